This is an optimization exercise on Yosys and OpenROAD, whose aim is small area, a short achievable clock period and few clock cycles, not a production implementation.
At most, simulation tests tie the RTL to the original design; equivalence was not proved.
Order is by start time. A run may have started before the one above it ended, and the first run may already hold edits.
The series may have gaps, and a smaller design here may also do less where the tests do not look.
Function not checked in runs 3 to 7, 12, 14, 16 to 20, 23, 27, 29, 30, 32 to 37, 41 and 42: the RTL went through the layout flow alone.
Power and IR drop assume default switching activity.

--- flow/config.mk ---
export PLATFORM = sky130hd
export DESIGN_NAME = sw_link_core
export DESIGN_NICKNAME = sw_link_core
export VERILOG_FILES = /design/flow/design.v
export SDC_FILE = /design/flow/constraint.sdc
export NUM_CORES = 4
export LEC_CHECK = 0
export CAP_MARGIN = 20
export CORE_MARGIN = 2
export CORE_UTILIZATION = 35
export SLEW_MARGIN = 20
--- flow/constraint.sdc ---
create_clock -name core_clock -period 5.0 [get_ports {clk}]
set_input_delay 1.0000 -clock core_clock [delete_from_list [all_inputs] [get_ports {clk}]]
set_output_delay 1.0000 -clock core_clock [all_outputs]
set_load 0.01 [all_outputs]
--- flow/run.sh ---
#!/bin/bash
# synth_recipe.tcl (not shown) runs the flow's synth.tcl, then flattens the netlist and writes it again
# the make line also repeats each setting of config.mk as NAME=value (left out here)
make -C /OpenROAD-flow-scripts/flow DESIGN_CONFIG=/design/flow/config.mk WORK_HOME=/design/flow/orfs CLKGATE_MAP_FILE= SYNTH_SCRIPT=/design/flow/synth_recipe.tcl finish
--- flow/design.v ---
module sw_link_core (
    input  wire         clk,
    input  wire         rst,             
    input  wire [7:0]   cfg_self_addr,   
    input  wire [7:0]   cfg_peer_addr,   
    input  wire [6:0]   prog_len,        
    output wire [5:0]   prog_addr,       
    input  wire [7:0]   prog_data,       
    output wire         call_valid,
    output wire [3:0]   call_op,
    output wire [3:0]   call_len,
    output wire [111:0] call_data,
    input  wire         call_ready,
    input  wire         resp_ok,
    input  wire [1:0]   resp_mode,
    input  wire [3:0]   resp_len,
    input  wire [111:0] resp_data,
    input  wire         irq_rx,          
    input  wire         host_req,        
    input  wire [23:0]  host_slots,
    output wire [5:0]   err,
    output wire [1:0]   rej_reason,
    output wire [1:0]   lsm_state,
    output wire [5:0]   ord_code,
    output wire         halted
);
    localparam [3:0] OP_ENTER_RX    = 4'd0,
                     OP_TX_NONEMPTY = 4'd1,
                     OP_FLUSH_TX    = 4'd2,
                     OP_SEND        = 4'd3,
                     OP_READ_STATUS = 4'd4,
                     OP_RX_NONEMPTY = 4'd5,
                     OP_FLUSH_RX    = 4'd6,
                     OP_RECEIVE     = 4'd7,
                     OP_SAMPLE      = 4'd8,
                     OP_EMIT        = 4'd9;
    localparam [1:0] M_IDLE = 2'd0, M_RX = 2'd1, M_TX = 2'd2, M_REC = 2'd3;
    localparam [7:0] I_NOP        = 8'h00,
                     I_DELAY      = 8'h01,
                     I_SAMPLE     = 8'h02,
                     I_HOSTFWD    = 8'h03,
                     I_ORDREQ_ACK = 8'h04,
                     I_ENC_VALUE  = 8'h10,
                     I_ENC_ORDER  = 8'h11,
                     I_DEC_VALUE  = 8'h12,
                     I_DEC_ORDER  = 8'h13,
                     I_ORD_PACK   = 8'h20,
                     I_ORD_TAGCUR = 8'h21,
                     I_ORD_UNPACK = 8'h22,
                     I_ORD_APPLY  = 8'h23,
                     I_LINK_INIT  = 8'h30,
                     I_LINK_SEND  = 8'h31,
                     I_LINK_REARM = 8'h32,
                     I_LINK_RECV  = 8'h33,
                     I_LINK_RXDONE= 8'h34;
    localparam [7:0] CH_T = 8'h54, CH_L = 8'h4C, CH_H = 8'h48;
    localparam [3:0] SPIN_CAP        = 4'd8;
    localparam [7:0] STALL_THRESHOLD = 8'd10;
    localparam [1:0] S_FETCH = 2'd0, S_EXEC = 2'd1, S_CALL = 2'd2, S_HALT = 2'd3;
    function known;
        input [7:0] b;
        known = (b == CH_T) || (b == CH_L) || (b == CH_H);
    endfunction
    function [1:0] code_of;
        input [7:0] b;
        code_of = (b == CH_T) ? 2'b00 : (b == CH_L) ? 2'b01 : 2'b10;
    endfunction
    function [7:0] letter_of;
        input [1:0] c;
        letter_of = (c == 2'b00) ? CH_T : (c == 2'b01) ? CH_L : CH_H;
    endfunction
    function legal;
        input [7:0] w;
        begin
            case (w)
                I_NOP, I_DELAY, I_SAMPLE, I_HOSTFWD, I_ORDREQ_ACK,
                I_ENC_VALUE, I_ENC_ORDER, I_DEC_VALUE, I_DEC_ORDER,
                I_ORD_PACK, I_ORD_TAGCUR, I_ORD_UNPACK, I_ORD_APPLY,
                I_LINK_INIT, I_LINK_SEND, I_LINK_REARM, I_LINK_RECV,
                I_LINK_RXDONE: legal = 1'b1;
                default:       legal = w[7];
            endcase
        end
    endfunction
    reg [1:0]   state;
    reg [5:0]   pc;
    reg [7:0]   ir;
    reg [3:0]   cop;           
    reg [3:0]   spin_n;        
    reg [7:0]   op_tag;
    reg [31:0]  op_temp;
    reg [15:0]  op_hum;
    reg [31:0]  op_lux;
    reg [7:0]   op_slot0, op_slot1, op_slot2;
    reg [7:0]   res_tag;
    reg [31:0]  res_temp;
    reg [15:0]  res_hum;
    reg [31:0]  res_lux;
    reg [7:0]   res_slot0, res_slot1, res_slot2;
    reg [111:0] txbuf;
    reg [3:0]   txlen;
    reg [111:0] rxbuf;
    reg [3:0]   rxlen;
    reg         rx_pend, order_pend, res_valid, rx_ok, ord_ok;
    reg [1:0]   lsm;
    reg [7:0]   stall_cnt;
    reg [5:0]   err_r;
    reg [1:0]   rej_r;
    reg [1:0]   ord0, ord1, ord2;
    assign prog_addr  = pc;
    assign call_valid = (state == S_CALL);
    assign call_op    = cop;
    assign call_len   = txlen;
    assign call_data  = (cop == OP_EMIT) ? {32'd0, res_hum, res_lux, res_temp} : txbuf;
    assign err        = err_r;
    assign rej_reason = rej_r;
    assign lsm_state  = lsm;
    assign ord_code   = {ord2, ord1, ord0};
    assign halted     = (state == S_HALT);
    wire [5:0]  pc_next  = pc + 6'd1;
    wire [5:0]  pc_skip  = pc + 6'd1 + {2'b00, ir[3:0]};
    wire [7:0]  stall_inc = stall_cnt + 8'd1;
    wire [7:0]  rx_dst  = rxbuf[15:8];
    wire [7:0]  rx_b3   = rxbuf[31:24];
    wire [7:0]  rx_b4   = rxbuf[39:32];
    wire [7:0]  rx_b5   = rxbuf[47:40];
    wire [1:0]  t_cls = res_tag[7:6];
    wire [1:0]  t_c0  = res_tag[5:4];
    wire [1:0]  t_c1  = res_tag[3:2];
    wire [1:0]  t_c2  = res_tag[1:0];
    always @(posedge clk) begin
        if (rst) begin
            state      <= S_FETCH;
            pc         <= 6'd0;
            ir         <= 8'd0;
            cop        <= 4'd0;
            spin_n     <= 4'd0;
            op_tag     <= 8'd0;
            op_temp    <= 32'd0;
            op_hum     <= 16'd0;
            op_lux     <= 32'd0;
            op_slot0   <= 8'd0;
            op_slot1   <= 8'd0;
            op_slot2   <= 8'd0;
            res_tag    <= 8'd0;
            res_temp   <= 32'd0;
            res_hum    <= 16'd0;
            res_lux    <= 32'd0;
            res_slot0  <= 8'd0;
            res_slot1  <= 8'd0;
            res_slot2  <= 8'd0;
            txbuf      <= 112'd0;
            txlen      <= 4'd0;
            rxbuf      <= 112'd0;
            rxlen      <= 4'd0;
            rx_pend    <= 1'b0;
            order_pend <= 1'b0;
            res_valid  <= 1'b0;
            rx_ok      <= 1'b0;
            ord_ok     <= 1'b0;
            lsm        <= M_IDLE;
            stall_cnt  <= 8'd0;
            err_r      <= 6'd0;
            rej_r      <= 2'd0;
            ord0       <= 2'b00;      
            ord1       <= 2'b01;      
            ord2       <= 2'b10;      
        end else begin
            case (state)
            S_FETCH: begin
                if ({1'b0, pc} >= prog_len || !legal(prog_data)) begin
                    err_r[5] <= 1'b1;
                    state    <= S_HALT;
                end else begin
                    ir    <= prog_data;
                    state <= S_EXEC;
                end
            end
            S_EXEC: begin
                pc    <= pc_next;
                state <= S_FETCH;
                if (ir[7:6] == 2'b11) begin
                    pc <= ir[5:0];
                end else if (ir[7:6] == 2'b10) begin
                    case (ir[5:4])
                        2'd0: if (!rx_pend)    pc <= pc_skip;
                        2'd1: if (!order_pend) pc <= pc_skip;
                        2'd2: if (!res_valid)  pc <= pc_skip;
                        2'd3: if (!ord_ok)     pc <= pc_skip;
                    endcase
                end else begin
                    case (ir)
                    I_SAMPLE: begin
                        pc <= pc; cop <= OP_SAMPLE; state <= S_CALL;
                    end
                    I_HOSTFWD: begin
                        pc <= pc; cop <= OP_EMIT; state <= S_CALL;
                    end
                    I_ORDREQ_ACK: order_pend <= 1'b0;
                    I_ENC_VALUE: begin
                        txbuf <= {op_lux, op_hum, op_temp, op_tag,
                                  cfg_self_addr, cfg_peer_addr, 8'd13};
                        txlen <= 4'd14;
                    end
                    I_ENC_ORDER: begin
                        txbuf[47:0] <= {op_slot2, op_slot1, op_slot0,
                                        cfg_self_addr, cfg_peer_addr, 8'd5};
                        txlen <= 4'd6;
                    end
                    I_DEC_VALUE: begin
                        if (rx_ok && rxlen >= 4'd14 && rx_dst == cfg_self_addr) begin
                            res_valid <= 1'b1;
                            res_tag   <= rx_b3;
                            res_temp  <= rxbuf[63:32];
                            res_hum   <= rxbuf[79:64];
                            res_lux   <= rxbuf[111:80];
                        end else begin
                            res_valid <= 1'b0;
                        end
                    end
                    I_DEC_ORDER: begin
                        if (rx_ok && rxlen >= 4'd6 && rx_dst == cfg_self_addr) begin
                            res_valid <= 1'b1;
                            res_slot0 <= rx_b3;
                            res_slot1 <= rx_b4;
                            res_slot2 <= rx_b5;
                        end else begin
                            res_valid <= 1'b0;
                        end
                    end
                    I_ORD_PACK: begin
                        if (!known(op_slot0) || !known(op_slot1) || !known(op_slot2))
                            err_r[4] <= 1'b1;
                        else
                            op_tag <= {2'b00, code_of(op_slot0), code_of(op_slot1),
                                       code_of(op_slot2)};
                    end
                    I_ORD_TAGCUR: op_tag <= {2'b00, ord0, ord1, ord2};
                    I_ORD_UNPACK: begin
                        if (t_cls[1]) begin
                            ord_ok <= 1'b0; rej_r <= 2'd1; err_r[3] <= 1'b1;
                        end else if (t_c0 == t_c1 || t_c0 == t_c2 || t_c1 == t_c2) begin
                            ord_ok <= 1'b0; rej_r <= 2'd2; err_r[3] <= 1'b1;
                        end else if (t_c0 == 2'b11 || t_c1 == 2'b11 || t_c2 == 2'b11) begin
                            ord_ok <= 1'b0; rej_r <= 2'd3; err_r[3] <= 1'b1;
                        end else begin
                            ord_ok    <= 1'b1;
                            res_slot0 <= letter_of(t_c0);
                            res_slot1 <= letter_of(t_c1);
                            res_slot2 <= letter_of(t_c2);
                        end
                    end
                    I_ORD_APPLY: begin
                        if (res_slot0 == res_slot1 || res_slot0 == res_slot2 ||
                            res_slot1 == res_slot2) begin
                            ord_ok <= 1'b0; rej_r <= 2'd2; err_r[3] <= 1'b1;
                        end else if (!known(res_slot0) || !known(res_slot1) ||
                                     !known(res_slot2)) begin
                            ord_ok <= 1'b0; rej_r <= 2'd3; err_r[3] <= 1'b1;
                        end else begin
                            ord_ok <= 1'b1;
                            ord0   <= code_of(res_slot0);
                            ord1   <= code_of(res_slot1);
                            ord2   <= code_of(res_slot2);
                        end
                    end
                    I_LINK_INIT, I_LINK_RXDONE: begin
                        pc <= pc; cop <= OP_ENTER_RX; state <= S_CALL;
                    end
                    I_LINK_SEND: begin
                        if (txlen == 4'd0) begin
                            err_r[4] <= 1'b1;
                        end else begin
                            pc <= pc; cop <= OP_TX_NONEMPTY; state <= S_CALL;
                        end
                    end
                    I_LINK_REARM: begin
                        pc <= pc; cop <= OP_READ_STATUS; spin_n <= 4'd0;
                        state <= S_CALL;
                    end
                    I_LINK_RECV: begin
                        pc <= pc; cop <= OP_RECEIVE; state <= S_CALL;
                    end
                    default: ;    
                    endcase
                end
            end
            S_CALL: begin
                if (call_ready) begin
                    pc    <= pc_next;
                    state <= S_FETCH;
                    case (cop)
                    OP_SAMPLE: begin
                        op_temp <= resp_data[31:0];
                        op_hum  <= resp_data[47:32];
                        op_lux  <= resp_data[79:48];
                    end
                    OP_EMIT: ;
                    OP_ENTER_RX: begin
                        lsm <= M_RX;
                        if (ir == I_LINK_INIT) begin
                            stall_cnt <= 8'd0;
                        end else if (ir == I_LINK_RXDONE) begin
                            rx_pend <= 1'b0;
                        end else begin
                            stall_cnt <= 8'd0;
                            err_r[2]  <= 1'b1;
                        end
                    end
                    OP_TX_NONEMPTY: begin
                        pc <= pc; state <= S_CALL;
                        cop <= resp_ok ? OP_FLUSH_TX : OP_SEND;
                    end
                    OP_FLUSH_TX: begin
                        pc <= pc; state <= S_CALL; cop <= OP_SEND;
                    end
                    OP_SEND: begin
                        if (!resp_ok) err_r[0] <= 1'b1;
                        lsm    <= M_TX;
                        spin_n <= 4'd0;
                        pc <= pc; state <= S_CALL; cop <= OP_READ_STATUS;
                    end
                    OP_READ_STATUS: begin
                        if (resp_mode == M_TX && spin_n + 4'd1 != SPIN_CAP) begin
                            spin_n <= spin_n + 4'd1;
                            pc <= pc; state <= S_CALL;
                        end else if (ir == I_LINK_SEND) begin
                            if (resp_mode == M_TX) err_r[2] <= 1'b1;
                            else                   lsm <= M_IDLE;
                        end else begin
                            if (resp_mode == M_TX) err_r[2] <= 1'b1;
                            if (resp_mode == M_RX) begin
                                stall_cnt <= 8'd0;
                                lsm       <= M_RX;
                            end else if (stall_inc > STALL_THRESHOLD) begin
                                pc <= pc; state <= S_CALL; cop <= OP_RX_NONEMPTY;
                            end else begin
                                stall_cnt <= stall_inc;
                                lsm       <= M_REC;
                            end
                        end
                    end
                    OP_RX_NONEMPTY: begin
                        pc <= pc; state <= S_CALL;
                        cop <= resp_ok ? OP_FLUSH_RX : OP_ENTER_RX;
                    end
                    OP_FLUSH_RX: begin
                        pc <= pc; state <= S_CALL; cop <= OP_ENTER_RX;
                    end
                    OP_RECEIVE: begin
                        if (resp_ok) begin
                            rxbuf <= resp_data;
                            rxlen <= resp_len;
                            rx_ok <= 1'b1;
                        end else begin
                            err_r[1] <= 1'b1;
                            rx_ok    <= 1'b0;
                        end
                    end
                    default: ;
                    endcase
                end
            end
            default: ;    
            endcase
            if (irq_rx)
                rx_pend <= 1'b1;
            if (host_req) begin
                op_slot0   <= host_slots[7:0];
                op_slot1   <= host_slots[15:8];
                op_slot2   <= host_slots[23:16];
                order_pend <= 1'b1;
            end
        end
    end
endmodule
==> run summary, run 1 <==
Global Route Usage Sum=0.214; CP Data Arrival Time=between 3 and 4 ns; CTS H-tree depth=2; hold path startpoint=op_lux[31]$_SDFFE_PP0P_; number of synthesized flops with an enable pin=0; fraction of layout cells with a size suffix above 1=0.0780; Slew Viols, Final=0; share of flip-flops with an asynchronous set or reset=0; root buffer cell=clkbuf_16; grt total ovfl=0; Top FF cell, synth=dfxtp_1; fin util=0.447; Row Count=89; Least-Margin Pin Slew=1.11 ns; gpl congestion=0.864; Fin Clk Skew=0.0207 ns; worst skew pair latency=0.61 ns; first-pass GRT wire length=between 100000 and 150000 um; TritonCTS clock tree=built; Avg Inst Size Synth=8.08 um^2; final hold violations=0; Seq cells post-synth=479; total CTS buffers=54; clock sinks=479; deepest clock path buffer count=3; routed length per instance=18.8 um; Synth Instances=2558; die area=0.0610 mm^2; multi-input logic area=0.0102 mm^2; DR pass1 iterations=6; Seq/Total Area, Yosys=0.464; worst rel slew slack=0.262; total power=9.70 mW; setup TNS=0 ns; initial antenna violation count=2; Max Clk Rate=between 200 and 250 MHz; DP Wirelength=45500 um; Nets=2962; Startpoint Class=register; R2R Setup Slk=1.54 ns; complex-gate fraction of the synthesized area=0.148; vias in the first global route=about 18000; post-synthesis mux area share=0.0715; final antenna-violating net count=0; Peak VDD IR=0.265 mV; r2r endpoint=op_temp[28]$_SDFFE_PP0P_; die height=247 um; Port Buffers=320; Comb pwr share=0.143; leak pwr=a little over 9 nW; Core ar.=0.0587 mm^2; crit-path max FO=31; DRC viols=0; Initial Utilization=0.352; final period utilization=0.878; critical path type=register to output port; largest family of logic cells by synthesized area=simple AND/OR/NAND/NOR gates; fillcell total=5829; Worst Hold Class=register to register; post-synthesis adder-cell area fraction=0.0125; Hold-fix buffers, CTS=0; Pwr per Cell Area=370 mW/mm^2; xor/xnor share of the synthesized area=0.0212; status=finished clean; Sequential Power Share=0.422; Worst EP required=4.00 ns; Int Pwr=7.07 mW; largest net degree at the start of global routing=200; R2R cell count=7; DR vias/cell=5.11; clock-pin transition on the worst setup and hold timing paths=approximately 0.060 ns; I/O Pins=323; sw power=2.63 mW; Synth Cell Area=approximately 0.021 mm^2; Area growth, synth to finish=26.9%; Net Sw Frac=0.272; hold endpoint=txbuf[111]$_SDFFE_PP0P_; Worst setup EP type=output port; part of the power in the clock network=0.434; post_cts resized=0; YS warnings=1; total wire length=67200 um; simple-gate share of the synthesized area=0.239; Die Wd=247 um; Distinct cells, synth=89; r2r startpoint=state[0]$_SDFFE_PP0P_; Final setup viols=0; Post-CTS Setup Inserts=0; max_cap viols=0; flip-flop and latch area=0.00959 mm^2; hold depth=2; Tmin final=4.39 ns; 1st-iter DRT viols=1371; RSZ-0062 raised after global routing=no; Vias=18300
-- logic make-up (layout without fill, tap and decap cells) --
| logic type | after synthesis | after routing |
|---|---|---|
| xor gates and xnor gates | 50 | 50 |
| AOI/OAI and AO/OA | 520 | 520 |
| and+or+nand+nor | 1135 | 1135 |
| DFF | 479 | 479 |
| adders and majority gates | 20 | 20 |
| buffers and inverters | 219 | 468 |
| muxes | 134 | 134 |
| other | 1 | 5 |
-- layout make-up --
class                   count  share of cell area
diodes                      4            0.000382
clock buffers              76              0.0566
clock inverters            24              0.0154
inverters                  29             0.00415
multi-input cells        1860               0.390
flip-flops and latches    479               0.366
well taps                 773              0.0369
repair buffers            339               0.131
-- sequential cells by signal, summed over array words and instances, names as in the netlist, 3 cells and up --
| name | flops |
|---|---|
| res_temp | 32 |
| op_lux | 32 |
| op_slot0 | 8 |
| rxlen | 3 |
| res_hum | 16 |
| ir | 8 |
| res_slot0 | 8 |
| res_slot2 | 8 |
| err_r | 6 |
| spin_n | 4 |
| op_temp | 32 |
| op_tag | 6 |
| res_slot1 | 8 |
| res_lux | 32 |
| op_hum | 16 |
| cop | 4 |
| txbuf | 105 |
| res_tag | 7 |
| op_slot2 | 8 |
| stall_cnt | 8 |
| rxbuf | 96 |
| op_slot1 | 8 |
| pc | 6 |
-- routing by layer --
metal	up-vias	GRT usage	wire length, um
li1	9017	-	-
met1	8734	0.287	30700
met2	456	0.344	30700
met3	99	0.0498	4350
met4	4	0.0604	1470
met5	-	0	25
-- metrics by stage --
stage | setup slack, ns | cells | area [um^2] | hold WS, ns
6_report | 0.609 | 3584 | 26200 | 0.443
5_1_grt | 0.408 | 3580 | 26200 | 0.461
4_1_cts | 0.596 | 3579 | 26200 | 0.432
3_5_place_dp | 1.26 | 3479 | 24300 | 0.443
3_3_place_gp | 1.25 | 3479 | 24300 | 0.436
2_1_floorplan | 2.10 | 2558 | 20700 | 0.432
-- power groups by stage --
stage	combinational (mW)	sequential (mW)	clock [mW]
final	1.39	4.10	4.22
after global routing	1.52	4.11	4.48
after CTS	1.39	4.10	4.32
after detailed placement	1.38	4.18	0
after global placement	1.37	4.17	0
after floorplan	0.895	4.09	0
-- worst max-delay path: stages (launching register included) --
cell             delay, ns
dfxtp_1               0.76
and3_4                0.64
buf_4                 0.45
mux2_2                0.38
clkdlybuf4s50_1       0.53
-- cells in the mapped netlist, types with 10 or more instances --
master	number	area, um^2
mux2i_1	53	531
a311oi_1	25	219
clkbuf_1	153	574
a211oi_1	10	75.1
buf_4	14	105
xor2_1	20	175
nor2_1	111	417
o21ai_0	18	90.1
nor2b_1	46	288
nand2b_1	22	138
mux2_2	74	833
nor3_1	28	140
nor4_1	11	68.8
nand2_1	780	2930
and3_1	10	62.6
xnor2_1	30	263
nand3_1	53	265
and2_1	16	100
inv_1	28	105
ha_1	19	238
a21oi_1	383	1920
buf_2	12	60.1
dfxtp_1	479	9590
o211ai_1	11	82.6
nand4_1	16	100
-- cells in the final DEF (no fill, tap or decap), types with 5 or more instances in the layout --
cell type,count
mux2_4,5
o31ai_1,5
buf_4,13
dfxtp_1,479
a22oi_1,7
nand3b_1,5
and3_1,8
clkdlybuf4s50_1,319
o211ai_1,11
nand3_1,52
nor4_1,10
nor2b_1,46
nand2b_1,21
buf_12,6
and2_1,16
ha_1,19
inv_1,28
a211oi_1,10
nand2_1,779
mux2i_1,53
clkbuf_1,17
xor2_1,20
mux2_2,74
o21ai_0,18
clkbuf_16,54
a311oi_1,25
clkinv_2,8
xnor2_1,30
a21o_1,8
a21oi_1,383
o211a_1,5
nor2_1,111
clkbuf_8,5
nor3_1,28
bufinv_16,9
nand4_1,16
-- how the worst max path moves through the flow --
stage,to,from,cells after the start
finish,call_data[29],cop[3]$_SDFFE_PP0P_,4
CTS,call_data[24],cop[1]$_SDFFE_PP0P_,5
global route,call_data[24],cop[1]$_SDFFE_PP0P_,5
detailed placement,res_slot1[4]$_SDFFE_PP0P_,cfg_self_addr[4],7
floorplan,call_data[50],cop[1]$_SDFFE_PP0P_,6
global placement,call_data[64],cop[3]$_SDFFE_PP0P_,4
Testbench counts, summed over its fixed seeds: cycles 67,598.
==> inputs of run 2 (changes only) <==
==> flow/design.v (replaced) <==
module sw_link_core (
    input  wire         clk,
    input  wire         rst,             
    input  wire [7:0]   cfg_self_addr,   
    input  wire [7:0]   cfg_peer_addr,   
    input  wire [6:0]   prog_len,        
    output wire [5:0]   prog_addr,       
    input  wire [7:0]   prog_data,       
    output wire         call_valid,
    output wire [3:0]   call_op,
    output wire [3:0]   call_len,
    output wire [111:0] call_data,
    input  wire         call_ready,
    input  wire         resp_ok,
    input  wire [1:0]   resp_mode,
    input  wire [3:0]   resp_len,
    input  wire [111:0] resp_data,
    input  wire         irq_rx,          
    input  wire         host_req,        
    input  wire [23:0]  host_slots,
    output wire [5:0]   err,
    output wire [1:0]   rej_reason,
    output wire [1:0]   lsm_state,
    output wire [5:0]   ord_code,
    output wire         halted
);
    localparam [3:0] OP_ENTER_RX    = 4'd0,
                     OP_TX_NONEMPTY = 4'd1,
                     OP_FLUSH_TX    = 4'd2,
                     OP_SEND        = 4'd3,
                     OP_READ_STATUS = 4'd4,
                     OP_RX_NONEMPTY = 4'd5,
                     OP_FLUSH_RX    = 4'd6,
                     OP_RECEIVE     = 4'd7,
                     OP_SAMPLE      = 4'd8,
                     OP_EMIT        = 4'd9;
    localparam [1:0] M_IDLE = 2'd0, M_RX = 2'd1, M_TX = 2'd2, M_REC = 2'd3;
    localparam [4:0] X_NOP        = 5'b00_000,
                     X_SAMPLE     = 5'b00_010,
                     X_HOSTFWD    = 5'b00_011,
                     X_ORDREQ_ACK = 5'b00_100,
                     X_ENC_VALUE  = 5'b01_000,
                     X_ENC_ORDER  = 5'b01_001,
                     X_DEC_VALUE  = 5'b01_010,
                     X_DEC_ORDER  = 5'b01_011,
                     X_ORD_PACK   = 5'b10_000,
                     X_ORD_TAGCUR = 5'b10_001,
                     X_ORD_UNPACK = 5'b10_010,
                     X_ORD_APPLY  = 5'b10_011,
                     X_LINK_INIT  = 5'b11_000,
                     X_LINK_SEND  = 5'b11_001,
                     X_LINK_REARM = 5'b11_010,
                     X_LINK_RECV  = 5'b11_011,
                     X_LINK_RXDONE= 5'b11_100;
    localparam [7:0] CH_T = 8'h54, CH_L = 8'h4C, CH_H = 8'h48;
    function known;
        input [7:0] b;
        known = (b == CH_T) || (b == CH_L) || (b == CH_H);
    endfunction
    function [1:0] code_of;
        input [7:0] b;
        code_of = (b == CH_T) ? 2'b00 : (b == CH_L) ? 2'b01 : 2'b10;
    endfunction
    reg [5:0]   pc;
    reg         halt_r;
    reg [4:0]   ir;            
    reg         cv;            
    reg [3:0]   cop;           
    reg [2:0]   spin_n;        
    reg [7:0]   self_q, peer_q;
    reg [5:0]   op_tag;
    reg [31:0]  op_temp;
    reg [15:0]  op_hum;
    reg [31:0]  op_lux;
    reg [7:0]   op_slot0, op_slot1, op_slot2;
    reg [7:0]   res_tag;
    reg [31:0]  res_temp;
    reg [15:0]  res_hum;
    reg [31:0]  res_lux;
    reg [1:0]   rs_c0, rs_c1, rs_c2;
    reg         rs_e01, rs_e02, rs_e12;
    reg [87:0]  txb;
    reg         tx_nz, tx_14;
    reg [87:0]  rxb;
    reg         rx_vok, rx_ook;
    reg         rx_pend, order_pend, res_valid, ord_ok;
    reg [1:0]   lsm;
    reg [3:0]   stall_cnt;
    reg [5:0]   err_r;
    reg [1:0]   rej_r;
    reg [1:0]   ord0, ord1, ord2;
    wire        emit = (cop == OP_EMIT);
    assign prog_addr  = pc;
    assign call_valid = cv;
    assign call_op    = cop;
    assign call_len   = {tx_14, 2'b11, 1'b0};
    assign call_data  = {txb[87:56],
                         emit ? {res_hum, res_lux, res_temp[31:24]} : txb[55:0],
                         emit ? res_temp[23:0] :
                                {self_q, peer_q, 4'b0000, tx_14, 3'b101}};
    assign err        = err_r;
    assign rej_reason = rej_r;
    assign lsm_state  = lsm;
    assign ord_code   = {ord2, ord1, ord0};
    assign halted     = halt_r;
    wire        hs = cv & call_ready;
    wire        rs_tx    = (resp_mode == M_TX);
    wire        rs_rx    = (resp_mode == M_RX);
    wire        spin_more = rs_tx & (spin_n != 3'd7);
    wire        is_send  = (ir == X_LINK_SEND);
    wire        is_rearm = (ir == X_LINK_REARM);
    wire        forced   = ~rs_rx & (stall_cnt >= 4'd10);
    reg         last;
    always @(*) begin
        case (cop)
            OP_TX_NONEMPTY, OP_FLUSH_TX, OP_SEND,
            OP_RX_NONEMPTY, OP_FLUSH_RX:   last = 1'b0;
            OP_READ_STATUS:                last = ~spin_more & ~(is_rearm & forced);
            default:                       last = 1'b1;
        endcase
    end
    wire        adv = ~cv | (call_ready & last);
    wire [1:0]  t_c0 = res_tag[5:4];
    wire [1:0]  t_c1 = res_tag[3:2];
    wire [1:0]  t_c2 = res_tag[1:0];
    wire        un_r1 = res_tag[7];
    wire        un_r2 = (t_c0 == t_c1) | (t_c0 == t_c2) | (t_c1 == t_c2);
    wire        un_r3 = (&t_c0) | (&t_c1) | (&t_c2);
    wire        un_ok = ~un_r1 & ~un_r2 & ~un_r3;
    wire        ap_r2 = rs_e01 | rs_e02 | rs_e12;
    wire        ap_r3 = (&rs_c0) | (&rs_c1) | (&rs_c2);
    wire        ap_ok = ~ap_r2 & ~ap_r3;
    wire        pk_ok = known(op_slot0) & known(op_slot1) & known(op_slot2);
    wire [7:0]  rx_b3 = rxb[7:0];
    wire [7:0]  rx_b4 = rxb[15:8];
    wire [7:0]  rx_b5 = rxb[23:16];
    function [1:0] code3;
        input [7:0] b;
        code3 = known(b) ? code_of(b) : 2'b11;
    endfunction
    reg         rx_pend_d, order_pend_d, res_valid_d, ord_ok_d;
    always @(*) begin
        rx_pend_d = rx_pend;
        if (hs && cop == OP_ENTER_RX && ir == X_LINK_RXDONE) rx_pend_d = 1'b0;
        if (irq_rx) rx_pend_d = 1'b1;
        order_pend_d = order_pend;
        if (ir == X_ORDREQ_ACK) order_pend_d = 1'b0;
        if (host_req) order_pend_d = 1'b1;
        res_valid_d = res_valid;
        if (ir == X_DEC_VALUE) res_valid_d = rx_vok;
        if (ir == X_DEC_ORDER) res_valid_d = rx_ook;
        ord_ok_d = ord_ok;
        if (ir == X_ORD_UNPACK) ord_ok_d = un_ok;
        if (ir == X_ORD_APPLY)  ord_ok_d = ap_ok;
    end
    wire        tx_nz_d = tx_nz | (ir == X_ENC_VALUE) | (ir == X_ENC_ORDER);
    wire [7:0]  w = prog_data;
    reg         w_legal;
    always @(*) begin
        case (w)
            8'h00, 8'h01, 8'h02, 8'h03, 8'h04,
            8'h10, 8'h11, 8'h12, 8'h13,
            8'h20, 8'h21, 8'h22, 8'h23,
            8'h30, 8'h31, 8'h32, 8'h33, 8'h34: w_legal = 1'b1;
            default:                           w_legal = w[7];
        endcase
    end
    wire        f_halt = ({1'b0, pc} >= prog_len) | ~w_legal;
    wire        w_ctl  = w[7] | (w[7:1] == 7'd0);      
    reg         skip_no;     
    always @(*) begin
        case (w[5:4])
            2'd0: skip_no = ~rx_pend_d;
            2'd1: skip_no = ~order_pend_d;
            2'd2: skip_no = ~res_valid_d;
            default: skip_no = ~ord_ok_d;
        endcase
    end
    wire [5:0]  pc_inc  = pc + 6'd1;
    wire [5:0]  pc_skip = pc + 6'd1 + {2'b00, w[3:0]};
    wire [5:0]  pc_nxt  = (w[7:6] == 2'b11)            ? w[5:0]  :
                          (w[7:6] == 2'b10 && skip_no) ? pc_skip : pc_inc;
    reg         w_call;
    reg [3:0]   w_op;
    always @(*) begin
        w_call = 1'b1;
        case (w[5:0])
            6'h02:   w_op = OP_SAMPLE;
            6'h03:   w_op = OP_EMIT;
            6'h31:   begin w_op = OP_TX_NONEMPTY; w_call = tx_nz_d; end
            6'h32:   w_op = OP_READ_STATUS;
            6'h33:   w_op = OP_RECEIVE;
            6'h30,
            6'h34:   w_op = OP_ENTER_RX;
            default: begin w_op = OP_ENTER_RX; w_call = 1'b0; end
        endcase
        if (w_ctl) w_call = 1'b0;
    end
    always @(posedge clk) begin
        self_q <= cfg_self_addr;
        peer_q <= cfg_peer_addr;
    end
    always @(posedge clk) begin
        if (rst) begin
            pc     <= 6'd0;
            halt_r <= 1'b0;
            ir     <= X_NOP;
            cv     <= 1'b0;
            cop    <= OP_ENTER_RX;
            spin_n <= 3'd0;
        end else begin
            if (hs) begin
                case (cop)
                    OP_TX_NONEMPTY: cop <= resp_ok ? OP_FLUSH_TX : OP_SEND;
                    OP_FLUSH_TX:    cop <= OP_SEND;
                    OP_SEND:        begin cop <= OP_READ_STATUS; spin_n <= 3'd0; end
                    OP_READ_STATUS: begin
                        spin_n <= spin_n + 3'd1;
                        if (!spin_more) cop <= OP_RX_NONEMPTY;
                    end
                    OP_RX_NONEMPTY: cop <= resp_ok ? OP_FLUSH_RX : OP_ENTER_RX;
                    OP_FLUSH_RX:    cop <= OP_ENTER_RX;
                    default: ;
                endcase
            end
            if (adv) begin
                if (halt_r || f_halt || w_ctl) begin
                    ir <= X_NOP;
                    cv <= 1'b0;
                end else begin
                    ir     <= {w[5:4], w[2:0]};
                    cv     <= w_call;
                    cop    <= w_op;
                    spin_n <= 3'd0;
                end
                if (!halt_r) begin
                    if (f_halt) halt_r <= 1'b1;
                    else        pc     <= pc_nxt;
                end
            end
        end
    end
    always @(posedge clk) begin
        if (rst) begin
            op_tag     <= 6'd0;
            op_temp    <= 32'd0;
            op_hum     <= 16'd0;
            op_lux     <= 32'd0;
            op_slot0   <= 8'd0;
            op_slot1   <= 8'd0;
            op_slot2   <= 8'd0;
            res_tag    <= 8'd0;
            res_temp   <= 32'd0;
            res_hum    <= 16'd0;
            res_lux    <= 32'd0;
            rs_c0      <= 2'b11;
            rs_c1      <= 2'b11;
            rs_c2      <= 2'b11;
            rs_e01     <= 1'b1;
            rs_e02     <= 1'b1;
            rs_e12     <= 1'b1;
            tx_nz      <= 1'b0;
            tx_14      <= 1'b0;
            rx_vok     <= 1'b0;
            rx_ook     <= 1'b0;
            lsm        <= M_IDLE;
            stall_cnt  <= 4'd0;
            err_r      <= 6'd0;
            rej_r      <= 2'd0;
            ord0       <= 2'b00;      
            ord1       <= 2'b01;      
            ord2       <= 2'b10;      
        end else begin
            case (ir)
            X_ENC_VALUE: begin
                tx_nz <= 1'b1;
                tx_14 <= 1'b1;
            end
            X_ENC_ORDER: begin
                tx_nz <= 1'b1;
                tx_14 <= 1'b0;
            end
            X_DEC_VALUE: if (rx_vok) begin
                res_tag  <= rx_b3;
                res_temp <= rxb[39:8];
                res_hum  <= rxb[55:40];
                res_lux  <= rxb[87:56];
            end
            X_DEC_ORDER: if (rx_ook) begin
                rs_c0  <= code3(rx_b3);
                rs_c1  <= code3(rx_b4);
                rs_c2  <= code3(rx_b5);
                rs_e01 <= (rx_b3 == rx_b4);
                rs_e02 <= (rx_b3 == rx_b5);
                rs_e12 <= (rx_b4 == rx_b5);
            end
            X_ORD_PACK: begin
                if (!pk_ok)
                    err_r[4] <= 1'b1;
                else
                    op_tag <= {code_of(op_slot0), code_of(op_slot1), code_of(op_slot2)};
            end
            X_ORD_TAGCUR: op_tag <= {ord0, ord1, ord2};
            X_ORD_UNPACK: begin
                if (un_ok) begin
                    rs_c0  <= t_c0;
                    rs_c1  <= t_c1;
                    rs_c2  <= t_c2;
                    rs_e01 <= 1'b0;
                    rs_e02 <= 1'b0;
                    rs_e12 <= 1'b0;
                end else begin
                    rej_r    <= un_r1 ? 2'd1 : un_r2 ? 2'd2 : 2'd3;
                    err_r[3] <= 1'b1;
                end
            end
            X_ORD_APPLY: begin
                if (ap_ok) begin
                    ord0 <= rs_c0;
                    ord1 <= rs_c1;
                    ord2 <= rs_c2;
                end else begin
                    rej_r    <= ap_r2 ? 2'd2 : 2'd3;
                    err_r[3] <= 1'b1;
                end
            end
            X_LINK_SEND: if (!cv) err_r[4] <= 1'b1;    
            default: ;
            endcase
            if (hs) begin
                case (cop)
                OP_SAMPLE: begin
                    op_temp <= resp_data[31:0];
                    op_hum  <= resp_data[47:32];
                    op_lux  <= resp_data[79:48];
                end
                OP_ENTER_RX: begin
                    lsm <= M_RX;
                    if (ir != X_LINK_RXDONE) stall_cnt <= 4'd0;
                    if (ir == X_LINK_REARM)  err_r[2]  <= 1'b1;
                end
                OP_SEND: begin
                    if (!resp_ok) err_r[0] <= 1'b1;
                    lsm <= M_TX;
                end
                OP_READ_STATUS: if (!spin_more) begin
                    if (rs_tx) err_r[2] <= 1'b1;
                    if (is_send) begin
                        if (!rs_tx) lsm <= M_IDLE;
                    end else if (rs_rx) begin
                        stall_cnt <= 4'd0;
                        lsm       <= M_RX;
                    end else if (!forced) begin
                        stall_cnt <= stall_cnt + 4'd1;
                        lsm       <= M_REC;
                    end
                end
                OP_RECEIVE: begin
                    if (resp_ok) begin
                        rx_vok <= (resp_len >= 4'd14) && (resp_data[15:8] == self_q);
                        rx_ook <= (resp_len >= 4'd6)  && (resp_data[15:8] == self_q);
                    end else begin
                        err_r[1] <= 1'b1;
                        rx_vok   <= 1'b0;
                        rx_ook   <= 1'b0;
                    end
                end
                default: ;
                endcase
            end
            if (host_req) begin
                op_slot0 <= host_slots[7:0];
                op_slot1 <= host_slots[15:8];
                op_slot2 <= host_slots[23:16];
            end
            if (f_halt && adv && !halt_r) err_r[5] <= 1'b1;
        end
    end
    always @(posedge clk) begin
        if (rst) begin
            rx_pend    <= 1'b0;
            order_pend <= 1'b0;
            res_valid  <= 1'b0;
            ord_ok     <= 1'b0;
        end else begin
            rx_pend    <= rx_pend_d;
            order_pend <= order_pend_d;
            res_valid  <= res_valid_d;
            ord_ok     <= ord_ok_d;
        end
    end
    always @(posedge clk) begin
        case (ir)
        X_ENC_VALUE: txb <= {op_lux, op_hum, op_temp, 2'b00, op_tag};
        X_ENC_ORDER: txb[23:0] <= {op_slot2, op_slot1, op_slot0};
        default: ;
        endcase
        if (hs && cop == OP_RECEIVE && resp_ok)
            rxb <= resp_data[111:24];
    end
endmodule
==> run 2 against run 1 <==
Effect of this change: still clean on timing, DRC and antenna; clock power decreased by 19%; setup slack improved by 0.30 ns; routed wire length decreased by 25%; total power decreased by 20%; area after synthesis down 14%; critical path type unchanged; largest power group is now sequential cells.
==> run summary, run 2 <==
status=finished clean; total wire length=50400 um (-25%); Seq/Total Area, Yosys=0.599 (+0.135); Die Wd=230 um (-6.9%); leak pwr=7.85 nW (-13%); setup TNS=0 ns (unchanged); DR pass1 iterations=5 (-1); fillcell total=4758 (-18%); Fin Clk Skew=0.0175 ns (-0.00316 ns); root buffer cell=clkbuf_16; Peak VDD IR=0.247 mV (-7.0%); pre-CTS setup slack=1.23 ns (-0.0303 ns); Hold-fix buffers, CTS=0 (unchanged); I/O Pins=323 (unchanged); Area contributors post-synth=dfxtp_1 30%, edfxtp_1 30%, nand2_1 8.0%; Vias=13200 (-28%); largest net degree at the start of global routing=97 (-52%); Worst Hold Class=register to register; Worst setup EP type=output port; first-pass GRT wire length=76300 um (-26%); YS warnings=1 (unchanged); number of synthesized flops with an enable pin=176 (+176); deepest clock path buffer count=3 (unchanged); gpl congestion=0.862 (-0.20%); Slew Viols, Final=0 (unchanged); Nets=2151 (-27%); DP Wirelength=33500 um (-26%); Post-CTS Setup Inserts=0 (unchanged); fin util=0.457 (+0.00981); die area=0.0528 mm^2 (-13%); Area growth, synth to finish=28.5%; total CTS buffers=49 (-9.3%); total power=7.74 mW (-20%); worst setup margin=0.914 ns (+0.304 ns); Core ar.=0.0503 mm^2 (-14%); DR vias/cell=4.94 (-3.2%); CTS H-tree depth=2 (unchanged); Initial Utilization=0.355 (+0.00313); Global Route Usage Sum=0.185 (-0.0291); final antenna-violating net count=0 (unchanged); CP Data Arrival Time=3.09 ns (-0.30 ns); fraction of layout cells with a size suffix above 1=0.0921 (+0.0141); flip-flop and latch area=0.0107 mm^2 (+11%); Final setup viols=0 (unchanged); Avg Inst Size Synth=10.5 um^2 (+30%); Seq cells post-synth=446 (-6.9%); TritonCTS clock tree=built; final period utilization=0.817 (-0.0608); share of flip-flops with an asynchronous set or reset=0 (unchanged); Row Count=82 (-7.9%); Distinct cells, synth=71 (-20%); DRC viols=0 (unchanged); most frequent cell after synthesis=nand2_1; Worst EP required=4.00 ns (about the same); crit-path max FO=80 (+160%); routed length per instance=18.9 um (+0.59%); Max Clk Rate=245 MHz (+7.4%); Tmin final=4.09 ns (-0.304 ns); worst skew pair latency=0.59 ns (-0.02 ns); critical path type=register to output port; largest registers=rxb: 88 flops, txb: 88 flops; final hold violations=0 (unchanged); Synth Cell Area=0.0179 mm^2 (-14%); Slowest-stage cell, CP=dfxtp_1; Yosys top cell area share=0.303 (-0.161); Fin Hold WS=0.416 ns (-0.0267 ns); initial antenna violation count=3 (+1); worst path cell trace=nor4b_2 > buf_12 > mux2_2 > clkdlybuf4s50_1; Commonest cells post-synth=379 x nand2_1, 270 x dfxtp_1, 207 x a21oi_1; Pwr per Cell Area=337 mW/mm^2 (-8.9%); Startpoint Class=register; Port Buffers=318 (-0.63%); Least-Margin Pin Slew=1.09 ns (-0.0145 ns); post_cts resized=0 (unchanged); grt total ovfl=0 (unchanged); ant diodes=0 (-4); die height=230 um (-6.9%); Max stage delay on crit path=0.64 ns (-0.12 ns); max_cap viols=0 (unchanged); clock sinks=446 (-6.9%); multi-input logic area=0.00647 mm^2 (-37%); clock-pin transition on the worst setup and hold timing paths=0.06 ns (about the same); Synth Instances=1707 (-33%); RSZ-0062 raised after global routing=no; WP buf/inv=2 (unchanged); commonest non-fill, non-tap cell in the layout=nand2_1; delay-heaviest family, CP=buffers and inverters; Top FF cell, synth=dfxtp_1; most frequent cells in the layout=378 x nand2_1, 316 x clkdlybuf4s50_1, 270 x dfxtp_1; worst rel slew slack=0.272 (+0.00966); 1st-iter DRT viols=847 (-38%); vias in the first global route=13100 (-26%); largest area contributor in the netlist=dfxtp_1
[run 2: cell types whose count changed in the layout (fill, tap and decap cells not counted), moves of 13 or more]
cell	delta
nor2b_1	-34
a311oi_1	-20
mux2i_1	-15
nand2_1	-401
nand3_1	-29
xnor2_1	-18
nor2_1	-14
edfxtp_1	+176
mux2_1	+21
dfxtp_1	-209
xor2_1	+13
a21oi_1	-176
[run 2: path summary, 6_finish.rpt]
path                                     endpoint  cells past startpoint  slack [ns]                      from
worst min register to register  txb[39]$_DFFE_PP_                      0        0.42  op_temp[31]$_SDFFE_PP0P_
worst max-delay path                call_data[63]                      4        0.91         cop[0]$_SDFF_PP0_
worst min-delay path            txb[39]$_DFFE_PP_                      0        0.42  op_temp[31]$_SDFFE_PP0P_
worst max register to register  cop[1]$_SDFF_PP0_                      8        1.75         cop[2]$_SDFF_PP0_
[run 2: worst register-to-register path, stage by stage, from the launching register on]
cell      delay (ns)
dfxtp_1         0.67
nor4b_2         0.67
nand3_1         0.26
o211ai_1        0.32
a211o_1         0.50
a211oi_2        0.06
buf_4           0.21
a2111o_1        0.39
a21oi_1         0.11
[run 2: area by class of cell]
| cell class | count | area share |
|---|---|---|
| clock buffers | 67 | 0.0586 |
| clock inverters | 25 | 0.00785 |
| inverters | 23 | 0.00376 |
| multi-input cells | 1102 | 0.282 |
| flip-flops and latches | 446 | 0.466 |
| well taps | 672 | 0.0366 |
| repair buffers | 334 | 0.146 |
[run 2: cells by family after synthesis]
logic type / after synthesis / synth area share
AOI/OAI and AO/OA: 296 / 0.0955
muxes: 137 / 0.0837
buffers and inverters: 160 / 0.0415
adders and majority gates: 16 / 0.0116
other: 2 / 0.000421
xor gates and xnor gates: 45 / 0.0221
DFF: 446 / 0.599
and+or+nand+nor: 605 / 0.146
[run 2: routing by layer]
layer | routed length, um | GRT usage | up-vias
li1 | - | - | 6398
met5 | 33 | 0 | -
met1 | 22200 | 0.244 | 6348
met4 | 1040 | 0.0538 | 6
met2 | 23200 | 0.295 | 373
met3 | 3930 | 0.0556 | 69
[run 2: stage by stage]
stage,cell area [um^2],cells
after floorplan,17900,1708
after global placement,21400,2577
final,23000,2669
after detailed placement,21400,2577
after CTS,22900,2669
after global routing,23000,2669
[run 2: report_power, final]
| group | switching [mW] | internal (mW) |
|---|---|---|
| clock network | 1.47 | 1.94 |
| registers | 0.0397 | 3.81 |
| logic | 0.214 | 0.258 |
Testbench counts for the RTL of run 2, summed over its fixed seeds: cycles 32,362.
==> inputs of run 3 (changes only) <==
--- a/flow/design.v
+++ b/flow/design.v
@@ -89,7 +89,7 @@
     reg [5:0]   err_r;
     reg [1:0]   rej_r;
     reg [1:0]   ord0, ord1, ord2;
-    wire        emit = (cop == OP_EMIT);
+    reg         emit;          
     assign prog_addr  = pc;
     assign call_valid = cv;
     assign call_op    = cop;
@@ -207,6 +207,7 @@
             ir     <= X_NOP;
             cv     <= 1'b0;
             cop    <= OP_ENTER_RX;
+            emit   <= 1'b0;
             spin_n <= 3'd0;
         end else begin
             if (hs) begin
@@ -231,6 +232,7 @@
                     ir     <= {w[5:4], w[2:0]};
                     cv     <= w_call;
                     cop    <= w_op;
+                    emit   <= (w_op == OP_EMIT);
                     spin_n <= 3'd0;
                 end
                 if (!halt_r) begin
==> flow/flow/run.sh (new file) <==
#!/bin/bash
# Standard layout, with the port buffers made of the smallest buffer cell.
set -euo pipefail
export BUFFER_PORTS_ARGS="-buffer_cell sky130_fd_sc_hd__buf_1"
bash standard.sh > standard_flow.log 2>&1
==> flow/standard.sh (new file) <==
#!/bin/bash
# synth_recipe.tcl (not shown) runs the flow's synth.tcl, then flattens the netlist and writes it again
# the make line also repeats each setting of config.mk as NAME=value (left out here)
make -C /OpenROAD-flow-scripts/flow DESIGN_CONFIG=/design/flow/config.mk WORK_HOME=/design/flow/orfs CLKGATE_MAP_FILE= SYNTH_SCRIPT=/design/flow/synth_recipe.tcl "${@:-finish}"
--- a/flow/config.mk
+++ b/flow/config.mk
@@ -8,4 +8,5 @@
 export CAP_MARGIN = 20
 export CORE_MARGIN = 2
 export CORE_UTILIZATION = 35
+export SETUP_SLACK_MARGIN = 2.2
 export SLEW_MARGIN = 20
removed: flow/run.sh
==> run 3 against run 2 <==
Effect of this change: clock skew is 0.0033 ns lower; synthesized cell count increased by 0.47%; area after synthesis rose by 0.84%; cell count up 0.79%; sequential share of layout area increased by 3.5 points; hold slack better by 0.012 ns; design area down 6.7%; global-route usage fell by 0.12 points; routed wire length increased by 1.8%; critical path depth shrank 1; sequential power barely moved; highest routed layer unchanged.
==> run summary, run 3 <==
DRC viols=0 (unchanged); final period utilization=0.565 (-0.252); number of synthesized flops with an enable pin=176 (unchanged); largest net degree at the start of global routing=103 (+6.2%); commonest non-fill, non-tap cell in the layout=nand2_1; Initial Utilization=0.352 (-0.00277); final antenna-violating net count=0 (unchanged); routed length per instance=19.1 um (+1.0%); Least-Margin Pin Slew=1.07 ns (-0.0187 ns); Peak VDD IR=0.260 mV (+5.1%); total CTS buffers=48 (-2.0%); Synth Cell Area=0.0180 mm^2 (+0.84%); fin util=0.419 (-0.0376); Comb pwr share=0.044 (-0.017); part of the power in the clock network=0.467 (+0.026); status=finished clean; total power=7.88 mW (+1.8%); Port Buffers=318 (unchanged); Commonest cells post-synth=371 x nand2_1, 271 x dfxtp_1, 201 x a21oi_1; Seq/Total Area, Yosys=0.595 (-0.00388); Distinct cells, synth=77 (+8.5%); leak pwr=7.26 nW (-7.5%); r2r startpoint=ir[1]$_SDFFE_PP0N_; Worst setup EP type=output port; root buffer cell=clkbuf_16; setup TNS=0 ns (unchanged); Startpoint Class=register; 1st-iter DRT viols=1038 (+23%); Yosys top cell area share=0.301 (-0.00141); r2r endpoint=res_lux[14]$_SDFFE_PP0P_; Worst Hold Class=register to register; worst skew pair latency=0.58 ns (about the same); Slew Viols, Final=0 (unchanged); Core ar.=0.0511 mm^2 (+1.6%); Int Pwr=6.14 mW (+2.1%); first-pass GRT wire length=76000 um (-0.33%); Tmin final=2.82 ns (-1.26 ns); CP Data Arrival Time=1.82 ns (-1.27 ns); DR vias/cell=5.00 (+1.1%); I/O Pins=323 (unchanged); CTS H-tree depth=2 (unchanged); most frequent cells in the layout=369 x nand2_1, 315 x buf_1, 267 x dfxtp_1; Die Wd=231 um (+0.41%); Top FF cell, synth=dfxtp_1; Fin Clk Skew=0.0142 ns (-0.00334 ns); Synth Instances=1715 (+0.47%); Pwr per Cell Area=368 mW/mm^2 (+9.1%); Area contributors post-synth=dfxtp_1 30%, edfxtp_1 29%, nand2_1 7.7%; Slowest-stage cell, CP=dfxtp_4; die height=231 um (+0.41%); Global Route Usage Sum=0.184 (-0.00116); worst path cell trace=buf_16 > mux2_2 > buf_1; max_cap viols=0 (unchanged); final non-filler cell area=0.0214 mm^2 (-6.7%); YS warnings=1 (unchanged); R2R Setup Slk=2.31 ns (+0.56 ns); DP Wirelength=33600 um (+0.42%); Area growth, synth to finish=18.9%; fillcell total=5033 (+5.8%); sw power=1.74 mW (+0.59%); hold depth=0 (unchanged); clock-pin transition on the worst setup and hold timing paths=0.06 ns (about the same); final hold violations=0 (unchanged); Worst EP required=4.00 ns (about the same); RSZ-0062 raised after global routing=yes; most frequent cell after synthesis=nand2_1; deepest clock path buffer count=3 (unchanged); R2R cell count=5 (-3); gpl congestion=0.850 (-1.4%); grt total ovfl=0 (unchanged); critical path type=register to output port; fraction of layout cells with a size suffix above 1=0.114 (+0.0218); DR pass1 iterations=5 (unchanged); Avg Inst Size Synth=10.5 um^2 (+0.37%); WP buf/inv=2 (unchanged); hold endpoint=txb[27]$_DFFE_PP_; share of flip-flops with an asynchronous set or reset=0 (unchanged); Nets=2165 (+0.65%); vias in the first global route=13100 (+0.038%); initial antenna violation count=5 (+2); delay-heaviest family, CP=flip-flops; Row Count=83 (+1.2%); crit-path max FO=32 (-60%); worst rel slew slack=0.284 (+0.0124); Seq cells post-synth=447 (+0.22%); Net Sw Frac=0.220 (-0.00259); Critical Path Source=emit$_SDFFE_PP0P_; Max stage delay on crit path=0.45 ns (-0.19 ns); hold path startpoint=op_temp[19]$_SDFFE_PP0P_; Max Clk Rate=354 MHz (+45%); TritonCTS clock tree=built; largest area contributor in the netlist=dfxtp_1; largest registers=rxb: 88 flops, txb: 88 flops; Sequential Power Share=0.489 (-0.009); die area=0.0533 mm^2 (+0.82%); total wire length=51300 um (+1.8%); Hold-fix buffers, CTS=0 (unchanged); area post-placement=0.0196 mm^2 (-8.6%); Vias=13400 (+1.9%); clock sinks=447 (+0.22%); Final setup viols=0 (unchanged)
-- run 3: power by group through the flow --
| stage | logic [mW] | registers, mW | clock network (mW) |
|---|---|---|---|
| after detailed placement | 0.339 | 3.93 | 0 |
| after CTS | 0.342 | 3.85 | 3.77 |
| after floorplan | 0.210 | 3.92 | 0 |
| final | 0.346 | 3.85 | 3.68 |
| after global routing | 0.382 | 3.86 | 3.90 |
| after global placement | 0.333 | 3.93 | 0 |
-- run 3: timing repair --
item | CTS | global route
setup buffers | 4 | 6
setup endpoints to repair | 108 | 170
resized for setup | 9 | 8
hold endpoints to repair | 0 | 0
pin swaps | 2 | 3
gates cloned | 0 | 1
-- run 3: worst max path at each step --
| stage | endpoint | cells after the start |
|---|---|---|
| global placement | emit$_SDFFE_PP0P_ | 8 |
| finish | call_data[75] | 3 |
| floorplan | rxb[0]$_DFFE_PP_ | 4 |
| CTS | res_lux[14]$_SDFFE_PP0P_ | 5 |
| global route | call_data[74] | 3 |
| detailed placement | emit$_SDFFE_PP0P_ | 8 |
-- run 3: worst reg2reg max path, stage by stage (launching register included) --
cell and delay, ns:
dfxtp_1 0.71, and4bb_2 0.49, and3b_4 0.63, buf_4 0.48, nand2_1 0.18, a21oi_1 0.14
-- run 3: logic make-up after synthesis --
| kind of cell | after synthesis | synth area share |
|---|---|---|
| adders and majority gates | 16 | 0.0115 |
| AOI/OAI and AO/OA | 293 | 0.0943 |
| buffers and inverters | 158 | 0.0421 |
| DFF | 447 | 0.595 |
| and+or+nand+nor | 615 | 0.151 |
| xor gates and xnor gates | 51 | 0.0248 |
| muxes | 133 | 0.0810 |
| other | 2 | 0.000417 |
-- run 3: area by class of cell --
type,count,area [um^2],area share
Multi-Input combinational cell,1112,6650,0.311
Clock buffer,62,1330,0.0620
Clock inverter,27,320,0.0150
Tap cell,680,851,0.0398
Sequential cell,447,10700,0.501
Antenna cell,1,2.50,0.000117
Timing Repair Buffer,342,1470,0.0685
Inverter,19,71.3,0.00333
-- run 3: per-stage QoR --
stage | instances | hold WS (ns) | setup WS [ns]
after floorplan | 1716 | 0.408 | 1.77
after global placement | 2589 | 0.411 | 1.48
after detailed placement | 2589 | 0.415 | 1.46
after CTS | 2682 | 0.429 | 2.13
after global routing | 2690 | 0.435 | 2.13
final | 2690 | 0.428 | 2.18
-- run 3: metal layers --
metal  share of wire  global-route usage  routed length [um]
met1            0.44               0.243               22400
met2            0.47               0.299               23900
met3           0.071              0.0453                3660
met4           0.025              0.0550                1280
met5         0.00025                   0                  13
==> inputs of run 4 (changes only) <==
--- a/flow/config.mk
+++ b/flow/config.mk
@@ -8,5 +8,7 @@
 export CAP_MARGIN = 20
 export CORE_MARGIN = 2
 export CORE_UTILIZATION = 35
+export CTS_BUF_LIST = sky130_fd_sc_hd__clkbuf_8
+export CTS_CLUSTER_SIZE = 25
 export SETUP_SLACK_MARGIN = 2.2
 export SLEW_MARGIN = 20
==> run 4 against run 3 <==
Effect of this change: total power shrank 4.9%; cell count grew 2.3%; critical endpoint is now call_data[78]; maximum frequency shrank 1.9%; critical path type unchanged; count of clock-buffer cells in the layout grew 29; area after synthesis is the same; hold slack lost 0.0098 ns; largest cell class unchanged; combinational power is essentially flat; clock power shrank 11%; clock skew grew 0.036 ns; via count grew 1.5%; global-route usage grew 0.36 points; non-clock buffer count grew 2; still clean.
==> run summary, run 4 <==
crit-path max FO=32 (unchanged); worst skew pair latency=0.66 ns (+0.08 ns); Initial Utilization=0.352 (unchanged); R2R Setup Slk=2.25 ns (-0.06 ns); max_cap viols=0 (unchanged); leak pwr=7.39 nW (+1.7%); hold path startpoint=op_lux[28]$_SDFFE_PP0P_; r2r endpoint=res_lux[14]$_SDFFE_PP0P_; final hold violations=0 (unchanged); status=finished clean; grt total ovfl=0 (unchanged); Peak VDD IR=0.296 mV (+14%); largest registers=rxb: 88 flops, txb: 88 flops; share of flip-flops with an asynchronous set or reset=0 (unchanged); routed length per instance=18.9 um (-0.75%); Startpoint Class=register; WP buf/inv=2 (unchanged); most frequent cells in the layout=369 x nand2_1, 310 x buf_1, 267 x dfxtp_1; initial antenna violation count=6 (+1); total wire length=52000 um (+1.5%); multi-input logic area=0.00666 mm^2 (+0.17%); Max stage delay on crit path=0.43 ns (-0.02 ns); Max Clk Rate=347 MHz (-1.9%); 1st-iter DRT viols=978 (-5.8%); clock-pin transition on the worst setup and hold timing paths=0.06 ns (about the same); delay-heaviest family, CP=flip-flops; Global Route Usage Sum=0.188 (+0.00359); Seq/Total Area, Yosys=0.595 (unchanged); Pwr per Cell Area=351 mW/mm^2 (-4.6%); most frequent cell after synthesis=nand2_1; Tmin final=2.88 ns (+0.0556 ns); largest area contributor in the netlist=dfxtp_1; Nets=2197 (+1.5%); Commonest cells post-synth=371 x nand2_1, 271 x dfxtp_1, 201 x a21oi_1; Core ar.=0.0511 mm^2 (unchanged); total CTS buffers=78 (+63%); number of synthesized flops with an enable pin=176 (unchanged); Area contributors post-synth=dfxtp_1 30%, edfxtp_1 29%, nand2_1 7.7%; Vias=13700 (+1.5%); die area=0.0533 mm^2 (unchanged); flip-flop and latch area=0.0107 mm^2 (unchanged); CTS H-tree depth=3 (+1); Slowest-stage cell, CP=dfxtp_4; fillcell total=5053 (+0.40%); deepest clock path buffer count=3 (unchanged); Slew Viols, Final=0 (unchanged); Synth Instances=1715 (unchanged); Row Count=83 (unchanged); R2R cell count=5 (unchanged); Synth Cell Area=0.0180 mm^2 (unchanged); RSZ-0062 raised after global routing=yes; hold endpoint=txb[84]$_DFFE_PP_; Die Wd=231 um (unchanged); Worst setup EP type=output port; largest net degree at the start of global routing=103 (unchanged); CP Data Arrival Time=1.88 ns (+0.06 ns); Area growth, synth to finish=18.5%; Port Buffers=318 (unchanged); I/O Pins=323 (unchanged); gpl congestion=0.850 (unchanged); first-pass GRT wire length=76800 um (+1.1%); Avg Inst Size Synth=10.5 um^2 (unchanged); Fin Clk Skew=0.0498 ns (+0.0356 ns); fraction of layout cells with a size suffix above 1=0.133 (+0.0191); r2r startpoint=ir[1]$_SDFFE_PP0N_; Seq cells post-synth=447 (unchanged); fin util=0.418 (-0.00122); Critical Path Source=emit$_SDFFE_PP0P_; hold depth=0 (unchanged); vias in the first global route=13400 (+2.2%); Worst Hold Class=register to register; YS warnings=1 (unchanged); Worst EP required=4.00 ns (about the same); TritonCTS clock tree=built; DR pass1 iterations=7 (+2); commonest non-fill, non-tap cell in the layout=nand2_1; Top FF cell, synth=dfxtp_1; Final setup viols=0 (unchanged); root buffer cell=clkbuf_8; Least-Margin Pin Slew=1.10 ns (+0.0282 ns); DR vias/cell=4.96 (-0.72%); setup TNS=0 ns (unchanged); Distinct cells, synth=77 (unchanged); worst path cell trace=buf_12 > mux2_2 > buf_1; Yosys top cell area share=0.301 (unchanged); clock sinks=447 (unchanged); DRC viols=0 (unchanged); final period utilization=0.576 (+0.0111); final antenna-violating net count=0 (unchanged); worst rel slew slack=0.266 (-0.0188); DP Wirelength=33600 um (unchanged); critical path type=register to output port; die height=231 um (unchanged)
## run 4: cell counts after synthesis
No cell type changed its count.
## run 4: final cells by class
type                       count  share of cell area
multi-input combinational   1112               0.312
inverter                      19             0.00334
antenna                        4            0.000469
tap                          680              0.0399
sequential                   447               0.502
timing repair buffer         344              0.0694
clock inverter                54              0.0139
clock buffer                  91              0.0587
## run 4: logic make-up (layout without fill, tap and decap cells)
family,after synthesis,after routing,share of synthesized area
flops,447,447,0.595
buf+inv,158,508,0.0421
simple gates,615,616,0.151
fa+ha+maj,16,16,0.0115
xor+xnor,51,51,0.0248
other cells,2,7,0.000417
compound gates,293,293,0.0943
mux,133,133,0.0810
## run 4: what timing repair did
| action | 4_1_cts | 5_1_grt |
|---|---|---|
| cloned | 0 | 1 |
| gates resized for setup | 6 | 19 |
| hold buffers | 0 | 0 |
| setup endpoints to repair | 120 | 180 |
| setup buffers | 4 | 8 |
| pin swaps | 2 | 3 |
## run 4: metal layers
layer	vias to the layer above	GRT usage	share of wire	wire, um
met5	-	0	0.00025	13
met4	2	0.0833	0.029	1500
met3	88	0.0500	0.075	3880
met2	443	0.294	0.46	23900
met1	6608	0.244	0.44	22700
li1	6510	-	-	-
## run 4: per-stage QoR
step | instances | worst slack, ns | cell area, um^2 | power (mW) | hold slack, ns
after CTS | 2738 | 2.04 | 21200 | 7.59 | 0.384
after detailed placement | 2589 | 1.46 | 19600 | 4.27 | 0.415
after floorplan | 1716 | 1.77 | 18100 | 4.13 | 0.408
final | 2751 | 2.12 | 21300 | 7.49 | 0.418
after global placement | 2589 | 1.48 | 19600 | 4.26 | 0.411
after global routing | 2749 | 2.04 | 21300 | 7.78 | 0.416
## run 4: worst max path at each step
stage | end | slack (ns) | cells past startpoint
after floorplan | rxb[0]$_DFFE_PP_ | 1.77 | 4
after global placement | emit$_SDFFE_PP0P_ | 1.48 | 8
after detailed placement | emit$_SDFFE_PP0P_ | 1.46 | 8
after CTS | call_data[75] | 2.04 | 3
after global routing | call_data[66] | 2.04 | 3
final | call_data[78] | 2.12 | 3
## run 4: worst reg2reg max path, delay by kind of cell, from the launching register on
family	cells	cell delay [ns]
AOI/OAI and AO/OA	1	0.14
buffers and inverters	1	0.47
and+or+nand+nor	3	1.32
DFF	1	0.74
## run 4: power by group
part | switching (mW) | total, mW | leakage [nW] | internal (mW)
clock network | 1.52 | 3.29 | 0.893 | 1.77
logic | 0.210 | 0.347 | 2.62 | 0.137
registers | 0.0395 | 3.85 | 3.87 | 3.81
==> inputs of run 5 (changes only) <==
--- a/flow/config.mk
+++ b/flow/config.mk
@@ -8,7 +8,5 @@
 export CAP_MARGIN = 20
 export CORE_MARGIN = 2
 export CORE_UTILIZATION = 35
-export CTS_BUF_LIST = sky130_fd_sc_hd__clkbuf_8
-export CTS_CLUSTER_SIZE = 25
-export SETUP_SLACK_MARGIN = 2.2
+export SETUP_SLACK_MARGIN = 2.6
 export SLEW_MARGIN = 20
==> run 5 against run 4 <==
Effect of this change: cell count is 0.65% lower; first-iteration DRC count increased by 15%; via count rose by 0.70%; highest routed layer unchanged; total power rose by 9.2%; largest power group is now clock; sequential power barely moved; largest cell class unchanged; global-route usage rose by 0.90 points.
==> run summary, run 5 <==
status=finished clean; total wire length=55600 um (+6.9%); Max Clk Rate=358 MHz (+3.1%); gpl congestion=0.866 (+1.8%); Vias=13700 (+0.70%); Fin Hold WS=0.428 ns (+0.00980 ns); delay-heaviest family, CP=buffers and inverters; first-pass GRT wire length=79700 um (+3.7%); Core ar.=0.0511 mm^2 (unchanged); crit-path max FO=7 (-78%); Synth Cell Area=0.0180 mm^2 (unchanged); 1st-iter DRT viols=1121 (+15%); Distinct cells, synth=77 (unchanged); fraction of layout cells with a size suffix above 1=0.184 (+0.0513); fin util=0.447 (+0.0293); largest registers=rxb: 88 flops, txb: 88 flops; root buffer cell=clkbuf_16; Final setup viols=0 (unchanged); Avg Inst Size Synth=10.5 um^2 (unchanged); largest area contributor in the netlist=dfxtp_1; WP buf/inv=3 (+1); Nets=2204 (+0.32%); Area growth, synth to finish=26.8%; clock-pin transition on the worst setup and hold timing paths=0.06 ns (about the same); Worst Hold Class=register to register; Tmin final=2.79 ns (-0.0872 ns); Least-Margin Pin Slew=0.784 ns (-0.318 ns); Synth Instances=1715 (unchanged); most frequent cells in the layout=369 x nand2_1, 260 x dfxtp_1, 247 x buf_1; Max stage delay on crit path=0.39 ns (-0.04 ns); RSZ-0062 raised after global routing=yes; Pwr per Cell Area=358 mW/mm^2 (+2.0%); die area=0.0533 mm^2 (unchanged); final period utilization=0.559 (-0.0174); Worst setup EP type=output port; Seq cells post-synth=447 (unchanged); Area contributors post-synth=dfxtp_1 30%, edfxtp_1 29%, nand2_1 7.7%; Worst EP required=4.00 ns (about the same); Yosys top cell area share=0.301 (unchanged); Worst path most repeated cell=buf_12; most frequent cell after synthesis=nand2_1; initial antenna violation count=6 (unchanged); share of flip-flops with an asynchronous set or reset=0 (unchanged); Startpoint Class=register; final antenna-violating net count=0 (unchanged); die height=231 um (unchanged); Peak VDD IR=0.257 mV (-13%); clock sinks=447 (unchanged); number of synthesized flops with an enable pin=176 (unchanged); deepest clock path buffer count=3 (unchanged); Fin Clk Skew=0.0158 ns (-0.0340 ns); Seq/Total Area, Yosys=0.595 (unchanged); commonest non-fill, non-tap cell in the layout=nand2_1; worst skew pair latency=0.59 ns (-0.07 ns); fillcell total=4864 (-3.7%); final hold violations=0 (unchanged); Row Count=83 (unchanged); Global Route Usage Sum=0.197 (+0.00904); I/O Pins=323 (unchanged); leak pwr=8.08 nW (+9.4%); vias in the first global route=13100 (-2.0%); setup TNS=0 ns (unchanged); DR vias/cell=5.03 (+1.4%); worst path cell trace=buf_12 > buf_12 > mux2_2 > clkbuf_2; worst rel slew slack=0.477 (+0.212); CTS H-tree depth=2 (-1); worst setup margin=2.21 ns (+0.0872 ns); grt total ovfl=0 (unchanged); final non-filler cell area=0.0228 mm^2 (+7.0%); pre-CTS setup slack=1.55 ns (+0.0992 ns); CP Data Arrival Time=1.79 ns (-0.09 ns); area post-placement=0.0197 mm^2 (+0.40%); Die Wd=231 um (unchanged); Commonest cells post-synth=371 x nand2_1, 271 x dfxtp_1, 201 x a21oi_1; Port Buffers=318 (unchanged); Hold-fix buffers, CTS=0 (unchanged); DRC viols=0 (unchanged); largest net degree at the start of global routing=144 (+40%); Slowest-stage cell, CP=dfxtp_4; routed length per instance=20.4 um (+7.6%); DP Wirelength=33100 um (-1.4%); DR pass1 iterations=5 (-2); Slew Viols, Final=0 (unchanged); Initial Utilization=0.352 (unchanged); critical path type=register to output port; Top FF cell, synth=dfxtp_1; max_cap viols=0 (unchanged); TritonCTS clock tree=built; total CTS buffers=50 (-36%); YS warnings=1 (unchanged)
## run 5: cell counts after synthesis
No cell type changed its count.
## run 5: final timing paths
path,from,to,slack (ns),cells after the start
worst max-delay path,emit$_SDFFE_PP0P_,call_data[76],2.21,4
worst max register to register,ir[2]$_SDFFE_PP0N_,pc[2]$_SDFFE_PP0P_,2.66,7
worst min register to register,op_lux[29]$_SDFFE_PP0P_,txb[85]$_DFFE_PP_,0.43,0
worst min-delay path,op_lux[29]$_SDFFE_PP0P_,txb[85]$_DFFE_PP_,0.43,0
## run 5: repair_timing
item                       4_1_cts  5_1_grt
setup buffers                   23       12
gates resized for setup         30      280
pin swaps                        8        5
gates cloned                     5        7
setup endpoints to repair      282      152
## run 5: area by class of cell
cell class,instances,area [um^2],share of cell area
Antenna cell,2,5.00,0.000219
Clock buffer,68,1440,0.0631
Clock inverter,26,349,0.0153
Inverter,19,71.3,0.00312
Multi-Input combinational cell,1117,7050,0.309
Sequential cell,447,10700,0.470
Tap cell,680,851,0.0373
Timing Repair Buffer,374,2330,0.102
## run 5: kinds of logic after synthesis
logic type               synth area share
AND/OR/NAND/NOR                     0.151
flip-flops                          0.595
AO/OA/AOI/OAI                      0.0943
buffers and inverters              0.0421
multiplexers                       0.0810
XOR/XNOR                           0.0248
adder cells (fa/ha/maj)            0.0115
other                            0.000417
## run 5: where the power goes
group	total [mW]	internal [mW]	leakage, nW	switching, mW
combinational	0.404	0.176	3.34	0.228
clock	3.93	2.39	0.861	1.53
sequential	3.85	3.81	3.88	0.0426
total	8.18	6.38	8.08	1.80
## run 5: metrics by stage
stage | total power, mW | instances
after floorplan | 4.14 | 1716
after global placement | 4.27 | 2588
after detailed placement | 4.28 | 2588
after CTS | 8.24 | 2710
after global routing | 8.47 | 2732
final | 8.18 | 2733
## run 5: routing by layer
layer	track usage	routed length [um]	vias up
li1	-	-	6535
met1	0.268	24700	6688
met2	0.307	25800	438
met3	0.0505	3880	81
met4	0.0609	1180	4
met5	0	30	-
## run 5: worst reg2reg max path, cell delays in order, from the launching register on
cell and delay (ns):
dfxtp_1 0.39, and4bb_4 0.50, nand2_1 0.07, o21ai_1 0.19, o32ai_2 0.17, nor3_4 0.35, mux2_4 0.34, a311oi_2 0.24
==> inputs of run 6 (changes only) <==
--- a/flow/design.v
+++ b/flow/design.v
@@ -67,7 +67,7 @@
     reg         cv;            
     reg [3:0]   cop;           
     reg [2:0]   spin_n;        
-    reg [7:0]   self_q, peer_q;
+    reg [79:0]  cd;            
     reg [5:0]   op_tag;
     reg [31:0]  op_temp;
     reg [15:0]  op_hum;
@@ -90,14 +90,12 @@
     reg [1:0]   rej_r;
     reg [1:0]   ord0, ord1, ord2;
     reg         emit;          
+    wire        emit_d;
     assign prog_addr  = pc;
     assign call_valid = cv;
     assign call_op    = cop;
     assign call_len   = {tx_14, 2'b11, 1'b0};
-    assign call_data  = {txb[87:56],
-                         emit ? {res_hum, res_lux, res_temp[31:24]} : txb[55:0],
-                         emit ? res_temp[23:0] :
-                                {self_q, peer_q, 4'b0000, tx_14, 3'b101}};
+    assign call_data  = {txb[87:56], cd};
     assign err        = err_r;
     assign rej_reason = rej_r;
     assign lsm_state  = lsm;
@@ -196,10 +194,19 @@
         endcase
         if (w_ctl) w_call = 1'b0;
     end
-    always @(posedge clk) begin
-        self_q <= cfg_self_addr;
-        peer_q <= cfg_peer_addr;
-    end
+    wire        dec_v      = (ir == X_DEC_VALUE) & rx_vok;
+    wire [7:0]  res_tag_d  = dec_v ? rx_b3      : res_tag;
+    wire [31:0] res_temp_d = dec_v ? rxb[39:8]  : res_temp;
+    wire [15:0] res_hum_d  = dec_v ? rxb[55:40] : res_hum;
+    wire [31:0] res_lux_d  = dec_v ? rxb[87:56] : res_lux;
+    wire [87:0] txb_d      = (ir == X_ENC_VALUE) ? {op_lux, op_hum, op_temp, 2'b00, op_tag} :
+                             (ir == X_ENC_ORDER) ? {txb[87:24], op_slot2, op_slot1, op_slot0} :
+                                                   txb;
+    wire        tx_14_d    = (ir == X_ENC_VALUE) | (tx_14 & (ir != X_ENC_ORDER));
+    assign      emit_d     = adv ? (w_op == OP_EMIT) : emit;
+    always @(posedge clk)
+        cd <= emit_d ? {res_hum_d, res_lux_d, res_temp_d}
+                     : {txb_d[55:0], cfg_self_addr, cfg_peer_addr, 4'b0000, tx_14_d, 3'b101};
     always @(posedge clk) begin
         if (rst) begin
             pc     <= 6'd0;
@@ -210,6 +217,7 @@
             emit   <= 1'b0;
             spin_n <= 3'd0;
         end else begin
+            emit <= emit_d;
             if (hs) begin
                 case (cop)
                     OP_TX_NONEMPTY: cop <= resp_ok ? OP_FLUSH_TX : OP_SEND;
@@ -232,7 +240,6 @@
                     ir     <= {w[5:4], w[2:0]};
                     cv     <= w_call;
                     cop    <= w_op;
-                    emit   <= (w_op == OP_EMIT);
                     spin_n <= 3'd0;
                 end
                 if (!halt_r) begin
@@ -274,19 +281,15 @@
             ord2       <= 2'b10;      
         end else begin
             case (ir)
-            X_ENC_VALUE: begin
+            X_ENC_VALUE, X_ENC_ORDER: begin
                 tx_nz <= 1'b1;
-                tx_14 <= 1'b1;
+                tx_14 <= tx_14_d;
             end
-            X_ENC_ORDER: begin
-                tx_nz <= 1'b1;
-                tx_14 <= 1'b0;
-            end
-            X_DEC_VALUE: if (rx_vok) begin
-                res_tag  <= rx_b3;
-                res_temp <= rxb[39:8];
-                res_hum  <= rxb[55:40];
-                res_lux  <= rxb[87:56];
+            X_DEC_VALUE: begin
+                res_tag  <= res_tag_d;
+                res_temp <= res_temp_d;
+                res_hum  <= res_hum_d;
+                res_lux  <= res_lux_d;
             end
             X_DEC_ORDER: if (rx_ook) begin
                 rs_c0  <= code3(rx_b3);
@@ -359,8 +362,8 @@
                 end
                 OP_RECEIVE: begin
                     if (resp_ok) begin
-                        rx_vok <= (resp_len >= 4'd14) && (resp_data[15:8] == self_q);
-                        rx_ook <= (resp_len >= 4'd6)  && (resp_data[15:8] == self_q);
+                        rx_vok <= (resp_len >= 4'd14) && (resp_data[15:8] == cfg_self_addr);
+                        rx_ook <= (resp_len >= 4'd6)  && (resp_data[15:8] == cfg_self_addr);
                     end else begin
                         err_r[1] <= 1'b1;
                         rx_vok   <= 1'b0;
@@ -392,11 +395,7 @@
         end
     end
     always @(posedge clk) begin
-        case (ir)
-        X_ENC_VALUE: txb <= {op_lux, op_hum, op_temp, 2'b00, op_tag};
-        X_ENC_ORDER: txb[23:0] <= {op_slot2, op_slot1, op_slot0};
-        default: ;
-        endcase
+        txb <= txb_d;
         if (hs && cop == OP_RECEIVE && resp_ok)
             rxb <= resp_data[111:24];
     end
--- a/flow/config.mk
+++ b/flow/config.mk
@@ -8,5 +8,5 @@
 export CAP_MARGIN = 20
 export CORE_MARGIN = 2
 export CORE_UTILIZATION = 35
-export SETUP_SLACK_MARGIN = 2.6
+export SETUP_SLACK_MARGIN = 2.8
 export SLEW_MARGIN = 20
==> run 6 against run 5 <==
Effect of this change: sequential share of layout area shrank 0.64 points; critical path depth grew 6; core utilization grew 0.24 points; sequential cell count grew 64.
==> run summary, run 6 <==
most frequent cells in the layout=371 x dfxtp_1, 297 x buf_1, 214 x nor2_1; leak pwr=9.58 nW (+19%); Vias=14800 (+7.7%); flip-flop and latch area=0.0115 mm^2 (+6.9%); share of flip-flops with an asynchronous set or reset=0 (unchanged); Fin Hold WS=0.445 ns (+0.0169 ns); worst rel slew slack=0.300 (-0.177); YS warnings=1 (unchanged); Row Count=86 (+3.6%); final period utilization=0.528 (-0.0308); Seq cells post-synth=511 (+14%); CP Data Arrival Time=3.12 ns (+1.33 ns); DR pass1 iterations=5 (unchanged); grt total ovfl=0 (unchanged); Port Buffers=318 (unchanged); Worst Hold Class=register to register; Synth Instances=1866 (+8.8%); total wire length=60200 um (+8.2%); final antenna-violating net count=0 (unchanged); critical path type=register to register; DP Wirelength=36100 um (+9.1%); Nets=2372 (+7.6%); Final setup viols=0 (unchanged); area post-placement=0.0214 mm^2 (+8.6%); Yosys top cell area share=0.402 (+0.101); final non-filler cell area=0.0248 mm^2 (+8.4%); Die Wd=240 um (+3.9%); Worst setup EP type=register; routed length per instance=20.3 um (-0.47%); 1st-iter DRT viols=912 (-19%); most frequent cell after synthesis=dfxtp_1; Fin Clk Skew=0.0246 ns (+0.00879 ns); Worst EP required=5.48 ns (+1.48 ns); Least-Margin Pin Slew=1.05 ns (+0.265 ns); fillcell total=5170 (+6.3%); Tmin final=2.64 ns (-0.154 ns); gpl congestion=0.859 (-0.79%); Peak VDD IR=0.254 mV (-0.98%); Seq/Total Area, Yosys=0.587 (-0.00797); largest net degree at the start of global routing=90 (-38%); worst skew pair latency=0.61 ns (+0.02 ns); status=finished clean; pre-CTS setup slack=1.44 ns (-0.118 ns); Max Clk Rate=379 MHz (+5.8%); Area growth, synth to finish=27.1%; root buffer cell=clkbuf_16; first-pass GRT wire length=87300 um (+9.6%); Synth Cell Area=0.0195 mm^2 (+8.2%); Pwr per Cell Area=361 mW/mm^2 (+0.63%); initial antenna violation count=5 (-1); Commonest cells post-synth=391 x dfxtp_1, 270 x nor2_1, 205 x nand2_1; Avg Inst Size Synth=10.4 um^2 (-0.58%); clock-pin transition on the worst setup and hold timing paths=0.06 ns (about the same); DRC viols=0 (unchanged); die area=0.0576 mm^2 (+8.0%); clock sinks=511 (+14%); I/O Pins=323 (unchanged); total CTS buffers=55 (+10%); fin util=0.449 (+0.00244); largest registers=rxb: 88 flops, txb: 88 flops, cd: 80 flops; final hold violations=0 (unchanged); setup TNS=0 ns (unchanged); DR vias/cell=4.98 (-0.98%); multi-input logic area=0.00817 mm^2 (+16%); Top FF cell, synth=dfxtp_1; Global Route Usage Sum=0.201 (+0.00415); number of synthesized flops with an enable pin=120 (-32%); crit-path max FO=7 (unchanged); commonest non-fill, non-tap cell in the layout=dfxtp_1; Startpoint Class=register; fraction of layout cells with a size suffix above 1=0.171 (-0.0134); deepest clock path buffer count=3 (unchanged); CTS H-tree depth=2 (unchanged); TritonCTS clock tree=built; Distinct cells, synth=74 (-3.9%); Area contributors post-synth=dfxtp_1 40%, edfxtp_1 18%, mux2i_1 8.2%; RSZ-0062 raised after global routing=yes; worst setup margin=2.36 ns (+0.154 ns); vias in the first global route=14500 (+10%); Hold-fix buffers, CTS=0 (unchanged); die height=240 um (+3.9%); Core ar.=0.0551 mm^2 (+7.8%); Slew Viols, Final=0 (unchanged); largest area contributor in the netlist=dfxtp_1; Initial Utilization=0.354 (+0.00115); max_cap viols=0 (unchanged)
## run 6: cell types whose count changed after synthesis, moves of 10 or more
cell / previous run / this run
buf_2: 9 / 19
nor2_1: 110 / 270
mux2i_1: 34 / 160
o21ai_0: 16 / 34
and2_1: 8 / 38
a21oi_1: 201 / 177
mux2_2: 96 / 35
nand2_1: 371 / 205
dfxtp_1: 271 / 391
edfxtp_1: 176 / 120
## run 6: per-layer routing
metal	vias to the layer above	track usage	wire length [um]
li1	7036	-	-
met1	7204	0.265	26700
met2	433	0.323	27900
met3	119	0.0473	3670
met4	10	0.0708	1870
met5	-	0	58
## run 6: cell type report
cell class                      instances  share of cell area
Inverter                               21             0.00349
Sequential cell                       511               0.464
Antenna cell                            1            0.000101
Tap cell                              748              0.0378
Clock inverter                         27              0.0107
Clock buffer                           76              0.0632
Multi-Input combinational cell       1201               0.330
Timing Repair Buffer                  387              0.0910
## run 6: kinds of logic (layout without fill, tap and decap cells)
kind of cell / Yosys count / after routing / synth area share
AND/OR/NAND/NOR: 634 / 638 / 0.145
flip-flops: 511 / 511 / 0.587
AO/OA/AOI/OAI: 291 / 291 / 0.0876
multiplexers: 196 / 202 / 0.103
buffers and inverters: 165 / 511 / 0.0430
XOR/XNOR: 51 / 51 / 0.0229
adder cells (fa/ha/maj): 16 / 16 / 0.0107
other: 2 / 4 / 0.000386
## run 6: power breakdown
part / switching, mW / leakage (nW) / internal, mW / total, mW
Sequential: 0.0478 / 4.31 / 4.27 / 4.32
Combinational: 0.303 / 4.36 / 0.219 / 0.522
Clock: 1.70 / 0.907 / 2.40 / 4.09
## run 6: path summary, 6_finish.rpt
check,from,endpoint,slack [ns],cells past startpoint
worst min register to register,err_r[3]$_SDFFE_PP0P_,err_r[3]$_SDFFE_PP0P_,0.44,2
worst max-delay path,spin_n[0]$_SDFF_PP0_,cd[22]$_DFF_P_,2.36,10
worst max register to register,spin_n[0]$_SDFF_PP0_,cd[22]$_DFF_P_,2.36,10
worst min-delay path,err_r[3]$_SDFFE_PP0P_,err_r[3]$_SDFFE_PP0P_,0.44,2
## run 6: timing repair
action,CTS,global route
pin swaps,15,14
cloned,21,4
gates resized for setup,142,66
setup endpoints to repair,466,252
setup buffers,25,14
## run 6: stage by stage
step / std cells / total power, mW
2_1_floorplan: 1867 / 4.68
3_3_place_gp: 2804 / 4.84
3_5_place_dp: 2804 / 4.85
4_1_cts: 2953 / 8.99
5_1_grt: 2971 / 9.24
6_report: 2972 / 8.93
## run 6: critical path, cell delays in order, from the launching register on
cell and delay (ns):
dfxtp_4 0.35, ha_4 0.16, ha_4 0.15, or4bb_1 0.49
a31oi_1 0.20, a32o_4 0.22, mux2_8 0.43, buf_16 0.19
clkbuf_16 0.19, nor2_2 0.08, a21oi_1 0.04
==> inputs of run 7 (changes only) <==
--- a/flow/config.mk
+++ b/flow/config.mk
@@ -8,5 +8,5 @@
 export CAP_MARGIN = 20
 export CORE_MARGIN = 2
 export CORE_UTILIZATION = 35
-export SETUP_SLACK_MARGIN = 2.8
+export SETUP_SLACK_MARGIN = 2.5
 export SLEW_MARGIN = 20
==> run 7 against run 6 <==
Effect of this change: still clean on timing, DRC and antenna; setup slack better by 0.0055 ns; cell count grew 0.40%; first-iteration DRC count increased by 2.0%; maximum frequency increased by 0.21%; synthesized cell count unchanged; sequential power hardly changed; core utilization hardly changed; largest cell class unchanged.
==> run summary, run 7 <==
Max stage delay on crit path=0.52 ns (+0.03 ns); worst path cell trace=ha_4 > ha_4 > or4bb_4 > a31oi_4 > buf_12 > a32o_4 > buf_12 > mux2_8 > nor2_1 > a21oi_1; largest area contributor in the netlist=dfxtp_1; Yosys top cell area share=0.402 (unchanged); DRC viols=0 (unchanged); most frequent cell after synthesis=dfxtp_1; deepest clock path buffer count=3 (unchanged); I/O Pins=323 (unchanged); critical path type=register to register; status=finished clean; CP Data Arrival Time=3.08 ns (-0.04 ns); Worst EP required=5.45 ns (-0.03 ns); DR pass1 iterations=5 (unchanged); Global Route Usage Sum=0.220 (+0.0190); Synth Cell Area=0.0195 mm^2 (unchanged); Final setup viols=0 (unchanged); placed insts=2803 (-0.036%); final hold violations=0 (unchanged); most frequent cells in the layout=377 x dfxtp_1, 313 x buf_1, 223 x nor2_1; Core ar.=0.0551 mm^2 (unchanged); vias in the first global route=14900 (+3.0%); final antenna-violating net count=0 (unchanged); Startpoint Class=register; die area=0.0576 mm^2 (unchanged); Fin Clk Skew=0.0180 ns (-0.00659 ns); RSZ-0062 raised after global routing=yes; final cell count without fillers=2984 (+0.40%); share of flip-flops with an asynchronous set or reset=0 (unchanged); largest registers=rxb: 88 flops, txb: 88 flops, cd: 80 flops; Nets=2386 (+0.59%); Peak VDD IR=0.271 mV (+6.5%); Port Buffers=318 (unchanged); Area growth, synth to finish=27.2% (about the same); max_cap viols=0 (unchanged); Avg Inst Size Synth=10.4 um^2 (unchanged); Slowest-stage cell, CP=or4bb_4; Distinct cells, synth=74 (unchanged); 1st-iter DRT viols=930 (+2.0%); total wire length=65800 um (+9.3%); Die Wd=240 um (unchanged); number of synthesized flops with an enable pin=120 (unchanged); setup TNS=0 ns (unchanged); Vias=15200 (+2.8%); die height=240 um (unchanged); root buffer cell=clkbuf_16; worst skew pair latency=0.61 ns (about the same); final period utilization=0.527 (-0.00110); Slew Viols, Final=0 (unchanged); Sequential Power Share=0.481 (-0.002); sw power=2.05 mW (about the same); Area contributors post-synth=dfxtp_1 40%, edfxtp_1 18%, mux2i_1 8.2%; grt total ovfl=0 (unchanged); crit-path max FO=6 (-1); worst rel slew slack=0.385 (+0.0851); Net Sw Frac=0.228 (-0.00116); Seq cells post-synth=511 (unchanged); Initial Utilization=0.354 (unchanged); Top FF cell, synth=dfxtp_1; Max Clk Rate=380 MHz (+0.21%); Pwr per Cell Area=362 mW/mm^2 (+0.45%); clock sinks=511 (unchanged); Tmin final=2.63 ns (-0.00552 ns); Worst setup EP type=register; Synth Instances=1866 (unchanged); Worst Hold Class=register to register; YS warnings=1 (unchanged); first-pass GRT wire length=94600 um (+8.3%); Least-Margin Pin Slew=0.922 ns (-0.128 ns); TritonCTS clock tree=built; initial antenna violation count=3 (-2); largest net degree at the start of global routing=165 (+83%); Row Count=86 (unchanged); commonest non-fill, non-tap cell in the layout=dfxtp_1; Seq/Total Area, Yosys=0.587 (unchanged); Comb pwr share=0.060 (+0.002); part of the power in the clock network=0.459 (about the same); gpl congestion=0.905 (+5.3%); leak pwr=9.51 nW (-0.72%); CTS H-tree depth=2 (unchanged); routed length per instance=22.1 um (+8.9%); total CTS buffers=55 (unchanged); Int Pwr=6.93 mW (+0.63%); DP Wirelength=35400 um (-1.9%); DR vias/cell=5.10 (+2.3%); clock-pin transition on the worst setup and hold timing paths=0.06 ns (about the same); fraction of layout cells with a size suffix above 1=0.169 (-0.00226); Commonest cells post-synth=391 x dfxtp_1, 270 x nor2_1, 205 x nand2_1
-- run 7: cell types whose count changed in the layout (fill, tap and decap cells not counted), moves of 13 or more --
cell    previous run  this run
buf_1            297       313
buf_2             13         0
mux2_4             6        25
nor2_2            15        32
nor2_4            42        15
-- run 7: layout make-up --
type                    instances  area [um^2]
diodes                          1         2.50
clock buffers                  85         1660
clock inverters                16          180
fillers                      5276        30300
inverters                      21         86.3
multi-input cells            1223         8420
flip-flops and latches        511        11500
well taps                     748          936
repair buffers                379         2030
-- run 7: routing by layer --
| layer | up-vias | track usage | part of all wire |
|---|---|---|---|
| met5 | - | 0 | 0.00041 |
| met4 | 4 | 0.0642 | 0.027 |
| li1 | 7109 | - | - |
| met1 | 7548 | 0.292 | 0.45 |
| met3 | 107 | 0.0466 | 0.056 |
| met2 | 443 | 0.361 | 0.47 |
-- run 7: path summary, 6_finish.rpt --
kind	cells after the start	end	slack, ns	start
min	2	txb[7]$_DFF_P_	0.44	txb[7]$_DFF_P_
min reg2reg	2	txb[7]$_DFF_P_	0.44	txb[7]$_DFF_P_
max	10	cd[12]$_DFF_P_	2.37	spin_n[0]$_SDFF_PP0_
max reg2reg	10	cd[12]$_DFF_P_	2.37	spin_n[0]$_SDFF_PP0_
-- run 7: power groups by stage --
stage / Sequential [mW] / Clock, mW / Combinational [mW]
finish: 4.32 / 4.12 / 0.537
global route: 4.32 / 4.38 / 0.582
CTS: 4.32 / 4.22 / 0.506
detailed placement: 4.41 / 0 / 0.445
global placement: 4.40 / 0 / 0.431
floorplan: 4.40 / 0 / 0.275
-- run 7: per-stage QoR --
step                instance area (um^2)  utilization  hold WS [ns]  power, mW  worst slack (ns)
finish                             24800        0.450         0.443       8.97              2.37
floorplan                          19800            -         0.412       4.68              1.86
CTS                                24300        0.442         0.446       9.05              2.32
global placement                   21300        0.386         0.427       4.83              1.52
global route                       24800        0.450         0.467       9.28              2.31
detailed placement                 21300        0.386         0.433       4.85              1.47
-- run 7: timing repair --
action	CTS	global route
gates cloned	32	5
endpoints found under the setup margin	184	247
pin swaps	26	17
gates resized for setup	90	85
hold buffers	0	0
setup buffers	35	6
-- run 7: cells by family after synthesis --
logic type / Yosys count / synth area share
and+or+nand+nor: 634 / 0.145
DFF: 511 / 0.587
AOI/OAI and AO/OA: 291 / 0.0876
muxes: 196 / 0.103
buffers and inverters: 165 / 0.0430
xor gates and xnor gates: 51 / 0.0229
adders and majority gates: 16 / 0.0107
other: 2 / 0.000386
-- run 7: critical path, delay by kind of cell, from the launching register on --
kind,cells,cell delay [ns]
and+or+nand+nor,2,0.62
AOI/OAI and AO/OA,3,0.48
muxes,1,0.42
DFF,1,0.34
adders and majority gates,2,0.31
buffers and inverters,2,0.30
==> inputs of run 8 (changes only) <==
--- a/flow/design.v
+++ b/flow/design.v
@@ -89,8 +89,6 @@
     reg [5:0]   err_r;
     reg [1:0]   rej_r;
     reg [1:0]   ord0, ord1, ord2;
-    reg         emit;          
-    wire        emit_d;
     assign prog_addr  = pc;
     assign call_valid = cv;
     assign call_op    = cop;
@@ -203,9 +201,10 @@
                              (ir == X_ENC_ORDER) ? {txb[87:24], op_slot2, op_slot1, op_slot0} :
                                                    txb;
     wire        tx_14_d    = (ir == X_ENC_VALUE) | (tx_14 & (ir != X_ENC_ORDER));
-    assign      emit_d     = adv ? (w_op == OP_EMIT) : emit;
+    wire        send_pend  = cv & (ir == X_LINK_SEND) & (cop != OP_READ_STATUS);
+    wire        cd_res     = (cv & (ir == X_HOSTFWD)) | ((w == 8'h03) & ~send_pend);
     always @(posedge clk)
-        cd <= emit_d ? {res_hum_d, res_lux_d, res_temp_d}
+        cd <= cd_res ? {res_hum_d, res_lux_d, res_temp_d}
                      : {txb_d[55:0], cfg_self_addr, cfg_peer_addr, 4'b0000, tx_14_d, 3'b101};
     always @(posedge clk) begin
         if (rst) begin
@@ -214,10 +213,8 @@
             ir     <= X_NOP;
             cv     <= 1'b0;
             cop    <= OP_ENTER_RX;
-            emit   <= 1'b0;
             spin_n <= 3'd0;
         end else begin
-            emit <= emit_d;
             if (hs) begin
                 case (cop)
                     OP_TX_NONEMPTY: cop <= resp_ok ? OP_FLUSH_TX : OP_SEND;
--- a/flow/config.mk
+++ b/flow/config.mk
@@ -8,5 +8,5 @@
 export CAP_MARGIN = 20
 export CORE_MARGIN = 2
 export CORE_UTILIZATION = 35
-export SETUP_SLACK_MARGIN = 2.5
+export SETUP_SLACK_MARGIN = 2.4
 export SLEW_MARGIN = 20
==> run 8 against run 7 <==
Effect of this change: still clean on timing, DRC and antenna; clock skew about the same; first-iteration DRC count shrank 9.9%; die area increased by 0.35%; critical path type unchanged; largest power group unchanged.
==> run summary, run 8 <==
status=finished clean; Vias=14500 (-5.0%); fillcell total=5346 (+1.3%); Initial Utilization=0.354 (+0.000580); final antenna-violating net count=0 (unchanged); DP Wirelength=37100 um (+4.6%); worst skew pair latency=0.61 ns (about the same); crit-path max FO=12 (+6); Final setup viols=0 (unchanged); total CTS buffers=53 (-3.6%); gpl congestion=0.829 (-8.3%); Tmin final=2.52 ns (-0.114 ns); routed length per instance=18.6 um (-16%); Highest Signal Layer=met5; post-synthesis adder-cell area fraction=0.0106 (-0.0000382); DR vias/cell=4.93 (-3.4%); vias in the first global route=14000 (-6.2%); post-synthesis mux area share=0.0992 (-0.00402); Area growth, synth to finish=19.9%; clock-pin transition on the worst setup and hold timing paths=0.06 ns (about the same); Avg Inst Size Synth=10.4 um^2 (about the same); Synth Instances=1873 (+0.38%); share of flip-flops with an asynchronous set or reset=0 (unchanged); final hold violations=0 (unchanged); Seq cells post-synth=510 (-0.20%); DRC viols=0 (unchanged); complex-gate fraction of the synthesized area=0.0858 (-0.00179); fraction of layout cells with a size suffix above 1=0.120 (-0.0488); area post-placement=0.0213 mm^2 (about the same); Max stage delay on crit path=0.40 ns (-0.12 ns); largest family of logic cells by synthesized area=simple AND/OR/NAND/NOR gates; simple-gate share of the synthesized area=0.155 (+0.00953); routed wire length on met2=25400 um (-18%); first-pass GRT wire length=81600 um (-14%); I/O Pins=323 (unchanged); Fin Clk Skew=0.0179 ns (-0.000103 ns); delay-heaviest family, CP=simple AND/OR/NAND/NOR gates; WP buf/inv=1 (-1); final period utilization=0.504 (-0.0228); largest area contributor in the netlist=dfxtp_1; number of synthesized flops with an enable pin=120 (unchanged); Area contributors post-synth=dfxtp_1 40%, edfxtp_1 18%, mux2i_1 7.7%; Distinct cells, synth=76 (+2.7%); deepest clock path buffer count=3 (unchanged); total power=8.80 mW (-1.9%); ant diodes=0 (-1); Nets=2336 (-2.1%); largest net degree at the start of global routing=150 (-9.1%); Die Wd=240 um (+0.18%); 1st-iter DRT viols=838 (-9.9%); Worst path most repeated cell=ha_1; Global Route Usage Sum=0.184 (-0.0362); grt total ovfl=0 (unchanged); die area=0.0578 mm^2 (+0.35%); leak pwr=9.10 nW (-4.3%); worst path cell trace=ha_1 > ha_1 > nand4bb_1 > a31oi_2 > o2bb2ai_4 > or3b_4 > a211oi_4 > buf_12 > or4_1 > a21oi_1; DR pass1 iterations=5 (unchanged); Worst Hold Class=register to register; Critical Path Source=spin_n[0]$_SDFF_PP0_; Row Count=86 (unchanged); YS warnings=1 (unchanged); total wire length=54600 um (-17%); Commonest cells post-synth=390 x dfxtp_1, 261 x nor2_1, 222 x nand2_1; Slowest-stage cell, CP=or4_1; setup TNS=0 ns (unchanged); routed length on met1=24100 um (-18%); CTS H-tree depth=2 (unchanged); critical path type=register to register; commonest non-fill, non-tap cell in the layout=dfxtp_1; largest registers=rxb: 88 flops, txb: 88 flops, cd: 80 flops; Peak VDD IR=0.243 mV (-10%); Worst setup EP type=register; most frequent cell after synthesis=dfxtp_1; die height=240 um (+0.18%); xor/xnor share of the synthesized area=0.0224 (-0.000530); most frequent cells in the layout=379 x dfxtp_1, 309 x buf_1, 259 x nor2_1; Least-Margin Pin Slew=1.10 ns (+0.175 ns); max_cap viols=0 (unchanged); root buffer cell=clkbuf_16; CP Data Arrival Time=3.05 ns (-0.03 ns); Worst EP required=5.53 ns (+0.08 ns); TritonCTS clock tree=built; initial antenna violation count=7 (+4); final non-filler cell area=0.0234 mm^2 (-5.4%); metal3 WL=3790 um (+2.3%); worst rel slew slack=0.263 (-0.122); Yosys top cell area share=0.399 (-0.00246); Synth Cell Area=0.0195 mm^2 (+0.36%); RSZ-0062 raised after global routing=yes; clock sinks=510 (-0.20%); Port Buffers=318 (unchanged); Max Clk Rate=397 MHz (+4.5%); Startpoint Class=register; Core ar.=0.0552 mm^2 (+0.20%); Pwr per Cell Area=375 mW/mm^2 (+3.7%); Slew Viols, Final=0 (unchanged); Seq/Total Area, Yosys=0.584 (-0.00313); hold path startpoint=op_lux[7]$_SDFFE_PP0P_; r2r startpoint=spin_n[0]$_SDFF_PP0_; Top FF cell, synth=dfxtp_1; Hold-fix buffers, CTS=0 (unchanged)
==> run 8: final timing paths <==
kind / end / slack, ns / depth (start not counted)
setup / recovery: cop[1]$_SDFF_PP0_ / 2.48 / 10
hold / removal: op_lux[7]$_SDFFE_PP0P_ / 0.45 / 2
setup reg to reg: cop[1]$_SDFF_PP0_ / 2.48 / 10
hold reg to reg: op_lux[7]$_SDFFE_PP0P_ / 0.45 / 2
==> run 8: power breakdown <==
part           switching [mW]  total [mW]  internal (mW)
clock network            1.66        4.09           2.43
logic                   0.249       0.404          0.155
registers              0.0473        4.31           4.26
==> run 8: kinds of logic after synthesis <==
kind of cell / Yosys count
AOI/OAI and AO/OA: 282
and+or+nand+nor: 660
muxes: 189
adders and majority gates: 16
DFF: 510
buffers and inverters: 164
xor gates and xnor gates: 50
other: 2
==> run 8: metrics by stage <==
step / cells / utilization / hold slack, ns / setup WS, ns
6_report: 2934 / 0.425 / 0.451 / 2.48
3_3_place_gp: 2811 / 0.385 / 0.438 / 1.21
5_1_grt: 2934 / 0.425 / 0.468 / 2.38
2_1_floorplan: 1874 / - / 0.427 / 1.72
4_1_cts: 2926 / 0.422 / 0.450 / 2.42
3_5_place_dp: 2811 / 0.385 / 0.442 / 1.18
==> run 8: layout make-up <==
| type | instances | area (um^2) | share of cell area |
|---|---|---|---|
| flip-flops and latches | 510 | 11400 | 0.488 |
| repair buffers | 360 | 1640 | 0.0698 |
| clock buffers | 75 | 1520 | 0.0648 |
| multi-input cells | 1201 | 7550 | 0.322 |
| well taps | 748 | 936 | 0.0399 |
| inverters | 15 | 66.3 | 0.00283 |
| clock inverters | 25 | 299 | 0.0128 |
==> run 8: what timing repair did <==
action,CTS,global route
gates resized for setup,19,26
setup buffers,14,7
cloned,1,1
endpoints found under the setup margin,222,115
pin swaps,6,2
==> run 8: worst register-to-register path, cell delays in order, from the launching register on <==
cell and delay [ns]:
dfxtp_1 0.32, ha_1 0.20, ha_1 0.23, nand4bb_1 0.25, a31oi_2 0.28, o2bb2ai_4 0.21
or3b_4 0.21, a211oi_4 0.04, buf_12 0.17, or4_1 0.40, a21oi_1 0.13
==> run 8: metal layers <==
layer	GRT usage	vias up
met5	0	-
met4	0.0501	12
met3	0.0501	90
met2	0.297	382
met1	0.242	7017
li1	-	6954
Testbench counts for the RTL of run 8, summed over its fixed seeds: cycles 32,362.
==> inputs of run 9 (changes only) <==
--- a/flow/config.mk
+++ b/flow/config.mk
@@ -8,5 +8,5 @@
 export CAP_MARGIN = 20
 export CORE_MARGIN = 2
 export CORE_UTILIZATION = 35
-export SETUP_SLACK_MARGIN = 2.4
+export SETUP_SLACK_MARGIN = 2.0
 export SLEW_MARGIN = 20
==> run 9 against run 8 <==
Effect of this change: global-route usage is 0.078 points lower; clock skew is 0.0092 ns higher; critical path depth unchanged; cell count decreased by 0.37%; via count decreased by 0.89%; synthesized cell count unchanged; total power increased by 1.5%; register-to-register slack got worse by 0.34 ns; count of clock-buffer cells in the layout down 4; hold slack got worse by 0.0018 ns; sequential cell count unchanged; sequential power about the same.
==> run summary, run 9 <==
status=finished clean; Max Clk Rate=350 MHz (-12%); Worst Hold Class=register to register; Row Count=86 (unchanged); setup TNS=0 ns (unchanged); fraction of layout cells with a size suffix above 1=0.0944 (-0.0255); number of synthesized flops with an enable pin=120 (unchanged); grt total ovfl=0 (unchanged); Least-Margin Pin Slew=1.06 ns (-0.0382 ns); Synth Cell Area=0.0195 mm^2 (unchanged); complex-gate fraction of the synthesized area=0.0858 (unchanged); Critical Path Source=spin_n[0]$_SDFF_PP0_; Synth Instances=1873 (unchanged); leak pwr=9.02 nW (-0.92%); most frequent cells in the layout=388 x dfxtp_1, 316 x buf_1, 259 x nor2_1; final period utilization=0.572 (+0.0678); total CTS buffers=54 (+1.9%); flip-flop and latch area=0.0114 mm^2 (-0.12%); Seq/Total Area, Yosys=0.584 (unchanged); Worst setup EP type=register; Seq cells post-synth=510 (unchanged); Area contributors post-synth=dfxtp_1 40%, edfxtp_1 18%, mux2i_1 7.7%; r2r startpoint=spin_n[0]$_SDFF_PP0_; deepest clock path buffer count=3 (unchanged); largest net degree at the start of global routing=97 (-35%); Startpoint Class=register; first-pass GRT wire length=81700 um (about the same); I/O Pins=323 (unchanged); die height=240 um (unchanged); Commonest cells post-synth=390 x dfxtp_1, 261 x nor2_1, 222 x nand2_1; Top FF cell, synth=dfxtp_1; Initial Utilization=0.354 (unchanged); clock sinks=510 (unchanged); worst rel slew slack=0.289 (+0.0257); TritonCTS clock tree=built; worst path cell trace=ha_1 > ha_1 > nand4bb_1 > a31oi_1 > o2bb2ai_4 > or3b_4 > a211oi_4 > buf_12 > or4_1 > a21oi_1; Tmin final=2.86 ns (+0.339 ns); die area=0.0578 mm^2 (unchanged); critical path type=register to register; Avg Inst Size Synth=10.4 um^2 (unchanged); Final setup viols=0 (unchanged); Port Buffers=318 (unchanged); largest family of logic cells by synthesized area=simple AND/OR/NAND/NOR gates; RSZ-0062 raised after global routing=no; Worst EP required=5.54 ns (about the same); total power=8.93 mW (+1.5%); hold path startpoint=op_lux[30]$_SDFFE_PP0P_; Fin Clk Skew=0.0271 ns (+0.00920 ns); 1st-iter DRT viols=985 (+18%); routed length per instance=18.4 um (-0.95%); DR pass1 iterations=5 (unchanged); Worst path most repeated cell=ha_1; root buffer cell=clkbuf_16; Pwr per Cell Area=385 mW/mm^2 (+2.6%); most frequent cell after synthesis=dfxtp_1; Distinct cells, synth=76 (unchanged); Die Wd=240 um (unchanged); share of flip-flops with an asynchronous set or reset=0 (unchanged); xor/xnor share of the synthesized area=0.0224 (unchanged); Max stage delay on crit path=0.52 ns (+0.12 ns); DR vias/cell=4.90 (-0.52%); Area growth, synth to finish=18.6%; YS warnings=1 (unchanged); DRC viols=0 (unchanged); post-synthesis mux area share=0.0992 (unchanged); initial antenna violation count=5 (-2); final non-filler cell area=0.0232 mm^2 (-1.1%); Global Route Usage Sum=0.183 (-0.000777); simple-gate share of the synthesized area=0.155 (unchanged); Slew Viols, Final=0 (unchanged); final antenna-violating net count=0 (unchanged); largest area contributor in the netlist=dfxtp_1; area post-placement=0.0212 mm^2 (-0.52%); Core ar.=0.0552 mm^2 (unchanged); DP Wirelength=36900 um (-0.60%); gpl congestion=0.862 (+4.0%); Peak VDD IR=0.215 mV (-12%); Nets=2321 (-0.64%); largest registers=rxb: 88 flops, txb: 88 flops, cd: 80 flops; commonest non-fill, non-tap cell in the layout=dfxtp_1; Vias=14300 (-0.89%); vias in the first global route=14000 (+0.47%); Slowest-stage cell, CP=or4_1; multi-input logic area=0.00736 mm^2 (-2.5%); post-synthesis adder-cell area fraction=0.0106 (unchanged); final hold violations=0 (unchanged); clock-pin transition on the worst setup and hold timing paths=0.06 ns (about the same); CTS H-tree depth=2 (unchanged); CP Data Arrival Time=3.39 ns (+0.34 ns); crit-path max FO=10 (-2); worst skew pair latency=0.63 ns (+0.02 ns); max_cap viols=0 (unchanged); fillcell total=5391 (+0.84%); R2R Setup Slk=2.14 ns (-0.34 ns); total wire length=53900 um (-1.3%); Yosys top cell area share=0.399 (unchanged)
-- run 9: cell types whose count changed in the layout (fill, tap and decap cells not counted), sizes merged --
cell,previous run,this run
buf,352,343
bufinv,6,7
clkbuf,83,73
clkinv,15,18
clkinvlp,1,4
diode,0,3
inv,18,17
nand2,224,223
-- run 9: cell type report --
| cell class | count | area share |
|---|---|---|
| Antenna cell | 3 | 0.000324 |
| Clock buffer | 71 | 0.0645 |
| Clock inverter | 31 | 0.0182 |
| Inverter | 15 | 0.00243 |
| Multi-Input combinational cell | 1200 | 0.318 |
| Sequential cell | 510 | 0.492 |
| Tap cell | 748 | 0.0404 |
| Timing Repair Buffer | 345 | 0.0645 |
-- run 9: final timing paths --
path / cells past startpoint / endpoint
max reg2reg: 10 / cop[1]$_SDFF_PP0_
max: 10 / cop[1]$_SDFF_PP0_
min: 2 / op_lux[30]$_SDFFE_PP0P_
min reg2reg: 2 / op_lux[30]$_SDFFE_PP0P_
-- run 9: stage by stage --
step / utilization / setup slack [ns] / hold slack (ns) / cells
global placement: 0.383 / 1.28 / 0.437 / 2810
global route: 0.420 / 2.00 / 0.462 / 2920
floorplan: - / 1.72 / 0.427 / 1874
finish: 0.420 / 2.14 / 0.449 / 2923
CTS: 0.419 / 2.01 / 0.451 / 2916
detailed placement: 0.383 / 1.26 / 0.443 / 2810
-- run 9: critical path: cells and delay by family, from the launching register on --
family	cells	cell delay, ns
adder cells (fa/ha/maj)	2	0.44
AND/OR/NAND/NOR	3	1.05
buffers and inverters	1	0.16
flip-flops	1	0.33
AO/OA/AOI/OAI	4	0.78
-- run 9: what timing repair did --
| action | CTS | global route |
|---|---|---|
| hold buffers | 0 | 0 |
| resized for setup | 1 | 4 |
| setup buffers | 4 | 3 |
| setup endpoints to repair | 6 | 30 |
| pin swaps | 1 | 1 |
-- run 9: power by group --
group | internal [mW] | switching [mW]
Clock | 2.49 | 1.74
Combinational | 0.143 | 0.244
Sequential | 4.26 | 0.0450
-- run 9: cells by family after synthesis --
family          count (synthesis)
xor+xnor                       50
fa+ha+maj                      16
other cells                     2
buf+inv                       164
mux                           189
compound gates                282
flops                         510
simple gates                  660
-- run 9: layer usage --
layer	wire, um	vias to the layer above	part of all wire	GRT usage
met5	40	-	0.00074	0
met4	1160	6	0.022	0.0467
met3	3800	90	0.071	0.0473
met2	25100	367	0.46	0.300
met1	23800	6940	0.44	0.240
li1	-	6923	-	-
==> inputs of run 10 (changes only) <==
--- a/flow/config.mk
+++ b/flow/config.mk
@@ -8,5 +8,7 @@
 export CAP_MARGIN = 20
 export CORE_MARGIN = 2
 export CORE_UTILIZATION = 35
-export SETUP_SLACK_MARGIN = 2.0
+export CTS_CLUSTER_DIAMETER = 150
+export CTS_CLUSTER_SIZE = 30
+export SETUP_SLACK_MARGIN = 2.4
 export SLEW_MARGIN = 20
==> run 10 against run 9 <==
Effect of this change: still clean; sequential share of layout area up 2.1 points; sequential cell count unchanged; hold slack better by 0.0090 ns; maximum frequency up 13%; core utilization down 1.6 points; register-to-register slack better by 0.35 ns; setup slack better by 0.34 ns; non-clock buffer count up 16; count of clock-buffer cells in the layout down 37; critical endpoint is now cop[3]$_SDFF_PP0_; largest power group unchanged.
==> run summary, run 10 <==
share of flip-flops with an asynchronous set or reset=0 (unchanged); DP Wirelength=37100 um (+0.61%); Die Wd=240 um (unchanged); number of synthesized flops with an enable pin=120 (unchanged); Fin Hold WS=0.458 ns (+0.00899 ns); Worst EP required=5.44 ns (-0.10 ns); routed length per instance=18.7 um (+1.6%); gpl congestion=0.829 (-3.8%); Max Clk Rate=397 MHz (+13%); root buffer cell=clkbuf_16; worst rel slew slack=0.242 (-0.0470); Synth Cell Area=0.0195 mm^2 (unchanged); Port Buffers=318 (unchanged); Worst setup EP type=register; Slew Viols, Final=0 (unchanged); most frequent cell after synthesis=dfxtp_1; grt total ovfl=0 (unchanged); first-pass GRT wire length=79800 um (-2.3%); CP Data Arrival Time=2.96 ns (-0.43 ns); clock sinks=510 (unchanged); die height=240 um (unchanged); final hold violations=0 (unchanged); I/O Pins=323 (unchanged); flip-flop and latch area=0.0114 mm^2 (+0.16%); total wire length=53800 um (-0.27%); DRC viols=0 (unchanged); crit-path max FO=7 (-3); sw power=1.56 mW (-23%); Comb pwr share=0.062 (+0.019); setup TNS=0 ns (unchanged); Seq/Total Area, Yosys=0.584 (unchanged); Row Count=86 (unchanged); Worst Hold Class=register to register; commonest non-fill, non-tap cell in the layout=dfxtp_1; total CTS buffers=20 (-63%); leak pwr=8.50 nW (-5.7%); Tmin final=2.52 ns (-0.337 ns); Least-Margin Pin Slew=1.13 ns (+0.0700 ns); status=finished clean; most frequent cells in the layout=375 x dfxtp_1, 306 x buf_1, 259 x nor2_1; vias in the first global route=13600 (-3.2%); Top FF cell, synth=dfxtp_1; Yosys top cell area share=0.399 (unchanged); Distinct cells, synth=76 (unchanged); Area growth, synth to finish=14.0%; clock-pin transition on the worst setup and hold timing paths=0.12 ns (+0.06 ns); ant diodes=0 (-3); Seq cells post-synth=510 (unchanged); Fin Clk Skew=0.0257 ns (-0.00140 ns); final period utilization=0.504 (-0.0673); Core ar.=0.0552 mm^2 (unchanged); Startpoint Class=primary input; Area contributors post-synth=dfxtp_1 40%, edfxtp_1 18%, mux2i_1 7.7%; largest area contributor in the netlist=dfxtp_1; multi-input logic area=0.00760 mm^2 (+3.2%); Avg Inst Size Synth=10.4 um^2 (unchanged); Commonest cells post-synth=390 x dfxtp_1, 261 x nor2_1, 222 x nand2_1; Net Sw Frac=0.231 (+0.00347); DR pass1 iterations=5 (unchanged); RSZ-0062 raised after global routing=yes; Final setup viols=0 (unchanged); Nets=2304 (-0.73%); Synth Instances=1873 (unchanged); 1st-iter DRT viols=787 (-20%); Sequential Power Share=0.637 (+0.155); Pwr per Cell Area=303 mW/mm^2 (-21%); YS warnings=1 (unchanged); Global Route Usage Sum=0.178 (-0.00477); fillcell total=5446 (+1.0%); DR vias/cell=4.93 (+0.60%); deepest clock path buffer count=3 (unchanged); die area=0.0578 mm^2 (unchanged); part of the power in the clock network=0.302 (-0.173); fraction of layout cells with a size suffix above 1=0.0994 (+0.00505); CTS H-tree depth=1 (-1); Peak VDD IR=0.222 mV (+3.6%); Int Pwr=5.20 mW (-25%); Vias=14200 (-1.2%); max_cap viols=0 (unchanged); Initial Utilization=0.354 (unchanged); fin util=0.404 (-0.0163); largest net degree at the start of global routing=150 (+55%); worst skew pair latency=0.58 ns (-0.05 ns); TritonCTS clock tree=built; final antenna-violating net count=0 (unchanged); initial antenna violation count=7 (+2); critical path type=primary input to register; largest registers=rxb: 88 flops, txb: 88 flops, cd: 80 flops
-- run 10: routing by layer --
layer | GRT usage | vias to the layer above | wire, um | share of wire
met3 | 0.0394 | 48 | 3270 | 0.061
li1 | - | 6855 | - | -
met5 | 0 | - | 90 | 0.0017
met4 | 0.0335 | 12 | 936 | 0.017
met1 | 0.240 | 6883 | 24300 | 0.45
met2 | 0.295 | 352 | 25200 | 0.47
-- run 10: kinds of logic after synthesis --
family / share of synthesized area
adders and majority gates: 0.0106
muxes: 0.0992
AOI/OAI and AO/OA: 0.0858
xor gates and xnor gates: 0.0224
and+or+nand+nor: 0.155
other: 0.000384
buffers and inverters: 0.0430
DFF: 0.584
-- run 10: critical path, stage by stage --
cell and delay, ns:
buf_4 0.16, nor4_4 0.28, a211oi_2 0.11, a211oi_2 0.30, or3b_4 0.44, a211oi_4 0.28, buf_12 0.16, mux2i_1 0.18
nor2_1 0.05
-- run 10: final timing paths --
check,start,slack [ns],to,cells past startpoint
setup / recovery,prog_data[3],2.48,cop[3]$_SDFF_PP0_,9
hold / removal,op_lux[29]$_SDFFE_PP0P_,0.46,op_lux[29]$_SDFFE_PP0P_,2
setup reg to reg,spin_n[0]$_SDFF_PP0_,2.49,cop[1]$_SDFF_PP0_,10
hold reg to reg,op_lux[29]$_SDFFE_PP0P_,0.46,op_lux[29]$_SDFFE_PP0P_,2
-- run 10: stage by stage --
step | power (mW) | setup WS [ns] | instance area (um^2) | std cells
CTS | 6.82 | 2.40 | 22000 | 2860
global placement | 4.78 | 1.21 | 21300 | 2811
global route | 7.02 | 2.37 | 22300 | 2870
floorplan | 4.63 | 1.72 | 19700 | 1874
detailed placement | 4.78 | 1.18 | 21300 | 2811
finish | 6.76 | 2.48 | 22300 | 2870
-- run 10: power groups by stage --
stage | sequential, mW | combinational [mW] | clock (mW)
final | 4.31 | 0.417 | 2.04
after global routing | 4.31 | 0.460 | 2.24
after CTS | 4.30 | 0.401 | 2.12
after detailed placement | 4.40 | 0.389 | 0
after global placement | 4.39 | 0.381 | 0
after floorplan | 4.39 | 0.243 | 0
-- run 10: timing repair --
item	in CTS	in global routing
cloned	1	2
gates resized for setup	19	54
setup endpoints to repair	222	125
setup buffers	13	8
hold buffers	0	0
pin swaps	6	7
-- run 10: final cells by class --
| cell class | instances | share of cell area |
|---|---|---|
| inverters | 15 | 0.00298 |
| multi-input cells | 1201 | 0.341 |
| clock inverters | 1 | 0.000730 |
| clock buffers | 34 | 0.0248 |
| well taps | 748 | 0.0420 |
| repair buffers | 361 | 0.0755 |
| flip-flops and latches | 510 | 0.513 |
==> inputs of run 11 (changes only) <==
--- a/flow/config.mk
+++ b/flow/config.mk
@@ -8,7 +8,5 @@
 export CAP_MARGIN = 20
 export CORE_MARGIN = 2
 export CORE_UTILIZATION = 35
-export CTS_CLUSTER_DIAMETER = 150
-export CTS_CLUSTER_SIZE = 30
-export SETUP_SLACK_MARGIN = 2.4
+export SETUP_SLACK_MARGIN = 2.8
 export SLEW_MARGIN = 20
==> run 11 against run 10 <==
Effect of this change: setup slack improved by 0.062 ns; synthesized cell count stayed put; still clean on timing, DRC and antenna; cell count is 4.9% higher; routed wire length rose by 14%; critical endpoint is now cop[2]$_SDFF_PP0_; sequential cell count unchanged; sequential share of layout area is 5.4 points lower.
==> run summary, run 11 <==
status=finished clean; routed length per instance=20.3 um (+8.2%); deepest clock path buffer count=3 (unchanged); Core ar.=0.0552 mm^2 (unchanged); Yosys top cell area share=0.399 (unchanged); Top FF cell, synth=dfxtp_1; leak pwr=9.79 nW (+15%); DP Wirelength=36600 um (-1.2%); Die Wd=240 um (unchanged); total power=9.01 mW (+33%); gpl congestion=0.855 (+3.1%); die height=240 um (unchanged); delay-heaviest family, CP=simple AND/OR/NAND/NOR gates; fin util=0.454 (+0.0498); Hold-fix buffers, CTS=0 (unchanged); crit-path max FO=12 (+5); Synth Instances=1873 (unchanged); final antenna-violating net count=0 (unchanged); Seq cells post-synth=510 (unchanged); die area=0.0578 mm^2 (unchanged); Least-Margin Pin Slew=1.16 ns (+0.0274 ns); Int Pwr=6.98 mW (+34%); Peak VDD IR=0.221 mV (-0.65%); worst path cell trace=buf_2 > nor4_4 > a211oi_2 > a211oi_2 > or3b_4 > a211oi_4 > buf_6 > buf_16 > nand3_2 > a21oi_2; grt total ovfl=0 (unchanged); most frequent cell after synthesis=dfxtp_1; largest registers=rxb: 88 flops, txb: 88 flops, cd: 80 flops; Worst Hold Class=register to register; first-pass GRT wire length=88200 um (+11%); Final setup viols=0 (unchanged); Port Buffers=318 (unchanged); Worst setup EP type=register; fraction of layout cells with a size suffix above 1=0.197 (+0.0978); clock-pin transition on the worst setup and hold timing paths=0.06 ns (-0.06 ns); vias in the first global route=15000 (+11%); total wire length=61100 um (+14%); Tmin final=2.46 ns (-0.0617 ns); flip-flop and latch area=0.0115 mm^2 (+0.42%); clock sinks=510 (unchanged); number of synthesized flops with an enable pin=120 (unchanged); worst rel slew slack=0.223 (-0.0184); DR pass1 iterations=5 (unchanged); TritonCTS clock tree=built; Avg Inst Size Synth=10.4 um^2 (unchanged); Commonest cells post-synth=390 x dfxtp_1, 261 x nor2_1, 222 x nand2_1; sw power=2.03 mW (+30%); Vias=15100 (+6.5%); Slowest-stage cell, CP=or3b_4; Area growth, synth to finish=28.1%; largest net degree at the start of global routing=89 (-41%); I/O Pins=323 (unchanged); total CTS buffers=54 (+170%); Fin Clk Skew=0.0276 ns (+0.00199 ns); Row Count=86 (unchanged); Initial Utilization=0.354 (unchanged); setup TNS=0 ns (unchanged); final period utilization=0.492 (-0.0123); commonest non-fill, non-tap cell in the layout=dfxtp_1; Comb pwr share=0.057 (-0.005); Startpoint Class=primary input; multi-input logic area=0.00804 mm^2 (+5.7%); Worst EP required=5.54 ns (+0.10 ns); initial antenna violation count=0 (-7); WP buf/inv=3 (+1); final hold violations=0 (unchanged); Slew Viols, Final=0 (unchanged); Pwr per Cell Area=360 mW/mm^2 (+19%); max_cap viols=0 (unchanged); Max stage delay on crit path=0.44 ns (about the same); Seq/Total Area, Yosys=0.584 (unchanged); Nets=2410 (+4.6%); RSZ-0062 raised after global routing=yes; Distinct cells, synth=76 (unchanged); part of the power in the clock network=0.466 (+0.164); Synth Cell Area=0.0195 mm^2 (unchanged); YS warnings=1 (unchanged); fillcell total=5158 (-5.3%); CP Data Arrival Time=3.00 ns (+0.04 ns); largest area contributor in the netlist=dfxtp_1; critical path type=primary input to register; Global Route Usage Sum=0.199 (+0.0211); Worst path most repeated cell=a211oi_2; 1st-iter DRT viols=1038 (+32%); Area contributors post-synth=dfxtp_1 40%, edfxtp_1 18%, mux2i_1 7.7%; Sequential Power Share=0.478 (-0.159); worst skew pair latency=0.61 ns (+0.03 ns); root buffer cell=clkbuf_16; most frequent cells in the layout=365 x dfxtp_1, 271 x buf_1, 254 x nor2_1; DR vias/cell=5.00 (+1.5%); CTS H-tree depth=2 (+1); Max Clk Rate=406 MHz (+2.5%); share of flip-flops with an asynchronous set or reset=0 (unchanged); Net Sw Frac=0.226 (-0.00550); DRC viols=0 (unchanged)
==> run 11: layer usage <==
layer,routed length (um),vias up,track usage
li1,-,7140,-
met1,26500,7376,0.259
met2,29000,460,0.329
met3,3980,90,0.0471
met4,1540,0,0.0604
met5,0,-,0
==> run 11: power groups by stage <==
stage / Combinational [mW] / Sequential (mW) / Clock, mW
after floorplan: 0.248 / 4.39 / 0
after global placement: 0.388 / 4.39 / 0
after global routing: 0.553 / 4.31 / 4.47
after CTS: 0.472 / 4.30 / 4.29
after detailed placement: 0.397 / 4.40 / 0
final: 0.512 / 4.30 / 4.19
==> run 11: repair_timing <==
action | CTS | global route
pin swaps | 20 | 22
endpoints found under the setup margin | 481 | 271
gates cloned | 12 | 7
resized for setup | 148 | 59
setup buffers | 45 | 33
==> run 11: final timing paths <==
kind | to | slack, ns | from | depth (start not counted)
setup / recovery | cop[2]$_SDFF_PP0_ | 2.54 | prog_data[1] | 10
hold / removal | op_temp[23]$_SDFFE_PP0P_ | 0.45 | op_temp[23]$_SDFFE_PP0P_ | 2
setup reg to reg | cop[1]$_SDFF_PP0_ | 2.57 | spin_n[0]$_SDFF_PP0_ | 11
hold reg to reg | op_temp[23]$_SDFFE_PP0P_ | 0.45 | op_temp[23]$_SDFFE_PP0P_ | 2
==> run 11: metrics by stage <==
| step | cells | area (um^2) | worst slack, ns | hold WS (ns) |
|---|---|---|---|---|
| after floorplan | 1874 | 19900 | 1.72 | 0.427 |
| after global placement | 2810 | 21400 | 1.14 | 0.436 |
| after detailed placement | 2810 | 21400 | 1.07 | 0.444 |
| after CTS | 2969 | 24500 | 2.63 | 0.452 |
| after global routing | 3009 | 25000 | 2.52 | 0.471 |
| final | 3012 | 25000 | 2.54 | 0.451 |
==> run 11: cell type report <==
type	instances	share of cell area
inverters	15	0.00265
well taps	748	0.0374
flip-flops and latches	510	0.458
clock buffers	71	0.0585
clock inverters	31	0.0165
diodes	3	0.000300
multi-input cells	1208	0.321
repair buffers	426	0.105
==> run 11: cell families (layout without fill, tap and decap cells) <==
group | count (synthesis) | count (layout) | share of synthesized area
AND/OR/NAND/NOR | 660 | 668 | 0.155
flip-flops | 510 | 510 | 0.584
adder cells (fa/ha/maj) | 16 | 16 | 0.0106
buffers and inverters | 164 | 543 | 0.0430
AO/OA/AOI/OAI | 282 | 282 | 0.0858
multiplexers | 189 | 189 | 0.0992
other | 2 | 6 | 0.000384
XOR/XNOR | 50 | 50 | 0.0224
==> run 11: tightest hold or removal path, stage by stage (launching register included) <==
cell and delay, ns:
dfxtp_1 0.31, nand2_1 0.05, a21oi_1 0.05
==> inputs of run 12 (changes only) <==
--- a/flow/design.v
+++ b/flow/design.v
@@ -149,6 +149,10 @@
         if (ir == X_ORD_UNPACK) ord_ok_d = un_ok;
         if (ir == X_ORD_APPLY)  ord_ok_d = ap_ok;
     end
+    wire        rcv_hs   = hs & (cop == OP_RECEIVE);
+    wire        rx_match = (resp_data[15:8] == cfg_self_addr);
+    wire        rx_vok_d = rcv_hs ? resp_ok & (resp_len >= 4'd14) & rx_match : rx_vok;
+    wire        rx_ook_d = rcv_hs ? resp_ok & (resp_len >= 4'd6)  & rx_match : rx_ook;
     wire        tx_nz_d = tx_nz | (ir == X_ENC_VALUE) | (ir == X_ENC_ORDER);
     wire [7:0]  w = prog_data;
     reg         w_legal;
@@ -174,8 +178,77 @@
     end
     wire [5:0]  pc_inc  = pc + 6'd1;
     wire [5:0]  pc_skip = pc + 6'd1 + {2'b00, w[3:0]};
-    wire [5:0]  pc_nxt  = (w[7:6] == 2'b11)            ? w[5:0]  :
+    reg  [2:0]  c_v;
+    reg  [5:0]  c_key0, c_key1, c_key2;
+    reg  [6:0]  c_pay0, c_pay1, c_pay2;
+    reg  [1:0]  c_rr;            
+    reg         p_seq;           
+    reg  [2:0]  mg;              
+    wire [5:0]  pc_dec = pc - 6'd1;
+    wire [2:0]  hit = {c_v[2] & (c_key2 == pc), c_v[1] & (c_key1 == pc),
+                       c_v[0] & (c_key0 == pc)};
+    wire [6:0]  c_sel = ({7{hit[0]}} & c_pay0) | ({7{hit[1]}} & c_pay1) |
+                        ({7{hit[2]}} & c_pay2);
+    wire        w_calls = (w == 8'h02) | (w == 8'h03) | (w[7:3] == 5'b00110 & w[2:0] <= 3'd4);
+    reg         cf_known, cf_val;
+    always @(*) begin
+        case (c_sel[5:4])
+        2'd0: begin      
+            cf_val   = rx_pend_d;
+            cf_known = (w != 8'h34) & (~w_calls | rx_pend_d);
+        end
+        2'd1: begin      
+            cf_val   = order_pend_d & (w != 8'h04);
+            cf_known = (w == 8'h04) | ~w_calls | order_pend_d;
+        end
+        2'd2: begin      
+            cf_val   = (w == 8'h12) ? rx_vok_d : (w == 8'h13) ? rx_ook_d : res_valid_d;
+            cf_known = 1'b1;
+        end
+        default: begin   
+            cf_val   = ord_ok_d;
+            cf_known = (w != 8'h22) & (w != 8'h23);
+        end
+        endcase
+    end
+    wire [5:0]  pc_inc2 = pc + 6'd2;
+    wire        fold    = (|hit) & (~c_sel[6] | cf_known);
+    wire [5:0]  fold_to = ~c_sel[6] ? c_sel[5:0] :
+                          cf_val    ? pc_inc2 : pc_inc2 + {2'b00, c_sel[3:0]};
+    wire [5:0]  pc_nxt  = ~w_ctl                       ? (fold ? fold_to : pc_inc) :
+                          (w[7:6] == 2'b11)            ? w[5:0]  :
                           (w[7:6] == 2'b10 && skip_no) ? pc_skip : pc_inc;
+    wire        w_static = (w[7:6] == 2'b11) | (w[7:1] == 7'd0);
+    wire [5:0]  w_succ   = w[7] ? w[5:0] : pc_inc;
+    wire [6:0]  w_pay    = w_static ? {1'b0, w_succ} : {1'b1, w[5:0]};
+    wire        take     = adv & ~halt_r & ~f_halt;
+    wire        ins  = take & w_ctl & ~(|mg & w_static) & p_seq;
+    wire        wr0  = ins & (c_rr == 2'd0);
+    wire        wr1  = ins & (c_rr == 2'd1);
+    wire        wr2  = ins & (c_rr == 2'd2);
+    always @(posedge clk) begin
+        if (rst) begin
+            c_v   <= 3'd0;
+            c_rr  <= 2'd0;
+            mg    <= 3'd0;
+            p_seq <= 1'b0;
+        end else if (take) begin
+            mg    <= (~w_ctl & fold & ~c_sel[6]) ? hit : 3'd0;
+            p_seq <= ~w_ctl & ~(|hit);
+            if (ins) begin
+                c_v[c_rr] <= 1'b1;
+                c_rr      <= (c_rr == 2'd2) ? 2'd0 : c_rr + 2'd1;
+            end
+        end
+    end
+    always @(posedge clk) begin
+        if (wr0) begin c_key0 <= pc_dec; c_pay0 <= w_pay; end
+        else if (take & w_ctl & mg[0] & w_static) c_pay0 <= {1'b0, w_succ};
+        if (wr1) begin c_key1 <= pc_dec; c_pay1 <= w_pay; end
+        else if (take & w_ctl & mg[1] & w_static) c_pay1 <= {1'b0, w_succ};
+        if (wr2) begin c_key2 <= pc_dec; c_pay2 <= w_pay; end
+        else if (take & w_ctl & mg[2] & w_static) c_pay2 <= {1'b0, w_succ};
+    end
     reg         w_call;
     reg [3:0]   w_op;
     always @(*) begin
@@ -358,14 +431,9 @@
                     end
                 end
                 OP_RECEIVE: begin
-                    if (resp_ok) begin
-                        rx_vok <= (resp_len >= 4'd14) && (resp_data[15:8] == cfg_self_addr);
-                        rx_ook <= (resp_len >= 4'd6)  && (resp_data[15:8] == cfg_self_addr);
-                    end else begin
-                        err_r[1] <= 1'b1;
-                        rx_vok   <= 1'b0;
-                        rx_ook   <= 1'b0;
-                    end
+                    rx_vok <= rx_vok_d;
+                    rx_ook <= rx_ook_d;
+                    if (!resp_ok) err_r[1] <= 1'b1;
                 end
                 default: ;
                 endcase
--- a/flow/config.mk
+++ b/flow/config.mk
@@ -8,5 +8,7 @@
 export CAP_MARGIN = 20
 export CORE_MARGIN = 2
 export CORE_UTILIZATION = 35
-export SETUP_SLACK_MARGIN = 2.8
+export CTS_CLUSTER_DIAMETER = 150
+export CTS_CLUSTER_SIZE = 30
+export SETUP_SLACK_MARGIN = 2.4
 export SLEW_MARGIN = 20
==> run 12 against run 11 <==
Effect of this change: sequential cell count up 48; critical path type is now register to register; still clean; critical endpoint is now pc[5]$_SDFFE_PP0P_; routed wire length up 6.6%; clock power down 46%; critical path depth up 6; sequential power up about 10%; setup slack worse by 0.92 ns; total power down 16%; via count up 11%; area after synthesis up 13%; highest routed layer is now met5.
==> run summary, run 12 <==
Core ar.=0.0629 mm^2 (+14%); I/O Pins=323 (unchanged); CP Data Arrival Time=3.85 ns (+0.85 ns); most frequent cell after synthesis=dfxtp_1; Synth Cell Area=0.0221 mm^2 (+13%); r2r startpoint=pc[5]$_SDFFE_PP0P_; Max stage delay on crit path=0.63 ns (+0.19 ns); Max Clk Rate=296 MHz (-27%); Least-Margin Pin Slew=1.07 ns (-0.0807 ns); die area=0.0653 mm^2 (+13%); Seq/Total Area, Yosys=0.576 (-0.00751); Sequential Power Share=0.625 (+0.147); final antenna-violating net count=0 (unchanged); placed insts=3182 (+13%); Net Sw Frac=0.238 (+0.0122); largest registers=rxb: 88 flops, txb: 88 flops, cd: 80 flops; final cell count without fillers=3293 (+9.3%); Area growth, synth to finish=16.5%; final period utilization=0.676 (+0.184); final hold violations=0 (unchanged); Final setup viols=0 (unchanged); Seq cells post-synth=558 (+9.4%); grt total ovfl=0 (unchanged); status=finished clean; Worst setup EP type=register; commonest non-fill, non-tap cell in the layout=dfxtp_1; total CTS buffers=22 (-59%); Avg Inst Size Synth=10.3 um^2 (-1.2%); max_cap viols=0 (unchanged); Slew Viols, Final=0 (unchanged); Nets=2632 (+9.2%); Initial Utilization=0.352 (-0.00174); 1st-iter DRT viols=1246 (+20%); worst path cell trace=buf_6 > xor2_2 > nor4_2 > buf_4 > a222oi_1 > inv_1 > ha_4 > a21o_1 > a21oi_2 > nor2b_1 > o21a_1 > nand3_1 > a21oi_1 > o21a_1 > a2111oi_4 > o32ai_1; first-pass GRT wire length=95900 um (+8.8%); worst rel slew slack=0.283 (+0.0602); CTS H-tree depth=1 (-1); worst skew pair latency=0.60 ns (about the same); initial antenna violation count=7 (+7); largest net degree at the start of global routing=93 (+4.5%); Die Wd=256 um (+6.3%); Top FF cell, synth=dfxtp_1; Comb pwr share=0.078 (+0.021); root buffer cell=clkbuf_16; routed length per instance=19.8 um (-2.5%); DR vias/cell=5.07 (+1.3%); fraction of layout cells with a size suffix above 1=0.113 (-0.0843); Commonest cells post-synth=399 x dfxtp_1, 282 x nor2_1, 257 x nand2_1; Worst Hold Class=register to register; DP Wirelength=43100 um (+18%); worst setup margin=1.62 ns (-0.921 ns); Worst path most repeated cell=o21a_1; Row Count=92 (+7.0%); number of synthesized flops with an enable pin=159 (+33%); Peak VDD IR=0.313 mV (+42%); part of the power in the clock network=0.297 (-0.169); leak pwr=9.79 nW (about the same); Int Pwr=5.78 mW (-17%); TritonCTS clock tree=built; vias in the first global route=16300 (+8.6%); fillcell total=6206 (+20%); Tmin final=3.38 ns (+0.921 ns); Vias=16700 (+11%); total wire length=65100 um (+6.6%); die height=256 um (+6.3%); area post-placement=0.0241 mm^2 (+12%); DR pass1 iterations=8 (+3); Pwr per Cell Area=294 mW/mm^2 (-18%); critical path type=register to register; share of flip-flops with an asynchronous set or reset=0 (unchanged); Port Buffers=318 (unchanged); Distinct cells, synth=90 (+18%); deepest clock path buffer count=3 (unchanged); sw power=1.80 mW (-11%); crit-path max FO=4 (-8); Slowest-stage cell, CP=a222oi_1; Startpoint Class=register; YS warnings=1 (unchanged); Worst EP required=5.47 ns (-0.07 ns); largest area contributor in the netlist=dfxtp_1; Area contributors post-synth=dfxtp_1 36%, edfxtp_1 22%, mux2i_1 6.8%; total power=7.59 mW (-16%); Critical Path Source=pc[5]$_SDFFE_PP0P_; gpl congestion=0.891 (+4.2%); DRC viols=0 (unchanged); hold path startpoint=op_temp[22]$_SDFFE_PP0P_; Hold-fix buffers, CTS=0 (unchanged); setup TNS=0 ns (unchanged); Global Route Usage Sum=0.186 (-0.0129); pre-CTS setup slack=0.818 ns (-0.252 ns); most frequent cells in the layout=382 x dfxtp_1, 312 x buf_1, 276 x nor2_1; clock sinks=558 (+9.4%); Yosys top cell area share=0.361 (-0.0387); Fin Clk Skew=0.0363 ns (+0.00862 ns); final non-filler cell area=0.0258 mm^2 (+3.1%); clock-pin transition on the worst setup and hold timing paths=0.12 ns (+0.06 ns); Synth Instances=2148 (+15%); RSZ-0062 raised after global routing=yes
-- run 12: cell types whose count changed after synthesis, moves of 14 or more --
cell	previous run	this run
inv_1	15	30
edfxtp_1	120	159
o21ai_0	33	52
nand2_1	222	257
nor2_1	261	282
buf_2	27	13
clkbuf_1	73	93
and3_1	38	3
a21oi_1	184	210
and2_1	1	41
-- run 12: critical path, delay by kind of cell, from the launching register on --
family	cells	cell delay (ns)
AO/OA/AOI/OAI	8	1.76
XOR/XNOR	1	0.15
adder cells (fa/ha/maj)	1	0.26
buffers and inverters	3	0.49
flip-flops	1	0.39
AND/OR/NAND/NOR	3	0.22
-- run 12: routing by layer --
metal	up-vias	GRT usage	share of wire
met5	-	0	0.00063
met4	6	0.0533	0.026
met3	95	0.0387	0.064
met2	485	0.316	0.48
met1	8161	0.240	0.43
li1	7938	-	-
-- run 12: power by group through the flow --
stage | Clock [mW] | Sequential (mW) | Combinational [mW]
after floorplan | 0 | 4.84 | 0.307
after CTS | 2.34 | 4.74 | 0.560
after global placement | 0 | 4.85 | 0.491
final | 2.25 | 4.74 | 0.592
after detailed placement | 0 | 4.85 | 0.502
after global routing | 2.48 | 4.75 | 0.642
-- run 12: per-stage QoR --
stage,hold slack [ns],utilization
finish,0.461,0.411
global route,0.477,0.411
CTS,0.459,0.404
detailed placement,0.444,0.383
global placement,0.438,0.383
floorplan,0.413,-
-- run 12: worst paths after layout --
check                                                end  slack [ns]  cells after the start
worst min register to register  op_temp[22]$_SDFFE_PP0P_        0.46                      2
worst max-delay path                  pc[5]$_SDFFE_PP0P_        1.62                     16
worst min-delay path            op_temp[22]$_SDFFE_PP0P_        0.46                      2
worst max register to register        pc[5]$_SDFFE_PP0P_        1.62                     16
-- run 12: layout make-up --
cell class                      instances  area [um^2]  area share
Tap cell                              846         1060      0.0410
Clock buffer                           37          607      0.0235
Inverter                               32          134     0.00519
Timing Repair Buffer                  408         2100      0.0814
Antenna cell                            4         10.0    0.000388
Multi-Input combinational cell       1406         9070       0.351
Clock inverter                          2         32.5     0.00126
Sequential cell                       558        12800       0.496
-- run 12: logic make-up after synthesis --
kind of cell / synth area share
AO/OA/AOI/OAI: 0.106
XOR/XNOR: 0.0281
adder cells (fa/ha/maj): 0.0148
buffers and inverters: 0.0410
flip-flops: 0.576
multiplexers: 0.0878
other: 0.000339
AND/OR/NAND/NOR: 0.146
-- run 12: repair_timing --
item | 4_1_cts | 5_1_grt
pin swaps | 15 | 14
cloned | 3 | 4
gates resized for setup | 80 | 46
setup buffers | 44 | 17
setup endpoints to repair | 236 | 261
==> inputs of run 13 (changes only) <==
==> flow/design.v: back to that of run 8 <==
--- a/flow/config.mk
+++ b/flow/config.mk
@@ -9,6 +9,6 @@
 export CORE_MARGIN = 2
 export CORE_UTILIZATION = 35
 export CTS_CLUSTER_DIAMETER = 150
-export CTS_CLUSTER_SIZE = 30
+export CTS_CLUSTER_SIZE = 25
 export SETUP_SLACK_MARGIN = 2.4
 export SLEW_MARGIN = 20
==> run 13 against run 12 <==
Effect of this change: still clean on timing, DRC and antenna; setup slack better by 0.85 ns; sequential share of layout area up 1.4 points; area after synthesis down 12%; clock skew down 0.0071 ns; largest cell class unchanged; highest routed layer unchanged.
==> run summary, run 13 <==
Die Wd=240 um (-6.0%); worst setup margin=2.47 ns (+0.855 ns); I/O Pins=323 (unchanged); r2r endpoint=cop[1]$_SDFF_PP0_; 1st-iter DRT viols=863 (-31%); Row Count=86 (-6.5%); Area contributors post-synth=dfxtp_1 40%, edfxtp_1 18%, mux2i_1 7.7%; hold endpoint=op_lux[28]$_SDFFE_PP0P_; CTS H-tree depth=1 (unchanged); critical path type=primary input to register; Synth Cell Area=0.0195 mm^2 (-12%); TritonCTS clock tree=built; grt total ovfl=0 (unchanged); total CTS buffers=24 (+9.1%); most frequent cells in the layout=375 x dfxtp_1, 306 x buf_1, 259 x nor2_1; sw power=1.61 mW (-11%); setup TNS=0 ns (unchanged); RSZ-0062 raised after global routing=yes; DRC viols=0 (unchanged); Port Buffers=318 (unchanged); Peak VDD IR=0.263 mV (-16%); pre-CTS setup slack=1.18 ns (+0.360 ns); DR vias/cell=4.92 (-2.8%); Global Route Usage Sum=0.179 (-0.00774); CP Data Arrival Time=2.98 ns (-0.87 ns); Slew Viols, Final=0 (unchanged); r2r startpoint=spin_n[0]$_SDFF_PP0_; hold path startpoint=op_lux[28]$_SDFFE_PP0P_; final cell count without fillers=2878 (-13%); final antenna-violating net count=0 (unchanged); first-pass GRT wire length=79900 um (-17%); final non-filler cell area=0.0224 mm^2 (-13%); DR pass1 iterations=5 (-3); multi-input logic area=0.00760 mm^2 (-16%); Avg Inst Size Synth=10.4 um^2 (+1.2%); Worst Hold Class=register to register; Max Clk Rate=396 MHz (+34%); leak pwr=8.56 nW (-13%); largest registers=rxb: 88 flops, txb: 88 flops, cd: 80 flops; Vias=14200 (-15%); placed insts=2811 (-12%); Area growth, synth to finish=14.7%; die area=0.0578 mm^2 (-12%); fraction of layout cells with a size suffix above 1=0.101 (-0.0120); Net Sw Frac=0.231 (-0.00729); Core ar.=0.0552 mm^2 (-12%); clock sinks=510 (-8.6%); Startpoint Class=primary input; Worst EP required=5.45 ns (-0.02 ns); Initial Utilization=0.354 (+0.00174); Pwr per Cell Area=311 mW/mm^2 (+5.9%); largest area contributor in the netlist=dfxtp_1; fillcell total=5434 (-12%); flip-flop and latch area=0.0114 mm^2 (-11%); root buffer cell=clkbuf_16; worst rel slew slack=0.249 (-0.0346); status=finished clean; Seq/Total Area, Yosys=0.584 (+0.00751); share of flip-flops with an asynchronous set or reset=0 (unchanged); DP Wirelength=37100 um (-14%); Worst setup EP type=register; commonest non-fill, non-tap cell in the layout=dfxtp_1; vias in the first global route=13600 (-17%); number of synthesized flops with an enable pin=120 (-25%); Tmin final=2.53 ns (-0.855 ns); Yosys top cell area share=0.399 (+0.0387); Sequential Power Share=0.616 (-0.009); R2R Setup Slk=2.51 ns (+0.89 ns); YS warnings=1 (unchanged); worst skew pair latency=0.58 ns (-0.02 ns); largest net degree at the start of global routing=150 (+61%); final period utilization=0.505 (-0.171); Nets=2308 (-12%); Least-Margin Pin Slew=1.12 ns (+0.0426 ns); final hold violations=0 (unchanged); clock-pin transition on the worst setup and hold timing paths=0.11 ns (about the same); part of the power in the clock network=0.324 (+0.027); Comb pwr share=0.060 (-0.018); most frequent cell after synthesis=dfxtp_1; hold depth=2 (unchanged); Commonest cells post-synth=390 x dfxtp_1, 261 x nor2_1, 222 x nand2_1; initial antenna violation count=7 (unchanged); total wire length=54100 um (-17%); Fin Clk Skew=0.0292 ns (-0.00710 ns); Seq cells post-synth=510 (-8.6%); Fin Hold WS=0.455 ns (-0.00555 ns); Hold-fix buffers, CTS=0 (unchanged); Distinct cells, synth=76 (-16%); Final setup viols=0 (unchanged); Top FF cell, synth=dfxtp_1; Int Pwr=5.37 mW (-7.1%); deepest clock path buffer count=3 (unchanged); max_cap viols=0 (unchanged); gpl congestion=0.829 (-6.9%); area post-placement=0.0213 mm^2 (-12%); R2R cell count=10 (-6); routed length per instance=18.8 um (-4.9%); crit-path max FO=7 (+3); die height=240 um (-6.0%); Synth Instances=1873 (-13%)
run 13: cell count changes in the layout (fill, tap and decap cells not counted), sizes merged, moves of 26 or more:
cell	change
buf	-52
and2	-42
edfxtp	-39
and3	+35
nand2	-34
a21oi	-26
run 13: cells by family (layout without fill, tap and decap cells):
logic type / count (synthesis) / after routing / synth area share
other cells: 2 / 4 / 0.000384
flops: 510 / 510 / 0.584
xor+xnor: 50 / 50 / 0.0224
simple gates: 660 / 661 / 0.155
compound gates: 282 / 282 / 0.0858
mux: 189 / 189 / 0.0992
buf+inv: 164 / 418 / 0.0430
fa+ha+maj: 16 / 16 / 0.0106
run 13: layout make-up:
cell class | count | share of cell area
Sequential cell | 510 | 0.510
Multi-Input combinational cell | 1201 | 0.339
Timing Repair Buffer | 361 | 0.0750
Tap cell | 748 | 0.0417
Clock buffer | 41 | 0.0306
Inverter | 15 | 0.00296
Clock inverter | 1 | 0.000725
Antenna cell | 1 | 0.000112
run 13: layer usage:
metal	share of wire	GRT usage	vias up	routed length (um)
met1	0.45	0.239	6878	24100
met3	0.069	0.0423	57	3760
li1	-	-	6859	-
met5	0.0014	0	-	76
met2	0.47	0.295	366	25300
met4	0.016	0.0335	10	870
run 13: critical path, cell delays in order:
cell	delay [ns]
buf_4	0.16
nor4_4	0.27
a211oi_2	0.10
a211oi_2	0.30
or3b_4	0.44
a211oi_4	0.29
buf_12	0.16
mux2i_1	0.18
nor2_1	0.06
run 13: power groups by stage:
stage	Sequential [mW]	Clock (mW)	Combinational, mW
floorplan	4.39	0	0.243
global placement	4.39	0	0.381
detailed placement	4.40	0	0.389
CTS	4.30	2.34	0.401
global route	4.31	2.47	0.460
finish	4.30	2.26	0.417
run 13: metrics by stage:
step	utilization	power (mW)
floorplan	-	4.63
global placement	0.385	4.78
detailed placement	0.385	4.78
CTS	0.402	7.04
global route	0.406	7.24
finish	0.406	6.98
run 13: worst max-delay path by stage:
stage / start / end / slack [ns] / depth (start not counted)
CTS: prog_len[2] / cop[3]$_SDFF_PP0_ / 2.40 / 11
finish: prog_data[3] / cop[3]$_SDFF_PP0_ / 2.47 / 9
floorplan: call_ready / rxb[0]$_DFFE_PP_ / 1.72 / 4
detailed placement: prog_len[2] / cop[3]$_SDFF_PP0_ / 1.18 / 10
global placement: prog_len[2] / cop[3]$_SDFF_PP0_ / 1.21 / 10
global route: prog_data[3] / cop[3]$_SDFF_PP0_ / 2.36 / 9
run 13: timing repair:
action | CTS | global route
endpoints found under the setup margin | 226 | 131
pin swaps | 6 | 8
resized for setup | 19 | 53
setup buffers | 13 | 8
cloned | 1 | 2
Testbench counts for the RTL of run 13, summed over its fixed seeds: cycles 32,362.
==> inputs of run 14 (changes only) <==
--- a/flow/design.v
+++ b/flow/design.v
@@ -230,15 +230,10 @@
                 endcase
             end
             if (adv) begin
-                if (halt_r || f_halt || w_ctl) begin
-                    ir <= X_NOP;
-                    cv <= 1'b0;
-                end else begin
-                    ir     <= {w[5:4], w[2:0]};
-                    cv     <= w_call;
-                    cop    <= w_op;
-                    spin_n <= 3'd0;
-                end
+                ir     <= (halt_r | w_ctl) ? X_NOP : {w[5:4], w[2:0]};
+                cv     <= w_call & ~halt_r & ~f_halt;
+                cop    <= w_op;
+                spin_n <= 3'd0;
                 if (!halt_r) begin
                     if (f_halt) halt_r <= 1'b1;
                     else        pc     <= pc_nxt;
@@ -296,14 +291,14 @@
                 rs_e02 <= (rx_b3 == rx_b5);
                 rs_e12 <= (rx_b4 == rx_b5);
             end
-            X_ORD_PACK: begin
+            X_ORD_PACK: if (!halt_r) begin
                 if (!pk_ok)
                     err_r[4] <= 1'b1;
                 else
                     op_tag <= {code_of(op_slot0), code_of(op_slot1), code_of(op_slot2)};
             end
             X_ORD_TAGCUR: op_tag <= {ord0, ord1, ord2};
-            X_ORD_UNPACK: begin
+            X_ORD_UNPACK: if (!halt_r) begin
                 if (un_ok) begin
                     rs_c0  <= t_c0;
                     rs_c1  <= t_c1;
@@ -316,7 +311,7 @@
                     err_r[3] <= 1'b1;
                 end
             end
-            X_ORD_APPLY: begin
+            X_ORD_APPLY: if (!halt_r) begin
                 if (ap_ok) begin
                     ord0 <= rs_c0;
                     ord1 <= rs_c1;
@@ -326,7 +321,7 @@
                     err_r[3] <= 1'b1;
                 end
             end
-            X_LINK_SEND: if (!cv) err_r[4] <= 1'b1;    
+            X_LINK_SEND: if (!cv && !halt_r) err_r[4] <= 1'b1;    
             default: ;
             endcase
             if (hs) begin
==> run 14 against run 13 <==
Effect of this change: total power decreased by 0.28%; die area decreased by 0.30%; still clean; routed wire length increased by 0.84%; sequential cell count unchanged; clock skew about the same; count of clock-buffer cells in the layout decreased by 1; first-iteration DRC count decreased by 2.8%; non-clock buffer count decreased by 20; maximum frequency decreased by 3.1%; hold slack about the same.
==> run summary, run 14 <==
status=finished clean; DP Wirelength=36100 um (-2.7%); Worst Hold Class=register to register; fraction of layout cells with a size suffix above 1=0.0637 (-0.0373); Seq cells post-synth=510 (unchanged); Port Buffers=318 (unchanged); grt total ovfl=0 (unchanged); root buffer cell=clkbuf_16; largest area contributor in the netlist=dfxtp_1; Die Wd=240 um (-0.15%); GR peak layer=met2; number of synthesized flops with an enable pin=120 (unchanged); commonest non-fill, non-tap cell in the layout=dfxtp_1; simple-gate share of the synthesized area=0.151 (-0.00345); Yosys top cell area share=0.401 (+0.00121); CTS H-tree depth=1 (unchanged); Fin Clk Skew=0.0290 ns (-0.000160 ns); Area growth, synth to finish=13.6%; Worst EP required=5.47 ns (+0.02 ns); Nets=2298 (-0.43%); I/O Pins=323 (unchanged); die area=0.0576 mm^2 (-0.30%); YS warnings=1 (unchanged); DR vias/cell=4.96 (+0.84%); post-synthesis adder-cell area fraction=0.0107 (+0.0000321); Pwr per Cell Area=315 mW/mm^2 (+1.0%); Least-Margin Pin Slew=0.985 ns (-0.132 ns); leak pwr=8.11 nW (-5.3%); Fin Hold WS=0.455 ns (-0.000483 ns); Peak VDD IR=0.268 mV (+1.9%); complex-gate fraction of the synthesized area=0.0939 (+0.00816); Final setup viols=0 (unchanged); critical path type=register to register; Seq/Total Area, Yosys=0.585 (+0.00176); largest registers=rxb: 88 flops, txb: 88 flops, cd: 80 flops; Global Route met2 Usage=0.298 (+0.00254); grt met3 use=0.0410 (-0.00126); Core ar.=0.0551 mm^2 (-0.19%); total wire length=54500 um (+0.84%); final hold violations=0 (unchanged); crit-path max FO=5 (-2); clock sinks=510 (unchanged); gpl congestion=0.848 (+2.2%); total CTS buffers=24 (unchanged); area post-placement=0.0212 mm^2 (-0.34%); Commonest cells post-synth=390 x dfxtp_1, 258 x nand2_1, 234 x nor2_1; Vias=14300 (+0.63%); post-synthesis mux area share=0.0969 (-0.00233); die height=240 um (-0.15%); Top FF cell, synth=dfxtp_1; most frequent cells in the layout=383 x dfxtp_1, 314 x buf_1, 255 x nand2_1; placed insts=2812 (+0.036%); routing usage on met1=0.246 (+0.00633); Row Count=86 (unchanged); DR pass1 iterations=5 (unchanged); 1st-iter DRT viols=839 (-2.8%); Startpoint Class=register; Synth Cell Area=0.0195 mm^2 (-0.30%); Tmin final=2.61 ns (+0.0800 ns); final non-filler cell area=0.0221 mm^2 (-1.3%); clock-pin transition on the worst setup and hold timing paths=0.11 ns (about the same); Synth Instances=1883 (+0.53%); worst skew pair latency=0.58 ns (about the same); final cell count without fillers=2872 (-0.21%); Area contributors post-synth=dfxtp_1 40%, edfxtp_1 18%, mux2i_1 7.5%; deepest clock path buffer count=3 (unchanged); first-pass GRT wire length=81200 um (+1.6%); Initial Utilization=0.354 (-0.000376); Hold-fix buffers, CTS=0 (unchanged); initial antenna violation count=9 (+2); RSZ-0062 raised after global routing=yes; routed length per instance=19.0 um (+1.1%); max_cap viols=0 (unchanged); Slew Viols, Final=0 (unchanged); DRC viols=0 (unchanged); Global Route Usage Sum=0.182 (+0.00346); final antenna-violating net count=0 (unchanged); final period utilization=0.521 (+0.0160); largest net degree at the start of global routing=126 (-16%); largest family of logic cells by synthesized area=simple AND/OR/NAND/NOR gates; CP Data Arrival Time=3.08 ns (+0.10 ns); vias in the first global route=13700 (+0.96%); setup TNS=0 ns (unchanged); xor/xnor share of the synthesized area=0.0207 (-0.00173); TritonCTS clock tree=built; share of flip-flops with an asynchronous set or reset=0 (unchanged); Avg Inst Size Synth=10.4 um^2 (-0.83%); Worst setup EP type=register; worst rel slew slack=0.342 (+0.0936); most frequent cell after synthesis=dfxtp_1; total power=6.96 mW (-0.28%); Max Clk Rate=384 MHz (-3.1%); Distinct cells, synth=70 (-7.9%)
-- run 14: changes by cell type in the layout (fill, tap and decap cells not counted), moves of 9 or more --
cell     delta
a21oi_1    -39
and2_1     +35
and3_1     -32
buf_4      -22
nand2_1    +36
nand3_1    -10
nor2_1     -29
o21a_1     +34
o21ai_0     +9
xnor2_1    +24
xor2_1     -27
-- run 14: power by group --
group          switching, mW  internal (mW)  leakage, nW
combinational          0.250          0.153         3.57
sequential            0.0454           4.26         4.20
clock                   1.30          0.949        0.337
total                   1.60           5.36         8.11
-- run 14: metal layers --
metal	share of wire	vias to the layer above
met5	0.0015	-
met4	0.021	12
met3	0.071	70
met2	0.46	404
met1	0.44	6938
li1	-	6835
-- run 14: layout make-up --
cell class                 count  area [um^2]
fill                        5498        33000
sequential                   510        11400
multi-input combinational   1208         7480
timing repair buffer         341         1510
tap                          748          936
clock buffer                  40          682
inverter                      18         67.6
clock inverter                 2         21.3
antenna                        5         12.5
-- run 14: repair_timing --
action                                  4_1_cts  5_1_grt
endpoints found under the setup margin      186      109
gates cloned                                  2        3
resized for setup                            12       13
setup buffers                                 7        1
pin swaps                                     2        1
-- run 14: through the flow --
step	setup slack, ns	util
global route	2.27	0.402
floorplan	2.00	-
global placement	1.54	0.385
detailed placement	1.49	0.385
finish	2.39	0.402
CTS	2.42	0.400
-- run 14: kinds of logic (layout without fill, tap and decap cells) --
| logic type | after synthesis | after routing |
|---|---|---|
| DFF | 510 | 510 |
| xor gates and xnor gates | 46 | 46 |
| muxes | 183 | 183 |
| adders and majority gates | 16 | 16 |
| buffers and inverters | 167 | 401 |
| and+or+nand+nor | 662 | 663 |
| AOI/OAI and AO/OA | 297 | 297 |
| other | 2 | 8 |
-- run 14: path summary, 6_finish.rpt --
path | start | to | cells past startpoint | slack, ns
setup / recovery | stall_cnt[0]$_SDFFE_PP0P_ | pc[0]$_SDFFE_PP0P_ | 9 | 2.39
hold / removal | op_lux[0]$_SDFFE_PP0P_ | op_lux[0]$_SDFFE_PP0P_ | 2 | 0.45
setup reg to reg | stall_cnt[0]$_SDFFE_PP0P_ | pc[0]$_SDFFE_PP0P_ | 9 | 2.39
hold reg to reg | op_lux[0]$_SDFFE_PP0P_ | op_lux[0]$_SDFFE_PP0P_ | 2 | 0.45
-- run 14: critical path, stage by stage, from the launching register on --
cell and delay, ns:
dfxtp_2 0.35, inv_1 0.06, ha_1 0.18, or3_1 0.32
o2111ai_2 0.12, nor2_1 0.10, o41a_4 0.54, or3_4 0.38
a22o_1 0.22, o31a_1 0.23
==> inputs of run 15 (changes only) <==
--- a/flow/design.v
+++ b/flow/design.v
@@ -149,6 +149,10 @@
         if (ir == X_ORD_UNPACK) ord_ok_d = un_ok;
         if (ir == X_ORD_APPLY)  ord_ok_d = ap_ok;
     end
+    wire        rcv_hs   = hs & (cop == OP_RECEIVE);
+    wire        rx_match = (resp_data[15:8] == cfg_self_addr);
+    wire        rx_vok_d = rcv_hs ? resp_ok & (resp_len >= 4'd14) & rx_match : rx_vok;
+    wire        rx_ook_d = rcv_hs ? resp_ok & (resp_len >= 4'd6)  & rx_match : rx_ook;
     wire        tx_nz_d = tx_nz | (ir == X_ENC_VALUE) | (ir == X_ENC_ORDER);
     wire [7:0]  w = prog_data;
     reg         w_legal;
@@ -174,8 +178,32 @@
     end
     wire [5:0]  pc_inc  = pc + 6'd1;
     wire [5:0]  pc_skip = pc + 6'd1 + {2'b00, w[3:0]};
-    wire [5:0]  pc_nxt  = (w[7:6] == 2'b11)            ? w[5:0]  :
+    reg         j_v;
+    reg  [5:0]  j_key, j_to;
+    reg         p_seq;           
+    reg         mg;              
+    wire        j_hit   = j_v & (j_key == pc);
+    wire [5:0]  pc_nxt  = ~w_ctl                       ? (j_hit ? j_to : pc_inc) :
+                          (w[7:6] == 2'b11)            ? w[5:0]  :
                           (w[7:6] == 2'b10 && skip_no) ? pc_skip : pc_inc;
+    wire        w_static = (w[7:6] == 2'b11) | (w[7:1] == 7'd0);
+    wire [5:0]  w_succ   = w[7] ? w[5:0] : pc_inc;
+    wire        take     = adv & ~halt_r;
+    always @(posedge clk) begin
+        if (rst) begin
+            j_v   <= 1'b0;
+            mg    <= 1'b0;
+            p_seq <= 1'b0;
+        end else if (take) begin
+            mg    <= ~w_ctl & j_hit;
+            p_seq <= ~w_ctl & ~j_hit;
+            if (w_static && (mg || p_seq)) begin
+                j_v  <= 1'b1;
+                j_to <= w_succ;
+                if (!mg) j_key <= pc - 6'd1;
+            end
+        end
+    end
     reg         w_call;
     reg [3:0]   w_op;
     always @(*) begin
@@ -353,14 +381,9 @@
                     end
                 end
                 OP_RECEIVE: begin
-                    if (resp_ok) begin
-                        rx_vok <= (resp_len >= 4'd14) && (resp_data[15:8] == cfg_self_addr);
-                        rx_ook <= (resp_len >= 4'd6)  && (resp_data[15:8] == cfg_self_addr);
-                    end else begin
-                        err_r[1] <= 1'b1;
-                        rx_vok   <= 1'b0;
-                        rx_ook   <= 1'b0;
-                    end
+                    rx_vok <= rx_vok_d;
+                    rx_ook <= rx_ook_d;
+                    if (!resp_ok) err_r[1] <= 1'b1;
                 end
                 default: ;
                 endcase
==> run 15 against run 14 <==
Effect of this change: combinational power rose by 28%; critical path depth is 2 lower; synthesized cell count up 4.4%; clock power barely moved; core utilization increased by 0.11 points; sequential power increased by 3%; via count grew 3.3%; setup slack improved by 0.060 ns; area after synthesis grew 3.7%; maximum frequency up 2.4%; critical path type unchanged; largest cell class unchanged; highest routed layer unchanged.
==> run summary, run 15 <==
Tmin final=2.55 ns (-0.0600 ns); root buffer cell=clkbuf_16; Commonest cells post-synth=393 x dfxtp_1, 266 x nor2_1, 237 x nand2_1; Fin Clk Skew=0.0182 ns (-0.0108 ns); Vias=14700 (+3.3%); YS warnings=1 (unchanged); Yosys top cell area share=0.389 (-0.0115); RSZ-0062 raised after global routing=yes; vias in the first global route=14100 (+2.8%); fillcell total=5691 (+3.5%); total power=7.24 mW (+3.9%); clock sinks=525 (+2.9%); Area growth, synth to finish=14.3%; Seq cells post-synth=525 (+2.9%); status=finished clean; fraction of layout cells with a size suffix above 1=0.0800 (+0.0163); commonest non-fill, non-tap cell in the layout=dfxtp_1; DR pass1 iterations=5 (unchanged); largest net degree at the start of global routing=227 (+80%); Worst EP required=5.45 ns (-0.02 ns); largest registers=rxb: 88 flops, txb: 88 flops, cd: 80 flops; Pwr per Cell Area=313 mW/mm^2 (-0.44%); total wire length=57800 um (+5.9%); gpl congestion=0.846 (-0.18%); worst rel slew slack=0.416 (+0.0736); CTS H-tree depth=1 (unchanged); DRC viols=0 (unchanged); die area=0.0597 mm^2 (+3.7%); Hold-fix buffers, CTS=0 (unchanged); Area contributors post-synth=dfxtp_1 39%, edfxtp_1 20%, mux2i_1 7.4%; TritonCTS clock tree=built; Max Clk Rate=393 MHz (+2.4%); Startpoint Class=register; largest area contributor in the netlist=dfxtp_1; max_cap viols=0 (unchanged); R2R cell count=7 (-2); Seq/Total Area, Yosys=0.585 (about the same); final period utilization=0.509 (-0.0120); Avg Inst Size Synth=10.3 um^2 (-0.59%); r2r startpoint=ir[1]$_SDFFE_PP0P_; most frequent cell after synthesis=dfxtp_1; hold depth=2 (unchanged); Initial Utilization=0.352 (-0.00132); Distinct cells, synth=76 (+8.6%); I/O Pins=323 (unchanged); final antenna-violating net count=0 (unchanged); 1st-iter DRT viols=823 (-1.9%); clock-pin transition on the worst setup and hold timing paths=0.11 ns (about the same); Final setup viols=0 (unchanged); number of synthesized flops with an enable pin=132 (+10%); Core ar.=0.0574 mm^2 (+4.1%); Synth Cell Area=0.0202 mm^2 (+3.7%); area post-placement=0.0219 mm^2 (+3.5%); initial antenna violation count=4 (-5); grt total ovfl=0 (unchanged); first-pass GRT wire length=85300 um (+5.0%); final hold violations=0 (unchanged); setup TNS=0 ns (unchanged); Least-Margin Pin Slew=0.876 ns (-0.109 ns); routed length per instance=19.4 um (+2.1%); critical path type=register to register; die height=244 um (+1.8%); final non-filler cell area=0.0231 mm^2 (+4.4%); leak pwr=8.67 nW (+6.9%); share of flip-flops with an asynchronous set or reset=0 (unchanged); total CTS buffers=24 (unchanged); crit-path max FO=54 (+49); Worst Hold Class=register to register; CP Data Arrival Time=3.00 ns (-0.08 ns); deepest clock path buffer count=3 (unchanged); Worst setup EP type=register; Synth Instances=1965 (+4.4%); most frequent cells in the layout=382 x dfxtp_1, 312 x buf_1, 261 x nor2_1; Global Route Usage Sum=0.183 (+0.000998); worst skew pair latency=0.59 ns (about the same); DR vias/cell=4.94 (-0.43%); hold path startpoint=op_lux[7]$_SDFFE_PP0P_; r2r endpoint=cd[14]$_DFF_P_; Top FF cell, synth=dfxtp_1; Slew Viols, Final=0 (unchanged); R2R Setup Slk=2.45 ns (+0.06 ns); DP Wirelength=38000 um (+5.3%); Peak VDD IR=0.262 mV (-2.1%); Die Wd=244 um (+1.8%); Nets=2394 (+4.2%); hold endpoint=op_lux[7]$_SDFFE_PP0P_; Port Buffers=318 (unchanged); Row Count=88 (+2.3%)
run 15: critical path: stages (launching register included):
cell and delay, ns:
dfxtp_1 0.39, nor2_2 0.29, and4_1 0.39, nand3_1 0.42, a31o_4 0.47, buf_12 0.23, nor2_1 0.13, a21oi_1 0.05
run 15: report_power, final:
group	switching (mW)	total, mW	internal (mW)
clock	1.35	2.27	0.918
combinational	0.315	0.517	0.202
sequential	0.0525	4.45	4.40
run 15: layout make-up:
cell class,count,area (um^2),area share
clock inverters,1,16.3,0.000704
clock buffers,40,661,0.0286
well taps,765,957,0.0414
inverters,27,105,0.00455
flip-flops and latches,525,11900,0.513
repair buffers,359,1660,0.0719
diodes,2,5.00,0.000217
multi-input cells,1261,7850,0.340
run 15: worst max-delay path by stage:
stage / startpoint / cells past startpoint / to / slack (ns)
6_report: ir[1]$_SDFFE_PP0P_ / 7 / cd[14]$_DFF_P_ / 2.45
5_1_grt: ir[0]$_SDFFE_PP0P_ / 10 / pc[4]$_SDFFE_PP0P_ / 2.33
4_1_cts: call_ready / 7 / op_lux[8]$_SDFFE_PP0P_ / 2.28
3_5_place_dp: call_ready / 7 / op_lux[8]$_SDFFE_PP0P_ / 1.65
3_3_place_gp: prog_data[2] / 8 / cd[68]$_DFF_P_ / 1.70
2_1_floorplan: call_ready / 4 / rxb[0]$_DFFE_PP_ / 1.82
run 15: repair_timing:
item,CTS,global route
setup buffers,8,13
gates resized for setup,20,34
endpoints found under the setup margin,215,161
hold endpoints to repair,0,0
gates cloned,3,2
pin swaps,5,10
run 15: per-layer routing:
layer,vias to the layer above,part of all wire,GRT usage
li1,7164,-,-
met1,7147,0.46,0.250
met2,359,0.46,0.301
met3,58,0.057,0.0367
met4,4,0.021,0.0387
met5,-,0.00040,0
run 15: per-stage QoR:
| stage | setup slack [ns] | hold slack (ns) | util | cells |
|---|---|---|---|---|
| 6_report | 2.45 | 0.457 | 0.403 | 2980 |
| 5_1_grt | 2.33 | 0.474 | 0.403 | 2979 |
| 4_1_cts | 2.28 | 0.456 | 0.397 | 2962 |
| 3_5_place_dp | 1.65 | 0.442 | 0.383 | 2910 |
| 3_3_place_gp | 1.70 | 0.433 | 0.382 | 2910 |
| 2_1_floorplan | 1.82 | 0.413 | - | 1966 |
run 15: logic make-up after synthesis:
kind of cell / Yosys count / share of synthesized area
AO/OA/AOI/OAI: 330 / 0.0975
XOR/XNOR: 62 / 0.0269
adder cells (fa/ha/maj): 17 / 0.0109
buffers and inverters: 184 / 0.0416
flip-flops: 525 / 0.585
multiplexers: 188 / 0.0955
other: 2 / 0.000371
AND/OR/NAND/NOR: 657 / 0.142
Testbench counts for the RTL of run 15, summed over its fixed seeds: cycles 29,868.
==> inputs of run 16 (changes only) <==
--- a/flow/design.v
+++ b/flow/design.v
@@ -178,32 +178,76 @@
     end
     wire [5:0]  pc_inc  = pc + 6'd1;
     wire [5:0]  pc_skip = pc + 6'd1 + {2'b00, w[3:0]};
-    reg         j_v;
-    reg  [5:0]  j_key, j_to;
+    reg  [2:0]  c_v;
+    reg  [5:0]  c_key0, c_key1, c_key2;
+    reg  [8:0]  c_pay0, c_pay1, c_pay2;
+    reg  [1:0]  c_rr;            
     reg         p_seq;           
-    reg         mg;              
-    wire        j_hit   = j_v & (j_key == pc);
-    wire [5:0]  pc_nxt  = ~w_ctl                       ? (j_hit ? j_to : pc_inc) :
+    reg  [2:0]  mg;              
+    wire [5:0]  pc_dec  = pc - 6'd1;
+    wire [5:0]  pc_inc2 = pc + 6'd2;
+    wire [2:0]  hit = {c_v[2] & (c_key2 == pc), c_v[1] & (c_key1 == pc),
+                       c_v[0] & (c_key0 == pc)};
+    wire        w_calls = (w == 8'h02) | (w == 8'h03) | (w[7:3] == 5'b00110 & w[2:0] <= 3'd4);
+    wire [3:0]  f_val   = {ord_ok_d,
+                           (w == 8'h12) ? rx_vok_d : (w == 8'h13) ? rx_ook_d : res_valid_d,
+                           order_pend_d & (w != 8'h04),
+                           rx_pend_d};
+    wire [3:0]  f_known = {(w != 8'h22) & (w != 8'h23),     
+                           1'b1,                            
+                           (w == 8'h04) | ~w_calls | order_pend_d,   
+                           (w != 8'h34) & (~w_calls | rx_pend_d)};   
+    function [6:0] c_fold;       
+        input       h;
+        input [8:0] pay;
+        input [3:0] fv, fk;
+        input [5:0] inc2;
+        begin
+            c_fold[6]   = h & (~pay[8] | fk[pay[7:6]]);
+            c_fold[5:0] = {6{c_fold[6]}} & ((~pay[8] | ~fv[pay[7:6]]) ? pay[5:0] : inc2);
+        end
+    endfunction
+    wire [6:0]  fo0 = c_fold(hit[0], c_pay0, f_val, f_known, pc_inc2);
+    wire [6:0]  fo1 = c_fold(hit[1], c_pay1, f_val, f_known, pc_inc2);
+    wire [6:0]  fo2 = c_fold(hit[2], c_pay2, f_val, f_known, pc_inc2);
+    wire        fold    = fo0[6] | fo1[6] | fo2[6];
+    wire [5:0]  fold_to = fo0[5:0] | fo1[5:0] | fo2[5:0];
+    wire [2:0]  fold_st = {fo2[6] & ~c_pay2[8], fo1[6] & ~c_pay1[8], fo0[6] & ~c_pay0[8]};
+    wire [5:0]  pc_nxt  = ~w_ctl                       ? (fold ? fold_to : pc_inc) :
                           (w[7:6] == 2'b11)            ? w[5:0]  :
                           (w[7:6] == 2'b10 && skip_no) ? pc_skip : pc_inc;
     wire        w_static = (w[7:6] == 2'b11) | (w[7:1] == 7'd0);
     wire [5:0]  w_succ   = w[7] ? w[5:0] : pc_inc;
+    wire [8:0]  w_pay    = w_static ? {3'b000, w_succ} : {1'b1, w[5:4], pc_skip};
     wire        take     = adv & ~halt_r;
+    wire        merge = take & w_ctl & w_static & (|mg);
+    wire        ins   = take & w_ctl & ~(w_static & (|mg)) & p_seq;
+    wire        wr0   = ins & (c_rr == 2'd0);
+    wire        wr1   = ins & (c_rr == 2'd1);
+    wire        wr2   = ins & (c_rr == 2'd2);
     always @(posedge clk) begin
         if (rst) begin
-            j_v   <= 1'b0;
-            mg    <= 1'b0;
+            c_v   <= 3'd0;
+            c_rr  <= 2'd0;
+            mg    <= 3'd0;
             p_seq <= 1'b0;
         end else if (take) begin
-            mg    <= ~w_ctl & j_hit;
-            p_seq <= ~w_ctl & ~j_hit;
-            if (w_static && (mg || p_seq)) begin
-                j_v  <= 1'b1;
-                j_to <= w_succ;
-                if (!mg) j_key <= pc - 6'd1;
+            mg    <= w_ctl ? 3'd0 : fold_st;
+            p_seq <= ~w_ctl & ~(|hit);
+            if (ins) begin
+                c_v[c_rr] <= 1'b1;
+                c_rr      <= (c_rr == 2'd2) ? 2'd0 : c_rr + 2'd1;
             end
         end
     end
+    always @(posedge clk) begin
+        if (wr0) begin c_key0 <= pc_dec; c_pay0 <= w_pay; end
+        else if (merge & mg[0]) c_pay0 <= {3'b000, w_succ};
+        if (wr1) begin c_key1 <= pc_dec; c_pay1 <= w_pay; end
+        else if (merge & mg[1]) c_pay1 <= {3'b000, w_succ};
+        if (wr2) begin c_key2 <= pc_dec; c_pay2 <= w_pay; end
+        else if (merge & mg[2]) c_pay2 <= {3'b000, w_succ};
+    end
     reg         w_call;
     reg [3:0]   w_op;
     always @(*) begin
==> run 16 against run 15 <==
Effect of this change: cell count rose by 13%; combinational power increased by 71%; area after synthesis up 14%; clock power grew 11%; critical path type is now primary input to register; maximum frequency down 6.9%; critical endpoint is now pc[2]$_SDFFE_PP0P_; sequential cell count increased by 39; core utilization rose by 0.79 points.
==> run summary, run 16 <==
status=finished clean; YS warnings=1 (unchanged); simple-gate share of the synthesized area=0.151 (+0.00931); Worst EP required=5.45 ns (about the same); post-synthesis adder-cell area fraction=0.0116 (+0.000734); Die Wd=261 um (+6.6%); Area growth, synth to finish=16.8%; worst skew pair latency=0.59 ns (about the same); most frequent cells in the layout=375 x dfxtp_1, 306 x buf_1, 290 x nor2_1; Fin Clk Skew=0.0126 ns (-0.00559 ns); largest area contributor in the netlist=dfxtp_1; Slew Viols, Final=0 (unchanged); Yosys top cell area share=0.347 (-0.0423); CP Data Arrival Time=3.18 ns (+0.18 ns); Int Pwr=6.26 mW (+13%); Port Buffers=318 (unchanged); xor/xnor share of the synthesized area=0.0274 (+0.000521); commonest non-fill, non-tap cell in the layout=dfxtp_1; fin util=0.411 (+0.00788); number of synthesized flops with an enable pin=165 (+25%); first-pass GRT wire length=98800 um (+16%); Hold-fix buffers, CTS=0 (unchanged); Peak VDD IR=0.245 mV (-6.5%); worst rel slew slack=0.288 (-0.128); Pwr per Cell Area=310 mW/mm^2 (-0.91%); largest family of logic cells by synthesized area=simple AND/OR/NAND/NOR gates; Max Clk Rate=366 MHz (-6.9%); Global Route Usage Sum=0.187 (+0.00366); Least-Margin Pin Slew=1.07 ns (+0.192 ns); sw power=2.09 mW (+22%); Distinct cells, synth=101 (+33%); Worst setup EP type=register; CTS H-tree depth=1 (unchanged); fraction of layout cells with a size suffix above 1=0.123 (+0.0434); final antenna-violating net count=0 (unchanged); DR pass1 iterations=5 (unchanged); Synth Instances=2231 (+14%); vias in the first global route=16500 (+17%); final hold violations=0 (unchanged); leak pwr=10.1 nW (+17%); final period utilization=0.547 (+0.0379); gpl congestion=0.874 (+3.3%); largest registers=rxb: 88 flops, txb: 88 flops, cd: 80 flops; Seq/Total Area, Yosys=0.562 (-0.0233); Avg Inst Size Synth=10.3 um^2 (+0.34%); Final setup viols=0 (unchanged); Tmin final=2.74 ns (+0.189 ns); Synth Cell Area=0.0230 mm^2 (+14%); Commonest cells post-synth=399 x dfxtp_1, 301 x nor2_1, 247 x nand2_1; Area contributors post-synth=dfxtp_1 35%, edfxtp_1 22%, mux2i_1 7.6%; Row Count=94 (+6.8%); critical path type=primary input to register; DP Wirelength=44400 um (+17%); initial antenna violation count=6 (+2); largest net degree at the start of global routing=178 (-22%); crit-path max FO=5 (-91%); total wire length=66700 um (+16%); DR vias/cell=5.09 (+2.9%); root buffer cell=clkbuf_16; Net Sw Frac=0.250 (+0.0130); Vias=17200 (+17%); Top FF cell, synth=dfxtp_1; deepest clock path buffer count=3 (unchanged); Comb pwr share=0.106 (+0.035); Sequential Power Share=0.592 (-0.023); Initial Utilization=0.352 (-0.000868); clock sinks=564 (+7.4%); max_cap viols=0 (unchanged); clock-pin transition on the worst setup and hold timing paths=0.11 ns (about the same); TritonCTS clock tree=built; I/O Pins=323 (unchanged); ant diodes=0 (-2); die area=0.0679 mm^2 (+14%); Worst Hold Class=register to register; Seq cells post-synth=564 (+7.4%); most frequent cell after synthesis=dfxtp_1; 1st-iter DRT viols=1130 (+37%); setup TNS=0 ns (unchanged); RSZ-0062 raised after global routing=yes; post-synthesis mux area share=0.0927 (-0.00276); complex-gate fraction of the synthesized area=0.111 (+0.0131); die height=261 um (+6.6%); Core ar.=0.0655 mm^2 (+14%); DRC viols=0 (unchanged); Startpoint Class=primary input; Nets=2692 (+12%); part of the power in the clock network=0.302 (-0.011); grt total ovfl=0 (unchanged); share of flip-flops with an asynchronous set or reset=0 (unchanged); total CTS buffers=26 (+8.3%); routed length per instance=19.8 um (+2.0%)
[run 16: cell types whose count changed after synthesis, moves of 9 or more]
cell      change
edfxtp_1     +33
and3_1       +29
nor2b_1       +9
nand2_1      +10
xor2_1       -24
o21a_1       +33
mux2i_1      +25
o21ai_1       +9
and2_1       -26
o21ai_0      -17
nor2_1       +35
a21o_1        +9
xnor2_1      +34
buf_2        +17
[run 16: repair_timing]
action                                  CTS  global route
pin swaps                                32            46
gates resized for setup                  90            87
endpoints found under the setup margin  335           187
setup buffers                            34            29
gates cloned                              5             4
[run 16: worst paths after layout]
check / cells past startpoint / end / startpoint / slack [ns]
min reg2reg: 2 / op_lux[3]$_SDFFE_PP0P_ / op_lux[3]$_SDFFE_PP0P_ / 0.46
max reg2reg: 8 / pc[4]$_SDFFE_PP0P_ / ir[3]$_SDFFE_PP0N_ / 2.34
min: 2 / op_lux[3]$_SDFFE_PP0P_ / op_lux[3]$_SDFFE_PP0P_ / 0.46
max: 12 / pc[2]$_SDFFE_PP0P_ / prog_data[7] / 2.26
[run 16: per-layer routing]
| metal | vias to the layer above | share of wire | track usage |
|---|---|---|---|
| li1 | 8239 | - | - |
| met1 | 8427 | 0.45 | 0.248 |
| met2 | 440 | 0.48 | 0.318 |
| met3 | 68 | 0.059 | 0.0378 |
| met4 | 10 | 0.013 | 0.0319 |
| met5 | - | 0.0010 | 0 |
[run 16: area by class of cell]
cell class	count	area, um^2
repair buffers	408	2170
flip-flops and latches	564	13000
fillers	6356	38600
inverters	30	120
clock inverters	1	8.76
well taps	864	1080
multi-input cells	1463	9750
clock buffers	47	772
[run 16: cell families (layout without fill, tap and decap cells)]
logic type,after synthesis,count (layout)
AND/OR/NAND/NOR,760,764
flip-flops,564,564
AO/OA/AOI/OAI,391,394
buffers and inverters,212,486
multiplexers,209,209
XOR/XNOR,72,72
adder cells (fa/ha/maj),21,21
other,2,3
[run 16: through the flow]
step / total power [mW] / setup WS (ns) / area (um^2) / hold WS [ns] / cells
6_report: 8.35 / 2.26 / 26900 / 0.456 / 3377
5_1_grt: 8.69 / 2.16 / 26900 / 0.468 / 3377
4_1_cts: 8.40 / 2.26 / 26300 / 0.456 / 3344
3_5_place_dp: 5.82 / 0.898 / 24800 / 0.443 / 3257
3_3_place_gp: 5.81 / 1.01 / 24800 / 0.437 / 3257
2_1_floorplan: 5.52 / 1.94 / 23200 / 0.413 / 2232
[run 16: critical path, stage by stage]
cell and delay, ns:
buf_12 0.10, buf_12 0.12, or4b_4 0.57, nor4_4 0.17
nand4bb_1 0.22, nand4_1 0.20, o211ai_4 0.15, buf_6 0.16
mux2i_1 0.14, o22ai_1 0.10, o21ai_1 0.16, o22ai_1 0.09
[run 16: power groups by stage]
stage / Sequential (mW) / Combinational (mW) / Clock [mW]
2_1_floorplan: 5.05 / 0.470 / 0
3_3_place_gp: 5.06 / 0.749 / 0
3_5_place_dp: 5.06 / 0.762 / 0
4_1_cts: 4.95 / 0.827 / 2.62
5_1_grt: 4.96 / 0.968 / 2.77
6_report: 4.94 / 0.886 / 2.52
==> inputs of run 17 (changes only) <==
--- a/flow/design.v
+++ b/flow/design.v
@@ -63,7 +63,8 @@
     endfunction
     reg [5:0]   pc;
     reg         halt_r;
-    reg [4:0]   ir;            
+    reg         x_samp, x_emit, x_ack, x_encv, x_enco, x_decv, x_deco, x_pack,
+                x_tagcur, x_unp, x_app, x_send, x_rearm, x_recv, x_rxdone;
     reg         cv;            
     reg [3:0]   cop;           
     reg [2:0]   spin_n;        
@@ -103,8 +104,8 @@
     wire        rs_tx    = (resp_mode == M_TX);
     wire        rs_rx    = (resp_mode == M_RX);
     wire        spin_more = rs_tx & (spin_n != 3'd7);
-    wire        is_send  = (ir == X_LINK_SEND);
-    wire        is_rearm = (ir == X_LINK_REARM);
+    wire        is_send  = x_send;
+    wire        is_rearm = x_rearm;
     wire        forced   = ~rs_rx & (stall_cnt >= 4'd10);
     reg         last;
     always @(*) begin
@@ -137,23 +138,23 @@
     reg         rx_pend_d, order_pend_d, res_valid_d, ord_ok_d;
     always @(*) begin
         rx_pend_d = rx_pend;
-        if (hs && cop == OP_ENTER_RX && ir == X_LINK_RXDONE) rx_pend_d = 1'b0;
+        if (hs && x_rxdone) rx_pend_d = 1'b0;
         if (irq_rx) rx_pend_d = 1'b1;
         order_pend_d = order_pend;
-        if (ir == X_ORDREQ_ACK) order_pend_d = 1'b0;
+        if (x_ack) order_pend_d = 1'b0;
         if (host_req) order_pend_d = 1'b1;
         res_valid_d = res_valid;
-        if (ir == X_DEC_VALUE) res_valid_d = rx_vok;
-        if (ir == X_DEC_ORDER) res_valid_d = rx_ook;
+        if (x_decv) res_valid_d = rx_vok;
+        if (x_deco) res_valid_d = rx_ook;
         ord_ok_d = ord_ok;
-        if (ir == X_ORD_UNPACK) ord_ok_d = un_ok;
-        if (ir == X_ORD_APPLY)  ord_ok_d = ap_ok;
+        if (x_unp) ord_ok_d = un_ok;
+        if (x_app)  ord_ok_d = ap_ok;
     end
-    wire        rcv_hs   = hs & (cop == OP_RECEIVE);
+    wire        rcv_hs   = hs & x_recv;
     wire        rx_match = (resp_data[15:8] == cfg_self_addr);
     wire        rx_vok_d = rcv_hs ? resp_ok & (resp_len >= 4'd14) & rx_match : rx_vok;
     wire        rx_ook_d = rcv_hs ? resp_ok & (resp_len >= 4'd6)  & rx_match : rx_ook;
-    wire        tx_nz_d = tx_nz | (ir == X_ENC_VALUE) | (ir == X_ENC_ORDER);
+    wire        tx_nz_d = tx_nz | x_encv | x_enco;
     wire [7:0]  w = prog_data;
     reg         w_legal;
     always @(*) begin
@@ -178,76 +179,32 @@
     end
     wire [5:0]  pc_inc  = pc + 6'd1;
     wire [5:0]  pc_skip = pc + 6'd1 + {2'b00, w[3:0]};
-    reg  [2:0]  c_v;
-    reg  [5:0]  c_key0, c_key1, c_key2;
-    reg  [8:0]  c_pay0, c_pay1, c_pay2;
-    reg  [1:0]  c_rr;            
+    reg         j_v;
+    reg  [5:0]  j_key, j_to;
     reg         p_seq;           
-    reg  [2:0]  mg;              
-    wire [5:0]  pc_dec  = pc - 6'd1;
-    wire [5:0]  pc_inc2 = pc + 6'd2;
-    wire [2:0]  hit = {c_v[2] & (c_key2 == pc), c_v[1] & (c_key1 == pc),
-                       c_v[0] & (c_key0 == pc)};
-    wire        w_calls = (w == 8'h02) | (w == 8'h03) | (w[7:3] == 5'b00110 & w[2:0] <= 3'd4);
-    wire [3:0]  f_val   = {ord_ok_d,
-                           (w == 8'h12) ? rx_vok_d : (w == 8'h13) ? rx_ook_d : res_valid_d,
-                           order_pend_d & (w != 8'h04),
-                           rx_pend_d};
-    wire [3:0]  f_known = {(w != 8'h22) & (w != 8'h23),     
-                           1'b1,                            
-                           (w == 8'h04) | ~w_calls | order_pend_d,   
-                           (w != 8'h34) & (~w_calls | rx_pend_d)};   
-    function [6:0] c_fold;       
-        input       h;
-        input [8:0] pay;
-        input [3:0] fv, fk;
-        input [5:0] inc2;
-        begin
-            c_fold[6]   = h & (~pay[8] | fk[pay[7:6]]);
-            c_fold[5:0] = {6{c_fold[6]}} & ((~pay[8] | ~fv[pay[7:6]]) ? pay[5:0] : inc2);
-        end
-    endfunction
-    wire [6:0]  fo0 = c_fold(hit[0], c_pay0, f_val, f_known, pc_inc2);
-    wire [6:0]  fo1 = c_fold(hit[1], c_pay1, f_val, f_known, pc_inc2);
-    wire [6:0]  fo2 = c_fold(hit[2], c_pay2, f_val, f_known, pc_inc2);
-    wire        fold    = fo0[6] | fo1[6] | fo2[6];
-    wire [5:0]  fold_to = fo0[5:0] | fo1[5:0] | fo2[5:0];
-    wire [2:0]  fold_st = {fo2[6] & ~c_pay2[8], fo1[6] & ~c_pay1[8], fo0[6] & ~c_pay0[8]};
-    wire [5:0]  pc_nxt  = ~w_ctl                       ? (fold ? fold_to : pc_inc) :
+    reg         mg;              
+    wire        j_hit   = j_v & (j_key == pc);
+    wire [5:0]  pc_nxt  = ~w_ctl                       ? (j_hit ? j_to : pc_inc) :
                           (w[7:6] == 2'b11)            ? w[5:0]  :
                           (w[7:6] == 2'b10 && skip_no) ? pc_skip : pc_inc;
     wire        w_static = (w[7:6] == 2'b11) | (w[7:1] == 7'd0);
     wire [5:0]  w_succ   = w[7] ? w[5:0] : pc_inc;
-    wire [8:0]  w_pay    = w_static ? {3'b000, w_succ} : {1'b1, w[5:4], pc_skip};
     wire        take     = adv & ~halt_r;
-    wire        merge = take & w_ctl & w_static & (|mg);
-    wire        ins   = take & w_ctl & ~(w_static & (|mg)) & p_seq;
-    wire        wr0   = ins & (c_rr == 2'd0);
-    wire        wr1   = ins & (c_rr == 2'd1);
-    wire        wr2   = ins & (c_rr == 2'd2);
     always @(posedge clk) begin
         if (rst) begin
-            c_v   <= 3'd0;
-            c_rr  <= 2'd0;
-            mg    <= 3'd0;
+            j_v   <= 1'b0;
+            mg    <= 1'b0;
             p_seq <= 1'b0;
         end else if (take) begin
-            mg    <= w_ctl ? 3'd0 : fold_st;
-            p_seq <= ~w_ctl & ~(|hit);
-            if (ins) begin
-                c_v[c_rr] <= 1'b1;
-                c_rr      <= (c_rr == 2'd2) ? 2'd0 : c_rr + 2'd1;
+            mg    <= ~w_ctl & j_hit;
+            p_seq <= ~w_ctl & ~j_hit;
+            if (w_static && (mg || p_seq)) begin
+                j_v  <= 1'b1;
+                j_to <= w_succ;
+                if (!mg) j_key <= pc - 6'd1;
             end
         end
     end
-    always @(posedge clk) begin
-        if (wr0) begin c_key0 <= pc_dec; c_pay0 <= w_pay; end
-        else if (merge & mg[0]) c_pay0 <= {3'b000, w_succ};
-        if (wr1) begin c_key1 <= pc_dec; c_pay1 <= w_pay; end
-        else if (merge & mg[1]) c_pay1 <= {3'b000, w_succ};
-        if (wr2) begin c_key2 <= pc_dec; c_pay2 <= w_pay; end
-        else if (merge & mg[2]) c_pay2 <= {3'b000, w_succ};
-    end
     reg         w_call;
     reg [3:0]   w_op;
     always @(*) begin
@@ -264,17 +221,17 @@
         endcase
         if (w_ctl) w_call = 1'b0;
     end
-    wire        dec_v      = (ir == X_DEC_VALUE) & rx_vok;
+    wire        dec_v      = x_decv & rx_vok;
     wire [7:0]  res_tag_d  = dec_v ? rx_b3      : res_tag;
     wire [31:0] res_temp_d = dec_v ? rxb[39:8]  : res_temp;
     wire [15:0] res_hum_d  = dec_v ? rxb[55:40] : res_hum;
     wire [31:0] res_lux_d  = dec_v ? rxb[87:56] : res_lux;
-    wire [87:0] txb_d      = (ir == X_ENC_VALUE) ? {op_lux, op_hum, op_temp, 2'b00, op_tag} :
-                             (ir == X_ENC_ORDER) ? {txb[87:24], op_slot2, op_slot1, op_slot0} :
+    wire [87:0] txb_d      = x_encv ? {op_lux, op_hum, op_temp, 2'b00, op_tag} :
+                             x_enco ? {txb[87:24], op_slot2, op_slot1, op_slot0} :
                                                    txb;
-    wire        tx_14_d    = (ir == X_ENC_VALUE) | (tx_14 & (ir != X_ENC_ORDER));
-    wire        send_pend  = cv & (ir == X_LINK_SEND) & (cop != OP_READ_STATUS);
-    wire        cd_res     = (cv & (ir == X_HOSTFWD)) | ((w == 8'h03) & ~send_pend);
+    wire        tx_14_d    = x_encv | (tx_14 & ~x_enco);
+    wire        send_pend  = cv & x_send & (cop != OP_READ_STATUS);
+    wire        cd_res     = (cv & x_emit) | ((w == 8'h03) & ~send_pend);
     always @(posedge clk)
         cd <= cd_res ? {res_hum_d, res_lux_d, res_temp_d}
                      : {txb_d[55:0], cfg_self_addr, cfg_peer_addr, 4'b0000, tx_14_d, 3'b101};
@@ -282,7 +239,8 @@
         if (rst) begin
             pc     <= 6'd0;
             halt_r <= 1'b0;
-            ir     <= X_NOP;
+            {x_samp, x_emit, x_ack, x_encv, x_enco, x_decv, x_deco, x_pack,
+             x_tagcur, x_unp, x_app, x_send, x_rearm, x_recv, x_rxdone} <= 15'd0;
             cv     <= 1'b0;
             cop    <= OP_ENTER_RX;
             spin_n <= 3'd0;
@@ -302,7 +260,21 @@
                 endcase
             end
             if (adv) begin
-                ir     <= (halt_r | w_ctl) ? X_NOP : {w[5:4], w[2:0]};
+                x_samp   <= ~halt_r & (w == 8'h02);
+                x_emit   <= ~halt_r & (w == 8'h03);
+                x_ack    <= ~halt_r & (w == 8'h04);
+                x_encv   <= ~halt_r & (w == 8'h10);
+                x_enco   <= ~halt_r & (w == 8'h11);
+                x_decv   <= ~halt_r & (w == 8'h12);
+                x_deco   <= ~halt_r & (w == 8'h13);
+                x_pack   <= ~halt_r & (w == 8'h20);
+                x_tagcur <= ~halt_r & (w == 8'h21);
+                x_unp    <= ~halt_r & (w == 8'h22);
+                x_app    <= ~halt_r & (w == 8'h23);
+                x_send   <= ~halt_r & (w == 8'h31);
+                x_rearm  <= ~halt_r & (w == 8'h32);
+                x_recv   <= ~halt_r & (w == 8'h33);
+                x_rxdone <= ~halt_r & (w == 8'h34);
                 cv     <= w_call & ~halt_r & ~f_halt;
                 cop    <= w_op;
                 spin_n <= 3'd0;
@@ -344,18 +316,17 @@
             ord1       <= 2'b01;      
             ord2       <= 2'b10;      
         end else begin
-            case (ir)
-            X_ENC_VALUE, X_ENC_ORDER: begin
+            if (x_encv || x_enco) begin
                 tx_nz <= 1'b1;
                 tx_14 <= tx_14_d;
             end
-            X_DEC_VALUE: begin
+            if (x_decv) begin
                 res_tag  <= res_tag_d;
                 res_temp <= res_temp_d;
                 res_hum  <= res_hum_d;
                 res_lux  <= res_lux_d;
             end
-            X_DEC_ORDER: if (rx_ook) begin
+            if (x_deco && rx_ook) begin
                 rs_c0  <= code3(rx_b3);
                 rs_c1  <= code3(rx_b4);
                 rs_c2  <= code3(rx_b5);
@@ -363,14 +334,14 @@
                 rs_e02 <= (rx_b3 == rx_b5);
                 rs_e12 <= (rx_b4 == rx_b5);
             end
-            X_ORD_PACK: if (!halt_r) begin
+            if (x_pack && !halt_r) begin
                 if (!pk_ok)
                     err_r[4] <= 1'b1;
                 else
                     op_tag <= {code_of(op_slot0), code_of(op_slot1), code_of(op_slot2)};
             end
-            X_ORD_TAGCUR: op_tag <= {ord0, ord1, ord2};
-            X_ORD_UNPACK: if (!halt_r) begin
+            if (x_tagcur) op_tag <= {ord0, ord1, ord2};
+            if (x_unp && !halt_r) begin
                 if (un_ok) begin
                     rs_c0  <= t_c0;
                     rs_c1  <= t_c1;
@@ -383,7 +354,7 @@
                     err_r[3] <= 1'b1;
                 end
             end
-            X_ORD_APPLY: if (!halt_r) begin
+            if (x_app && !halt_r) begin
                 if (ap_ok) begin
                     ord0 <= rs_c0;
                     ord1 <= rs_c1;
@@ -393,20 +364,18 @@
                     err_r[3] <= 1'b1;
                 end
             end
-            X_LINK_SEND: if (!cv && !halt_r) err_r[4] <= 1'b1;    
-            default: ;
-            endcase
+            if (x_send && !cv && !halt_r) err_r[4] <= 1'b1;    
+            if (hs && x_samp) begin
+                op_temp <= resp_data[31:0];
+                op_hum  <= resp_data[47:32];
+                op_lux  <= resp_data[79:48];
+            end
             if (hs) begin
                 case (cop)
-                OP_SAMPLE: begin
-                    op_temp <= resp_data[31:0];
-                    op_hum  <= resp_data[47:32];
-                    op_lux  <= resp_data[79:48];
-                end
                 OP_ENTER_RX: begin
                     lsm <= M_RX;
-                    if (ir != X_LINK_RXDONE) stall_cnt <= 4'd0;
-                    if (ir == X_LINK_REARM)  err_r[2]  <= 1'b1;
+                    if (!x_rxdone) stall_cnt <= 4'd0;
+                    if (x_rearm)   err_r[2]  <= 1'b1;
                 end
                 OP_SEND: begin
                     if (!resp_ok) err_r[0] <= 1'b1;
@@ -424,14 +393,12 @@
                         lsm       <= M_REC;
                     end
                 end
-                OP_RECEIVE: begin
-                    rx_vok <= rx_vok_d;
-                    rx_ook <= rx_ook_d;
-                    if (!resp_ok) err_r[1] <= 1'b1;
-                end
+                OP_RECEIVE: if (!resp_ok) err_r[1] <= 1'b1;
                 default: ;
                 endcase
             end
+            rx_vok <= rx_vok_d;
+            rx_ook <= rx_ook_d;
             if (host_req) begin
                 op_slot0 <= host_slots[7:0];
                 op_slot1 <= host_slots[15:8];
@@ -455,7 +422,7 @@
     end
     always @(posedge clk) begin
         txb <= txb_d;
-        if (hs && cop == OP_RECEIVE && resp_ok)
+        if (rcv_hs && resp_ok)
             rxb <= resp_data[111:24];
     end
 endmodule
==> run 17 against run 16 <==
Effect of this change: sequential share of layout area increased by 3.7 points; highest routed layer unchanged; total power decreased by 13%; synthesized cell count is 11% lower; routed wire length fell by 17%; still clean; critical path type unchanged.
==> run summary, run 17 <==
Slew Viols, Final=0 (unchanged); die height=246 um (-5.4%); number of synthesized flops with an enable pin=132 (-20%); final cell count without fillers=2989 (-11%); fraction of layout cells with a size suffix above 1=0.0733 (-0.0500); r2r startpoint=pc[0]$_SDFFE_PP0P_; Seq cells post-synth=535 (-5.1%); largest area contributor in the netlist=dfxtp_1; largest net degree at the start of global routing=96 (-46%); Global Route Usage Sum=0.174 (-0.0132); worst skew pair latency=0.60 ns (about the same); total CTS buffers=25 (-3.8%); clock sinks=535 (-5.1%); area post-placement=0.0222 mm^2 (-11%); Area growth, synth to finish=12.7%; final antenna-violating net count=0 (unchanged); r2r endpoint=pc[1]$_SDFFE_PP0P_; Nets=2401 (-11%); fillcell total=5760 (-9.4%); DR vias/cell=4.95 (-2.7%); clock-pin transition on the worst setup and hold timing paths=0.11 ns (about the same); RSZ-0062 raised after global routing=no; root buffer cell=clkbuf_16; Least-Margin Pin Slew=1.07 ns (-0.00143 ns); Die Wd=246 um (-5.4%); vias in the first global route=14600 (-12%); status=finished clean; Core ar.=0.0579 mm^2 (-12%); Peak VDD IR=0.226 mV (-7.8%); Initial Utilization=0.355 (+0.00359); Tmin final=2.56 ns (-0.177 ns); crit-path max FO=12 (+7); deepest clock path buffer count=3 (unchanged); Global Route met2 Usage=0.292 (-0.0257); final hold violations=0 (unchanged); Distinct cells, synth=77 (-24%); Avg Inst Size Synth=10.3 um^2 (+0.18%); final non-filler cell area=0.0232 mm^2 (-14%); DP Wirelength=37400 um (-16%); Row Count=88 (-6.4%); Area contributors post-synth=dfxtp_1 39%, edfxtp_1 19%, mux2i_1 7.3%; Max stage delay on crit path=0.46 ns (-0.11 ns); pre-CTS setup slack=1.64 ns (+0.744 ns); Commonest cells post-synth=403 x dfxtp_1, 265 x nand2_1, 242 x nor2_1; DRC viols=0 (unchanged); worst rel slew slack=0.289 (+0.000955); YS warnings=1 (unchanged); hold endpoint=op_lux[24]$_SDFFE_PP0P_; Worst setup EP type=register; GR peak layer=met2; gpl congestion=0.825 (-5.6%); placed insts=2927 (-10%); TritonCTS clock tree=built; most frequent cell after synthesis=dfxtp_1; routing usage on met1=0.228 (-0.0200); worst setup margin=2.44 ns (+0.177 ns); total wire length=55300 um (-17%); share of flip-flops with an asynchronous set or reset=0 (unchanged); Slowest-stage cell, CP=or3b_4; die area=0.0607 mm^2 (-11%); grt met3 use=0.0388 (+0.000998); Pwr per Cell Area=312 mW/mm^2 (+0.57%); CP Data Arrival Time=3.06 ns (-0.12 ns); R2R cell count=8 (unchanged); Max Clk Rate=391 MHz (+6.9%); Vias=14800 (-14%); initial antenna violation count=6 (unchanged); Synth Cell Area=0.0206 mm^2 (-11%); final period utilization=0.512 (-0.0354); commonest non-fill, non-tap cell in the layout=dfxtp_1; Final setup viols=0 (unchanged); Seq/Total Area, Yosys=0.585 (+0.0230); grt total ovfl=0 (unchanged); CTS H-tree depth=1 (unchanged); Top FF cell, synth=dfxtp_1; R2R Setup Slk=2.50 ns (+0.16 ns); routed length per instance=18.5 um (-6.3%); hold path startpoint=op_lux[24]$_SDFFE_PP0P_; Worst EP required=5.50 ns (+0.05 ns); first-pass GRT wire length=82800 um (-16%); Startpoint Class=primary input; leak pwr=7.85 nW (-22%); Port Buffers=318 (unchanged); Worst Hold Class=register to register; Yosys top cell area share=0.392 (+0.0454); max_cap viols=0 (unchanged); most frequent cells in the layout=395 x dfxtp_1, 312 x buf_1, 262 x nand2_1; setup TNS=0 ns (unchanged); largest registers=rxb: 88 flops, txb: 88 flops, cd: 80 flops; Fin Clk Skew=0.0365 ns (+0.0239 ns); DR pass1 iterations=5 (unchanged); critical path type=primary input to register; hold depth=2 (unchanged); worst path cell trace=buf_1 > nor4_2 > a211oi_1 > a211o_1 > or3b_4 > and2_1 > a221o_1; total power=7.23 mW (-13%); Synth Instances=1989 (-11%); I/O Pins=323 (unchanged); 1st-iter DRT viols=883 (-22%)
[run 17: how the worst max path moves through the flow]
| stage | startpoint | end | slack [ns] |
|---|---|---|---|
| 2_1_floorplan | prog_len[0] | pc[0]$_SDFFE_PP0P_ | 2.27 |
| 3_5_place_dp | prog_data[4] | pc[3]$_SDFFE_PP0P_ | 1.64 |
| 3_3_place_gp | prog_data[4] | pc[3]$_SDFFE_PP0P_ | 1.67 |
| 5_1_grt | stall_cnt[0]$_SDFFE_PP0P_ | j_key[0]$_DFFE_PP_ | 2.40 |
| 4_1_cts | prog_data[7] | cd[64]$_DFF_P_ | 2.38 |
| 6_report | prog_data[0] | pc[1]$_SDFFE_PP0P_ | 2.44 |
[run 17: layer usage]
metal  part of all wire  vias to the layer above
li1                   -                     7182
met1               0.44                     7217
met2               0.48                      334
met3              0.059                       65
met4              0.018                        8
met5            0.00096                        -
[run 17: cell families (layout without fill, tap and decap cells)]
family | after synthesis | count (layout) | synth area share
AND/OR/NAND/NOR | 683 | 684 | 0.150
AO/OA/AOI/OAI | 322 | 322 | 0.0903
adder cells (fa/ha/maj) | 17 | 17 | 0.0107
buffers and inverters | 177 | 409 | 0.0412
other | 2 | 4 | 0.000365
flip-flops | 535 | 535 | 0.585
XOR/XNOR | 61 | 61 | 0.0260
multiplexers | 192 | 192 | 0.0969
[run 17: through the flow]
step	hold WS, ns	utilization
floorplan	0.426	-
global placement	0.437	0.383
detailed placement	0.445	0.383
CTS	0.458	0.396
global route	0.474	0.400
finish	0.455	0.400
[run 17: area by class of cell]
cell class | instances | area [um^2] | share of cell area
inverter | 20 | 85.1 | 0.00367
sequential | 535 | 12000 | 0.520
clock inverter | 2 | 25.0 | 0.00108
timing repair buffer | 344 | 1460 | 0.0630
multi-input combinational | 1279 | 7910 | 0.341
antenna | 1 | 2.50 | 0.000108
tap | 765 | 957 | 0.0413
clock buffer | 43 | 693 | 0.0299
[run 17: where the power goes]
part | internal (mW) | switching [mW] | leakage [nW] | total [mW]
Combinational | 0.156 | 0.234 | 2.97 | 0.390
Clock | 0.965 | 1.38 | 0.341 | 2.34
Sequential | 4.46 | 0.0405 | 4.53 | 4.50
[run 17: critical path: cells and delay by family]
kind / cells / cell delay, ns
simple gates: 3 / 0.99
compound gates: 3 / 0.83
buf+inv: 1 / 0.23
[run 17: what timing repair did]
item	CTS	global route
hold buffers	0	0
endpoints found under the setup margin	19	142
setup buffers	4	10
resized for setup	13	23
pin swaps	0	3
gates cloned	0	1
==> inputs of run 18 (changes only) <==
--- a/flow/design.v
+++ b/flow/design.v
@@ -63,8 +63,7 @@
     endfunction
     reg [5:0]   pc;
     reg         halt_r;
-    reg         x_samp, x_emit, x_ack, x_encv, x_enco, x_decv, x_deco, x_pack,
-                x_tagcur, x_unp, x_app, x_send, x_rearm, x_recv, x_rxdone;
+    reg [4:0]   ir;            
     reg         cv;            
     reg [3:0]   cop;           
     reg [2:0]   spin_n;        
@@ -104,8 +103,8 @@
     wire        rs_tx    = (resp_mode == M_TX);
     wire        rs_rx    = (resp_mode == M_RX);
     wire        spin_more = rs_tx & (spin_n != 3'd7);
-    wire        is_send  = x_send;
-    wire        is_rearm = x_rearm;
+    wire        is_send  = (ir == X_LINK_SEND);
+    wire        is_rearm = (ir == X_LINK_REARM);
     wire        forced   = ~rs_rx & (stall_cnt >= 4'd10);
     reg         last;
     always @(*) begin
@@ -138,23 +137,23 @@
     reg         rx_pend_d, order_pend_d, res_valid_d, ord_ok_d;
     always @(*) begin
         rx_pend_d = rx_pend;
-        if (hs && x_rxdone) rx_pend_d = 1'b0;
+        if (hs && cop == OP_ENTER_RX && ir == X_LINK_RXDONE) rx_pend_d = 1'b0;
         if (irq_rx) rx_pend_d = 1'b1;
         order_pend_d = order_pend;
-        if (x_ack) order_pend_d = 1'b0;
+        if (ir == X_ORDREQ_ACK) order_pend_d = 1'b0;
         if (host_req) order_pend_d = 1'b1;
         res_valid_d = res_valid;
-        if (x_decv) res_valid_d = rx_vok;
-        if (x_deco) res_valid_d = rx_ook;
+        if (ir == X_DEC_VALUE) res_valid_d = rx_vok;
+        if (ir == X_DEC_ORDER) res_valid_d = rx_ook;
         ord_ok_d = ord_ok;
-        if (x_unp) ord_ok_d = un_ok;
-        if (x_app)  ord_ok_d = ap_ok;
+        if (ir == X_ORD_UNPACK) ord_ok_d = un_ok;
+        if (ir == X_ORD_APPLY)  ord_ok_d = ap_ok;
     end
-    wire        rcv_hs   = hs & x_recv;
+    wire        rcv_hs   = hs & (cop == OP_RECEIVE);
     wire        rx_match = (resp_data[15:8] == cfg_self_addr);
     wire        rx_vok_d = rcv_hs ? resp_ok & (resp_len >= 4'd14) & rx_match : rx_vok;
     wire        rx_ook_d = rcv_hs ? resp_ok & (resp_len >= 4'd6)  & rx_match : rx_ook;
-    wire        tx_nz_d = tx_nz | x_encv | x_enco;
+    wire        tx_nz_d = tx_nz | (ir == X_ENC_VALUE) | (ir == X_ENC_ORDER);
     wire [7:0]  w = prog_data;
     reg         w_legal;
     always @(*) begin
@@ -182,9 +181,23 @@
     reg         j_v;
     reg  [5:0]  j_key, j_to;
     reg         p_seq;           
+    reg         p_nc;            
     reg         mg;              
+    reg         s_v;
+    reg  [5:0]  s_key, s_to;     
+    reg  [1:0]  s_flag;
+    wire        w_calls = (w == 8'h02) | (w == 8'h03) |
+                          ((w[7:3] == 5'b00110) & (w[2:0] <= 3'd4));
+    wire [3:0]  f_val   = {ord_ok_d,
+                           (w == 8'h12) ? rx_vok_d : (w == 8'h13) ? rx_ook_d : res_valid_d,
+                           order_pend_d & (w != 8'h04),
+                           rx_pend_d};
+    wire [5:0]  pc_inc2 = pc + 6'd2;
     wire        j_hit   = j_v & (j_key == pc);
-    wire [5:0]  pc_nxt  = ~w_ctl                       ? (j_hit ? j_to : pc_inc) :
+    wire        s_hit   = s_v & (s_key == pc);
+    wire [5:0]  pc_nxt  = ~w_ctl                       ? (j_hit ? j_to :
+                                                          s_hit ? (f_val[s_flag] ? pc_inc2 : s_to) :
+                                                          pc_inc) :
                           (w[7:6] == 2'b11)            ? w[5:0]  :
                           (w[7:6] == 2'b10 && skip_no) ? pc_skip : pc_inc;
     wire        w_static = (w[7:6] == 2'b11) | (w[7:1] == 7'd0);
@@ -193,11 +206,20 @@
     always @(posedge clk) begin
         if (rst) begin
             j_v   <= 1'b0;
+            s_v   <= 1'b0;
             mg    <= 1'b0;
             p_seq <= 1'b0;
+            p_nc  <= 1'b0;
         end else if (take) begin
             mg    <= ~w_ctl & j_hit;
-            p_seq <= ~w_ctl & ~j_hit;
+            p_seq <= ~w_ctl & ~j_hit & ~s_hit;
+            p_nc  <= ~w_ctl & ~j_hit & ~s_hit & ~w_calls & (w != 8'h22) & (w != 8'h23);
+            if (w[7:6] == 2'b10 && p_nc) begin
+                s_v    <= 1'b1;
+                s_key  <= pc - 6'd1;
+                s_flag <= w[5:4];
+                s_to   <= pc_skip;
+            end
             if (w_static && (mg || p_seq)) begin
                 j_v  <= 1'b1;
                 j_to <= w_succ;
@@ -221,17 +243,17 @@
         endcase
         if (w_ctl) w_call = 1'b0;
     end
-    wire        dec_v      = x_decv & rx_vok;
+    wire        dec_v      = (ir == X_DEC_VALUE) & rx_vok;
     wire [7:0]  res_tag_d  = dec_v ? rx_b3      : res_tag;
     wire [31:0] res_temp_d = dec_v ? rxb[39:8]  : res_temp;
     wire [15:0] res_hum_d  = dec_v ? rxb[55:40] : res_hum;
     wire [31:0] res_lux_d  = dec_v ? rxb[87:56] : res_lux;
-    wire [87:0] txb_d      = x_encv ? {op_lux, op_hum, op_temp, 2'b00, op_tag} :
-                             x_enco ? {txb[87:24], op_slot2, op_slot1, op_slot0} :
+    wire [87:0] txb_d      = (ir == X_ENC_VALUE) ? {op_lux, op_hum, op_temp, 2'b00, op_tag} :
+                             (ir == X_ENC_ORDER) ? {txb[87:24], op_slot2, op_slot1, op_slot0} :
                                                    txb;
-    wire        tx_14_d    = x_encv | (tx_14 & ~x_enco);
-    wire        send_pend  = cv & x_send & (cop != OP_READ_STATUS);
-    wire        cd_res     = (cv & x_emit) | ((w == 8'h03) & ~send_pend);
+    wire        tx_14_d    = (ir == X_ENC_VALUE) | (tx_14 & (ir != X_ENC_ORDER));
+    wire        send_pend  = cv & (ir == X_LINK_SEND) & (cop != OP_READ_STATUS);
+    wire        cd_res     = (cv & (ir == X_HOSTFWD)) | ((w == 8'h03) & ~send_pend);
     always @(posedge clk)
         cd <= cd_res ? {res_hum_d, res_lux_d, res_temp_d}
                      : {txb_d[55:0], cfg_self_addr, cfg_peer_addr, 4'b0000, tx_14_d, 3'b101};
@@ -239,8 +261,7 @@
         if (rst) begin
             pc     <= 6'd0;
             halt_r <= 1'b0;
-            {x_samp, x_emit, x_ack, x_encv, x_enco, x_decv, x_deco, x_pack,
-             x_tagcur, x_unp, x_app, x_send, x_rearm, x_recv, x_rxdone} <= 15'd0;
+            ir     <= X_NOP;
             cv     <= 1'b0;
             cop    <= OP_ENTER_RX;
             spin_n <= 3'd0;
@@ -260,21 +281,7 @@
                 endcase
             end
             if (adv) begin
-                x_samp   <= ~halt_r & (w == 8'h02);
-                x_emit   <= ~halt_r & (w == 8'h03);
-                x_ack    <= ~halt_r & (w == 8'h04);
-                x_encv   <= ~halt_r & (w == 8'h10);
-                x_enco   <= ~halt_r & (w == 8'h11);
-                x_decv   <= ~halt_r & (w == 8'h12);
-                x_deco   <= ~halt_r & (w == 8'h13);
-                x_pack   <= ~halt_r & (w == 8'h20);
-                x_tagcur <= ~halt_r & (w == 8'h21);
-                x_unp    <= ~halt_r & (w == 8'h22);
-                x_app    <= ~halt_r & (w == 8'h23);
-                x_send   <= ~halt_r & (w == 8'h31);
-                x_rearm  <= ~halt_r & (w == 8'h32);
-                x_recv   <= ~halt_r & (w == 8'h33);
-                x_rxdone <= ~halt_r & (w == 8'h34);
+                ir     <= (halt_r | w_ctl) ? X_NOP : {w[5:4], w[2:0]};
                 cv     <= w_call & ~halt_r & ~f_halt;
                 cop    <= w_op;
                 spin_n <= 3'd0;
@@ -316,17 +323,18 @@
             ord1       <= 2'b01;      
             ord2       <= 2'b10;      
         end else begin
-            if (x_encv || x_enco) begin
+            case (ir)
+            X_ENC_VALUE, X_ENC_ORDER: begin
                 tx_nz <= 1'b1;
                 tx_14 <= tx_14_d;
             end
-            if (x_decv) begin
+            X_DEC_VALUE: begin
                 res_tag  <= res_tag_d;
                 res_temp <= res_temp_d;
                 res_hum  <= res_hum_d;
                 res_lux  <= res_lux_d;
             end
-            if (x_deco && rx_ook) begin
+            X_DEC_ORDER: if (rx_ook) begin
                 rs_c0  <= code3(rx_b3);
                 rs_c1  <= code3(rx_b4);
                 rs_c2  <= code3(rx_b5);
@@ -334,14 +342,14 @@
                 rs_e02 <= (rx_b3 == rx_b5);
                 rs_e12 <= (rx_b4 == rx_b5);
             end
-            if (x_pack && !halt_r) begin
+            X_ORD_PACK: if (!halt_r) begin
                 if (!pk_ok)
                     err_r[4] <= 1'b1;
                 else
                     op_tag <= {code_of(op_slot0), code_of(op_slot1), code_of(op_slot2)};
             end
-            if (x_tagcur) op_tag <= {ord0, ord1, ord2};
-            if (x_unp && !halt_r) begin
+            X_ORD_TAGCUR: op_tag <= {ord0, ord1, ord2};
+            X_ORD_UNPACK: if (!halt_r) begin
                 if (un_ok) begin
                     rs_c0  <= t_c0;
                     rs_c1  <= t_c1;
@@ -354,7 +362,7 @@
                     err_r[3] <= 1'b1;
                 end
             end
-            if (x_app && !halt_r) begin
+            X_ORD_APPLY: if (!halt_r) begin
                 if (ap_ok) begin
                     ord0 <= rs_c0;
                     ord1 <= rs_c1;
@@ -364,18 +372,20 @@
                     err_r[3] <= 1'b1;
                 end
             end
-            if (x_send && !cv && !halt_r) err_r[4] <= 1'b1;    
-            if (hs && x_samp) begin
-                op_temp <= resp_data[31:0];
-                op_hum  <= resp_data[47:32];
-                op_lux  <= resp_data[79:48];
-            end
+            X_LINK_SEND: if (!cv && !halt_r) err_r[4] <= 1'b1;    
+            default: ;
+            endcase
             if (hs) begin
                 case (cop)
+                OP_SAMPLE: begin
+                    op_temp <= resp_data[31:0];
+                    op_hum  <= resp_data[47:32];
+                    op_lux  <= resp_data[79:48];
+                end
                 OP_ENTER_RX: begin
                     lsm <= M_RX;
-                    if (!x_rxdone) stall_cnt <= 4'd0;
-                    if (x_rearm)   err_r[2]  <= 1'b1;
+                    if (ir != X_LINK_RXDONE) stall_cnt <= 4'd0;
+                    if (ir == X_LINK_REARM)  err_r[2]  <= 1'b1;
                 end
                 OP_SEND: begin
                     if (!resp_ok) err_r[0] <= 1'b1;
@@ -393,12 +403,14 @@
                         lsm       <= M_REC;
                     end
                 end
-                OP_RECEIVE: if (!resp_ok) err_r[1] <= 1'b1;
+                OP_RECEIVE: begin
+                    rx_vok <= rx_vok_d;
+                    rx_ook <= rx_ook_d;
+                    if (!resp_ok) err_r[1] <= 1'b1;
+                end
                 default: ;
                 endcase
             end
-            rx_vok <= rx_vok_d;
-            rx_ook <= rx_ook_d;
             if (host_req) begin
                 op_slot0 <= host_slots[7:0];
                 op_slot1 <= host_slots[15:8];
@@ -422,7 +434,7 @@
     end
     always @(posedge clk) begin
         txb <= txb_d;
-        if (rcv_hs && resp_ok)
+        if (hs && cop == OP_RECEIVE && resp_ok)
             rxb <= resp_data[111:24];
     end
 endmodule
==> run 18 against run 17 <==
Effect of this change: design area grew 3.3%; global-route usage grew 0.79 points; synthesized cell count grew 2.5%; clock skew shrank 0.018 ns; count of clock-buffer cells in the layout is the same; non-clock buffer count grew 4; first-iteration DRC count grew 19%; combinational power grew 78%; via count grew 4.7%; total power grew 7.5%; sequential power grew 5.1%; setup slack gained 0.0037 ns; critical endpoint is now pc[2]$_SDFFE_PP0P_; largest power group unchanged.
==> run summary, run 18 <==
complex-gate fraction of the synthesized area=0.0979 (+0.00758); Seq/Total Area, Yosys=0.581 (-0.00372); Max stage delay on crit path=0.41 ns (-0.05 ns); die area=0.0624 mm^2 (+2.8%); Vias=15500 (+4.7%); largest family of logic cells by synthesized area=simple AND/OR/NAND/NOR gates; R2R Setup Slk=2.50 ns (about the same); largest net degree at the start of global routing=199 (+110%); post-synthesis mux area share=0.0947 (-0.00218); Net Sw Frac=0.244 (+0.0161); most frequent cells in the layout=383 x dfxtp_1, 313 x buf_1, 260 x nand2_1; first-pass GRT wire length=89000 um (+7.4%); DP Wirelength=39500 um (+5.8%); total power=7.78 mW (+7.5%); commonest non-fill, non-tap cell in the layout=dfxtp_1; final hold violations=0 (unchanged); largest registers=rxb: 88 flops, txb: 88 flops, cd: 80 flops; Nets=2456 (+2.3%); Area growth, synth to finish=13.3%; Startpoint Class=primary input; DRC viols=0 (unchanged); Int Pwr=5.88 mW (+5.3%); post-synthesis adder-cell area fraction=0.0122 (+0.00148); critical path type=primary input to register; share of flip-flops with an asynchronous set or reset=0 (unchanged); delay-heaviest family, CP=compound AO/OA/AOI/OAI gates; Area contributors post-synth=dfxtp_1 37%, edfxtp_1 21%, mux2i_1 7.3%; fin util=0.399 (-0.00111); total wire length=58800 um (+6.4%); initial antenna violation count=8 (+2); I/O Pins=323 (unchanged); CP Depth=10 (+3); worst skew pair latency=0.59 ns (about the same); largest area contributor in the netlist=dfxtp_1; Core ar.=0.0600 mm^2 (+3.6%); WP buf/inv=2 (+1); root buffer cell=clkbuf_16; Worst Hold Class=register to register; area post-placement=0.0229 mm^2 (+3.1%); deepest clock path buffer count=3 (unchanged); Port Buffers=318 (unchanged); final period utilization=0.511 (-0.000748); most frequent cell after synthesis=dfxtp_1; worst path cell trace=clkbuf_2 > buf_6 > nor2_1 > a41oi_1 > o311ai_1 > o311a_1 > o211ai_4 > mux2_2 > nand2_1 > a221oi_2; Synth Instances=2039 (+2.5%); grt total ovfl=0 (unchanged); setup TNS=0 ns (unchanged); Pwr per Cell Area=325 mW/mm^2 (+4.1%); fraction of layout cells with a size suffix above 1=0.0774 (+0.00404); Initial Utilization=0.352 (-0.00280); Fin Clk Skew=0.0187 ns (-0.0178 ns); Comb pwr share=0.089 (+0.035); Final setup viols=0 (unchanged); Synth Cell Area=0.0211 mm^2 (+2.8%); vias in the first global route=14900 (+2.3%); Worst EP required=5.42 ns (-0.08 ns); Top FF cell, synth=dfxtp_1; CP Data Arrival Time=2.98 ns (-0.08 ns); clock-pin transition on the worst setup and hold timing paths=0.11 ns (about the same); r2r endpoint=pc[5]$_SDFFE_PP0P_; Setup crit end=pc[2]$_SDFFE_PP0P_; Critical Path Source=host_req; sw power=1.90 mW (+15%); Row Count=90 (+2.3%); Peak VDD IR=0.257 mV (+14%); clock sinks=541 (+1.1%); die height=250 um (+1.4%); 1st-iter DRT viols=1049 (+19%); Max Clk Rate=391 MHz (+0.15%); r2r startpoint=pc[2]$_SDFFE_PP0P_; Commonest cells post-synth=395 x dfxtp_1, 263 x nand2_1, 245 x nor2_1; status=finished clean; Seq cells post-synth=541 (+1.1%); TritonCTS clock tree=built; Global Route Usage Sum=0.182 (+0.00791); final antenna-violating net count=0 (unchanged); leak pwr=9.05 nW (+15%); Tmin final=2.55 ns (-0.00374 ns); CTS H-tree depth=1 (unchanged); Die Wd=250 um (+1.4%); worst rel slew slack=0.292 (+0.00257); part of the power in the clock network=0.303 (-0.021); Slew Viols, Final=0 (unchanged); Avg Inst Size Synth=10.4 um^2 (+0.30%); simple-gate share of the synthesized area=0.146 (-0.00351); DR pass1 iterations=6 (+1); Sequential Power Share=0.608 (-0.014); RSZ-0062 raised after global routing=yes; final non-filler cell area=0.0240 mm^2 (+3.3%); max_cap viols=0 (unchanged); Slowest-stage cell, CP=a41oi_1; crit-path max FO=26 (+14); number of synthesized flops with an enable pin=146 (+11%); xor/xnor share of the synthesized area=0.0265 (+0.000531); routed length per instance=19.2 um (+3.9%); gpl congestion=0.905 (+9.7%); YS warnings=1 (unchanged); total CTS buffers=25 (unchanged); DR vias/cell=5.07 (+2.3%); Fin Hold WS=0.454 ns (-0.00162 ns); Yosys top cell area share=0.374 (-0.0183); R2R cell count=10 (+2); Least-Margin Pin Slew=1.06 ns (-0.00386 ns); Worst setup EP type=register; Distinct cells, synth=69 (-10%)
-- run 18: final cells by class --
type                       count  area (um^2)
antenna                        2         5.00
multi-input combinational   1316         8310
clock inverter                 2         20.0
clock buffer                  43          693
fill                        5922        36100
sequential                   541        12300
inverter                      25          101
tap                          782          978
timing repair buffer         348         1530
-- run 18: repair_timing --
action                                  CTS  global route
gates cloned                              3             0
endpoints found under the hold margin     0             0
setup buffers                             5             7
hold buffers                              0             0
resized for setup                        35            30
pin swaps                                 2             3
endpoints found under the setup margin  196           144
-- run 18: worst min path at each step --
stage                                       from                endpoint  slack (ns)  depth (start not counted)
final                      err_r[3]$_SDFFE_PP0P_   err_r[3]$_SDFFE_PP0P_        0.45                          2
after global placement            txb[7]$_DFF_P_          txb[7]$_DFF_P_        0.43                          2
after CTS                 op_lux[7]$_SDFFE_PP0P_  op_lux[7]$_SDFFE_PP0P_        0.46                          2
after detailed placement          txb[7]$_DFF_P_          txb[7]$_DFF_P_        0.43                          2
after floorplan                   txb[6]$_DFF_P_          txb[6]$_DFF_P_        0.41                          2
after global routing      op_hum[1]$_SDFFE_PP0P_  op_hum[1]$_SDFFE_PP0P_        0.47                          2
-- run 18: metal layers --
layer	GRT usage	part of all wire	vias to the layer above	wire, um
met1	0.244	0.44	7565	26100
met3	0.0320	0.056	77	3310
met5	0	0.0014	-	80
met4	0.0365	0.022	12	1270
li1	-	-	7443	-
met2	0.307	0.48	398	28000
-- run 18: logic make-up after synthesis --
logic type / count (synthesis)
simple gates: 694
flops: 541
compound gates: 338
mux: 195
buf+inv: 185
xor+xnor: 64
fa+ha+maj: 20
other cells: 2
-- run 18: worst register-to-register path, delay by kind of cell (launching register included) --
kind | cells | cell delay, ns
adder cells (fa/ha/maj) | 2 | 0.66
flip-flops | 1 | 0.53
AND/OR/NAND/NOR | 2 | 0.31
AO/OA/AOI/OAI | 4 | 0.68
XOR/XNOR | 2 | 0.28
-- run 18: through the flow --
stage / std cells / setup slack (ns)
2_1_floorplan: 2040 / 2.06
3_3_place_gp: 2997 / 1.69
3_5_place_dp: 2997 / 1.70
4_1_cts: 3050 / 2.33
5_1_grt: 3059 / 2.33
6_report: 3059 / 2.45
-- run 18: power by group through the flow --
| stage | Combinational, mW | Clock, mW | Sequential, mW |
|---|---|---|---|
| after floorplan | 0.404 | 0 | 4.83 |
| after global placement | 0.651 | 0 | 4.83 |
| after detailed placement | 0.663 | 0 | 4.83 |
| after CTS | 0.682 | 2.46 | 4.74 |
| after global routing | 0.768 | 2.60 | 4.75 |
| final | 0.693 | 2.36 | 4.73 |
==> inputs of run 19 (changes only) <==
--- a/flow/design.v
+++ b/flow/design.v
@@ -67,7 +67,6 @@
     reg         cv;            
     reg [3:0]   cop;           
     reg [2:0]   spin_n;        
-    reg [79:0]  cd;            
     reg [5:0]   op_tag;
     reg [31:0]  op_temp;
     reg [15:0]  op_hum;
@@ -93,7 +92,9 @@
     assign call_valid = cv;
     assign call_op    = cop;
     assign call_len   = {tx_14, 2'b11, 1'b0};
-    assign call_data  = {txb[87:56], cd};
+    assign call_data  = {txb[87:56],
+                         cop[3] ? {res_hum, res_lux, res_temp}
+                                : {txb[55:0], cfg_self_addr, cfg_peer_addr, 4'b0000, tx_14, 3'b101}};
     assign err        = err_r;
     assign rej_reason = rej_r;
     assign lsm_state  = lsm;
@@ -181,23 +182,9 @@
     reg         j_v;
     reg  [5:0]  j_key, j_to;
     reg         p_seq;           
-    reg         p_nc;            
     reg         mg;              
-    reg         s_v;
-    reg  [5:0]  s_key, s_to;     
-    reg  [1:0]  s_flag;
-    wire        w_calls = (w == 8'h02) | (w == 8'h03) |
-                          ((w[7:3] == 5'b00110) & (w[2:0] <= 3'd4));
-    wire [3:0]  f_val   = {ord_ok_d,
-                           (w == 8'h12) ? rx_vok_d : (w == 8'h13) ? rx_ook_d : res_valid_d,
-                           order_pend_d & (w != 8'h04),
-                           rx_pend_d};
-    wire [5:0]  pc_inc2 = pc + 6'd2;
     wire        j_hit   = j_v & (j_key == pc);
-    wire        s_hit   = s_v & (s_key == pc);
-    wire [5:0]  pc_nxt  = ~w_ctl                       ? (j_hit ? j_to :
-                                                          s_hit ? (f_val[s_flag] ? pc_inc2 : s_to) :
-                                                          pc_inc) :
+    wire [5:0]  pc_nxt  = ~w_ctl                       ? (j_hit ? j_to : pc_inc) :
                           (w[7:6] == 2'b11)            ? w[5:0]  :
                           (w[7:6] == 2'b10 && skip_no) ? pc_skip : pc_inc;
     wire        w_static = (w[7:6] == 2'b11) | (w[7:1] == 7'd0);
@@ -206,20 +193,11 @@
     always @(posedge clk) begin
         if (rst) begin
             j_v   <= 1'b0;
-            s_v   <= 1'b0;
             mg    <= 1'b0;
             p_seq <= 1'b0;
-            p_nc  <= 1'b0;
         end else if (take) begin
             mg    <= ~w_ctl & j_hit;
-            p_seq <= ~w_ctl & ~j_hit & ~s_hit;
-            p_nc  <= ~w_ctl & ~j_hit & ~s_hit & ~w_calls & (w != 8'h22) & (w != 8'h23);
-            if (w[7:6] == 2'b10 && p_nc) begin
-                s_v    <= 1'b1;
-                s_key  <= pc - 6'd1;
-                s_flag <= w[5:4];
-                s_to   <= pc_skip;
-            end
+            p_seq <= ~w_ctl & ~j_hit;
             if (w_static && (mg || p_seq)) begin
                 j_v  <= 1'b1;
                 j_to <= w_succ;
@@ -252,11 +230,6 @@
                              (ir == X_ENC_ORDER) ? {txb[87:24], op_slot2, op_slot1, op_slot0} :
                                                    txb;
     wire        tx_14_d    = (ir == X_ENC_VALUE) | (tx_14 & (ir != X_ENC_ORDER));
-    wire        send_pend  = cv & (ir == X_LINK_SEND) & (cop != OP_READ_STATUS);
-    wire        cd_res     = (cv & (ir == X_HOSTFWD)) | ((w == 8'h03) & ~send_pend);
-    always @(posedge clk)
-        cd <= cd_res ? {res_hum_d, res_lux_d, res_temp_d}
-                     : {txb_d[55:0], cfg_self_addr, cfg_peer_addr, 4'b0000, tx_14_d, 3'b101};
     always @(posedge clk) begin
         if (rst) begin
             pc     <= 6'd0;
--- a/flow/config.mk
+++ b/flow/config.mk
@@ -5,6 +5,7 @@
 export SDC_FILE = /design/flow/constraint.sdc
 export NUM_CORES = 4
 export LEC_CHECK = 0
+export ABC_AREA = 1
 export CAP_MARGIN = 20
 export CORE_MARGIN = 2
 export CORE_UTILIZATION = 35
==> run 19 against run 18 <==
Effect of this change: non-clock buffer count up 12; via count down 0.79%; cell count down 0.46%; critical path depth down 3; count of clock-buffer cells in the layout down 7; clock skew up 0.0085 ns; core utilization up 2.4 points; largest cell class unchanged; largest power group unchanged.
==> run summary, run 19 <==
Avg Inst Size Synth=8.93 um^2 (-14%); CTS H-tree depth=1 (unchanged); initial antenna violation count=1 (-7); Area growth, synth to finish=19.7%; RSZ-0062 raised after global routing=yes; final cell count without fillers=3045 (-0.46%); post-synthesis adder-cell area fraction=0.0119 (-0.000335); Final setup viols=0 (unchanged); Core ar.=0.0526 mm^2 (-12%); deepest clock path buffer count=3 (unchanged); share of flip-flops with an asynchronous set or reset=0 (unchanged); Row Count=84 (-6.7%); worst rel slew slack=0.341 (+0.0491); Fin Clk Skew=0.0272 ns (+0.00848 ns); Net Sw Frac=0.247 (+0.00267); commonest non-fill, non-tap cell in the layout=inv_1; Worst EP required=4.00 ns (-1.42 ns); Peak VDD IR=0.189 mV (-26%); setup TNS=0 ns (unchanged); largest net degree at the start of global routing=136 (-32%); Global Route Usage Sum=0.208 (+0.0268); most frequent cell after synthesis=o21ai_0; Slew Viols, Final=0 (unchanged); largest registers=rxb: 88 flops, txb: 88 flops; total CTS buffers=21 (-16%); number of synthesized flops with an enable pin=186 (+27%); Vias=15400 (-0.79%); DP Wirelength=39200 um (-0.79%); Least-Margin Pin Slew=0.988 ns (-0.0747 ns); Max Clk Rate=363 MHz (-7.4%); gpl congestion=0.892 (-1.4%); Startpoint Class=register; Int Pwr=4.81 mW (-18%); Commonest cells post-synth=335 x o21ai_0, 273 x inv_1, 259 x dfxtp_1; critical path type=register to output port; part of the power in the clock network=0.311 (+0.008); area post-placement=0.0202 mm^2 (-12%); CP Data Arrival Time=1.76 ns (-1.22 ns); final hold violations=0 (unchanged); routed length per instance=19.6 um (+1.9%); clock sinks=445 (-18%); max_cap viols=0 (unchanged); post-synthesis mux area share=0 (-0.0947); root buffer cell=clkbuf_16; vias in the first global route=14800 (-0.58%); total wire length=59700 um (+1.4%); simple-gate share of the synthesized area=0.122 (-0.0238); Yosys top cell area share=0.301 (-0.0733); grt total ovfl=0 (unchanged); DRC viols=0 (unchanged); final non-filler cell area=0.0222 mm^2 (-7.1%); largest family of logic cells by synthesized area=compound AO/OA/AOI/OAI gates; final antenna-violating net count=0 (unchanged); Tmin final=2.76 ns (+0.204 ns); Initial Utilization=0.354 (+0.00118); most frequent cells in the layout=271 x inv_1, 262 x o21ai_0, 256 x dfxtp_1; Distinct cells, synth=49 (-29%); placed insts=2967 (-1.0%); I/O Pins=323 (unchanged); complex-gate fraction of the synthesized area=0.170 (+0.0724); crit-path max FO=8 (-69%); fraction of layout cells with a size suffix above 1=0.128 (+0.0508); Worst Hold Class=register to register; Seq cells post-synth=445 (-18%); Area contributors post-synth=edfxtp_1 30%, dfxtp_1 28%, o21ai_0 9.0%; Synth Instances=2081 (+2.1%); Seq/Total Area, Yosys=0.580 (-0.00150); Fin Hold WS=0.457 ns (+0.00270 ns); Nets=2538 (+3.3%); final period utilization=0.552 (+0.0407); die area=0.0549 mm^2 (-12%); YS warnings=1 (unchanged); DR vias/cell=5.05 (-0.33%); Comb pwr share=0.086 (-0.003); Pwr per Cell Area=287 mW/mm^2 (-12%); clock-pin transition on the worst setup and hold timing paths=0.10 ns (about the same); first-pass GRT wire length=87300 um (-1.9%); Worst setup EP type=output port; DR pass1 iterations=5 (-1); die height=234 um (-6.2%); Top FF cell, synth=dfxtp_1; Synth Cell Area=0.0186 mm^2 (-12%); sw power=1.58 mW (-17%); Sequential Power Share=0.604 (-0.004); TritonCTS clock tree=built; leak pwr=8.04 nW (-11%); Port Buffers=318 (unchanged); Die Wd=234 um (-6.2%); status=finished clean; xor/xnor share of the synthesized area=0.0226 (-0.00388); 1st-iter DRT viols=1263 (+20%); worst skew pair latency=0.58 ns (about the same); largest area contributor in the netlist=edfxtp_1
-- run 19: cell count changes after synthesis, moves of 16 or more --
cell      before  now
nand3_1       28   44
mux2i_1      154    0
nor2_1       245  183
mux2_2        41    0
edfxtp_1     146  186
o21a_1        36    1
nand2b_1      17    1
and3_1        37    0
inv_1         25  273
o21ai_0       23  335
a21oi_1      187  221
dfxtp_1      395  259
-- run 19: final timing paths --
kind | from | cells past startpoint | slack, ns | end
min | op_temp[17]$_SDFFE_PP0P_ | 2 | 0.46 | op_temp[17]$_SDFFE_PP0P_
max | cop[3]$_SDFFE_PP0P_ | 7 | 2.24 | call_data[54]
min reg2reg | op_temp[17]$_SDFFE_PP0P_ | 2 | 0.46 | op_temp[17]$_SDFFE_PP0P_
max reg2reg | cop[3]$_SDFFE_PP0P_ | 14 | 2.43 | j_key[3]$_DFFE_PP_
-- run 19: cells by family (layout without fill, tap and decap cells) --
group / after synthesis / after routing
fa+ha+maj: 17 / 17
compound gates: 608 / 608
other cells: 2 / 4
flops: 445 / 445
simple gates: 542 / 545
buf+inv: 419 / 690
xor+xnor: 48 / 48
-- run 19: power groups by stage --
| stage | logic (mW) | clock network, mW | registers (mW) |
|---|---|---|---|
| CTS | 0.534 | 2.05 | 3.86 |
| global placement | 0.490 | 0 | 3.94 |
| finish | 0.549 | 1.98 | 3.86 |
| floorplan | 0.298 | 0 | 3.93 |
| global route | 0.611 | 2.16 | 3.86 |
| detailed placement | 0.496 | 0 | 3.94 |
-- run 19: per-layer routing --
layer	vias up	wire, um	GRT usage
li1	7408	-	-
met1	7367	25700	0.280
met3	84	4020	0.0331
met2	514	28200	0.348
met5	-	0	0
met4	0	1710	0.0572
-- run 19: final cells by class --
| class | count | area [um^2] |
|---|---|---|
| antenna | 1 | 2.50 |
| clock buffer | 36 | 582 |
| clock inverter | 1 | 6.26 |
| fill | 5206 | 30300 |
| inverter | 282 | 1080 |
| multi-input combinational | 1221 | 6740 |
| sequential | 445 | 10800 |
| tap | 688 | 861 |
| timing repair buffer | 360 | 1990 |
| timing repair inverter | 11 | 203 |
-- run 19: stage by stage --
stage	total power [mW]	setup WS [ns]	utilization
2_1_floorplan	4.23	2.01	-
3_3_place_gp	4.43	1.58	0.384
3_5_place_dp	4.43	1.57	0.384
4_1_cts	6.44	2.20	0.415
5_1_grt	6.63	2.17	0.423
6_report	6.39	2.24	0.423
-- run 19: worst max-delay path, cell delays in order (launching register included) --
cell,delay [ns]
dfxtp_4,0.43
buf_12,0.17
inv_16,0.06
buf_12,0.12
buf_16,0.14
nand2_2,0.05
o21ai_0,0.07
buf_2,0.14
-- run 19: timing repair --
item / CTS / global route
setup buffers: 12 / 7
gates cloned: 19 / 2
resized for setup: 281 / 103
pin swaps: 13 / 6
hold buffers: 0 / 0
setup endpoints to repair: 419 / 166
==> inputs of run 20 (changes only) <==
--- a/flow/config.mk
+++ b/flow/config.mk
@@ -11,5 +11,5 @@
 export CORE_UTILIZATION = 35
 export CTS_CLUSTER_DIAMETER = 150
 export CTS_CLUSTER_SIZE = 25
-export SETUP_SLACK_MARGIN = 2.4
+export SETUP_SLACK_MARGIN = 2.2
 export SLEW_MARGIN = 20
==> run 20 against run 19 <==
Effect of this change: die area is the same; largest power group unchanged; critical endpoint is now call_data[16]; sequential cell count is the same; count of clock-buffer cells in the layout shrank 1; hold slack lost 0.0041 ns; design area shrank 5.3%; total power shrank 1.0%; core utilization shrank 2.3 points; setup slack lost 0.017 ns; cell count shrank 0.99%; clock skew shrank 0.0045 ns; non-clock buffer count shrank 17; still clean on timing, DRC and antenna.
==> run summary, run 20 <==
total wire length=57000 um (-4.4%); deepest clock path buffer count=3 (unchanged); GR peak layer=met2; Worst EP required=4.00 ns (about the same); Worst setup EP type=output port; hold depth=2 (unchanged); Fin Hold WS=0.452 ns (-0.00415 ns); Row Count=84 (unchanged); r2r endpoint=j_to[2]$_DFFE_PP_; Pwr per Cell Area=300 mW/mm^2 (+4.6%); multi-input logic area=0.00622 mm^2 (-7.6%); gpl congestion=0.875 (-1.9%); critical path type=register to output port; final non-filler cell area=0.0211 mm^2 (-5.3%); Synth Cell Area=0.0186 mm^2 (unchanged); Fin Clk Skew=0.0227 ns (-0.00445 ns); Commonest cells post-synth=335 x o21ai_0, 273 x inv_1, 259 x dfxtp_1; setup TNS=0 ns (unchanged); R2R Setup Slk=2.44 ns (about the same); Port Buffers=318 (unchanged); Least-Margin Pin Slew=0.878 ns (-0.110 ns); die area=0.0549 mm^2 (unchanged); initial antenna violation count=2 (+1); clock sinks=445 (unchanged); r2r startpoint=cop[3]$_SDFFE_PP0P_; most frequent cells in the layout=320 x o21ai_0, 290 x buf_1, 271 x inv_1; hold path startpoint=res_temp[31]$_SDFFE_PP0P_; DR pass1 iterations=8 (+3); Vias=15100 (-1.6%); Die Wd=234 um (unchanged); DP Wirelength=39600 um (+0.95%); Avg Inst Size Synth=8.93 um^2 (unchanged); CTS H-tree depth=1 (unchanged); Nets=2510 (-1.1%); Slew Viols, Final=0 (unchanged); worst setup margin=2.22 ns (-0.0168 ns); pre-CTS setup slack=1.17 ns (-0.402 ns); Global Route met2 Usage=0.338 (-0.0104); share of flip-flops with an asynchronous set or reset=0 (unchanged); flip-flop and latch area=0.0108 mm^2 (about the same); commonest non-fill, non-tap cell in the layout=o21ai_0; Distinct cells, synth=49 (unchanged); hold endpoint=res_temp[31]$_SDFFE_PP0P_; R2R cell count=13 (-1); I/O Pins=323 (unchanged); Max Clk Rate=360 MHz (-0.60%); fraction of layout cells with a size suffix above 1=0.0533 (-0.0749); Seq/Total Area, Yosys=0.580 (unchanged); routing usage on met1=0.264 (-0.0160); YS warnings=1 (unchanged); leak pwr=7.53 nW (-6.4%); routed length per instance=18.9 um (-3.5%); 1st-iter DRT viols=1139 (-9.8%); Worst Hold Class=register to register; Synth Instances=2081 (unchanged); status=finished clean; most frequent cell after synthesis=o21ai_0; number of synthesized flops with an enable pin=186 (unchanged); Startpoint Class=register; RSZ-0062 raised after global routing=yes; Core ar.=0.0526 mm^2 (unchanged); largest registers=rxb: 88 flops, txb: 88 flops; Top FF cell, synth=dfxtp_1; final antenna-violating net count=0 (unchanged); total CTS buffers=21 (unchanged); root buffer cell=clkbuf_16; grt met3 use=0.0338 (+0.000730); ant diodes=0 (-1); grt total ovfl=0 (unchanged); vias in the first global route=14400 (-2.5%); crit-path max FO=36 (+28); Tmin final=2.78 ns (+0.0168 ns); final hold violations=0 (unchanged); worst rel slew slack=0.415 (+0.0742); DRC viols=0 (unchanged); Area contributors post-synth=edfxtp_1 30%, dfxtp_1 28%, o21ai_0 9.0%; worst skew pair latency=0.56 ns (-0.02 ns); largest net degree at the start of global routing=118 (-13%); max_cap viols=0 (unchanged); Yosys top cell area share=0.301 (unchanged); TritonCTS clock tree=built; DR vias/cell=5.02 (-0.59%); Seq cells post-synth=445 (unchanged); first-pass GRT wire length=84100 um (-3.7%); final period utilization=0.555 (+0.00335); die height=234 um (unchanged); area post-placement=0.0202 mm^2 (about the same); Area growth, synth to finish=13.4%; clock-pin transition on the worst setup and hold timing paths=0.11 ns (about the same); Initial Utilization=0.354 (unchanged); total power=6.33 mW (-1.0%); Final setup viols=0 (unchanged); Global Route Usage Sum=0.199 (-0.00912); fillcell total=5368 (+3.1%); largest area contributor in the netlist=edfxtp_1; Peak VDD IR=0.236 mV (+25%); CP Data Arrival Time=1.78 ns (+0.02 ns)
-- run 20: cells by family after synthesis --
logic type               synth area share
AO/OA/AOI/OAI                       0.170
AND/OR/NAND/NOR                     0.122
flip-flops                          0.580
buffers and inverters              0.0928
XOR/XNOR                           0.0226
adder cells (fa/ha/maj)            0.0119
other                            0.000404
-- run 20: per-layer routing --
metal	wire, um	share of wire	up-vias
met5	11	0.00019	-
met4	1300	0.023	2
met3	3550	0.062	64
met2	27400	0.48	446
met1	24800	0.43	7286
li1	-	-	7334
-- run 20: power breakdown --
| part | switching, mW | leakage (nW) | internal (mW) |
|---|---|---|---|
| clock | 1.16 | 0.280 | 0.804 |
| combinational | 0.345 | 3.39 | 0.160 |
| sequential | 0.0381 | 3.86 | 3.82 |
-- run 20: per-stage QoR --
step / utilization / cells
floorplan: - / 2082
global placement: 0.384 / 2967
detailed placement: 0.384 / 2967
CTS: 0.398 / 3013
global route: 0.401 / 3015
finish: 0.401 / 3015
-- run 20: layout make-up --
class / instances / area share
clock buffer: 35 / 0.0274
clock inverter: 1 / 0.000297
inverter: 282 / 0.0514
multi-input combinational: 1220 / 0.296
sequential: 445 / 0.512
tap: 688 / 0.0409
timing repair buffer: 343 / 0.0723
timing repair inverter: 1 / 0.000535
-- run 20: how the worst max path moves through the flow --
stage                         from                 endpoint  depth (start not counted)
6_report       cop[3]$_SDFFE_PP0P_            call_data[16]                          4
5_1_grt        cop[3]$_SDFFE_PP0P_             call_data[8]                          4
4_1_cts        cop[3]$_SDFFE_PP0P_            call_data[18]                          4
3_5_place_dp   cop[3]$_SDFFE_PP0P_   op_hum[8]$_SDFFE_PP0P_                          6
3_3_place_gp   cop[3]$_SDFFE_PP0P_  op_lux[29]$_SDFFE_PP0P_                          6
2_1_floorplan           call_ready         rxb[0]$_DFFE_PP_                          4
-- run 20: critical path, cell delays in order (launching register included) --
cell and delay, ns:
dfxtp_4 0.49, inv_16 0.11, buf_16 0.19, o21ai_0 0.21, buf_1 0.18
-- run 20: what timing repair did --
| action | 4_1_cts | 5_1_grt |
|---|---|---|
| pin swaps | 2 | 0 |
| endpoints found under the hold margin | 0 | 0 |
| hold buffers | 0 | 0 |
| setup endpoints to repair | 249 | 201 |
| resized for setup | 32 | 43 |
| setup buffers | 6 | 0 |
| cloned | 4 | 2 |
==> inputs of run 21 (changes only) <==
--- a/flow/design.v
+++ b/flow/design.v
@@ -67,6 +67,7 @@
     reg         cv;            
     reg [3:0]   cop;           
     reg [2:0]   spin_n;        
+    reg [79:0]  cd;            
     reg [5:0]   op_tag;
     reg [31:0]  op_temp;
     reg [15:0]  op_hum;
@@ -92,9 +93,7 @@
     assign call_valid = cv;
     assign call_op    = cop;
     assign call_len   = {tx_14, 2'b11, 1'b0};
-    assign call_data  = {txb[87:56],
-                         cop[3] ? {res_hum, res_lux, res_temp}
-                                : {txb[55:0], cfg_self_addr, cfg_peer_addr, 4'b0000, tx_14, 3'b101}};
+    assign call_data  = {txb[87:56], cd};
     assign err        = err_r;
     assign rej_reason = rej_r;
     assign lsm_state  = lsm;
@@ -230,6 +229,11 @@
                              (ir == X_ENC_ORDER) ? {txb[87:24], op_slot2, op_slot1, op_slot0} :
                                                    txb;
     wire        tx_14_d    = (ir == X_ENC_VALUE) | (tx_14 & (ir != X_ENC_ORDER));
+    wire        send_pend  = cv & (ir == X_LINK_SEND) & (cop != OP_READ_STATUS);
+    wire        cd_res     = (cv & (ir == X_HOSTFWD)) | ((w == 8'h03) & ~send_pend);
+    always @(posedge clk)
+        cd <= cd_res ? {res_hum_d, res_lux_d, res_temp_d}
+                     : {txb_d[55:0], cfg_self_addr, cfg_peer_addr, 4'b0000, tx_14_d, 3'b101};
     always @(posedge clk) begin
         if (rst) begin
             pc     <= 6'd0;
--- a/flow/config.mk
+++ b/flow/config.mk
@@ -8,8 +8,9 @@
 export ABC_AREA = 1
 export CAP_MARGIN = 20
 export CORE_MARGIN = 2
-export CORE_UTILIZATION = 35
+export CORE_UTILIZATION = 50
 export CTS_CLUSTER_DIAMETER = 150
 export CTS_CLUSTER_SIZE = 25
-export SETUP_SLACK_MARGIN = 2.2
+export PLACE_DENSITY = 0.75
+export SETUP_SLACK_MARGIN = 2.4
 export SLEW_MARGIN = 20
==> run 21 against run 20 <==
Effect of this change: routed wire length down 11%; synthesized cell count up 3.9%; sequential power up 17%; highest routed layer unchanged.
==> run summary, run 21 <==
status=finished clean; xor/xnor share of the synthesized area=0.0187 (-0.00393); number of synthesized flops with an enable pin=132 (-29%); DR vias/cell=5.33 (+6.2%); r2r endpoint=cd[15]$_DFF_P_; Top FF cell, synth=dfxtp_1; placed insts=2887 (-2.7%); worst skew pair latency=0.58 ns (+0.02 ns); delay-heaviest family, CP=simple AND/OR/NAND/NOR gates; max_cap viols=0 (unchanged); Pwr per Cell Area=329 mW/mm^2 (+9.6%); Initial Utilization=0.507 (+0.153); largest family of logic cells by synthesized area=simple AND/OR/NAND/NOR gates; Synth Instances=2163 (+3.9%); R2R cell count=6 (-7); Net Sw Frac=0.238 (-0.00579); commonest non-fill, non-tap cell in the layout=dfxtp_1; largest net degree at the start of global routing=103 (-13%); hold depth=2 (unchanged); DRC viols=0 (unchanged); initial antenna violation count=1 (-1); fraction of layout cells with a size suffix above 1=0.0386 (-0.0147); Core ar.=0.0397 mm^2 (-24%); Peak VDD IR=0.375 mV (+59%); hold path startpoint=op_temp[22]$_SDFFE_PP0P_; Port Buffers=318 (unchanged); Slowest-stage cell, CP=nand3_4; Least-Margin Pin Slew=1.02 ns (+0.139 ns); Nets=2588 (+3.1%); first-pass GRT wire length=78300 um (-6.9%); worst rel slew slack=0.322 (-0.0928); share of flip-flops with an asynchronous set or reset=0 (unchanged); Row Count=73 (-13%); total wire length=51000 um (-11%); Area growth, synth to finish=10.4%; hold endpoint=op_temp[22]$_SDFFE_PP0P_; grt total ovfl=0 (unchanged); Slew Viols, Final=0 (unchanged); CTS H-tree depth=1 (unchanged); YS warnings=1 (unchanged); final cell count without fillers=2934 (-2.7%); Max stage delay on crit path=0.50 ns (about the same); routed length per instance=17.4 um (-8.1%); WP buf/inv=2 (-1); total CTS buffers=24 (+14%); I/O Pins=323 (unchanged); Fin Clk Skew=0.0281 ns (+0.00540 ns); multi-input logic area=0.00681 mm^2 (+9.4%); crit-path max FO=24 (-33%); critical path type=register to register; DP Wirelength=35000 um (-12%); clock-pin transition on the worst setup and hold timing paths=0.10 ns (about the same); post-synthesis adder-cell area fraction=0.0109 (-0.000918); root buffer cell=clkbuf_16; r2r startpoint=ir[1]$_SDFFE_PP0P_; TritonCTS clock tree=built; final period utilization=0.509 (-0.0464); Final setup viols=0 (unchanged); largest registers=rxb: 88 flops, txb: 88 flops, cd: 80 flops; Startpoint Class=register; complex-gate fraction of the synthesized area=0.132 (-0.0384); Hold-fix buffers, CTS=0 (unchanged); 1st-iter DRT viols=1010 (-11%); worst path cell trace=inv_2 > nor2_2 > nand3_4 > buf_4 > a21oi_1 > o21ai_1; Commonest cells post-synth=393 x dfxtp_1, 283 x nand2_1, 252 x nor2_1; total power=7.32 mW (+16%); deepest clock path buffer count=3 (unchanged); Seq cells post-synth=525 (+18%); Max Clk Rate=393 MHz (+9.1%); final antenna-violating net count=0 (unchanged); CP Data Arrival Time=3.00 ns (+1.22 ns); Tmin final=2.54 ns (-0.232 ns); Worst Hold Class=register to register; Int Pwr=5.57 mW (+17%); RSZ-0062 raised after global routing=yes; Distinct cells, synth=52 (+6.1%); flip-flop and latch area=0.0118 mm^2 (+9.8%); Synth Cell Area=0.0201 mm^2 (+8.4%); most frequent cell after synthesis=dfxtp_1; final hold violations=0 (unchanged); die height=205 um (-13%); Seq/Total Area, Yosys=0.588 (+0.00781); Comb pwr share=0.079 (about the same); DR pass1 iterations=7 (-1); sw power=1.74 mW (+13%); gpl congestion=0.948 (+8.3%); Area contributors post-synth=dfxtp_1 39%, edfxtp_1 20%, nand2_1 5.3%; Worst EP required=5.46 ns (+1.46 ns); simple-gate share of the synthesized area=0.136 (+0.0133); leak pwr=8.58 nW (+14%); post-synthesis mux area share=0.0368 (+0.0368); Vias=15600 (+3.3%); Yosys top cell area share=0.391 (+0.0901); setup TNS=0 ns (unchanged); clock sinks=525 (+18%); Die Wd=205 um (-13%); Worst setup EP type=register; Sequential Power Share=0.618 (+0.008); largest area contributor in the netlist=dfxtp_1; fillcell total=3567 (-34%); most frequent cells in the layout=391 x dfxtp_1, 316 x buf_1, 280 x nand2_1; die area=0.0419 mm^2 (-24%); Global Route Usage Sum=0.234 (+0.0352); part of the power in the clock network=0.303 (-0.008); R2R Setup Slk=2.46 ns (+0.02 ns); vias in the first global route=14900 (+2.9%); area post-placement=0.0215 mm^2 (+6.5%); Avg Inst Size Synth=9.31 um^2 (+4.3%); final non-filler cell area=0.0222 mm^2 (+5.6%)
-- run 21: metal layers --
layer | share of wire | global-route usage | vias to the layer above
met4 | 0.029 | 0.0647 | 2
met5 | 0.00025 | 0 | -
li1 | - | - | 7598
met1 | 0.43 | 0.319 | 7422
met2 | 0.47 | 0.387 | 528
met3 | 0.075 | 0.0396 | 86
-- run 21: worst max path at each step --
stage                                to               start  slack, ns  cells past startpoint
global route         pc[4]$_SDFFE_PP0P_  ir[1]$_SDFFE_PP0P_       2.33                     12
CTS                      cd[47]$_DFF_P_  ir[4]$_SDFFE_PP0P_       2.41                      9
finish                   cd[15]$_DFF_P_  ir[1]$_SDFFE_PP0P_       2.46                      6
detailed placement       cd[34]$_DFF_P_        prog_data[1]       1.74                     11
global placement         cd[32]$_DFF_P_        prog_data[1]       1.83                     11
floorplan           rx_ook$_SDFFE_PP0P_          call_ready       2.01                      6
-- run 21: repair_timing --
item,4_1_cts,5_1_grt
cloned,1,1
endpoints found under the hold margin,0,0
endpoints found under the setup margin,121,83
gates resized for setup,1,12
pin swaps,2,1
setup buffers,2,0
-- run 21: power groups by stage --
stage               Clock (mW)  Sequential, mW  Combinational, mW
detailed placement           0            4.62              0.567
floorplan                    0            4.63              0.336
finish                    2.22            4.52              0.577
global placement             0            4.62              0.552
CTS                       2.28            4.52              0.573
global route              2.42            4.53              0.643
-- run 21: area by class of cell --
class / instances / area share
repair inverters: 1 / 0.000394
well taps: 525 / 0.0295
inverters: 218 / 0.0383
clock inverters: 1 / 0.00135
multi-input cells: 1289 / 0.306
flip-flops and latches: 525 / 0.532
repair buffers: 333 / 0.0618
diodes: 2 / 0.000225
clock buffers: 40 / 0.0297
-- run 21: kinds of logic (layout without fill, tap and decap cells) --
| kind of cell | Yosys count | after routing |
|---|---|---|
| adder cells (fa/ha/maj) | 17 | 17 |
| multiplexers | 74 | 74 |
| buffers and inverters | 351 | 593 |
| XOR/XNOR | 43 | 43 |
| AO/OA/AOI/OAI | 499 | 499 |
| flip-flops | 525 | 525 |
| other | 2 | 5 |
| AND/OR/NAND/NOR | 652 | 653 |
-- run 21: worst register-to-register path, stage by stage (launching register included) --
cell and delay (ns):
dfxtp_1 0.48, inv_2 0.11, nor2_2 0.38, nand3_4 0.50, buf_4 0.48, a21oi_1 0.34, o21ai_1 0.16
-- run 21: stage by stage --
stage               hold slack, ns  setup slack, ns   util
global route                 0.474             2.33  0.559
floorplan                    0.425             2.01      -
finish                       0.451             2.46  0.560
CTS                          0.454             2.41  0.559
detailed placement           0.440             1.74  0.540
global placement             0.432             1.83  0.540
Testbench counts for the RTL of run 21, summed over its fixed seeds: cycles 29,868.
==> inputs of run 22 (changes only) <==
--- a/flow/config.mk
+++ b/flow/config.mk
@@ -8,9 +8,8 @@
 export ABC_AREA = 1
 export CAP_MARGIN = 20
 export CORE_MARGIN = 2
-export CORE_UTILIZATION = 50
+export CORE_UTILIZATION = 35
 export CTS_CLUSTER_DIAMETER = 150
 export CTS_CLUSTER_SIZE = 25
-export PLACE_DENSITY = 0.75
 export SETUP_SLACK_MARGIN = 2.4
 export SLEW_MARGIN = 20
==> run 22 against run 21 <==
Effect of this change: maximum frequency is 0.19% lower; still clean; critical path type unchanged; count of clock-buffer cells in the layout is 3 higher; combinational power is 1% higher; clock power is 3% higher; via count is 0.65% lower; core utilization is 16 points lower; hold slack better by 0.0027 ns; sequential power hardly changed; first-iteration DRC count is 5.4% higher; synthesized cell count stayed put.
==> run summary, run 22 <==
critical path type=register to register; worst rel slew slack=0.483 (+0.161); setup TNS=0 ns (unchanged); die height=244 um (+19%); Fin Clk Skew=0.0237 ns (-0.00441 ns); Worst setup EP type=register; Commonest cells post-synth=393 x dfxtp_1, 283 x nand2_1, 252 x nor2_1; pre-CTS setup slack=1.53 ns (-0.214 ns); I/O Pins=323 (unchanged); Synth Instances=2163 (unchanged); Core ar.=0.0566 mm^2 (+42%); DRC viols=0 (unchanged); vias in the first global route=14900 (+0.46%); sw power=1.80 mW (+3.0%); Slowest-stage cell, CP=dfxtp_1; largest area contributor in the netlist=dfxtp_1; leak pwr=8.63 nW (+0.66%); crit-path max FO=38 (+58%); initial antenna violation count=6 (+5); R2R cell count=6 (unchanged); total power=7.40 mW (+1.2%); fin util=0.400 (-0.160); clock sinks=525 (unchanged); Tmin final=2.55 ns (+0.00476 ns); Pwr per Cell Area=327 mW/mm^2 (-0.65%); DR pass1 iterations=6 (-1); deepest clock path buffer count=3 (unchanged); Max Clk Rate=392 MHz (-0.19%); grt total ovfl=0 (unchanged); DP Wirelength=39000 um (+11%); number of synthesized flops with an enable pin=132 (unchanged); Least-Margin Pin Slew=0.776 ns (-0.241 ns); Peak VDD IR=0.288 mV (-23%); worst setup margin=2.45 ns (-0.00476 ns); die area=0.0595 mm^2 (+42%); CTS H-tree depth=1 (unchanged); Slew Viols, Final=0 (unchanged); max_cap viols=0 (unchanged); Top FF cell, synth=dfxtp_1; hold depth=2 (unchanged); Fin Hold WS=0.454 ns (+0.00265 ns); final hold violations=0 (unchanged); YS warnings=1 (unchanged); Yosys top cell area share=0.391 (unchanged); Worst EP required=5.45 ns (about the same); Int Pwr=5.61 mW (+0.58%); Vias=15500 (-0.65%); Worst Hold Class=register to register; hold endpoint=op_temp[16]$_SDFFE_PP0P_; Initial Utilization=0.356 (-0.151); r2r endpoint=cd[16]$_DFF_P_; share of flip-flops with an asynchronous set or reset=0 (unchanged); most frequent cells in the layout=390 x dfxtp_1, 315 x buf_1, 280 x nand2_1; CP Data Arrival Time=3.00 ns (about the same); R2R Setup Slk=2.45 ns (about the same); status=finished clean; Die Wd=244 um (+19%); Avg Inst Size Synth=9.31 um^2 (unchanged); clock-pin transition on the worst setup and hold timing paths=0.10 ns (about the same); Hold-fix buffers, CTS=0 (unchanged); root buffer cell=clkbuf_16; Port Buffers=318 (unchanged); hold path startpoint=op_temp[16]$_SDFFE_PP0P_; Sequential Power Share=0.611 (-0.007); Seq cells post-synth=525 (unchanged); largest net degree at the start of global routing=94 (-8.7%); delay-heaviest family, CP=simple AND/OR/NAND/NOR gates; RSZ-0062 raised after global routing=yes; total CTS buffers=24 (unchanged); Synth Cell Area=0.0201 mm^2 (unchanged); Seq/Total Area, Yosys=0.588 (unchanged); commonest non-fill, non-tap cell in the layout=dfxtp_1; Row Count=87 (+19%); Net Sw Frac=0.243 (+0.00436); worst skew pair latency=0.59 ns (about the same); 1st-iter DRT viols=1065 (+5.4%); Global Route Usage Sum=0.177 (-0.0575); largest registers=rxb: 88 flops, txb: 88 flops, cd: 80 flops; gpl congestion=0.883 (-6.8%); TritonCTS clock tree=built; r2r startpoint=ir[1]$_SDFFE_PP0P_; Area contributors post-synth=dfxtp_1 39%, edfxtp_1 20%, nand2_1 5.3%; first-pass GRT wire length=83300 um (+6.4%); Startpoint Class=register; part of the power in the clock network=0.310 (+0.007); Max stage delay on crit path=0.51 ns (about the same); WP buf/inv=2 (unchanged); fraction of layout cells with a size suffix above 1=0.0446 (+0.00599); final antenna-violating net count=0 (unchanged); Nets=2599 (+0.43%); final period utilization=0.510 (+0.000952); routed length per instance=17.6 um (+1.2%); most frequent cell after synthesis=dfxtp_1; Distinct cells, synth=52 (unchanged); DR vias/cell=4.88 (-8.4%); worst path cell trace=inv_2 > nor2_2 > nand3_4 > buf_6 > mux2i_1 > o21ai_1; Final setup viols=0 (unchanged); Comb pwr share=0.079 (about the same); total wire length=55900 um (+9.7%); Area growth, synth to finish=12.4%
==> run 22: worst register-to-register path, stage by stage, from the launching register on <==
cell     delay [ns]
dfxtp_1        0.51
inv_2          0.13
nor2_2         0.22
nand3_4        0.47
buf_6          0.49
mux2i_1        0.49
o21ai_1        0.13
==> run 22: cell families after synthesis <==
group | after synthesis | synth area share
AOI/OAI and AO/OA | 499 | 0.132
xor gates and xnor gates | 43 | 0.0187
adders and majority gates | 17 | 0.0109
buffers and inverters | 351 | 0.0782
muxes | 74 | 0.0368
DFF | 525 | 0.588
and+or+nand+nor | 652 | 0.136
other | 2 | 0.000373
==> run 22: timing repair <==
item                                    in CTS  in global routing
gates resized for setup                      8                 17
endpoints found under the setup margin      76                 61
pin swaps                                    3                  2
setup buffers                                3                  5
cloned                                       1                  2
==> run 22: per-layer routing <==
layer / track usage / up-vias / wire [um]
met1: 0.238 / 7459 / 25200
met4: 0.0463 / 2 / 1240
met5: 0 / - / 12
li1: - / 7608 / -
met2: 0.294 / 395 / 26300
met3: 0.0311 / 71 / 3250
==> run 22: worst max path at each step <==
stage / start / depth (start not counted) / endpoint
after detailed placement: prog_data[7] / 10 / cd[26]$_DFF_P_
final: ir[1]$_SDFFE_PP0P_ / 6 / cd[16]$_DFF_P_
after CTS: ir[4]$_SDFFE_PP0P_ / 9 / cd[26]$_DFF_P_
after global routing: ir[1]$_SDFFE_PP0P_ / 6 / cd[14]$_DFF_P_
after floorplan: call_ready / 6 / rx_ook$_SDFFE_PP0P_
after global placement: prog_data[7] / 10 / cd[27]$_DFF_P_
==> run 22: cell type report <==
| class | instances | area, um^2 |
|---|---|---|
| fillers | 5757 | 34000 |
| flip-flops and latches | 525 | 11800 |
| multi-input cells | 1288 | 6800 |
| repair buffers | 343 | 1440 |
| well taps | 756 | 946 |
| inverters | 218 | 887 |
| clock buffers | 43 | 693 |
| repair inverters | 3 | 25.0 |
| diodes | 5 | 12.5 |
==> run 22: through the flow <==
stage               cells  cell area (um^2)
finish               3181             22600
global route         3178             22600
CTS                  3169             22500
detailed placement   3122             21800
global placement     3122             21800
floorplan            2164             20200
==> run 22: power by group through the flow <==
stage          Clock, mW  Combinational [mW]  Sequential [mW]
4_1_cts             2.36               0.590             4.52
6_report            2.29               0.585             4.52
2_1_floorplan          0               0.336             4.63
5_1_grt             2.49               0.661             4.54
3_3_place_gp           0               0.579             4.62
3_5_place_dp           0               0.585             4.62
==> inputs of run 23 (changes only) <==
--- a/flow/design.v
+++ b/flow/design.v
@@ -63,7 +63,9 @@
     endfunction
     reg [5:0]   pc;
     reg         halt_r;
-    reg [4:0]   ir;            
+    reg         x_samp, x_emit, x_ack, x_encv, x_enco, x_decv, x_deco, x_pack,
+                x_tagcur, x_unp, x_app, x_send, x_rearm, x_recv, x_rxdone;
+    reg         x_dok;         
     reg         cv;            
     reg [3:0]   cop;           
     reg [2:0]   spin_n;        
@@ -103,8 +105,8 @@
     wire        rs_tx    = (resp_mode == M_TX);
     wire        rs_rx    = (resp_mode == M_RX);
     wire        spin_more = rs_tx & (spin_n != 3'd7);
-    wire        is_send  = (ir == X_LINK_SEND);
-    wire        is_rearm = (ir == X_LINK_REARM);
+    wire        is_send  = x_send;
+    wire        is_rearm = x_rearm;
     wire        forced   = ~rs_rx & (stall_cnt >= 4'd10);
     reg         last;
     always @(*) begin
@@ -137,23 +139,23 @@
     reg         rx_pend_d, order_pend_d, res_valid_d, ord_ok_d;
     always @(*) begin
         rx_pend_d = rx_pend;
-        if (hs && cop == OP_ENTER_RX && ir == X_LINK_RXDONE) rx_pend_d = 1'b0;
+        if (hs && x_rxdone) rx_pend_d = 1'b0;
         if (irq_rx) rx_pend_d = 1'b1;
         order_pend_d = order_pend;
-        if (ir == X_ORDREQ_ACK) order_pend_d = 1'b0;
+        if (x_ack) order_pend_d = 1'b0;
         if (host_req) order_pend_d = 1'b1;
         res_valid_d = res_valid;
-        if (ir == X_DEC_VALUE) res_valid_d = rx_vok;
-        if (ir == X_DEC_ORDER) res_valid_d = rx_ook;
+        if (x_decv) res_valid_d = rx_vok;
+        if (x_deco) res_valid_d = rx_ook;
         ord_ok_d = ord_ok;
-        if (ir == X_ORD_UNPACK) ord_ok_d = un_ok;
-        if (ir == X_ORD_APPLY)  ord_ok_d = ap_ok;
+        if (x_unp) ord_ok_d = un_ok;
+        if (x_app)  ord_ok_d = ap_ok;
     end
-    wire        rcv_hs   = hs & (cop == OP_RECEIVE);
+    wire        rcv_hs   = hs & x_recv;
     wire        rx_match = (resp_data[15:8] == cfg_self_addr);
     wire        rx_vok_d = rcv_hs ? resp_ok & (resp_len >= 4'd14) & rx_match : rx_vok;
     wire        rx_ook_d = rcv_hs ? resp_ok & (resp_len >= 4'd6)  & rx_match : rx_ook;
-    wire        tx_nz_d = tx_nz | (ir == X_ENC_VALUE) | (ir == X_ENC_ORDER);
+    wire        tx_nz_d = tx_nz | x_encv | x_enco;
     wire [7:0]  w = prog_data;
     reg         w_legal;
     always @(*) begin
@@ -220,17 +222,17 @@
         endcase
         if (w_ctl) w_call = 1'b0;
     end
-    wire        dec_v      = (ir == X_DEC_VALUE) & rx_vok;
+    wire        dec_v      = x_dok;
     wire [7:0]  res_tag_d  = dec_v ? rx_b3      : res_tag;
     wire [31:0] res_temp_d = dec_v ? rxb[39:8]  : res_temp;
     wire [15:0] res_hum_d  = dec_v ? rxb[55:40] : res_hum;
     wire [31:0] res_lux_d  = dec_v ? rxb[87:56] : res_lux;
-    wire [87:0] txb_d      = (ir == X_ENC_VALUE) ? {op_lux, op_hum, op_temp, 2'b00, op_tag} :
-                             (ir == X_ENC_ORDER) ? {txb[87:24], op_slot2, op_slot1, op_slot0} :
+    wire [87:0] txb_d      = x_encv ? {op_lux, op_hum, op_temp, 2'b00, op_tag} :
+                             x_enco ? {txb[87:24], op_slot2, op_slot1, op_slot0} :
                                                    txb;
-    wire        tx_14_d    = (ir == X_ENC_VALUE) | (tx_14 & (ir != X_ENC_ORDER));
-    wire        send_pend  = cv & (ir == X_LINK_SEND) & (cop != OP_READ_STATUS);
-    wire        cd_res     = (cv & (ir == X_HOSTFWD)) | ((w == 8'h03) & ~send_pend);
+    wire        tx_14_d    = x_encv | (tx_14 & ~x_enco);
+    wire        send_pend  = cv & x_send & (cop != OP_READ_STATUS);
+    wire        cd_res     = (cv & x_emit) | ((w == 8'h03) & ~send_pend);
     always @(posedge clk)
         cd <= cd_res ? {res_hum_d, res_lux_d, res_temp_d}
                      : {txb_d[55:0], cfg_self_addr, cfg_peer_addr, 4'b0000, tx_14_d, 3'b101};
@@ -238,7 +240,9 @@
         if (rst) begin
             pc     <= 6'd0;
             halt_r <= 1'b0;
-            ir     <= X_NOP;
+            {x_samp, x_emit, x_ack, x_encv, x_enco, x_decv, x_deco, x_pack,
+             x_tagcur, x_unp, x_app, x_send, x_rearm, x_recv, x_rxdone} <= 15'd0;
+            x_dok  <= 1'b0;
             cv     <= 1'b0;
             cop    <= OP_ENTER_RX;
             spin_n <= 3'd0;
@@ -258,7 +262,22 @@
                 endcase
             end
             if (adv) begin
-                ir     <= (halt_r | w_ctl) ? X_NOP : {w[5:4], w[2:0]};
+                x_samp   <= ~halt_r & (w == 8'h02);
+                x_emit   <= ~halt_r & (w == 8'h03);
+                x_ack    <= ~halt_r & (w == 8'h04);
+                x_encv   <= ~halt_r & (w == 8'h10);
+                x_enco   <= ~halt_r & (w == 8'h11);
+                x_decv   <= ~halt_r & (w == 8'h12);
+                x_dok    <= ~halt_r & (w == 8'h12) & rx_vok_d;
+                x_deco   <= ~halt_r & (w == 8'h13);
+                x_pack   <= ~halt_r & (w == 8'h20);
+                x_tagcur <= ~halt_r & (w == 8'h21);
+                x_unp    <= ~halt_r & (w == 8'h22);
+                x_app    <= ~halt_r & (w == 8'h23);
+                x_send   <= ~halt_r & (w == 8'h31);
+                x_rearm  <= ~halt_r & (w == 8'h32);
+                x_recv   <= ~halt_r & (w == 8'h33);
+                x_rxdone <= ~halt_r & (w == 8'h34);
                 cv     <= w_call & ~halt_r & ~f_halt;
                 cop    <= w_op;
                 spin_n <= 3'd0;
@@ -300,18 +319,17 @@
             ord1       <= 2'b01;      
             ord2       <= 2'b10;      
         end else begin
-            case (ir)
-            X_ENC_VALUE, X_ENC_ORDER: begin
+            if (x_encv || x_enco) begin
                 tx_nz <= 1'b1;
                 tx_14 <= tx_14_d;
             end
-            X_DEC_VALUE: begin
+            if (x_decv) begin
                 res_tag  <= res_tag_d;
                 res_temp <= res_temp_d;
                 res_hum  <= res_hum_d;
                 res_lux  <= res_lux_d;
             end
-            X_DEC_ORDER: if (rx_ook) begin
+            if (x_deco && rx_ook) begin
                 rs_c0  <= code3(rx_b3);
                 rs_c1  <= code3(rx_b4);
                 rs_c2  <= code3(rx_b5);
@@ -319,14 +337,14 @@
                 rs_e02 <= (rx_b3 == rx_b5);
                 rs_e12 <= (rx_b4 == rx_b5);
             end
-            X_ORD_PACK: if (!halt_r) begin
+            if (x_pack && !halt_r) begin
                 if (!pk_ok)
                     err_r[4] <= 1'b1;
                 else
                     op_tag <= {code_of(op_slot0), code_of(op_slot1), code_of(op_slot2)};
             end
-            X_ORD_TAGCUR: op_tag <= {ord0, ord1, ord2};
-            X_ORD_UNPACK: if (!halt_r) begin
+            if (x_tagcur) op_tag <= {ord0, ord1, ord2};
+            if (x_unp && !halt_r) begin
                 if (un_ok) begin
                     rs_c0  <= t_c0;
                     rs_c1  <= t_c1;
@@ -339,7 +357,7 @@
                     err_r[3] <= 1'b1;
                 end
             end
-            X_ORD_APPLY: if (!halt_r) begin
+            if (x_app && !halt_r) begin
                 if (ap_ok) begin
                     ord0 <= rs_c0;
                     ord1 <= rs_c1;
@@ -349,20 +367,18 @@
                     err_r[3] <= 1'b1;
                 end
             end
-            X_LINK_SEND: if (!cv && !halt_r) err_r[4] <= 1'b1;    
-            default: ;
-            endcase
+            if (x_send && !cv && !halt_r) err_r[4] <= 1'b1;    
+            if (hs && x_samp) begin
+                op_temp <= resp_data[31:0];
+                op_hum  <= resp_data[47:32];
+                op_lux  <= resp_data[79:48];
+            end
             if (hs) begin
                 case (cop)
-                OP_SAMPLE: begin
-                    op_temp <= resp_data[31:0];
-                    op_hum  <= resp_data[47:32];
-                    op_lux  <= resp_data[79:48];
-                end
                 OP_ENTER_RX: begin
                     lsm <= M_RX;
-                    if (ir != X_LINK_RXDONE) stall_cnt <= 4'd0;
-                    if (ir == X_LINK_REARM)  err_r[2]  <= 1'b1;
+                    if (!x_rxdone) stall_cnt <= 4'd0;
+                    if (x_rearm)   err_r[2]  <= 1'b1;
                 end
                 OP_SEND: begin
                     if (!resp_ok) err_r[0] <= 1'b1;
@@ -380,14 +396,12 @@
                         lsm       <= M_REC;
                     end
                 end
-                OP_RECEIVE: begin
-                    rx_vok <= rx_vok_d;
-                    rx_ook <= rx_ook_d;
-                    if (!resp_ok) err_r[1] <= 1'b1;
-                end
+                OP_RECEIVE: if (!resp_ok) err_r[1] <= 1'b1;
                 default: ;
                 endcase
             end
+            rx_vok <= rx_vok_d;
+            rx_ook <= rx_ook_d;
             if (host_req) begin
                 op_slot0 <= host_slots[7:0];
                 op_slot1 <= host_slots[15:8];
@@ -411,7 +425,7 @@
     end
     always @(posedge clk) begin
         txb <= txb_d;
-        if (hs && cop == OP_RECEIVE && resp_ok)
+        if (rcv_hs && resp_ok)
             rxb <= resp_data[111:24];
     end
 endmodule
==> run 23 against run 22 <==
Effect of this change: sequential cell count rose by 11; setup slack got worse by 0.055 ns; area after synthesis rose by 5.5%; synthesized cell count rose by 15%; clock skew fell by 0.0075 ns; core utilization fell by 0.67 points; still clean; critical endpoint is now cd[43]$_DFF_P_; cell count rose by 9.5%; die area rose by 5.4%; design area rose by 4.5%; routed wire length rose by 12%; combinational power fell by about 20%.
==> run summary, run 23 <==
final cell count without fillers=3483 (+9.5%); die area=0.0627 mm^2 (+5.4%); Sequential Power Share=0.617 (+0.006); DR vias/cell=5.05 (+3.4%); Initial Utilization=0.353 (-0.00256); clock-pin transition on the worst setup and hold timing paths=0.10 ns (about the same); Max Clk Rate=384 MHz (-2.1%); r2r endpoint=j_key[1]$_DFFE_PP_; max_cap viols=0 (unchanged); worst rel slew slack=0.288 (-0.195); Yosys top cell area share=0.381 (-0.00989); Worst EP required=5.49 ns (+0.04 ns); Fin Clk Skew=0.0163 ns (-0.00747 ns); Hold-fix buffers, CTS=0 (unchanged); Setup crit end=cd[43]$_DFF_P_; Core ar.=0.0601 mm^2 (+6.2%); Max stage delay on crit path=0.33 ns (-0.18 ns); r2r startpoint=stall_cnt[0]$_SDFFE_PP0P_; setup TNS=0 ns (unchanged); placed insts=3427 (+9.8%); Comb pwr share=0.064 (-0.015); grt total ovfl=0 (unchanged); Tmin final=2.60 ns (+0.0554 ns); xor/xnor share of the synthesized area=0.0128 (-0.00592); Vias=17600 (+13%); Critical Path Source=prog_data[0]; CP Data Arrival Time=3.10 ns (+0.10 ns); Final setup viols=0 (unchanged); clock sinks=536 (+2.1%); gpl congestion=0.910 (+3.0%); initial antenna violation count=4 (-2); Slowest-stage cell, CP=clkbuf_16; final hold violations=0 (unchanged); R2R cell count=11 (+5); TritonCTS clock tree=built; worst path cell trace=buf_1 > inv_1 > nor2_2 > nand2_1 > a31o_2 > o21ai_4 > clkbuf_16 > nor2_1 > a31oi_1; Seq cells post-synth=536 (+2.1%); critical path type=primary input to register; Die Wd=250 um (+2.7%); number of synthesized flops with an enable pin=132 (unchanged); largest area contributor in the netlist=dfxtp_1; Avg Inst Size Synth=8.56 um^2 (-8.1%); sw power=1.74 mW (-3.1%); Net Sw Frac=0.236 (-0.00627); R2R Setup Slk=2.62 ns (+0.17 ns); hold depth=2 (unchanged); Slew Viols, Final=0 (unchanged); YS warnings=1 (unchanged); status=finished clean; root buffer cell=clkbuf_16; largest net degree at the start of global routing=150 (+60%); Nets=2874 (+11%); crit-path max FO=75 (+97%); DRC viols=0 (unchanged); largest family of logic cells by synthesized area=simple AND/OR/NAND/NOR gates; Port Buffers=318 (unchanged); simple-gate share of the synthesized area=0.172 (+0.0360); Worst setup EP type=register; Worst Hold Class=register to register; Row Count=90 (+3.4%); deepest clock path buffer count=3 (unchanged); total wire length=62900 um (+12%); DP Wirelength=43400 um (+11%); post-synthesis adder-cell area fraction=0.0104 (-0.000567); Area contributors post-synth=dfxtp_1 38%, edfxtp_1 19%, nand2_1 7.1%; Peak VDD IR=0.268 mV (-7.0%); RSZ-0062 raised after global routing=no; fraction of layout cells with a size suffix above 1=0.0382 (-0.00642); Seq/Total Area, Yosys=0.567 (-0.0201); vias in the first global route=16600 (+11%); largest registers=rxb: 88 flops, txb: 88 flops, cd: 80 flops; DR pass1 iterations=5 (-1); Startpoint Class=primary input; Synth Instances=2481 (+15%); Distinct cells, synth=57 (+9.6%); Synth Cell Area=0.0212 mm^2 (+5.5%); first-pass GRT wire length=95000 um (+14%); final period utilization=0.521 (+0.0111); total CTS buffers=25 (+4.2%); final antenna-violating net count=0 (unchanged); Area growth, synth to finish=11.3%; routed length per instance=18.1 um (+2.7%); Global Route Usage Sum=0.190 (+0.0135); Int Pwr=5.62 mW (+0.33%); Commonest cells post-synth=404 x dfxtp_1, 399 x nand2_1, 324 x nor2_1; complex-gate fraction of the synthesized area=0.160 (+0.0277); die height=250 um (+2.7%); commonest non-fill, non-tap cell in the layout=dfxtp_1; 1st-iter DRT viols=1266 (+19%); Pwr per Cell Area=312 mW/mm^2 (-4.7%); Least-Margin Pin Slew=1.07 ns (+0.292 ns); worst skew pair latency=0.59 ns (about the same); leak pwr=8.60 nW (-0.43%); most frequent cell after synthesis=dfxtp_1; share of flip-flops with an asynchronous set or reset=0 (unchanged); post-synthesis mux area share=0 (-0.0368); Top FF cell, synth=dfxtp_1; total power=7.37 mW (-0.50%); I/O Pins=323 (unchanged); most frequent cells in the layout=399 x dfxtp_1, 395 x nand2_1, 322 x nor2_1; part of the power in the clock network=0.319 (+0.009); CTS H-tree depth=1 (unchanged)
## run 23: critical path, delay by kind of cell
family	cells	cell delay [ns]
AO/OA/AOI/OAI	3	0.60
buffers and inverters	3	0.85
AND/OR/NAND/NOR	3	0.45
## run 23: repair_timing
action,4_1_cts,5_1_grt
endpoints found under the setup margin,79,125
setup buffers,2,3
gates resized for setup,7,11
pin swaps,1,1
cloned,0,1
## run 23: worst min-delay path by stage
stage	from	to	slack, ns
final	op_temp[2]$_SDFFE_PP0P_	op_temp[2]$_SDFFE_PP0P_	0.46
after floorplan	op_hum[15]$_SDFFE_PP0P_	op_hum[15]$_SDFFE_PP0P_	0.42
after CTS	op_temp[21]$_SDFFE_PP0P_	op_temp[21]$_SDFFE_PP0P_	0.46
after global placement	op_temp[24]$_SDFFE_PP0P_	op_temp[24]$_SDFFE_PP0P_	0.43
after detailed placement	op_temp[17]$_SDFFE_PP0P_	op_temp[17]$_SDFFE_PP0P_	0.44
after global routing	op_temp[10]$_SDFFE_PP0P_	op_temp[10]$_SDFFE_PP0P_	0.48
## run 23: cell type report
| cell class | instances | area, um^2 |
|---|---|---|
| multi-input combinational | 1560 | 7630 |
| clock buffer | 43 | 693 |
| fill | 6189 | 36500 |
| inverter | 217 | 840 |
| tap | 782 | 978 |
| sequential | 536 | 12100 |
| clock inverter | 2 | 25.0 |
| timing repair buffer | 338 | 1410 |
| antenna | 5 | 12.5 |
## run 23: metal layers
metal | share of wire | vias up | track usage
met5 | 0 | - | 0
met4 | 0.017 | 0 | 0.0400
met3 | 0.073 | 62 | 0.0374
met2 | 0.44 | 542 | 0.299
met1 | 0.47 | 8368 | 0.272
li1 | - | 8620 | -
## run 23: per-stage QoR
step,util,worst slack [ns],area (um^2),hold WS [ns]
after floorplan,-,1.85,21300,0.425
after global placement,0.379,1.75,22800,0.434
after detailed placement,0.379,1.68,22800,0.443
after CTS,0.392,2.40,23600,0.460
after global routing,0.393,2.41,23600,0.481
final,0.393,2.40,23600,0.457
## run 23: cells by family after synthesis
logic type,count (synthesis)
buffers and inverters,386
adders and majority gates,17
xor gates and xnor gates,31
and+or+nand+nor,882
AOI/OAI and AO/OA,627
DFF,536
other,2
## run 23: power by group through the flow
stage / sequential (mW) / clock, mW / combinational [mW]
floorplan: 4.65 / 0 / 0.264
CTS: 4.55 / 2.45 / 0.470
detailed placement: 4.65 / 0 / 0.466
global route: 4.56 / 2.58 / 0.525
global placement: 4.64 / 0 / 0.458
finish: 4.55 / 2.35 / 0.469
==> inputs of run 24 (changes only) <==
==> flow/design.v: back to that of run 15 <==
--- a/flow/config.mk
+++ b/flow/config.mk
@@ -11,5 +11,5 @@
 export CORE_UTILIZATION = 35
 export CTS_CLUSTER_DIAMETER = 150
 export CTS_CLUSTER_SIZE = 25
-export SETUP_SLACK_MARGIN = 2.4
+export SETUP_SLACK_MARGIN = 3.0
 export SLEW_MARGIN = 20
==> run 24 against run 23 <==
Effect of this change: critical path depth is 7 lower; critical path type is now register to output port; sequential power hardly changed; combinational power is 79% higher; total power is 4.1% higher; sequential cell count is 11 lower; routed wire length is 0.75% lower; critical endpoint is now prog_addr[0]; hold slack worse by 0.0054 ns; still clean on timing, DRC and antenna.
==> run summary, run 24 <==
largest area contributor in the netlist=dfxtp_1; final cell count without fillers=3269 (-6.1%); initial antenna violation count=5 (+1); Area contributors post-synth=dfxtp_1 39%, edfxtp_1 20%, nand2_1 5.3%; R2R cell count=11 (unchanged); Global Route Usage Sum=0.199 (+0.00860); die height=244 um (-2.6%); Fin Clk Skew=0.0274 ns (+0.0112 ns); max_cap viols=0 (unchanged); Seq/Total Area, Yosys=0.588 (+0.0201); number of synthesized flops with an enable pin=132 (unchanged); hold depth=2 (unchanged); crit-path max FO=4 (-95%); Tmin final=2.20 ns (-0.399 ns); Worst Hold Class=register to register; hold path startpoint=op_temp[26]$_SDFFE_PP0P_; worst setup margin=2.80 ns (+0.399 ns); Max Clk Rate=454 MHz (+18%); worst skew pair latency=0.59 ns (about the same); vias in the first global route=15600 (-6.2%); final hold violations=0 (unchanged); clock sinks=525 (-2.1%); final antenna-violating net count=0 (unchanged); commonest non-fill, non-tap cell in the layout=dfxtp_1; Fin Hold WS=0.452 ns (-0.00543 ns); I/O Pins=323 (unchanged); total wire length=62400 um (-0.75%); Core ar.=0.0566 mm^2 (-5.9%); Yosys top cell area share=0.391 (+0.00989); Row Count=87 (-3.3%); Initial Utilization=0.356 (+0.00256); R2R Setup Slk=2.88 ns (+0.26 ns); Port Buffers=318 (unchanged); flip-flop and latch area=0.0120 mm^2 (-0.51%); Synth Cell Area=0.0201 mm^2 (-5.2%); root buffer cell=clkbuf_16; Worst setup EP type=output port; fillcell total=5431 (-12%); Avg Inst Size Synth=9.31 um^2 (+8.8%); Top FF cell, synth=dfxtp_1; gpl congestion=0.874 (-3.9%); TritonCTS clock tree=built; largest registers=rxb: 88 flops, txb: 88 flops, cd: 80 flops; share of flip-flops with an asynchronous set or reset=0 (unchanged); Peak VDD IR=0.230 mV (-14%); Nets=2688 (-6.5%); die area=0.0595 mm^2 (-5.1%); Die Wd=244 um (-2.6%); Pwr per Cell Area=303 mW/mm^2 (-2.6%); DRC viols=0 (unchanged); leak pwr=9.92 nW (+15%); worst rel slew slack=0.553 (+0.265); most frequent cells in the layout=293 x dfxtp_1, 270 x nand2_1, 215 x nor2_1; Commonest cells post-synth=393 x dfxtp_1, 283 x nand2_1, 252 x nor2_1; first-pass GRT wire length=91700 um (-3.5%); placed insts=3123 (-8.9%); multi-input logic area=0.00750 mm^2 (-1.7%); final non-filler cell area=0.0253 mm^2 (+6.9%); final period utilization=0.441 (-0.0799); fraction of layout cells with a size suffix above 1=0.216 (+0.178); RSZ-0062 raised after global routing=yes; setup TNS=0 ns (unchanged); hold endpoint=op_temp[26]$_SDFFE_PP0P_; Area growth, synth to finish=25.5%; deepest clock path buffer count=3 (unchanged); Least-Margin Pin Slew=0.668 ns (-0.400 ns); Vias=16100 (-8.2%); Synth Instances=2163 (-13%); DR pass1 iterations=5 (unchanged); status=finished clean; CP Data Arrival Time=1.20 ns (-1.90 ns); critical path type=register to output port; Final setup viols=0 (unchanged); area post-placement=0.0219 mm^2 (-3.9%); Seq cells post-synth=525 (-2.1%); pre-CTS setup slack=1.75 ns (+0.0683 ns); most frequent cell after synthesis=dfxtp_1; r2r endpoint=pc[4]$_SDFFE_PP0P_; largest net degree at the start of global routing=68 (-55%); Worst EP required=4.00 ns (-1.49 ns); CTS H-tree depth=1 (unchanged); clock-pin transition on the worst setup and hold timing paths=0.11 ns (about the same); 1st-iter DRT viols=943 (-26%); total CTS buffers=24 (-4.0%); Slew Viols, Final=0 (unchanged); r2r startpoint=pc[3]$_SDFFE_PP0P_; Startpoint Class=register; routed length per instance=19.1 um (+5.7%); DR vias/cell=4.94 (-2.2%); grt total ovfl=0 (unchanged); DP Wirelength=38900 um (-10%); YS warnings=1 (unchanged); Distinct cells, synth=52 (-8.8%)
-- run 24: cell types whose count changed after synthesis, moves of 7 or more --
cell | before | now
nand4_1 | 27 | 20
mux2i_1 | 0 | 74
nand2_1 | 399 | 283
nor2_1 | 324 | 252
nand3_1 | 86 | 43
dfxtp_1 | 404 | 393
xor2_1 | 13 | 22
clkbuf_1 | 107 | 58
o21ai_0 | 272 | 201
o21ai_1 | 5 | 76
buf_2 | 12 | 21
a21oi_1 | 209 | 153
a31oi_1 | 82 | 10
-- run 24: repair_timing --
action                                  in CTS  in global routing
endpoints found under the setup margin     646                404
pin swaps                                   27                 33
setup buffers                               53                 29
gates resized for setup                    416                149
gates cloned                                14                  3
hold buffers                                 0                  0
-- run 24: cell families after synthesis --
group,count (synthesis),share of synthesized area
flops,525,0.588
other cells,2,0.000373
buf+inv,351,0.0782
simple gates,652,0.136
compound gates,499,0.132
xor+xnor,43,0.0187
fa+ha+maj,17,0.0109
mux,74,0.0368
-- run 24: per-layer routing --
layer | wire (um) | up-vias | global-route usage
met4 | 1500 | 2 | 0.0554
met1 | 28000 | 7823 | 0.270
li1 | - | 7822 | -
met5 | 11 | - | 0
met2 | 29000 | 423 | 0.327
met3 | 3830 | 76 | 0.0338
-- run 24: critical path: stages, from the launching register on --
cell and delay, ns:
dfxtp_4 0.40, buf_6 0.12, buf_6 0.11
-- run 24: worst max-delay path by stage --
stage	from	endpoint	depth (start not counted)	slack [ns]
after detailed placement	prog_data[1]	cd[40]$_DFF_P_	11	1.75
after global placement	prog_data[1]	cd[39]$_DFF_P_	11	1.77
after global routing	pc[0]$_SDFFE_PP0P_	pc[4]$_SDFFE_PP0P_	9	2.75
after floorplan	call_ready	rx_ook$_SDFFE_PP0P_	6	2.01
after CTS	txb[59]$_DFFE_PP_	call_data[83]	1	2.82
final	pc[0]$_SDFFE_PP0P_	prog_addr[0]	2	2.80
-- run 24: layout make-up --
cell class,count,share of cell area
Sequential cell,525,0.475
Antenna cell,4,0.000396
Timing Repair Buffer,426,0.125
Inverter,218,0.0364
Clock buffer,43,0.0274
Timing Repair inverter,5,0.00218
Tap cell,756,0.0374
Multi-Input combinational cell,1292,0.297
-- run 24: power breakdown --
| group | leakage [nW] | internal, mW | switching, mW | total (mW) |
|---|---|---|---|---|
| Combinational | 5.18 | 0.361 | 0.479 | 0.840 |
| Sequential | 4.41 | 4.47 | 0.0642 | 4.53 |
| Clock | 0.329 | 0.951 | 1.35 | 2.30 |
| Total | 9.92 | 5.78 | 1.89 | 7.67 |
-- run 24: stage by stage --
stage,total power [mW],util
3_5_place_dp,5.23,0.387
5_1_grt,7.98,0.447
4_1_cts,7.66,0.432
3_3_place_gp,5.22,0.387
6_report,7.67,0.447
2_1_floorplan,4.97,-
Testbench counts for the RTL of run 24, summed over its fixed seeds: cycles 29,868.
==> inputs of run 25 (changes only) <==
--- a/flow/config.mk
+++ b/flow/config.mk
@@ -11,5 +11,5 @@
 export CORE_UTILIZATION = 35
 export CTS_CLUSTER_DIAMETER = 150
 export CTS_CLUSTER_SIZE = 25
-export SETUP_SLACK_MARGIN = 3.0
+export SETUP_SLACK_MARGIN = 2.6
 export SLEW_MARGIN = 20
==> run 25 against run 24 <==
Effect of this change: design area decreased by 9.7%; critical path type unchanged; largest cell class unchanged; cell count decreased by 2.4%; critical endpoint is now halted; largest power group unchanged; sequential cell count unchanged; clock power about the same.
==> run summary, run 25 <==
critical path type=register to output port; total CTS buffers=24 (unchanged); Synth Instances=2163 (unchanged); Worst Hold Class=register to register; Area growth, synth to finish=13.4%; WP buf/inv=1 (-1); xor/xnor share of the synthesized area=0.0187 (unchanged); GR peak layer=met2; simple-gate share of the synthesized area=0.136 (unchanged); CTS H-tree depth=1 (unchanged); clock-pin transition on the worst setup and hold timing paths=0.10 ns (about the same); YS warnings=1 (unchanged); commonest non-fill, non-tap cell in the layout=dfxtp_1; Seq cells post-synth=525 (unchanged); Area contributors post-synth=dfxtp_1 39%, edfxtp_1 20%, nand2_1 5.3%; die height=244 um (unchanged); Vias=15500 (-4.3%); deepest clock path buffer count=3 (unchanged); Slew Viols, Final=0 (unchanged); Initial Utilization=0.356 (unchanged); Worst EP required=4.00 ns (about the same); root buffer cell=clkbuf_16; fillcell total=5774 (+6.3%); DP Wirelength=38600 um (-0.75%); largest area contributor in the netlist=dfxtp_1; Fin Clk Skew=0.0172 ns (-0.0102 ns); Die Wd=244 um (unchanged); RSZ-0062 raised after global routing=yes; Core ar.=0.0566 mm^2 (unchanged); complex-gate fraction of the synthesized area=0.132 (unchanged); worst rel slew slack=0.452 (-0.101); Synth Cell Area=0.0201 mm^2 (unchanged); status=finished clean; grt met3 use=0.0339 (+0.000110); Tmin final=2.32 ns (+0.113 ns); Slowest-stage cell, CP=dfxtp_1; largest family of logic cells by synthesized area=simple AND/OR/NAND/NOR gates; die area=0.0595 mm^2 (unchanged); Yosys top cell area share=0.391 (unchanged); 1st-iter DRT viols=1055 (+12%); Least-Margin Pin Slew=0.821 ns (+0.153 ns); total wire length=57100 um (-8.6%); final antenna-violating net count=0 (unchanged); Startpoint Class=register; Seq/Total Area, Yosys=0.588 (unchanged); final hold violations=0 (unchanged); total power=7.42 mW (-3.2%); final period utilization=0.463 (+0.0227); DR pass1 iterations=7 (+2); leak pwr=8.70 nW (-12%); vias in the first global route=14800 (-4.6%); initial antenna violation count=4 (-1); Port Buffers=318 (unchanged); Avg Inst Size Synth=9.31 um^2 (unchanged); Final setup viols=0 (unchanged); DR vias/cell=4.84 (-1.9%); grt total ovfl=0 (unchanged); largest net degree at the start of global routing=86 (+26%); Global Route met2 Usage=0.298 (-0.0288); Distinct cells, synth=52 (unchanged); Pwr per Cell Area=325 mW/mm^2 (+7.1%); routed length per instance=17.9 um (-6.4%); Row Count=87 (unchanged); first-pass GRT wire length=84400 um (-7.9%); crit-path max FO=5 (+1); max_cap viols=0 (unchanged); fraction of layout cells with a size suffix above 1=0.0559 (-0.161); post-synthesis mux area share=0.0368 (unchanged); clock sinks=525 (unchanged); gpl congestion=0.895 (+2.3%); Global Route Usage Sum=0.180 (-0.0193); Commonest cells post-synth=393 x dfxtp_1, 283 x nand2_1, 252 x nor2_1; I/O Pins=323 (unchanged); worst path cell trace=buf_1; CP Data Arrival Time=1.32 ns (+0.12 ns); TritonCTS clock tree=built; routing usage on met1=0.243 (-0.0267); DRC viols=0 (unchanged); largest registers=rxb: 88 flops, txb: 88 flops, cd: 80 flops; Max Clk Rate=432 MHz (-4.9%); Peak VDD IR=0.258 mV (+12%); share of flip-flops with an asynchronous set or reset=0 (unchanged); post-synthesis adder-cell area fraction=0.0109 (unchanged); Worst setup EP type=output port; Nets=2613 (-2.8%); worst skew pair latency=0.58 ns (about the same); most frequent cell after synthesis=dfxtp_1; Max stage delay on crit path=0.54 ns (+0.14 ns); Top FF cell, synth=dfxtp_1; number of synthesized flops with an enable pin=132 (unchanged); most frequent cells in the layout=384 x dfxtp_1, 315 x buf_1, 280 x nand2_1; setup TNS=0 ns (unchanged); delay-heaviest family, CP=flip-flops
==> run 25: cell count changes in the layout (fill, tap and decap cells not counted), moves of 11 or more <==
| cell | previous run | this run |
|---|---|---|
| buf_1 | 174 | 315 |
| buf_2 | 27 | 2 |
| buf_4 | 79 | 28 |
| buf_6 | 102 | 4 |
| clkbuf_2 | 23 | 0 |
| dfxtp_1 | 293 | 384 |
| dfxtp_2 | 82 | 6 |
| dfxtp_4 | 18 | 3 |
| ha_1 | 4 | 15 |
| inv_1 | 186 | 200 |
| nor2_1 | 215 | 246 |
| nor2_2 | 20 | 6 |
| nor2_4 | 25 | 8 |
| o21ai_0 | 183 | 195 |
==> run 25: logic make-up after synthesis <==
kind of cell    Yosys count
simple gates            652
flops                   525
compound gates          499
buf+inv                 351
mux                      74
xor+xnor                 43
fa+ha+maj                17
other cells               2
==> run 25: final timing paths <==
check                    startpoint                       to  slack [ns]  cells after the start
max             halt_r$_SDFFE_PP0P_                   halted        2.68                      1
min          op_hum[9]$_SDFFE_PP0P_   op_hum[9]$_SDFFE_PP0P_        0.45                      2
max reg2reg     cop[3]$_SDFFE_PP0P_  op_temp[7]$_SDFFE_PP0P_        2.70                      5
min reg2reg  op_hum[9]$_SDFFE_PP0P_   op_hum[9]$_SDFFE_PP0P_        0.45                      2
==> run 25: where the power goes <==
part | switching (mW) | leakage (nW) | internal [mW] | total, mW
clock network | 1.33 | 0.329 | 0.950 | 2.28
logic | 0.405 | 4.00 | 0.211 | 0.616
registers | 0.0623 | 4.37 | 4.46 | 4.53
==> run 25: per-layer routing <==
layer | wire, um | vias to the layer above
li1 | - | 7652
met1 | 25800 | 7347
met2 | 26600 | 396
met3 | 3540 | 62
met4 | 1090 | 2
met5 | 16 | -
==> run 25: layout make-up <==
cell class	count	area (um^2)	area share
multi-input cells	1292	6900	0.302
repair inverters	2	16.3	0.000712
flip-flops and latches	525	11900	0.519
diodes	2	5.00	0.000219
clock buffers	43	693	0.0304
inverters	218	881	0.0386
repair buffers	354	1540	0.0676
well taps	756	946	0.0414
==> run 25: metrics by stage <==
step | cells | setup WS, ns | hold WS, ns | instance area, um^2 | util
floorplan | 2164 | 2.01 | 0.425 | 20200 | -
global placement | 3122 | 1.60 | 0.434 | 21700 | 0.384
detailed placement | 3122 | 1.55 | 0.442 | 21700 | 0.384
CTS | 3173 | 2.61 | 0.456 | 22600 | 0.399
global route | 3191 | 2.56 | 0.473 | 22800 | 0.403
finish | 3192 | 2.68 | 0.453 | 22800 | 0.403
==> run 25: tightest hold or removal path, stage by stage (launching register included) <==
cell and delay (ns):
dfxtp_1 0.31, inv_1 0.05, a21oi_1 0.05
==> run 25: what timing repair did <==
| item | in CTS | in global routing |
|---|---|---|
| resized for setup | 32 | 28 |
| setup endpoints to repair | 304 | 164 |
| pin swaps | 5 | 3 |
| hold buffers | 0 | 0 |
| gates cloned | 4 | 3 |
| setup buffers | 4 | 14 |
==> inputs of run 26 (changes only) <==
--- a/flow/config.mk
+++ b/flow/config.mk
@@ -11,5 +11,5 @@
 export CORE_UTILIZATION = 35
 export CTS_CLUSTER_DIAMETER = 150
 export CTS_CLUSTER_SIZE = 25
-export SETUP_SLACK_MARGIN = 2.6
+export SETUP_SLACK_MARGIN = 2.8
 export SLEW_MARGIN = 20
==> run 26 against run 25 <==
Effect of this change: global-route usage increased by 0.64 points; non-clock buffer count increased by 10; register-to-register slack gained 0.13 ns; still clean on timing, DRC and antenna.
==> run summary, run 26 <==
status=finished clean; final non-filler cell area=0.0232 mm^2 (+1.7%); Worst EP required=5.52 ns (+1.52 ns); Commonest cells post-synth=393 x dfxtp_1, 283 x nand2_1, 252 x nor2_1; critical path type=register to register; crit-path max FO=36 (+31); Final setup viols=0 (unchanged); number of synthesized flops with an enable pin=132 (unchanged); total power=7.52 mW (+1.3%); r2r startpoint=ir[0]$_SDFFE_PP0P_; Yosys top cell area share=0.391 (unchanged); Row Count=87 (unchanged); CTS H-tree depth=1 (unchanged); Nets=2625 (+0.46%); die area=0.0595 mm^2 (unchanged); R2R Setup Slk=2.83 ns (+0.13 ns); DR pass1 iterations=7 (unchanged); root buffer cell=clkbuf_16; Top FF cell, synth=dfxtp_1; YS warnings=1 (unchanged); worst skew pair latency=0.58 ns (about the same); Max stage delay on crit path=0.56 ns (+0.02 ns); Synth Cell Area=0.0201 mm^2 (unchanged); delay-heaviest family, CP=buffers and inverters; Seq cells post-synth=525 (unchanged); total wire length=58300 um (+2.1%); Core ar.=0.0566 mm^2 (unchanged); setup TNS=0 ns (unchanged); r2r endpoint=cd[27]$_DFF_P_; Die Wd=244 um (unchanged); fraction of layout cells with a size suffix above 1=0.0879 (+0.0320); WP buf/inv=3 (+2); initial antenna violation count=4 (unchanged); Global Route Usage Sum=0.186 (+0.00639); clock sinks=525 (unchanged); largest area contributor in the netlist=dfxtp_1; DP Wirelength=38600 um (-0.16%); Max Clk Rate=461 MHz (+6.9%); largest net degree at the start of global routing=161 (+87%); routed length per instance=18.2 um (+1.7%); Synth Instances=2163 (unchanged); Fin Hold WS=0.452 ns (-0.00122 ns); grt total ovfl=0 (unchanged); DR vias/cell=4.89 (+0.87%); vias in the first global route=15100 (+1.7%); Seq/Total Area, Yosys=0.588 (unchanged); Worst path most repeated cell=nand2_1; gpl congestion=0.889 (-0.61%); worst path cell trace=inv_1 > nand2_1 > nor2_4 > buf_4 > nand2_1 > o211ai_1 > buf_4 > nand2_1 > o21ai_1; placed insts=3118 (-0.13%); hold path startpoint=op_temp[30]$_SDFFE_PP0P_; Worst Hold Class=register to register; Startpoint Class=register; final period utilization=0.434 (-0.0297); most frequent cells in the layout=373 x dfxtp_1, 293 x buf_1, 277 x nand2_1; Worst setup EP type=register; most frequent cell after synthesis=dfxtp_1; R2R cell count=9 (+4); fillcell total=5748 (-0.45%); 1st-iter DRT viols=1011 (-4.2%); total CTS buffers=25 (+4.2%); first-pass GRT wire length=86800 um (+2.8%); share of flip-flops with an asynchronous set or reset=0 (unchanged); deepest clock path buffer count=3 (unchanged); Pwr per Cell Area=324 mW/mm^2 (-0.42%); max_cap viols=0 (unchanged); CP Depth=9 (+8); final hold violations=0 (unchanged); I/O Pins=323 (unchanged); final antenna-violating net count=0 (unchanged); Least-Margin Pin Slew=0.894 ns (+0.0729 ns); largest registers=rxb: 88 flops, txb: 88 flops, cd: 80 flops; Tmin final=2.17 ns (-0.149 ns); Avg Inst Size Synth=9.31 um^2 (unchanged); TritonCTS clock tree=built; leak pwr=8.86 nW (+1.8%); final cell count without fillers=3205 (+0.41%); Port Buffers=318 (unchanged); Area contributors post-synth=dfxtp_1 39%, edfxtp_1 20%, nand2_1 5.3%; CP Data Arrival Time=2.69 ns (+1.37 ns); Slowest-stage cell, CP=buf_4; commonest non-fill, non-tap cell in the layout=dfxtp_1; worst rel slew slack=0.404 (-0.0479); area post-placement=0.0218 mm^2 (+0.26%); Peak VDD IR=0.260 mV (+0.68%); hold endpoint=op_temp[30]$_SDFFE_PP0P_; clock-pin transition on the worst setup and hold timing paths=0.12 ns (+0.02 ns); hold depth=2 (unchanged); Slew Viols, Final=0 (unchanged); Initial Utilization=0.356 (unchanged); Area growth, synth to finish=15.3%; Distinct cells, synth=52 (unchanged); Hold-fix buffers, CTS=0 (unchanged); RSZ-0062 raised after global routing=yes; Fin Clk Skew=0.0294 ns (+0.0122 ns); Vias=15700 (+1.3%); die height=244 um (unchanged); DRC viols=0 (unchanged)
-- run 26: how the worst max path moves through the flow --
stage | start | end | slack [ns]
2_1_floorplan | call_ready | rx_ook$_SDFFE_PP0P_ | 2.01
3_3_place_gp | prog_data[7] | cd[45]$_DFF_P_ | 1.59
3_5_place_dp | prog_data[7] | cd[55]$_DFF_P_ | 1.53
4_1_cts | pc[0]$_SDFFE_PP0P_ | pc[4]$_SDFFE_PP0P_ | 2.79
5_1_grt | ir[0]$_SDFFE_PP0P_ | cd[27]$_DFF_P_ | 2.70
6_report | ir[0]$_SDFFE_PP0P_ | cd[27]$_DFF_P_ | 2.83
-- run 26: stage by stage --
stage                     utilization  worst slack (ns)
after floorplan                     -              2.01
after global placement          0.385              1.59
after detailed placement        0.385              1.53
after CTS                       0.405              2.79
after global routing            0.410              2.70
final                           0.410              2.83
-- run 26: kinds of logic (layout without fill, tap and decap cells) --
logic type               after synthesis  after routing  share of synthesized area
AO/OA/AOI/OAI                        499            499                      0.132
XOR/XNOR                              43             43                     0.0187
adder cells (fa/ha/maj)               17             17                     0.0109
buffers and inverters                351            630                     0.0782
flip-flops                           525            525                      0.588
multiplexers                          74             74                     0.0368
other                                  2              6                   0.000373
AND/OR/NAND/NOR                      652            655                      0.136
-- run 26: power by group --
group | switching [mW] | leakage, nW | internal (mW)
clock network | 1.37 | 0.342 | 0.965
logic | 0.428 | 4.14 | 0.237
registers | 0.0568 | 4.37 | 4.46
total | 1.85 | 8.86 | 5.66
-- run 26: area by class of cell --
class	instances	area (um^2)	area share
sequential	525	11900	0.512
clock buffer	42	689	0.0297
antenna	3	7.51	0.000323
inverter	218	905	0.0390
clock inverter	2	32.5	0.00140
timing repair inverter	4	33.8	0.00145
timing repair buffer	364	1640	0.0705
multi-input combinational	1291	7080	0.305
tap	756	946	0.0407
-- run 26: what timing repair did --
action	CTS	global route
endpoints found under the setup margin	398	176
setup buffers	20	13
resized for setup	73	56
endpoints found under the hold margin	0	0
pin swaps	9	11
gates cloned	6	1
-- run 26: worst min-delay path: cells and delay by family, from the launching register on --
| family | cells | cell delay (ns) |
|---|---|---|
| flops | 1 | 0.31 |
| buf+inv | 1 | 0.05 |
| compound gates | 1 | 0.05 |
-- run 26: layer usage --
layer | vias to the layer above | routed length, um | global-route usage
li1 | 7674 | - | -
met4 | 2 | 1140 | 0.0439
met1 | 7514 | 26000 | 0.248
met2 | 409 | 27500 | 0.310
met5 | - | 12 | 0
met3 | 58 | 3620 | 0.0376
==> inputs of run 27 (changes only) <==
--- a/flow/design.v
+++ b/flow/design.v
@@ -181,9 +181,23 @@
     reg         j_v;
     reg  [5:0]  j_key, j_to;
     reg         p_seq;           
+    reg         p_nc;            
     reg         mg;              
+    reg         s_v;
+    reg  [5:0]  s_key, s_to;     
+    reg  [1:0]  s_flag;
+    wire        w_calls = (w == 8'h02) | (w == 8'h03) |
+                          ((w[7:3] == 5'b00110) & (w[2:0] <= 3'd4));
+    wire [3:0]  f_val   = {ord_ok_d,
+                           (w == 8'h12) ? rx_vok_d : (w == 8'h13) ? rx_ook_d : res_valid_d,
+                           order_pend_d & (w != 8'h04),
+                           rx_pend_d};
+    wire [5:0]  pc_inc2 = pc + 6'd2;
     wire        j_hit   = j_v & (j_key == pc);
-    wire [5:0]  pc_nxt  = ~w_ctl                       ? (j_hit ? j_to : pc_inc) :
+    wire        s_hit   = s_v & (s_key == pc);
+    wire [5:0]  pc_nxt  = ~w_ctl                       ? (j_hit ? j_to :
+                                                          s_hit ? (f_val[s_flag] ? pc_inc2 : s_to) :
+                                                          pc_inc) :
                           (w[7:6] == 2'b11)            ? w[5:0]  :
                           (w[7:6] == 2'b10 && skip_no) ? pc_skip : pc_inc;
     wire        w_static = (w[7:6] == 2'b11) | (w[7:1] == 7'd0);
@@ -192,11 +206,20 @@
     always @(posedge clk) begin
         if (rst) begin
             j_v   <= 1'b0;
+            s_v   <= 1'b0;
             mg    <= 1'b0;
             p_seq <= 1'b0;
+            p_nc  <= 1'b0;
         end else if (take) begin
             mg    <= ~w_ctl & j_hit;
-            p_seq <= ~w_ctl & ~j_hit;
+            p_seq <= ~w_ctl & ~j_hit & ~s_hit;
+            p_nc  <= ~w_ctl & ~j_hit & ~s_hit & ~w_calls & (w != 8'h22) & (w != 8'h23);
+            if (w[7:6] == 2'b10 && p_nc) begin
+                s_v    <= 1'b1;
+                s_key  <= pc - 6'd1;
+                s_flag <= w[5:4];
+                s_to   <= pc_skip;
+            end
             if (w_static && (mg || p_seq)) begin
                 j_v  <= 1'b1;
                 j_to <= w_succ;
==> run 27 against run 26 <==
Effect of this change: maximum frequency shrank 9.1%; design area rose by 8.4%; synthesized cell count is 7.2% higher; total power is 7.6% higher; largest power group unchanged; highest routed layer unchanged.
==> run summary, run 27 <==
commonest non-fill, non-tap cell in the layout=dfxtp_1; delay-heaviest family, CP=flip-flops; pre-CTS setup slack=1.65 ns (+0.125 ns); final period utilization=0.477 (+0.0434); Worst setup EP type=output port; most frequent cell after synthesis=dfxtp_1; Least-Margin Pin Slew=0.834 ns (-0.0600 ns); Core ar.=0.0600 mm^2 (+6.0%); Startpoint Class=register; Yosys top cell area share=0.374 (-0.0168); total wire length=62900 um (+7.9%); largest net degree at the start of global routing=161 (unchanged); Critical Path Source=pc[0]$_SDFFE_PP0P_; Hold-fix buffers, CTS=0 (unchanged); Row Count=90 (+3.4%); worst path cell trace=buf_4 > buf_6 > buf_6; fraction of layout cells with a size suffix above 1=0.132 (+0.0446); Port Buffers=318 (unchanged); CTS H-tree depth=1 (unchanged); DRC viols=0 (unchanged); Nets=2815 (+7.2%); Tmin final=2.39 ns (+0.217 ns); gpl congestion=0.915 (+2.9%); Commonest cells post-synth=395 x dfxtp_1, 332 x nand2_1, 258 x o21ai_0; total CTS buffers=25 (unchanged); worst setup margin=2.61 ns (-0.217 ns); Global Route Usage Sum=0.190 (+0.00412); Distinct cells, synth=56 (+7.7%); CP Data Arrival Time=1.39 ns (-1.30 ns); I/O Pins=323 (unchanged); deepest clock path buffer count=3 (unchanged); Fin Clk Skew=0.0263 ns (-0.00313 ns); routed length per instance=18.4 um (+1.2%); crit-path max FO=5 (-86%); initial antenna violation count=7 (+3); Area contributors post-synth=dfxtp_1 37%, edfxtp_1 21%, o21ai_0 6.1%; worst rel slew slack=0.444 (+0.0400); largest area contributor in the netlist=dfxtp_1; Area growth, synth to finish=19.0%; TritonCTS clock tree=built; final hold violations=0 (unchanged); flip-flop and latch area=0.0124 mm^2 (+4.2%); 1st-iter DRT viols=1191 (+18%); YS warnings=1 (unchanged); DP Wirelength=41400 um (+7.2%); number of synthesized flops with an enable pin=146 (+11%); grt total ovfl=0 (unchanged); die area=0.0624 mm^2 (+4.9%); status=finished clean; fillcell total=5981 (+4.1%); leak pwr=9.88 nW (+12%); Slew Viols, Final=0 (unchanged); clock sinks=541 (+3.0%); Seq cells post-synth=541 (+3.0%); Worst path most repeated cell=buf_6; first-pass GRT wire length=93300 um (+7.6%); Max stage delay on crit path=0.40 ns (-0.16 ns); Vias=16800 (+7.3%); multi-input logic area=0.00782 mm^2 (+10%); share of flip-flops with an asynchronous set or reset=0 (unchanged); Synth Instances=2318 (+7.2%); Die Wd=250 um (+2.4%); DR vias/cell=4.92 (+0.62%); Pwr per Cell Area=321 mW/mm^2 (-0.79%); Final setup viols=0 (unchanged); clock-pin transition on the worst setup and hold timing paths=0.11 ns (about the same); Worst EP required=4.00 ns (-1.52 ns); vias in the first global route=16200 (+7.3%); largest registers=rxb: 88 flops, txb: 88 flops, cd: 80 flops; Initial Utilization=0.352 (-0.00336); Avg Inst Size Synth=9.12 um^2 (-2.0%); Synth Cell Area=0.0212 mm^2 (+5.0%); Seq/Total Area, Yosys=0.581 (-0.00638); worst skew pair latency=0.62 ns (+0.04 ns); Max Clk Rate=419 MHz (-9.1%); Top FF cell, synth=dfxtp_1; DR pass1 iterations=5 (-2); Worst Hold Class=register to register; hold path startpoint=op_temp[24]$_SDFFE_PP0P_; die height=250 um (+2.4%); root buffer cell=clkbuf_16; r2r startpoint=pc[0]$_SDFFE_PP0P_; RSZ-0062 raised after global routing=yes; final antenna-violating net count=0 (unchanged); setup TNS=0 ns (unchanged); most frequent cells in the layout=360 x dfxtp_1, 319 x nand2_1, 264 x buf_1; max_cap viols=0 (unchanged); Slowest-stage cell, CP=dfxtp_4; total power=8.09 mW (+7.6%); Peak VDD IR=0.256 mV (-1.2%); critical path type=register to output port; WP buf/inv=3 (unchanged)
-- run 27: cell types whose count changed after synthesis, moves of 10 or more --
cell	before	now
xnor2_1	21	9
edfxtp_1	132	146
o21ai_0	201	258
inv_1	204	222
clkbuf_1	58	68
a21oi_1	153	194
o21ai_1	76	29
xor2_1	22	32
nand2_1	283	332
nand3_1	43	64
-- run 27: worst min-delay path: cells and delay by family, from the launching register on --
| kind | cells | cell delay [ns] |
|---|---|---|
| compound gates | 1 | 0.05 |
| buf+inv | 1 | 0.05 |
| flops | 1 | 0.31 |
-- run 27: path summary, 6_finish.rpt --
check	end	slack (ns)	cells after the start
setup / recovery	prog_addr[0]	2.61	3
hold / removal	op_temp[24]$_SDFFE_PP0P_	0.45	2
setup reg to reg	pc[4]$_SDFFE_PP0P_	2.63	17
hold reg to reg	op_temp[24]$_SDFFE_PP0P_	0.45	2
-- run 27: metal layers --
metal,part of all wire,global-route usage,vias up
met3,0.077,0.0529,84
met2,0.46,0.315,484
met5,0.0010,0,-
li1,-,-,8238
met1,0.44,0.250,7985
met4,0.019,0.0360,10
-- run 27: what timing repair did --
item                       CTS  global route
pin swaps                   31            25
setup buffers               49            20
setup endpoints to repair  390           264
resized for setup          156           103
cloned                       8             3
-- run 27: cell families (layout without fill, tap and decap cells) --
kind of cell	Yosys count	count (layout)	synth area share
muxes	70	70	0.0331
buffers and inverters	380	693	0.0776
xor gates and xnor gates	41	41	0.0170
DFF	541	541	0.581
adders and majority gates	20	20	0.0122
other	2	5	0.000355
and+or+nand+nor	725	727	0.144
AOI/OAI and AO/OA	539	539	0.135
-- run 27: power breakdown --
group	switching (mW)	leakage [nW]	internal, mW
logic	0.589	4.95	0.348
clock network	1.42	0.350	0.994
registers	0.0743	4.58	4.66
total	2.08	9.88	6.00
-- run 27: cell type report --
| class | instances | area share |
|---|---|---|
| flip-flops and latches | 541 | 0.492 |
| inverters | 240 | 0.0390 |
| clock inverters | 2 | 0.00109 |
| clock buffers | 43 | 0.0284 |
| repair buffers | 402 | 0.0875 |
| diodes | 2 | 0.000199 |
| repair inverters | 6 | 0.00229 |
| multi-input cells | 1400 | 0.311 |
| well taps | 782 | 0.0389 |
-- run 27: through the flow --
| step | std cells | hold WS, ns | util | area (um^2) |
|---|---|---|---|---|
| 2_1_floorplan | 2319 | 0.422 | - | 21400 |
| 6_report | 3418 | 0.453 | 0.420 | 25200 |
| 5_1_grt | 3416 | 0.475 | 0.419 | 25200 |
| 3_5_place_dp | 3291 | 0.442 | 0.382 | 22900 |
| 4_1_cts | 3393 | 0.456 | 0.410 | 24600 |
| 3_3_place_gp | 3291 | 0.437 | 0.382 | 22900 |
==> inputs of run 28 (changes only) <==
--- a/flow/design.v
+++ b/flow/design.v
@@ -181,23 +181,9 @@
     reg         j_v;
     reg  [5:0]  j_key, j_to;
     reg         p_seq;           
-    reg         p_nc;            
     reg         mg;              
-    reg         s_v;
-    reg  [5:0]  s_key, s_to;     
-    reg  [1:0]  s_flag;
-    wire        w_calls = (w == 8'h02) | (w == 8'h03) |
-                          ((w[7:3] == 5'b00110) & (w[2:0] <= 3'd4));
-    wire [3:0]  f_val   = {ord_ok_d,
-                           (w == 8'h12) ? rx_vok_d : (w == 8'h13) ? rx_ook_d : res_valid_d,
-                           order_pend_d & (w != 8'h04),
-                           rx_pend_d};
-    wire [5:0]  pc_inc2 = pc + 6'd2;
     wire        j_hit   = j_v & (j_key == pc);
-    wire        s_hit   = s_v & (s_key == pc);
-    wire [5:0]  pc_nxt  = ~w_ctl                       ? (j_hit ? j_to :
-                                                          s_hit ? (f_val[s_flag] ? pc_inc2 : s_to) :
-                                                          pc_inc) :
+    wire [5:0]  pc_nxt  = ~w_ctl                       ? (j_hit ? j_to : pc_inc) :
                           (w[7:6] == 2'b11)            ? w[5:0]  :
                           (w[7:6] == 2'b10 && skip_no) ? pc_skip : pc_inc;
     wire        w_static = (w[7:6] == 2'b11) | (w[7:1] == 7'd0);
@@ -206,20 +192,11 @@
     always @(posedge clk) begin
         if (rst) begin
             j_v   <= 1'b0;
-            s_v   <= 1'b0;
             mg    <= 1'b0;
             p_seq <= 1'b0;
-            p_nc  <= 1'b0;
         end else if (take) begin
             mg    <= ~w_ctl & j_hit;
-            p_seq <= ~w_ctl & ~j_hit & ~s_hit;
-            p_nc  <= ~w_ctl & ~j_hit & ~s_hit & ~w_calls & (w != 8'h22) & (w != 8'h23);
-            if (w[7:6] == 2'b10 && p_nc) begin
-                s_v    <= 1'b1;
-                s_key  <= pc - 6'd1;
-                s_flag <= w[5:4];
-                s_to   <= pc_skip;
-            end
+            p_seq <= ~w_ctl & ~j_hit;
             if (w_static && (mg || p_seq)) begin
                 j_v  <= 1'b1;
                 j_to <= w_succ;
--- a/flow/config.mk
+++ b/flow/config.mk
@@ -11,5 +11,5 @@
 export CORE_UTILIZATION = 35
 export CTS_CLUSTER_DIAMETER = 150
 export CTS_CLUSTER_SIZE = 25
-export SETUP_SLACK_MARGIN = 2.8
+export SETUP_SLACK_MARGIN = 2.7
 export SLEW_MARGIN = 20
==> run 28 against run 27 <==
Effect of this change: highest routed layer unchanged; combinational power fell by 34%; die area is 4.7% lower; critical endpoint is now prog_addr[2]; critical path depth down 1; setup slack better by 0.14 ns; still clean on timing, DRC and antenna; routed wire length decreased by 8.8%; count of clock-buffer cells in the layout increased by 1; clock power down 5%; design area fell by 8.4%; first-iteration DRC count is 10% lower; cell count shrank 6.5%; hold slack improved by 0.0020 ns.
==> run summary, run 28 <==
r2r startpoint=pc[0]$_SDFFE_PP0P_; number of synthesized flops with an enable pin=132 (-9.6%); die height=244 um (-2.4%); hold path startpoint=op_hum[10]$_SDFFE_PP0P_; share of flip-flops with an asynchronous set or reset=0 (unchanged); Max Clk Rate=445 MHz (+6.1%); R2R cell count=13 (-4); Initial Utilization=0.356 (+0.00336); hold endpoint=op_hum[10]$_SDFFE_PP0P_; initial antenna violation count=6 (-1); vias in the first global route=15200 (-6.2%); Worst setup EP type=output port; Pwr per Cell Area=322 mW/mm^2 (+0.23%); Startpoint Class=register; Slowest-stage cell, CP=dfxtp_4; largest area contributor in the netlist=dfxtp_1; Synth Cell Area=0.0201 mm^2 (-4.8%); final period utilization=0.450 (-0.0274); Avg Inst Size Synth=9.31 um^2 (+2.0%); worst path cell trace=buf_4 > buf_1; Final setup viols=0 (unchanged); commonest non-fill, non-tap cell in the layout=dfxtp_1; CTS H-tree depth=1 (unchanged); Slew Viols, Final=0 (unchanged); Peak VDD IR=0.284 mV (+11%); R2R Setup Slk=2.79 ns (+0.16 ns); I/O Pins=323 (unchanged); DR pass1 iterations=5 (unchanged); Global Route Usage Sum=0.184 (-0.00669); Seq/Total Area, Yosys=0.588 (+0.00638); Distinct cells, synth=52 (-7.1%); leak pwr=8.78 nW (-11%); Area growth, synth to finish=14.5%; worst setup margin=2.75 ns (+0.137 ns); total CTS buffers=24 (-4.0%); setup TNS=0 ns (unchanged); Fin Clk Skew=0.0146 ns (-0.0117 ns); Area contributors post-synth=dfxtp_1 39%, edfxtp_1 20%, nand2_1 5.3%; crit-path max FO=9 (+4); Tmin final=2.25 ns (-0.137 ns); Worst Hold Class=register to register; DP Wirelength=38400 um (-7.2%); first-pass GRT wire length=86000 um (-7.9%); root buffer cell=clkbuf_16; final hold violations=0 (unchanged); deepest clock path buffer count=3 (unchanged); status=finished clean; fraction of layout cells with a size suffix above 1=0.0690 (-0.0635); Port Buffers=318 (unchanged); largest net degree at the start of global routing=103 (-36%); final antenna-violating net count=0 (unchanged); Vias=15600 (-7.3%); die area=0.0595 mm^2 (-4.7%); clock-pin transition on the worst setup and hold timing paths=0.10 ns (about the same); CP Data Arrival Time=1.25 ns (-0.14 ns); 1st-iter DRT viols=1066 (-10%); pre-CTS setup slack=1.53 ns (-0.128 ns); total wire length=57400 um (-8.8%); Yosys top cell area share=0.391 (+0.0168); most frequent cell after synthesis=dfxtp_1; r2r endpoint=pc[5]$_SDFFE_PP0P_; Max stage delay on crit path=0.42 ns (+0.02 ns); Commonest cells post-synth=393 x dfxtp_1, 283 x nand2_1, 252 x nor2_1; Top FF cell, synth=dfxtp_1; YS warnings=1 (unchanged); most frequent cells in the layout=377 x dfxtp_1, 310 x buf_1, 279 x nand2_1; routed length per instance=17.9 um (-2.4%); critical path type=register to output port; clock sinks=525 (-3.0%); Nets=2614 (-7.1%); gpl congestion=0.891 (-2.6%); Worst EP required=4.00 ns (about the same); max_cap viols=0 (unchanged); largest registers=rxb: 88 flops, txb: 88 flops, cd: 80 flops; DRC viols=0 (unchanged); worst rel slew slack=0.457 (+0.0128); delay-heaviest family, CP=flip-flops; grt total ovfl=0 (unchanged); DR vias/cell=4.87 (-0.86%); RSZ-0062 raised after global routing=yes; Seq cells post-synth=525 (-3.0%); Synth Instances=2163 (-6.7%); Row Count=87 (-3.3%); Least-Margin Pin Slew=0.815 ns (-0.0193 ns); Die Wd=244 um (-2.4%); hold depth=2 (unchanged); TritonCTS clock tree=built; Core ar.=0.0566 mm^2 (-5.7%); worst skew pair latency=0.58 ns (-0.04 ns); WP buf/inv=2 (-1)
[run 28: area by class of cell]
class	count	area, um^2
antenna	4	10.0
clock buffer	44	697
fill	5762	33500
inverter	218	911
multi-input combinational	1292	7000
sequential	525	11900
tap	756	946
timing repair buffer	355	1620
timing repair inverter	2	18.8
[run 28: what timing repair did]
item / 4_1_cts / 5_1_grt
gates resized for setup: 39 / 47
gates cloned: 5 / 2
setup endpoints to repair: 367 / 129
setup buffers: 15 / 7
hold buffers: 0 / 0
pin swaps: 10 / 5
[run 28: worst max-delay path by stage]
stage,start,end,slack [ns],cells after the start
3_3_place_gp,prog_data[7],cd[78]$_DFF_P_,1.58,10
4_1_cts,ir[1]$_SDFFE_PP0P_,pc[2]$_SDFFE_PP0P_,2.66,13
6_report,pc[2]$_SDFFE_PP0P_,prog_addr[2],2.75,2
5_1_grt,pc[0]$_SDFFE_PP0P_,pc[5]$_SDFFE_PP0P_,2.62,13
3_5_place_dp,prog_data[7],cd[72]$_DFF_P_,1.53,10
2_1_floorplan,call_ready,rx_ook$_SDFFE_PP0P_,2.01,6
[run 28: per-layer routing]
metal	share of wire	up-vias	global-route usage
met5	0.00040	-	0
met4	0.018	4	0.0391
met3	0.061	64	0.0343
met2	0.46	375	0.305
met1	0.46	7468	0.249
li1	-	7664	-
[run 28: stage by stage]
step                hold slack, ns  cell area (um^2)  total power, mW  instances  utilization
floorplan                    0.425             20200             4.97       2164            -
finish                       0.455             23100             7.42       3196        0.407
detailed placement           0.441             21800             5.21       3119        0.385
global route                 0.474             23100             7.73       3195        0.407
CTS                          0.455             22800             7.49       3183        0.403
global placement             0.434             21800             5.20       3119        0.385
[run 28: worst reg2reg max path: stages (launching register included)]
cell	delay, ns
dfxtp_4	0.39
ha_1	0.25
xor2_2	0.18
ha_1	0.37
nand3_1	0.09
nand2_1	0.12
nand2_1	0.06
nand2_1	0.05
nand2_1	0.06
xnor2_1	0.18
nand3_1	0.09
nand3_1	0.10
nand2_1	0.07
a21oi_1	0.13
[run 28: cells by family after synthesis]
kind of cell             after synthesis  share of synthesized area
other                                  2                   0.000373
AND/OR/NAND/NOR                      652                      0.136
XOR/XNOR                              43                     0.0187
flip-flops                           525                      0.588
adder cells (fa/ha/maj)               17                     0.0109
multiplexers                          74                     0.0368
AO/OA/AOI/OAI                        499                      0.132
buffers and inverters                351                     0.0782
[run 28: where the power goes]
| group | internal [mW] | switching (mW) | total [mW] | leakage [nW] |
|---|---|---|---|---|
| clock | 0.953 | 1.33 | 2.28 | 0.331 |
| sequential | 4.46 | 0.0621 | 4.53 | 4.37 |
| combinational | 0.214 | 0.403 | 0.617 | 4.08 |
Testbench counts for the RTL of run 28, summed over its fixed seeds: cycles 29,868.
==> inputs of run 29 (changes only) <==
==> flow/design.v: back to that of run 16 <==
--- a/flow/config.mk
+++ b/flow/config.mk
@@ -11,5 +11,5 @@
 export CORE_UTILIZATION = 35
 export CTS_CLUSTER_DIAMETER = 150
 export CTS_CLUSTER_SIZE = 25
-export SETUP_SLACK_MARGIN = 2.7
+export SETUP_SLACK_MARGIN = 2.8
 export SLEW_MARGIN = 20
==> run 29 against run 28 <==
Effect of this change: still clean; combinational power increased by 88%; sequential power increased by 9.7%; clock power rose by 8.8%; global-route usage up 2.3 points; sequential cell count up 39; first-iteration DRC count increased by 39%; critical path type is now register to register; critical endpoint is now c_pay2[4]$_DFFE_PP_; largest cell class unchanged; largest power group unchanged.
==> run summary, run 29 <==
status=finished clean; total wire length=72500 um (+26%); clock sinks=564 (+7.4%); Pwr per Cell Area=304 mW/mm^2 (-5.4%); Vias=18800 (+20%); final hold violations=0 (unchanged); leak pwr=11.5 nW (+31%); worst rel slew slack=0.300 (-0.157); Peak VDD IR=0.237 mV (-16%); DR pass1 iterations=8 (+3); largest net degree at the start of global routing=96 (-6.8%); Port Buffers=318 (unchanged); multi-input logic area=0.00943 mm^2 (+35%); flip-flop and latch area=0.0130 mm^2 (+9.7%); vias in the first global route=17900 (+18%); most frequent cells in the layout=390 x nand2_1, 379 x nor2_1, 372 x dfxtp_1; share of flip-flops with an asynchronous set or reset=0 (unchanged); first-pass GRT wire length=107000 um (+25%); fraction of layout cells with a size suffix above 1=0.171 (+0.102); Core ar.=0.0646 mm^2 (+14%); worst path cell trace=clkinvlp_4 > buf_12 > ha_4 > fa_2 > nand2_2 > nand2_2 > a21oi_2 > xor2_1 > buf_4 > nand2_4 > o21ai_4 > nand2_1 > o21ai_1; YS warnings=1 (unchanged); Area contributors post-synth=dfxtp_1 35%, edfxtp_1 22%, nand2_1 7.1%; Top FF cell, synth=dfxtp_1; Avg Inst Size Synth=8.83 um^2 (-5.1%); crit-path max FO=5 (-4); I/O Pins=323 (unchanged); largest registers=rxb: 88 flops, txb: 88 flops, cd: 80 flops; Yosys top cell area share=0.348 (-0.0423); die height=260 um (+6.6%); total CTS buffers=26 (+8.3%); pre-CTS setup slack=1.31 ns (-0.217 ns); fillcell total=6366 (+10%); final period utilization=0.495 (+0.0455); Synth Cell Area=0.0229 mm^2 (+14%); commonest non-fill, non-tap cell in the layout=nand2_1; grt total ovfl=0 (unchanged); Seq cells post-synth=564 (+7.4%); Nets=3150 (+21%); max_cap viols=0 (unchanged); Final setup viols=0 (unchanged); Area growth, synth to finish=23.4%; DR vias/cell=4.90 (+0.58%); Startpoint Class=register; Row Count=93 (+6.9%); CP Data Arrival Time=2.79 ns (+1.54 ns); RSZ-0062 raised after global routing=yes; Int Pwr=6.32 mW (+12%); critical path type=register to register; setup TNS=0 ns (unchanged); TritonCTS clock tree=built; gpl congestion=0.922 (+3.5%); Seq/Total Area, Yosys=0.565 (-0.0230); Tmin final=2.48 ns (+0.227 ns); 1st-iter DRT viols=1480 (+39%); part of the power in the clock network=0.288 (-0.019); Slowest-stage cell, CP=dfxtp_4; root buffer cell=clkbuf_16; sw power=2.29 mW (+28%); most frequent cell after synthesis=nand2_1; Least-Margin Pin Slew=1.04 ns (+0.224 ns); worst skew pair latency=0.61 ns (+0.03 ns); Worst Hold Class=register to register; CTS H-tree depth=1 (unchanged); Max Clk Rate=404 MHz (-9.2%); Initial Utilization=0.355 (-0.000776); Comb pwr share=0.135 (+0.052); Net Sw Frac=0.266 (+0.0242); Synth Instances=2596 (+20%); Global Route Usage Sum=0.206 (+0.0228); worst setup margin=2.52 ns (-0.227 ns); initial antenna violation count=6 (unchanged); Sequential Power Share=0.577 (-0.033); routed length per instance=18.9 um (+5.5%); DRC viols=0 (unchanged); clock-pin transition on the worst setup and hold timing paths=0.11 ns (about the same); Worst setup EP type=register; Worst path most repeated cell=nand2_2; largest area contributor in the netlist=dfxtp_1; DP Wirelength=47100 um (+23%); Distinct cells, synth=62 (+19%); final antenna-violating net count=0 (unchanged); deepest clock path buffer count=3 (unchanged); Max stage delay on crit path=0.42 ns (about the same); Hold-fix buffers, CTS=0 (unchanged); Slew Viols, Final=0 (unchanged); Commonest cells post-synth=432 x nand2_1, 410 x nor2_1, 399 x dfxtp_1; Worst EP required=5.31 ns (+1.31 ns); Fin Clk Skew=0.0358 ns (+0.0211 ns); die area=0.0676 mm^2 (+14%); Die Wd=260 um (+6.6%); number of synthesized flops with an enable pin=165 (+25%)
run 29: timing repair:
item                                    CTS  global route
setup buffers                            85            33
resized for setup                       235           186
pin swaps                                50            55
cloned                                   14             5
endpoints found under the setup margin  569           384
run 29: cell type report:
cell class | instances | area share
Sequential cell | 564 | 0.460
Clock buffer | 45 | 0.0255
Tap cell | 855 | 0.0378
Timing Repair inverter | 8 | 0.00398
Inverter | 221 | 0.0359
Multi-Input combinational cell | 1671 | 0.333
Antenna cell | 3 | 0.000265
Clock inverter | 2 | 0.00115
Timing Repair Buffer | 459 | 0.102
run 29: layer usage:
layer  vias to the layer above  part of all wire  wire length, um  global-route usage
li1                       9275                 -                -                   -
met1                      8880              0.45            32300               0.280
met2                       509              0.46            33500               0.338
met3                        92             0.070             5090              0.0431
met4                         8             0.021             1560              0.0437
met5                         -           0.00063               46                   0
run 29: stage by stage:
stage | total power [mW] | cells | utilization | hold slack [ns] | area, um^2
6_report | 8.61 | 3828 | 0.438 | 0.454 | 28300
4_1_cts | 8.58 | 3787 | 0.423 | 0.456 | 27300
3_3_place_gp | 5.97 | 3641 | 0.386 | 0.429 | 24900
2_1_floorplan | 5.62 | 2597 | - | 0.416 | 23300
5_1_grt | 8.97 | 3826 | 0.438 | 0.476 | 28300
3_5_place_dp | 5.98 | 3641 | 0.386 | 0.431 | 24900
run 29: path summary, 6_finish.rpt:
check	slack [ns]	startpoint	endpoint	cells past startpoint
setup reg to reg	2.52	pc[0]$_SDFFE_PP0P_	c_pay2[4]$_DFFE_PP_	13
hold reg to reg	0.45	txb[47]$_DFF_P_	txb[47]$_DFF_P_	2
setup / recovery	2.52	pc[0]$_SDFFE_PP0P_	c_pay2[4]$_DFFE_PP_	13
hold / removal	0.45	txb[47]$_DFF_P_	txb[47]$_DFF_P_	2
run 29: worst max-delay path, delay by kind of cell, from the launching register on:
| kind | cells | cell delay [ns] |
|---|---|---|
| fa+ha+maj | 2 | 0.62 |
| xor+xnor | 1 | 0.11 |
| compound gates | 3 | 0.26 |
| simple gates | 4 | 0.32 |
| buf+inv | 3 | 0.47 |
| flops | 1 | 0.42 |
run 29: logic make-up after synthesis:
group,synth area share
flip-flops,0.565
multiplexers,0.0332
buffers and inverters,0.0691
adder cells (fa/ha/maj),0.0112
AO/OA/AOI/OAI,0.117
XOR/XNOR,0.0168
AND/OR/NAND/NOR,0.188
other,0.000328
run 29: power groups by stage:
stage | sequential (mW) | combinational, mW | clock (mW)
after floorplan | 5.09 | 0.526 | 0
after global placement | 5.08 | 0.890 | 0
after detailed placement | 5.08 | 0.898 | 0
after CTS | 4.97 | 1.07 | 2.55
after global routing | 4.98 | 1.28 | 2.71
final | 4.97 | 1.16 | 2.48
==> inputs of run 30 (changes only) <==
--- a/flow/design.v
+++ b/flow/design.v
@@ -178,75 +178,33 @@
     end
     wire [5:0]  pc_inc  = pc + 6'd1;
     wire [5:0]  pc_skip = pc + 6'd1 + {2'b00, w[3:0]};
-    reg  [2:0]  c_v;
-    reg  [5:0]  c_key0, c_key1, c_key2;
-    reg  [8:0]  c_pay0, c_pay1, c_pay2;
-    reg  [1:0]  c_rr;            
+    reg         j_v;
+    reg  [5:0]  j_key, j_to;
     reg         p_seq;           
-    reg  [2:0]  mg;              
-    wire [5:0]  pc_dec  = pc - 6'd1;
-    wire [5:0]  pc_inc2 = pc + 6'd2;
-    wire [2:0]  hit = {c_v[2] & (c_key2 == pc), c_v[1] & (c_key1 == pc),
-                       c_v[0] & (c_key0 == pc)};
-    wire        w_calls = (w == 8'h02) | (w == 8'h03) | (w[7:3] == 5'b00110 & w[2:0] <= 3'd4);
-    wire [3:0]  f_val   = {ord_ok_d,
-                           (w == 8'h12) ? rx_vok_d : (w == 8'h13) ? rx_ook_d : res_valid_d,
-                           order_pend_d & (w != 8'h04),
-                           rx_pend_d};
-    wire [3:0]  f_known = {(w != 8'h22) & (w != 8'h23),     
-                           1'b1,                            
-                           (w == 8'h04) | ~w_calls | order_pend_d,   
-                           (w != 8'h34) & (~w_calls | rx_pend_d)};   
-    function [6:0] c_fold;       
-        input       h;
-        input [8:0] pay;
-        input [3:0] fv, fk;
-        input [5:0] inc2;
-        begin
-            c_fold[6]   = h & (~pay[8] | fk[pay[7:6]]);
-            c_fold[5:0] = {6{c_fold[6]}} & ((~pay[8] | ~fv[pay[7:6]]) ? pay[5:0] : inc2);
-        end
-    endfunction
-    wire [6:0]  fo0 = c_fold(hit[0], c_pay0, f_val, f_known, pc_inc2);
-    wire [6:0]  fo1 = c_fold(hit[1], c_pay1, f_val, f_known, pc_inc2);
-    wire [6:0]  fo2 = c_fold(hit[2], c_pay2, f_val, f_known, pc_inc2);
-    wire        fold    = fo0[6] | fo1[6] | fo2[6];
-    wire [5:0]  fold_to = fo0[5:0] | fo1[5:0] | fo2[5:0];
-    wire [2:0]  fold_st = {fo2[6] & ~c_pay2[8], fo1[6] & ~c_pay1[8], fo0[6] & ~c_pay0[8]};
-    wire [5:0]  pc_nxt  = ~w_ctl                       ? (fold ? fold_to : pc_inc) :
+    reg         mg;              
+    wire        j_hit   = j_v & (j_key == pc);
+    wire [5:0]  pc_nxt  = ~w_ctl                       ? (j_hit ? j_to : pc_inc) :
                           (w[7:6] == 2'b11)            ? w[5:0]  :
                           (w[7:6] == 2'b10 && skip_no) ? pc_skip : pc_inc;
     wire        w_static = (w[7:6] == 2'b11) | (w[7:1] == 7'd0);
     wire [5:0]  w_succ   = w[7] ? w[5:0] : pc_inc;
-    wire [8:0]  w_pay    = w_static ? {3'b000, w_succ} : {1'b1, w[5:4], pc_skip};
     wire        take     = adv & ~halt_r;
-    wire        merge = take & w_ctl & w_static & (|mg);
-    wire        ins   = take & w_ctl & ~(w_static & (|mg)) & p_seq;
-    wire        wr0   = ins & (c_rr == 2'd0);
-    wire        wr1   = ins & (c_rr == 2'd1);
-    wire        wr2   = ins & (c_rr == 2'd2);
     always @(posedge clk) begin
         if (rst) begin
-            c_v   <= 3'd0;
-            c_rr  <= 2'd0;
-            mg    <= 3'd0;
+            j_v   <= 1'b0;
+            mg    <= 1'b0;
             p_seq <= 1'b0;
         end else if (take) begin
-            mg    <= w_ctl ? 3'd0 : fold_st;
-            p_seq <= ~w_ctl & ~(|hit);
-            if (ins) begin
-                c_v[c_rr] <= 1'b1;
-                c_rr      <= (c_rr == 2'd2) ? 2'd0 : c_rr + 2'd1;
-            end
+            mg    <= ~w_ctl & j_hit;
+            p_seq <= ~w_ctl & ~j_hit;
+            if (w_static && (mg || p_seq)) j_v <= 1'b1;
         end
     end
     always @(posedge clk) begin
-        if (wr0) begin c_key0 <= pc_dec; c_pay0 <= w_pay; end
-        else if (merge & mg[0]) c_pay0 <= {3'b000, w_succ};
-        if (wr1) begin c_key1 <= pc_dec; c_pay1 <= w_pay; end
-        else if (merge & mg[1]) c_pay1 <= {3'b000, w_succ};
-        if (wr2) begin c_key2 <= pc_dec; c_pay2 <= w_pay; end
-        else if (merge & mg[2]) c_pay2 <= {3'b000, w_succ};
+        if (!halt_r && w_static && (mg || p_seq)) begin
+            j_to <= w_succ;
+            if (!mg) j_key <= pc - 6'd1;
+        end
     end
     reg         w_call;
     reg [3:0]   w_op;
@@ -274,7 +232,7 @@
                                                    txb;
     wire        tx_14_d    = (ir == X_ENC_VALUE) | (tx_14 & (ir != X_ENC_ORDER));
     wire        send_pend  = cv & (ir == X_LINK_SEND) & (cop != OP_READ_STATUS);
-    wire        cd_res     = (cv & (ir == X_HOSTFWD)) | ((w == 8'h03) & ~send_pend);
+    wire        cd_res     = ~send_pend;
     always @(posedge clk)
         cd <= cd_res ? {res_hum_d, res_lux_d, res_temp_d}
                      : {txb_d[55:0], cfg_self_addr, cfg_peer_addr, 4'b0000, tx_14_d, 3'b101};
@@ -396,13 +354,13 @@
             X_LINK_SEND: if (!cv && !halt_r) err_r[4] <= 1'b1;    
             default: ;
             endcase
+            if (cv && cop == OP_SAMPLE) begin
+                op_temp <= resp_data[31:0];
+                op_hum  <= resp_data[47:32];
+                op_lux  <= resp_data[79:48];
+            end
             if (hs) begin
                 case (cop)
-                OP_SAMPLE: begin
-                    op_temp <= resp_data[31:0];
-                    op_hum  <= resp_data[47:32];
-                    op_lux  <= resp_data[79:48];
-                end
                 OP_ENTER_RX: begin
                     lsm <= M_RX;
                     if (ir != X_LINK_RXDONE) stall_cnt <= 4'd0;
@@ -455,7 +413,7 @@
     end
     always @(posedge clk) begin
         txb <= txb_d;
-        if (hs && cop == OP_RECEIVE && resp_ok)
+        if (cv && cop == OP_RECEIVE)
             rxb <= resp_data[111:24];
     end
 endmodule
==> run 30 against run 29 <==
Effect of this change: core utilization fell by 2.6 points; still clean; non-clock buffer count is 92 lower; sequential power is about 10% lower; sequential cell count is 39 lower.
==> run summary, run 30 <==
crit-path max FO=7 (+2); Top FF cell, synth=dfxtp_1; commonest non-fill, non-tap cell in the layout=dfxtp_1; Synth Instances=2162 (-17%); Area growth, synth to finish=16.0%; largest registers=rxb: 88 flops, txb: 88 flops, cd: 80 flops; area post-placement=0.0218 mm^2 (-12%); critical path type=register to output port; share of flip-flops with an asynchronous set or reset=0 (unchanged); grt total ovfl=0 (unchanged); Die Wd=243 um (-6.4%); Seq/Total Area, Yosys=0.590 (+0.0256); Worst setup EP type=output port; routed length per instance=18.8 um (-0.79%); CTS H-tree depth=1 (unchanged); hold depth=2 (unchanged); clock sinks=525 (-6.9%); Yosys top cell area share=0.392 (+0.0440); Synth Cell Area=0.0200 mm^2 (-13%); Worst Hold Class=register to register; largest net degree at the start of global routing=93 (-3.1%); r2r endpoint=pc[4]$_SDFFE_PP0P_; Worst EP required=4.00 ns (-1.31 ns); most frequent cell after synthesis=dfxtp_1; number of synthesized flops with an enable pin=132 (-20%); die height=243 um (-6.4%); Global Route Usage Sum=0.189 (-0.0178); DR vias/cell=4.88 (-0.47%); worst setup margin=2.77 ns (+0.242 ns); vias in the first global route=15100 (-15%); R2R Setup Slk=2.82 ns (+0.30 ns); YS warnings=1 (unchanged); Vias=15600 (-17%); hold endpoint=op_hum[4]$_SDFFE_PP0P_; die area=0.0592 mm^2 (-12%); 1st-iter DRT viols=1191 (-20%); clock-pin transition on the worst setup and hold timing paths=0.11 ns (about the same); final antenna-violating net count=0 (unchanged); worst skew pair latency=0.59 ns (-0.02 ns); Port Buffers=318 (unchanged); Peak VDD IR=0.182 mV (-23%); TritonCTS clock tree=built; Max Clk Rate=448 MHz (+11%); Least-Margin Pin Slew=0.835 ns (-0.204 ns); pre-CTS setup slack=1.87 ns (+0.560 ns); Commonest cells post-synth=393 x dfxtp_1, 288 x nand2_1, 274 x o21ai_0; Initial Utilization=0.355 (about the same); total wire length=60000 um (-17%); Core ar.=0.0565 mm^2 (-13%); Fin Clk Skew=0.0153 ns (-0.0205 ns); final non-filler cell area=0.0233 mm^2 (-18%); CP Data Arrival Time=1.23 ns (-1.56 ns); Avg Inst Size Synth=9.27 um^2 (+5.0%); fin util=0.412 (-0.0263); DRC viols=0 (unchanged); initial antenna violation count=7 (+1); leak pwr=8.95 nW (-22%); Nets=2620 (-17%); max_cap viols=0 (unchanged); Area contributors post-synth=dfxtp_1 39%, edfxtp_1 20%, o21ai_0 6.8%; final period utilization=0.447 (-0.0484); final hold violations=0 (unchanged); Final setup viols=0 (unchanged); total CTS buffers=24 (-7.7%); first-pass GRT wire length=88000 um (-18%); Slew Viols, Final=0 (unchanged); Row Count=87 (-6.5%); DR pass1 iterations=6 (-2); r2r startpoint=pc[0]$_SDFFE_PP0P_; Seq cells post-synth=525 (-6.9%); setup TNS=0 ns (unchanged); Startpoint Class=register; R2R cell count=10 (-3); Pwr per Cell Area=313 mW/mm^2 (+2.8%); status=finished clean; I/O Pins=323 (unchanged); fraction of layout cells with a size suffix above 1=0.0869 (-0.0845); RSZ-0062 raised after global routing=yes; root buffer cell=clkbuf_16; Distinct cells, synth=50 (-19%); Critical Path Source=pc[0]$_SDFFE_PP0P_; worst rel slew slack=0.444 (+0.144); gpl congestion=0.875 (-5.1%); DP Wirelength=39100 um (-17%); hold path startpoint=op_hum[4]$_SDFFE_PP0P_; most frequent cells in the layout=370 x dfxtp_1, 287 x buf_1, 282 x nand2_1; Tmin final=2.23 ns (-0.242 ns); largest area contributor in the netlist=dfxtp_1; deepest clock path buffer count=3 (unchanged)
run 30: changes by cell type after synthesis, sizes merged, moves of 10 or more:
cell    delta
nand2    -151
edfxtp    -33
nand3     -48
inv       +17
xnor2     -10
a21oi     +21
o221ai    +14
nand4     -13
nor2     -194
run 30: how the worst max path moves through the flow:
stage | endpoint | cells after the start
2_1_floorplan | rxb[0]$_DFFE_PP_ | 6
3_3_place_gp | op_temp[16]$_SDFFE_PP0P_ | 5
3_5_place_dp | op_temp[16]$_SDFFE_PP0P_ | 5
4_1_cts | cd[47]$_DFF_P_ | 9
5_1_grt | pc[5]$_SDFFE_PP0P_ | 13
6_report | prog_addr[0] | 2
run 30: layer usage:
layer	wire, um	GRT usage	share of wire
met1	26400	0.247	0.44
met2	28600	0.319	0.48
met3	3460	0.0344	0.058
met4	1490	0.0502	0.025
met5	88	0	0.0015
run 30: kinds of logic after synthesis:
group                    Yosys count  share of synthesized area
adder cells (fa/ha/maj)           17                     0.0110
AND/OR/NAND/NOR                  617                      0.129
other                              2                   0.000375
XOR/XNOR                          40                     0.0175
multiplexers                      73                     0.0364
AO/OA/AOI/OAI                    520                      0.138
buffers and inverters            368                     0.0778
flip-flops                       525                      0.590
run 30: what timing repair did:
item,CTS,global route
hold buffers,0,0
resized for setup,63,67
setup buffers,8,19
setup endpoints to repair,292,166
cloned,4,5
pin swaps,2,14
run 30: metrics by stage:
| stage | hold slack [ns] | cells | power, mW |
|---|---|---|---|
| 2_1_floorplan | 0.419 | 2163 | 4.85 |
| 3_3_place_gp | 0.434 | 3118 | 5.02 |
| 3_5_place_dp | 0.439 | 3118 | 5.03 |
| 4_1_cts | 0.455 | 3172 | 7.31 |
| 5_1_grt | 0.470 | 3196 | 7.56 |
| 6_report | 0.453 | 3197 | 7.28 |
run 30: report_power, final:
part	internal [mW]	switching, mW	total (mW)
combinational	0.199	0.352	0.551
sequential	4.41	0.0396	4.45
clock	0.920	1.36	2.28
run 30: cell type report:
| cell class | instances | area [um^2] |
|---|---|---|
| fillers | 5646 | 33200 |
| flip-flops and latches | 525 | 11900 |
| repair buffers | 367 | 1830 |
| diodes | 1 | 2.50 |
| clock buffers | 41 | 664 |
| well taps | 756 | 946 |
| inverters | 234 | 933 |
| multi-input cells | 1271 | 6980 |
| clock inverters | 1 | 16.3 |
| repair inverters | 1 | 7.51 |
run 30: worst max-delay path: stages, from the launching register on:
cell and delay (ns):
dfxtp_4 0.44, buf_6 0.12, buf_6 0.09
==> inputs of run 31 (changes only) <==
--- a/flow/design.v
+++ b/flow/design.v
@@ -197,13 +197,11 @@
         end else if (take) begin
             mg    <= ~w_ctl & j_hit;
             p_seq <= ~w_ctl & ~j_hit;
-            if (w_static && (mg || p_seq)) j_v <= 1'b1;
-        end
-    end
-    always @(posedge clk) begin
-        if (!halt_r && w_static && (mg || p_seq)) begin
-            j_to <= w_succ;
-            if (!mg) j_key <= pc - 6'd1;
+            if (w_static && (mg || p_seq)) begin
+                j_v  <= 1'b1;
+                j_to <= w_succ;
+                if (!mg) j_key <= pc - 6'd1;
+            end
         end
     end
     reg         w_call;
@@ -232,7 +230,7 @@
                                                    txb;
     wire        tx_14_d    = (ir == X_ENC_VALUE) | (tx_14 & (ir != X_ENC_ORDER));
     wire        send_pend  = cv & (ir == X_LINK_SEND) & (cop != OP_READ_STATUS);
-    wire        cd_res     = ~send_pend;
+    wire        cd_res     = (cv & (ir == X_HOSTFWD)) | ((w == 8'h03) & ~send_pend);
     always @(posedge clk)
         cd <= cd_res ? {res_hum_d, res_lux_d, res_temp_d}
                      : {txb_d[55:0], cfg_self_addr, cfg_peer_addr, 4'b0000, tx_14_d, 3'b101};
@@ -354,13 +352,13 @@
             X_LINK_SEND: if (!cv && !halt_r) err_r[4] <= 1'b1;    
             default: ;
             endcase
-            if (cv && cop == OP_SAMPLE) begin
-                op_temp <= resp_data[31:0];
-                op_hum  <= resp_data[47:32];
-                op_lux  <= resp_data[79:48];
-            end
             if (hs) begin
                 case (cop)
+                OP_SAMPLE: begin
+                    op_temp <= resp_data[31:0];
+                    op_hum  <= resp_data[47:32];
+                    op_lux  <= resp_data[79:48];
+                end
                 OP_ENTER_RX: begin
                     lsm <= M_RX;
                     if (ir != X_LINK_RXDONE) stall_cnt <= 4'd0;
@@ -413,7 +411,7 @@
     end
     always @(posedge clk) begin
         txb <= txb_d;
-        if (cv && cop == OP_RECEIVE)
+        if (hs && cop == OP_RECEIVE && resp_ok)
             rxb <= resp_data[111:24];
     end
 endmodule
--- a/flow/config.mk
+++ b/flow/config.mk
@@ -6,10 +6,10 @@
 export NUM_CORES = 4
 export LEC_CHECK = 0
 export ABC_AREA = 1
-export CAP_MARGIN = 20
+export CAP_MARGIN = 10
 export CORE_MARGIN = 2
 export CORE_UTILIZATION = 35
 export CTS_CLUSTER_DIAMETER = 150
 export CTS_CLUSTER_SIZE = 25
 export SETUP_SLACK_MARGIN = 2.8
-export SLEW_MARGIN = 20
+export SLEW_MARGIN = 10
==> run 31 against run 30 <==
Effect of this change: still clean on timing, DRC and antenna; core utilization is 0.15 points lower; combinational power is 21% higher; total power is 3.3% higher; clock skew is 0.014 ns higher; clock power is 2% higher; register-to-register slack hardly changed; hold slack worse by 0.0012 ns; critical endpoint is now cd[27]$_DFF_P_; sequential share of layout area is 0.11 points higher; design area is 0.18% lower; die area is 0.44% higher.
==> run summary, run 31 <==
status=finished clean; Seq cells post-synth=525 (unchanged); RSZ-0062 raised after global routing=yes; Sequential Power Share=0.601 (-0.011); DR pass1 iterations=7 (+1); leak pwr=8.86 nW (-1.0%); Port Buffers=318 (unchanged); CTS H-tree depth=1 (unchanged); routed length per instance=18.2 um (-3.2%); Area contributors post-synth=dfxtp_1 39%, edfxtp_1 20%, nand2_1 5.3%; Fin Hold WS=0.452 ns (-0.00118 ns); vias in the first global route=15100 (-0.37%); most frequent cell after synthesis=dfxtp_1; DP Wirelength=38600 um (-1.4%); clock-pin transition on the worst setup and hold timing paths=0.12 ns (about the same); Pwr per Cell Area=324 mW/mm^2 (+3.5%); final period utilization=0.434 (-0.0131); Synth Instances=2163 (+0.046%); first-pass GRT wire length=86800 um (-1.4%); hold depth=2 (unchanged); R2R cell count=9 (-1); Avg Inst Size Synth=9.31 um^2 (+0.40%); final antenna-violating net count=0 (unchanged); largest net degree at the start of global routing=161 (+73%); worst rel slew slack=0.404 (-0.0395); worst setup margin=2.83 ns (+0.0654 ns); part of the power in the clock network=0.311 (-0.002); Peak VDD IR=0.260 mV (+43%); Slew Viols, Final=0 (unchanged); Global Route Usage Sum=0.186 (-0.00244); most frequent cells in the layout=373 x dfxtp_1, 293 x buf_1, 277 x nand2_1; Vias=15700 (+0.38%); Startpoint Class=register; Row Count=87 (unchanged); Final setup viols=0 (unchanged); setup TNS=0 ns (unchanged); fillcell total=5748 (+1.8%); Worst EP required=5.52 ns (+1.52 ns); Hold-fix buffers, CTS=0 (unchanged); die height=244 um (+0.22%); Commonest cells post-synth=393 x dfxtp_1, 283 x nand2_1, 252 x nor2_1; Core ar.=0.0566 mm^2 (+0.19%); clock sinks=525 (unchanged); Int Pwr=5.66 mW (+2.4%); critical path type=register to register; max_cap viols=0 (unchanged); Net Sw Frac=0.247 (+0.00663); grt total ovfl=0 (unchanged); Comb pwr share=0.088 (+0.012); share of flip-flops with an asynchronous set or reset=0 (unchanged); 1st-iter DRT viols=1011 (-15%); DR vias/cell=4.89 (+0.13%); DRC viols=0 (unchanged); Least-Margin Pin Slew=0.894 ns (+0.0592 ns); crit-path max FO=36 (+29); total wire length=58300 um (-3.0%); root buffer cell=clkbuf_16; largest area contributor in the netlist=dfxtp_1; sw power=1.85 mW (+6.1%); number of synthesized flops with an enable pin=132 (unchanged); largest registers=rxb: 88 flops, txb: 88 flops, cd: 80 flops; initial antenna violation count=4 (-3); total CTS buffers=25 (+4.2%); Worst Hold Class=register to register; gpl congestion=0.889 (+1.6%); CP Data Arrival Time=2.69 ns (+1.46 ns); Nets=2625 (+0.19%); Tmin final=2.17 ns (-0.0654 ns); Die Wd=244 um (+0.22%); YS warnings=1 (unchanged); commonest non-fill, non-tap cell in the layout=dfxtp_1; Yosys top cell area share=0.391 (-0.00173); worst skew pair latency=0.58 ns (about the same); TritonCTS clock tree=built; die area=0.0595 mm^2 (+0.44%); final hold violations=0 (unchanged); fraction of layout cells with a size suffix above 1=0.0879 (+0.00101); final cell count without fillers=3205 (+0.25%); Worst setup EP type=register; Distinct cells, synth=52 (+4.0%); Initial Utilization=0.356 (+0.000887); placed insts=3118 (unchanged); Seq/Total Area, Yosys=0.588 (-0.00260); pre-CTS setup slack=1.53 ns (-0.340 ns); deepest clock path buffer count=3 (unchanged); Max Clk Rate=461 MHz (+3.0%); Top FF cell, synth=dfxtp_1; Fin Clk Skew=0.0294 ns (+0.0142 ns); I/O Pins=323 (unchanged); total power=7.52 mW (+3.3%); Area growth, synth to finish=15.3%; Synth Cell Area=0.0201 mm^2 (+0.44%)
-- run 31: cell count changes in the layout (fill, tap and decap cells not counted), moves of 14 or more --
cell     before  now
o21ai_1      21   75
xnor2_1       4   21
a21oi_1     172  152
o21ai_0     267  200
nor2_1      206  241
inv_1       214  190
xor2_1       34   20
-- run 31: per-layer routing --
layer	up-vias	part of all wire	wire length, um	GRT usage
met1	7514	0.45	26000	0.248
met2	409	0.47	27500	0.310
met5	-	0.00021	12	0
met4	2	0.020	1140	0.0439
met3	58	0.062	3620	0.0376
li1	7674	-	-	-
-- run 31: final cells by class --
cell class                      count  area [um^2]  share of cell area
Antenna cell                        3         7.51            0.000323
Clock buffer                       42          689              0.0297
Clock inverter                      2         32.5             0.00140
Inverter                          218          905              0.0390
Multi-Input combinational cell   1291         7080               0.305
Sequential cell                   525        11900               0.512
Tap cell                          756          946              0.0407
Timing Repair Buffer              364         1640              0.0705
Timing Repair inverter              4         33.8             0.00145
-- run 31: cells by family (layout without fill, tap and decap cells) --
family | Yosys count | count (layout) | synth area share
buf+inv | 351 | 630 | 0.0782
compound gates | 499 | 499 | 0.132
fa+ha+maj | 17 | 17 | 0.0109
simple gates | 652 | 655 | 0.136
other cells | 2 | 6 | 0.000373
xor+xnor | 43 | 43 | 0.0187
mux | 74 | 74 | 0.0368
flops | 525 | 525 | 0.588
-- run 31: stage by stage --
stage,area [um^2],util
after floorplan,20300,-
after global placement,21800,0.385
after detailed placement,21800,0.385
after CTS,22900,0.405
after global routing,23200,0.410
final,23200,0.410
-- run 31: repair_timing --
action                     CTS  global route
setup buffers               20            13
setup endpoints to repair  398           176
pin swaps                    9            11
resized for setup           73            56
cloned                       6             1
-- run 31: final timing paths --
| check | start | to | slack [ns] |
|---|---|---|---|
| worst max-delay path | ir[0]$_SDFFE_PP0P_ | cd[27]$_DFF_P_ | 2.83 |
| worst min-delay path | op_temp[30]$_SDFFE_PP0P_ | op_temp[30]$_SDFFE_PP0P_ | 0.45 |
| worst max register to register | ir[0]$_SDFFE_PP0P_ | cd[27]$_DFF_P_ | 2.83 |
| worst min register to register | op_temp[30]$_SDFFE_PP0P_ | op_temp[30]$_SDFFE_PP0P_ | 0.45 |
-- run 31: worst max-delay path: stages (launching register included) --
cell and delay (ns):
dfxtp_2 0.40, inv_1 0.18, nand2_1 0.18, nor2_4 0.23
buf_4 0.56, nand2_1 0.12, o211ai_1 0.13, buf_4 0.16
nand2_1 0.06, o21ai_1 0.07
-- run 31: power groups by stage --
stage          clock network, mW  registers (mW)  logic (mW)
5_1_grt                     2.55            4.53       0.743
3_3_place_gp                   0            4.62       0.587
2_1_floorplan                  0            4.63       0.342
3_5_place_dp                   0            4.62       0.593
6_report                    2.33            4.52       0.664
4_1_cts                     2.42            4.52       0.631
Testbench counts for the RTL of run 31, summed over its fixed seeds: cycles 29,868.
==> inputs of run 32 (changes only) <==
--- a/flow/design.v
+++ b/flow/design.v
@@ -179,13 +179,16 @@
     wire [5:0]  pc_inc  = pc + 6'd1;
     wire [5:0]  pc_skip = pc + 6'd1 + {2'b00, w[3:0]};
     reg         j_v;
-    reg  [5:0]  j_key, j_to;
+    reg  [5:0]  j_at, j_to;
     reg         p_seq;           
     reg         mg;              
-    wire        j_hit   = j_v & (j_key == pc);
-    wire [5:0]  pc_nxt  = ~w_ctl                       ? (j_hit ? j_to : pc_inc) :
-                          (w[7:6] == 2'b11)            ? w[5:0]  :
-                          (w[7:6] == 2'b10 && skip_no) ? pc_skip : pc_inc;
+    wire        w_jmp   = (w[7:6] == 2'b11);
+    wire        w_skip  = (w[7:6] == 2'b10) & skip_no;
+    wire [5:0]  pc_raw  = ~w_ctl ? pc_inc : w_jmp ? w[5:0] : w_skip ? pc_skip : pc_inc;
+    wire        redir   = j_v & (~w_ctl ? (pc_inc == j_at) :
+                                 w_jmp  ? (w[5:0] == j_at) :
+                                 w_skip ? (pc_skip == j_at) : (pc_inc == j_at));
+    wire [5:0]  pc_nxt  = redir ? j_to : pc_raw;
     wire        w_static = (w[7:6] == 2'b11) | (w[7:1] == 7'd0);
     wire [5:0]  w_succ   = w[7] ? w[5:0] : pc_inc;
     wire        take     = adv & ~halt_r;
@@ -195,13 +198,15 @@
             mg    <= 1'b0;
             p_seq <= 1'b0;
         end else if (take) begin
-            mg    <= ~w_ctl & j_hit;
-            p_seq <= ~w_ctl & ~j_hit;
-            if (w_static && (mg || p_seq)) begin
-                j_v  <= 1'b1;
-                j_to <= w_succ;
-                if (!mg) j_key <= pc - 6'd1;
-            end
+            mg    <= redir;
+            p_seq <= ~w_ctl & ~redir;
+            if (w_static && (mg || p_seq)) j_v <= 1'b1;
+        end
+    end
+    always @(posedge clk) begin
+        if (!halt_r && w_static && (mg || p_seq)) begin
+            j_to <= w_succ;
+            if (!mg) j_at <= pc;
         end
     end
     reg         w_call;
@@ -230,7 +235,7 @@
                                                    txb;
     wire        tx_14_d    = (ir == X_ENC_VALUE) | (tx_14 & (ir != X_ENC_ORDER));
     wire        send_pend  = cv & (ir == X_LINK_SEND) & (cop != OP_READ_STATUS);
-    wire        cd_res     = (cv & (ir == X_HOSTFWD)) | ((w == 8'h03) & ~send_pend);
+    wire        cd_res     = ~send_pend;
     always @(posedge clk)
         cd <= cd_res ? {res_hum_d, res_lux_d, res_temp_d}
                      : {txb_d[55:0], cfg_self_addr, cfg_peer_addr, 4'b0000, tx_14_d, 3'b101};
@@ -352,13 +357,13 @@
             X_LINK_SEND: if (!cv && !halt_r) err_r[4] <= 1'b1;    
             default: ;
             endcase
+            if (cv && cop == OP_SAMPLE) begin
+                op_temp <= resp_data[31:0];
+                op_hum  <= resp_data[47:32];
+                op_lux  <= resp_data[79:48];
+            end
             if (hs) begin
                 case (cop)
-                OP_SAMPLE: begin
-                    op_temp <= resp_data[31:0];
-                    op_hum  <= resp_data[47:32];
-                    op_lux  <= resp_data[79:48];
-                end
                 OP_ENTER_RX: begin
                     lsm <= M_RX;
                     if (ir != X_LINK_RXDONE) stall_cnt <= 4'd0;
@@ -411,7 +416,7 @@
     end
     always @(posedge clk) begin
         txb <= txb_d;
-        if (hs && cop == OP_RECEIVE && resp_ok)
+        if (cv && cop == OP_RECEIVE)
             rxb <= resp_data[111:24];
     end
 endmodule
--- a/flow/config.mk
+++ b/flow/config.mk
@@ -6,10 +6,10 @@
 export NUM_CORES = 4
 export LEC_CHECK = 0
 export ABC_AREA = 1
-export CAP_MARGIN = 10
+export CAP_MARGIN = 20
 export CORE_MARGIN = 2
 export CORE_UTILIZATION = 35
 export CTS_CLUSTER_DIAMETER = 150
 export CTS_CLUSTER_SIZE = 25
 export SETUP_SLACK_MARGIN = 2.8
-export SLEW_MARGIN = 10
+export SLEW_MARGIN = 20
==> run 32 against run 31 <==
Effect of this change: register-to-register slack got worse by 0.35 ns; setup slack got worse by 0.37 ns; hold slack is essentially flat; first-iteration DRC count increased by 28%; count of clock-buffer cells in the layout did not move; critical endpoint is now pc[2]$_SDFFE_PP0P_; highest routed layer unchanged.
==> run summary, run 32 <==
status=finished clean; deepest clock path buffer count=3 (unchanged); Nets=2765 (+5.3%); R2R cell count=19 (+10); Final setup viols=0 (unchanged); Fin Hold WS=0.452 ns (+0.000237 ns); final cell count without fillers=3356 (+4.7%); routed length per instance=19.0 um (+4.6%); setup TNS=0 ns (unchanged); sw power=1.78 mW (-4.1%); Seq cells post-synth=525 (unchanged); Global Route Usage Sum=0.199 (+0.0127); Worst EP required=5.48 ns (-0.04 ns); final hold violations=0 (unchanged); RSZ-0062 raised after global routing=yes; final period utilization=0.508 (+0.0747); fillcell total=5848 (+1.7%); Fin Clk Skew=0.0217 ns (-0.00779 ns); Synth Instances=2280 (+5.4%); 1st-iter DRT viols=1298 (+28%); DP Wirelength=40300 um (+4.5%); grt total ovfl=0 (unchanged); Worst setup EP type=register; initial antenna violation count=11 (+7); hold path startpoint=txb[32]$_DFF_P_; DR vias/cell=4.97 (+1.8%); Hold-fix buffers, CTS=0 (unchanged); clock sinks=525 (unchanged); Avg Inst Size Synth=8.95 um^2 (-3.9%); root buffer cell=clkbuf_16; Seq/Total Area, Yosys=0.580 (-0.00760); area post-placement=0.0221 mm^2 (+1.2%); DRC viols=0 (unchanged); commonest non-fill, non-tap cell in the layout=dfxtp_1; gpl congestion=0.871 (-2.0%); worst rel slew slack=0.428 (+0.0238); Max Clk Rate=393 MHz (-15%); die area=0.0602 mm^2 (+1.3%); die height=245 um (+0.64%); R2R Setup Slk=2.48 ns (-0.35 ns); Synth Cell Area=0.0204 mm^2 (+1.3%); Top FF cell, synth=dfxtp_1; YS warnings=1 (unchanged); crit-path max FO=8 (-78%); largest registers=rxb: 88 flops, txb: 88 flops, cd: 80 flops; TritonCTS clock tree=built; total power=7.41 mW (-1.4%); Net Sw Frac=0.240 (-0.00668); vias in the first global route=16400 (+8.7%); placed insts=3241 (+3.9%); Core ar.=0.0577 mm^2 (+1.9%); Yosys top cell area share=0.386 (-0.00506); Int Pwr=5.63 mW (-0.55%); final non-filler cell area=0.0240 mm^2 (+3.4%); first-pass GRT wire length=93500 um (+7.8%); Port Buffers=318 (unchanged); max_cap viols=0 (unchanged); most frequent cell after synthesis=dfxtp_1; I/O Pins=323 (unchanged); hold endpoint=txb[32]$_DFF_P_; r2r startpoint=pc[0]$_SDFFE_PP0P_; Startpoint Class=primary input; DR pass1 iterations=5 (-2); leak pwr=9.71 nW (+9.7%); Row Count=88 (+1.1%); Area growth, synth to finish=17.6%; Vias=16700 (+6.6%); worst skew pair latency=0.58 ns (about the same); CTS H-tree depth=1 (unchanged); Peak VDD IR=0.284 mV (+9.5%); hold depth=2 (unchanged); fraction of layout cells with a size suffix above 1=0.0987 (+0.0108); part of the power in the clock network=0.308 (-0.003); largest area contributor in the netlist=dfxtp_1; Pwr per Cell Area=309 mW/mm^2 (-4.6%); Comb pwr share=0.086 (-0.002); Slew Viols, Final=0 (unchanged); Tmin final=2.54 ns (+0.373 ns); r2r endpoint=pc[2]$_SDFFE_PP0P_; CP Data Arrival Time=3.02 ns (+0.33 ns); Commonest cells post-synth=393 x dfxtp_1, 370 x nand2_1, 362 x nor2_1; most frequent cells in the layout=375 x dfxtp_1, 355 x nand2_1, 353 x nor2_1; Distinct cells, synth=53 (+1.9%); share of flip-flops with an asynchronous set or reset=0 (unchanged); Worst Hold Class=register to register; Sequential Power Share=0.606 (+0.005); Die Wd=245 um (+0.64%); critical path type=primary input to register; Area contributors post-synth=dfxtp_1 39%, edfxtp_1 19%, nand2_1 6.8%; number of synthesized flops with an enable pin=132 (unchanged); final antenna-violating net count=0 (unchanged); Least-Margin Pin Slew=0.857 ns (-0.0366 ns); total CTS buffers=24 (-4.0%); clock-pin transition on the worst setup and hold timing paths=0.10 ns (-0.02 ns); total wire length=63800 um (+9.5%); largest net degree at the start of global routing=76 (-53%); Initial Utilization=0.354 (-0.00215)
-- run 32: cell types whose count changed after synthesis, sizes merged, moves of 5 or more --
| cell | before | now |
|---|---|---|
| xnor2 | 21 | 8 |
| xor2 | 22 | 28 |
| clkbuf | 59 | 74 |
| nor4 | 8 | 15 |
| o211ai | 14 | 3 |
| inv | 216 | 167 |
| o32ai | 5 | 0 |
| o22ai | 19 | 8 |
| nor2 | 260 | 371 |
| o221ai | 6 | 0 |
| nand2 | 291 | 379 |
| buf | 74 | 63 |
| o21ai | 277 | 241 |
| nand3 | 48 | 65 |
-- run 32: power groups by stage --
stage                     registers, mW  clock network (mW)  logic [mW]
after floorplan                    4.58                   0       0.334
after global placement             4.59                   0       0.510
after CTS                          4.49                2.34       0.601
after global routing               4.50                2.49       0.708
final                              4.49                2.28       0.639
after detailed placement           4.59                   0       0.519
-- run 32: cell type report --
| class | count | area [um^2] | area share |
|---|---|---|---|
| diodes | 7 | 17.5 | 0.000730 |
| inverters | 173 | 701 | 0.0292 |
| repair inverters | 2 | 16.3 | 0.000678 |
| well taps | 765 | 957 | 0.0399 |
| clock buffers | 42 | 689 | 0.0287 |
| flip-flops and latches | 525 | 11900 | 0.495 |
| repair buffers | 394 | 2190 | 0.0911 |
| multi-input cells | 1448 | 7550 | 0.315 |
-- run 32: how the worst max path moves through the flow --
stage / start / endpoint / slack (ns) / cells after the start
finish: prog_data[1] / pc[2]$_SDFFE_PP0P_ / 2.46 / 15
global route: pc[0]$_SDFFE_PP0P_ / pc[2]$_SDFFE_PP0P_ / 2.25 / 21
CTS: pc[0]$_SDFFE_PP0P_ / pc[1]$_SDFFE_PP0P_ / 2.46 / 16
detailed placement: prog_data[0] / pc[2]$_SDFFE_PP0P_ / 1.57 / 16
global placement: prog_data[0] / pc[2]$_SDFFE_PP0P_ / 1.56 / 16
floorplan: prog_data[0] / pc[2]$_SDFFE_PP0P_ / 2.31 / 15
-- run 32: logic make-up (layout without fill, tap and decap cells) --
| family | after synthesis | count (layout) | synth area share |
|---|---|---|---|
| AND/OR/NAND/NOR | 884 | 886 | 0.181 |
| flip-flops | 525 | 525 | 0.580 |
| AO/OA/AOI/OAI | 434 | 434 | 0.111 |
| buffers and inverters | 310 | 611 | 0.0659 |
| multiplexers | 71 | 71 | 0.0348 |
| XOR/XNOR | 36 | 36 | 0.0155 |
| adder cells (fa/ha/maj) | 18 | 18 | 0.0114 |
| other | 2 | 10 | 0.000368 |
-- run 32: critical path, cell delays in order --
cell and delay [ns]:
buf_2 0.19, inv_2 0.11, fa_2 0.60, xor2_1 0.14, nand4_1 0.10, nor2_1 0.10, nand2_1 0.06, nor2_1 0.11
nand2_2 0.07, nand3_4 0.11, nand3_4 0.15, nand2_2 0.11, nand3_2 0.06, nand2_1 0.06, inv_1 0.04
-- run 32: what timing repair did --
action                                  4_1_cts  5_1_grt
setup buffers                                35       16
resized for setup                            94       65
gates cloned                                  6        9
pin swaps                                    16        8
endpoints found under the setup margin      457      183
-- run 32: routing by layer --
layer	global-route usage	wire length, um
met4	0.0594	1660
met1	0.267	28100
met3	0.0395	4510
met2	0.324	29500
met5	0	23
-- run 32: metrics by stage --
step,utilization,setup WS (ns)
2_1_floorplan,-,2.31
3_3_place_gp,0.382,1.56
3_5_place_dp,0.382,1.57
4_1_cts,0.407,2.46
5_1_grt,0.416,2.25
6_report,0.416,2.46
==> inputs of run 33 (changes only) <==
--- a/flow/design.v
+++ b/flow/design.v
@@ -182,13 +182,21 @@
     reg  [5:0]  j_at, j_to;
     reg         p_seq;           
     reg         mg;              
+    reg         d_v;
+    reg  [5:0]  d_key, d_to;     
+    reg         d_val;           
+    reg         p_dec;           
+    reg         d_isv;           
     wire        w_jmp   = (w[7:6] == 2'b11);
     wire        w_skip  = (w[7:6] == 2'b10) & skip_no;
     wire [5:0]  pc_raw  = ~w_ctl ? pc_inc : w_jmp ? w[5:0] : w_skip ? pc_skip : pc_inc;
     wire        redir   = j_v & (~w_ctl ? (pc_inc == j_at) :
                                  w_jmp  ? (w[5:0] == j_at) :
                                  w_skip ? (pc_skip == j_at) : (pc_inc == j_at));
-    wire [5:0]  pc_nxt  = redir ? j_to : pc_raw;
+    wire        d_hit   = d_v & (d_key == pc);
+    wire        d_ok    = d_val ? rx_vok_d : rx_ook_d;
+    wire [5:0]  pc_inc2 = pc + 6'd2;
+    wire [5:0]  pc_nxt  = redir ? j_to : (~w_ctl & d_hit) ? (d_ok ? pc_inc2 : d_to) : pc_raw;
     wire        w_static = (w[7:6] == 2'b11) | (w[7:1] == 7'd0);
     wire [5:0]  w_succ   = w[7] ? w[5:0] : pc_inc;
     wire        take     = adv & ~halt_r;
@@ -197,9 +205,19 @@
             j_v   <= 1'b0;
             mg    <= 1'b0;
             p_seq <= 1'b0;
+            d_v   <= 1'b0;
+            p_dec <= 1'b0;
         end else if (take) begin
             mg    <= redir;
             p_seq <= ~w_ctl & ~redir;
+            p_dec <= (w[7:1] == 7'b0001001) & ~redir & ~d_hit;
+            if (p_dec && w[7:4] == 4'hA) begin
+                d_v   <= 1'b1;
+                d_key <= pc - 6'd1;
+                d_to  <= pc_skip;
+                d_val <= d_isv;
+            end
+            d_isv <= (w == 8'h12);
             if (w_static && (mg || p_seq)) j_v <= 1'b1;
         end
     end
==> run 33 against run 32 <==
Effect of this change: still clean; sequential share of layout area up 0.41 points; sequential power increased by 2%; die area is 4.4% higher; count of clock-buffer cells in the layout unchanged; global-route usage is 0.50 points lower; design area up 3.0%; clock skew grew 0.015 ns; area after synthesis rose by 4.4%; non-clock buffer count fell by 18; largest cell class unchanged.
==> run summary, run 33 <==
status=finished clean; die height=251 um (+2.2%); Least-Margin Pin Slew=0.914 ns (+0.0569 ns); Commonest cells post-synth=422 x nand2_1, 395 x dfxtp_1, 317 x nor2_1; Port Buffers=318 (unchanged); Distinct cells, synth=54 (+1.9%); crit-path max FO=7 (-1); grt total ovfl=0 (unchanged); initial antenna violation count=13 (+2); final period utilization=0.566 (+0.0571); routed length per instance=18.5 um (-2.6%); vias in the first global route=16300 (-0.83%); clock sinks=541 (+3.0%); die area=0.0629 mm^2 (+4.4%); Area contributors post-synth=dfxtp_1 37%, edfxtp_1 21%, nand2_1 7.4%; DRC viols=0 (unchanged); DR vias/cell=4.91 (-1.3%); DR pass1 iterations=5 (unchanged); Nets=2833 (+2.5%); final antenna-violating net count=0 (unchanged); Global Route Usage Sum=0.194 (-0.00498); RSZ-0062 raised after global routing=yes; YS warnings=1 (unchanged); CP Data Arrival Time=3.37 ns (+0.35 ns); flip-flop and latch area=0.0123 mm^2 (+3.8%); Pwr per Cell Area=308 mW/mm^2 (about the same); Seq cells post-synth=541 (+3.0%); Initial Utilization=0.354 (about the same); first-pass GRT wire length=95100 um (+1.7%); commonest non-fill, non-tap cell in the layout=nand2_1; Synth Cell Area=0.0213 mm^2 (+4.4%); Worst setup EP type=register; deepest clock path buffer count=3 (unchanged); gpl congestion=0.862 (-1.0%); DP Wirelength=43900 um (+8.8%); final hold violations=0 (unchanged); Worst Hold Class=register to register; total CTS buffers=25 (+4.2%); critical path type=register to register; multi-input logic area=0.00784 mm^2 (+3.8%); total wire length=63700 um (-0.19%); Vias=16900 (+1.1%); final non-filler cell area=0.0247 mm^2 (+3.0%); number of synthesized flops with an enable pin=146 (+11%); share of flip-flops with an asynchronous set or reset=0 (unchanged); total power=7.62 mW (+2.9%); largest registers=rxb: 88 flops, txb: 88 flops, cd: 80 flops; Synth Instances=2365 (+3.7%); leak pwr=10.1 nW (+3.5%); worst skew pair latency=0.60 ns (+0.02 ns); Area growth, synth to finish=16.0%; Seq/Total Area, Yosys=0.577 (-0.00298); setup TNS=0 ns (unchanged); root buffer cell=clkbuf_16; worst rel slew slack=0.390 (-0.0373); Row Count=90 (+2.3%); largest net degree at the start of global routing=110 (+45%); Die Wd=251 um (+2.2%); fraction of layout cells with a size suffix above 1=0.0954 (-0.00328); Max Clk Rate=354 MHz (-10%); fillcell total=6003 (+2.7%); Tmin final=2.83 ns (+0.286 ns); I/O Pins=323 (unchanged); max_cap viols=0 (unchanged); Slew Viols, Final=0 (unchanged); Peak VDD IR=0.244 mV (-14%); 1st-iter DRT viols=1394 (+7.4%); TritonCTS clock tree=built; Fin Clk Skew=0.0369 ns (+0.0152 ns); Startpoint Class=register; Top FF cell, synth=dfxtp_1; most frequent cell after synthesis=nand2_1; Final setup viols=0 (unchanged); Core ar.=0.0602 mm^2 (+4.4%); clock-pin transition on the worst setup and hold timing paths=0.10 ns (about the same); Hold-fix buffers, CTS=0 (unchanged); CTS H-tree depth=1 (unchanged); largest area contributor in the netlist=dfxtp_1; most frequent cells in the layout=417 x nand2_1, 370 x dfxtp_1, 309 x nor2_1; area post-placement=0.0231 mm^2 (+4.8%); Worst EP required=5.54 ns (+0.06 ns); Avg Inst Size Synth=9.01 um^2 (+0.67%); Yosys top cell area share=0.371 (-0.0145)
==> run 33: worst paths after layout <==
kind	startpoint	endpoint	slack (ns)	cells after the start
hold reg to reg	txb[31]$_DFF_P_	txb[31]$_DFF_P_	0.45	2
setup reg to reg	pc[0]$_SDFFE_PP0P_	pc[0]$_SDFFE_PP0P_	2.17	24
hold / removal	txb[31]$_DFF_P_	txb[31]$_DFF_P_	0.45	2
setup / recovery	pc[0]$_SDFFE_PP0P_	pc[0]$_SDFFE_PP0P_	2.17	24
==> run 33: area by class of cell <==
type,instances,area share
Sequential cell,541,0.499
Multi-Input combinational cell,1475,0.317
Timing Repair Buffer,376,0.0796
Tap cell,782,0.0396
Inverter,214,0.0348
Clock buffer,42,0.0279
Clock inverter,3,0.00142
Antenna cell,4,0.000405
Timing Repair inverter,1,0.000202
==> run 33: what timing repair did <==
action                     CTS  global route
pin swaps                   22            18
setup buffers               30             6
setup endpoints to repair  398           245
cloned                       4             3
resized for setup          114            38
==> run 33: kinds of logic (layout without fill, tap and decap cells) <==
| group | count (synthesis) | count (layout) | share of synthesized area |
|---|---|---|---|
| fa+ha+maj | 20 | 20 | 0.0121 |
| compound gates | 439 | 439 | 0.111 |
| simple gates | 896 | 898 | 0.177 |
| flops | 541 | 541 | 0.577 |
| other cells | 2 | 7 | 0.000352 |
| xor+xnor | 41 | 41 | 0.0169 |
| mux | 74 | 74 | 0.0348 |
| buf+inv | 352 | 636 | 0.0712 |
==> run 33: where the power goes <==
group          internal, mW  switching [mW]
clock network         0.984            1.38
registers              4.55          0.0387
logic                 0.240           0.431
==> run 33: metal layers <==
| metal | vias up | share of wire | track usage |
|---|---|---|---|
| li1 | 8268 | - | - |
| met4 | 20 | 0.029 | 0.0626 |
| met5 | - | 0.0021 | 0 |
| met3 | 101 | 0.073 | 0.0478 |
| met1 | 8028 | 0.43 | 0.246 |
| met2 | 462 | 0.47 | 0.324 |
==> run 33: worst max-delay path, cell delays in order, from the launching register on <==
cell	delay [ns]
dfxtp_2	0.33
buf_6	0.13
ha_4	0.17
or2_4	0.23
nand2_4	0.08
inv_1	0.06
ha_4	0.33
nand3_1	0.11
nand2_1	0.10
nand2_2	0.08
nand2_1	0.07
nand2_1	0.07
nand2_1	0.07
nand2_1	0.05
inv_1	0.05
nand2_1	0.05
nand4_1	0.08
nand2_2	0.08
nand2_4	0.10
nand3_4	0.14
nand2_1	0.09
nand2_1	0.07
nand2_1	0.07
nand2_1	0.05
nor2_1	0.10
==> run 33: through the flow <==
stage	hold slack [ns]	std cells	util	setup slack, ns
finish	0.452	3438	0.410	2.17
global placement	0.424	3345	0.383	1.31
CTS	0.456	3425	0.407	2.19
detailed placement	0.429	3346	0.384	1.29
floorplan	0.400	2366	-	2.12
global route	0.468	3437	0.410	1.93
==> inputs of run 34 (changes only) <==
--- a/flow/design.v
+++ b/flow/design.v
@@ -190,9 +190,13 @@
     wire        w_jmp   = (w[7:6] == 2'b11);
     wire        w_skip  = (w[7:6] == 2'b10) & skip_no;
     wire [5:0]  pc_raw  = ~w_ctl ? pc_inc : w_jmp ? w[5:0] : w_skip ? pc_skip : pc_inc;
-    wire        redir   = j_v & (~w_ctl ? (pc_inc == j_at) :
+    wire [5:0]  j_atm1  = j_at - 6'd1;
+    wire [5:0]  j_dist  = j_atm1 - pc;
+    wire        j_inc   = (pc == j_atm1);
+    wire        j_skp   = (j_dist[5:4] == 2'b00) & (j_dist[3:0] == w[3:0]);
+    wire        redir   = j_v & (~w_ctl ? j_inc :
                                  w_jmp  ? (w[5:0] == j_at) :
-                                 w_skip ? (pc_skip == j_at) : (pc_inc == j_at));
+                                 w_skip ? j_skp : j_inc);
     wire        d_hit   = d_v & (d_key == pc);
     wire        d_ok    = d_val ? rx_vok_d : rx_ook_d;
     wire [5:0]  pc_inc2 = pc + 6'd2;
==> run 34 against run 33 <==
Effect of this change: first-iteration DRC count is 10% lower; sequential share of layout area shrank 0.41 points; global-route usage increased by 0.11 points; register-to-register slack improved by 0.09 ns; area after synthesis is 0.11% higher; largest cell class unchanged; via count up 0.72%; design area is 0.87% higher; die area is 0.11% higher; hold slack barely moved; core utilization is 0.28 points higher; setup slack better by 0.086 ns.
==> run summary, run 34 <==
status=finished clean; Slew Viols, Final=0 (unchanged); worst skew pair latency=0.59 ns (about the same); Area contributors post-synth=dfxtp_1 37%, edfxtp_1 21%, nand2_1 7.0%; Pwr per Cell Area=303 mW/mm^2 (-1.7%); share of flip-flops with an asynchronous set or reset=0 (unchanged); Fin Hold WS=0.452 ns (+0.000449 ns); DRC viols=0 (unchanged); Core ar.=0.0604 mm^2 (+0.19%); most frequent cells in the layout=387 x nand2_1, 375 x dfxtp_1, 292 x buf_1; root buffer cell=clkbuf_16; Peak VDD IR=0.266 mV (+8.9%); max_cap viols=0 (unchanged); Die Wd=251 um (about the same); Vias=17000 (+0.72%); complex-gate fraction of the synthesized area=0.114 (+0.00293); fillcell total=6013 (+0.17%); Fin Clk Skew=0.0295 ns (-0.00741 ns); DR pass1 iterations=5 (unchanged); critical path type=register to register; Worst Hold Class=register to register; Yosys top cell area share=0.371 (-0.000414); largest family of logic cells by synthesized area=simple AND/OR/NAND/NOR gates; fraction of layout cells with a size suffix above 1=0.0984 (+0.00297); Top FF cell, synth=dfxtp_1; Worst path most repeated cell=nand2_2; Port Buffers=318 (unchanged); largest area contributor in the netlist=dfxtp_1; largest registers=rxb: 88 flops, txb: 88 flops, cd: 80 flops; gpl congestion=0.876 (+1.6%); Synth Cell Area=0.0213 mm^2 (+0.11%); Max stage delay on crit path=0.43 ns (+0.10 ns); die area=0.0629 mm^2 (+0.11%); TritonCTS clock tree=built; deepest clock path buffer count=3 (unchanged); Hold-fix buffers, CTS=0 (unchanged); grt total ovfl=0 (unchanged); final cell count without fillers=3430 (-0.23%); I/O Pins=323 (unchanged); clock sinks=541 (unchanged); Row Count=90 (unchanged); post-synthesis adder-cell area fraction=0.0165 (+0.00444); die height=251 um (about the same); number of synthesized flops with an enable pin=146 (unchanged); DR vias/cell=4.96 (+0.95%); Synth Instances=2347 (-0.76%); worst rel slew slack=0.500 (+0.110); YS warnings=1 (unchanged); CP Data Arrival Time=3.26 ns (-0.11 ns); worst path cell trace=inv_2 > ha_4 > xor2_2 > ha_4 > a21oi_4 > buf_4 > o211ai_1 > nand3_1 > nand3_1 > nor2_2 > nand4_1 > nand3_2 > nand3_4 > nand2_2 > nand2_2 > nand2_2 > nand2_1 > nor2_1; Global Route Usage Sum=0.195 (+0.00113); largest net degree at the start of global routing=92 (-16%); CTS H-tree depth=1 (unchanged); Seq/Total Area, Yosys=0.576 (-0.000643); 1st-iter DRT viols=1248 (-10%); xor/xnor share of the synthesized area=0.0218 (+0.00491); Worst EP required=5.52 ns (-0.02 ns); Avg Inst Size Synth=9.09 um^2 (+0.88%); R2R Setup Slk=2.26 ns (+0.09 ns); final period utilization=0.548 (-0.0171); Commonest cells post-synth=398 x nand2_1, 395 x dfxtp_1, 300 x nor2_1; final antenna-violating net count=0 (unchanged); Area growth, synth to finish=16.9%; Slowest-stage cell, CP=edfxtp_1; simple-gate share of the synthesized area=0.167 (-0.00988); Worst setup EP type=register; leak pwr=10.0 nW (-0.14%); vias in the first global route=16800 (+3.2%); Max Clk Rate=365 MHz (+3.1%); total CTS buffers=25 (unchanged); placed insts=3323 (-0.69%); crit-path max FO=5 (-2); setup TNS=0 ns (unchanged); routed length per instance=18.9 um (+2.2%); Final setup viols=0 (unchanged); area post-placement=0.0231 mm^2 (+0.11%); Nets=2832 (-0.035%); Seq cells post-synth=541 (unchanged); Tmin final=2.74 ns (-0.0855 ns); DP Wirelength=42900 um (-2.2%); Least-Margin Pin Slew=0.750 ns (-0.164 ns); initial antenna violation count=13 (unchanged); Startpoint Class=register; Initial Utilization=0.353 (about the same); post-synthesis mux area share=0.0343 (-0.000508); clock-pin transition on the worst setup and hold timing paths=0.11 ns (about the same); final hold violations=0 (unchanged); Distinct cells, synth=56 (+3.7%); first-pass GRT wire length=96000 um (+1.0%); total wire length=64900 um (+1.9%); RSZ-0062 raised after global routing=yes; most frequent cell after synthesis=nand2_1; commonest non-fill, non-tap cell in the layout=nand2_1; final non-filler cell area=0.0249 mm^2 (+0.87%)
==> run 34: cell count changes in the layout (fill, tap and decap cells not counted), sizes merged, moves of 3 or more <==
cell    before  now
nand2      431  407
nor2       330  308
buf        361  372
xor2        36   46
nand4       20   27
a31oi        4   10
ha          19   25
o21ai      257  251
clkinv       5    2
inv        209  206
nand3       78   75
o211ai      20   23
==> run 34: metrics by stage <==
stage / power (mW) / utilization / setup WS (ns)
floorplan: 5.03 / - / 0.954
global placement: 5.23 / 0.383 / 1.64
detailed placement: 5.24 / 0.383 / 1.62
CTS: 7.59 / 0.406 / 2.24
global route: 7.83 / 0.413 / 2.07
finish: 7.56 / 0.413 / 2.26
==> run 34: path summary, 6_finish.rpt <==
check	startpoint	depth (start not counted)	endpoint
worst max-delay path	j_at[0]$_DFFE_PP_	18	pc[0]$_SDFFE_PP0P_
worst min-delay path	txb[26]$_DFF_P_	2	txb[26]$_DFF_P_
worst max register to register	j_at[0]$_DFFE_PP_	18	pc[0]$_SDFFE_PP0P_
worst min register to register	txb[26]$_DFF_P_	2	txb[26]$_DFF_P_
==> run 34: layout make-up <==
class / count / area, um^2 / area share
well taps: 782 / 978 / 0.0392
clock buffers: 43 / 693 / 0.0278
repair buffers: 387 / 2030 / 0.0814
clock inverters: 1 / 11.3 / 0.000452
flip-flops and latches: 541 / 12300 / 0.495
repair inverters: 1 / 7.51 / 0.000301
inverters: 211 / 856 / 0.0343
multi-input cells: 1459 / 8000 / 0.321
diodes: 5 / 12.5 / 0.000502
==> run 34: logic make-up after synthesis <==
| family | after synthesis |
|---|---|
| AOI/OAI and AO/OA | 447 |
| buffers and inverters | 353 |
| DFF | 541 |
| adders and majority gates | 27 |
| and+or+nand+nor | 851 |
| xor gates and xnor gates | 53 |
| muxes | 73 |
| other | 2 |
==> run 34: timing repair <==
item	CTS	global route
cloned	8	6
endpoints found under the setup margin	498	294
gates resized for setup	81	73
pin swaps	23	28
setup buffers	29	15
hold endpoints to repair	0	0
==> run 34: power breakdown <==
group	leakage, nW	internal [mW]	switching (mW)
clock	0.335	0.958	1.38
combinational	5.15	0.226	0.404
sequential	4.56	4.54	0.0431
==> run 34: per-layer routing <==
| layer | vias to the layer above | track usage | share of wire |
|---|---|---|---|
| met5 | - | 0 | 0.0018 |
| met4 | 18 | 0.0514 | 0.027 |
| met3 | 108 | 0.0432 | 0.071 |
| met2 | 488 | 0.335 | 0.47 |
| met1 | 8116 | 0.248 | 0.43 |
| li1 | 8270 | - | - |
==> run 34: critical path: cells and delay by family, from the launching register on <==
kind	cells	cell delay, ns
simple gates	11	1.13
flops	1	0.43
fa+ha+maj	2	0.42
compound gates	2	0.26
buf+inv	2	0.25
xor+xnor	1	0.19
==> inputs of run 35 (changes only) <==
--- a/flow/design.v
+++ b/flow/design.v
@@ -200,7 +200,16 @@
     wire        d_hit   = d_v & (d_key == pc);
     wire        d_ok    = d_val ? rx_vok_d : rx_ook_d;
     wire [5:0]  pc_inc2 = pc + 6'd2;
-    wire [5:0]  pc_nxt  = redir ? j_to : (~w_ctl & d_hit) ? (d_ok ? pc_inc2 : d_to) : pc_raw;
+    wire        s_j     = redir;
+    wire        s_dh    = ~redir & ~w_ctl & d_hit;
+    wire        s_d2    = s_dh & d_ok;
+    wire        s_dt    = s_dh & ~d_ok;
+    wire        s_jmp   = ~redir & w_ctl & w_jmp;
+    wire        s_skp   = ~redir & w_ctl & w_skip;
+    wire        s_inc   = ~redir & ~(~w_ctl & d_hit) & ~(w_ctl & (w_jmp | w_skip));
+    wire [5:0]  pc_nxt  = ({6{s_j}}   & j_to)    | ({6{s_d2}}  & pc_inc2) |
+                          ({6{s_dt}}  & d_to)    | ({6{s_jmp}} & w[5:0])  |
+                          ({6{s_skp}} & pc_skip) | ({6{s_inc}} & pc_inc);
     wire        w_static = (w[7:6] == 2'b11) | (w[7:1] == 7'd0);
     wire [5:0]  w_succ   = w[7] ? w[5:0] : pc_inc;
     wire        take     = adv & ~halt_r;
==> run 35 against run 34 <==
Effect of this change: via count rose by 1.3%; area after synthesis rose by 0.45%; total power rose by 0.57%; critical endpoint unchanged; setup slack got worse by 0.14 ns; design area rose by 1.4%; sequential power barely moved; still clean on timing, DRC and antenna; die area rose by 0.44%; non-clock buffer count rose by 20.
==> run summary, run 35 <==
largest area contributor in the netlist=dfxtp_1; Pwr per Cell Area=301 mW/mm^2 (-0.83%); Tmin final=2.88 ns (+0.136 ns); flip-flop and latch area=0.0123 mm^2 (about the same); first-pass GRT wire length=97600 um (+1.6%); number of synthesized flops with an enable pin=146 (unchanged); area post-placement=0.0233 mm^2 (+0.73%); placed insts=3360 (+1.1%); Fin Hold WS=0.433 ns (-0.0198 ns); Fin Clk Skew=0.0169 ns (-0.0126 ns); largest registers=rxb: 88 flops, txb: 88 flops, cd: 80 flops; worst rel slew slack=0.474 (-0.0262); CTS H-tree depth=1 (unchanged); TritonCTS clock tree=built; setup TNS=0 ns (unchanged); Least-Margin Pin Slew=0.789 ns (+0.0393 ns); root buffer cell=clkbuf_16; DP Wirelength=44800 um (+4.5%); r2r startpoint=j_at[1]$_DFFE_PP_; Slew Viols, Final=0 (unchanged); initial antenna violation count=2 (-11); max_cap viols=0 (unchanged); most frequent cells in the layout=394 x nand2_1, 375 x dfxtp_1, 324 x nor2_1; Nets=2884 (+1.8%); Worst setup EP type=register; routed length per instance=19.0 um (+0.38%); Seq cells post-synth=541 (unchanged); largest net degree at the start of global routing=90 (-2.2%); Avg Inst Size Synth=9.01 um^2 (-0.82%); deepest clock path buffer count=3 (unchanged); DR vias/cell=4.95 (-0.12%); Area growth, synth to finish=18.0%; clock sinks=541 (unchanged); DRC viols=0 (unchanged); most frequent cell after synthesis=nand2_1; Area contributors post-synth=dfxtp_1 37%, edfxtp_1 20%, nand2_1 7.1%; Core ar.=0.0605 mm^2 (+0.19%); worst skew pair latency=0.59 ns (about the same); Die Wd=251 um (+0.22%); final hold violations=0 (unchanged); total wire length=66100 um (+1.8%); Vias=17200 (+1.3%); gpl congestion=0.920 (+5.0%); Top FF cell, synth=dfxtp_1; Yosys top cell area share=0.369 (-0.00165); Peak VDD IR=0.379 mV (+43%); Commonest cells post-synth=403 x nand2_1, 395 x dfxtp_1, 336 x nor2_1; die height=251 um (+0.22%); final cell count without fillers=3478 (+1.4%); Worst EP required=5.45 ns (-0.07 ns); grt total ovfl=0 (unchanged); die area=0.0632 mm^2 (+0.44%); Port Buffers=318 (unchanged); Max Clk Rate=347 MHz (-4.7%); Initial Utilization=0.354 (+0.000914); status=finished clean; Synth Cell Area=0.0214 mm^2 (+0.45%); final antenna-violating net count=0 (unchanged); Global Route Usage Sum=0.199 (+0.00347); 1st-iter DRT viols=1353 (+8.4%); hold path startpoint=d_isv$_DFFE_PP_; Synth Instances=2377 (+1.3%); clock-pin transition on the worst setup and hold timing paths=0.11 ns (about the same); final non-filler cell area=0.0253 mm^2 (+1.4%); vias in the first global route=16700 (-0.15%); final period utilization=0.576 (+0.0272); fraction of layout cells with a size suffix above 1=0.111 (+0.0122); Startpoint Class=register; share of flip-flops with an asynchronous set or reset=0 (unchanged); crit-path max FO=4 (-1); YS warnings=1 (unchanged); multi-input logic area=0.00814 mm^2 (+1.7%); fillcell total=6006 (-0.12%); DR pass1 iterations=5 (unchanged); Distinct cells, synth=65 (+16%); Critical Path Source=j_at[1]$_DFFE_PP_; I/O Pins=323 (unchanged); CP Data Arrival Time=3.33 ns (+0.07 ns); critical path type=register to register; Worst Hold Class=register to register; leak pwr=10.2 nW (+1.6%); Seq/Total Area, Yosys=0.574 (-0.00256); commonest non-fill, non-tap cell in the layout=nand2_1; Row Count=90 (unchanged); RSZ-0062 raised after global routing=yes; total CTS buffers=25 (unchanged); Final setup viols=0 (unchanged)
run 35: cell count changes in the layout (fill, tap and decap cells not counted), sizes merged, moves of 5 or more:
cell,delta
buf,+24
nand3,-9
nor2,+39
o21ai,+5
o22ai,-6
o32ai,+5
or2,+5
xor2,-6
run 35: logic make-up after synthesis:
family / count (synthesis) / synth area share
other: 2 / 0.000351
adder cells (fa/ha/maj): 27 / 0.0165
AO/OA/AOI/OAI: 441 / 0.111
flip-flops: 541 / 0.574
multiplexers: 72 / 0.0336
buffers and inverters: 347 / 0.0693
XOR/XNOR: 45 / 0.0184
AND/OR/NAND/NOR: 902 / 0.177
run 35: timing repair:
action                                 4_1_cts  5_1_grt
resized for setup                          116       58
hold buffers                                 0        0
setup buffers                               40       24
setup endpoints to repair                  436      264
endpoints found under the hold margin        0        0
pin swaps                                   17       28
cloned                                       5        4
run 35: power breakdown:
part / leakage [nW] / switching [mW] / internal, mW
logic: 5.30 / 0.406 / 0.236
clock network: 0.345 / 1.39 / 0.986
registers: 4.56 / 0.0410 / 4.54
total: 10.2 / 1.84 / 5.76
run 35: cell type report:
type,instances,share of cell area
clock inverters,1,0.000247
inverters,210,0.0338
repair buffers,407,0.0888
flip-flops and latches,541,0.488
clock buffers,43,0.0283
well taps,782,0.0387
repair inverters,1,0.000198
diodes,1,0.0000990
multi-input cells,1492,0.322
run 35: worst max-delay path: stages (launching register included):
cell and delay, ns:
edfxtp_1 0.45, inv_2 0.10, ha_4 0.14, nand3_2 0.07, xor2_1 0.15, ha_2 0.33
a21oi_2 0.19, nand2_1 0.08, nor2_1 0.12, nand3_1 0.10, nand3_1 0.12, nor2_2 0.05
nand3_1 0.09, nand3_2 0.12, buf_4 0.16, nand4_1 0.09, nand2_1 0.08, nor2_1 0.08
nand4_1 0.08, nand2_1 0.08, a21oi_1 0.06
run 35: metal layers:
| metal | up-vias | track usage | share of wire |
|---|---|---|---|
| li1 | 8400 | - | - |
| met1 | 8280 | 0.238 | 0.41 |
| met2 | 453 | 0.363 | 0.51 |
| met3 | 83 | 0.0377 | 0.060 |
| met4 | 2 | 0.0524 | 0.024 |
| met5 | - | 0 | 0.00020 |
run 35: stage by stage:
stage	utilization	total power [mW]	setup WS (ns)
floorplan	-	5.01	1.93
global placement	0.385	5.20	1.76
detailed placement	0.385	5.22	1.76
CTS	0.411	7.64	2.14
global route	0.418	7.88	1.91
finish	0.418	7.60	2.12
run 35: worst paths after layout:
check | endpoint | slack, ns | cells past startpoint
worst max-delay path | pc[0]$_SDFFE_PP0P_ | 2.12 | 20
worst min register to register | d_val$_DFFE_PP_ | 0.43 | 0
worst max register to register | pc[0]$_SDFFE_PP0P_ | 2.12 | 20
worst min-delay path | d_val$_DFFE_PP_ | 0.43 | 0
==> inputs of run 36 (changes only) <==
--- a/flow/design.v
+++ b/flow/design.v
@@ -190,13 +190,7 @@
     wire        w_jmp   = (w[7:6] == 2'b11);
     wire        w_skip  = (w[7:6] == 2'b10) & skip_no;
     wire [5:0]  pc_raw  = ~w_ctl ? pc_inc : w_jmp ? w[5:0] : w_skip ? pc_skip : pc_inc;
-    wire [5:0]  j_atm1  = j_at - 6'd1;
-    wire [5:0]  j_dist  = j_atm1 - pc;
-    wire        j_inc   = (pc == j_atm1);
-    wire        j_skp   = (j_dist[5:4] == 2'b00) & (j_dist[3:0] == w[3:0]);
-    wire        redir   = j_v & (~w_ctl ? j_inc :
-                                 w_jmp  ? (w[5:0] == j_at) :
-                                 w_skip ? j_skp : j_inc);
+    wire        redir   = j_v & (pc == j_at) & (~w_ctl | ~(w_jmp | w_skip));
     wire        d_hit   = d_v & (d_key == pc);
     wire        d_ok    = d_val ? rx_vok_d : rx_ook_d;
     wire [5:0]  pc_inc2 = pc + 6'd2;
@@ -237,7 +231,7 @@
     always @(posedge clk) begin
         if (!halt_r && w_static && (mg || p_seq)) begin
             j_to <= w_succ;
-            if (!mg) j_at <= pc;
+            if (!mg) j_at <= pc - 6'd1;
         end
     end
     reg         w_call;
==> run 36 against run 35 <==
Effect of this change: still clean; routed wire length down 6.0%; setup slack gained 0.59 ns; sequential cell count stayed put; maximum frequency increased by 26%; first-iteration DRC count is 30% lower; clock power about the same; core utilization decreased by 0.36 points; non-clock buffer count fell by 21; combinational power about the same; largest power group unchanged.
==> run summary, run 36 <==
Seq/Total Area, Yosys=0.588 (+0.0139); RSZ-0062 raised after global routing=yes; vias in the first global route=16400 (-2.2%); initial antenna violation count=5 (+3); crit-path max FO=12 (+8); most frequent cells in the layout=375 x dfxtp_1, 373 x nand2_1, 293 x nor2_1; Synth Instances=2294 (-3.5%); CP Data Arrival Time=2.82 ns (-0.51 ns); leak pwr=9.74 nW (-4.5%); Global Route met2 Usage=0.317 (-0.0459); YS warnings=1 (unchanged); deepest clock path buffer count=3 (unchanged); Core ar.=0.0590 mm^2 (-2.4%); TritonCTS clock tree=built; largest area contributor in the netlist=dfxtp_1; multi-input logic area=0.00769 mm^2 (-5.6%); grt met3 use=0.0477 (+0.0101); share of flip-flops with an asynchronous set or reset=0 (unchanged); Worst path most repeated cell=nand3_1; Final setup viols=0 (unchanged); Commonest cells post-synth=395 x dfxtp_1, 389 x nand2_1, 314 x nor2_1; die height=248 um (-1.2%); Tmin final=2.29 ns (-0.588 ns); gpl congestion=0.887 (-3.6%); Row Count=89 (-1.1%); r2r startpoint=pc[1]$_SDFFE_PP0P_; Worst setup EP type=register; Die Wd=248 um (-1.2%); Worst EP required=5.53 ns (+0.08 ns); Worst Hold Class=register to register; I/O Pins=323 (unchanged); total wire length=62100 um (-6.0%); Max stage delay on crit path=0.39 ns (-0.06 ns); hold path startpoint=res_temp[2]$_SDFFE_PP0N_; DR pass1 iterations=5 (unchanged); Peak VDD IR=0.251 mV (-34%); Distinct cells, synth=51 (-22%); 1st-iter DRT viols=953 (-30%); worst path cell trace=buf_1 > nor2_4 > nand2_1 > nor2_1 > nor2_1 > nand3_1 > nor2_4 > buf_12 > nand4_1 > nand3_1 > nor2_2 > nand3_1 > nand2_1 > inv_1; fraction of layout cells with a size suffix above 1=0.103 (-0.00783); Fin Clk Skew=0.0226 ns (+0.00572 ns); CTS H-tree depth=1 (unchanged); DR vias/cell=4.92 (-0.61%); Global Route Usage Sum=0.195 (-0.00402); routed length per instance=18.5 um (-2.8%); Yosys top cell area share=0.378 (+0.00892); Area contributors post-synth=dfxtp_1 38%, edfxtp_1 21%, nand2_1 7.0%; final antenna-violating net count=0 (unchanged); Area growth, synth to finish=17.0%; routing usage on met1=0.258 (+0.0202); Startpoint Class=primary input; largest registers=rxb: 88 flops, txb: 88 flops, cd: 80 flops; GR peak layer=met2; Port Buffers=318 (unchanged); Pwr per Cell Area=311 mW/mm^2 (+3.3%); Vias=16600 (-3.9%); Synth Cell Area=0.0209 mm^2 (-2.4%); Hold-fix buffers, CTS=0 (unchanged); commonest non-fill, non-tap cell in the layout=dfxtp_1; Top FF cell, synth=dfxtp_1; R2R cell count=12 (-40%); Nets=2770 (-4.0%); final hold violations=0 (unchanged); clock sinks=541 (unchanged); hold depth=2 (+2); Seq cells post-synth=541 (unchanged); Slowest-stage cell, CP=buf_1; worst skew pair latency=0.59 ns (about the same); DP Wirelength=43600 um (-2.8%); final period utilization=0.458 (-0.118); Initial Utilization=0.354 (about the same); Slew Viols, Final=0 (unchanged); max_cap viols=0 (unchanged); clock-pin transition on the worst setup and hold timing paths=0.11 ns (about the same); root buffer cell=clkbuf_16; Avg Inst Size Synth=9.12 um^2 (+1.2%); hold endpoint=cd[2]$_SDFF_PP1_; Least-Margin Pin Slew=0.679 ns (-0.110 ns); die area=0.0617 mm^2 (-2.3%); total CTS buffers=25 (unchanged); R2R Setup Slk=2.72 ns (+0.60 ns); worst rel slew slack=0.547 (+0.0731); DRC viols=0 (unchanged); r2r endpoint=pc[4]$_SDFFE_PP0P_; Max Clk Rate=437 MHz (+26%); grt total ovfl=0 (unchanged); status=finished clean; fin util=0.415 (-0.00364); first-pass GRT wire length=95200 um (-2.5%); setup TNS=0 ns (unchanged); number of synthesized flops with an enable pin=146 (unchanged); critical path type=primary input to register; largest net degree at the start of global routing=95 (+5.6%); most frequent cell after synthesis=dfxtp_1; fillcell total=5942 (-1.1%); flip-flop and latch area=0.0123 mm^2 (about the same)
## run 36: cell count changes after synthesis, sizes merged, moves of 10 or more
| cell | change |
|---|---|
| nor4 | -10 |
| inv | -21 |
| xnor2 | +18 |
| nor2 | -21 |
| nand2 | -16 |
| xor2 | -18 |
## run 36: how the worst max path moves through the flow
stage,slack (ns),end,startpoint,cells after the start
after CTS,2.71,pc[4]$_SDFFE_PP0P_,pc[1]$_SDFFE_PP0P_,12
final,2.71,pc[2]$_SDFFE_PP0P_,prog_data[4],14
after global placement,1.85,j_to[0]$_DFFE_PP_,prog_data[7],5
after floorplan,1.91,rxb[0]$_DFFE_PP_,cop[3]$_SDFFE_PP0P_,3
after global routing,2.60,pc[4]$_SDFFE_PP0P_,pc[1]$_SDFFE_PP0P_,12
after detailed placement,1.83,pc[2]$_SDFFE_PP0P_,prog_data[1],13
## run 36: metal layers
layer | up-vias | wire length, um
li1 | 8093 | -
met3 | 74 | 4370
met4 | 6 | 1520
met5 | - | 34
met1 | 7930 | 27800
met2 | 449 | 28400
## run 36: what timing repair did
action / CTS / global route
endpoints found under the hold margin: 0 / 0
pin swaps: 31 / 12
gates cloned: 1 / 1
endpoints found under the setup margin: 354 / 201
setup buffers: 39 / 9
gates resized for setup: 118 / 47
## run 36: cells by family (layout without fill, tap and decap cells)
kind of cell               count (synthesis)  count (layout)  share of synthesized area
muxes                                     70              70                     0.0335
DFF                                      541             541                      0.588
adders and majority gates                 20              20                     0.0123
xor gates and xnor gates                  45              45                     0.0188
AOI/OAI and AO/OA                        432             432                      0.110
other                                      2               5                   0.000359
and+or+nand+nor                          859             859                      0.170
buffers and inverters                    325             619                     0.0675
## run 36: worst max-delay path, delay by kind of cell
kind | cells | cell delay [ns]
AND/OR/NAND/NOR | 11 | 1.20
buffers and inverters | 3 | 0.59
## run 36: metrics by stage
step	instances	area (um^2)	power [mW]	setup slack, ns	hold slack (ns)
4_1_cts	3352	24200	7.67	2.71	0.461
2_1_floorplan	2295	21200	5.00	1.91	0.400
3_3_place_gp	3266	22800	5.21	1.85	0.437
6_report	3364	24500	7.60	2.71	0.458
5_1_grt	3364	24500	7.90	2.60	0.478
3_5_place_dp	3267	22800	5.22	1.83	0.414
## run 36: cell type report
class                      count  area share
timing repair inverter         1    0.000205
inverter                     187      0.0314
antenna                        2    0.000205
clock inverter                 1    0.000256
tap                          773      0.0395
multi-input combinational   1429       0.314
clock buffer                  44      0.0294
timing repair buffer         386      0.0802
sequential                   541       0.505
## run 36: power by group
group / total [mW] / switching (mW) / leakage, nW / internal [mW]
clock network: 2.37 / 1.38 / 0.346 / 0.988
registers: 4.59 / 0.0365 / 4.55 / 4.56
logic: 0.639 / 0.405 / 4.84 / 0.234
==> inputs of run 37 (changes only) <==
--- a/flow/design.v
+++ b/flow/design.v
@@ -190,20 +190,17 @@
     wire        w_jmp   = (w[7:6] == 2'b11);
     wire        w_skip  = (w[7:6] == 2'b10) & skip_no;
     wire [5:0]  pc_raw  = ~w_ctl ? pc_inc : w_jmp ? w[5:0] : w_skip ? pc_skip : pc_inc;
-    wire        redir   = j_v & (pc == j_at) & (~w_ctl | ~(w_jmp | w_skip));
+    wire [5:0]  j_atm1  = j_at - 6'd1;
+    wire [5:0]  j_dist  = j_atm1 - pc;
+    wire        j_inc   = (pc == j_atm1);
+    wire        j_skp   = (j_dist[5:4] == 2'b00) & (j_dist[3:0] == w[3:0]);
+    wire        redir   = j_v & (~w_ctl ? j_inc :
+                                 w_jmp  ? (w[5:0] == j_at) :
+                                 w_skip ? j_skp : j_inc);
     wire        d_hit   = d_v & (d_key == pc);
     wire        d_ok    = d_val ? rx_vok_d : rx_ook_d;
     wire [5:0]  pc_inc2 = pc + 6'd2;
-    wire        s_j     = redir;
-    wire        s_dh    = ~redir & ~w_ctl & d_hit;
-    wire        s_d2    = s_dh & d_ok;
-    wire        s_dt    = s_dh & ~d_ok;
-    wire        s_jmp   = ~redir & w_ctl & w_jmp;
-    wire        s_skp   = ~redir & w_ctl & w_skip;
-    wire        s_inc   = ~redir & ~(~w_ctl & d_hit) & ~(w_ctl & (w_jmp | w_skip));
-    wire [5:0]  pc_nxt  = ({6{s_j}}   & j_to)    | ({6{s_d2}}  & pc_inc2) |
-                          ({6{s_dt}}  & d_to)    | ({6{s_jmp}} & w[5:0])  |
-                          ({6{s_skp}} & pc_skip) | ({6{s_inc}} & pc_inc);
+    wire [5:0]  pc_nxt  = redir ? j_to : (~w_ctl & d_hit) ? (d_ok ? pc_inc2 : d_to) : pc_raw;
     wire        w_static = (w[7:6] == 2'b11) | (w[7:1] == 7'd0);
     wire [5:0]  w_succ   = w[7] ? w[5:0] : pc_inc;
     wire        take     = adv & ~halt_r;
@@ -231,7 +228,7 @@
     always @(posedge clk) begin
         if (!halt_r && w_static && (mg || p_seq)) begin
             j_to <= w_succ;
-            if (!mg) j_at <= pc - 6'd1;
+            if (!mg) j_at <= pc;
         end
     end
     reg         w_call;
--- a/flow/config.mk
+++ b/flow/config.mk
@@ -5,7 +5,6 @@
 export SDC_FILE = /design/flow/constraint.sdc
 export NUM_CORES = 4
 export LEC_CHECK = 0
-export ABC_AREA = 1
 export CAP_MARGIN = 20
 export CORE_MARGIN = 2
 export CORE_UTILIZATION = 35
==> run 37 against run 36 <==
Effect of this change: clock power is essentially flat; largest power group unchanged; global-route usage is essentially flat; combinational power grew 17%; die area grew 2.2%; critical path type is now register to register; synthesized cell count shrank 9.4%; area after synthesis grew 2.2%; hold slack lost 0.034 ns; maximum frequency shrank 24%; register-to-register slack lost 0.72 ns; core utilization grew 2.1 points.
==> run summary, run 37 <==
status=finished clean; Tmin final=3.00 ns (+0.708 ns); Worst Hold Class=register to register; Row Count=90 (+1.1%); die area=0.0631 mm^2 (+2.2%); crit-path max FO=4 (-8); Worst setup EP type=register; worst rel slew slack=0.512 (-0.0349); clock sinks=541 (unchanged); YS warnings=1 (unchanged); Nets=2628 (-5.1%); TritonCTS clock tree=built; number of synthesized flops with an enable pin=146 (unchanged); Distinct cells, synth=77 (+51%); leak pwr=10.3 nW (+5.7%); RSZ-0062 raised after global routing=yes; vias in the first global route=15700 (-4.4%); 1st-iter DRT viols=996 (+4.5%); die height=251 um (+1.1%); final non-filler cell area=0.0263 mm^2 (+7.4%); Startpoint Class=register; Area contributors post-synth=dfxtp_1 37%, edfxtp_1 21%, mux2i_1 7.4%; Yosys top cell area share=0.370 (-0.00812); fraction of layout cells with a size suffix above 1=0.181 (+0.0780); Synth Cell Area=0.0214 mm^2 (+2.2%); final antenna-violating net count=0 (unchanged); Core ar.=0.0604 mm^2 (+2.3%); worst path cell trace=buf_6 > ha_4 > fa_2 > xnor2_2 > xnor2_1 > nand3_1 > nor3_4 > a211oi_2 > buf_4 > a311o_2 > o221ai_2 > a31oi_1; largest area contributor in the netlist=dfxtp_1; first-pass GRT wire length=95000 um (-0.19%); CP Data Arrival Time=3.48 ns (+0.66 ns); share of flip-flops with an asynchronous set or reset=0 (unchanged); Least-Margin Pin Slew=0.732 ns (+0.0524 ns); largest registers=rxb: 88 flops, txb: 88 flops, cd: 80 flops; total wire length=66500 um (+7.0%); gpl congestion=0.876 (-1.2%); DR vias/cell=5.10 (+3.7%); worst skew pair latency=0.61 ns (+0.02 ns); flip-flop and latch area=0.0124 mm^2 (+0.22%); Initial Utilization=0.354 (about the same); routed length per instance=20.6 um (+12%); fillcell total=5806 (-2.3%); Seq/Total Area, Yosys=0.575 (-0.0126); final hold violations=0 (unchanged); Pwr per Cell Area=294 mW/mm^2 (-5.5%); largest net degree at the start of global routing=93 (-2.1%); Avg Inst Size Synth=10.3 um^2 (+13%); clock-pin transition on the worst setup and hold timing paths=0.11 ns (about the same); Commonest cells post-synth=395 x dfxtp_1, 268 x nor2_1, 248 x nand2_1; Slew Viols, Final=0 (unchanged); root buffer cell=clkbuf_16; initial antenna violation count=9 (+4); Port Buffers=318 (unchanged); Seq cells post-synth=541 (unchanged); most frequent cell after synthesis=dfxtp_1; final period utilization=0.600 (+0.142); Worst EP required=5.48 ns (-0.05 ns); Area growth, synth to finish=23.0%; R2R Setup Slk=2.00 ns (-0.72 ns); delay-heaviest family, CP=compound AO/OA/AOI/OAI gates; WP buf/inv=2 (-1); grt total ovfl=0 (unchanged); critical path type=register to register; Die Wd=251 um (+1.1%); deepest clock path buffer count=3 (unchanged); I/O Pins=323 (unchanged); DR pass1 iterations=5 (unchanged); Global Route Usage Sum=0.194 (about the same); DRC viols=0 (unchanged); Peak VDD IR=0.295 mV (+18%); multi-input logic area=0.00915 mm^2 (+19%); Synth Instances=2079 (-9.4%); total CTS buffers=25 (unchanged); Max Clk Rate=333 MHz (-24%); commonest non-fill, non-tap cell in the layout=dfxtp_1; Fin Clk Skew=0.0353 ns (+0.0127 ns); area post-placement=0.0233 mm^2 (+2.3%); setup TNS=0 ns (unchanged); Max stage delay on crit path=0.45 ns (+0.06 ns); DP Wirelength=41400 um (-5.0%); Top FF cell, synth=dfxtp_1; most frequent cells in the layout=369 x dfxtp_1, 260 x buf_1, 253 x nor2_1; max_cap viols=0 (unchanged); Final setup viols=0 (unchanged); CTS H-tree depth=1 (unchanged); Vias=16500 (-0.61%); Slowest-stage cell, CP=edfxtp_1
## run 37: cell types whose count changed after synthesis, moves of 16 or more
cell / before / now
nand3_1: 74 / 26
clkbuf_1: 72 / 99
o21ai_0: 250 / 47
nand2b_1: 0 / 16
xor2_1: 22 / 41
a21oi_1: 119 / 197
inv_1: 173 / 27
nor2_1: 314 / 268
nand2_1: 389 / 248
and2_1: 1 / 36
nor2b_1: 0 / 17
mux2_2: 0 / 39
mux2i_1: 70 / 157
nand4_1: 35 / 9
## run 37: routing by layer
metal,vias up,global-route usage,part of all wire
met5,-,0,0.0014
met4,14,0.0352,0.013
met3,66,0.0399,0.064
met2,468,0.321,0.47
met1,8096,0.266,0.45
li1,7807,-,-
## run 37: repair_timing
item                       CTS  global route
hold endpoints to repair     0             0
setup buffers               64            56
gates resized for setup    154           141
gates cloned                 4            10
hold buffers                 0             0
setup endpoints to repair  345           283
pin swaps                   27            52
## run 37: area by class of cell
class	instances	area share
Multi-Input combinational cell	1358	0.348
Antenna cell	3	0.000286
Timing Repair Buffer	467	0.112
Clock buffer	43	0.0264
Clock inverter	2	0.00119
Tap cell	782	0.0372
Inverter	29	0.00452
Sequential cell	541	0.471
## run 37: metrics by stage
step           setup WS, ns   util  power [mW]  hold WS, ns  std cells
2_1_floorplan          1.63      -        5.04        0.400       2080
3_3_place_gp           1.31  0.386        5.22        0.418       3043
3_5_place_dp           1.30  0.386        5.23        0.406       3043
4_1_cts                2.03  0.416        7.69        0.433       3156
5_1_grt                1.91  0.435        8.03        0.439       3224
6_report               2.00  0.436        7.72        0.424       3225
## run 37: logic make-up after synthesis
logic type	after synthesis	share of synthesized area
buffers and inverters	187	0.0397
XOR/XNOR	74	0.0303
other	2	0.000351
AND/OR/NAND/NOR	707	0.149
AO/OA/AOI/OAI	344	0.0949
flip-flops	541	0.575
multiplexers	196	0.0941
adder cells (fa/ha/maj)	28	0.0170
## run 37: final timing paths
path / to / from / cells past startpoint
worst max-delay path: pc[4]$_SDFFE_PP0P_ / j_at[0]$_DFFE_PP_ / 12
worst min-delay path: d_val$_DFFE_PP_ / d_isv$_DFFE_PP_ / 0
worst max register to register: pc[4]$_SDFFE_PP0P_ / j_at[0]$_DFFE_PP_ / 12
worst min register to register: d_val$_DFFE_PP_ / d_isv$_DFFE_PP_ / 0
## run 37: where the power goes
| part | switching [mW] | total (mW) | internal (mW) |
|---|---|---|---|
| combinational | 0.413 | 0.746 | 0.333 |
| sequential | 0.0398 | 4.58 | 4.54 |
| clock | 1.43 | 2.40 | 0.969 |
==> inputs of run 38 (changes only) <==
==> flow/design.v: back to that of run 15 <==
--- a/flow/config.mk
+++ b/flow/config.mk
@@ -5,10 +5,11 @@
 export SDC_FILE = /design/flow/constraint.sdc
 export NUM_CORES = 4
 export LEC_CHECK = 0
+export ABC_AREA = 1
 export CAP_MARGIN = 20
 export CORE_MARGIN = 2
 export CORE_UTILIZATION = 35
 export CTS_CLUSTER_DIAMETER = 150
-export CTS_CLUSTER_SIZE = 25
+export CTS_CLUSTER_SIZE = 20
 export SETUP_SLACK_MARGIN = 2.8
 export SLEW_MARGIN = 20
==> run 38 against run 37 <==
Effect of this change: area after synthesis down 5.8%; design area down 11%; first-iteration DRC count up 7.0%; non-clock buffer count down 98; critical path depth down 11; largest cell class unchanged; sequential cell count down 16; critical path type is now register to output port; core utilization down 2.1 points; largest power group unchanged.
==> run summary, run 38 <==
Core ar.=0.0566 mm^2 (-6.2%); YS warnings=1 (unchanged); xor/xnor share of the synthesized area=0.0187 (-0.0116); setup TNS=0 ns (unchanged); Least-Margin Pin Slew=0.864 ns (+0.132 ns); worst skew pair latency=0.60 ns (about the same); DR vias/cell=4.91 (-3.8%); total wire length=58700 um (-12%); grt total ovfl=0 (unchanged); clock-pin transition on the worst setup and hold timing paths=0.11 ns (about the same); Yosys top cell area share=0.391 (+0.0208); complex-gate fraction of the synthesized area=0.132 (+0.0370); most frequent cell after synthesis=dfxtp_1; routed length per instance=18.2 um (-12%); final period utilization=0.434 (-0.166); vias in the first global route=15100 (-3.4%); Max stage delay on crit path=0.41 ns (-0.04 ns); status=finished clean; Commonest cells post-synth=393 x dfxtp_1, 283 x nand2_1, 252 x nor2_1; share of flip-flops with an asynchronous set or reset=0 (unchanged); Worst setup EP type=output port; Seq cells post-synth=525 (-3.0%); Startpoint Class=register; Area contributors post-synth=dfxtp_1 39%, edfxtp_1 20%, nand2_1 5.3%; I/O Pins=323 (unchanged); Avg Inst Size Synth=9.31 um^2 (-9.5%); critical path type=register to output port; crit-path max FO=6 (+2); Max Clk Rate=461 MHz (+38%); final cell count without fillers=3221 (-0.12%); Synth Cell Area=0.0201 mm^2 (-5.8%); first-pass GRT wire length=86900 um (-8.6%); Final setup viols=0 (unchanged); Distinct cells, synth=52 (-32%); Peak VDD IR=0.274 mV (-7.1%); Slew Viols, Final=0 (unchanged); number of synthesized flops with an enable pin=132 (-9.6%); Row Count=87 (-3.3%); RSZ-0062 raised after global routing=yes; clock sinks=525 (-3.0%); TritonCTS clock tree=built; Worst EP required=4.00 ns (-1.48 ns); commonest non-fill, non-tap cell in the layout=dfxtp_1; Synth Instances=2163 (+4.0%); DR pass1 iterations=7 (+2); final antenna-violating net count=0 (unchanged); Area growth, synth to finish=16.5%; CP Data Arrival Time=1.17 ns (-2.31 ns); flip-flop and latch area=0.0119 mm^2 (-3.9%); post-synthesis adder-cell area fraction=0.0109 (-0.00604); CTS H-tree depth=1 (unchanged); Initial Utilization=0.356 (+0.00158); most frequent cells in the layout=370 x dfxtp_1, 278 x nand2_1, 277 x buf_1; largest net degree at the start of global routing=161 (+73%); Die Wd=244 um (-2.9%); simple-gate share of the synthesized area=0.136 (-0.0131); post-synthesis mux area share=0.0368 (-0.0573); WP buf/inv=1 (-1); DRC viols=0 (unchanged); Vias=15800 (-3.9%); Port Buffers=318 (unchanged); multi-input logic area=0.00707 mm^2 (-23%); Nets=2636 (+0.30%); largest area contributor in the netlist=dfxtp_1; deepest clock path buffer count=3 (unchanged); die area=0.0595 mm^2 (-5.7%); total CTS buffers=30 (+20%); final hold violations=0 (unchanged); leak pwr=9.02 nW (-12%); Global Route Usage Sum=0.186 (-0.00789); largest family of logic cells by synthesized area=simple AND/OR/NAND/NOR gates; gpl congestion=0.889 (+1.4%); Hold-fix buffers, CTS=0 (unchanged); Fin Hold WS=0.450 ns (+0.0263 ns); die height=244 um (-2.9%); DP Wirelength=38600 um (-6.8%); Seq/Total Area, Yosys=0.588 (+0.0125); 1st-iter DRT viols=1066 (+7.0%); Worst Hold Class=register to register; fraction of layout cells with a size suffix above 1=0.0987 (-0.0821); largest registers=rxb: 88 flops, txb: 88 flops, cd: 80 flops; Top FF cell, synth=dfxtp_1; initial antenna violation count=3 (-6); worst rel slew slack=0.424 (-0.0880); delay-heaviest family, CP=flip-flops; Slowest-stage cell, CP=dfxtp_4; Tmin final=2.17 ns (-0.828 ns); Pwr per Cell Area=332 mW/mm^2 (+13%); placed insts=3118 (+2.5%); max_cap viols=0 (unchanged); fillcell total=5725 (-1.4%); Fin Clk Skew=0.0286 ns (-0.00664 ns); root buffer cell=clkbuf_16; worst path cell trace=buf_2
## run 38: changes by cell type after synthesis, moves of 19 or more
cell / previous run / this run
inv_1: 27 / 204
xor2_1: 41 / 22
nand2_1: 248 / 283
o21ai_1: 2 / 76
and2_1: 36 / 0
mux2_2: 39 / 0
clkbuf_1: 99 / 58
mux2i_1: 157 / 74
o21ai_0: 47 / 201
a21oi_1: 197 / 153
## run 38: final cells by class
class	instances	area share
multi-input combinational	1291	0.301
inverter	218	0.0389
timing repair buffer	369	0.0731
clock buffer	54	0.0367
clock inverter	1	0.000693
tap	756	0.0403
sequential	525	0.507
antenna	2	0.000213
timing repair inverter	5	0.00181
## run 38: kinds of logic after synthesis
logic type,count (synthesis)
multiplexers,74
AO/OA/AOI/OAI,499
adder cells (fa/ha/maj),17
other,2
buffers and inverters,351
AND/OR/NAND/NOR,652
XOR/XNOR,43
flip-flops,525
## run 38: stage by stage
step	power, mW	setup WS [ns]	util	area, um^2
2_1_floorplan	4.97	2.01	-	20300
3_3_place_gp	5.21	1.59	0.385	21800
3_5_place_dp	5.21	1.53	0.385	21800
4_1_cts	7.83	2.77	0.408	23100
5_1_grt	8.11	2.71	0.414	23500
6_report	7.79	2.83	0.414	23500
## run 38: repair_timing
action / 4_1_cts / 5_1_grt
gates resized for setup: 87 / 64
setup buffers: 18 / 20
pin swaps: 9 / 10
setup endpoints to repair: 402 / 165
gates cloned: 6 / 2
## run 38: power by group
group	total, mW	internal [mW]	switching [mW]
logic	0.670	0.240	0.430
clock network	2.60	1.17	1.43
registers	4.52	4.46	0.0581
## run 38: routing by layer
layer	global-route usage	up-vias	part of all wire
li1	-	7712	-
met1	0.248	7619	0.45
met2	0.314	417	0.47
met3	0.0391	55	0.065
met4	0.0362	2	0.016
met5	0	-	0.00020
## run 38: final timing paths
path	startpoint	endpoint	slack (ns)	cells after the start
worst max-delay path	pc[0]$_SDFFE_PP0P_	prog_addr[0]	2.83	1
worst min-delay path	op_temp[30]$_SDFFE_PP0P_	op_temp[30]$_SDFFE_PP0P_	0.45	2
worst max register to register	pc[0]$_SDFFE_PP0P_	pc[5]$_SDFFE_PP0P_	2.89	13
worst min register to register	op_temp[30]$_SDFFE_PP0P_	op_temp[30]$_SDFFE_PP0P_	0.45	2
Testbench counts for the RTL of run 38, summed over its fixed seeds: cycles 29,868.
==> inputs of run 39 (changes only) <==
--- a/flow/design.v
+++ b/flow/design.v
@@ -182,10 +182,16 @@
     reg  [5:0]  j_key, j_to;
     reg         p_seq;           
     reg         mg;              
+    reg         sr_v;
+    reg  [5:0]  sr_at;
+    reg  [5:0]  prev_pc;         
+    reg         p_tsk;           
     wire        j_hit   = j_v & (j_key == pc);
-    wire [5:0]  pc_nxt  = ~w_ctl                       ? (j_hit ? j_to : pc_inc) :
-                          (w[7:6] == 2'b11)            ? w[5:0]  :
-                          (w[7:6] == 2'b10 && skip_no) ? pc_skip : pc_inc;
+    wire        w_tsk   = (w[7:6] == 2'b10) & skip_no;
+    wire        sr_hit  = sr_v & (sr_at == pc) & skip_no;
+    wire [5:0]  pc_nxt  = ~w_ctl            ? (j_hit ? j_to : pc_inc) :
+                          (w[7:6] == 2'b11) ? w[5:0]  :
+                          w_tsk             ? (sr_hit ? j_to : pc_skip) : pc_inc;
     wire        w_static = (w[7:6] == 2'b11) | (w[7:1] == 7'd0);
     wire [5:0]  w_succ   = w[7] ? w[5:0] : pc_inc;
     wire        take     = adv & ~halt_r;
@@ -194,16 +200,27 @@
             j_v   <= 1'b0;
             mg    <= 1'b0;
             p_seq <= 1'b0;
+            sr_v  <= 1'b0;
+            p_tsk <= 1'b0;
         end else if (take) begin
-            mg    <= ~w_ctl & j_hit;
-            p_seq <= ~w_ctl & ~j_hit;
-            if (w_static && (mg || p_seq)) begin
-                j_v  <= 1'b1;
-                j_to <= w_succ;
-                if (!mg) j_key <= pc - 6'd1;
+            mg      <= (~w_ctl & j_hit) | (w_tsk & sr_hit);
+            p_seq   <= ~w_ctl & ~j_hit;
+            p_tsk   <= w_tsk & ~sr_hit;
+            prev_pc <= pc;
+            if (w_static && (mg || p_seq)) j_v <= 1'b1;
+            if (w_static && p_seq && !mg) sr_v <= 1'b0;
+            else if (w_static && p_tsk && j_v && j_key == pc - 6'd1) begin
+                sr_v  <= 1'b1;
+                sr_at <= prev_pc;
             end
         end
     end
+    always @(posedge clk) begin
+        if (!halt_r && w_static && (mg || p_seq)) begin
+            j_to <= w_succ;
+            if (!mg) j_key <= pc - 6'd1;
+        end
+    end
     reg         w_call;
     reg [3:0]   w_op;
     always @(*) begin
@@ -230,7 +247,7 @@
                                                    txb;
     wire        tx_14_d    = (ir == X_ENC_VALUE) | (tx_14 & (ir != X_ENC_ORDER));
     wire        send_pend  = cv & (ir == X_LINK_SEND) & (cop != OP_READ_STATUS);
-    wire        cd_res     = (cv & (ir == X_HOSTFWD)) | ((w == 8'h03) & ~send_pend);
+    wire        cd_res     = ~send_pend;
     always @(posedge clk)
         cd <= cd_res ? {res_hum_d, res_lux_d, res_temp_d}
                      : {txb_d[55:0], cfg_self_addr, cfg_peer_addr, 4'b0000, tx_14_d, 3'b101};
@@ -352,13 +369,13 @@
             X_LINK_SEND: if (!cv && !halt_r) err_r[4] <= 1'b1;    
             default: ;
             endcase
+            if (cv && cop == OP_SAMPLE) begin
+                op_temp <= resp_data[31:0];
+                op_hum  <= resp_data[47:32];
+                op_lux  <= resp_data[79:48];
+            end
             if (hs) begin
                 case (cop)
-                OP_SAMPLE: begin
-                    op_temp <= resp_data[31:0];
-                    op_hum  <= resp_data[47:32];
-                    op_lux  <= resp_data[79:48];
-                end
                 OP_ENTER_RX: begin
                     lsm <= M_RX;
                     if (ir != X_LINK_RXDONE) stall_cnt <= 4'd0;
@@ -411,7 +428,7 @@
     end
     always @(posedge clk) begin
         txb <= txb_d;
-        if (hs && cop == OP_RECEIVE && resp_ok)
+        if (cv && cop == OP_RECEIVE)
             rxb <= resp_data[111:24];
     end
 endmodule
--- a/flow/config.mk
+++ b/flow/config.mk
@@ -10,6 +10,6 @@
 export CORE_MARGIN = 2
 export CORE_UTILIZATION = 35
 export CTS_CLUSTER_DIAMETER = 150
-export CTS_CLUSTER_SIZE = 20
+export CTS_CLUSTER_SIZE = 25
 export SETUP_SLACK_MARGIN = 2.8
 export SLEW_MARGIN = 20
==> run 39 against run 38 <==
Effect of this change: cell count grew 1.3%; clock skew shrank 0.0072 ns; total power shrank 3.2%; die area grew 2.9%; global-route usage grew 0.095 points; register-to-register slack lost 0.06 ns; sequential share of layout area grew 0.32 points; routed wire length grew 1.1%; setup slack gained 0.0046 ns; area after synthesis grew 2.9%; critical path type is now register to register; largest cell class unchanged.
==> run summary, run 39 <==
die area=0.0612 mm^2 (+2.9%); TritonCTS clock tree=built; Initial Utilization=0.352 (-0.00328); Vias=16000 (+1.1%); die height=247 um (+1.4%); Area growth, synth to finish=16.3%; final period utilization=0.433 (-0.000920); xor/xnor share of the synthesized area=0.0216 (+0.00285); Fin Clk Skew=0.0214 ns (-0.00724 ns); RSZ-0062 raised after global routing=yes; most frequent cells in the layout=372 x dfxtp_1, 293 x buf_1, 268 x o21ai_0; DRC viols=0 (unchanged); Net Sw Frac=0.240 (-0.00612); worst setup margin=2.83 ns (+0.00460 ns); complex-gate fraction of the synthesized area=0.139 (+0.00683); Worst EP required=5.52 ns (+1.52 ns); Area contributors post-synth=dfxtp_1 38%, edfxtp_1 21%, o21ai_0 6.7%; Avg Inst Size Synth=9.47 um^2 (+1.7%); most frequent cell after synthesis=dfxtp_1; r2r startpoint=pc[0]$_SDFFE_PP0P_; total wire length=59400 um (+1.1%); status=finished clean; pre-CTS setup slack=1.75 ns (+0.222 ns); share of flip-flops with an asynchronous set or reset=0 (unchanged); Distinct cells, synth=58 (+12%); post-synthesis mux area share=0.0338 (-0.00297); clock-pin transition on the worst setup and hold timing paths=0.11 ns (about the same); routed length per instance=18.2 um (-0.25%); hold path startpoint=prev_pc[5]$_DFFE_PP_; commonest non-fill, non-tap cell in the layout=dfxtp_1; max_cap viols=0 (unchanged); Nets=2665 (+1.1%); fraction of layout cells with a size suffix above 1=0.103 (+0.00468); final non-filler cell area=0.0241 mm^2 (+2.7%); fin util=0.410 (-0.00464); Synth Cell Area=0.0207 mm^2 (+2.9%); CTS H-tree depth=1 (unchanged); post-synthesis adder-cell area fraction=0.0106 (-0.000310); gpl congestion=0.839 (-5.7%); largest registers=rxb: 88 flops, txb: 88 flops, cd: 80 flops; Pwr per Cell Area=313 mW/mm^2 (-5.8%); total power=7.54 mW (-3.2%); setup TNS=0 ns (unchanged); Core ar.=0.0588 mm^2 (+3.9%); Worst setup EP type=register; Tmin final=2.17 ns (-0.00460 ns); Top FF cell, synth=dfxtp_1; Fin Hold WS=0.431 ns (-0.0194 ns); Synth Instances=2189 (+1.2%); Seq/Total Area, Yosys=0.590 (+0.00268); Peak VDD IR=0.315 mV (+15%); DR pass1 iterations=5 (-2); DR vias/cell=4.90 (-0.18%); largest area contributor in the netlist=dfxtp_1; grt total ovfl=0 (unchanged); root buffer cell=clkbuf_16; Die Wd=247 um (+1.4%); Int Pwr=5.73 mW (-2.4%); 1st-iter DRT viols=1051 (-1.4%); Worst Hold Class=register to register; Port Buffers=318 (unchanged); vias in the first global route=15400 (+2.0%); Comb pwr share=0.082 (-0.004); critical path type=register to register; total CTS buffers=25 (-17%); initial antenna violation count=8 (+5); Max Clk Rate=462 MHz (+0.21%); first-pass GRT wire length=88900 um (+2.3%); Hold-fix buffers, CTS=0 (unchanged); part of the power in the clock network=0.311 (-0.023); CP Data Arrival Time=2.69 ns (+1.52 ns); Critical Path Source=pc[0]$_SDFFE_PP0P_; Startpoint Class=register; sw power=1.81 mW (-5.6%); largest net degree at the start of global routing=129 (-20%); area post-placement=0.0225 mm^2 (+3.2%); Seq cells post-synth=539 (+2.7%); Yosys top cell area share=0.382 (-0.00913); Final setup viols=0 (unchanged); final cell count without fillers=3263 (+1.3%); crit-path max FO=6 (unchanged); Least-Margin Pin Slew=0.983 ns (+0.119 ns); final antenna-violating net count=0 (unchanged); simple-gate share of the synthesized area=0.130 (-0.00559); Commonest cells post-synth=395 x dfxtp_1, 276 x o21ai_0, 270 x nand2_1; placed insts=3160 (+1.3%); leak pwr=9.06 nW (+0.49%); Sequential Power Share=0.607 (+0.027); YS warnings=1 (unchanged); worst skew pair latency=0.58 ns (-0.02 ns); largest family of logic cells by synthesized area=compound AO/OA/AOI/OAI gates; I/O Pins=323 (unchanged); worst rel slew slack=0.344 (-0.0801); clock sinks=539 (+2.7%); deepest clock path buffer count=3 (unchanged); number of synthesized flops with an enable pin=144 (+9.1%); Global Route Usage Sum=0.187 (+0.000947); Slew Viols, Final=0 (unchanged); Row Count=89 (+2.3%); final hold violations=0 (unchanged); DP Wirelength=40700 um (+5.6%)
run 39: cell count changes in the layout (fill, tap and decap cells not counted), sizes merged, moves of 11 or more:
cell	change
a21oi	+27
buf	+24
clkbuf	-19
edfxtp	+12
nand2	-13
nand3	-11
nand4	+13
nor2	-32
o22ai	-11
run 39: power by group through the flow:
stage / Sequential [mW] / Combinational, mW / Clock [mW]
6_report: 4.58 / 0.618 / 2.34
5_1_grt: 4.58 / 0.682 / 2.58
4_1_cts: 4.57 / 0.571 / 2.42
3_5_place_dp: 4.69 / 0.499 / 0
3_3_place_gp: 4.69 / 0.493 / 0
2_1_floorplan: 4.67 / 0.329 / 0
run 39: cell type report:
type                            count  area (um^2)
Antenna cell                        3         7.51
Clock buffer                       43          693
Clock inverter                      2         25.0
Fill cell                        5867        34700
Inverter                          220          880
Multi-Input combinational cell   1297         7340
Sequential cell                   539        12300
Tap cell                          773          967
Timing Repair Buffer              386         1890
run 39: final timing paths:
check / to / slack (ns) / cells past startpoint
setup / recovery: pc[4]$_SDFFE_PP0P_ / 2.83 / 10
hold / removal: sr_at[5]$_DFFE_PP_ / 0.43 / 0
setup reg to reg: pc[4]$_SDFFE_PP0P_ / 2.83 / 10
hold reg to reg: sr_at[5]$_DFFE_PP_ / 0.43 / 0
run 39: kinds of logic (layout without fill, tap and decap cells):
family                     after synthesis  in the layout
and+or+nand+nor                        623            626
DFF                                    539            539
AOI/OAI and AO/OA                      530            530
buffers and inverters                  357            651
muxes                                   70             70
xor gates and xnor gates                51             51
adders and majority gates               17             17
other                                    2              6
run 39: what timing repair did:
action | 4_1_cts | 5_1_grt
setup buffers | 27 | 24
resized for setup | 63 | 81
cloned | 3 | 1
pin swaps | 8 | 23
endpoints found under the hold margin | 0 | 0
setup endpoints to repair | 421 | 193
run 39: worst max-delay path, cell delays in order, from the launching register on:
cell and delay (ns):
dfxtp_4 0.42, clkinvlp_4 0.16, buf_6 0.17, ha_2 0.19, fa_2 0.36, a31oi_2 0.22, xnor2_1 0.14, nand4_1 0.12
nand3_1 0.11, nand2_1 0.08, a21oi_2 0.13
run 39: routing by layer:
layer  GRT usage  wire (um)  part of all wire  vias up
li1            -          -                 -     7862
met1       0.247      26000              0.44     7596
met2       0.310      27900              0.47      424
met3      0.0416       3900             0.066       88
met4      0.0521       1470             0.025       12
met5           0         82            0.0014        -
Testbench counts for the RTL of run 39, summed over its fixed seeds: cycles 28,475.
==> inputs of run 40 (changes only) <==
--- a/flow/config.mk
+++ b/flow/config.mk
@@ -10,6 +10,6 @@
 export CORE_MARGIN = 2
 export CORE_UTILIZATION = 35
 export CTS_CLUSTER_DIAMETER = 150
-export CTS_CLUSTER_SIZE = 25
+export CTS_CLUSTER_SIZE = 20
 export SETUP_SLACK_MARGIN = 2.8
 export SLEW_MARGIN = 20
==> run 40 against run 39 <==
Effect of this change: critical endpoint is now sr_at[4]$_DFFE_PP_; largest power group unchanged; first-iteration DRC count fell by 9.0%; area after synthesis is the same; sequential share of layout area shrank 0.29 points; clock skew increased by 0.013 ns; combinational power decreased by 2%; largest cell class unchanged; setup slack worse by 0.016 ns; still clean.
==> run summary, run 40 <==
status=finished clean; Seq cells post-synth=539 (unchanged); crit-path max FO=13 (+7); Distinct cells, synth=58 (unchanged); Port Buffers=318 (unchanged); Tmin final=2.18 ns (+0.0160 ns); Commonest cells post-synth=395 x dfxtp_1, 276 x o21ai_0, 270 x nand2_1; hold endpoint=sr_at[5]$_DFFE_PP_; Max Clk Rate=458 MHz (-0.73%); Seq/Total Area, Yosys=0.590 (unchanged); share of flip-flops with an asynchronous set or reset=0 (unchanged); total power=7.74 mW (+2.7%); Worst setup EP type=register; worst rel slew slack=0.265 (-0.0791); DR vias/cell=4.91 (+0.22%); final hold violations=0 (unchanged); multi-input logic area=0.00726 mm^2 (-1.1%); Pwr per Cell Area=319 mW/mm^2 (+2.1%); Synth Instances=2189 (unchanged); vias in the first global route=15500 (+0.30%); gpl congestion=0.839 (unchanged); deepest clock path buffer count=3 (unchanged); final period utilization=0.436 (+0.00319); total wire length=59600 um (+0.40%); initial antenna violation count=8 (unchanged); Die Wd=247 um (unchanged); r2r endpoint=pc[4]$_SDFFE_PP0P_; Yosys top cell area share=0.382 (unchanged); Vias=16100 (+0.68%); number of synthesized flops with an enable pin=144 (unchanged); Avg Inst Size Synth=9.47 um^2 (unchanged); DRC viols=0 (unchanged); final non-filler cell area=0.0242 mm^2 (+0.52%); Fin Clk Skew=0.0342 ns (+0.0128 ns); clock sinks=539 (unchanged); Fin Hold WS=0.427 ns (-0.00399 ns); setup TNS=0 ns (unchanged); Startpoint Class=primary input; placed insts=3160 (unchanged); commonest non-fill, non-tap cell in the layout=dfxtp_1; Least-Margin Pin Slew=1.10 ns (+0.119 ns); max_cap viols=0 (unchanged); largest net degree at the start of global routing=129 (unchanged); Initial Utilization=0.352 (unchanged); flip-flop and latch area=0.0123 mm^2 (about the same); Nets=2674 (+0.34%); Final setup viols=0 (unchanged); R2R cell count=10 (unchanged); r2r startpoint=pc[0]$_SDFFE_PP0P_; clock-pin transition on the worst setup and hold timing paths=0.09 ns (-0.02 ns); Global Route Usage Sum=0.187 (-0.000536); final antenna-violating net count=0 (unchanged); DP Wirelength=40700 um (unchanged); leak pwr=9.21 nW (+1.7%); worst skew pair latency=0.62 ns (+0.04 ns); largest registers=rxb: 88 flops, txb: 88 flops, cd: 80 flops; YS warnings=1 (unchanged); fillcell total=5864 (-0.051%); Area growth, synth to finish=16.9%; 1st-iter DRT viols=956 (-9.0%); Worst EP required=5.31 ns (-0.21 ns); Worst Hold Class=register to register; Row Count=89 (unchanged); critical path type=primary input to register; fraction of layout cells with a size suffix above 1=0.106 (+0.00298); Top FF cell, synth=dfxtp_1; area post-placement=0.0225 mm^2 (unchanged); CP Data Arrival Time=2.49 ns (-0.20 ns); Core ar.=0.0588 mm^2 (unchanged); die height=247 um (unchanged); hold path startpoint=prev_pc[5]$_DFFE_PP_; Hold-fix buffers, CTS=0 (unchanged); CTS H-tree depth=1 (unchanged); Synth Cell Area=0.0207 mm^2 (unchanged); hold depth=0 (unchanged); grt total ovfl=0 (unchanged); RSZ-0062 raised after global routing=yes; most frequent cells in the layout=376 x dfxtp_1, 273 x buf_1, 271 x o21ai_0; first-pass GRT wire length=88700 um (-0.13%); largest area contributor in the netlist=dfxtp_1; Slew Viols, Final=0 (unchanged); root buffer cell=clkbuf_16; total CTS buffers=30 (+20%); die area=0.0612 mm^2 (unchanged); I/O Pins=323 (unchanged); TritonCTS clock tree=built; R2R Setup Slk=2.84 ns (about the same); Area contributors post-synth=dfxtp_1 38%, edfxtp_1 21%, o21ai_0 6.7%; DR pass1 iterations=6 (+1); Peak VDD IR=0.296 mV (-5.8%); routed length per instance=18.2 um (about the same); final cell count without fillers=3278 (+0.46%); most frequent cell after synthesis=dfxtp_1
==> run 40: routing by layer <==
metal | routed length (um) | part of all wire | vias up | GRT usage
met2 | 28000 | 0.47 | 389 | 0.311
met4 | 1410 | 0.024 | 12 | 0.0514
met1 | 26500 | 0.44 | 7708 | 0.245
li1 | - | - | 7887 | -
met3 | 3640 | 0.061 | 95 | 0.0407
met5 | 82 | 0.0014 | - | 0
==> run 40: where the power goes <==
group	switching [mW]	total, mW	internal, mW
sequential	0.0385	4.57	4.53
clock	1.42	2.56	1.14
combinational	0.381	0.605	0.224
total	1.84	7.74	5.90
==> run 40: worst max path at each step <==
stage / start / endpoint / slack, ns / depth (start not counted)
after floorplan: prog_data[7] / sr_at[0]$_DFFE_PP_ / 2.50 / 9
after global placement: prog_data[1] / pc[5]$_SDFFE_PP0P_ / 1.79 / 11
after detailed placement: prog_data[1] / pc[5]$_SDFFE_PP0P_ / 1.75 / 11
after CTS: ir[2]$_SDFFE_PP0P_ / cd[47]$_DFF_P_ / 2.76 / 11
after global routing: pc[0]$_SDFFE_PP0P_ / pc[4]$_SDFFE_PP0P_ / 2.70 / 12
final: prog_data[7] / sr_at[4]$_DFFE_PP_ / 2.82 / 8
==> run 40: through the flow <==
step                      setup WS, ns   util
after CTS                         2.76  0.405
after floorplan                   2.50      -
final                             2.82  0.412
after global routing              2.70  0.412
after global placement            1.79  0.383
after detailed placement          1.75  0.383
==> run 40: area by class of cell <==
type                       instances  area share
sequential                       539       0.507
inverter                         220      0.0363
multi-input combinational       1297       0.300
antenna                            3    0.000310
clock buffer                      55      0.0349
timing repair inverter             1    0.000207
timing repair buffer             389      0.0807
clock inverter                     1    0.000672
tap                              773      0.0399
==> run 40: kinds of logic after synthesis <==
| kind of cell | count (synthesis) | share of synthesized area |
|---|---|---|
| flops | 539 | 0.590 |
| simple gates | 623 | 0.130 |
| compound gates | 530 | 0.139 |
| other cells | 2 | 0.000362 |
| buf+inv | 357 | 0.0747 |
| xor+xnor | 51 | 0.0216 |
| mux | 70 | 0.0338 |
| fa+ha+maj | 17 | 0.0106 |
==> run 40: worst max-delay path: stages <==
cell and delay (ns):
buf_2 0.27, nand2_1 0.09, inv_1 0.34, nor2_2 0.11, nor3_1 0.20, nand2_1 0.07
nor2_1 0.14, and3_4 0.27
==> run 40: what timing repair did <==
action | in CTS | in global routing
setup buffers | 28 | 25
pin swaps | 8 | 17
hold endpoints to repair | 0 | 0
cloned | 2 | 4
endpoints found under the setup margin | 426 | 202
gates resized for setup | 74 | 69
==> inputs of run 41 (changes only) <==
--- a/flow/design.v
+++ b/flow/design.v
@@ -186,10 +186,18 @@
     reg  [5:0]  sr_at;
     reg  [5:0]  prev_pc;         
     reg         p_tsk;           
+    reg         d_v;
+    reg  [5:0]  d_key;           
+    reg  [5:0]  d_to, d_fall;    
+    reg         d_val;           
+    reg         p_dec;           
+    reg         d_isv;           
     wire        j_hit   = j_v & (j_key == pc);
     wire        w_tsk   = (w[7:6] == 2'b10) & skip_no;
     wire        sr_hit  = sr_v & (sr_at == pc) & skip_no;
-    wire [5:0]  pc_nxt  = ~w_ctl            ? (j_hit ? j_to : pc_inc) :
+    wire        d_hit   = d_v & (d_key == pc);
+    wire        d_ok    = d_val ? rx_vok_d : rx_ook_d;
+    wire [5:0]  pc_nxt  = ~w_ctl            ? (j_hit ? j_to : d_hit ? (d_ok ? d_fall : d_to) : pc_inc) :
                           (w[7:6] == 2'b11) ? w[5:0]  :
                           w_tsk             ? (sr_hit ? j_to : pc_skip) : pc_inc;
     wire        w_static = (w[7:6] == 2'b11) | (w[7:1] == 7'd0);
@@ -202,9 +210,20 @@
             p_seq <= 1'b0;
             sr_v  <= 1'b0;
             p_tsk <= 1'b0;
+            d_v   <= 1'b0;
+            p_dec <= 1'b0;
         end else if (take) begin
+            p_dec <= (w[7:1] == 7'b0001001) & ~j_hit & ~d_hit;
+            d_isv <= (w == 8'h12);
+            if (p_dec && w[7:4] == 4'hA) begin
+                d_v    <= 1'b1;
+                d_key  <= pc - 6'd1;
+                d_to   <= pc_skip;
+                d_fall <= pc_inc;
+                d_val  <= d_isv;
+            end
             mg      <= (~w_ctl & j_hit) | (w_tsk & sr_hit);
-            p_seq   <= ~w_ctl & ~j_hit;
+            p_seq   <= ~w_ctl & ~j_hit & ~d_hit;
             p_tsk   <= w_tsk & ~sr_hit;
             prev_pc <= pc;
             if (w_static && (mg || p_seq)) j_v <= 1'b1;
--- a/flow/config.mk
+++ b/flow/config.mk
@@ -10,6 +10,6 @@
 export CORE_MARGIN = 2
 export CORE_UTILIZATION = 35
 export CTS_CLUSTER_DIAMETER = 150
-export CTS_CLUSTER_SIZE = 20
+export CTS_CLUSTER_SIZE = 25
 export SETUP_SLACK_MARGIN = 2.8
 export SLEW_MARGIN = 20
==> run 41 against run 40 <==
Effect of this change: non-clock buffer count rose by 28; total power rose by 3.3%; routed wire length increased by 10%; area after synthesis grew 5.3%; maximum frequency fell by 1.6%; largest cell class unchanged; still clean; synthesized cell count is 8.0% higher; hold slack better by 0.0024 ns.
==> run summary, run 41 <==
status=finished clean; most frequent cell after synthesis=nand2_1; 1st-iter DRT viols=1365 (+43%); Worst path most repeated cell=buf_6; final period utilization=0.444 (+0.00716); Least-Margin Pin Slew=0.811 ns (-0.290 ns); worst skew pair latency=0.60 ns (-0.02 ns); Tmin final=2.22 ns (+0.0358 ns); Critical Path Source=pc[0]$_SDFFE_PP0P_; setup TNS=0 ns (unchanged); largest registers=rxb: 88 flops, txb: 88 flops, cd: 80 flops; number of synthesized flops with an enable pin=163 (+13%); crit-path max FO=4 (-9); fraction of layout cells with a size suffix above 1=0.124 (+0.0176); Slowest-stage cell, CP=dfxtp_4; Seq cells post-synth=560 (+3.9%); Pwr per Cell Area=308 mW/mm^2 (-3.5%); total wire length=65800 um (+10%); Worst Hold Class=register to register; vias in the first global route=16800 (+8.5%); grt total ovfl=0 (unchanged); Distinct cells, synth=56 (-3.4%); share of flip-flops with an asynchronous set or reset=0 (unchanged); routed length per instance=18.6 um (+2.4%); critical path type=register to output port; largest area contributor in the netlist=dfxtp_1; Area growth, synth to finish=18.8%; routing usage on met1=0.252 (+0.00709); pre-CTS setup slack=1.76 ns (+0.00936 ns); leak pwr=10.3 nW (+12%); Nets=2872 (+7.4%); Final setup viols=0 (unchanged); first-pass GRT wire length=97100 um (+9.4%); Worst EP required=4.00 ns (-1.31 ns); die height=254 um (+2.6%); worst rel slew slack=0.459 (+0.194); fillcell total=6081 (+3.7%); largest net degree at the start of global routing=92 (-29%); delay-heaviest family, CP=flip-flops; hold path startpoint=prev_pc[5]$_DFFE_PP_; Yosys top cell area share=0.364 (-0.0172); final antenna-violating net count=0 (unchanged); YS warnings=1 (unchanged); final non-filler cell area=0.0259 mm^2 (+7.0%); DRC viols=0 (unchanged); CP Data Arrival Time=1.22 ns (-1.27 ns); Avg Inst Size Synth=9.23 um^2 (-2.5%); Area contributors post-synth=dfxtp_1 36%, edfxtp_1 22%, nand2_1 7.0%; I/O Pins=323 (unchanged); DR pass1 iterations=5 (-1); R2R Setup Slk=2.78 ns (-0.06 ns); CTS H-tree depth=1 (unchanged); commonest non-fill, non-tap cell in the layout=nand2_1; Port Buffers=318 (unchanged); Startpoint Class=register; Synth Cell Area=0.0218 mm^2 (+5.3%); total CTS buffers=26 (-13%); area post-placement=0.0237 mm^2 (+5.2%); clock-pin transition on the worst setup and hold timing paths=0.10 ns (about the same); worst setup margin=2.78 ns (-0.0358 ns); Top FF cell, synth=dfxtp_1; Commonest cells post-synth=404 x nand2_1, 397 x dfxtp_1, 317 x nor2_1; Seq/Total Area, Yosys=0.589 (-0.00149); gpl congestion=0.877 (+4.6%); most frequent cells in the layout=382 x nand2_1, 373 x dfxtp_1, 302 x nor2_1; DR vias/cell=4.93 (+0.46%); r2r startpoint=pc[1]$_SDFFE_PP0P_; clock sinks=560 (+3.9%); root buffer cell=clkbuf_16; final hold violations=0 (unchanged); worst path cell trace=buf_6 > buf_6; Max Clk Rate=451 MHz (-1.6%); TritonCTS clock tree=built; GR peak layer=met2; Fin Clk Skew=0.0381 ns (+0.00396 ns); Max stage delay on crit path=0.41 ns (+0.07 ns); Initial Utilization=0.353 (+0.00101); Vias=17400 (+8.4%); Worst setup EP type=output port; initial antenna violation count=16 (+8); grt met3 use=0.0416 (+0.000928); Synth Instances=2364 (+8.0%); WP buf/inv=2 (unchanged); Die Wd=254 um (+2.6%); deepest clock path buffer count=3 (unchanged); Global Route Usage Sum=0.194 (+0.00719); RSZ-0062 raised after global routing=yes; Row Count=91 (+2.2%); Global Route met2 Usage=0.328 (+0.0171); Slew Viols, Final=0 (unchanged); Core ar.=0.0617 mm^2 (+5.0%); Peak VDD IR=0.405 mV (+37%); max_cap viols=0 (unchanged); die area=0.0643 mm^2 (+5.2%); DP Wirelength=44400 um (+9.0%)
[run 41: cell types whose count changed in the layout (fill, tap and decap cells not counted), moves of 10 or more]
| cell | change |
|---|---|
| a21oi_1 | -50 |
| buf_4 | +16 |
| clkbuf_2 | -10 |
| edfxtp_1 | +19 |
| inv_1 | -27 |
| nand2_1 | +118 |
| nand2_2 | +16 |
| nor2_1 | +94 |
| o21ai_0 | -45 |
| o21ai_1 | +27 |
| o221ai_1 | -12 |
[run 41: cell families (layout without fill, tap and decap cells)]
| family | Yosys count | after routing | share of synthesized area |
|---|---|---|---|
| other | 2 | 7 | 0.000344 |
| adders and majority gates | 17 | 17 | 0.0101 |
| DFF | 560 | 560 | 0.589 |
| buffers and inverters | 337 | 665 | 0.0681 |
| xor gates and xnor gates | 49 | 49 | 0.0200 |
| muxes | 70 | 70 | 0.0321 |
| and+or+nand+nor | 877 | 880 | 0.169 |
| AOI/OAI and AO/OA | 452 | 452 | 0.112 |
[run 41: where the power goes]
| group | switching (mW) | leakage, nW | internal (mW) |
|---|---|---|---|
| Clock | 1.45 | 0.358 | 1.01 |
| Combinational | 0.462 | 5.25 | 0.289 |
| Sequential | 0.0417 | 4.74 | 4.74 |
| Total | 1.95 | 10.3 | 6.04 |
[run 41: final cells by class]
| class | instances | area [um^2] | area share |
|---|---|---|---|
| diodes | 4 | 10.0 | 0.000386 |
| clock buffers | 46 | 726 | 0.0280 |
| clock inverters | 2 | 32.5 | 0.00125 |
| inverters | 199 | 828 | 0.0320 |
| multi-input cells | 1471 | 8050 | 0.310 |
| flip-flops and latches | 560 | 12900 | 0.498 |
| well taps | 837 | 1050 | 0.0404 |
| repair buffers | 417 | 2320 | 0.0895 |
| repair inverters | 1 | 7.51 | 0.000290 |
[run 41: path summary, 6_finish.rpt]
kind,cells past startpoint,end
min,0,sr_at[5]$_DFFE_PP_
min reg2reg,0,sr_at[5]$_DFFE_PP_
max reg2reg,13,pc[5]$_SDFFE_PP0P_
max,2,prog_addr[0]
[run 41: routing by layer]
metal | share of wire | routed length [um]
met1 | 0.43 | 28000
met2 | 0.48 | 31300
met3 | 0.070 | 4610
met4 | 0.026 | 1710
met5 | 0.0025 | 163
[run 41: repair_timing]
action | 4_1_cts | 5_1_grt
gates resized for setup | 127 | 89
setup buffers | 51 | 30
hold endpoints to repair | 0 | 0
cloned | 4 | 4
setup endpoints to repair | 433 | 178
hold buffers | 0 | 0
pin swaps | 21 | 26
[run 41: worst register-to-register path, delay by kind of cell (launching register included)]
kind	cells	cell delay, ns
buffers and inverters	1	0.14
and+or+nand+nor	5	0.43
DFF	1	0.37
AOI/OAI and AO/OA	3	0.34
adders and majority gates	2	0.46
xor gates and xnor gates	2	0.41
[run 41: per-stage QoR]
| step | total power [mW] | utilization | std cells | hold WS [ns] |
|---|---|---|---|---|
| floorplan | 5.23 | - | 2365 | 0.400 |
| global placement | 5.44 | 0.383 | 3396 | 0.400 |
| detailed placement | 5.45 | 0.383 | 3396 | 0.405 |
| CTS | 8.00 | 0.410 | 3499 | 0.430 |
| global route | 8.27 | 0.420 | 3533 | 0.442 |
| finish | 7.99 | 0.420 | 3537 | 0.429 |
==> inputs of run 42 (changes only) <==
--- a/flow/config.mk
+++ b/flow/config.mk
@@ -11,5 +11,5 @@
 export CORE_UTILIZATION = 35
 export CTS_CLUSTER_DIAMETER = 150
 export CTS_CLUSTER_SIZE = 25
-export SETUP_SLACK_MARGIN = 2.8
+export SETUP_SLACK_MARGIN = 2.7
 export SLEW_MARGIN = 20
==> run 42 against run 41 <==
Effect of this change: still clean on timing, DRC and antenna; die area unchanged; synthesized cell count unchanged; non-clock buffer count is 33 lower; via count fell by 1.4%; register-to-register slack worse by 0.06 ns; maximum frequency is 3.3% lower; cell count down 1.0%; clock power hardly changed; setup slack got worse by 0.075 ns; critical endpoint is now sr_at[2]$_DFFE_PP_.
==> run summary, run 42 <==
TritonCTS clock tree=built; fillcell total=6192 (+1.8%); total CTS buffers=26 (unchanged); worst path cell trace=buf_2 > clkinvlp_4 > nand4_1 > nand2_1 > nand3_1 > nor4_1 > nand3_1 > nor3_4 > buf_12; largest net degree at the start of global routing=98 (+6.5%); most frequent cell after synthesis=nand2_1; CTS H-tree depth=1 (unchanged); Peak VDD IR=0.267 mV (-34%); Setup crit end=sr_at[2]$_DFFE_PP_; fraction of layout cells with a size suffix above 1=0.0910 (-0.0329); Max Clk Rate=436 MHz (-3.3%); final period utilization=0.459 (+0.0150); Avg Inst Size Synth=9.23 um^2 (unchanged); flip-flop and latch area=0.0129 mm^2 (about the same); number of synthesized flops with an enable pin=163 (unchanged); Core ar.=0.0617 mm^2 (unchanged); R2R Setup Slk=2.72 ns (-0.06 ns); Row Count=91 (unchanged); worst rel slew slack=0.349 (-0.110); Worst path most repeated cell=nand3_1; max_cap viols=0 (unchanged); critical path type=primary input to register; final antenna-violating net count=0 (unchanged); Int Pwr=5.99 mW (-0.72%); Final setup viols=0 (unchanged); DRC viols=0 (unchanged); Critical Path Source=prog_data[1]; Slowest-stage cell, CP=nor4_1; YS warnings=1 (unchanged); Yosys top cell area share=0.364 (unchanged); vias in the first global route=16400 (-2.0%); Fin Hold WS=0.431 ns (+0.00207 ns); Worst EP required=5.33 ns (+1.33 ns); initial antenna violation count=14 (-2); worst skew pair latency=0.62 ns (+0.02 ns); CP Depth=9 (+7); share of flip-flops with an asynchronous set or reset=0 (unchanged); placed insts=3398 (+0.059%); Die Wd=254 um (unchanged); setup TNS=0 ns (unchanged); Distinct cells, synth=56 (unchanged); commonest non-fill, non-tap cell in the layout=nand2_1; Area contributors post-synth=dfxtp_1 36%, edfxtp_1 22%, nand2_1 7.0%; Sequential Power Share=0.604 (+0.006); largest area contributor in the netlist=dfxtp_1; die area=0.0643 mm^2 (unchanged); gpl congestion=0.878 (+0.18%); DR pass1 iterations=6 (+1); Startpoint Class=primary input; deepest clock path buffer count=3 (unchanged); RSZ-0062 raised after global routing=yes; Seq cells post-synth=560 (unchanged); Area growth, synth to finish=16.2%; 1st-iter DRT viols=1345 (-1.5%); Seq/Total Area, Yosys=0.589 (unchanged); Slew Viols, Final=0 (unchanged); final non-filler cell area=0.0253 mm^2 (-2.2%); largest registers=rxb: 88 flops, txb: 88 flops, cd: 80 flops; Least-Margin Pin Slew=0.976 ns (+0.165 ns); Pwr per Cell Area=313 mW/mm^2 (+1.5%); leak pwr=9.99 nW (-3.4%); delay-heaviest family, CP=simple AND/OR/NAND/NOR gates; clock-pin transition on the worst setup and hold timing paths=0.11 ns (about the same); area post-placement=0.0237 mm^2 (unchanged); most frequent cells in the layout=391 x nand2_1, 376 x dfxtp_1, 308 x buf_1; Vias=17200 (-1.4%); status=finished clean; Fin Clk Skew=0.0541 ns (+0.0159 ns); Global Route Usage Sum=0.191 (-0.00284); total wire length=64200 um (-2.5%); DR vias/cell=4.91 (-0.43%); sw power=1.94 mW (-0.84%); clock sinks=560 (unchanged); Synth Cell Area=0.0218 mm^2 (unchanged); grt total ovfl=0 (unchanged); R2R cell count=10 (-3); die height=254 um (unchanged); Commonest cells post-synth=404 x nand2_1, 397 x dfxtp_1, 317 x nor2_1; root buffer cell=clkbuf_16; routed length per instance=18.3 um (-1.5%); first-pass GRT wire length=95600 um (-1.5%); Hold-fix buffers, CTS=0 (unchanged); Comb pwr share=0.086 (-0.008); part of the power in the clock network=0.310 (+0.002); Top FF cell, synth=dfxtp_1; Initial Utilization=0.353 (unchanged); Synth Instances=2364 (unchanged); Tmin final=2.29 ns (+0.0751 ns); multi-input logic area=0.00794 mm^2 (-1.4%); Net Sw Frac=0.244 (about the same); Max stage delay on crit path=0.27 ns (-0.14 ns); Nets=2837 (-1.2%); I/O Pins=323 (unchanged); Port Buffers=318 (unchanged); final hold violations=0 (unchanged); crit-path max FO=6 (+2); final cell count without fillers=3501 (-1.0%); DP Wirelength=44300 um (-0.15%); r2r endpoint=sr_at[2]$_DFFE_PP_; WP buf/inv=3 (+1); Worst setup EP type=register; CP Data Arrival Time=2.63 ns (+1.41 ns); Worst Hold Class=register to register; r2r startpoint=pc[0]$_SDFFE_PP0P_
[run 42: cell counts after synthesis]
No cell type changed its count.
[run 42: how the worst min path moves through the flow]
stage / start / to / slack, ns / depth (start not counted)
3_3_place_gp: prev_pc[1]$_DFFE_PP_ / sr_at[1]$_DFFE_PP_ / 0.40 / 0
3_5_place_dp: prev_pc[5]$_DFFE_PP_ / sr_at[5]$_DFFE_PP_ / 0.41 / 0
5_1_grt: prev_pc[3]$_DFFE_PP_ / sr_at[3]$_DFFE_PP_ / 0.45 / 0
6_report: prev_pc[5]$_DFFE_PP_ / sr_at[5]$_DFFE_PP_ / 0.43 / 0
4_1_cts: prev_pc[5]$_DFFE_PP_ / sr_at[5]$_DFFE_PP_ / 0.43 / 0
2_1_floorplan: d_isv$_DFFE_PP_ / d_val$_DFFE_PP_ / 0.40 / 0
[run 42: area by class of cell]
type,instances,area share
Sequential cell,560,0.509
Multi-Input combinational cell,1470,0.313
Timing Repair Buffer,384,0.0743
Tap cell,837,0.0413
Inverter,199,0.0323
Clock buffer,45,0.0285
Clock inverter,2,0.00128
Antenna cell,4,0.000395
[run 42: timing repair]
action	in CTS	in global routing
gates resized for setup	57	63
setup endpoints to repair	311	155
setup buffers	18	30
pin swaps	7	27
cloned	2	2
[run 42: routing by layer]
layer	GRT usage	up-vias	routed length [um]
met2	0.321	506	30500
met4	0.0395	16	1200
met5	0	-	93
met1	0.250	8250	27300
li1	-	8337	-
met3	0.0469	82	5150
[run 42: kinds of logic after synthesis]
kind of cell             count (synthesis)  share of synthesized area
buffers and inverters                  337                     0.0681
AO/OA/AOI/OAI                          452                      0.112
adder cells (fa/ha/maj)                 17                     0.0101
XOR/XNOR                                49                     0.0200
AND/OR/NAND/NOR                        877                      0.169
multiplexers                            70                     0.0321
other                                    2                   0.000344
flip-flops                             560                      0.589
[run 42: worst register-to-register path: stages, from the launching register on]
cell,delay (ns)
dfxtp_4,0.40
buf_12,0.12
clkinvlp_4,0.12
ha_4,0.20
xor2_4,0.15
xor2_1,0.16
nand3_1,0.08
nor4_1,0.27
nand3_1,0.20
nor3_4,0.19
buf_12,0.14
[run 42: per-stage QoR]
| step | power [mW] | utilization | setup slack [ns] |
|---|---|---|---|
| 3_5_place_dp | 5.45 | 0.383 | 1.74 |
| 3_3_place_gp | 5.44 | 0.383 | 1.78 |
| 5_1_grt | 8.24 | 0.411 | 2.60 |
| 6_report | 7.93 | 0.411 | 2.71 |
| 4_1_cts | 7.94 | 0.403 | 2.67 |
| 2_1_floorplan | 5.23 | - | 1.84 |
[run 42: power groups by stage]
stage / Clock, mW / Sequential (mW) / Combinational (mW)
after floorplan: 0 / 4.88 / 0.358
after global placement: 0 / 4.90 / 0.543
after detailed placement: 0 / 4.90 / 0.552
after CTS: 2.54 / 4.79 / 0.605
after global routing: 2.70 / 4.80 / 0.746
final: 2.46 / 4.79 / 0.682
==> inputs of run 43 (changes only) <==
--- a/flow/design.v
+++ b/flow/design.v
@@ -186,18 +186,10 @@
     reg  [5:0]  sr_at;
     reg  [5:0]  prev_pc;         
     reg         p_tsk;           
-    reg         d_v;
-    reg  [5:0]  d_key;           
-    reg  [5:0]  d_to, d_fall;    
-    reg         d_val;           
-    reg         p_dec;           
-    reg         d_isv;           
     wire        j_hit   = j_v & (j_key == pc);
     wire        w_tsk   = (w[7:6] == 2'b10) & skip_no;
     wire        sr_hit  = sr_v & (sr_at == pc) & skip_no;
-    wire        d_hit   = d_v & (d_key == pc);
-    wire        d_ok    = d_val ? rx_vok_d : rx_ook_d;
-    wire [5:0]  pc_nxt  = ~w_ctl            ? (j_hit ? j_to : d_hit ? (d_ok ? d_fall : d_to) : pc_inc) :
+    wire [5:0]  pc_nxt  = ~w_ctl            ? (j_hit ? j_to : pc_inc) :
                           (w[7:6] == 2'b11) ? w[5:0]  :
                           w_tsk             ? (sr_hit ? j_to : pc_skip) : pc_inc;
     wire        w_static = (w[7:6] == 2'b11) | (w[7:1] == 7'd0);
@@ -210,20 +202,9 @@
             p_seq <= 1'b0;
             sr_v  <= 1'b0;
             p_tsk <= 1'b0;
-            d_v   <= 1'b0;
-            p_dec <= 1'b0;
         end else if (take) begin
-            p_dec <= (w[7:1] == 7'b0001001) & ~j_hit & ~d_hit;
-            d_isv <= (w == 8'h12);
-            if (p_dec && w[7:4] == 4'hA) begin
-                d_v    <= 1'b1;
-                d_key  <= pc - 6'd1;
-                d_to   <= pc_skip;
-                d_fall <= pc_inc;
-                d_val  <= d_isv;
-            end
             mg      <= (~w_ctl & j_hit) | (w_tsk & sr_hit);
-            p_seq   <= ~w_ctl & ~j_hit & ~d_hit;
+            p_seq   <= ~w_ctl & ~j_hit;
             p_tsk   <= w_tsk & ~sr_hit;
             prev_pc <= pc;
             if (w_static && (mg || p_seq)) j_v <= 1'b1;
--- a/flow/config.mk
+++ b/flow/config.mk
@@ -8,8 +8,8 @@
 export ABC_AREA = 1
 export CAP_MARGIN = 20
 export CORE_MARGIN = 2
-export CORE_UTILIZATION = 35
+export CORE_UTILIZATION = 45
 export CTS_CLUSTER_DIAMETER = 150
 export CTS_CLUSTER_SIZE = 25
-export SETUP_SLACK_MARGIN = 2.7
+export SETUP_SLACK_MARGIN = 2.8
 export SLEW_MARGIN = 20
==> run 43 against run 42 <==
Effect of this change: maximum frequency rose by 3.4%; largest cell class unchanged; highest routed layer unchanged; sequential cell count fell by 21; combinational power fell by 9.7%; register-to-register slack improved by 0.07 ns; hold slack got worse by 0.0041 ns; still clean on timing, DRC and antenna; non-clock buffer count fell by 4; synthesized cell count fell by 7.4%; die area fell by 26%; sequential share of layout area rose by 0.73 points; total power fell by 5.1%; setup slack improved by 0.076 ns; via count fell by 7.5%.
==> run summary, run 43 <==
die area=0.0478 mm^2 (-26%); WP buf/inv=3 (unchanged); Core ar.=0.0454 mm^2 (-26%); YS warnings=1 (unchanged); Area contributors post-synth=dfxtp_1 38%, edfxtp_1 21%, o21ai_0 6.7%; CP Data Arrival Time=2.69 ns (+0.06 ns); critical path type=primary input to register; 1st-iter DRT viols=1067 (-21%); DR pass1 iterations=5 (-1); Max Clk Rate=451 MHz (+3.4%); Worst Hold Class=register to register; Port Buffers=318 (unchanged); worst skew pair latency=0.58 ns (-0.04 ns); share of flip-flops with an asynchronous set or reset=0 (unchanged); crit-path max FO=7 (+1); number of synthesized flops with an enable pin=144 (-12%); Global Route Usage Sum=0.230 (+0.0383); RSZ-0062 raised after global routing=yes; total wire length=56500 um (-12%); TritonCTS clock tree=built; gpl congestion=0.864 (-1.6%); DR vias/cell=5.15 (+4.8%); Final setup viols=0 (unchanged); first-pass GRT wire length=85500 um (-11%); clock sinks=539 (-3.8%); DRC viols=0 (unchanged); R2R cell count=10 (unchanged); largest net degree at the start of global routing=114 (+16%); Max stage delay on crit path=0.27 ns (about the same); worst rel slew slack=0.599 (+0.250); Synth Cell Area=0.0207 mm^2 (-5.0%); setup TNS=0 ns (unchanged); Top FF cell, synth=dfxtp_1; Yosys top cell area share=0.382 (+0.0172); Initial Utilization=0.457 (+0.103); Seq cells post-synth=539 (-3.8%); Worst EP required=5.47 ns (+0.14 ns); Worst setup EP type=register; total CTS buffers=25 (-3.8%); max_cap viols=0 (unchanged); Avg Inst Size Synth=9.47 um^2 (+2.6%); Hold-fix buffers, CTS=0 (unchanged); Row Count=78 (-14%); hold depth=0 (unchanged); clock-pin transition on the worst setup and hold timing paths=0.11 ns (about the same); largest area contributor in the netlist=dfxtp_1; Pwr per Cell Area=316 mW/mm^2 (+1.0%); Commonest cells post-synth=395 x dfxtp_1, 276 x o21ai_0, 270 x nand2_1; delay-heaviest family, CP=compound AO/OA/AOI/OAI gates; leak pwr=9.02 nW (-9.7%); total power=7.52 mW (-5.1%); most frequent cells in the layout=375 x dfxtp_1, 292 x buf_1, 267 x o21ai_0; pre-CTS setup slack=1.80 ns (+0.0592 ns); Slew Viols, Final=0 (unchanged); Synth Instances=2189 (-7.4%); most frequent cell after synthesis=dfxtp_1; Tmin final=2.22 ns (-0.0759 ns); I/O Pins=323 (unchanged); DP Wirelength=37600 um (-15%); r2r endpoint=pc[4]$_SDFFE_PP0P_; routed length per instance=18.3 um (-0.33%); status=finished clean; worst path cell trace=clkbuf_4 > inv_2 > nand3_1 > nor3_2 > a21oi_1 > o21ai_2 > o211ai_1 > nor2_4 > clkinv_4 > nor2_2 > a21oi_2; Nets=2660 (-6.2%); Startpoint Class=primary input; commonest non-fill, non-tap cell in the layout=dfxtp_1; r2r startpoint=pc[0]$_SDFFE_PP0P_; grt total ovfl=0 (unchanged); worst setup margin=2.78 ns (+0.0759 ns); hold endpoint=sr_at[3]$_DFFE_PP_; final period utilization=0.443 (-0.0152); Peak VDD IR=0.309 mV (+16%); Fin Clk Skew=0.0244 ns (-0.0296 ns); Distinct cells, synth=58 (+3.6%); final hold violations=0 (unchanged); Seq/Total Area, Yosys=0.590 (+0.00149); largest registers=rxb: 88 flops, txb: 88 flops, cd: 80 flops; R2R Setup Slk=2.79 ns (+0.07 ns); Least-Margin Pin Slew=0.600 ns (-0.376 ns); Area growth, synth to finish=14.9%; Die Wd=219 um (-14%); fraction of layout cells with a size suffix above 1=0.0967 (+0.00568); hold path startpoint=prev_pc[3]$_DFFE_PP_; deepest clock path buffer count=3 (unchanged); vias in the first global route=15300 (-7.0%); CTS H-tree depth=1 (unchanged); Slowest-stage cell, CP=nor2_4; die height=219 um (-14%); final antenna-violating net count=0 (unchanged); initial antenna violation count=9 (-5); Vias=15900 (-7.5%); root buffer cell=clkbuf_16
-- run 43: layout make-up --
class                   instances  area (um^2)
fillers                      4289        21600
repair buffers                380         1830
inverters                     220          877
flip-flops and latches        539        12300
clock buffers                  44          697
diodes                          8         20.0
multi-input cells            1297         7320
clock inverters                 2         25.0
repair inverters                1         5.00
well taps                     600          751
-- run 43: how the worst max path moves through the flow --
| stage | startpoint | endpoint | slack [ns] | depth (start not counted) |
|---|---|---|---|---|
| final | prog_data[1] | pc[4]$_SDFFE_PP0P_ | 2.78 | 11 |
| after global routing | pc[0]$_SDFFE_PP0P_ | pc[4]$_SDFFE_PP0P_ | 2.69 | 10 |
| after CTS | ir[2]$_SDFFE_PP0P_ | cd[65]$_DFF_P_ | 2.72 | 8 |
| after detailed placement | prog_data[1] | pc[1]$_SDFFE_PP0P_ | 1.80 | 11 |
| after global placement | prog_data[1] | pc[0]$_SDFFE_PP0P_ | 1.83 | 11 |
| after floorplan | prog_data[7] | sr_at[0]$_DFFE_PP_ | 2.50 | 9 |
-- run 43: where the power goes --
| group | internal (mW) | total, mW | switching [mW] |
|---|---|---|---|
| Clock | 0.966 | 2.34 | 1.37 |
| Sequential | 4.54 | 4.57 | 0.0362 |
| Combinational | 0.233 | 0.616 | 0.384 |
| Total | 5.74 | 7.52 | 1.79 |
-- run 43: what timing repair did --
| action | in CTS | in global routing |
|---|---|---|
| cloned | 3 | 2 |
| pin swaps | 11 | 27 |
| resized for setup | 55 | 78 |
| setup endpoints to repair | 350 | 200 |
| setup buffers | 32 | 15 |
-- run 43: per-layer routing --
layer  track usage  vias up  share of wire  routed length, um
met3        0.0409       88          0.057               3240
met2         0.386      383           0.48              27000
met5             0        -        0.00099                 56
met1         0.301     7567           0.43              24600
li1              -     7861              -                  -
met4        0.0696        8          0.029               1610
-- run 43: through the flow --
stage / std cells / hold slack [ns] / area [um^2] / util
6_report: 3091 / 0.427 / 23800 / 0.525
3_5_place_dp: 2985 / 0.406 / 22300 / 0.490
3_3_place_gp: 2985 / 0.400 / 22300 / 0.490
2_1_floorplan: 2190 / 0.400 / 20900 / -
5_1_grt: 3086 / 0.439 / 23800 / 0.524
4_1_cts: 3066 / 0.430 / 23400 / 0.517
-- run 43: cell families (layout without fill, tap and decap cells) --
logic type | count (synthesis) | after routing | share of synthesized area
AOI/OAI and AO/OA | 530 | 530 | 0.139
xor gates and xnor gates | 51 | 51 | 0.0216
adders and majority gates | 17 | 17 | 0.0106
buffers and inverters | 357 | 647 | 0.0747
DFF | 539 | 539 | 0.590
muxes | 70 | 70 | 0.0338
other | 2 | 11 | 0.000362
and+or+nand+nor | 623 | 626 | 0.130
Testbench counts for the RTL of run 43, summed over its fixed seeds: cycles 28,475.
==> inputs of run 44 (changes only) <==
--- a/flow/config.mk
+++ b/flow/config.mk
@@ -8,8 +8,9 @@
 export ABC_AREA = 1
 export CAP_MARGIN = 20
 export CORE_MARGIN = 2
-export CORE_UTILIZATION = 45
+export CORE_UTILIZATION = 35
 export CTS_CLUSTER_DIAMETER = 150
 export CTS_CLUSTER_SIZE = 25
+export PLACE_DENSITY = 0.7
 export SETUP_SLACK_MARGIN = 2.8
 export SLEW_MARGIN = 20
==> run 44 against run 43 <==
Effect of this change: largest cell class unchanged; largest power group unchanged; critical path type is now register to output port; core utilization shrank 11 points; critical path depth shrank 9; setup slack lost 0.045 ns; cell count grew 5.8%; clock skew grew 0.0011 ns; critical endpoint is now prog_addr[0].
==> run summary, run 44 <==
vias in the first global route=14900 (-2.5%); Worst setup EP type=output port; share of flip-flops with an asynchronous set or reset=0 (unchanged); gpl congestion=0.875 (+1.3%); Worst Hold Class=register to register; most frequent cell after synthesis=dfxtp_1; 1st-iter DRT viols=1006 (-5.7%); final period utilization=0.452 (+0.00900); number of synthesized flops with an enable pin=144 (unchanged); clock-pin transition on the worst setup and hold timing paths=0.11 ns (about the same); grt total ovfl=0 (unchanged); first-pass GRT wire length=87500 um (+2.4%); WP buf/inv=2 (-1); Hold-fix buffers, CTS=0 (unchanged); deepest clock path buffer count=3 (unchanged); Area contributors post-synth=dfxtp_1 38%, edfxtp_1 21%, o21ai_0 6.7%; max_cap viols=0 (unchanged); final cell count without fillers=3271 (+5.8%); worst skew pair latency=0.62 ns (+0.04 ns); Seq/Total Area, Yosys=0.590 (unchanged); Initial Utilization=0.352 (-0.104); Pwr per Cell Area=314 mW/mm^2 (-0.73%); Yosys top cell area share=0.382 (unchanged); Slew Viols, Final=0 (unchanged); clock sinks=539 (unchanged); RSZ-0062 raised after global routing=yes; die height=247 um (+13%); DR pass1 iterations=5 (unchanged); I/O Pins=323 (unchanged); routed length per instance=18.0 um (-1.3%); leak pwr=9.12 nW (+1.1%); worst rel slew slack=0.470 (-0.129); Core ar.=0.0588 mm^2 (+30%); simple-gate share of the synthesized area=0.130 (unchanged); largest net degree at the start of global routing=99 (-13%); Least-Margin Pin Slew=0.795 ns (+0.195 ns); Nets=2673 (+0.49%); largest family of logic cells by synthesized area=compound AO/OA/AOI/OAI gates; status=finished clean; Commonest cells post-synth=395 x dfxtp_1, 276 x o21ai_0, 270 x nand2_1; Top FF cell, synth=dfxtp_1; initial antenna violation count=4 (-5); Startpoint Class=register; Synth Instances=2189 (unchanged); critical path type=register to output port; Final setup viols=0 (unchanged); Peak VDD IR=0.292 mV (-5.7%); most frequent cells in the layout=374 x dfxtp_1, 287 x buf_1, 272 x o21ai_0; final antenna-violating net count=0 (unchanged); Global Route Usage Sum=0.186 (-0.0437); DP Wirelength=39600 um (+5.3%); root buffer cell=clkbuf_16; setup TNS=0 ns (unchanged); YS warnings=1 (unchanged); complex-gate fraction of the synthesized area=0.139 (unchanged); Die Wd=247 um (+13%); Seq cells post-synth=539 (unchanged); post-synthesis adder-cell area fraction=0.0106 (unchanged); placed insts=3161 (+5.9%); Avg Inst Size Synth=9.47 um^2 (unchanged); worst path cell trace=buf_4 > buf_6; TritonCTS clock tree=built; largest area contributor in the netlist=dfxtp_1; fillcell total=5811 (+35%); CP Data Arrival Time=1.26 ns (-1.43 ns); CTS H-tree depth=1 (unchanged); Vias=16000 (+0.47%); Distinct cells, synth=58 (unchanged); crit-path max FO=6 (-1); Max stage delay on crit path=0.40 ns (+0.13 ns); Area growth, synth to finish=16.3%; post-synthesis mux area share=0.0338 (unchanged); Max Clk Rate=442 MHz (-2.0%); total wire length=59000 um (+4.5%); Port Buffers=318 (unchanged); fraction of layout cells with a size suffix above 1=0.102 (+0.00555); commonest non-fill, non-tap cell in the layout=dfxtp_1; Slowest-stage cell, CP=dfxtp_4; Fin Clk Skew=0.0255 ns (+0.00105 ns); Tmin final=2.26 ns (+0.0450 ns); largest registers=rxb: 88 flops, txb: 88 flops, cd: 80 flops; delay-heaviest family, CP=flip-flops; Row Count=89 (+14%); total CTS buffers=25 (unchanged); final hold violations=0 (unchanged); Worst EP required=4.00 ns (-1.47 ns); xor/xnor share of the synthesized area=0.0216 (unchanged); Synth Cell Area=0.0207 mm^2 (unchanged); die area=0.0612 mm^2 (+28%); DRC viols=0 (unchanged); DR vias/cell=4.89 (-5.1%)
==> run 44: cell types whose count changed in the layout (fill, tap and decap cells not counted), sizes merged <==
cell / before / now
buf: 365 / 379
diode: 8 / 3
clkbuf: 59 / 55
clkinv: 6 / 3
inv: 213 / 216
nor2: 228 / 230
bufbuf: 0 / 1
nand3b: 4 / 3
==> run 44: cells by family after synthesis <==
kind of cell / count (synthesis)
AND/OR/NAND/NOR: 623
flip-flops: 539
AO/OA/AOI/OAI: 530
buffers and inverters: 357
multiplexers: 70
XOR/XNOR: 51
adder cells (fa/ha/maj): 17
other: 2
==> run 44: area by class of cell <==
| class | instances | area [um^2] | share of cell area |
|---|---|---|---|
| clock buffer | 43 | 703 | 0.0292 |
| timing repair inverter | 1 | 5.00 | 0.000208 |
| antenna | 3 | 7.51 | 0.000311 |
| inverter | 220 | 858 | 0.0356 |
| multi-input combinational | 1298 | 7260 | 0.301 |
| timing repair buffer | 392 | 1980 | 0.0821 |
| clock inverter | 2 | 31.3 | 0.00130 |
| tap | 773 | 967 | 0.0401 |
| sequential | 539 | 12300 | 0.510 |
==> run 44: path summary, 6_finish.rpt <==
check,startpoint,to,slack (ns),cells past startpoint
max reg2reg,pc[0]$_SDFFE_PP0P_,pc[4]$_SDFFE_PP0P_,2.78,10
max,pc[0]$_SDFFE_PP0P_,prog_addr[0],2.74,2
min,prev_pc[0]$_DFFE_PP_,sr_at[0]$_DFFE_PP_,0.41,0
min reg2reg,prev_pc[0]$_DFFE_PP_,sr_at[0]$_DFFE_PP_,0.41,0
==> run 44: stage by stage <==
step                setup slack [ns]  area [um^2]  hold slack [ns]  total power [mW]  utilization
floorplan                       2.50        20900            0.400              5.00            -
global placement                1.84        22500            0.400              5.17        0.382
detailed placement              1.85        22500            0.405              5.18        0.382
CTS                             2.75        23800            0.421              7.58        0.404
global route                    2.69        24100            0.430              7.84        0.410
finish                          2.74        24100            0.415              7.56        0.410
==> run 44: routing by layer <==
metal  vias to the layer above  global-route usage  part of all wire
li1                       7881                   -                 -
met1                      7502               0.254              0.44
met2                       514               0.301              0.46
met3                        80              0.0355             0.079
met4                         4              0.0500             0.027
met5                         -                   0           0.00039
==> run 44: timing repair <==
item                                    in CTS  in global routing
pin swaps                                    9                  7
resized for setup                           64                 62
endpoints found under the setup margin     340                146
setup buffers                               35                 20
gates cloned                                 6                  1
==> run 44: worst reg2reg max path, stage by stage, from the launching register on <==
cell	delay, ns
dfxtp_4	0.43
clkinvlp_4	0.15
buf_4	0.17
ha_2	0.20
fa_2	0.41
a31oi_2	0.22
xnor2_1	0.13
nand4_1	0.12
nand3_1	0.11
nand2_1	0.08
a21oi_2	0.12
==> run 44: where the power goes <==
part           total (mW)  internal, mW  switching (mW)
registers            4.58          4.54          0.0398
logic               0.603         0.224           0.379
clock network        2.38         0.981            1.40

==> static timing again, ports no longer ideal <==
Ports are ideal in the flow. The routed layouts listed here were re-timed in OpenROAD. Step 1 (the two cells are an assumption about what drives the block):
set clk [get_ports {clk}]
set_driving_cell -lib_cell sky130_fd_sc_hd__clkbuf_16 $clk
set_driving_cell -lib_cell sky130_fd_sc_hd__buf_2 [delete_from_list [all_inputs] $clk]
Step 2 moves the port delays by t, midway between the first and last clock arrival at a register: inputs arrive t later, outputs are due t later. That takes back most of the time a late clock gives input paths. Slacks: ideal ports / drivers / drivers and shift; pairs: ideal ports / drivers.
| run | shift t [ns] | setup WS [ns] | worst hold slack (ns) | worst slew at a driven data input, ns |
|---|---|---|---|---|
| run 1 | 0.659 | 0.609 / 0.548 / 1.207 | 0.443 / 0.443 / 0.443 | 0.10 |
| run 2 | 0.633 | 0.914 / 0.858 / 1.114 | 0.416 / 0.416 / 0.416 | 0.10 |
| run 3 | 0.629 | 2.175 / 2.120 / 1.722 | 0.428 / 0.428 / 0.428 | 0.11 |
| run 4 | 0.690 | 2.120 / 2.069 / 1.710 | 0.418 / 0.418 / 0.418 | 0.11 |
| run 5 | 0.643 | 2.207 / 2.147 / 2.081 | 0.428 / 0.428 / 0.428 | 0.11 |
| run 6 | 0.657 | 2.361 / 2.361 / 1.806 | 0.445 / 0.445 / 0.445 | 0.08 |
| run 7 | 0.659 | 2.366 / 2.366 / 1.805 | 0.443 / 0.443 / 0.443 | 0.09 |
| run 8 | 0.652 | 2.480 / 2.457 / 1.898 | 0.451 / 0.451 / 0.451 | 0.08 |
| run 9 | 0.668 | 2.142 / 2.141 / 1.558 | 0.449 / 0.449 / 0.449 | 0.08 |
| run 10 | 0.619 | 2.478 / 2.490 / 1.889 | 0.458 / 0.458 / 0.458 | 0.08 |
| run 11 | 0.653 | 2.540 / 2.562 / 1.909 | 0.451 / 0.451 / 0.451 | 0.09 |
| run 12 | 0.637 | 1.619 / 1.619 / 1.219 | 0.461 / 0.461 / 0.461 | 0.10 |
| run 13 | 0.619 | 2.474 / 2.495 / 1.884 | 0.455 / 0.455 / 0.455 | 0.08 |
| run 14 | 0.619 | 2.394 / 2.394 / 1.888 | 0.455 / 0.455 / 0.455 | 0.09 |
| run 15 | 0.633 | 2.454 / 2.454 / 1.903 | 0.457 / 0.457 / 0.457 | 0.10 |
| run 16 | 0.647 | 2.264 / 2.279 / 1.632 | 0.456 / 0.456 / 0.456 | 0.09 |
| run 17 | 0.639 | 2.441 / 2.476 / 1.837 | 0.455 / 0.455 / 0.455 | 0.10 |
| run 18 | 0.641 | 2.445 / 2.479 / 1.838 | 0.454 / 0.454 / 0.454 | 0.12 |
| run 19 | 0.619 | 2.241 / 2.181 / 1.954 | 0.457 / 0.457 / 0.457 | 0.18 |
| run 20 | 0.605 | 2.225 / 2.170 / 1.829 | 0.452 / 0.452 / 0.452 | 0.14 |
| run 21 | 0.625 | 2.457 / 2.457 / 1.975 | 0.451 / 0.451 / 0.451 | 0.08 |
| run 22 | 0.633 | 2.452 / 2.452 / 1.926 | 0.454 / 0.454 / 0.454 | 0.10 |
| run 23 | 0.639 | 2.397 / 2.423 / 1.783 | 0.457 / 0.457 / 0.457 | 0.10 |
| run 24 | 0.631 | 2.796 / 2.738 / 2.231 | 0.452 / 0.452 / 0.452 | 0.09 |
| run 25 | 0.634 | 2.683 / 2.625 / 2.156 | 0.453 / 0.453 / 0.453 | 0.10 |
| run 26 | 0.626 | 2.831 / 2.779 / 2.293 | 0.452 / 0.452 / 0.452 | 0.08 |
| run 27 | 0.665 | 2.614 / 2.552 / 2.024 | 0.453 / 0.453 / 0.453 | 0.11 |
| run 28 | 0.629 | 2.751 / 2.694 / 2.226 | 0.455 / 0.455 / 0.455 | 0.10 |
| run 29 | 0.655 | 2.524 / 2.524 / 2.001 | 0.454 / 0.454 / 0.454 | 0.10 |
| run 30 | 0.641 | 2.766 / 2.709 / 2.248 | 0.453 / 0.453 / 0.453 | 0.09 |
| run 31 | 0.626 | 2.831 / 2.779 / 2.293 | 0.452 / 0.452 / 0.452 | 0.08 |
| run 32 | 0.631 | 2.458 / 2.479 / 1.850 | 0.452 / 0.452 / 0.452 | 0.10 |
| run 33 | 0.639 | 2.172 / 2.172 / 1.575 | 0.452 / 0.452 / 0.452 | 0.11 |
| run 34 | 0.639 | 2.258 / 2.258 / 1.721 | 0.452 / 0.452 / 0.452 | 0.10 |
| run 35 | 0.631 | 2.122 / 2.122 / 1.797 | 0.433 / 0.433 / 0.433 | 0.09 |
| run 36 | 0.627 | 2.710 / 2.707 / 2.107 | 0.458 / 0.458 / 0.458 | 0.11 |
| run 37 | 0.649 | 2.001 / 2.001 / 1.554 | 0.424 / 0.424 / 0.424 | 0.10 |
| run 38 | 0.650 | 2.829 / 2.774 / 2.261 | 0.450 / 0.450 / 0.450 | 0.08 |
| run 39 | 0.630 | 2.834 / 2.779 / 2.231 | 0.431 / 0.431 / 0.431 | 0.09 |
| run 40 | 0.657 | 2.818 / 2.766 / 2.167 | 0.427 / 0.427 / 0.427 | 0.09 |
| run 41 | 0.648 | 2.782 / 2.719 / 2.200 | 0.429 / 0.429 / 0.429 | 0.12 |
| run 42 | 0.653 | 2.707 / 2.684 / 2.066 | 0.431 / 0.431 / 0.431 | 0.12 |
| run 43 | 0.625 | 2.783 / 2.760 / 2.181 | 0.427 / 0.427 / 0.427 | 0.09 |
| run 44 | 0.650 | 2.738 / 2.687 / 2.236 | 0.415 / 0.415 / 0.415 | 0.10 |
After both steps every run listed still meets setup and hold. The setup slack of run 40, which loses most, moves by -0.052 ns with the drivers and by -0.651 ns with both steps.
